From an optimization exercise on the open Yosys and OpenROAD flow, aimed at small area, a short achievable clock period and few clock cycles; shortcuts taken in it are not production practice.
At most, simulation tests tie the RTL to the original design; equivalence was not proved.
The runs stand in the order in which they began. Some may have run side by side, so a run need not build on the results above it, and the first need not be the original design.
The series may have gaps, and a smaller design here may also do less where the tests do not look.
For runs 2 to 11, 15 to 21, 24, 28, 30 and 37, only the layout was checked, not whether the RTL still works.
Power and IR drop assume default switching activity.

==> flow/run.sh <==
#!/bin/bash
# synth_recipe.tcl (not shown) runs the flow's synth.tcl, then flattens the netlist and writes it again
# the make line also repeats each setting of config.mk as NAME=value (left out here)
make -C /OpenROAD-flow-scripts/flow DESIGN_CONFIG=/design/flow/config.mk WORK_HOME=/design/flow/orfs CLKGATE_MAP_FILE= SYNTH_SCRIPT=/design/flow/synth_recipe.tcl finish
==> flow/config.mk <==
export PLATFORM = sky130hd
export DESIGN_NAME = wire_codec
export DESIGN_NICKNAME = wire_codec
export VERILOG_FILES = /design/flow/design.v
export SDC_FILE = /design/flow/constraint.sdc
export NUM_CORES = 4
export LEC_CHECK = 0
export CAP_MARGIN = 20
export CORE_MARGIN = 2
export CORE_UTILIZATION = 40
export SLEW_MARGIN = 20
==> flow/design.v <==
module wire_codec (
    input  wire        clk,
    input  wire        rst,             
    input  wire        start,
    input  wire [2:0]  start_op,
    input  wire [7:0]  start_n,         
    input  wire [15:0] start_cmd,       
    input  wire [7:0]  start_addr,      
    input  wire [7:0]  start_crc,       
    output wire        busy,
    input  wire        in_valid,
    input  wire [7:0]  in_data,
    output wire        in_ready,
    output reg         out_valid,
    output reg  [7:0]  out_data,
    input  wire        out_ready,
    output reg         done,
    output reg  [15:0] status,
    output reg  [7:0]  res_crc,
    output reg  [7:0]  res_len
);
    localparam [2:0] OP_CRC_GEN   = 3'd0,
                     OP_CRC_CHECK = 3'd1,
                     OP_I2C_WRITE = 3'd2,
                     OP_I2C_READ  = 3'd3,
                     OP_SHDLC_TX  = 3'd4;
    localparam [15:0] ST_OK        = 16'd0;
    localparam [15:0] ST_CRC       = 16'd1;
    localparam [15:0] ST_BYTECOUNT = 16'd2;
    localparam [4:0] S_IDLE    = 5'd0,
                     S_CRC     = 5'd1,    
                     S_W_CMDH  = 5'd2,    
                     S_W_CMDL  = 5'd3,    
                     S_W_B0    = 5'd4,    
                     S_W_B1    = 5'd5,    
                     S_W_CRC   = 5'd6,    
                     S_R_B0    = 5'd7,    
                     S_R_B1    = 5'd8,    
                     S_R_CRC   = 5'd9,    
                     S_R_O0    = 5'd10,   
                     S_R_O1    = 5'd11,   
                     S_R_SKIP  = 5'd12,   
                     S_T_SOF   = 5'd13,   
                     S_T_HDR   = 5'd14,   
                     S_T_PAY   = 5'd15,   
                     S_T_CSUM  = 5'd16,   
                     S_T_ESC   = 5'd17,   
                     S_T_EOF   = 5'd18,   
                     S_FLUSH   = 5'd19,   
                     S_DONE    = 5'd20;
    function [7:0] crc_step;
        input [7:0] acc;
        input [7:0] b;
        integer k;
        reg [7:0] a;
        begin
            a = acc ^ b;
            for (k = 0; k < 8; k = k + 1) begin
                if (a[7]) a = {a[6:0], 1'b0} ^ 8'h31;
                else      a = {a[6:0], 1'b0};
            end
            crc_step = a;
        end
    endfunction
    function is_reserved;
        input [7:0] b;
        begin
            is_reserved = (b == 8'h7E) || (b == 8'h7D) || (b == 8'h11) || (b == 8'h13);
        end
    endfunction
    reg [4:0]  state;
    reg [2:0]  op;
    reg [7:0]  cnt;         
    reg [15:0] cmd;
    reg [7:0]  addr;
    reg [7:0]  expect_crc;
    reg [7:0]  acc;         
    reg [7:0]  csum;        
    reg [7:0]  b0, b1;      
    reg [1:0]  hdr_idx;
    reg [7:0]  esc_byte;
    reg [4:0]  esc_ret;     
    reg [15:0] result;
    wire out_free = !out_valid || out_ready;
    wire want_in = (state == S_CRC) ||
                   (state == S_W_B0) || (state == S_W_B1) ||
                   (state == S_R_B0) || (state == S_R_B1) || (state == S_R_CRC) ||
                   (state == S_R_SKIP) || (state == S_T_PAY);
    wire in_needs_out = (state == S_W_B0) || (state == S_W_B1) || (state == S_T_PAY);
    assign in_ready = want_in && (!in_needs_out || out_free);
    assign busy     = (state != S_IDLE);
    wire take = in_valid && in_ready;
    reg [7:0] hdr_byte;
    always @* begin
        case (hdr_idx)
            2'd0:    hdr_byte = addr;
            2'd1:    hdr_byte = cmd[7:0];
            default: hdr_byte = cnt;
        endcase
    end
    always @(posedge clk) begin
        if (rst) begin
            state     <= S_IDLE;
            out_valid <= 1'b0;
            done      <= 1'b0;
        end else begin
            done <= 1'b0;
            if (out_valid && out_ready)
                out_valid <= 1'b0;
            case (state)
                S_IDLE: begin
                    if (start) begin
                        op         <= start_op;
                        cmd        <= start_cmd;
                        addr       <= start_addr;
                        expect_crc <= start_crc;
                        acc        <= 8'hFF;
                        csum       <= 8'h00;
                        hdr_idx    <= 2'd0;
                        result     <= ST_OK;
                        res_len    <= 8'd0;
                        case (start_op)
                            OP_CRC_GEN, OP_CRC_CHECK: begin
                                cnt   <= start_n;
                                state <= (start_n == 8'd0) ? S_DONE : S_CRC;
                            end
                            OP_I2C_WRITE, OP_I2C_READ: begin
                                cnt <= start_n >> 1;
                                if (start_n[0] || (start_n > 8'd64)) begin
                                    result <= ST_BYTECOUNT;
                                    state  <= S_DONE;
                                end else if (start_op == OP_I2C_WRITE) begin
                                    state <= S_W_CMDH;
                                end else begin
                                    state <= (start_n == 8'd0) ? S_DONE : S_R_B0;
                                end
                            end
                            default: begin   
                                cnt   <= start_n;
                                state <= S_T_SOF;
                            end
                        endcase
                    end
                end
                S_CRC: begin
                    if (take) begin
                        acc <= crc_step(acc, in_data);
                        cnt <= cnt - 8'd1;
                        if (cnt == 8'd1) state <= S_DONE;
                    end
                end
                S_W_CMDH: begin
                    if (out_free) begin
                        out_valid <= 1'b1;
                        out_data  <= cmd[15:8];
                        state     <= S_W_CMDL;
                    end
                end
                S_W_CMDL: begin
                    if (out_free) begin
                        out_valid <= 1'b1;
                        out_data  <= cmd[7:0];
                        state     <= (cnt == 8'd0) ? S_FLUSH : S_W_B0;
                    end
                end
                S_W_B0: begin
                    if (take) begin
                        out_valid <= 1'b1;
                        out_data  <= in_data;
                        acc       <= crc_step(8'hFF, in_data);
                        state     <= S_W_B1;
                    end
                end
                S_W_B1: begin
                    if (take) begin
                        out_valid <= 1'b1;
                        out_data  <= in_data;
                        acc       <= crc_step(acc, in_data);
                        state     <= S_W_CRC;
                    end
                end
                S_W_CRC: begin
                    if (out_free) begin
                        out_valid <= 1'b1;
                        out_data  <= acc;
                        cnt       <= cnt - 8'd1;
                        state     <= (cnt == 8'd1) ? S_FLUSH : S_W_B0;
                    end
                end
                S_R_B0: begin
                    if (take) begin
                        b0    <= in_data;
                        state <= S_R_B1;
                    end
                end
                S_R_B1: begin
                    if (take) begin
                        b1    <= in_data;
                        state <= S_R_CRC;
                    end
                end
                S_R_CRC: begin
                    if (take) begin
                        cnt <= cnt - 8'd1;
                        if (crc_step(crc_step(8'hFF, b0), b1) == in_data) begin
                            state <= S_R_O0;
                        end else begin
                            result <= ST_CRC;
                            state  <= (cnt == 8'd1) ? S_FLUSH : S_R_SKIP;
                        end
                    end
                end
                S_R_O0: begin
                    if (out_free) begin
                        out_valid <= 1'b1;
                        out_data  <= b0;
                        state     <= S_R_O1;
                    end
                end
                S_R_O1: begin
                    if (out_free) begin
                        out_valid <= 1'b1;
                        out_data  <= b1;
                        res_len   <= res_len + 8'd2;
                        state     <= (cnt == 8'd0) ? S_FLUSH : S_R_B0;
                    end
                end
                S_R_SKIP: begin
                    if (take) begin
                        if (hdr_idx == 2'd2) begin
                            hdr_idx <= 2'd0;
                            cnt     <= cnt - 8'd1;
                            if (cnt == 8'd1) state <= S_FLUSH;
                        end else begin
                            hdr_idx <= hdr_idx + 2'd1;
                        end
                    end
                end
                S_T_SOF: begin
                    if (out_free) begin
                        out_valid <= 1'b1;
                        out_data  <= 8'h7E;
                        state     <= S_T_HDR;
                    end
                end
                S_T_HDR: begin
                    if (out_free) begin
                        out_valid <= 1'b1;
                        csum      <= csum + hdr_byte;
                        hdr_idx   <= hdr_idx + 2'd1;
                        if (is_reserved(hdr_byte)) begin
                            out_data <= 8'h7D;
                            esc_byte <= hdr_byte ^ 8'h20;
                            state    <= S_T_ESC;
                            esc_ret  <= (hdr_idx != 2'd2) ? S_T_HDR :
                                        (cnt == 8'd0)     ? S_T_CSUM : S_T_PAY;
                        end else begin
                            out_data <= hdr_byte;
                            if (hdr_idx == 2'd2)
                                state <= (cnt == 8'd0) ? S_T_CSUM : S_T_PAY;
                        end
                    end
                end
                S_T_PAY: begin
                    if (take) begin
                        out_valid <= 1'b1;
                        csum      <= csum + in_data;
                        cnt       <= cnt - 8'd1;
                        if (is_reserved(in_data)) begin
                            out_data <= 8'h7D;
                            esc_byte <= in_data ^ 8'h20;
                            state    <= S_T_ESC;
                            esc_ret  <= (cnt == 8'd1) ? S_T_CSUM : S_T_PAY;
                        end else begin
                            out_data <= in_data;
                            if (cnt == 8'd1) state <= S_T_CSUM;
                        end
                    end
                end
                S_T_CSUM: begin
                    if (out_free) begin
                        out_valid <= 1'b1;
                        if (is_reserved(~csum)) begin
                            out_data <= 8'h7D;
                            esc_byte <= (~csum) ^ 8'h20;
                            esc_ret  <= S_T_EOF;
                            state    <= S_T_ESC;
                        end else begin
                            out_data <= ~csum;
                            state    <= S_T_EOF;
                        end
                    end
                end
                S_T_ESC: begin
                    if (out_free) begin
                        out_valid <= 1'b1;
                        out_data  <= esc_byte;
                        state     <= esc_ret;
                    end
                end
                S_T_EOF: begin
                    if (out_free) begin
                        out_valid <= 1'b1;
                        out_data  <= 8'h7E;
                        state     <= S_FLUSH;
                    end
                end
                S_FLUSH: begin
                    if (!out_valid || out_ready)
                        state <= S_DONE;
                end
                default: begin   
                    done  <= 1'b1;
                    state <= S_IDLE;
                    if (op == OP_CRC_CHECK && result == ST_OK && acc != expect_crc)
                        status <= ST_CRC;
                    else
                        status <= result;
                    res_crc <= acc;
                end
            endcase
        end
    end
endmodule
==> flow/constraint.sdc <==
create_clock -name core_clock -period 5.0 [get_ports {clk}]
set_input_delay 1.0000 -clock core_clock [delete_from_list [all_inputs] [get_ports {clk}]]
set_output_delay 1.0000 -clock core_clock [all_outputs]
set_load 0.01 [all_outputs]
==> results.txt, run 1 <==
- The synthesis-stage register bit count is roughly 120.
- The post-route DRC violation count is 0.
- Data arrives at the worst endpoint at between 2 and 3 ns.
- The tree is rooted in a sky130_fd_sc_hd__clkbuf_16.
- The final number of hold-violating endpoints is 0.
- The worst clock skew is 0.0113 ns.
- The synthesized netlist contains between 70 and 80 unique library cells.
- After clock tree synthesis, the clock-pin slew on the worst setup and hold paths is ~0.060 ns.
- Setup violations remaining at the end of the flow were counted as 0.
- The tool flagged a number of max-cap violations equal to 0.
- The share of the clock period used by the worst path is 77.0%.
- After detailed routing, the total wire length is ~22 mm.
- The met2 usage is between 30% and 40%.
- The number of global-route vias before repair is 5,874.
- The number of clock buffers added by TritonCTS is 17.
- Once the clock tree was built, the setup fixing pass inserted 0 buffers.
- For the pin with the worst max-slew slack, the measured transition is ~0.97 ns.
- The maximum clock frequency is around 260 MHz.
- The global-route usage over all layers is about 22%.
- The count of warnings emitted by yosys is 1.
- The worst path in the final design needs a cycle of around 3.9 ns, including I/O delays and setup.
- The die width is between 100 and 150 um.
- Of all nets on the critical path, the largest fanout is 5.
- Across the whole layout, storage elements account for ~0.0036 mm^2.
- The number of nets in the final layout is 921.
- The remaining max-slew budget at the tightest pin is a little over a third.
- The most used flip-flop cell after synthesis is sky130_fd_sc_hd__edfxtp_1.
- The share of the core filled with cells is between 40 and 50%.
- The net switching share of the total power is between 30% and 40%.
- The delay of the slowest cell on the worst path is 0.58 ns.
- The total of buffers placed on input and output ports is between 80 and 90.
- At the placement stage, the worst setup path has a slack of 1.05 ns.
- The nature of the critical path endpoint is a primary output.
- In this run the power spent charging and discharging nets is approximately 1700 uW.
- The worst hold path belongs to the class reg2reg.
- In the synthesized netlist the async set-or-reset flop fraction comes to 0%.
- The count of buffering cells on the critical path with inverters included is 2.
- Summed over all layers, the global routing overflow is 0.
- The count of flip-flops with a built-in enable after synthesis is about 120.
- The number of hold buffers added after CTS was 0.
- Entering global routing, the biggest net connects 44 pins.
- For this design the ratio of total power to cell area is 488 mW/mm^2.
- Summing all placed instances gives a cell area of approximately 0.0089 mm^2.
- The multi-input combinational cells in the finished layout cover a total of just under 0.004 mm^2.
- Global routing consumed, on the met1 layer, roughly 30% of the routing resources.
- The final sum of negative setup slack is 0 ns.
- After detailed routing, the number of vias per cell comes to between 5 and 6.
- The flow ran to the end and the layout has no timing, DRC or antenna violations.
- TritonCTS built the clock tree.
- The number of antenna violations at the first check in global routing is 0.
- The most heavily used metal layer in global routing is met2.
- The detailed placement HPWL is approximately 16 mm.
- Once routing completed, OpenROAD measured the worst setup slack at 1.15 ns.
- Traced cell by cell, the critical path runs through clkdlybuf4s50_1 -> nand2b_1 -> o21ai_0 -> a31o_2 -> a21oi_1 -> clkdlybuf4s50_1.
- Internal power comes to 2920 uW.
- The average wire per cell in the routed design is about 19 um.
- The iteration count of the initial detailed-routing pass is 5.
- Once layout is done, the placed cells without fillers occupy 0.00950 mm^2.
- The worst setup path is launched from an input pin.
- For this run, the register share of the synthesized area comes to about 46%.
- The clock network burns 27.7% of the power.
- Setup repair after global routing left no endpoint under its margin.
- The family of cells with the greatest summed delay on the critical path is buffers and inverters.
- The most used cell along the critical path is sky130_fd_sc_hd__clkdlybuf4s50_1.
- The routed layout has approximately 6.4k vias.
- The effective utilization at floorplan is 40.4%.
- The combinational share of power is between 40% and 50%.
- 0 antenna diodes ended up in the layout.
- After floorplanning, the core was divided into between 50 and 60 placement rows.
- By startpoint and endpoint, the worst setup path is classified as in2out.
- In this run the remaining antenna-violating nets after routing total 0.
- The H-tree level count is 4.
- The total core area is 0.0193 mm^2.
- After the first detailed-routing iteration, the DRC count stood at about 900.
- The buffer levels on the longest clock path is 2.
- The average cell area after synthesis is between 10 and 15 um^2.
- The die covers between 0.02 and 0.025 mm^2.
- Cells with a size suffix above 1 make up slightly below 9% of the layout.
- Counting every sink on the clock net gives about 120.
- From synthesis to final layout, the design area changed by 21.9%.
- The data required time at the worst endpoint is 4.00 ns.
- Pin placement for this block handled 100 I/O pins.
- Synthesis produced a netlist whose cell count is slightly below 800.
- The final-report max-slew violation count was 0.
- For this design, the slowest cell found on the critical path is sky130_fd_sc_hd__clkdlybuf4s50_1.
- The later pin in the worst-skew pair is clocked with a latency of between 0.4 and 0.5 ns.
- From bottom edge to top edge, the die measures approximately 140 um.
- The leakage power figure is roughly 0.0033 uW.
- The global placement routability congestion is 0.904.
- The first global-routing pass estimated between 30 and 40 mm of wire.
- In this run, flip-flops and latches consume 32.3% of the power.
- Global routing used ~4.1% of the available met3 tracks.
- Across the VDD grid, the largest voltage drop is around 0.28 mV.
- The area of the mapped netlist is slightly below 0.008 mm^2.
- The number of inserted filler cells in the final layout is 1,794.
- Once the clock tree was built, the resizer swapped 0 gates to a different size.
-- cells by family after synthesis --
group           synth area share, %
flops                          46.5
buf+inv                        4.77
mux                            1.57
compound gates                 17.8
simple gates                   15.6
fa+ha+maj                      2.47
other cells                  0.0481
xor+xnor                       11.3
-- worst paths after layout --
kind / from / to / slack (ns) / cells past startpoint
setup reg to reg: state[2]$_SDFFE_PP0P_ / csum[7]$_SDFFCE_PN0P_ / 1.53 / 13
hold reg to reg: result[1]$_SDFFCE_PP0P_ / status[1]$_SDFFCE_PP0P_ / 0.47 / 0
hold / removal: result[1]$_SDFFCE_PP0P_ / status[1]$_SDFFCE_PP0P_ / 0.47 / 0
setup / recovery: out_ready / in_ready / 1.15 / 6
-- synth_stat cells (13+ instances only) --
library cell	instances	share of area (%)
sky130_fd_sc_hd__clkbuf_1	24	1.2
sky130_fd_sc_hd__nor2_1	90	4.3
sky130_fd_sc_hd__a21oi_1	65	4.2
sky130_fd_sc_hd__ha_1	13	2.1
sky130_fd_sc_hd__xor2_1	24	2.7
sky130_fd_sc_hd__a221oi_1	14	1.6
sky130_fd_sc_hd__o21ai_0	44	2.8
sky130_fd_sc_hd__nor3_1	14	0.90
sky130_fd_sc_hd__nand2b_1	23	1.8
sky130_fd_sc_hd__xnor2_1	64	7.2
sky130_fd_sc_hd__nand2_1	40	1.9
sky130_fd_sc_hd__buf_4	16	1.5
sky130_fd_sc_hd__edfxtp_1	116	45
-- state kept, by name, indices dropped and copies added (netlist names), 7 cells and up --
register    cells
expect_crc      8
b0              8
esc_byte        8
b1              8
res_crc         8
csum            8
out_data        8
cnt             8
addr            8
acc             8
res_len         7
cmd            16
-- layout by cell type, fill, tap and decap left out, types with 11 or more instances in the layout --
cell	count
sky130_fd_sc_hd__inv_1	12
sky130_fd_sc_hd__edfxtp_1	116
sky130_fd_sc_hd__nor2b_1	11
sky130_fd_sc_hd__nor3_1	14
sky130_fd_sc_hd__a221oi_1	14
sky130_fd_sc_hd__xor2_1	24
sky130_fd_sc_hd__conb_1	15
sky130_fd_sc_hd__a21oi_1	65
sky130_fd_sc_hd__o21ai_0	44
sky130_fd_sc_hd__nand2b_1	23
sky130_fd_sc_hd__nor2_1	89
sky130_fd_sc_hd__nand2_1	40
sky130_fd_sc_hd__ha_1	13
sky130_fd_sc_hd__clkdlybuf4s50_1	84
sky130_fd_sc_hd__nand3_1	11
sky130_fd_sc_hd__clkbuf_16	17
sky130_fd_sc_hd__a22o_1	12
sky130_fd_sc_hd__xnor2_1	64
sky130_fd_sc_hd__buf_4	21
-- power by group through the flow --
stage | Clock, uW | Combinational (uW) | Sequential [uW]
floorplan | 0 | 1270 | 1500
global placement | 0 | 1820 | 1520
detailed placement | 0 | 1820 | 1520
CTS | 1300 | 1830 | 1500
global route | 1350 | 2050 | 1510
finish | 1290 | 1850 | 1500
-- worst reg2reg max path, delay by kind of cell, from the launching register on --
kind | cells | cell delay [ns]
compound gates | 7 | 1.35
xor+xnor | 1 | 0.13
fa+ha+maj | 1 | 0.28
flops | 1 | 0.33
simple gates | 4 | 1.13
-- metal layers --
metal	wire length [um]	share of wire, %
met1	9490	44
met2	9960	46
met3	1730	8.0
met4	534	2.5
met5	0	0
-- area by class of cell --
| type | instances | area share (%) |
|---|---|---|
| timing repair buffer | 106 | 10.7 |
| clock buffer | 17 | 4.48 |
| inverter | 13 | 0.513 |
| tap | 265 | 3.49 |
| multi-input combinational | 590 | 40.7 |
| sequential | 123 | 38.1 |
| clock inverter | 15 | 2.00 |
-- per-stage QoR --
stage	total power, uW	hold slack (ns)	instances
2_1_floorplan	2770	0.477	784
3_3_place_gp	3340	0.462	1096
3_5_place_dp	3330	0.456	1096
4_1_cts	4630	0.471	1128
5_1_grt	4910	0.496	1129
6_report	4640	0.474	1129
Testbench counts, summed over its fixed seeds: cycles 39,263.
==> run 2: changes to the inputs <==
==> flow/design.v (replaced) <==
module wire_codec (
    input  wire        clk,
    input  wire        rst,             
    input  wire        start,
    input  wire [2:0]  start_op,
    input  wire [7:0]  start_n,         
    input  wire [15:0] start_cmd,       
    input  wire [7:0]  start_addr,      
    input  wire [7:0]  start_crc,       
    output wire        busy,
    input  wire        in_valid,
    input  wire [7:0]  in_data,
    output wire        in_ready,
    output reg         out_valid,
    output reg  [7:0]  out_data,
    input  wire        out_ready,
    output wire        done,
    output wire [15:0] status,
    output wire [7:0]  res_crc,
    output wire [7:0]  res_len
);
    localparam [2:0] OP_CRC_GEN   = 3'd0,
                     OP_CRC_CHECK = 3'd1,
                     OP_I2C_WRITE = 3'd2,
                     OP_I2C_READ  = 3'd3,
                     OP_SHDLC_TX  = 3'd4;
    localparam [3:0] S_IDLE  = 4'd0,
                     S_CRC   = 4'd1,    
                     S_W_CMD = 4'd2,    
                     S_W_HI  = 4'd3,    
                     S_W_LO  = 4'd4,    
                     S_W_CRC = 4'd5,    
                     S_R_HI  = 4'd6,    
                     S_R_LO  = 4'd7,    
                     S_R_CRC = 4'd8,    
                     S_T_HDR = 4'd9,    
                     S_T_PAY = 4'd10,   
                     S_T_CHK = 4'd11,   
                     S_T_EOF = 4'd12,   
                     S_FIN   = 4'd13;   
    function [7:0] crc_step;
        input [7:0] acc;
        input [7:0] b;
        integer k;
        reg [7:0] a;
        begin
            a = acc ^ b;
            for (k = 0; k < 8; k = k + 1) begin
                if (a[7]) a = {a[6:0], 1'b0} ^ 8'h31;
                else      a = {a[6:0], 1'b0};
            end
            crc_step = a;
        end
    endfunction
    function is_reserved;
        input [7:0] b;
        begin
            is_reserved = (b == 8'h7E) || (b == 8'h7D) || (b == 8'h11) || (b == 8'h13);
        end
    endfunction
    reg [3:0] state;
    reg [7:0] cnt;         
    reg [7:0] acc;         
    reg [7:0] p0, p1;      
    reg [1:0] hidx;        
    reg       chk;         
    reg       bad;         
    reg       bcnt;        
    reg       lo_pend;     
    reg       esc;         
    reg       esc6, esc1;  
    reg [5:0] nlen;        
    wire out_free = !out_valid || out_ready;
    wire fin_done = (state == S_FIN) && !lo_pend && out_free;
    assign busy     = !(state == S_IDLE || fin_done);
    assign done     = fin_done;
    assign status   = {14'd0, bcnt, bad | (chk && acc != p0)};
    assign res_crc  = acc;
    assign res_len  = {1'b0, nlen, 1'b0};
    reg rd;
    always @* begin
        case (state)
            S_CRC:                  rd = 1'b1;
            S_W_HI, S_W_LO:         rd = out_free;
            S_R_HI, S_R_LO:         rd = !lo_pend || out_free;
            S_R_CRC:                rd = bad || (!lo_pend && out_free);
            S_T_PAY:                rd = !esc && out_free;
            default:                rd = 1'b0;
        endcase
    end
    assign in_ready = rd;
    wire take = in_valid && rd;
    wire [7:0] t_byte = (state == S_T_PAY) ? in_data :
                        (state == S_T_CHK) ? ~acc : p0;
    wire       t_res  = is_reserved(t_byte);
    wire [7:0] esc_byte = {1'b0, esc6, !esc6, 1'b1, esc6, esc6, esc1, !(esc6 && esc1)};
    wire accept = start && !busy;
    always @(posedge clk) begin
        if (out_valid && out_ready)
            out_valid <= 1'b0;
        case (state)
            S_CRC: begin
                if (take) begin
                    acc <= crc_step(acc, in_data);
                    cnt <= cnt - 8'd1;
                    if (cnt == 8'd1) state <= S_FIN;
                end
            end
            S_W_CMD: begin
                if (out_free) begin
                    out_valid <= 1'b1;
                    out_data  <= p0;
                    state     <= (cnt == 8'd0) ? S_FIN : S_W_HI;
                end
            end
            S_W_HI: begin
                if (take) begin
                    out_valid <= 1'b1;
                    out_data  <= in_data;
                    acc       <= crc_step(8'hFF, in_data);
                    state     <= S_W_LO;
                end
            end
            S_W_LO: begin
                if (take) begin
                    out_valid <= 1'b1;
                    out_data  <= in_data;
                    acc       <= crc_step(acc, in_data);
                    state     <= S_W_CRC;
                end
            end
            S_W_CRC: begin
                if (out_free) begin
                    out_valid <= 1'b1;
                    out_data  <= acc;
                    cnt       <= cnt - 8'd1;
                    state     <= (cnt == 8'd1) ? S_FIN : S_W_HI;
                end
            end
            S_R_HI, S_R_LO, S_R_CRC, S_FIN: begin
                if (lo_pend && out_free) begin
                    out_valid <= 1'b1;
                    out_data  <= p1;
                    lo_pend   <= 1'b0;
                end
                if (take) begin
                    case (state)
                        S_R_HI: begin
                            p0    <= in_data;
                            acc   <= crc_step(8'hFF, in_data);
                            state <= S_R_LO;
                        end
                        S_R_LO: begin
                            p1    <= in_data;
                            acc   <= crc_step(acc, in_data);
                            state <= S_R_CRC;
                        end
                        default: begin   
                            cnt   <= cnt - 8'd1;
                            state <= (cnt == 8'd1) ? S_FIN : S_R_HI;
                            if (!bad) begin
                                if (in_data == acc) begin
                                    out_valid <= 1'b1;
                                    out_data  <= p0;
                                    lo_pend   <= 1'b1;
                                    nlen      <= nlen + 6'd1;
                                end else begin
                                    bad <= 1'b1;
                                end
                            end
                        end
                    endcase
                end
            end
            S_T_HDR, S_T_PAY, S_T_CHK, S_T_EOF: begin
                if (esc) begin
                    if (out_free) begin
                        out_valid <= 1'b1;
                        out_data  <= esc_byte;
                        esc       <= 1'b0;
                    end
                end else if (state == S_T_EOF) begin
                    if (out_free) begin
                        out_valid <= 1'b1;
                        out_data  <= 8'h7E;
                        state     <= S_FIN;
                    end
                end else if ((state == S_T_PAY) ? take : out_free) begin
                    out_valid <= 1'b1;
                    out_data  <= t_res ? 8'h7D : t_byte;
                    esc       <= t_res;
                    esc6      <= t_byte[6];
                    esc1      <= t_byte[1];
                    acc       <= acc + t_byte;
                    case (state)
                        S_T_HDR: begin
                            p0   <= p1;
                            p1   <= cnt;
                            hidx <= hidx + 2'd1;
                            if (hidx == 2'd2)
                                state <= (cnt == 8'd0) ? S_T_CHK : S_T_PAY;
                        end
                        S_T_PAY: begin
                            cnt <= cnt - 8'd1;
                            if (cnt == 8'd1) state <= S_T_CHK;
                        end
                        default:   
                            state <= S_T_EOF;
                    endcase
                end
            end
            default: ;   
        endcase
        if (fin_done)
            state <= S_IDLE;
        if (accept) begin
            chk     <= (start_op == OP_CRC_CHECK);
            bad     <= 1'b0;
            bcnt    <= 1'b0;
            lo_pend <= 1'b0;
            esc     <= 1'b0;
            nlen    <= 6'd0;
            hidx    <= 2'd0;
            p0      <= (start_op == OP_CRC_CHECK) ? start_crc :
                       (start_op == OP_SHDLC_TX)  ? start_addr : start_cmd[7:0];
            p1      <= start_cmd[7:0];
            case (start_op)
                OP_CRC_GEN, OP_CRC_CHECK: begin
                    acc   <= 8'hFF;
                    cnt   <= start_n;
                    state <= (start_n == 8'd0) ? S_FIN : S_CRC;
                end
                OP_I2C_WRITE, OP_I2C_READ: begin
                    cnt <= {1'b0, start_n[7:1]};
                    if (start_n[0] || (start_n > 8'd64)) begin
                        bcnt  <= 1'b1;
                        state <= S_FIN;
                    end else if (start_op == OP_I2C_WRITE) begin
                        out_valid <= 1'b1;
                        out_data  <= start_cmd[15:8];
                        state     <= S_W_CMD;
                    end else begin
                        state <= (start_n == 8'd0) ? S_FIN : S_R_HI;
                    end
                end
                default: begin   
                    acc       <= 8'h00;
                    cnt       <= start_n;
                    out_valid <= 1'b1;
                    out_data  <= 8'h7E;
                    state     <= S_T_HDR;
                end
            endcase
        end
        if (rst) begin
            state     <= S_IDLE;
            out_valid <= 1'b0;
        end
    end
endmodule
==> run 2 against run 1 <==
  * Total power grew 14%
  * Critical endpoint unchanged
  * Critical path depth is the same
  * Highest routed layer unchanged
  * Critical path type unchanged
  * Largest cell class unchanged
  * Still clean
  * Sequential share of layout area shrank 19 points
==> results.txt, run 2 <==
- Hold repair after CTS inserted 0 buffers.
- The delay of the slowest cell on the worst path is 0.59 ns.
- From bottom edge to top edge, the die measures about 130 um.
- Counting I/O delays and the setup requirement, the final critical path takes between 4 and 5 ns.
- The detail route stage leaves a number of antenna-violating nets equal to 0.
- Clock tree synthesis selected as its root buffer the cell sky130_fd_sc_hd__clkbuf_16.
- In the final timing run, aggregate negative setup slack is 0 ns.
- STA classifies the critical path startpoint as an input pin.
- The most used cell along the critical path is sky130_fd_sc_hd__clkdlybuf4s50_1.
- The number of standard cells after synthesis is ~900.
- Clock tree synthesis found a total of 60 sinks.
- Sorting the synthesized cells by area gives the leading types as sky130_fd_sc_hd__edfxtp_1 (13%), sky130_fd_sc_hd__dfxtp_1 (9.6%), sky130_fd_sc_hd__nand2_1 (5.5%).
- The first global-routing pass estimated 38.4 mm of wire.
- The proportion of synthesized chip area in sequential cells is 22.2%.
- For this run, the post-layout net count is between 900 and 1k.
- The final layout contains routed wiring with a total length of ~25 mm.
- Cells with a size suffix above 1 make up 7.20% of the layout.
- The longest clock path from root to sink contains 2 buffers.
- The final-report max-slew violation count came to 0.
- Counting flops with an async set or reset pin after synthesis yields a share of 0%.
- The first detailed-routing pass ran for 5 iterations.
- The critical-path maximum fanout is 9.
- Fill cells in the final layout number ~1.6k.
- For the final database, setup skew stands at roughly 0.014 ns.
- The clock tree from TritonCTS is built.
- The slack of the critical path is ~0.6 ns.
- The die is between 100 and 150 um wide.
- The top cell types in the final layout, fill and taps aside, are sky130_fd_sc_hd__nand2_1 (97), sky130_fd_sc_hd__clkdlybuf4s50_1 (83), sky130_fd_sc_hd__nor2_1 (72).
- The worst setup slack before clock tree synthesis is about 0.67 ns.
- The H-tree level count is 3.
- The number of global-route vias before repair is 6,721.
- At the pin with the least slew margin, the transition time is between 0.9 and 1 ns.
- Across the VDD grid, the largest voltage drop is between 0.2 and 0.3 mV.
- The congestion estimate from routability-driven global placement came to around 0.94.
- The count of final setup violators is 0.
- The floorplan row count is 47.
- The total of buffers placed on input and output ports is just over 80.
- Walking the worst path, the cells encountered are clkdlybuf4s50_1 -> nor2b_1 -> o21bai_1 -> a21o_1 -> or2_2 -> clkdlybuf4s50_1.
- Among all stages on the critical path, the largest delay is contributed by sky130_fd_sc_hd__nor2b_1.
- The count of flip-flops with a built-in enable after synthesis is 28.
- The synthesized design contains 60 register bits.
- The top cell type by area accounts for 12.6% of the synthesized area.
- The pin count of the biggest net entering global routing is 34.
- Ranked by instance count, the synthesized netlist is headed by sky130_fd_sc_hd__nand2_1 (97), sky130_fd_sc_hd__nor2_1 (72), sky130_fd_sc_hd__o21ai_0 (61).
- The most used flip-flop cell after synthesis is sky130_fd_sc_hd__dfxtp_1.
- Dividing the final minimum period by the clock period gives roughly 88%.
- The total congestion overflow after global routing is 0.
- For this run, the number of Yosys warnings is 1.
- The area of the mapped netlist is ~0.0067 mm^2.
- After clock tree synthesis, the clock-pin slew on the worst setup and hold paths is ~0.05 ns.
- The global-route usage over all layers is 27.7%.
- Setup repair after global routing left no endpoint under its margin.
- sky130_fd_sc_hd__nand2_1 is the most common cell in the netlist.
- The worst endpoint data arrival time is around 3.4 ns.
- Data on the critical path is required at its endpoint by roughly 4 ns.
- Once the floorplan was initialized, standard cells occupied 40.6% of the core.
- The most frequent standard cell in the layout excluding fill and tap cells is sky130_fd_sc_hd__nand2_1.
- In this run the power density over the cells is 668 mW/mm^2.
- The average cell area after synthesis is between 7 and 8 um^2.
- The final number of hold-violating endpoints is 0.
- The post-route DRC violation count is 0.
- In this run the worst hold path is classified as reg2reg.
- Clock tree synthesis inserted a total of 9 buffers.
- The count of inserted antenna diode cells is 0.
- Detailed routing inserted a total of around 7.3k vias.
- In this run the post-CTS setup repair buffer count came out at 0.
- The number of violations of the max-capacitance limit is 0.
- Derived from the worst setup path, the maximum achievable clock frequency is approximately 230 MHz.
- Of all cell types, the one taking the most synthesized area is sky130_fd_sc_hd__edfxtp_1.
- Headroom to the max-slew limit came out at 34.9%.
- The worst setup path is captured at a primary output.
- From synthesis to final layout, the design area changed by 18.5%.
- The detailed placement HPWL is about 18 mm.
- The first routing iteration left 840 violations.
- The number of antenna violations at the first check in global routing is 0.
- The total core area is 0.0164 mm^2.
- The die covers about 0.018 mm^2.
- The leakage power figure is 0.00295 uW.
- The post-detailed-route via-to-cell ratio is 6.34.
- The number of instances resized during post-cts repair is 0.
- The average wire per cell in the routed design is about 22 um.
- The run finished with no timing, DRC or antenna violations.
- The count of cell types in the netlist is between 80 and 90.
- The clock reaches the later pin of the worst-skew pair after 0.35 ns.
- The critical path in this run is classified as in2out.
- For this design the top-level I/O count stands at 100.
[run 2: cell count changes after synthesis, moves of 18 or more]
cell / delta
sky130_fd_sc_hd__a21oi_1: -18
sky130_fd_sc_hd__nor2_1: -18
sky130_fd_sc_hd__xnor2_1: -29
sky130_fd_sc_hd__o22ai_1: +19
sky130_fd_sc_hd__edfxtp_1: -88
sky130_fd_sc_hd__dfxtp_1: +25
sky130_fd_sc_hd__nand2_1: +57
[run 2: routing by layer]
metal / GRT usage (%) / part of all wire, % / vias to the layer above
met5: 0 / 0 / -
li1: - / - / 3404
met4: 11.2 / 3.1 / 0
met2: 44.5 / 46 / 424
met3: 4.79 / 9.7 / 53
met1: 37.0 / 42 / 3408
[run 2: critical path: cells and delay by family]
family          cells  cell delay [ns]
buf+inv             2             0.94
simple gates        2             0.90
compound gates      2             0.57
[run 2: final timing paths]
| kind | from | cells past startpoint | end | slack [ns] |
|---|---|---|---|---|
| worst min register to register | hidx[1]$_SDFFE_PP0P_ | 2 | hidx[1]$_SDFFE_PP0P_ | 0.51 |
| worst min-delay path | hidx[1]$_SDFFE_PP0P_ | 2 | hidx[1]$_SDFFE_PP0P_ | 0.51 |
| worst max-delay path | out_ready | 6 | in_ready | 0.59 |
| worst max register to register | state[1]$_SDFFE_PP0P_ | 10 | acc[5]$_DFF_P_ | 1.08 |
[run 2: stage by stage]
stage | utilization, % | instance area [um^2] | hold WS [ns] | total power (uW) | cells
finish | 48.1 | 7900 | 0.511 | 5280 | 1150
global route | 48.1 | 7900 | 0.540 | 5630 | 1150
CTS | 48.1 | 7900 | 0.511 | 5210 | 1150
detailed placement | 46.3 | 7600 | 0.504 | 4540 | 1134
global placement | 46.3 | 7600 | 0.494 | 4560 | 1134
floorplan | - | 6720 | 0.482 | 3520 | 890
[run 2: final cells by class]
cell class / instances / area [um^2] / share of cell area (%)
flip-flops and latches: 60 / 1480 / 18.8
well taps: 220 / 275 / 3.49
inverters: 19 / 71.3 / 0.903
clock buffers: 12 / 246 / 3.12
repair buffers: 107 / 1010 / 12.8
multi-input cells: 728 / 4760 / 60.3
clock inverters: 4 / 48.8 / 0.618
[run 2: report_power, final]
group / internal [uW] / switching [uW] / total, uW
Sequential: 811 / 404 / 1220
Clock: 399 / 246 / 645
Combinational: 1450 / 1960 / 3420
[run 2: logic make-up after synthesis]
logic type,Yosys count,share of synthesized area [%]
AO/OA/AOI/OAI,305,31.9
XOR/XNOR,66,10.9
adder cells (fa/ha/maj),12,2.37
buffers and inverters,102,7.21
flip-flops,60,22.2
multiplexers,12,1.88
other,1,0.0563
AND/OR/NAND/NOR,317,23.5
==> run 3: changes to the inputs <==
--- a/flow/config.mk
+++ b/flow/config.mk
@@ -8,4 +8,6 @@
 export CAP_MARGIN = 20
 export CORE_MARGIN = 2
 export CORE_UTILIZATION = 40
+export SETUP_SLACK_MARGIN = 3.5
 export SLEW_MARGIN = 20
+export TNS_END_PERCENT = 100
==> run 3 against run 2 <==
  * Still clean
  * Fmax grew 49%
  * Via count rose by 21%
  * Final cell count is 15% higher
  * Clock skew fell by 0.0066 ns
  * Cell area increased by 41%
  * First-iteration DRC count rose by 6.0%
  * Register-to-register slack improved by 1.1 ns
  * Worst setup slack improved by 1.5 ns
  * Hold slack gained 0.026 ns
  * Synthesized cell count unchanged
==> results.txt, run 3 <==
- Clock-pin slew was measured on the worst setup and hold paths at 0.06 ns.
- In this run the static leakage power is approximately 0.0044 uW.
- The proportion of synthesized chip area in sequential cells is 22.2%.
- The die span in y is between 100 and 150 um.
- The fraction of synthesis flops using an asynchronous set or reset pin is 0%.
- The maximum clock frequency is 338 MHz.
- The cell count of the worst reg-to-reg path is 12.
- After Yosys synthesis, full adders, half adders and majority gates account for 2.37% of the synthesized area.
- In this run the critical register-to-register path is launched from state[0]$_SDFFE_PP0P_.
- In this run the worst path has a maximum fanout of 26.
- The clock sink count is 60.
- Entering global routing, the biggest net connects 27 pins.
- The synthesized-area fraction occupied by and/or/nand/nor cells is 23.5%.
- The final critical delay including setup and external delays is 2.96 ns.
- The launching element type of the critical path is a register.
- The share of synthesized area in the top cell type comes to 12.6%.
- Counting distinct cell types in the post-synthesis netlist gives between 80 and 90.
- Each instance of the synthesized netlist takes up on average about 7.6 um^2.
- Among all flip-flop cells after synthesis, the most frequent one is sky130_fd_sc_hd__dfxtp_1.
- The count of inserted antenna diode cells is 0.
- Counting instances in the post-synthesis netlist gives the leading cell types as sky130_fd_sc_hd__nand2_1 (97), sky130_fd_sc_hd__nor2_1 (72), sky130_fd_sc_hd__o21ai_0 (61).
- The die width is 133 um.
- The first routing iteration left 890 violations.
- Summing the areas of all xor and xnor instances in the mapped netlist gives about 11% of the synthesized area.
- On the final layout, the worst hold slack is ~0.54 ns.
- Cells with a size suffix above 1 make up between 40% and 50% of the layout.
- The total of buffers placed on input and output ports is 83.
- In the routed design, unresolved DRC markers number 0.
- The die covers between 0.015 and 0.02 mm^2.
- The worst endpoint data arrival time is slightly below 2 ns.
- The path with the worst hold slack has its endpoint at hidx[1]$_SDFFE_PP0P_.
- IR analysis of the VDD net gives a maximum drop of ~0.39 mV.
- The number of antenna violations at the first check in global routing is 0.
- On the critical path, the stage with the largest delay is an instance of sky130_fd_sc_hd__dfxtp_4.
- The final number of hold-violating endpoints is 0.
- The portion of synthesized area spent on multiplexers is under 10%.
- The final-report max-slew violation count is 0.
- The I/O pin total is 100.
- Summed over all instances, the cell type with the most area after synthesis is sky130_fd_sc_hd__edfxtp_1.
- The count of flip-flops with a built-in enable after synthesis is 28.
- The source of the worst hold timing path is hidx[1]$_SDFFE_PP0P_.
- Yosys instantiated no cell more often than sky130_fd_sc_hd__nand2_1.
- The clock reaches the later pin of the worst-skew pair after about 0.35 ns.
- The depth of the worst hold-timing path is 2.
- The complex-gate fraction of the synthesized area is about a third.
- The number of standard cells after synthesis is ~900.
- After legalization and detailed placement, the total HPWL measured about 19 mm.
- CTS built an H-tree with a depth of 3.
- Setup violations remaining at the end of the flow were counted as 0.
- The area of the mapped netlist is 0.00666 mm^2.
- The layout overhead on the synthesized area is 66.7%.
- The most frequent standard cell in the layout excluding fill and tap cells is sky130_fd_sc_hd__buf_4.
- The first-pass GRT wire length is about 50 mm.
- Setup repair after global routing could not meet its margin everywhere.
- Across every metal layer, demand over resource in global routing totals around 36%.
- The global placement routability congestion is roughly 0.93.
- The number of nets in the final layout is about 1.2k.
- The count of warnings emitted by yosys is 1.
- Buffers inserted to repair hold after CTS numbered 0.
- The count of buffering cells on the critical path with inverters included is 2.
- The average wire per cell in the routed design is between 20 and 30 um.
- The total core area is about 0.016 mm^2.
- The data required time at the worst endpoint is approximately 4.0 ns.
- The sum of routed wire length over all layers is 33.1 mm.
- The signal on the critical path passes through buf_12 -> mux2i_1 -> o22ai_4 -> and2_4 -> or2_4 -> buf_6.
- The total congestion overflow after global routing is 0.
- In this run the deepest clock path goes through 2 buffers.
- The synthesized design contains 60 register bits.
- The floorplan has 47 rows.
- The library cells used most frequently in the layout, excluding fill and tap cells, are sky130_fd_sc_hd__buf_4 (117), sky130_fd_sc_hd__buf_6 (74), sky130_fd_sc_hd__nand2_1 (71).
- The clock tree from TritonCTS is built.
- The critical path is of the reg2out type.
- The minimum setup slack among reg-to-reg paths is 2.19 ns.
- The type of the tightest min-delay check is reg2reg.
- Across all layers, the routed design uses 8,831 vias.
- By area the synthesized netlist is led by sky130_fd_sc_hd__edfxtp_1 (13%), sky130_fd_sc_hd__dfxtp_1 (9.6%), sky130_fd_sc_hd__nand2_1 (5.5%).
- Power spread over the standard cell area amounts to 688 mW/mm^2.
- The final sum of negative setup slack is 0 ns.
- The run finished with no timing, DRC or antenna violations.
- The worst setup path is captured at a primary output.
- The reg-to-reg critical path endpoint is acc[5]$_DFF_P_.
- Clock skew on the completed layout was measured at 0.00725 ns.
- The final antenna-violating net count is 0.
- The tree is rooted in a sky130_fd_sc_hd__clkbuf_16.
- The effective utilization at floorplan is 40.6%.
- By area, the combinational part of the netlist is dominated by compound AO/OA/AOI/OAI gates.
- The family of cells with the greatest summed delay on the critical path is simple AND/OR/NAND/NOR gates.
- The delay of the slowest cell on the worst path is about 0.38 ns.
- The transition time of the tightest slew-check pin is between 1 and 1.5 ns.
- Dividing the final minimum period by the clock period gives approximately three fifths.
- TritonCTS created 9 clock buffers.
- Using the TritonRoute via totals, the vias-per-cell ratio works out to ~6.7.
- The iteration count of the initial detailed-routing pass is 7.
- The remaining max-slew budget at the tightest pin is 26.8%.
- The number of violations of the max-capacitance limit is 0.
- The number of global-route vias before repair came to 8,302.
## run 3: per-layer routing
metal | vias up | wire length (um) | GRT usage, %
li1 | 3761 | - | -
met1 | 4141 | 11700 | 43.4
met2 | 744 | 15200 | 58.0
met3 | 185 | 3820 | 6.17
met4 | 0 | 2360 | 24.3
met5 | - | 0 | 0
## run 3: cell type report
cell class,count,area (um^2)
multi-input combinational,733,5980
clock inverter,4,48.8
fill,1284,5300
inverter,19,96.3
sequential,60,1570
timing repair buffer,272,2850
clock buffer,12,246
timing repair inverter,3,36.3
tap,220,275
## run 3: per-stage QoR
step                      setup WS, ns  total power, uW  util (%)  area (um^2)  std cells
after global placement            1.04             4750      48.1         7900       1126
after global routing              2.03             7940      67.7        11100       1323
after floorplan                   2.09             3810         -         7330        890
final                             2.04             7650      67.7        11100       1323
after detailed placement          1.01             4740      48.1         7900       1126
after CTS                         2.05             6840      63.5        10400       1295
## run 3: timing repair
| action | in CTS | in global routing |
|---|---|---|
| pin swaps | 84 | 67 |
| resized for setup | 449 | 103 |
| cloned | 12 | 1 |
| setup buffers | 141 | 27 |
| hold endpoints to repair | 0 | 0 |
| setup endpoints to repair | 116 | 115 |
## run 3: worst max-delay path by stage
stage | startpoint | to | slack (ns) | cells past startpoint
3_5_place_dp | out_ready | state[3]$_SDFFE_PP0P_ | 1.01 | 12
6_report | state[0]$_SDFFE_PP0P_ | in_ready | 2.04 | 6
3_3_place_gp | out_ready | state[3]$_SDFFE_PP0P_ | 1.04 | 12
5_1_grt | state[0]$_SDFFE_PP0P_ | in_ready | 2.03 | 6
4_1_cts | out_ready | in_ready | 2.05 | 6
2_1_floorplan | in_data[3] | acc[5]$_DFF_P_ | 2.09 | 8
## run 3: logic make-up after synthesis
family | count (synthesis)
adders and majority gates | 12
muxes | 12
other | 1
buffers and inverters | 102
AOI/OAI and AO/OA | 305
DFF | 60
and+or+nand+nor | 317
xor gates and xnor gates | 66
## run 3: power by group
group | total (uW) | switching (uW) | internal [uW]
combinational | 5810 | 3030 | 2780
sequential | 1180 | 316 | 862
clock | 658 | 258 | 399
## run 3: worst register-to-register path, cell delays in order (launching register included)
cell,delay (ns)
sky130_fd_sc_hd__dfxtp_4,0.38
sky130_fd_sc_hd__buf_4,0.18
sky130_fd_sc_hd__clkinvlp_4,0.17
sky130_fd_sc_hd__mux2i_1,0.19
sky130_fd_sc_hd__o21ai_2,0.25
sky130_fd_sc_hd__ha_1,0.29
sky130_fd_sc_hd__a21o_1,0.18
sky130_fd_sc_hd__a21oi_2,0.21
sky130_fd_sc_hd__o211ai_1,0.14
sky130_fd_sc_hd__xor2_1,0.15
sky130_fd_sc_hd__a21oi_1,0.16
sky130_fd_sc_hd__o21ai_1,0.09
sky130_fd_sc_hd__a221o_1,0.30
==> run 4: changes to the inputs <==
--- a/flow/config.mk
+++ b/flow/config.mk
@@ -8,6 +8,6 @@
 export CAP_MARGIN = 20
 export CORE_MARGIN = 2
 export CORE_UTILIZATION = 40
-export SETUP_SLACK_MARGIN = 3.5
+export SETUP_SLACK_MARGIN = 2.5
 export SLEW_MARGIN = 20
 export TNS_END_PERCENT = 100
==> run 4 against run 3 <==
  * Combinational power decreased by 21%
  * Largest power group unchanged
  * Die area did not move
  * Hold slack lost 0.032 ns
  * Total power is 16% lower
  * Register-to-register slack improved by 0.06 ns
  * Final cell count decreased by 6.8%
  * Largest cell class unchanged
  * Highest routed layer unchanged
  * Worst setup slack improved by 0.012 ns
  * Critical path depth up 1
==> results.txt, run 4 <==
- The run finished with no timing, DRC or antenna violations.
- For this run, the detailed router's first-pass iteration total came to 8.
- The final layout contains between 1k and 1.5k nets.
- The first global-routing pass estimated roughly 44 mm of wire.
- Leaving out fill and tap cells, the most frequent cell in the layout is sky130_fd_sc_hd__nand2_1.
- The H-tree was split into 3 levels.
- OpenSTA, run right after detailed placement, puts the worst setup slack at between 1 and 1.5 ns.
- The quantity of hold-fixing buffers added after cts is 0.
- The family of cells with the greatest summed delay on the critical path is simple AND/OR/NAND/NOR gates.
- Setup violations remaining at the end of the flow were counted as 0.
- The netlist uses between 80 and 90 different library cells.
- Detailed placement ended at an HPWL of about 19 mm.
- In this run the vertical extent of the chip is roughly 130 um.
- The number of antenna violations at the first check in global routing is 0.
- The share of the clock period used by the worst path is between 50% and 60%.
- The source of the worst hold timing path is hidx[1]$_SDFFE_PP0P_.
- After detailed routing, the number of vias per cell comes to around 6.5.
- Max-cap violations in this run came to 0.
- The total core area is 0.0164 mm^2.
- Counting cells, the worst reg-to-reg path comes to 9.
- The cell area that synthesis handed to floorplanning was about 0.0067 mm^2.
- The worst hold margin is 0.504 ns.
- A synthesized cell averages 7.61 um^2.
- The leakage power figure is approximately 0.0037 uW.
- The final cell count without fillers is approximately 1.2k.
- The count of warnings emitted by yosys is 1.
- In the synthesized netlist, the number of instances is roughly 900.
- The initial utilization of the core area, before any placement, comes to between 40 and 50%.
- Along the worst path, the maximum fanout reaches 2.
- Based on the critical path, the design can be clocked at up to ~340 MHz.
- The post-route DRC violation count is 0.
- Data arrives at the worst endpoint at just under 2 ns.
- The worst setup path is captured at a primary output.
- The floorplan row count is 47.
- The share of Yosys cell area claimed by the top area cell type is 12.6%.
- In this run the tightest slew margin relative to its limit is approximately a third.
- The final critical delay including setup and external delays is 2.95 ns.
- The most used flip-flop cell after synthesis is sky130_fd_sc_hd__dfxtp_1.
- TritonCTS built the clock tree.
- No sink is reached through more buffers than the 2 on the longest clock path.
- The final-report max-slew violation count is 0.
- In the layout the commonest cells are sky130_fd_sc_hd__nand2_1 (93), sky130_fd_sc_hd__buf_4 (79), sky130_fd_sc_hd__nor2_1 (66).
- Together, buffers and inverters on the worst path number 3.
- Of all cell types, the one taking the most synthesized area is sky130_fd_sc_hd__edfxtp_1.
- Dividing the detail-routed wire length by the instance count gives about 24 um.
- The setup path with the least slack is of type in2out.
- The fraction of final layout cells sized beyond drive strength 1 is between 20% and 30%.
- The number of DRC markers after the initial detailed-route iteration is approximately 960.
- Relative to the synthesized area, the layout overhead comes to 43.7%.
- The floorplan die area is ~0.018 mm^2.
- The number of placed instances, taps included, is around 1.1k.
- The clock sink count is 60.
- The die is between 100 and 150 um wide.
- Clock-pin slew was measured on the worst setup and hold paths at roughly 0.06 ns.
- The worst clock skew is slightly above 0.005 ns.
- The number of antenna diodes in the final layout is 0.
- Among all stages on the critical path, the largest delay is contributed by sky130_fd_sc_hd__or2_4.
- For this block, the routed nets add up to 29.4 mm of wire.
- In this run the critical register-to-register path is captured at out_data[7]$_DFF_P_.
- The fraction of synthesis flops using an asynchronous set or reset pin is 0%.
- The pin count of the biggest net entering global routing is 38.
- Setup repair after global routing could not meet its margin everywhere.
- The data required time at the worst endpoint is around 4 ns.
- The slack of the critical path is roughly 2.1 ns.
- 100 I/O pins were placed.
- The final antenna-violating net count is 0.
- The synthesis-stage register bit count is 60.
- The tree is rooted in a sky130_fd_sc_hd__clkbuf_16.
- Global routing consumed, over all layers together, between 30% and 40% of the routing resources.
- After synthesis, the cell types taking the most area are sky130_fd_sc_hd__edfxtp_1 (13%), sky130_fd_sc_hd__dfxtp_1 (9.6%), sky130_fd_sc_hd__nand2_1 (5.5%).
- The worst-case IR drop observed on VDD is roughly 0.36 mV.
- The proportion of synthesized chip area in sequential cells is between 20% and 30%.
- Detailed routing inserted a total of 8,058 vias.
- Among all cell types in the netlist, the one instantiated most often is sky130_fd_sc_hd__nand2_1.
- The total congestion overflow after global routing is 0.
- The global placement routability congestion is slightly below 1.
- Buffers inserted during clock tree synthesis total 9.
- The capture point of the critical path is in_ready.
- The signal on the critical path passes through buf_6 -> nor2b_4 -> buf_6 -> o21bai_4 -> a21o_4 -> or2_4 -> buf_6.
- The most used cell along the critical path is sky130_fd_sc_hd__buf_6.
- In the final timing run, aggregate negative setup slack is 0 ns.
- The number of global-route vias before repair is roughly 7.5k.
- The clock latency on the worst-skew pair is about 0.35 ns.
- The power per cell area is about 670 mW/mm^2.
- The type of the tightest min-delay check is reg2reg.
- In this run the critical register-to-register path is launched from state[0]$_SDFFE_PP0P_.
- In this run the register-to-register setup slack is between 2 and 2.5 ns.
- The final number of hold-violating endpoints was 0.
- The worst setup path is launched from an input pin.
- The delay of the slowest cell on the worst path is around 0.22 ns.
- The transition time of the tightest slew-check pin is slightly above 1 ns.
- Counting buffers and inverters, the worst setup path is 7 cells deep.
- The critical path starts at out_ready.
- The count of buffers added on input and output ports is between 80 and 90.
- The commonest cells after synthesis are sky130_fd_sc_hd__nand2_1 (97), sky130_fd_sc_hd__nor2_1 (72), sky130_fd_sc_hd__o21ai_0 (61).
- The synthesized design contains 28 enable-type register cells.
==> run 4: cell counts after synthesis <==
Identical to the previous run, type by type.
==> run 4: cell families after synthesis <==
group	synth area share [%]
other	0.0563
XOR/XNOR	10.9
AO/OA/AOI/OAI	31.9
AND/OR/NAND/NOR	23.5
multiplexers	1.88
buffers and inverters	7.21
adder cells (fa/ha/maj)	2.37
flip-flops	22.2
==> run 4: final cells by class <==
cell class              instances  area (um^2)
inverters                      19         92.6
multi-input cells             732         5600
flip-flops and latches         60         1510
clock buffers                   9          225
repair buffers                185         1810
clock inverters                 7         51.3
repair inverters                1         8.76
well taps                     220          275
fillers                      1469         6830
==> run 4: what timing repair did <==
action	4_1_cts	5_1_grt
pin swaps	57	41
cloned	5	2
setup buffers	64	16
setup endpoints to repair	95	64
resized for setup	221	42
==> run 4: layer usage <==
| layer | global-route usage, % | up-vias | part of all wire (%) |
|---|---|---|---|
| li1 | - | 3582 | - |
| met1 | 42.0 | 3725 | 38 |
| met2 | 50.1 | 610 | 44 |
| met3 | 5.48 | 141 | 11 |
| met4 | 19.7 | 0 | 7.0 |
| met5 | 0 | - | 0 |
==> run 4: worst reg2reg max path, delay by kind of cell (launching register included) <==
family,cells,cell delay (ns)
AO/OA/AOI/OAI,5,1.38
AND/OR/NAND/NOR,2,0.55
flip-flops,1,0.36
buffers and inverters,2,0.35
==> run 4: worst min path at each step <==
stage                           endpoint  slack [ns]  depth (start not counted)
floorplan           hidx[1]$_SDFFE_PP0P_        0.48                          2
global placement    hidx[1]$_SDFFE_PP0P_        0.50                          2
detailed placement  hidx[1]$_SDFFE_PP0P_        0.50                          2
CTS                 hidx[1]$_SDFFE_PP0P_        0.51                          2
global route        hidx[1]$_SDFFE_PP0P_        0.53                          2
finish              hidx[1]$_SDFFE_PP0P_        0.50                          2
==> run 4: per-stage QoR <==
stage | cell area, um^2 | util (%) | power, uW
after floorplan | 7020 | - | 3670
after global placement | 7800 | 47.5 | 4720
after detailed placement | 7800 | 47.5 | 4700
after CTS | 9230 | 56.2 | 5990
after global routing | 9580 | 58.4 | 6730
final | 9580 | 58.4 | 6400
==> run 4: power by group <==
group          leakage (uW)  switching, uW  internal, uW
sequential         0.000534            399           831
combinational       0.00301           2500          2070
clock              0.000132            267           337
==> run 5: changes to the inputs <==
==> flow/design.v (replaced) <==
module wire_codec (
    input  wire        clk,
    input  wire        rst,             
    input  wire        start,
    input  wire [2:0]  start_op,
    input  wire [7:0]  start_n,         
    input  wire [15:0] start_cmd,       
    input  wire [7:0]  start_addr,      
    input  wire [7:0]  start_crc,       
    output reg         busy,
    input  wire        in_valid,
    input  wire [7:0]  in_data,
    output reg         in_ready,
    output reg         out_valid,
    output reg  [7:0]  out_data,
    input  wire        out_ready,
    output reg         done,
    output wire [15:0] status,
    output wire [7:0]  res_crc,
    output wire [7:0]  res_len
);
    localparam [2:0] OP_CRC_GEN   = 3'd0,
                     OP_CRC_CHECK = 3'd1,
                     OP_I2C_WRITE = 3'd2,
                     OP_I2C_READ  = 3'd3,
                     OP_SHDLC_TX  = 3'd4;
    localparam [3:0] S_IDLE  = 4'd0,
                     S_FIN   = 4'd1,    
                     S_CRC   = 4'd2,    
                     S_W_CMD = 4'd3,    
                     S_W_HI  = 4'd4,    
                     S_W_LO  = 4'd5,    
                     S_W_CRC = 4'd6,    
                     S_R_HI  = 4'd7,    
                     S_R_LO  = 4'd8,    
                     S_R_CRC = 4'd9,    
                     S_T_H0  = 4'd10,   
                     S_T_H1  = 4'd11,   
                     S_T_H2  = 4'd12,   
                     S_T_PAY = 4'd13,   
                     S_T_CHK = 4'd14,   
                     S_T_EOF = 4'd15;   
    function [7:0] crc_step;
        input [7:0] acc;
        input [7:0] b;
        integer k;
        reg [7:0] a;
        begin
            a = acc ^ b;
            for (k = 0; k < 8; k = k + 1) begin
                if (a[7]) a = {a[6:0], 1'b0} ^ 8'h31;
                else      a = {a[6:0], 1'b0};
            end
            crc_step = a;
        end
    endfunction
    function [7:0] crc_unstep;
        input [7:0] e;
        integer k;
        reg [7:0] a;
        begin
            a = e;
            for (k = 0; k < 8; k = k + 1) begin
                if (a[0]) a = {1'b1, a[7:1] ^ 7'h18};
                else      a = {1'b0, a[7:1]};
            end
            crc_unstep = a;
        end
    endfunction
    function is_reserved;
        input [7:0] b;
        begin
            is_reserved = (b == 8'h7E) || (b == 8'h7D) || (b == 8'h11) || (b == 8'h13);
        end
    endfunction
    reg [3:0] state;
    reg [7:0] cnt;         
    reg [7:0] acc;         
    reg [7:0] p0, p1;      
    reg       chk;         
    reg       bad;         
    reg       bcnt;        
    reg       esc;         
    reg       esc6, esc1;  
    reg [5:0] nlen;        
    reg       sk_valid;    
    reg [7:0] sk_data;
    assign status  = {14'd0, bcnt, bad};
    assign res_crc = acc;
    assign res_len = {1'b0, nlen, 1'b0};
    wire st_idle = (state == S_IDLE);
    wire st_fin  = (state == S_FIN);
    wire st_crc  = (state == S_CRC);
    wire st_wcmd = (state == S_W_CMD);
    wire st_whi  = (state == S_W_HI);
    wire st_wlo  = (state == S_W_LO);
    wire st_wcrc = (state == S_W_CRC);
    wire st_rhi  = (state == S_R_HI);
    wire st_rlo  = (state == S_R_LO);
    wire st_rcrc = (state == S_R_CRC);
    wire st_th0  = (state == S_T_H0);
    wire st_th1  = (state == S_T_H1);
    wire st_th2  = (state == S_T_H2);
    wire st_thdr = st_th0 | st_th1 | st_th2;
    wire st_tpay = (state == S_T_PAY);
    wire st_tchk = (state == S_T_CHK);
    wire st_teof = (state == S_T_EOF);
    wire st_t    = st_thdr | st_tpay | st_tchk | st_teof;
    wire take   = in_valid && in_ready;
    wire accept = start && !busy;
    wire a_crc  = (start_op == OP_CRC_GEN) || (start_op == OP_CRC_CHECK);
    wire a_chk  = (start_op == OP_CRC_CHECK);
    wire a_i2c  = (start_op == OP_I2C_WRITE) || (start_op == OP_I2C_READ);
    wire a_wr   = (start_op == OP_I2C_WRITE);
    wire a_tx   = (start_op == OP_SHDLC_TX);
    wire a_bcnt = a_i2c && (start_n[0] || (start_n > 8'd64));
    wire room1 = !sk_valid;    
    wire room2 = !out_valid;   
    wire [7:0] crc_x   = acc ^ in_data;
    wire [7:0] crc_out = crc_step(acc, in_data);
    wire       match   = (crc_x == 8'd0);    
    wire       chk_eq  = (crc_x == p1);      
    wire [7:0] data_byte = ({8{st_wcmd | st_rcrc | st_thdr}} & p0)
                         | ({8{st_whi | st_wlo | st_tpay}} & in_data)
                         | ({8{st_wcrc | st_tchk}} & acc);
    wire       t_res     = is_reserved(data_byte);
    wire [7:0] esc_byte  = {1'b0, esc6, !esc6, 1'b1, esc6, esc6, esc1, !(esc6 && esc1)};
    wire t_go   = !esc && (st_tpay ? take : ((st_thdr | st_tchk) && room1));
    wire eof_go = !esc && st_teof && room1;
    wire esc_go = esc && room1;
    wire r_take = st_rcrc && take;
    wire r_ok   = r_take && !bad && match;
    wire wc_go  = (st_wcmd | st_wcrc) && room1;
    wire push2  = r_ok;
    wire push1  = (accept && ((a_wr && !a_bcnt) || a_tx))
                | wc_go | (take && (st_whi | st_wlo))
                | t_go | eof_go | esc_go | push2;
    wire [7:0] b1 = st_idle ? (a_tx ? 8'h7E : start_cmd[15:8])
                  : esc     ? esc_byte
                  : st_teof ? 8'h7E
                  : (st_t && t_res) ? 8'h7D
                  : data_byte;
    wire last = (st_crc && take && cnt == 8'd1)
              | (st_wcmd && room1 && cnt == 8'd0)
              | (st_wcrc && room1 && cnt == 8'd1)
              | (r_take && cnt == 8'd1)
              | eof_go
              | (accept && ((a_crc && start_n == 8'd0) || a_bcnt ||
                            (start_op == OP_I2C_READ && start_n == 8'd0)));
    wire q_empty = !sk_valid && !push1 && (!out_valid || out_ready);
    wire finish  = (last || st_fin) && q_empty;
    reg [3:0] state_d;
    always @* begin
        state_d = state;
        if (accept) begin
            if (a_crc)       state_d = S_CRC;
            else if (a_bcnt) state_d = S_FIN;
            else if (a_wr)   state_d = S_W_CMD;
            else if (a_i2c)  state_d = S_R_HI;
            else             state_d = S_T_H0;
        end else begin
            case (state)
                S_W_CMD: if (room1) state_d = S_W_HI;
                S_W_HI:  if (take) state_d = S_W_LO;
                S_W_LO:  if (take) state_d = S_W_CRC;
                S_W_CRC: if (room1) state_d = S_W_HI;
                S_R_HI:  if (take) state_d = S_R_LO;
                S_R_LO:  if (take) state_d = S_R_CRC;
                S_R_CRC: if (take) state_d = S_R_HI;
                S_T_H0:  if (t_go) state_d = S_T_H1;
                S_T_H1:  if (t_go) state_d = S_T_H2;
                S_T_H2:  if (t_go) state_d = (cnt == 8'd0) ? S_T_CHK : S_T_PAY;
                S_T_PAY: if (t_go && cnt == 8'd1) state_d = S_T_CHK;
                S_T_CHK: if (t_go) state_d = S_T_EOF;
                default: ;
            endcase
        end
        if (last) state_d = S_FIN;
        if (finish) state_d = S_IDLE;
    end
    wire sk_valid_d = sk_valid ? !(out_valid && out_ready)
                               : (push2 || (push1 && out_valid && !out_ready));
    wire out_valid_d = sk_valid || push1 || (out_valid && !out_ready);
    wire esc_d = t_go ? t_res : (esc && !esc_go);
    wire bad_d = accept ? (a_chk && start_n == 8'd0 && start_crc != 8'hFF)
               : (st_crc && take) ? (chk && !chk_eq)
               : (bad || (r_take && !match));
    wire in_ready_d = (state_d == S_CRC)
                    | (state_d == S_R_HI) | (state_d == S_R_LO)
                    | ((state_d == S_R_CRC) && (bad_d || !out_valid_d))
                    | (((state_d == S_W_HI) | (state_d == S_W_LO)) && !sk_valid_d)
                    | ((state_d == S_T_PAY) && !sk_valid_d && !esc_d);
    always @(posedge clk) begin
        if (!out_valid || out_ready)
            out_data <= sk_valid ? sk_data : b1;
        if (!sk_valid)
            sk_data <= push2 ? p1 : b1;
        out_valid <= out_valid_d;
        sk_valid  <= sk_valid_d;
        state    <= state_d;
        in_ready <= in_ready_d;
        busy     <= (state_d != S_IDLE);
        done     <= finish;
        bad      <= bad_d;
        esc      <= esc_d;
        if (accept || (st_wcrc && room1) || r_take)
            acc <= 8'hFF;
        else if (t_go && !st_tchk)
            acc <= acc - (st_tpay ? in_data : p0);
        else if (take)
            acc <= crc_out;
        if (accept)
            p0 <= a_tx ? start_addr : start_cmd[7:0];
        else if ((st_rhi && take) || (st_thdr && t_go))
            p0 <= st_rhi ? in_data : p1;
        if (accept)
            p1 <= a_chk ? crc_unstep(start_crc) : start_cmd[7:0];
        else if ((st_rlo && take) || (st_thdr && t_go))
            p1 <= st_thdr ? cnt : in_data;
        if (accept)
            cnt <= a_i2c ? {1'b0, start_n[7:1]} : start_n;
        else if ((take && (st_crc | st_rcrc | st_tpay)) || (st_wcrc && room1))
            cnt <= cnt - 8'd1;
        if (accept) begin
            chk  <= a_chk;
            bcnt <= a_bcnt;
            nlen <= 6'd0;
        end else if (r_ok)
            nlen <= nlen + 6'd1;
        if (t_go) begin
            esc6 <= data_byte[6];
            esc1 <= data_byte[1];
        end
        if (rst) begin
            state     <= S_IDLE;
            out_valid <= 1'b0;
            sk_valid  <= 1'b0;
            in_ready  <= 1'b0;
            busy      <= 1'b0;
            done      <= 1'b0;
            esc       <= 1'b0;
        end
    end
endmodule
--- a/flow/config.mk
+++ b/flow/config.mk
@@ -8,6 +8,4 @@
 export CAP_MARGIN = 20
 export CORE_MARGIN = 2
 export CORE_UTILIZATION = 40
-export SETUP_SLACK_MARGIN = 2.5
 export SLEW_MARGIN = 20
-export TNS_END_PERCENT = 100
==> run 5 against run 4 <==
  * Highest routed layer unchanged
  * Count of clock-buffer cells in the layout rose by 3
  * Critical endpoint is now in_ready$_SDFF_PP0_
  * Clock skew rose by 0.00095 ns
  * Utilization fell by 8.5 points
==> results.txt, run 5 <==
- The flow ran to the end and the layout has no timing, DRC or antenna violations.
- The region available for standard cell placement spans between 0.01 and 0.015 mm^2.
- In the routed layout, each cell is associated on average with a via count of between 5 and 6.
- Setup violations remaining at the end of the flow were counted as 0.
- The die is around 120 um tall.
- The number of global-route vias before repair is approximately 4.7k.
- STA classifies the critical path endpoint as a register.
- The number of nets in the final layout is 769.
- TritonCTS created 9 clock buffers.
- For the final routed database, the setup TNS stands at 0 ns.
- In this run the worst path has a maximum fanout of 22.
- Summed over all layers, the global routing overflow is 0.
- The final number of hold-violating endpoints is 0.
- The number of instances resized during post-cts repair is 0.
- The I/O pin total is 100.
- The most frequent standard cell in the layout excluding fill and tap cells is sky130_fd_sc_hd__clkdlybuf4s50_1.
- For the worst setup path, the data arrival time is roughly 3.9 ns.
- The fraction of synthesis flops using an asynchronous set or reset pin is 0%.
- Summed over all nets, the half-perimeter wirelength after detailed placement is 12.6 mm.
- The synthesis-stage register bit count is 69.
- The detailed router finished its first iteration with approximately 420 violations.
- The final antenna-violating net count is 0.
- Registers take roughly 0.0018 mm^2.
- Clock-pin slew was measured on the worst setup and hold paths at around 0.060 ns.
- The global-route usage over all layers is 23.3%.
- The filler cells instantiated in the layout total 1,249.
- The count of flip-flops with a built-in enable after synthesis is 44.
- The data required time at the worst endpoint is around 5.3 ns.
- The library cell with the largest summed area after synthesis is sky130_fd_sc_hd__edfxtp_1.
- The pre-antenna-repair detailed-routing pass consisted of 5 iterations.
- The cell chosen for the clock root is sky130_fd_sc_hd__clkbuf_16.
- The overall power is 2730 uW.
- The worst hold margin is between 0.5 and 0.6 ns.
- The pin count of the biggest net entering global routing is 42.
- In this run the biggest area consumer among cell types represents 24.5% of the synthesized area.
- In the synthesized netlist the dominant register cell turns out to be sky130_fd_sc_hd__edfxtp_1.
- At the pin with the least slew margin, the transition time is around 1.1 ns.
- Cells with a size suffix above 1 make up 6.36% of the layout.
- The proportion of synthesized chip area in sequential cells is between 30% and 40%.
- Across the run, the number of max-cap violations was 0.
- The global placement routability congestion is 0.984.
- After clock tree synthesis, the setup repair step added 0 buffers.
- The number of standard cells after synthesis is 642.
- The final cell count without fillers is between 800 and 900.
- The effective utilization at floorplan is 40.9%.
- Summing every instance area after synthesis gives approximately 0.0054 mm^2.
- The H-tree level count is 3.
- The first global-routing pass estimated between 20 and 30 mm of wire.
- The floorplan has between 40 and 50 rows.
- Clock latency on the worst-skew pair, taken at its later pin, is ~0.34 ns.
- For the final database, setup skew stands at between 0.006 and 0.007 ns.
- For this design the ratio of total power to cell area is slightly above 400 mW/mm^2.
- The launching element type of the critical path is an input pin.
- The die is about 120 um wide.
- Measured against its own limit, the worst slew margin works out to 28.9%.
- Summing all multi-input logic gate instances after layout gives 0.00322 mm^2.
- Relative to the synthesized area, the layout overhead comes to 22.0%.
- Setup repair after global routing left no endpoint under its margin.
- In this run the static leakage power is 0.00255 uW.
- The worst setup path is of the in2reg kind.
- In the layout the commonest cells are sky130_fd_sc_hd__clkdlybuf4s50_1 (83), sky130_fd_sc_hd__nor2_1 (63), sky130_fd_sc_hd__a21oi_1 (63).
- IR analysis of the VDD net gives a maximum drop of 0.158 mV.
- The netlist uses 72 different library cells.
- For this block, the routed nets add up to between 15 and 20 mm of wire.
- The commonest cells after synthesis are sky130_fd_sc_hd__a21oi_1 (63), sky130_fd_sc_hd__nor2_1 (63), sky130_fd_sc_hd__nand2_1 (62).
- The routed design could run at a clock period as short as roughly 3.6 ns.
- The number of cells after detailed placement is between 800 and 900.
- TritonCTS built the clock tree.
- The average wire per cell in the routed design is 18.8 um.
- The average cell area after synthesis is approximately 8.4 um^2.
- The tightest min-delay check is of the reg2reg type.
- The number of antenna violations at the first check in global routing was 0.
- The post-route DRC violation count is 0.
- By area the synthesized netlist is led by sky130_fd_sc_hd__edfxtp_1 (25%), sky130_fd_sc_hd__dfxtp_1 (9.3%), sky130_fd_sc_hd__a21oi_1 (5.8%).
- The final-report max-slew violation count was 0.
- The number of hold buffers added after CTS was 0.
- Buffers placed on the I/O ports in this run total 83.
- The worst path uses 72.1% of the clock period.
- The clock drives 69 sinks.
- 0 antenna diodes ended up in the layout.
- The total vias in the final route is 5,065.
- For this run, the top clock speed supported by timing is ~280 MHz.
- The buffer levels on the longest clock path is 2.
- The count of warnings emitted by yosys is 1.
- The floorplan die area is between 0.01 and 0.015 mm^2.
run 5: worst paths after layout:
check	startpoint	endpoint	slack, ns	depth (start not counted)
worst max-delay path	in_valid	in_ready$_SDFF_PP0_	1.40	10
worst min-delay path	nlen[5]$_SDFFE_PP0P_	nlen[5]$_SDFFE_PP0P_	0.50	2
worst max register to register	state[3]$_SDFF_PP0_	sk_data[3]$_DFFE_PN_	1.50	9
worst min register to register	nlen[5]$_SDFFE_PP0P_	nlen[5]$_SDFFE_PP0P_	0.50	2
run 5: worst max-delay path, stage by stage:
cell                              delay, ns
sky130_fd_sc_hd__clkdlybuf4s50_1       0.44
sky130_fd_sc_hd__and2_1                0.45
sky130_fd_sc_hd__a221o_1               0.45
sky130_fd_sc_hd__a41oi_1               0.32
sky130_fd_sc_hd__nand4b_1              0.22
sky130_fd_sc_hd__a21oi_1               0.26
sky130_fd_sc_hd__nand2b_1              0.20
sky130_fd_sc_hd__and3b_1               0.18
sky130_fd_sc_hd__a21oi_1               0.05
sky130_fd_sc_hd__a221oi_2              0.27
run 5: through the flow:
| stage | worst slack (ns) | utilization [%] | cell area [um^2] |
|---|---|---|---|
| after floorplan | 1.93 | - | 5450 |
| after global placement | 1.22 | 47.5 | 6260 |
| after detailed placement | 1.14 | 47.5 | 6260 |
| after CTS | 1.48 | 49.8 | 6570 |
| after global routing | 1.20 | 49.9 | 6580 |
| final | 1.40 | 49.9 | 6580 |
run 5: layer usage:
metal	GRT usage, %	wire length, um	share of wire [%]	up-vias
met1	31.5	7510	45	2433
met3	3.61	949	5.7	36
li1	-	-	-	2418
met2	36.8	7660	46	178
met4	9.93	524	3.1	0
met5	0	0	0	-
run 5: cells by family (layout without fill, tap and decap cells):
logic type	count (synthesis)	in the layout	synth area share, %
AND/OR/NAND/NOR	216	216	19.4
AO/OA/AOI/OAI	183	183	23.5
buffers and inverters	89	139	7.71
flip-flops	69	69	33.8
XOR/XNOR	55	55	9.19
multiplexers	16	16	3.25
adder cells (fa/ha/maj)	13	13	3.09
other	1	16	0.0696
run 5: cell type report:
type                            instances  area share [%]
Multi-Input combinational cell        499            48.9
Sequential cell                        69            27.7
Timing Repair Buffer                   89            13.3
Clock buffer                           12            4.39
Tap cell                              176            3.35
Inverter                               34            1.94
Clock inverter                          4           0.380
run 5: power breakdown:
part           internal [uW]  switching (uW)
clock network            409             255
logic                    541             631
registers                766             131
total                   1720            1020
==> run 6: changes to the inputs <==
--- a/flow/config.mk
+++ b/flow/config.mk
@@ -7,5 +7,7 @@
 export LEC_CHECK = 0
 export CAP_MARGIN = 20
 export CORE_MARGIN = 2
-export CORE_UTILIZATION = 40
+export CORE_UTILIZATION = 30
+export SETUP_SLACK_MARGIN = 3.0
 export SLEW_MARGIN = 20
+export TNS_END_PERCENT = 0
==> run 6 against run 5 <==
  * Still clean on timing, DRC and antenna
  * Global-route usage decreased by 5.3 points
  * Count of clock-buffer cells in the layout shrank 2
  * Area after synthesis is the same
  * Largest cell class unchanged
==> results.txt, run 6 <==
- The worst clock skew is around 0.0073 ns.
- The count of final setup violators is 0.
- Walking the worst path, the cells encountered are clkdlybuf4s15_2 -> and2_4 -> a221o_1 -> a41oi_2 -> nand4_1 -> o311ai_2 -> a31o_4 -> mux2_4 -> a21oi_2 -> a221oi_2.
- The synthesis-stage register bit count is between 60 and 70.
- The first detailed-routing pass took 5 iterations.
- The reg-to-reg critical path endpoint is in_ready$_SDFF_PP0_.
- The worst hold path terminates at nlen[5]$_SDFFE_PP0P_.
- The clock transition at the register clock pins on the worst setup and hold paths after CTS is roughly 0.060 ns.
- In this run, the clock network consumes between 20% and 30% of the power.
- Clock tree synthesis selected as its root buffer the cell sky130_fd_sc_hd__clkbuf_16.
- The library cell with the largest summed area after synthesis is sky130_fd_sc_hd__edfxtp_1.
- The worst setup path category is in2reg.
- The floorplan step defined a die boundary enclosing between 0.015 and 0.02 mm^2.
- The clock sink count is 69.
- STA classifies the critical path startpoint as an input pin.
- The number of standard cells after synthesis is approximately 640.
- For this run, the slowest stage of the critical path takes 0.35 ns.
- The total core area is ~0.018 mm^2.
- The depth of the worst hold-timing path is 2.
- The critical-path maximum fanout is 6.
- The pin count of the biggest net entering global routing is 24.
- After detailed routing, the wire length on met1 is between 7 and 8 mm.
- The cell count of the worst reg-to-reg path is 8.
- The number of global-route vias before repair is between 4k and 5k.
- The share of the clock period used by the worst path is 57.5%.
- The power dissipated by switching net loads is about 1100 uW.
- Across all register-to-register paths, the minimum setup slack is 2.22 ns.
- The number of antenna violations at the first check in global routing is 0.
- The worst endpoint data arrival time is between 3 and 4 ns.
- The count of cells in the finished layout, fillers not included, comes to about 970.
- The die span in y is about 140 um.
- The synthesized design devotes to its leading area cell type between 20 and 25% of total area.
- The worst setup path is captured at a register.
- The floorplan row count is around 50.
- In this run the tool buffered the top-level ports with a little over 80 buffer cells.
- Summed over all cells, the static leakage comes to 0.00286 uW.
- The post-detailed-route via-to-cell ratio is approximately 5.3.
- The maximum vdd ir drop is between 0.15 and 0.2 mV.
- The final sum of negative setup slack is 0 ns.
- The source of the worst hold timing path is nlen[5]$_SDFFE_PP0P_.
- The average wire per cell in the routed design is 18.0 um.
- The global-route usage over all layers is 17.9%.
- The synthesized design contains 44 enable-type register cells.
- After synthesis, the most frequently instantiated cells are sky130_fd_sc_hd__a21oi_1 (63), sky130_fd_sc_hd__nor2_1 (63), sky130_fd_sc_hd__nand2_1 (62).
- The count of inserted antenna diode cells is 0.
- The clock latency on the worst-skew pair is between 0.3 and 0.4 ns.
- In the layout the commonest cells are sky130_fd_sc_hd__nor2_1 (62), sky130_fd_sc_hd__a21oi_1 (59), sky130_fd_sc_hd__nand2_1 (58).
- Dividing total power by cell area gives a power density of about 390 mW/mm^2.
- Compared with the post-synthesis result, the final layout area differs by 33.7%.
- Summed over all layers, the global routing overflow is 0.
- The final route contains around 5.2k vias.
- Sorting the synthesized cells by area gives the leading types as sky130_fd_sc_hd__edfxtp_1 (25%), sky130_fd_sc_hd__dfxtp_1 (9.3%), sky130_fd_sc_hd__a21oi_1 (5.8%).
- The design area is 0.00721 mm^2.
- The clock tree from TritonCTS is built.
- The count of warnings emitted by yosys is 1.
- For this design, the CTS-stage hold fixing added 0 buffers.
- After synthesis, the mean cell area works out to 8.40 um^2.
- The combinational share of power is around 48%.
- The H-tree was split into 3 levels.
- The wire-length estimate of the detail-placed layout is 12.4 mm.
- Setup repair after global routing could not meet its margin everywhere.
- The initial utilization of the core area, before any placement, comes to a little under a third.
- The maximum clock frequency is ~350 MHz.
- From left edge to right edge, the die measures approximately 140 um.
- The path class of the tightest hold or removal check is reg2reg.
- In this run the tightest slew margin relative to its limit is slightly above 40%.
- The transition time of the tightest slew-check pin is about 0.9 ns.
- The mapped netlist covers between 0.005 and 0.006 mm^2.
- Summing all placed instances gives a cell area of around 0.0064 mm^2.
- Clock tree synthesis inserted a total of 9 buffers.
- After detailed routing, the number of remaining DRC violations is 0.
- The met2 layer wire length in the routed design is a little under 8 mm.
- After detailed routing, the total wire length is about 17 mm.
- The most frequent standard cell in the layout excluding fill and tap cells is sky130_fd_sc_hd__nor2_1.
- The final antenna-violating net count is 0.
- In the detailed route, the total length drawn on met3 is 1.16 mm.
- The first global-routing pass estimated 27.1 mm of wire.
- After detailed placement, the design holds a cell count of just over 900.
- Net switching is between 30% and 40% of the power.
- The origin of the critical flop-to-flop path is sk_valid$_SDFF_PP0_.
- The worst path in the final design needs a cycle of around 2.9 ns, including I/O delays and setup.
- The fraction of final layout cells sized beyond drive strength 1 is 19.5%.
- For this run, asynchronously set or reset flops after synthesis account for 0%.
- Max-cap violations in this run came to 0.
- The final-report max-slew violation count came to 0.
- The final number of hold-violating endpoints is 0.
- The run finished with no timing, DRC or antenna violations.
- In this run, the number of DRC markers left after iteration 0 of detailed routing was about 420.
- The internal portion of the total power is roughly 1700 uW.
- For this run, the post-layout net count is between 800 and 900.
- The count of cell types in the netlist is 72.
- The number of buffers and inverters on the critical path is 1.
- Pin placement for this block handled 100 I/O pins.
- The highest metal layer carrying signal wires in the routed design is met4.
- Cells fill between 40% and 50% of the core in the end.
- The part of the total power dissipated in sequential elements is 32.1%.
- Broken down by cell family, the worst path's largest delay share belongs to compound AO/OA/AOI/OAI gates.
- The buffer levels on the longest clock path is 2.
- The largest individual stage delay along the critical path comes from the cell sky130_fd_sc_hd__a221o_1.
- The proportion of synthesized chip area in sequential cells is about a third.
- The global placement routability congestion is a little under 1.
- The most used flip-flop cell after synthesis is sky130_fd_sc_hd__edfxtp_1.
- At the worst endpoint, the required time is ~5.2 ns.
## run 6: cell families after synthesis
family	count (synthesis)	share of synthesized area [%]
compound gates	183	23.5
xor+xnor	55	9.19
flops	69	33.8
fa+ha+maj	13	3.09
simple gates	216	19.4
other cells	1	0.0696
buf+inv	89	7.71
mux	16	3.25
## run 6: cell type report
class	instances	area, um^2
Clock buffer	10	229
Clock inverter	6	30.0
Fill cell	1785	10600
Inverter	34	136
Multi-Input combinational cell	500	3550
Sequential cell	69	1830
Tap cell	229	287
Timing Repair Buffer	121	1150
## run 6: metrics by stage
stage / worst slack (ns) / hold slack (ns) / power (uW)
4_1_cts: 2.19 / 0.495 / 2780
3_5_place_dp: 1.07 / 0.485 / 2060
5_1_grt: 2.05 / 0.571 / 2980
3_3_place_gp: 1.14 / 0.475 / 2060
6_report: 2.13 / 0.490 / 2820
2_1_floorplan: 1.94 / 0.498 / 1690
## run 6: tightest hold or removal path, cell delays in order (launching register included)
cell,delay [ns]
sky130_fd_sc_hd__dfxtp_1,0.31
sky130_fd_sc_hd__o21ai_0,0.07
sky130_fd_sc_hd__a21oi_1,0.06
## run 6: per-layer routing
layer	vias up	GRT usage, %
met5	-	0
met4	0	9.61
met3	40	3.29
met2	222	27.4
met1	2409	24.1
li1	2487	-
## run 6: worst max-delay path by stage
stage | startpoint | to | depth (start not counted)
2_1_floorplan | start_n[0] | in_ready$_SDFF_PP0_ | 9
3_3_place_gp | in_valid | in_ready$_SDFF_PP0_ | 9
3_5_place_dp | in_valid | in_ready$_SDFF_PP0_ | 9
4_1_cts | start_n[6] | in_ready$_SDFF_PP0_ | 10
5_1_grt | in_data[1] | acc[7]$_SDFFE_PP1P_ | 14
6_report | in_valid | in_ready$_SDFF_PP0_ | 10
## run 6: repair_timing
| action | in CTS | in global routing |
|---|---|---|
| endpoints found under the setup margin | 124 | 116 |
| setup buffers | 23 | 3 |
| hold endpoints to repair | 0 | 0 |
| cloned | 4 | 0 |
| gates resized for setup | 125 | 24 |
| pin swaps | 16 | 12 |
## run 6: power by group through the flow
stage	combinational, uW	sequential (uW)	clock, uW
after floorplan	811	875	0
after global placement	1150	902	0
after detailed placement	1160	901	0
after CTS	1300	903	581
after global routing	1450	922	607
final	1340	906	571
==> run 7: changes to the inputs <==
--- a/flow/config.mk
+++ b/flow/config.mk
@@ -10,4 +10,4 @@
 export CORE_UTILIZATION = 30
 export SETUP_SLACK_MARGIN = 3.0
 export SLEW_MARGIN = 20
-export TNS_END_PERCENT = 0
+export TNS_END_PERCENT = 10
==> run 7 against run 6 <==
  * Wire length grew 1.7%
  * Cell area increased by 1.8%
  * Count of clock-buffer cells in the layout rose by 1
  * Utilization up 0.72 points
  * Sequential share of layout area fell by 0.39 points
  * Synthesized cell count did not move
  * Combinational power about the same
  * Hold slack better by 0.010 ns
  * Clock skew up 0.0017 ns
  * Critical path type unchanged
==> results.txt, run 7 <==
- The run finished with no timing, DRC or antenna violations.
- The global placement routability congestion is roughly 0.97.
- STA puts the critical path data required time at around 5.2 ns.
- The path class of the tightest hold or removal check is reg2reg.
- The library cell with the largest summed area after synthesis is sky130_fd_sc_hd__edfxtp_1.
- The net switching share of the total power is between 30% and 40%.
- The quantity of hold-fixing buffers added after cts is 0.
- The first-pass GRT wire length is about 28 mm.
- Timing would allow up to approximately 340 MHz.
- The power dissipated by switching net loads is 1110 uW.
- Yosys mapped a number of flops with a built-in enable equal to 44.
- The leakage power figure is between 0.002 and 0.003 uW.
- The share of Yosys cell area claimed by the top area cell type is between 20% and 30%.
- The clock period could shrink to approximately 3 ns.
- The internal cell power is between 1500 and 2000 uW.
- The number of nets in the final layout is between 800 and 900.
- For this configuration, the core starts out at a cell density of a little under a third.
- The global-route usage over all layers is 18.7%.
- The count of inserted antenna diode cells is 0.
- The final-report max-slew violation count is 0.
- For this run, the register share of the synthesized area comes to approximately 34%.
- The clock transition at the register clock pins on the worst setup and hold paths after CTS is roughly 0.06 ns.
- The area of the mapped netlist is 0.00539 mm^2.
- Dividing the detail-routed via count by the number of cells gives between 5 and 6.
- The nature of the critical path endpoint is a register.
- The most used flip-flop cell after synthesis is sky130_fd_sc_hd__edfxtp_1.
- The tightest hold path in the finished design has a slack of 0.500 ns.
- The number of DRC markers after the initial detailed-route iteration is about 370.
- The cell sitting at the root of the clock tree is a sky130_fd_sc_hd__clkbuf_16.
- In the post-synthesis netlist, the biggest area contributors are sky130_fd_sc_hd__edfxtp_1 (25%), sky130_fd_sc_hd__dfxtp_1 (9.3%), sky130_fd_sc_hd__a21oi_1 (5.8%).
- For this run, the number of Yosys warnings is 1.
- The I/O pin total is 100.
- The final antenna-violating net count is 0.
- The post-route DRC violation count is 0.
- The floorplan row count is 49.
- Along the worst path, the maximum fanout reaches 5.
- Summed over all failing endpoints, the final setup total negative slack is 0 ns.
- The buffer levels on the longest clock path is 2.
- The synthesized design contains around 70 register bits.
- The iteration count of the initial detailed-routing pass is 5.
- The fraction of final layout cells sized beyond drive strength 1 is between 20 and 25%.
- Synthesis instantiated 72 different standard cells from the library.
- The floorplan step defined a core boundary enclosing 0.0178 mm^2.
- The number of antenna violations at the first check in global routing was 0.
- Counting instances in the post-synthesis netlist gives the leading cell types as sky130_fd_sc_hd__a21oi_1 (63), sky130_fd_sc_hd__nor2_1 (63), sky130_fd_sc_hd__nand2_1 (62).
- The total clock buffers created by CTS is 9.
- The library cell used most frequently in the layout, excluding fill and tap cells, is sky130_fd_sc_hd__nor2_1.
- TritonCTS built the clock tree.
- The worst pin sits at a relative slew slack of approximately 40%.
- In this run the horizontal extent of the chip is 138 um.
- The post-detailed-placement cell area is 0.00645 mm^2.
- The floorplan die area is about 0.019 mm^2.
- In the layout the commonest cells are sky130_fd_sc_hd__nor2_1 (63), sky130_fd_sc_hd__clkdlybuf4s50_1 (61), sky130_fd_sc_hd__nand2_1 (58).
- By startpoint and endpoint, the worst setup path is classified as in2reg.
- The clock sink count is ~70.
- Entering global routing, the biggest net connects 25 pins.
- The fraction of synthesis flops using an asynchronous set or reset pin is 0%.
- Setup repair after global routing could not meet its margin everywhere.
- The die span in y is between 100 and 150 um.
- For the pin with the worst max-slew slack, the measured transition is a little under 0.9 ns.
- The maximum vdd ir drop is ~0.2 mV.
- The detailed placement HPWL is roughly 13 mm.
- Summed over all layers, the global routing overflow is 0.
- The combinational share of power is 46.4%.
- The share of the clock period used by the worst path is between 50% and 60%.
- The layout overhead on the synthesized area is 36.1%.
- In this run the tool buffered the top-level ports with 83 buffer cells.
- The average instance in the mapped netlist occupies 8.40 um^2.
- Synthesis handed over a netlist of roughly 640 instances.
- The part of the total power dissipated in sequential elements is 32.0%.
- The number of inserted filler cells in the final layout is around 1.7k.
- The design area is approximately 0.0073 mm^2.
- Setup violations remaining at the end of the flow were counted as 0.
- The power per cell area is 392 mW/mm^2.
- The worst clock skew is around 0.0090 ns.
- Across the run, the number of max-cap violations was 0.
- The detailed router placed between 5k and 6k vias in this run.
- The H-tree was split into 3 levels.
- The clock reaches the later pin of the worst-skew pair after between 0.3 and 0.4 ns.
- The final number of hold-violating endpoints came to 0.
- The final layout contains routed wiring with a total length of 17.7 mm.
- The number of global-route vias before repair is between 4k and 5k.
- The average wire per cell in the routed design is 18.2 um.
- STA classifies the critical path startpoint as an input pin.
- The worst endpoint data arrival time is 3.15 ns.
- The clock group share of total power is a little over a fifth.
## run 7: layout make-up
class / count / area [um^2] / area share [%]
Multi-Input combinational cell: 501 / 3620 / 49.4
Sequential cell: 69 / 1830 / 25.0
Clock buffer: 11 / 254 / 3.46
Clock inverter: 5 / 25.0 / 0.341
Timing Repair Buffer: 124 / 1180 / 16.1
Inverter: 34 / 136 / 1.86
Tap cell: 229 / 287 / 3.91
## run 7: metrics by stage
stage | cells | util (%) | setup WS (ns) | power, uW
3_5_place_dp | 922 | 36.3 | 1.17 | 2100
5_1_grt | 973 | 41.3 | 1.96 | 3050
2_1_floorplan | 657 | - | 1.94 | 1730
6_report | 973 | 41.3 | 2.07 | 2880
3_3_place_gp | 922 | 36.3 | 1.23 | 2090
4_1_cts | 968 | 40.7 | 2.13 | 2850
## run 7: timing repair
item / 4_1_cts / 5_1_grt
setup buffers: 25 / 5
endpoints found under the setup margin: 133 / 118
pin swaps: 17 / 12
gates resized for setup: 132 / 16
cloned: 5 / 0
## run 7: kinds of logic after synthesis
family / count (synthesis) / synth area share [%]
AO/OA/AOI/OAI: 183 / 23.5
XOR/XNOR: 55 / 9.19
adder cells (fa/ha/maj): 13 / 3.09
buffers and inverters: 89 / 7.71
flip-flops: 69 / 33.8
multiplexers: 16 / 3.25
other: 1 / 0.0696
AND/OR/NAND/NOR: 216 / 19.4
## run 7: power groups by stage
stage	Sequential (uW)	Combinational, uW	Clock, uW
after global placement	909	1180	0
after detailed placement	910	1190	0
final	922	1340	620
after CTS	919	1300	630
after global routing	938	1450	658
after floorplan	883	843	0
## run 7: critical path, cell delays in order
cell	delay, ns
sky130_fd_sc_hd__clkdlybuf4s15_2	0.27
sky130_fd_sc_hd__and2_4	0.21
sky130_fd_sc_hd__and3_1	0.20
sky130_fd_sc_hd__a21o_1	0.19
sky130_fd_sc_hd__a211oi_4	0.32
sky130_fd_sc_hd__o311ai_2	0.18
sky130_fd_sc_hd__a31o_4	0.25
sky130_fd_sc_hd__mux2_4	0.30
sky130_fd_sc_hd__a21oi_2	0.15
sky130_fd_sc_hd__a221oi_2	0.07
## run 7: worst paths after layout
kind | start | end | slack, ns | cells past startpoint
max | in_valid | in_ready$_SDFF_PP0_ | 2.07 | 10
min | nlen[5]$_SDFFE_PP0P_ | nlen[5]$_SDFFE_PP0P_ | 0.50 | 2
max reg2reg | state[1]$_SDFF_PP0_ | in_ready$_SDFF_PP0_ | 2.16 | 11
min reg2reg | nlen[5]$_SDFFE_PP0P_ | nlen[5]$_SDFFE_PP0P_ | 0.50 | 2
## run 7: per-layer routing
layer,GRT usage (%),vias to the layer above,share of wire [%]
met1,25.7,2410,44
met5,0,-,0
met4,8.38,0,3.2
met2,28.4,224,45
li1,-,2496,-
met3,3.95,32,7.4
==> run 8: changes to the inputs <==
--- a/flow/design.v
+++ b/flow/design.v
@@ -140,56 +140,83 @@
                   : st_teof ? 8'h7E
                   : (st_t && t_res) ? 8'h7D
                   : data_byte;
-    wire last = (st_crc && take && cnt == 8'd1)
-              | (st_wcmd && room1 && cnt == 8'd0)
-              | (st_wcrc && room1 && cnt == 8'd1)
-              | (r_take && cnt == 8'd1)
+    wire cnt0   = (cnt == 8'd0);
+    wire cnt1   = (cnt == 8'd1);
+    wire ostall = out_valid && !out_ready;           
+    wire imm    = (a_crc && start_n == 8'd0) || a_bcnt ||
+                  (start_op == OP_I2C_READ && start_n == 8'd0);
+    wire last = (st_crc && take && cnt1)
+              | (st_wcmd && room1 && cnt0)
+              | (st_wcrc && room1 && cnt1)
+              | (r_take && cnt1)
               | eof_go
-              | (accept && ((a_crc && start_n == 8'd0) || a_bcnt ||
-                            (start_op == OP_I2C_READ && start_n == 8'd0)));
-    wire q_empty = !sk_valid && !push1 && (!out_valid || out_ready);
-    wire finish  = (last || st_fin) && q_empty;
+              | (accept && imm);
+    wire finish = (st_idle && accept && imm)
+                | (st_fin && !sk_valid && !ostall)
+                | (st_crc && take && cnt1)
+                | (r_take && cnt1 && !r_ok && !sk_valid && !ostall);
     reg [3:0] state_d;
     always @* begin
         state_d = state;
-        if (accept) begin
-            if (a_crc)       state_d = S_CRC;
-            else if (a_bcnt) state_d = S_FIN;
-            else if (a_wr)   state_d = S_W_CMD;
-            else if (a_i2c)  state_d = S_R_HI;
-            else             state_d = S_T_H0;
-        end else begin
-            case (state)
-                S_W_CMD: if (room1) state_d = S_W_HI;
-                S_W_HI:  if (take) state_d = S_W_LO;
-                S_W_LO:  if (take) state_d = S_W_CRC;
-                S_W_CRC: if (room1) state_d = S_W_HI;
-                S_R_HI:  if (take) state_d = S_R_LO;
-                S_R_LO:  if (take) state_d = S_R_CRC;
-                S_R_CRC: if (take) state_d = S_R_HI;
-                S_T_H0:  if (t_go) state_d = S_T_H1;
-                S_T_H1:  if (t_go) state_d = S_T_H2;
-                S_T_H2:  if (t_go) state_d = (cnt == 8'd0) ? S_T_CHK : S_T_PAY;
-                S_T_PAY: if (t_go && cnt == 8'd1) state_d = S_T_CHK;
-                S_T_CHK: if (t_go) state_d = S_T_EOF;
-                default: ;
-            endcase
-        end
-        if (last) state_d = S_FIN;
-        if (finish) state_d = S_IDLE;
+        case (state)
+            S_IDLE:  if (accept) begin
+                         if (imm)        state_d = S_IDLE;
+                         else if (a_crc) state_d = S_CRC;
+                         else if (a_wr)  state_d = S_W_CMD;
+                         else if (a_i2c) state_d = S_R_HI;
+                         else            state_d = S_T_H0;
+                     end
+            S_FIN:   if (!sk_valid && !ostall) state_d = S_IDLE;
+            S_CRC:   if (take && cnt1) state_d = S_IDLE;
+            S_W_CMD: if (room1) state_d = cnt0 ? S_FIN : S_W_HI;
+            S_W_HI:  if (take) state_d = S_W_LO;
+            S_W_LO:  if (take) state_d = S_W_CRC;
+            S_W_CRC: if (room1) state_d = cnt1 ? S_FIN : S_W_HI;
+            S_R_HI:  if (take) state_d = S_R_LO;
+            S_R_LO:  if (take) state_d = S_R_CRC;
+            S_R_CRC: if (take) state_d = !cnt1 ? S_R_HI :
+                                         (r_ok || sk_valid || ostall) ? S_FIN : S_IDLE;
+            S_T_H0:  if (t_go) state_d = S_T_H1;
+            S_T_H1:  if (t_go) state_d = S_T_H2;
+            S_T_H2:  if (t_go) state_d = cnt0 ? S_T_CHK : S_T_PAY;
+            S_T_PAY: if (t_go && cnt1) state_d = S_T_CHK;
+            S_T_CHK: if (t_go) state_d = S_T_EOF;
+            default: if (eof_go) state_d = S_FIN;    
+        endcase
     end
-    wire sk_valid_d = sk_valid ? !(out_valid && out_ready)
-                               : (push2 || (push1 && out_valid && !out_ready));
-    wire out_valid_d = sk_valid || push1 || (out_valid && !out_ready);
+    wire sk_valid_d  = sk_valid ? !out_ready : (push2 || (push1 && ostall));
+    wire out_valid_d = sk_valid || push1 || ostall;
     wire esc_d = t_go ? t_res : (esc && !esc_go);
     wire bad_d = accept ? (a_chk && start_n == 8'd0 && start_crc != 8'hFF)
                : (st_crc && take) ? (chk && !chk_eq)
                : (bad || (r_take && !match));
-    wire in_ready_d = (state_d == S_CRC)
-                    | (state_d == S_R_HI) | (state_d == S_R_LO)
-                    | ((state_d == S_R_CRC) && (bad_d || !out_valid_d))
-                    | (((state_d == S_W_HI) | (state_d == S_W_LO)) && !sk_valid_d)
-                    | ((state_d == S_T_PAY) && !sk_valid_d && !esc_d);
+    wire nfree = !sk_valid && !ostall;    
+    reg in_ready_d, busy_d;
+    always @* begin
+        case (state)
+            S_IDLE:  in_ready_d = accept && !imm && (a_crc || (a_i2c && !a_wr));
+            S_CRC:   in_ready_d = !(take && cnt1);
+            S_W_CMD: in_ready_d = nfree && !cnt0;
+            S_W_HI:  in_ready_d = sk_valid ? out_ready : !(take && ostall);
+            S_W_LO:  in_ready_d = !take && (!sk_valid || out_ready);
+            S_W_CRC: in_ready_d = nfree && !cnt1;
+            S_R_HI:  in_ready_d = 1'b1;
+            S_R_LO:  in_ready_d = !take || bad || nfree;
+            S_R_CRC: in_ready_d = take ? !cnt1 : (bad || nfree);
+            S_T_H2:  in_ready_d = !esc && nfree && !cnt0 && !t_res;
+            S_T_PAY: in_ready_d = take ? (!cnt1 && !ostall && !t_res)
+                                : esc  ? nfree
+                                : (!sk_valid || out_ready);
+            default: in_ready_d = 1'b0;
+        endcase
+        case (state)
+            S_IDLE:  busy_d = accept && !imm;
+            S_FIN:   busy_d = sk_valid || ostall;
+            S_CRC:   busy_d = !(take && cnt1);
+            S_R_CRC: busy_d = !(take && cnt1 && !r_ok && nfree);
+            default: busy_d = 1'b1;
+        endcase
+    end
     always @(posedge clk) begin
         if (!out_valid || out_ready)
             out_data <= sk_valid ? sk_data : b1;
@@ -199,7 +226,7 @@
         sk_valid  <= sk_valid_d;
         state    <= state_d;
         in_ready <= in_ready_d;
-        busy     <= (state_d != S_IDLE);
+        busy     <= busy_d;
         done     <= finish;
         bad      <= bad_d;
         esc      <= esc_d;
--- a/flow/config.mk
+++ b/flow/config.mk
@@ -10,4 +10,4 @@
 export CORE_UTILIZATION = 30
 export SETUP_SLACK_MARGIN = 3.0
 export SLEW_MARGIN = 20
-export TNS_END_PERCENT = 10
+export TNS_END_PERCENT = 0
==> run 8 against run 7 <==
  * Still clean on timing, DRC and antenna
  * Clock power up 3%
  * Sequential share of layout area down 0.52 points
  * Flip-flop and latch count unchanged
  * Area after synthesis up 7.5%
  * Critical endpoint is now state[1]$_SDFFE_PP0P_
  * Highest routed layer unchanged
==> results.txt, run 8 <==
- The die covers a little over 0.02 mm^2.
- Of all flip-flops after synthesis, the portion carrying an async set or reset was 0%.
- The H-tree was split into 3 levels.
- The mux cell area share after synthesis is approximately 4.4%.
- The count of warnings emitted by yosys is 1.
- Summed over all layers, the routed wires come to ~19 mm.
- Synthesis produced ~700 cells.
- The number of hold buffers added after CTS was 0.
- The xor-xnor portion of the synthesized cell area is 9.61%.
- The design area is approximately 0.0075 mm^2.
- After filler insertion, the fill cell instance count of the layout stands at between 1.5k and 2k.
- In this run the deepest clock path goes through 2 buffers.
- In this run the power density over the cells is a little under 500 mW/mm^2.
- The synthesized design contains roughly 70 register bits.
- Counting flops with a built-in enable in the synthesized netlist gives 44.
- The post-detailed-placement cell area is ~0.0067 mm^2.
- During placement, the flow inserted port buffers numbering 83.
- The total clock buffers created by CTS is 9.
- Traced cell by cell, the critical path runs through buf_6 -> or4_4 -> or4b_4 -> o31ai_4 -> a21oi_2 -> buf_4 -> nor4_4 -> a211oi_2.
- The wire-length estimate of the detail-placed layout is 13.8 mm.
- The final-report max-slew violation count came to 0.
- The repair_antennas step left the layout with diodes totalling 0.
- Setup repair after global routing could not meet its margin everywhere.
- The worst setup path is captured at a register.
- For this design, the slowest cell found on the critical path is sky130_fd_sc_hd__or4b_4.
- The layout overhead on the synthesized area is 29.3%.
- The most instantiated library cell after synthesis is sky130_fd_sc_hd__nand2_1.
- The synthesized netlist occupies a cell area of just under 0.006 mm^2.
- In the post-synthesis netlist, the biggest area contributors are sky130_fd_sc_hd__edfxtp_1 (23%), sky130_fd_sc_hd__dfxtp_1 (8.6%), sky130_fd_sc_hd__nand2_1 (7.0%).
- The type of the tightest min-delay check is reg2reg.
- The top cell type by area accounts for approximately 23% of the synthesized area.
- The fraction of final layout cells sized beyond drive strength 1 is ~16%.
- The maximum vdd ir drop is around 0.21 mV.
- The source of the worst hold timing path is nlen[5]$_SDFFE_PP0P_.
- Measured along the y axis, the die boundary spans between 100 and 150 um.
- The iteration count of the initial detailed-routing pass is 5.
- The total core area is roughly 0.019 mm^2.
- The final route contains ~5.6k vias.
- The worst register-to-register path begins at state[2]$_SDFFE_PP0P_.
- The remaining max-slew budget at the tightest pin is ~46%.
- The clock sink count is 69.
- The clock tree from TritonCTS is built.
- For the worst-skew pair, the clock arrives at the later sink with an insertion delay of between 0.3 and 0.4 ns.
- Measured along the x axis, the die boundary spans around 140 um.
- Of all cell types, the one taking the most synthesized area is sky130_fd_sc_hd__edfxtp_1.
- The average cell area after synthesis is roughly 8.4 um^2.
- Clock skew on the completed layout was measured at around 0.0076 ns.
- The floorplan row count is 50.
- In the routed design, unresolved DRC markers number 0.
- Sorting the synthesized cells by how often they occur yields sky130_fd_sc_hd__nand2_1 (108), sky130_fd_sc_hd__nor2_1 (56), sky130_fd_sc_hd__edfxtp_1 (44).
- The post-detailed-route via-to-cell ratio is between 5 and 6.
- The final number of hold-violating endpoints is 0.
- The flow ran to the end and the layout has no timing, DRC or antenna violations.
- The count of cell types in the netlist is 75.
- Dividing the final minimum period by the clock period gives 53.9%.
- In this design, the stage delay of the slowest critical-path cell is between 0.5 and 0.6 ns.
- The number of global-route vias before repair is between 5k and 6k.
- The launching element type of the critical path is an input pin.
- Measured in cells, the most critical reg-to-reg path has a length of 8.
- The data required time at the worst endpoint is 5.21 ns.
- The clock transition at the register clock pins on the worst setup and hold paths after CTS is 0.05 ns.
- In this run the worst path has a maximum fanout of 3.
- The adder-cell share of the synthesized area is 2.68%.
- The combinational family with the most area after synthesis is simple AND/OR/NAND/NOR gates.
- The worst endpoint data arrival time is between 2 and 3 ns.
- Summed over all layers, the global routing overflow is 0.
- The number of violations of the max-capacitance limit is 0.
- The depth of the worst hold-timing path is 2.
- The cell chosen for the clock root is sky130_fd_sc_hd__clkbuf_16.
- The launch point of the worst path is start_n[2].
- The global-route usage over all layers is 18.2%.
- The library cell used most frequently in the layout, excluding fill and tap cells, is sky130_fd_sc_hd__nand2_1.
- Leaving out fill and tap cells, the most frequent cells in the layout are sky130_fd_sc_hd__nand2_1 (106), sky130_fd_sc_hd__clkdlybuf4s50_1 (67), sky130_fd_sc_hd__nor2_1 (54).
- For this run, the top clock speed supported by timing is about 370 MHz.
- After synthesis, flip-flops and latches occupy 31.4% of the total area.
- Entering global routing, the biggest net connects 34 pins.
- The most used flip-flop cell after synthesis is sky130_fd_sc_hd__edfxtp_1.
- The final critical delay including setup and external delays is roughly 2.7 ns.
- The setup path with the least slack is of type in2reg.
- The number of nets in the final layout is 840.
- The number of antenna violations at the first check in global routing is 0.
- The complex-gate fraction of the synthesized area is between 20% and 30%.
- The effective utilization at floorplan is 30.8%.
- After the first detailed-routing iteration, the DRC count stood at between 500 and 600.
- The final sum of negative setup slack is 0 ns.
- The first-pass GRT wire length is around 29 mm.
- The final antenna-violating net count is 0.
- Summed over all cells, the static leakage comes to 0.00286 uW.
- The I/O pin total is 100.
- The synthesized-area fraction occupied by and/or/nand/nor cells is between 20% and 30%.
- The congestion estimate from routability-driven global placement came to between 0.9 and 1.
- After detailed routing, the average wire length per cell comes to 18.1 um.
- The count of final setup violators is 0.
- The transition time of the tightest slew-check pin is between 0.8 and 0.9 ns.
[run 8: kinds of logic (layout without fill, tap and decap cells)]
group | Yosys count | after routing
other | 1 | 16
buffers and inverters | 80 | 154
AOI/OAI and AO/OA | 178 | 178
adders and majority gates | 12 | 12
xor gates and xnor gates | 62 | 62
and+or+nand+nor | 262 | 262
muxes | 25 | 25
DFF | 69 | 69
[run 8: path summary, 6_finish.rpt]
kind | end | slack, ns
min | nlen[5]$_SDFFE_PP0P_ | 0.50
max reg2reg | out_data[6]$_DFFE_PN_ | 2.35
max | state[1]$_SDFFE_PP0P_ | 2.30
min reg2reg | nlen[5]$_SDFFE_PP0P_ | 0.50
[run 8: report_power, final]
part           internal [uW]  total, uW  switching, uW
clock network            383        636            253
logic                    898       1990           1090
registers                877       1080            202
[run 8: cell type report]
cell class	instances	area, um^2	area share (%)
repair buffers	120	1140	15.2
clock buffers	11	233	3.11
multi-input cells	555	3840	51.3
clock inverters	5	51.3	0.685
flip-flops and latches	69	1830	24.4
inverters	18	71.3	0.952
well taps	260	325	4.34
[run 8: what timing repair did]
action | in CTS | in global routing
pin swaps | 16 | 22
setup buffers | 18 | 6
gates cloned | 0 | 1
hold endpoints to repair | 0 | 0
gates resized for setup | 82 | 43
endpoints found under the setup margin | 140 | 130
[run 8: layer usage]
layer / wire length [um] / up-vias / global-route usage [%]
li1: - / 2661 / -
met1: 8460 / 2645 / 25.7
met2: 8420 / 264 / 27.7
met3: 1480 / 28 / 3.19
met4: 432 / 0 / 6.88
met5: 0 / - / 0
[run 8: metrics by stage]
stage | instances | hold slack (ns) | utilization, % | worst slack (ns) | power (uW)
3_3_place_gp | 997 | 0.476 | 35.6 | 1.30 | 2810
4_1_cts | 1031 | 0.499 | 38.7 | 2.21 | 3540
5_1_grt | 1038 | 0.523 | 39.8 | 2.22 | 3940
3_5_place_dp | 997 | 0.487 | 35.6 | 1.24 | 2800
2_1_floorplan | 704 | 0.498 | - | 2.13 | 2300
6_report | 1038 | 0.496 | 39.8 | 2.30 | 3700
[run 8: critical path, delay by kind of cell]
kind / cells / cell delay (ns)
AND/OR/NAND/NOR: 3 / 1.26
AO/OA/AOI/OAI: 3 / 0.36
buffers and inverters: 2 / 0.27
==> run 9: changes to the inputs <==
--- a/flow/config.mk
+++ b/flow/config.mk
@@ -8,6 +8,6 @@
 export CAP_MARGIN = 20
 export CORE_MARGIN = 2
 export CORE_UTILIZATION = 30
-export SETUP_SLACK_MARGIN = 3.0
+export SETUP_SLACK_MARGIN = 3.4
 export SLEW_MARGIN = 20
 export TNS_END_PERCENT = 0
==> run 9 against run 8 <==
  * Critical path depth unchanged
  * Global-route usage stayed put
  * Fmax stayed put
  * Synthesized cell count unchanged
  * Wire length did not move
  * Largest cell class unchanged
  * Hold slack is the same
  * Die area unchanged
==> results.txt, run 9 <==
- In the global route stage, met2 resource usage came out at about 28%.
- Multiplexer cells account for about 4.4% of the synthesized area.
- The synthesized-area fraction occupied by and/or/nand/nor cells is between 20 and 25%.
- Data on the critical path arrives at its endpoint at between 2 and 3 ns.
- After synthesis, the netlist uses between 70 and 80 different library cells.
- The share of Yosys cell area claimed by the top area cell type is 22.8%.
- Setup violations remaining at the end of the flow were counted as 0.
- The most frequent standard cell in the layout excluding fill and tap cells is sky130_fd_sc_hd__nand2_1.
- The depth of the critical timing path with buffers and inverters included is 8.
- The total vias in the final route is between 5k and 6k.
- The number of antenna violations at the first check in global routing came to 0.
- The synthesized netlist devotes about a tenth of its cell area to XOR and XNOR gates.
- The adder-cell share of the synthesized area is under 10%.
- After synthesis, the largest family of logic cells by area is simple AND/OR/NAND/NOR gates.
- The pin count of the biggest net entering global routing is 34.
- The number of global-route vias before repair came to 5,215.
- The number of cells after detailed placement is ~1,000.
- The pre-antenna-repair detailed-routing pass consisted of 5 iterations.
- The final critical delay including setup and external delays is around 2.7 ns.
- CTS saw a little under 70 sinks.
- In this run the worst path has a maximum fanout of 3.
- Yosys instantiated no cell more often than sky130_fd_sc_hd__nand2_1.
- After the last flow step, the layout net total stands at between 800 and 900.
- The largest single stage delay on the critical path is around 0.53 ns.
- Of all cell types, the one taking the most synthesized area is sky130_fd_sc_hd__edfxtp_1.
- The post-route DRC violation count is 0.
- By count the netlist is led by sky130_fd_sc_hd__nand2_1 (108), sky130_fd_sc_hd__nor2_1 (56), sky130_fd_sc_hd__edfxtp_1 (44).
- The global placement routability congestion is a little over 0.9.
- The maximum clock frequency is approximately 370 MHz.
- The synthesis-stage register bit count is 69.
- The area growth from synthesis to layout is 29.3%.
- The met3 usage in global routing is under 10%.
- The cell sitting at the root of the clock tree is a sky130_fd_sc_hd__clkbuf_16.
- The met1 track demand over resource in global routing is 25.7%.
- Net switching is a little over two fifths of the power.
- The effective utilization at floorplan is roughly 30%.
- The final antenna-violating net count is 0.
- The final sum of negative setup slack is 0 ns.
- The count of inserted antenna diode cells is 0.
- The flow ran to the end and the layout has no timing, DRC or antenna violations.
- The detailed placement HPWL is roughly 14 mm.
- The count of warnings emitted by yosys is 1.
- The number of violations of the max-capacitance limit is 0.
- The number of hold buffers added after CTS was 0.
- The clock arrives with between 0.007 and 0.008 ns of skew.
- The die span in y is ~140 um.
- The number of DRC markers after the initial detailed-route iteration is 543.
- The complex-gate fraction of the synthesized area is 21.0%.
- The synthesized netlist occupies a cell area of between 0.005 and 0.006 mm^2.
- The total congestion overflow after global routing is 0.
- The clock latency on the worst-skew pair is 0.35 ns.
- TritonCTS built the clock tree.
- The final layout contains routed wiring with a total length of about 19 mm.
- The power per cell area is 495 mW/mm^2.
- The worst setup path category is in2reg.
- The core region is roughly 0.019 mm^2.
- The worst-case IR drop observed on VDD is between 0.2 and 0.25 mV.
- The die width is 143 um.
- The proportion of synthesized chip area in sequential cells is about a third.
- The most heavily used metal layer in global routing is met2.
- The cell with the largest stage delay on the worst path is sky130_fd_sc_hd__or4b_4.
- No sink is reached through more buffers than the 2 on the longest clock path.
- Setup repair after global routing could not meet its margin everywhere.
- The final-report max-slew violation count is 0.
- The cell count of the worst reg-to-reg path is 8.
- During I/O placement, the number of pins put on the boundary was 100.
- The post-detailed-route via-to-cell ratio is 5.39.
- Per report_power, the sequential group accounts for between 20% and 30% of the total.
- The clock group share of total power is 17.2%.
- In this run the tightest slew margin relative to its limit is between 40 and 50%.
- The nature of the critical path endpoint is a register.
- The H-tree level count is 3.
- Setup slack on the worst reg-to-reg path comes out at between 2 and 2.5 ns.
- Broken down by cell family, the worst path's largest delay share belongs to simple AND/OR/NAND/NOR gates.
- The count of flip-flops with a built-in enable after synthesis is 44.
- The fraction of final layout cells sized beyond drive strength 1 is between 15 and 20%.
- Counting instances, the worst hold path has a depth of 2.
- The final number of hold-violating endpoints is 0.
- The average wire per cell in the routed design is between 15 and 20 um.
- The number of clock buffers added by TritonCTS is 9.
- At the pin with the least slew margin, the transition time is just over 0.8 ns.
- The top cell types in the final layout, fill and taps aside, are sky130_fd_sc_hd__nand2_1 (106), sky130_fd_sc_hd__clkdlybuf4s50_1 (67), sky130_fd_sc_hd__nor2_1 (54).
- Walking the worst path, the cells encountered are buf_6 -> or4_4 -> or4b_4 -> o31ai_4 -> a21oi_2 -> buf_4 -> nor4_4 -> a211oi_2.
- Of the available clock period, the critical path in the final layout requires ~54%.
- The analysis attributes to cell leakage a power of 0.00286 uW.
- The number of standard cells after synthesis is 689.
- Internal power comes to 2160 uW.
- The total of buffers placed on input and output ports is a little over 80.
- Combinational logic burns between 50% and 60% of the power.
- The final cell count without fillers is just over 1k.
- The most used flip-flop cell after synthesis is sky130_fd_sc_hd__edfxtp_1.
- In this run the mean area of a mapped cell was 8.41 um^2.
- The initialized floorplan defines 50 standard-cell rows.
- The power dissipated by switching net loads is roughly 1500 uW.
- The filler cells instantiated in the layout total around 1.9k.
- Of all flip-flops after synthesis, the portion carrying an async set or reset was 0%.
- The count of buffering cells on the critical path with inverters included is 2.
- At the worst endpoint, the required time is 5.21 ns.
- By area the synthesized netlist is led by sky130_fd_sc_hd__edfxtp_1 (23%), sky130_fd_sc_hd__dfxtp_1 (8.6%), sky130_fd_sc_hd__nand2_1 (7.0%).
- The launching element type of the critical path is an input pin.
- The global-route usage over all layers is 18.2%.
- After clock tree synthesis, the clock-pin slew on the worst setup and hold paths is about 0.05 ns.
- The die covers between 0.02 and 0.025 mm^2.
- The first-pass GRT wire length is roughly 29 mm.
- The path class of the tightest hold or removal check is reg2reg.
-- run 9: logic make-up (layout without fill, tap and decap cells) --
kind of cell | Yosys count | count (layout)
and+or+nand+nor | 262 | 262
AOI/OAI and AO/OA | 178 | 178
buffers and inverters | 80 | 154
DFF | 69 | 69
xor gates and xnor gates | 62 | 62
muxes | 25 | 25
adders and majority gates | 12 | 12
other | 1 | 16
-- run 9: final timing paths --
kind | startpoint | endpoint
max | start_n[2] | state[1]$_SDFFE_PP0P_
min reg2reg | nlen[5]$_SDFFE_PP0P_ | nlen[5]$_SDFFE_PP0P_
max reg2reg | state[2]$_SDFFE_PP0P_ | out_data[6]$_DFFE_PN_
min | nlen[5]$_SDFFE_PP0P_ | nlen[5]$_SDFFE_PP0P_
-- run 9: tightest hold or removal path: cells and delay by family, from the launching register on --
kind	cells	cell delay, ns
AO/OA/AOI/OAI	2	0.13
flip-flops	1	0.32
-- run 9: metrics by stage --
stage	util [%]	worst slack (ns)	hold WS, ns	power, uW	instance area (um^2)
finish	39.8	2.30	0.496	3700	7490
global route	39.8	2.22	0.523	3940	7490
CTS	38.7	2.21	0.499	3540	7280
detailed placement	35.6	1.24	0.487	2800	6700
global placement	35.6	1.30	0.476	2810	6700
floorplan	-	2.13	0.498	2300	5860
-- run 9: timing repair --
action	CTS	global route
endpoints found under the setup margin	141	141
gates cloned	0	1
pin swaps	16	22
gates resized for setup	82	43
hold endpoints to repair	0	0
setup buffers	18	6
-- run 9: per-layer routing --
layer  wire, um  share of wire [%]  vias to the layer above
met1       8460                 45                     2645
met2       8420                 45                      264
met3       1480                7.9                       28
li1           -                  -                     2661
met4        432                2.3                        0
met5          0                  0                        -
-- run 9: area by class of cell --
class / instances / area, um^2 / area share (%)
Multi-Input combinational cell: 555 / 3840 / 51.3
Clock buffer: 11 / 233 / 3.11
Timing Repair Buffer: 120 / 1140 / 15.2
Inverter: 18 / 71.3 / 0.952
Tap cell: 260 / 325 / 4.34
Clock inverter: 5 / 51.3 / 0.685
Sequential cell: 69 / 1830 / 24.4
-- run 9: power by group through the flow --
stage / Clock, uW / Sequential, uW / Combinational, uW
2_1_floorplan: 0 / 1020 / 1280
3_3_place_gp: 0 / 1090 / 1720
3_5_place_dp: 0 / 1090 / 1720
4_1_cts: 643 / 1070 / 1830
5_1_grt: 662 / 1100 / 2180
6_report: 636 / 1080 / 1990
==> run 10: changes to the inputs <==
==> flow/flow/run.sh (new file) <==
#!/bin/bash
# Standard layout, with the port buffers made from buf_4 cells instead of the smallest buffer.
set -euo pipefail
export BUFFER_PORTS_ARGS="-buffer_cell sky130_fd_sc_hd__buf_4"
bash standard.sh > standard_flow.log 2>&1
==> flow/standard.sh (new file) <==
#!/bin/bash
# synth_recipe.tcl (not shown) runs the flow's synth.tcl, then flattens the netlist and writes it again
# the make line also repeats each setting of config.mk as NAME=value (left out here)
make -C /OpenROAD-flow-scripts/flow DESIGN_CONFIG=/design/flow/config.mk WORK_HOME=/design/flow/orfs CLKGATE_MAP_FILE= SYNTH_SCRIPT=/design/flow/synth_recipe.tcl "${@:-finish}"
--- a/flow/config.mk
+++ b/flow/config.mk
@@ -8,6 +8,6 @@
 export CAP_MARGIN = 20
 export CORE_MARGIN = 2
 export CORE_UTILIZATION = 30
-export SETUP_SLACK_MARGIN = 3.4
+export SETUP_SLACK_MARGIN = 3.0
 export SLEW_MARGIN = 20
 export TNS_END_PERCENT = 0
removed: flow/run.sh
==> run 10 against run 9 <==
  * Worst setup slack worse by 0.073 ns
  * Clock skew is 0.0022 ns higher
  * Area after synthesis stayed put
  * Register-to-register slack hardly changed
  * Total power is 6.3% lower
  * Clock power is 2% lower
  * Critical path depth stayed put
  * First-iteration DRC count is 18% lower
  * Critical path type unchanged
  * Critical endpoint is now state[0]$_SDFFE_PP0P_
==> results.txt, run 10 <==
- The run finished with no timing, DRC or antenna violations.
- The launching element type of the critical path is an input pin.
- The worst setup slack before clock tree synthesis is roughly 1.7 ns.
- The share of Yosys cell area claimed by the top area cell type is 22.8%.
- Internal power comes to between 2000 and 2500 uW.
- Static timing analysis puts the maximum clock frequency at ~360 MHz.
- In this run the worst path has a maximum fanout of 4.
- TritonCTS built the clock tree.
- The complex-gate fraction of the synthesized area is 21.0%.
- 100 I/O pins were placed.
- The xor-xnor portion of the synthesized cell area is 9.61%.
- Of the total power, the share spent switching nets is 42.1%.
- The average cell area after synthesis is between 8 and 9 um^2.
- In this run the power density over the cells is just under 500 mW/mm^2.
- From bottom edge to top edge, the die measures between 100 and 150 um.
- The final-report max-slew violation count is 0.
- Of all cell types, the one taking the most synthesized area is sky130_fd_sc_hd__edfxtp_1.
- By count the netlist is led by sky130_fd_sc_hd__nand2_1 (108), sky130_fd_sc_hd__nor2_1 (56), sky130_fd_sc_hd__edfxtp_1 (44).
- Cells fill a little under two fifths of the core in the end.
- After synthesis, the largest family of logic cells by area is simple AND/OR/NAND/NOR gates.
- The count of cells in the finished layout, fillers not included, comes to between 1k and 1.5k.
- The clock sink count is 69.
- In the layout the commonest cells are sky130_fd_sc_hd__nand2_1 (107), sky130_fd_sc_hd__buf_4 (94), sky130_fd_sc_hd__nor2_1 (56).
- The count of flip-flops with a built-in enable after synthesis is 44.
- After synthesis, the share of cell area in mux cells is roughly 4.4%.
- The post-route DRC violation count is 0.
- Headroom to the max-slew limit came out at 44.6%.
- The data required time at the worst endpoint is 5.23 ns.
- Dividing the detail-routed wire length by the instance count gives 17.8 um.
- After global routing the overflow that remains totals 0.
- The total core area is roughly 0.019 mm^2.
- The detailed router finished its first iteration with roughly 450 violations.
- In this run the deepest clock path goes through 2 buffers.
- Traced cell by cell, the critical path runs through buf_4 -> or4_4 -> or4b_4 -> o31ai_4 -> a21oi_2 -> a32o_1 -> nor4_2 -> nor3_1.
- The H-tree level count is 3.
- The number of violations of the max-capacitance limit is 0.
- After clock tree synthesis, the clock-pin slew on the worst setup and hold paths is 0.06 ns.
- The clock network burns between 10% and 20% of the power.
- The number of standard cells after synthesis is around 700.
- The total clock buffers created by CTS is 9.
- By area the synthesized netlist is led by sky130_fd_sc_hd__edfxtp_1 (23%), sky130_fd_sc_hd__dfxtp_1 (8.6%), sky130_fd_sc_hd__nand2_1 (7.0%).
- The clock latency on the worst-skew pair is approximately 0.35 ns.
- The fraction of synthesis flops using an asynchronous set or reset pin is 0%.
- The iteration count of the initial detailed-routing pass is 5.
- The power dissipated by switching net loads is approximately 1500 uW.
- In this run the clock root is driven by a sky130_fd_sc_hd__clkbuf_16.
- Summing over every cut layer, the via total after detailed routing is about 5.5k.
- The largest single stage delay on the critical path is roughly 0.54 ns.
- The combinational share of power is 50.6%.
- The final number of hold-violating endpoints is 0.
- The min-delay analysis places its worst path in the category reg2reg.
- The floorplan row count is 50.
- The final critical delay including setup and external delays is 2.77 ns.
- For this design, the CTS-stage hold fixing added 0 buffers.
- The number of inserted filler cells in the final layout is around 1.9k.
- Routability-driven placement finished with a final weighted congestion of roughly 0.9.
- Of the total synthesized cell area, the portion taken by AND, OR, NAND and NOR gates is approximately 22%.
- The worst clock skew is a little under 0.01 ns.
- The slack of the critical path is ~2.2 ns.
- The proportion of synthesized chip area in sequential cells is 31.4%.
- For this run, the post-layout net count is 818.
- The count of buffering cells on the critical path with inverters included is 1.
- The cell with the largest stage delay on the worst path is sky130_fd_sc_hd__or4b_4.
- The most instantiated library cell after synthesis is sky130_fd_sc_hd__nand2_1.
- The most used flip-flop cell after synthesis is sky130_fd_sc_hd__edfxtp_1.
- The count of cell types in the netlist is between 70 and 80.
- Relative to the synthesized area, the layout overhead comes to 20.5%.
- Input and output buffers added on the ports amount to 83.
- Once detail routing completed, the nets flagged for antenna violations numbered 0.
- The count of final setup violators is 0.
- The detailed placement HPWL is between 10 and 15 mm.
- Setup repair after global routing could not meet its margin everywhere.
- Across the VDD grid, the largest voltage drop is roughly 0.21 mV.
- The die covers 0.0204 mm^2.
- The number of global-route vias before repair is 5,020.
- The final critical path takes up a little under three fifths of the cycle.
- In the routed layout, each cell is associated on average with a via count of ~5.4.
- The effective utilization at floorplan is 30.8%.
- The family of cells with the greatest summed delay on the critical path is simple AND/OR/NAND/NOR gates.
- The synthesis-stage register bit count is between 60 and 70.
- The synthesized netlist devotes about 2.7% of its cell area to adder and majority cells.
- The number of cells after detailed placement is ~1,000.
- The tightest hold path in the finished design has a slack of around 0.48 ns.
- The sum of routed wire length over all layers is around 18 mm.
- For the final routed database, the setup TNS stands at 0 ns.
- The worst setup path category is in2reg.
- The worst endpoint data arrival time is ~3.0 ns.
- The fraction of final layout cells sized beyond drive strength 1 is 20.4%.
- The first global-routing pass estimated roughly 28 mm of wire.
- The most frequent standard cell in the layout excluding fill and tap cells is sky130_fd_sc_hd__nand2_1.
- The nature of the critical path endpoint is a register.
- The repair_antennas step left the layout with diodes totalling 0.
- The die is about 140 um wide.
- The transition time of the tightest slew-check pin is between 0.8 and 0.9 ns.
- In this run the static leakage power is 0.00279 uW.
- Sequential cells burn between 30% and 40% of the power.
- The pin count of the biggest net entering global routing is 34.
- The area of the mapped netlist is about 0.0058 mm^2.
- The number of antenna violations at the first check in global routing is 0.
- The global-route usage over all layers is roughly 18%.
- For this run, the number of Yosys warnings is 1.
## run 10: final timing paths
kind | from | to | cells after the start | slack (ns)
min reg2reg | nlen[5]$_SDFFE_PP0P_ | nlen[5]$_SDFFE_PP0P_ | 2 | 0.48
max reg2reg | state[1]$_SDFFE_PP0P_ | acc[6]$_SDFFE_PP1P_ | 12 | 2.35
min | nlen[5]$_SDFFE_PP0P_ | nlen[5]$_SDFFE_PP0P_ | 2 | 0.48
max | start_n[1] | state[0]$_SDFFE_PP0P_ | 8 | 2.23
## run 10: per-layer routing
layer  global-route usage (%)  wire (um)  part of all wire (%)  up-vias
li1                         -          -                     -     2627
met1                     25.8       8130                    45     2543
met2                     26.3       7810                    43      267
met3                     2.75       1630                   9.0       31
met4                     6.57        464                   2.6        0
met5                        0          0                     0        -
## run 10: worst register-to-register path: cells and delay by family, from the launching register on
kind	cells	cell delay, ns
flops	1	0.45
xor+xnor	1	0.14
buf+inv	1	0.16
mux	1	0.36
compound gates	4	0.43
simple gates	3	0.40
fa+ha+maj	2	0.63
## run 10: cell families (layout without fill, tap and decap cells)
| group | after synthesis | after routing |
|---|---|---|
| compound gates | 178 | 178 |
| xor+xnor | 62 | 62 |
| flops | 69 | 69 |
| buf+inv | 80 | 131 |
| simple gates | 262 | 262 |
| other cells | 1 | 16 |
| mux | 25 | 25 |
| fa+ha+maj | 12 | 12 |
## run 10: layout make-up
| cell class | instances | area (um^2) | share of cell area [%] |
|---|---|---|---|
| Inverter | 18 | 71.3 | 1.02 |
| Timing Repair Buffer | 98 | 748 | 10.7 |
| Clock buffer | 10 | 229 | 3.28 |
| Multi-Input combinational cell | 555 | 3730 | 53.4 |
| Tap cell | 260 | 325 | 4.66 |
| Sequential cell | 69 | 1830 | 26.2 |
| Clock inverter | 5 | 52.6 | 0.753 |
## run 10: timing repair
action | 4_1_cts | 5_1_grt
hold endpoints to repair | 0 | 0
pin swaps | 1 | 3
setup buffers | 2 | 0
resized for setup | 11 | 26
setup endpoints to repair | 111 | 110
cloned | 0 | 1
## run 10: per-stage QoR
stage / instance area, um^2 / total power (uW)
final: 6980 / 3470
after CTS: 6840 / 3410
after detailed placement: 6490 / 2760
after global placement: 6490 / 2760
after floorplan: 5860 / 2300
after global routing: 6980 / 3700
## run 10: power by group through the flow
stage / sequential, uW / clock [uW] / combinational, uW
3_3_place_gp: 1080 / 0 / 1680
6_report: 1090 / 623 / 1760
5_1_grt: 1120 / 652 / 1930
2_1_floorplan: 1020 / 0 / 1280
4_1_cts: 1070 / 632 / 1700
3_5_place_dp: 1080 / 0 / 1680
==> run 11: changes to the inputs <==
==> flow/design.v (replaced) <==
module wire_codec (
    input  wire        clk,
    input  wire        rst,             
    input  wire        start,
    input  wire [2:0]  start_op,
    input  wire [7:0]  start_n,         
    input  wire [15:0] start_cmd,       
    input  wire [7:0]  start_addr,      
    input  wire [7:0]  start_crc,       
    output reg         busy,
    input  wire        in_valid,
    input  wire [7:0]  in_data,
    output reg         in_ready,
    output reg         out_valid,
    output reg  [7:0]  out_data,
    input  wire        out_ready,
    output reg         done,
    output wire [15:0] status,
    output wire [7:0]  res_crc,
    output wire [7:0]  res_len
);
    localparam [2:0] OP_CRC_GEN   = 3'd0,
                     OP_CRC_CHECK = 3'd1,
                     OP_I2C_WRITE = 3'd2,
                     OP_I2C_READ  = 3'd3,
                     OP_SHDLC_TX  = 3'd4;
    function [7:0] crc_step;
        input [7:0] acc;
        input [7:0] b;
        integer k;
        reg [7:0] a;
        begin
            a = acc ^ b;
            for (k = 0; k < 8; k = k + 1) begin
                if (a[7]) a = {a[6:0], 1'b0} ^ 8'h31;
                else      a = {a[6:0], 1'b0};
            end
            crc_step = a;
        end
    endfunction
    function [7:0] crc_unstep;
        input [7:0] e;
        integer k;
        reg [7:0] a;
        begin
            a = e;
            for (k = 0; k < 8; k = k + 1) begin
                if (a[0]) a = {1'b1, a[7:1] ^ 7'h18};
                else      a = {1'b0, a[7:1]};
            end
            crc_unstep = a;
        end
    endfunction
    function is_reserved;
        input [7:0] b;
        begin
            is_reserved = (b == 8'h7E) || (b == 8'h7D) || (b == 8'h11) || (b == 8'h13);
        end
    endfunction
    reg s_fin;             
    reg s_crc;             
    reg s_wcmd;            
    reg s_whi, s_wlo;      
    reg s_wcrc;            
    reg s_rhi, s_rlo;      
    reg s_rcrc;            
    reg s_th0, s_th1, s_th2;  
    reg s_tpay;            
    reg s_tchk;            
    reg s_teof;            
    reg [7:0] cnt;         
    reg [7:0] acc;         
    reg [7:0] p0, p1;      
    reg       chk;         
    reg       bad;         
    reg       bcnt;        
    reg       esc;         
    reg       esc6, esc1;  
    reg [5:0] nlen;        
    reg       sk_valid;    
    reg [7:0] sk_data;
    assign status  = {14'd0, bcnt, bad};
    assign res_crc = acc;
    assign res_len = {1'b0, nlen, 1'b0};
    wire s_thdr = s_th0 | s_th1 | s_th2;
    wire s_t    = s_thdr | s_tpay | s_tchk | s_teof;
    wire take   = in_valid && in_ready;
    wire accept = start && !busy;
    wire a_crc  = (start_op == OP_CRC_GEN) || (start_op == OP_CRC_CHECK);
    wire a_chk  = (start_op == OP_CRC_CHECK);
    wire a_i2c  = (start_op == OP_I2C_WRITE) || (start_op == OP_I2C_READ);
    wire a_wr   = (start_op == OP_I2C_WRITE);
    wire a_rd   = (start_op == OP_I2C_READ);
    wire a_tx   = (start_op == OP_SHDLC_TX);
    wire a_bcnt = a_i2c && (start_n[0] || (start_n > 8'd64));
    wire cnt0   = (cnt == 8'd0);
    wire cnt1   = (cnt == 8'd1);
    wire room1  = !sk_valid;                  
    wire room2  = !out_valid;                 
    wire ostall = out_valid && !out_ready;    
    wire nfree  = !sk_valid && !ostall;       
    wire [7:0] crc_x   = acc ^ in_data;
    wire [7:0] crc_out = crc_step(acc, in_data);
    wire       match   = (crc_x == 8'd0);    
    wire       chk_eq  = (crc_x == p1);      
    wire [7:0] data_byte = ({8{s_wcmd | s_rcrc | s_thdr}} & p0)
                         | ({8{s_whi | s_wlo | s_tpay}} & in_data)
                         | ({8{s_wcrc | s_tchk}} & acc);
    wire       t_res     = is_reserved(data_byte);
    wire [7:0] esc_byte  = {1'b0, esc6, !esc6, 1'b1, esc6, esc6, esc1, !(esc6 && esc1)};
    wire t_go   = !esc && (s_tpay ? take : ((s_thdr | s_tchk) && room1));
    wire eof_go = !esc && s_teof && room1;
    wire esc_go = esc && room1;
    wire r_take = s_rcrc && take;
    wire r_ok   = r_take && !bad && match;
    wire wc_go  = (s_wcmd | s_wcrc) && room1;
    wire push2  = r_ok;
    wire push1  = (accept && ((a_wr && !a_bcnt) || a_tx))
                | wc_go | (take && (s_whi | s_wlo))
                | t_go | eof_go | esc_go | push2;
    wire [7:0] b1 = !busy  ? (a_tx ? 8'h7E : start_cmd[15:8])
                  : esc    ? esc_byte
                  : s_teof ? 8'h7E
                  : (s_t && t_res) ? 8'h7D
                  : data_byte;
    wire r_last = r_take && cnt1;
    wire finish = (s_fin && nfree)
                | (s_crc && ((take && cnt1) || cnt0))
                | (s_rhi && cnt0)
                | (r_last && !r_ok && nfree);
    wire to_fin = (accept && a_bcnt)
                | (s_wcmd && room1 && cnt0)
                | (s_wcrc && room1 && cnt1)
                | (r_last && (r_ok || !nfree))
                | eof_go
                | (s_fin && !nfree);
    wire sk_valid_d  = sk_valid ? !out_ready : (push2 || (push1 && ostall));
    wire out_valid_d = sk_valid || push1 || ostall;
    wire esc_d = t_go ? t_res : (esc && !esc_go);
    wire bad_d = accept ? (a_chk && start_crc != 8'hFF)
               : (s_crc && take) ? (chk && !chk_eq)
               : (bad || (r_take && !match));
    wire in_ready_d =
          (accept && (a_crc || (a_rd && !a_bcnt)) && start_n != 8'd0)
        | (s_crc  && !(take && cnt1) && !cnt0)
        | (s_wcmd && nfree && !cnt0)
        | (s_whi  && (sk_valid ? out_ready : !(take && ostall)))
        | (s_wlo  && !take && (!sk_valid || out_ready))
        | (s_wcrc && nfree && !cnt1)
        | (s_rhi  && !cnt0)
        | (s_rlo  && (!take || bad || nfree))
        | (s_rcrc && (take ? !cnt1 : (bad || nfree)))
        | (s_th2  && !esc && nfree && !cnt0 && !t_res)
        | (s_tpay && (take ? (!cnt1 && !ostall && !t_res)
                    : esc  ? nfree
                    : (!sk_valid || out_ready)));
    always @(posedge clk) begin
        if (!out_valid || out_ready)
            out_data <= sk_valid ? sk_data : b1;
        if (!sk_valid)
            sk_data <= push2 ? p1 : b1;
        out_valid <= out_valid_d;
        sk_valid  <= sk_valid_d;
        busy   <= accept || (busy && !finish);
        done   <= finish;
        s_fin  <= to_fin;
        s_crc  <= (accept && a_crc) || (s_crc && !finish);
        s_wcmd <= (accept && a_wr && !a_bcnt) || (s_wcmd && !room1);
        s_whi  <= (s_wcmd && room1 && !cnt0) || (s_wcrc && room1 && !cnt1) || (s_whi && !take);
        s_wlo  <= (s_whi && take) || (s_wlo && !take);
        s_wcrc <= (s_wlo && take) || (s_wcrc && !room1);
        s_rhi  <= (accept && a_rd && !a_bcnt) || (s_rhi && !take && !cnt0) || (r_take && !cnt1);
        s_rlo  <= (s_rhi && take) || (s_rlo && !take);
        s_rcrc <= (s_rlo && take) || (s_rcrc && !take);
        s_th0  <= (accept && a_tx) || (s_th0 && !t_go);
        s_th1  <= (s_th0 && t_go) || (s_th1 && !t_go);
        s_th2  <= (s_th1 && t_go) || (s_th2 && !t_go);
        s_tpay <= (s_th2 && t_go && !cnt0) || (s_tpay && !(t_go && cnt1));
        s_tchk <= (s_th2 && t_go && cnt0) || (s_tpay && t_go && cnt1) || (s_tchk && !t_go);
        s_teof <= (s_tchk && t_go) || (s_teof && !eof_go);
        in_ready <= in_ready_d;
        bad      <= bad_d;
        esc      <= esc_d;
        if (accept || (s_wcrc && room1) || r_take)
            acc <= 8'hFF;
        else if (t_go && !s_tchk)
            acc <= acc - (s_tpay ? in_data : p0);
        else if (take)
            acc <= crc_out;
        if (accept)
            p0 <= a_tx ? start_addr : start_cmd[7:0];
        else if ((s_rhi && take) || (s_thdr && t_go))
            p0 <= s_rhi ? in_data : p1;
        if (accept)
            p1 <= a_chk ? crc_unstep(start_crc) : start_cmd[7:0];
        else if ((s_rlo && take) || (s_thdr && t_go))
            p1 <= s_thdr ? cnt : in_data;
        if (accept)
            cnt <= a_i2c ? {1'b0, start_n[7:1]} : start_n;
        else if ((take && (s_crc | s_rcrc | s_tpay)) || (s_wcrc && room1))
            cnt <= cnt - 8'd1;
        if (accept) begin
            chk  <= a_chk;
            bcnt <= a_bcnt;
            nlen <= 6'd0;
        end else if (r_ok)
            nlen <= nlen + 6'd1;
        if (t_go) begin
            esc6 <= data_byte[6];
            esc1 <= data_byte[1];
        end
        if (rst) begin
            busy      <= 1'b0;
            done      <= 1'b0;
            in_ready  <= 1'b0;
            out_valid <= 1'b0;
            sk_valid  <= 1'b0;
            esc       <= 1'b0;
            s_fin     <= 1'b0;
            s_crc     <= 1'b0;
            s_wcmd    <= 1'b0;
            s_whi     <= 1'b0;
            s_wlo     <= 1'b0;
            s_wcrc    <= 1'b0;
            s_rhi     <= 1'b0;
            s_rlo     <= 1'b0;
            s_rcrc    <= 1'b0;
            s_th0     <= 1'b0;
            s_th1     <= 1'b0;
            s_th2     <= 1'b0;
            s_tpay    <= 1'b0;
            s_tchk    <= 1'b0;
            s_teof    <= 1'b0;
        end
    end
endmodule
==> run 11 against run 10 <==
  * Non-clock buffer count is 3 higher
  * Register-to-register slack lost 0.08 ns
  * Sequential power fell by 22%
  * Worst setup slack improved by 0.041 ns
  * Hold slack improved by 0.0037 ns
  * Fmax rose by 1.5%
  * Synthesized cell count decreased by 7.0%
  * Count of clock-buffer cells in the layout is 3 higher
  * Die area fell by 3.8%
  * Clock skew is 0.0030 ns lower
  * First-iteration DRC count fell by 11%
  * Largest cell class unchanged
  * Highest routed layer unchanged
==> results.txt, run 11 <==
- The flow ran to the end and the layout has no timing, DRC or antenna violations.
- In the synthesized netlist the async set-or-reset flop fraction comes to 0%.
- The floorplan row count is 49.
- In this run the remaining antenna-violating nets after routing total 0.
- The clock sink count is 80.
- The count of flip-flops with a built-in enable after synthesis is 44.
- The first-pass GRT wire length is between 20 and 30 mm.
- The floorplan die area is 0.0197 mm^2.
- In the layout the commonest cells are sky130_fd_sc_hd__buf_4 (97), sky130_fd_sc_hd__nand2_1 (81), sky130_fd_sc_hd__nor2_1 (55).
- Setup violations remaining at the end of the flow were counted as 0.
- The number of clock buffers added by TritonCTS is 9.
- The power per cell area is approximately 320 mW/mm^2.
- The combinational share of power is 28.3%.
- For the worst setup path, the data arrival time is roughly 2.8 ns.
- After synthesis, the most frequently instantiated cells are sky130_fd_sc_hd__nand2_1 (81), sky130_fd_sc_hd__nor2_1 (55), sky130_fd_sc_hd__edfxtp_1 (44).
- Dividing the detail-routed via count by the number of cells gives about 5.4.
- The proportion of synthesized chip area in sequential cells is between 30% and 40%.
- Fill cells in the final layout number approximately 1.9k.
- The library cell with the largest summed area after synthesis is sky130_fd_sc_hd__edfxtp_1.
- The share of the clock period used by the worst path is 54.6%.
- Adding up every negative setup slack in the final design gives 0 ns.
- The analysis attributes to net switching a power of 678 uW.
- The routed design could run at a clock period as short as between 2 and 3 ns.
- The total vias in the final route is ~5.1k.
- Entering global routing, the biggest net connects 29 pins.
- Along the worst path, the maximum fanout reaches 6.
- The internal portion of the total power is 1490 uW.
- Counting flops and latches in the post-synthesis netlist gives 80.
- Cells fill 37.9% of the core in the end.
- The buffer levels on the longest clock path is 2.
- The remaining max-slew budget at the tightest pin is about half.
- The nature of the critical path endpoint is a register.
- The total core area is 0.0181 mm^2.
- The total congestion overflow after global routing is 0.
- The cell chosen for the clock root is sky130_fd_sc_hd__clkbuf_16.
- The count of cell types in the netlist is 63.
- Setup repair after global routing could not meet its margin everywhere.
- In this run, the number of DRC markers left after iteration 0 of detailed routing was roughly 400.
- In this run the biggest area consumer among cell types represents 23.7% of the synthesized area.
- The share of total power dissipated in sequential elements is about two fifths.
- After clock tree synthesis, the clock-pin slew on the worst setup and hold paths is approximately 0.060 ns.
- The number of global-route vias before repair is about 4.8k.
- The count of buffers added on input and output ports is between 80 and 90.
- The sum of routed wire length over all layers is 17.0 mm.
- The library cell used most frequently in the layout, excluding fill and tap cells, is sky130_fd_sc_hd__buf_4.
- The net switching share of the total power is 31.3%.
- The die span in y is 140 um.
- The average wire per cell in the routed design is about 18 um.
- The detailed placement HPWL is about 13 mm.
- The overall power is ~2200 uW.
- At the worst endpoint, the required time is 5.09 ns.
- The critical path goes through buf_12 -> or3_4 -> buf_6 -> a22oi_2 -> o211ai_1 -> a2111o_1 -> a211o_4 -> a21oi_4 -> o31ai_1.
- The final layout contains a little under 800 nets.
- The number of standard cells after synthesis is about 640.
- The transition time of the tightest slew-check pin is between 0.7 and 0.8 ns.
- The worst setup path category is reg2reg.
- Final hold analysis gives a worst-case slack of about 0.5 ns.
- The number of antenna violations at the first check in global routing is 0.
- A synthesized cell averages between 8 and 9 um^2.
- Compared with the post-synthesis result, the final layout area differs by 23.0%.
- The min-delay analysis places its worst path in the category reg2reg.
- In this run the number of H-tree levels came out at 3.
- The most instantiated library cell after synthesis is sky130_fd_sc_hd__nand2_1.
- The global placement routability congestion is 0.923.
- Based on the critical path, the design can be clocked at up to 366 MHz.
- The leakage power figure is ~0.0026 uW.
- STA classifies the critical path startpoint as a register.
- TritonCTS built the clock tree.
- The final number of hold-violating endpoints was 0.
- The most used flip-flop cell after synthesis is sky130_fd_sc_hd__edfxtp_1.
- The die width is 140 um.
- The maximum vdd ir drop is approximately 0.17 mV.
- The number of hold buffers added after CTS was 0.
- By area the synthesized netlist is led by sky130_fd_sc_hd__edfxtp_1 (24%), sky130_fd_sc_hd__dfxtp_1 (13%), sky130_fd_sc_hd__xnor2_1 (5.7%).
- The delay of the slowest cell on the worst path is 0.48 ns.
- Global routing used roughly 17% of the available tracks.
- The slowest stage of the critical path is the sky130_fd_sc_hd__a2111o_1 cell.
- Of the cells placed in the final design, the portion with a size suffix greater than 1 is 21.1%.
- 0 antenna diodes ended up in the layout.
- The number of violations of the max-capacitance limit is 0.
- The area of the mapped netlist is ~0.0056 mm^2.
- Once the floorplan was initialized, standard cells occupied between 30% and 40% of the core.
- For this run, the number of Yosys warnings is 1.
- The clock network burns 32.2% of the power.
- Clock latency on the worst-skew pair, taken at its later pin, is between 0.3 and 0.4 ns.
- In the routed design, unresolved DRC markers number 0.
- The iteration count of the initial detailed-routing pass is 7.
- 100 I/O pins were placed.
- The final-report max-slew violation count is 0.
- Clock skew on the completed layout was measured at 0.00676 ns.
==> run 11: cell count changes after synthesis, moves of 6 or more <==
cell	before	now
sky130_fd_sc_hd__xor2_1	27	21
sky130_fd_sc_hd__o31ai_1	14	3
sky130_fd_sc_hd__nor2b_1	9	17
sky130_fd_sc_hd__a211oi_1	13	19
sky130_fd_sc_hd__o21ai_0	28	22
sky130_fd_sc_hd__and3_1	12	3
sky130_fd_sc_hd__clkbuf_1	21	35
sky130_fd_sc_hd__buf_2	7	0
sky130_fd_sc_hd__clkbuf_8	10	0
sky130_fd_sc_hd__dfxtp_1	25	36
sky130_fd_sc_hd__nand4b_1	8	0
sky130_fd_sc_hd__nand2_1	108	81
==> run 11: repair_timing <==
| item | 4_1_cts | 5_1_grt |
|---|---|---|
| setup endpoints to repair | 90 | 105 |
| gates resized for setup | 7 | 16 |
| setup buffers | 6 | 5 |
| endpoints found under the hold margin | 0 | 0 |
| pin swaps | 8 | 9 |
==> run 11: layer usage <==
metal | up-vias | track usage, % | routed length (um)
met5 | - | 0 | 0
met4 | 0 | 5.26 | 329
met3 | 23 | 3.69 | 1170
met2 | 233 | 26.5 | 7680
met1 | 2420 | 23.9 | 7820
li1 | 2434 | - | -
==> run 11: layout make-up <==
type                       instances  area, um^2  area share, %
clock inverter                     3        18.8          0.274
clock buffer                      13         303           4.42
sequential                        80        2050           29.9
inverter                          17        67.6          0.986
multi-input combinational        501        3340           48.7
timing repair buffer             101         791           11.5
tap                              229         287           4.18
==> run 11: worst max-delay path, delay by kind of cell (launching register included) <==
kind            cells  cell delay, ns
compound gates      6            1.49
buf+inv             2            0.25
flops               1            0.33
simple gates        1            0.40
==> run 11: power by group through the flow <==
stage | clock [uW] | combinational [uW] | sequential [uW]
finish | 699 | 614 | 855
global route | 734 | 674 | 863
CTS | 709 | 601 | 851
detailed placement | 0 | 594 | 865
global placement | 0 | 590 | 866
floorplan | 0 | 426 | 844
==> run 11: per-stage QoR <==
step           instance area [um^2]  cells  worst slack [ns]
2_1_floorplan                  5680    656              2.20
3_3_place_gp                   6330    917              1.83
3_5_place_dp                   6330    917              1.87
4_1_cts                        6740    939              2.24
5_1_grt                        6850    944              2.19
6_report                       6850    944              2.27
==> run 11: final timing paths <==
path	startpoint	endpoint	slack (ns)	depth (start not counted)
worst max-delay path	s_tpay$_SDFF_PP0_	sk_data[1]$_DFFE_PN_	2.27	9
worst min-delay path	nlen[5]$_SDFFE_PP0P_	nlen[5]$_SDFFE_PP0P_	0.49	2
worst max register to register	s_tpay$_SDFF_PP0_	sk_data[1]$_DFFE_PN_	2.27	9
worst min register to register	nlen[5]$_SDFFE_PP0P_	nlen[5]$_SDFFE_PP0P_	0.49	2
==> run 11: kinds of logic (layout without fill, tap and decap cells) <==
logic type / Yosys count / after routing / share of synthesized area [%]
flops: 80 / 80 / 36.7
mux: 22 / 22 / 4.00
buf+inv: 75 / 134 / 6.54
other cells: 1 / 16 / 0.0673
simple gates: 221 / 221 / 18.8
compound gates: 172 / 172 / 21.7
fa+ha+maj: 12 / 12 / 2.83
xor+xnor: 58 / 58 / 9.37
==> run 12: changes to the inputs <==
--- a/flow/design.v
+++ b/flow/design.v
@@ -77,6 +77,7 @@
     reg       esc;         
     reg       esc6, esc1;  
     reg [5:0] nlen;        
+    reg       inc;         
     reg       sk_valid;    
     reg [7:0] sk_data;
     assign status  = {14'd0, bcnt, bad};
@@ -105,9 +106,15 @@
     wire       chk_eq  = (crc_x == p1);      
     wire [7:0] data_byte = ({8{s_wcmd | s_rcrc | s_thdr}} & p0)
                          | ({8{s_whi | s_wlo | s_tpay}} & in_data)
-                         | ({8{s_wcrc | s_tchk}} & acc);
-    wire       t_res     = is_reserved(data_byte);
-    wire [7:0] esc_byte  = {1'b0, esc6, !esc6, 1'b1, esc6, esc6, esc1, !(esc6 && esc1)};
+                         | ({8{s_wcrc | s_tchk}} & acc)
+                         | ({8{!busy}} & start_cmd[15:8]);
+    wire       t_res     = (s_thdr && is_reserved(p0))
+                         | (s_tpay && is_reserved(in_data))
+                         | (s_tchk && is_reserved(acc));
+    wire       k_7e      = s_teof || !busy;
+    wire [7:0] k_byte    = esc ? {1'b0, esc6, !esc6, 1'b1, esc6, esc6, esc1, !(esc6 && esc1)}
+                               : {6'b011111, k_7e, !k_7e};
+    wire       use_k     = esc || s_teof || (!busy && a_tx) || t_res;
     wire t_go   = !esc && (s_tpay ? take : ((s_thdr | s_tchk) && room1));
     wire eof_go = !esc && s_teof && room1;
     wire esc_go = esc && room1;
@@ -118,11 +125,7 @@
     wire push1  = (accept && ((a_wr && !a_bcnt) || a_tx))
                 | wc_go | (take && (s_whi | s_wlo))
                 | t_go | eof_go | esc_go | push2;
-    wire [7:0] b1 = !busy  ? (a_tx ? 8'h7E : start_cmd[15:8])
-                  : esc    ? esc_byte
-                  : s_teof ? 8'h7E
-                  : (s_t && t_res) ? 8'h7D
-                  : data_byte;
+    wire [7:0] b1 = use_k ? k_byte : data_byte;
     wire r_last = r_take && cnt1;
     wire finish = (s_fin && nfree)
                 | (s_crc && ((take && cnt1) || cnt0))
@@ -141,7 +144,7 @@
                : (s_crc && take) ? (chk && !chk_eq)
                : (bad || (r_take && !match));
     wire in_ready_d =
-          (accept && (a_crc || (a_rd && !a_bcnt)) && start_n != 8'd0)
+          (accept && (a_crc || a_rd))
         | (s_crc  && !(take && cnt1) && !cnt0)
         | (s_wcmd && nfree && !cnt0)
         | (s_whi  && (sk_valid ? out_ready : !(take && ostall)))
@@ -183,10 +186,8 @@
         esc      <= esc_d;
         if (accept || (s_wcrc && room1) || r_take)
             acc <= 8'hFF;
-        else if (t_go && !s_tchk)
-            acc <= acc - (s_tpay ? in_data : p0);
-        else if (take)
-            acc <= crc_out;
+        else if (take || (s_thdr && t_go))
+            acc <= (s_thdr | s_tpay) ? acc - (s_tpay ? in_data : p0) : crc_out;
         if (accept)
             p0 <= a_tx ? start_addr : start_cmd[7:0];
         else if ((s_rhi && take) || (s_thdr && t_go))
@@ -203,8 +204,9 @@
             chk  <= a_chk;
             bcnt <= a_bcnt;
             nlen <= 6'd0;
-        end else if (r_ok)
+        end else if (inc)
             nlen <= nlen + 6'd1;
+        inc <= r_ok;
         if (t_go) begin
             esc6 <= data_byte[6];
             esc1 <= data_byte[1];
@@ -216,6 +218,7 @@
             out_valid <= 1'b0;
             sk_valid  <= 1'b0;
             esc       <= 1'b0;
+            inc       <= 1'b0;
             s_fin     <= 1'b0;
             s_crc     <= 1'b0;
             s_wcmd    <= 1'b0;
==> run 12 against run 11 <==
  * Count of clock-buffer cells in the layout decreased by 3
  * Total power is 2.9% lower
  * Via count decreased by 2.9%
  * Critical path type is now in2reg
==> results.txt, run 12 <==
- The share of the clock period used by the worst path is roughly half.
- The final route contains 4,961 vias.
- The critical path contains buffers and inverters numbering 3 combined.
- After floorplanning, the core was sized to cover between 0.015 and 0.02 mm^2.
- Clock tree synthesis selected as its root buffer the cell sky130_fd_sc_hd__clkbuf_16.
- The final critical delay including setup and external delays is around 2.4 ns.
- The number of global-route vias before repair was about 4.8k.
- Leaving out fill and tap cells, the most frequent cells in the layout are sky130_fd_sc_hd__buf_4 (94), sky130_fd_sc_hd__nand2_1 (74), sky130_fd_sc_hd__nor2_1 (50).
- At the end of routability-driven placement, the weighted congestion stood at 0.936.
- The die width is 139 um.
- On the final layout, the worst clock skew is about 0.0078 ns.
- Setup repair after global routing could not meet its margin everywhere.
- The post-route DRC violation count is 0.
- For this run, the number of Yosys warnings is 1.
- For this run the aggregate overflow at the end of global routing stands at 0.
- The run finished with no timing, DRC or antenna violations.
- Across every metal layer, demand over resource in global routing totals between 10% and 20%.
- The synthesized design spends more area on one cell type than any other, namely sky130_fd_sc_hd__edfxtp_1.
- In the final design database the tool counted approximately 760 nets.
- Setup violations remaining at the end of the flow were counted as 0.
- The synthesis-stage register bit count is 81.
- The floorplan die area is 0.0192 mm^2.
- The worst setup path is launched from an input pin.
- The worst hold margin is around 0.49 ns.
- The proportion of synthesized chip area in sequential cells is 37.9%.
- The iteration count of the initial detailed-routing pass is 7.
- The final-report max-slew violation count is 0.
- The final number of hold-violating endpoints is 0.
- The most used flip-flop cell after synthesis is sky130_fd_sc_hd__edfxtp_1.
- Fill cells in the final layout number about 1.8k.
- Counting along the longest clock path gives a buffer depth of 2.
- The floorplan has between 40 and 50 rows.
- In the final layout, flip-flops and latches occupy roughly 0.0021 mm^2.
- The post-detailed-route via-to-cell ratio is 5.35.
- The average cell area after synthesis is ~8.9 um^2.
- The synthesized design contains 44 enable-type register cells.
- The count of inserted antenna diode cells is 0.
- Pin placement for this block handled 100 I/O pins.
- Leaving out fill and tap cells, the most frequent cell in the layout is sky130_fd_sc_hd__buf_4.
- In this run the vertical extent of the chip is between 100 and 150 um.
- TritonCTS built the clock tree.
- The average wire per cell in the routed design is around 18 um.
- The most instantiated library cell after synthesis is sky130_fd_sc_hd__nand2_1.
- The synthesized design devotes to its leading area cell type approximately a quarter of total area.
- The cell with the largest stage delay on the worst path is sky130_fd_sc_hd__nor4_1.
- The layout overhead on the synthesized area is 27.0%.
- The effective utilization at floorplan is a little under a third.
- The sum of routed wire length over all layers is between 15 and 20 mm.
- The leakage power figure is 0.00263 uW.
- The area of the mapped netlist is about 0.0054 mm^2.
- After clock tree synthesis, the clock-pin slew on the worst setup and hold paths is ~0.060 ns.
- The pin count of the biggest net entering global routing is between 40 and 50.
- Data on the critical path is required at its endpoint by between 5 and 6 ns.
- The number of DRC markers after the initial detailed-route iteration is ~440.
- Counting flops with an async set or reset pin after synthesis yields a share of 0%.
- The quantity of hold-fixing buffers added after cts is 0.
- The count of buffers added on input and output ports is 83.
- Detailed placement ended at an HPWL of between 10 and 15 mm.
- Of the cells placed in the final design, the portion with a size suffix greater than 1 is 24.4%.
- The critical-path maximum fanout is 7.
- The clock sink count is 81.
- The internal cell power is around 1400 uW.
- The transition time of the tightest slew-check pin is 0.777 ns.
- The combinational share of power is 29.1%.
- The maximum vdd ir drop is approximately 0.18 mV.
- Counting every instance in the synthesized netlist gives a little over 600.
- The clock group share of total power is a little over 30%.
- The tool flagged a number of max-cap violations equal to 0.
- Sequential cells burn between 40 and 50% of the power.
- For the final routed database, the setup TNS stands at 0 ns.
- The number of different library cells used by synthesis comes to 68.
- The power dissipated by switching net loads is about 690 uW.
- The detail route stage leaves a number of antenna-violating nets equal to 0.
- Total power for the finished layout comes to about 2100 uW.
- The maximum clock frequency is 412 MHz.
- In this run the tightest slew margin relative to its limit is between 40% and 50%.
- The critical path goes through buf_6 -> xor2_4 -> nor4_2 -> nand4_1 -> buf_4 -> buf_4 -> nor4_1.
- The clock latency on the worst-skew pair is 0.35 ns.
- The number of antenna violations at the first check in global routing is 0.
- The H-tree generated during clock tree synthesis spans 3 levels.
- The first global-routing pass estimated 26.8 mm of wire.
- In this run, CTS created clock tree buffers numbering 9.
- The area taken by multi-input logic gates is 0.00341 mm^2.
- STA puts the critical path data arrival time at about 2.6 ns.
- The family of cells with the greatest summed delay on the critical path is simple AND/OR/NAND/NOR gates.
- The nature of the critical path endpoint is a register.
- Net switching is around a third of the power.
- Dividing total power by cell area gives a power density of 305 mW/mm^2.
- By startpoint and endpoint, the worst setup path is classified as in2reg.
- The type of the tightest min-delay check is reg2reg.
- Sorting the synthesized cells by how often they occur yields sky130_fd_sc_hd__nand2_1 (74), sky130_fd_sc_hd__nor2_1 (50), sky130_fd_sc_hd__a21oi_1 (46).
- The most numerous cell type found on the critical path is sky130_fd_sc_hd__buf_4.
- After synthesis, the cell types taking the most area are sky130_fd_sc_hd__edfxtp_1 (24%), sky130_fd_sc_hd__dfxtp_1 (14%), sky130_fd_sc_hd__nand2_1 (5.1%).
- On the worst path, the slowest cell contributes a delay of about 0.47 ns.
-- run 12: changes by cell type in the layout (fill, tap and decap cells not counted), sizes merged, moves of 6 or more --
cell    previous run  this run
nand2             81        74
o21ai             22        29
mux2               2         8
xnor2             36        30
o211ai            13         3
a21oi             37        46
-- run 12: kinds of logic (layout without fill, tap and decap cells) --
group,count (synthesis),in the layout,share of synthesized area [%]
compound gates,169,169,20.9
mux,26,26,4.96
simple gates,208,208,18.2
other cells,1,16,0.0689
buf+inv,65,133,6.02
fa+ha+maj,12,12,2.89
xor+xnor,53,53,9.05
flops,81,81,37.9
-- run 12: stage by stage --
| stage | cell area, um^2 | utilization, % | worst slack, ns | instances |
|---|---|---|---|---|
| 4_1_cts | 6780 | 37.9 | 2.58 | 923 |
| 5_1_grt | 6920 | 38.6 | 2.55 | 927 |
| 3_5_place_dp | 6200 | 34.6 | 1.73 | 895 |
| 3_3_place_gp | 6190 | 34.6 | 1.82 | 894 |
| 6_report | 6920 | 38.6 | 2.57 | 927 |
| 2_1_floorplan | 5550 | - | 2.31 | 630 |
-- run 12: worst paths after layout --
kind	startpoint	endpoint	cells past startpoint	slack, ns
hold reg to reg	nlen[5]$_SDFFE_PP0P_	nlen[5]$_SDFFE_PP0P_	2	0.49
setup reg to reg	s_th0$_SDFF_PP0_	sk_valid$_SDFF_PP0_	6	2.68
setup / recovery	in_data[1]	inc$_SDFF_PP0_	7	2.57
hold / removal	nlen[5]$_SDFFE_PP0P_	nlen[5]$_SDFFE_PP0P_	2	0.49
-- run 12: timing repair --
item                       CTS  global route
pin swaps                    8            12
gates resized for setup     40            22
setup endpoints to repair  104            95
setup buffers               12             4
-- run 12: cell type report --
cell class	instances	area share, %
multi-input combinational	484	49.3
timing repair buffer	102	11.8
clock inverter	6	0.615
sequential	81	29.9
inverter	15	0.868
tap	229	4.14
clock buffer	10	3.46
-- run 12: power by group through the flow --
stage                     Clock [uW]  Combinational (uW)  Sequential [uW]
after floorplan                    0                 389              842
after global placement             0                 551              863
after detailed placement           0                 554              863
after CTS                        647                 589              854
after global routing             674                 671              863
final                            637                 613              856
-- run 12: metal layers --
metal	up-vias	GRT usage [%]	wire, um
li1	2387	-	-
met5	-	0	0
met2	246	25.7	7430
met1	2291	25.4	7630
met3	37	3.25	1410
met4	0	6.96	421
-- run 12: worst reg2reg max path, delay by kind of cell (launching register included) --
family / cells / cell delay (ns)
flip-flops: 1 / 0.36
AO/OA/AOI/OAI: 3 / 0.68
AND/OR/NAND/NOR: 3 / 1.17
Testbench counts for the RTL of run 12, summed over its fixed seeds: cycles 31,410.
==> run 13: changes to the inputs <==
--- a/flow/config.mk
+++ b/flow/config.mk
@@ -8,6 +8,6 @@
 export CAP_MARGIN = 20
 export CORE_MARGIN = 2
 export CORE_UTILIZATION = 30
-export SETUP_SLACK_MARGIN = 3.0
+export SETUP_SLACK_MARGIN = 3.3
 export SLEW_MARGIN = 20
-export TNS_END_PERCENT = 0
+export TNS_END_PERCENT = 5
==> run 13 against run 12 <==
  * Fmax increased by 2.3%
  * Critical path depth increased by 2
  * First-iteration DRC count increased by 2.5%
  * Utilization increased by 1.1 points
  * Area after synthesis unchanged
  * Wire length increased by 1.1%
  * Worst setup slack improved by 0.054 ns
  * Sequential power about the same
  * Largest cell class unchanged
==> results.txt, run 13 <==
- Power comes to between 2000 and 2500 uW.
- The number of global-route vias before repair came to about 4.8k.
- The clock sink count is between 80 and 90.
- After detailed routing, the average wire length per cell comes to approximately 18 um.
- The number of clock buffers added by TritonCTS is 9.
- The worst clock skew is 0.00828 ns.
- The die width is between 100 and 150 um.
- The detailed router finished its first iteration with 450 violations.
- Sequential cells were found to cover 37.9% of the synthesized design area.
- In this run the number of H-tree levels came out at 3.
- The floorplan die area is approximately 0.019 mm^2.
- The pin count of the biggest net entering global routing is 28.
- Dividing total power by cell area gives a power density of 314 mW/mm^2.
- The area growth from synthesis to layout is 30.5%.
- The data required time at the worst endpoint is roughly 5.1 ns.
- The count of inserted antenna diode cells is 0.
- The worst setup path is launched from an input pin.
- After detailed routing, the number of vias per cell comes to around 5.4.
- In this run the biggest area consumer among cell types represents 24.3% of the synthesized area.
- The final-report max-slew violation count is 0.
- The depth of the worst hold-timing path is 2.
- For this run, the detailed router's first-pass iteration total came to 6.
- The die span in y is about 140 um.
- The floorplan row count is 49.
- The terminating pin of the worst hold path is nlen[5]$_SDFFE_PP0P_.
- The startpoint identified for the worst hold timing path is nlen[5]$_SDFFE_PP0P_.
- Setup repair after global routing could not meet its margin everywhere.
- The total congestion overflow after global routing is 0.
- The largest total area in the synthesized netlist belongs to sky130_fd_sc_hd__edfxtp_1.
- The clock period could shrink to 2.37 ns.
- Once detailed placement completed, the half-perimeter wirelength came to around 13 mm.
- The routed layout has around 5.1k vias.
- The area of the mapped netlist is roughly 0.0054 mm^2.
- The critical path in this run is classified as in2reg.
- The first global-routing pass estimated 27.0 mm of wire.
- The average cell area after synthesis is around 8.9 um^2.
- For this run, asynchronously set or reset flops after synthesis account for 0%.
- The later pin in the worst-skew pair is clocked with a latency of ~0.35 ns.
- Across the VDD grid, the largest voltage drop is between 0.15 and 0.2 mV.
- Once placement finished, the instance area stood at 0.00621 mm^2.
- After layout, the worst path uses 47.5% of the clock period.
- The fraction of final layout cells sized beyond drive strength 1 is between 20% and 30%.
- For this design the static power due to leakage is ~0.0027 uW.
- The nature of the critical path endpoint is a register.
- The buffer levels on the longest clock path is 2.
- Timing would allow up to about 420 MHz.
- In this run the remaining antenna-violating nets after routing total 0.
- The flow ran to the end and the layout has no timing, DRC or antenna violations.
- The most instantiated library cell after synthesis is sky130_fd_sc_hd__nand2_1.
- By count the netlist is led by sky130_fd_sc_hd__nand2_1 (74), sky130_fd_sc_hd__nor2_1 (50), sky130_fd_sc_hd__a21oi_1 (46).
- The sum of routed wire length over all layers is ~17 mm.
- Counting tap cells, the placed design contains a total of roughly 900 instances.
- Clock-pin slew was measured on the worst setup and hold paths at ~0.070 ns.
- After clock tree synthesis, the flow added hold-fix buffers numbering 0.
- The transition time of the tightest slew-check pin is just over 0.7 ns.
- The clock tree from TritonCTS is built.
- Yosys mapped a number of flops with a built-in enable equal to 44.
- The number of antenna violations at the first check in global routing is 0.
- Leaving out fill and tap cells, the most frequent cell in the layout is sky130_fd_sc_hd__buf_4.
- The effective utilization at floorplan is a little under a third.
- The total of buffers placed on input and output ports is 83.
- The tool flagged a number of max-cap violations equal to 0.
- The number of inserted filler cells in the final layout is 1,812.
- The most used flip-flop cell after synthesis is sky130_fd_sc_hd__edfxtp_1.
- The final sum of negative setup slack is 0 ns.
- The critical-path maximum fanout is 7.
- After detailed routing, the number of remaining DRC violations is 0.
- For this design the top-level I/O count stands at 100.
- After routing the design area is just over 0.007 mm^2.
- Sorting the synthesized cells by area gives the leading types as sky130_fd_sc_hd__edfxtp_1 (24%), sky130_fd_sc_hd__dfxtp_1 (14%), sky130_fd_sc_hd__nand2_1 (5.1%).
- The total core area is 0.0179 mm^2.
- The global placement routability congestion is between 0.9 and 1.
- Setup violations remaining at the end of the flow were counted as 0.
- The area taken by multi-input logic gates is about 0.0034 mm^2.
- The number of nets in the final layout is slightly below 800.
- The area of all sequential standard cells is slightly above 0.002 mm^2.
- The final number of hold-violating endpoints is 0.
- In the layout the commonest cells are sky130_fd_sc_hd__buf_4 (102), sky130_fd_sc_hd__nand2_1 (74), sky130_fd_sc_hd__nor2_1 (50).
- The minimum setup slack among reg-to-reg paths is 2.69 ns.
- The count of cell types in the netlist is 68.
- For the worst flop-to-flop path, the logic depth is 5.
- Headroom to the max-slew limit came out at a little over half.
- The count of warnings emitted by yosys is 1.
- The cell chosen for the clock root is sky130_fd_sc_hd__clkbuf_16.
- The worst hold margin is just under 0.5 ns.
- The synthesized design contains between 80 and 90 register bits.
- The min-delay analysis places its worst path in the category reg2reg.
- The reg-to-reg critical path endpoint is sk_data[1]$_DFFE_PN_.
- The worst endpoint data arrival time is between 2 and 2.5 ns.
- The global-route usage over all layers is 17.7%.
- After technology mapping, the gate count stands at 615.
- The final cell count without fillers is 939.
## run 13: cell types whose count changed in the layout (fill, tap and decap cells not counted), sizes merged
cell / before / now
buf: 102 / 113
bufinv: 0 / 2
inv: 14 / 13
## run 13: logic make-up (layout without fill, tap and decap cells)
kind of cell,after synthesis,after routing,share of synthesized area [%]
compound gates,169,169,20.9
xor+xnor,53,53,9.05
fa+ha+maj,12,12,2.89
buf+inv,65,145,6.02
flops,81,81,37.9
mux,26,26,4.96
other cells,1,16,0.0689
simple gates,208,208,18.2
## run 13: area by class of cell
class | instances | share of cell area [%]
Inverter | 15 | 0.898
Timing Repair Buffer | 113 | 13.1
Timing Repair inverter | 1 | 0.0704
Tap cell | 229 | 4.03
Multi-Input combinational cell | 484 | 48.3
Clock inverter | 6 | 1.28
Sequential cell | 81 | 29.1
Clock buffer | 10 | 3.22
## run 13: critical path: stages
cell	delay (ns)
sky130_fd_sc_hd__buf_12	0.11
sky130_fd_sc_hd__xor2_4	0.16
sky130_fd_sc_hd__nor4_4	0.28
sky130_fd_sc_hd__nand4_1	0.21
sky130_fd_sc_hd__nor3_4	0.19
sky130_fd_sc_hd__buf_6	0.17
sky130_fd_sc_hd__buf_6	0.12
sky130_fd_sc_hd__a21oi_2	0.03
sky130_fd_sc_hd__a22o_1	0.20
## run 13: layer usage
| layer | GRT usage (%) | vias to the layer above | routed length, um |
|---|---|---|---|
| met5 | 0 | - | 0 |
| li1 | - | 2398 | - |
| met1 | 25.2 | 2404 | 7900 |
| met4 | 7.28 | 0 | 366 |
| met3 | 3.11 | 30 | 1250 |
| met2 | 26.8 | 222 | 7570 |
## run 13: worst max path at each step
stage	from	end	slack, ns	depth (start not counted)
after floorplan	in_data[1]	sk_data[5]$_DFFE_PN_	2.31	8
final	in_data[0]	sk_data[5]$_DFFE_PN_	2.63	9
after global placement	in_data[1]	sk_data[1]$_DFFE_PN_	1.74	6
after global routing	in_data[6]	sk_data[1]$_DFFE_PN_	2.56	8
after detailed placement	in_data[1]	sk_data[1]$_DFFE_PN_	1.72	6
after CTS	in_data[0]	sk_data[5]$_DFFE_PN_	2.58	9
## run 13: where the power goes
group / switching [uW] / internal [uW] / total [uW]
registers: 81.4 / 773 / 855
logic: 339 / 311 / 649
clock network: 289 / 440 / 729
## run 13: metrics by stage
| step | util [%] | setup WS [ns] |
|---|---|---|
| final | 39.7 | 2.63 |
| after global routing | 39.7 | 2.56 |
| after CTS | 38.9 | 2.58 |
| after detailed placement | 34.7 | 1.72 |
| after global placement | 34.7 | 1.74 |
| after floorplan | - | 2.31 |
## run 13: what timing repair did
item | in CTS | in global routing
pin swaps | 12 | 10
gates cloned | 1 | 0
endpoints found under the setup margin | 132 | 139
setup buffers | 23 | 4
gates resized for setup | 52 | 23
==> run 14: changes to the inputs <==
--- a/flow/config.mk
+++ b/flow/config.mk
@@ -7,7 +7,7 @@
 export LEC_CHECK = 0
 export CAP_MARGIN = 20
 export CORE_MARGIN = 2
-export CORE_UTILIZATION = 30
-export SETUP_SLACK_MARGIN = 3.3
+export CORE_UTILIZATION = 45
+export SETUP_SLACK_MARGIN = 3.0
 export SLEW_MARGIN = 20
-export TNS_END_PERCENT = 5
+export TNS_END_PERCENT = 0
==> run 14 against run 13 <==
  * Clock skew about the same
  * Worst setup slack got worse by 0.071 ns
  * Via count up 0.61%
  * Synthesized cell count did not move
  * Count of clock-buffer cells in the layout up 4
  * Register-to-register slack got worse by 0.09 ns
  * Largest cell class unchanged
  * Highest routed layer unchanged
==> results.txt, run 14 <==
- Clock latency on the worst-skew pair, taken at its later pin, is 0.35 ns.
- For this run, the number of Yosys warnings is 1.
- The effective utilization at floorplan is 45.7%.
- On the worst path, the slowest cell contributes a delay of approximately 0.3 ns.
- After filler insertion, the fill cell instance count of the layout stands at 1,065.
- The number of DRC markers after the initial detailed-route iteration is roughly 370.
- The critical path is of the in2reg type.
- The worst hold path begins at nlen[5]$_SDFFE_PP0P_.
- In the post-synthesis netlist, the biggest area contributors are sky130_fd_sc_hd__edfxtp_1 (24%), sky130_fd_sc_hd__dfxtp_1 (14%), sky130_fd_sc_hd__nand2_1 (5.1%).
- Detailed placement ended at an HPWL of ~12 mm.
- The global placement routability congestion is 0.990.
- Counting every instance in the synthesized netlist gives just over 600.
- After detailed routing, the average wire length per cell comes to 19.7 um.
- The H-tree generated during clock tree synthesis spans 3 levels.
- The minimum setup slack among reg-to-reg paths is roughly 2.6 ns.
- The run finished with no timing, DRC or antenna violations.
- The remaining max-slew budget at the tightest pin is roughly 46%.
- The clock sink count is 81.
- sky130_fd_sc_hd__edfxtp_1 takes more of the synthesized area than any other cell.
- Clock tree synthesis selected as its root buffer the cell sky130_fd_sc_hd__clkbuf_16.
- The final route contains a little over 5k vias.
- The total core area is between 0.01 and 0.015 mm^2.
- The sequential cells in the finished layout cover a total of between 0.002 and 0.0025 mm^2.
- The final-report max-slew violation count is 0.
- The clock tree from TritonCTS is built.
- The power per cell area is about 320 mW/mm^2.
- The number of nets in the final layout is roughly 760.
- The die covers around 0.013 mm^2.
- The critical-path maximum fanout is 7.
- Setup repair after global routing could not meet its margin everywhere.
- The final number of hold-violating endpoints came to 0.
- In this run the horizontal extent of the chip is 114 um.
- Among cell families on the critical path, the largest total delay comes from simple AND/OR/NAND/NOR gates.
- After synthesis, the most frequently instantiated cells are sky130_fd_sc_hd__nand2_1 (74), sky130_fd_sc_hd__nor2_1 (50), sky130_fd_sc_hd__a21oi_1 (46).
- In the layout the commonest cells are sky130_fd_sc_hd__buf_4 (92), sky130_fd_sc_hd__nand2_1 (74), sky130_fd_sc_hd__nor2_1 (50).
- The die span in y is 114 um.
- The total congestion overflow after global routing is 0.
- Counting tap cells, the placed design contains a total of just over 800 instances.
- The overall power is roughly 2200 uW.
- The analysis attributes to cell leakage a power of 0.00264 uW.
- The launching element type of the critical path is an input pin.
- The endpoint identified for the worst register-to-register timing path is out_data[0]$_DFFE_PN_.
- The floorplan row count is 40.
- The post-route DRC violation count is 0.
- Once detail routing completed, the nets flagged for antenna violations numbered 0.
- The final sum of negative setup slack is 0 ns.
- Port buffering added 83 buffers.
- Along the worst hold path, the cell count comes to 2.
- The transition time of the tightest slew-check pin is 0.809 ns.
- The most instantiated library cell after synthesis is sky130_fd_sc_hd__nand2_1.
- The path with the worst hold slack has its endpoint at nlen[5]$_SDFFE_PP0P_.
- In the final layout, the share of cells above drive strength 1 is between 20% and 30%.
- The total clock buffers created by CTS is 9.
- The maximum clock frequency is between 400 and 500 MHz.
- Traced cell by cell, the critical path runs through buf_6 -> xor2_4 -> nor4_2 -> nand4_1 -> nor3_4 -> buf_12 -> buf_8 -> a21oi_2 -> a22o_1.
- The post-detailed-placement cell area is around 0.006 mm^2.
- The clock transition at the register clock pins on the worst setup and hold paths after CTS is 0.06 ns.
- The origin of the critical flop-to-flop path is s_tpay$_SDFF_PP0_.
- The number of global-route vias before repair was roughly 4.7k.
- The worst path in the final design needs a cycle of 2.45 ns, including I/O delays and setup.
- The sum of routed wire length over all layers is 16.6 mm.
- The worst clock skew is slightly above 0.008 ns.
- The count of cell types in the netlist is 68.
- The longest clock path from root to sink contains 2 buffers.
- 100 I/O pins were placed.
- The repair_antennas step left the layout with diodes totalling 0.
- The first-pass GRT wire length is between 20 and 30 mm.
- The number of antenna violations at the first check in global routing is 0.
- The data required time at the worst endpoint is a little over 5 ns.
- The global-route usage over all layers is about a quarter.
- Leaving out fill and tap cells, the most frequent cell in the layout is sky130_fd_sc_hd__buf_4.
- Together, buffers and inverters on the worst path number 3.
- The most used flip-flop cell after synthesis is sky130_fd_sc_hd__edfxtp_1.
- The count of final setup violators is 0.
- The share of the clock period used by the worst path is 48.9%.
- Summed over its instances, the top area cell type makes up between 20 and 25% of the synthesized netlist area.
- The synthesis-stage register bit count is 81.
- The proportion of synthesized chip area in sequential cells is between 30% and 40%.
- Counting flops with an async set or reset pin after synthesis yields a share of 0%.
- The cell count of the worst reg-to-reg path is 5.
- The worst-case IR drop observed on VDD is 0.137 mV.
- The design area is 0.00684 mm^2.
- After synthesis, the mean cell area works out to 8.86 um^2.
- The number of violations of the max-capacitance limit is 0.
- The synthesized design contains 44 enable-type register cells.
- The worst endpoint data arrival time is between 2 and 3 ns.
- The area of the mapped netlist is around 0.0054 mm^2.
- The cell with the largest stage delay on the worst path is sky130_fd_sc_hd__nor4_2.
- After detailed routing, the number of vias per cell comes to 6.01.
- The nature of the critical path endpoint is a register.
- The first detailed-routing pass took 6 iterations.
- The area taken by multi-input logic gates is roughly 0.0033 mm^2.
- The layout overhead on the synthesized area is 25.6%.
- The finished layout holds 846 standard cells, fillers aside.
- The pin count of the biggest net entering global routing is 43.
- The type of the tightest min-delay check is reg2reg.
[run 14: cell counts after synthesis]
No cell type changed its count.
[run 14: worst reg2reg max path, cell delays in order, from the launching register on]
cell                       delay (ns)
sky130_fd_sc_hd__dfxtp_4         0.44
sky130_fd_sc_hd__or3_1           0.59
sky130_fd_sc_hd__a222oi_1        0.43
sky130_fd_sc_hd__a21boi_0        0.38
sky130_fd_sc_hd__mux2_2          0.25
sky130_fd_sc_hd__o21ai_1         0.06
[run 14: routing by layer]
| metal | up-vias | GRT usage, % | part of all wire [%] |
|---|---|---|---|
| met5 | - | 0 | 0 |
| li1 | 2390 | - | - |
| met1 | 2396 | 35.5 | 44 |
| met3 | 47 | 5.69 | 7.8 |
| met4 | 0 | 10.7 | 2.9 |
| met2 | 252 | 39.9 | 46 |
[run 14: cell families (layout without fill, tap and decap cells)]
| family | count (synthesis) | after routing | synth area share, % |
|---|---|---|---|
| xor+xnor | 53 | 53 | 9.05 |
| mux | 26 | 26 | 4.96 |
| other cells | 1 | 16 | 0.0689 |
| flops | 81 | 81 | 37.9 |
| buf+inv | 65 | 134 | 6.02 |
| simple gates | 208 | 208 | 18.2 |
| compound gates | 169 | 169 | 20.9 |
| fa+ha+maj | 12 | 12 | 2.89 |
[run 14: power breakdown]
group / switching [uW] / total [uW] / leakage (uW) / internal [uW]
logic: 322 / 610 / 0.00173 / 288
clock network: 271 / 713 / 0.000164 / 441
registers: 80.8 / 855 / 0.000742 / 774
total: 674 / 2180 / 0.00264 / 1500
[run 14: how the worst max path moves through the flow]
stage / from / end / slack [ns] / cells past startpoint
final: in_data[0] / sk_data[5]$_DFFE_PN_ / 2.55 / 9
after global placement: in_data[6] / sk_data[7]$_DFFE_PN_ / 1.82 / 6
after CTS: in_data[3] / sk_data[1]$_DFFE_PN_ / 2.53 / 8
after detailed placement: in_data[6] / sk_data[1]$_DFFE_PN_ / 1.76 / 6
after global routing: in_data[0] / sk_data[5]$_DFFE_PN_ / 2.48 / 9
after floorplan: in_data[1] / sk_data[5]$_DFFE_PN_ / 2.31 / 8
[run 14: area by class of cell]
class	count	area share, %
inverter	15	0.878
clock inverter	2	0.201
sequential	81	30.2
tap	147	2.69
clock buffer	14	4.65
timing repair buffer	103	12.7
multi-input combinational	484	48.7
[run 14: timing repair]
item,CTS,global route
setup buffers,13,4
setup endpoints to repair,92,99
hold buffers,0,0
pin swaps,7,8
gates resized for setup,42,10
[run 14: stage by stage]
stage	utilization, %	hold WS, ns	setup slack [ns]
finish	57.4	0.486	2.55
global route	57.4	0.507	2.48
CTS	56.8	0.496	2.53
detailed placement	51.2	0.482	1.76
global placement	51.2	0.468	1.82
floorplan	-	0.459	2.31
==> run 15: changes to the inputs <==
--- a/flow/design.v
+++ b/flow/design.v
@@ -7,14 +7,14 @@
     input  wire [15:0] start_cmd,       
     input  wire [7:0]  start_addr,      
     input  wire [7:0]  start_crc,       
-    output reg         busy,
+    output wire        busy,
     input  wire        in_valid,
     input  wire [7:0]  in_data,
     output reg         in_ready,
     output reg         out_valid,
     output reg  [7:0]  out_data,
     input  wire        out_ready,
-    output reg         done,
+    output wire        done,
     output wire [15:0] status,
     output wire [7:0]  res_crc,
     output wire [7:0]  res_len
@@ -85,6 +85,10 @@
     assign res_len = {1'b0, nlen, 1'b0};
     wire s_thdr = s_th0 | s_th1 | s_th2;
     wire s_t    = s_thdr | s_tpay | s_tchk | s_teof;
+    reg  busy_r, done_r;
+    wire fin_now = s_fin && !sk_valid && (!out_valid || out_ready);
+    assign busy  = busy_r && !fin_now;
+    assign done  = done_r || fin_now;
     wire take   = in_valid && in_ready;
     wire accept = start && !busy;
     wire a_crc  = (start_op == OP_CRC_GEN) || (start_op == OP_CRC_CHECK);
@@ -127,8 +131,7 @@
                 | t_go | eof_go | esc_go | push2;
     wire [7:0] b1 = use_k ? k_byte : data_byte;
     wire r_last = r_take && cnt1;
-    wire finish = (s_fin && nfree)
-                | (s_crc && ((take && cnt1) || cnt0))
+    wire finish = (s_crc && ((take && cnt1) || cnt0))
                 | (s_rhi && cnt0)
                 | (r_last && !r_ok && nfree);
     wire to_fin = (accept && a_bcnt)
@@ -164,8 +167,8 @@
             sk_data <= push2 ? p1 : b1;
         out_valid <= out_valid_d;
         sk_valid  <= sk_valid_d;
-        busy   <= accept || (busy && !finish);
-        done   <= finish;
+        busy_r <= accept || (busy && !finish);
+        done_r <= finish;
         s_fin  <= to_fin;
         s_crc  <= (accept && a_crc) || (s_crc && !finish);
         s_wcmd <= (accept && a_wr && !a_bcnt) || (s_wcmd && !room1);
@@ -212,8 +215,8 @@
             esc1 <= data_byte[1];
         end
         if (rst) begin
-            busy      <= 1'b0;
-            done      <= 1'b0;
+            busy_r    <= 1'b0;
+            done_r    <= 1'b0;
             in_ready  <= 1'b0;
             out_valid <= 1'b0;
             sk_valid  <= 1'b0;
--- a/flow/config.mk
+++ b/flow/config.mk
@@ -7,7 +7,7 @@
 export LEC_CHECK = 0
 export CAP_MARGIN = 20
 export CORE_MARGIN = 2
-export CORE_UTILIZATION = 45
+export CORE_UTILIZATION = 30
 export SETUP_SLACK_MARGIN = 3.0
 export SLEW_MARGIN = 20
 export TNS_END_PERCENT = 0
==> run 15 against run 14 <==
  * Non-clock buffer count decreased by 9
  * Die area up 51%
  * Final cell count increased by 9.6%
  * Cell area decreased by 1.6%
  * Area after synthesis up 2.1%
  * Clock power is 4.9% lower
==> results.txt, run 15 <==
- The floorplan step defined a die boundary enclosing slightly below 0.02 mm^2.
- Entering global routing, the biggest net connects 34 pins.
- The sequential cells in the finished layout cover a total of approximately 0.0021 mm^2.
- The most heavily used metal layer in global routing is met2.
- The cell with the largest stage delay on the worst path is sky130_fd_sc_hd__nor2b_4.
- The most used flip-flop cell after synthesis is sky130_fd_sc_hd__edfxtp_1.
- The quantity of hold-fixing buffers added after cts is 0.
- After clock tree synthesis, the clock-pin slew on the worst setup and hold paths is 0.07 ns.
- Global routing consumed, on the met1 layer, 23.1% of the routing resources.
- The area of the mapped netlist is 0.00556 mm^2.
- In the post-synthesis netlist, the biggest area contributors are sky130_fd_sc_hd__edfxtp_1 (24%), sky130_fd_sc_hd__dfxtp_1 (13%), sky130_fd_sc_hd__nand2_1 (5.2%).
- Once detail routing completed, the nets flagged for antenna violations numbered 0.
- Global routing consumed, on the met2 layer, 25.2% of the routing resources.
- The total clock buffers created by CTS is 9.
- Traced cell by cell, the critical path runs through buf_8 -> nor2b_4 -> nor2_4 -> a21o_1 -> buf_6.
- The die span in y is around 140 um.
- In this run the worst hold path is classified as reg2reg.
- At the end of the flow, the number of nets in the layout was 761.
- On the worst path, the slowest cell contributes a delay of between 0.2 and 0.25 ns.
- A synthesized cell averages 8.92 um^2.
- The global placement routability congestion is 0.885.
- The overall power is ~2000 uW.
- In the layout the commonest cells are sky130_fd_sc_hd__buf_4 (92), sky130_fd_sc_hd__nand2_1 (76), sky130_fd_sc_hd__nor2_1 (59).
- Ranked by instance count, the synthesized netlist is headed by sky130_fd_sc_hd__nand2_1 (77), sky130_fd_sc_hd__nor2_1 (60), sky130_fd_sc_hd__edfxtp_1 (44).
- The area taken by multi-input logic gates is 0.00330 mm^2.
- Cells with a size suffix above 1 make up 21.2% of the layout.
- The worst endpoint data arrival time is roughly 1.7 ns.
- The average wire per cell in the routed design is about 18 um.
- The worst clock skew is about 0.012 ns.
- The number of standard cells after synthesis is 623.
- The number of global-route vias before repair was roughly 4.6k.
- At the worst endpoint, the required time is ~4.0 ns.
- The clock tree from TritonCTS is built.
- The transition time of the tightest slew-check pin is 0.910 ns.
- The tree built by TritonCTS fans out to 81 sinks.
- The count of warnings emitted by yosys is 1.
- Setup repair after global routing could not meet its margin everywhere.
- The share of synthesized area in the top cell type comes to between 20% and 30%.
- The count of inserted antenna diode cells is 0.
- The worst setup path category is in2out.
- The share of the clock period used by the worst path is about 54%.
- The count of cell types in the netlist is 73.
- The first-pass GRT wire length is between 20 and 30 mm.
- The floorplan row count is between 40 and 50.
- The detailed placement HPWL is ~12 mm.
- The total core area is 0.0181 mm^2.
- The most frequent standard cell in the layout excluding fill and tap cells is sky130_fd_sc_hd__buf_4.
- From synthesis to final layout, the design area changed by 21.1%.
- The run finished with no timing, DRC or antenna violations.
- The total of buffers placed on input and output ports is between 80 and 90.
- In this run, synthesis produced a sequential element count of 81.
- The post-detailed-route via-to-cell ratio is about 5.3.
- The leakage power figure is between 0.002 and 0.003 uW.
- In this run the number of H-tree levels came out at 3.
- For this block, the routed nets add up to 16.4 mm of wire.
- The final-report max-slew violation count is 0.
- The final number of hold-violating endpoints is 0.
- The global-route usage over all layers is around 17%.
- The worst pin sits at a relative slew slack of 39.0%.
- In this run, the number of DRC markers left after iteration 0 of detailed routing was 285.
- Clock latency on the worst-skew pair, taken at its later pin, is roughly 0.36 ns.
- Across the VDD grid, the largest voltage drop is about 0.16 mV.
- Derived from the worst setup path, the maximum achievable clock frequency is 374 MHz.
- Counting flops with a built-in enable in the synthesized netlist gives between 40 and 50.
- After detailed routing, the number of remaining DRC violations is 0.
- In this run the worst path has a maximum fanout of 4.
- The I/O pin total is 100.
- The library cell with the largest summed area after synthesis is sky130_fd_sc_hd__edfxtp_1.
- The number of antenna violations at the first check in global routing is 0.
- The total congestion overflow after global routing is 0.
- Among all cell types in the netlist, the one instantiated most often is sky130_fd_sc_hd__nand2_1.
- Subtracting the final worst setup slack from the clock period gives 2.68 ns.
- After synthesis, flip-flops and latches occupy 37.1% of the total area.
- The launching element type of the critical path is an input pin.
- Setup violations remaining at the end of the flow were counted as 0.
- The cell chosen for the clock root is sky130_fd_sc_hd__clkbuf_16.
- The final sum of negative setup slack is 0 ns.
- For this design the ratio of total power to cell area is around 300 mW/mm^2.
- The worst setup path is captured at a primary output.
- The initial utilization of the core area, before any placement, comes to between 30 and 40%.
- Global routing consumed, on the met3 layer, under 10% of the routing resources.
- The die width is roughly 140 um.
- The tool flagged a number of max-cap violations equal to 0.
- The fraction of synthesis flops using an asynchronous set or reset pin is 0%.
- For this block, the via count after detailed routing is 4,905.
- The number of inserted filler cells in the final layout is about 1.8k.
- The buffer levels on the longest clock path is 2.
- The iteration count of the initial detailed-routing pass is 24.
run 15: cell count changes in the layout (fill, tap and decap cells not counted), sizes merged, moves of 4 or more:
cell	previous run	this run
nor2b	13	17
mux2i	18	22
nor3	12	6
clkbuf	14	10
nor2	50	60
a21oi	46	39
buf	103	94
mux2	8	3
run 15: layout make-up:
type | count | share of cell area (%)
Inverter | 16 | 0.930
Multi-Input combinational cell | 491 | 49.1
Tap cell | 229 | 4.26
Clock buffer | 10 | 3.40
Clock inverter | 6 | 1.00
Timing Repair Buffer | 94 | 10.7
Sequential cell | 81 | 30.7
run 15: metrics by stage:
stage	hold slack, ns	cell area, um^2	utilization, %	setup slack, ns	std cells
finish	0.504	6730	37.2	2.32	927
global route	0.536	6730	37.2	2.30	927
CTS	0.508	6700	37.0	2.33	927
detailed placement	0.498	6290	34.8	1.45	903
global placement	0.496	6290	34.8	1.57	903
floorplan	0.466	5640	-	2.20	638
run 15: worst paths after layout:
| path | from | to | slack (ns) | cells past startpoint |
|---|---|---|---|---|
| max | out_ready | done | 2.32 | 5 |
| max reg2reg | register | sk_data[5]$_DFFE_PN_ | 2.47 | 5 |
| min | register | register | 0.50 | 2 |
| min reg2reg | register | register | 0.50 | 2 |
run 15: cell families (layout without fill, tap and decap cells):
family / after synthesis / after routing / synth area share, %
DFF: 81 / 81 / 37.1
muxes: 25 / 25 / 4.57
adders and majority gates: 12 / 12 / 2.84
AOI/OAI and AO/OA: 162 / 162 / 19.6
xor gates and xnor gates: 54 / 54 / 9.90
other: 1 / 16 / 0.0675
and+or+nand+nor: 222 / 222 / 19.9
buffers and inverters: 66 / 126 / 6.05
run 15: critical path, delay by kind of cell:
family | cells | cell delay (ns)
and+or+nand+nor | 2 | 0.28
buffers and inverters | 2 | 0.22
AOI/OAI and AO/OA | 1 | 0.18
run 15: power by group:
part | switching [uW] | internal [uW] | total, uW | leakage [uW]
registers | 65.6 | 764 | 829 | 0.000742
logic | 274 | 247 | 521 | 0.00172
clock network | 289 | 389 | 678 | 0.000139
run 15: repair_timing:
action                     CTS  global route
setup endpoints to repair  113           111
pin swaps                    5             1
setup buffers                8             0
resized for setup           12             9
cloned                       0             0
run 15: layer usage:
| layer | vias up | wire [um] | part of all wire, % |
|---|---|---|---|
| li1 | 2388 | - | - |
| met1 | 2298 | 7660 | 47 |
| met2 | 195 | 7270 | 44 |
| met3 | 24 | 1090 | 6.7 |
| met4 | 0 | 351 | 2.1 |
| met5 | - | 0 | 0 |
==> run 16: changes to the inputs <==
==> flow/design.v (replaced) <==
module wire_codec (
    input  wire        clk,
    input  wire        rst,             
    input  wire        start,
    input  wire [2:0]  start_op,
    input  wire [7:0]  start_n,         
    input  wire [15:0] start_cmd,       
    input  wire [7:0]  start_addr,      
    input  wire [7:0]  start_crc,       
    output wire        busy,
    input  wire        in_valid,
    input  wire [7:0]  in_data,
    output wire        in_ready,
    output reg         out_valid,
    output reg  [7:0]  out_data,
    input  wire        out_ready,
    output wire        done,
    output wire [15:0] status,
    output wire [7:0]  res_crc,
    output wire [7:0]  res_len
);
    localparam [2:0] OP_CRC_GEN   = 3'd0,
                     OP_CRC_CHECK = 3'd1,
                     OP_I2C_WRITE = 3'd2,
                     OP_I2C_READ  = 3'd3,
                     OP_SHDLC_TX  = 3'd4;
    function [7:0] crc_step;
        input [7:0] acc;
        input [7:0] b;
        integer k;
        reg [7:0] a;
        begin
            a = acc ^ b;
            for (k = 0; k < 8; k = k + 1) begin
                if (a[7]) a = {a[6:0], 1'b0} ^ 8'h31;
                else      a = {a[6:0], 1'b0};
            end
            crc_step = a;
        end
    endfunction
    function [7:0] crc_unstep;
        input [7:0] e;
        integer k;
        reg [7:0] a;
        begin
            a = e;
            for (k = 0; k < 8; k = k + 1) begin
                if (a[0]) a = {1'b1, a[7:1] ^ 7'h18};
                else      a = {1'b0, a[7:1]};
            end
            crc_unstep = a;
        end
    endfunction
    function is_reserved;
        input [7:0] b;
        begin
            is_reserved = (b == 8'h7E) || (b == 8'h7D) || (b == 8'h11) || (b == 8'h13);
        end
    endfunction
    reg s_fin;             
    reg s_crc;             
    reg s_wcmd;            
    reg s_whi, s_wlo;      
    reg s_wcrc;            
    reg s_rhi, s_rlo;      
    reg s_rcrc;            
    reg s_th0, s_th1, s_th2;  
    reg s_tpay;            
    reg s_tchk;            
    reg s_teof;            
    reg       busy_r;      
    reg       done_r;      
    reg       ir_any;      
    reg       ir_out;      
    reg [7:0] cnt;         
    reg [7:0] acc;         
    reg [7:0] p0, p1;      
    reg       chk;         
    reg       bad;         
    reg       bcnt;        
    reg       lo_pend;     
    reg       esc;         
    reg       esc6, esc1;  
    reg [5:0] nlen;        
    reg       inc;         
    assign status  = {14'd0, bcnt, bad};
    assign res_crc = acc;
    assign res_len = {1'b0, nlen, 1'b0};
    wire of      = !out_valid || out_ready;    
    wire fin_now = s_fin && !lo_pend && of;    
    assign busy     = busy_r && !fin_now;
    assign done     = done_r || fin_now;
    assign in_ready = ir_any || (ir_out && out_ready);
    wire s_thdr = s_th0 | s_th1 | s_th2;
    wire take   = in_valid && in_ready;
    wire accept = start && !busy;
    wire a_crc  = (start_op == OP_CRC_GEN) || (start_op == OP_CRC_CHECK);
    wire a_chk  = (start_op == OP_CRC_CHECK);
    wire a_i2c  = (start_op == OP_I2C_WRITE) || (start_op == OP_I2C_READ);
    wire a_wr   = (start_op == OP_I2C_WRITE);
    wire a_rd   = (start_op == OP_I2C_READ);
    wire a_tx   = (start_op == OP_SHDLC_TX);
    wire a_bcnt = a_i2c && (start_n[0] || (start_n > 8'd64));
    wire cnt0   = (cnt == 8'd0);
    wire cnt1   = (cnt == 8'd1);
    wire [7:0] crc_x   = acc ^ in_data;
    wire [7:0] crc_out = crc_step(acc, in_data);
    wire       match   = (crc_x == 8'd0);    
    wire       chk_eq  = (crc_x == p1);      
    wire [7:0] data_byte = ({8{s_wcmd | s_thdr | s_rcrc}} & p0)
                         | ({8{s_whi | s_wlo | s_tpay}} & in_data)
                         | ({8{s_wcrc | s_tchk}} & acc)
                         | ({8{!busy}} & start_cmd[15:8]);
    wire       t_res     = (s_thdr && is_reserved(p0))
                         | (s_tpay && is_reserved(in_data))
                         | (s_tchk && is_reserved(acc));
    wire       k_7e      = s_teof || !busy;
    wire [7:0] k_byte    = esc ? {1'b0, esc6, !esc6, 1'b1, esc6, esc6, esc1, !(esc6 && esc1)}
                               : {6'b011111, k_7e, !k_7e};
    wire       use_k     = esc || s_teof || (!busy && a_tx) || t_res;
    wire [7:0] b1        = use_k ? k_byte : data_byte;
    wire t_go   = !esc && (s_tpay ? take : ((s_thdr | s_tchk) && of));
    wire eof_go = !esc && s_teof && of;
    wire esc_go = esc && of;
    wire r_take = s_rcrc && take;
    wire r_ok   = r_take && !bad && match;
    wire lo_go  = lo_pend && of;
    wire produce = (accept && ((a_wr && !a_bcnt) || a_tx))
                 | ((s_wcmd | s_wcrc) && of)
                 | (take && (s_whi | s_wlo))
                 | t_go | eof_go | esc_go | r_ok | lo_go;
    wire r_last  = r_take && cnt1;
    wire finish  = (s_crc && ((take && cnt1) || cnt0))
                 | (s_rhi && cnt0)
                 | (r_last && !r_ok && !lo_pend);
    wire to_fin  = (accept && a_bcnt)
                 | (s_wcmd && of && cnt0)
                 | (s_wcrc && of && cnt1)
                 | (r_last && (r_ok || lo_pend))
                 | eof_go
                 | (s_fin && !fin_now);
    wire out_valid_d = produce || (out_valid && !out_ready);
    wire lo_pend_d   = r_ok || (lo_pend && !of);
    wire esc_d       = t_go ? t_res : (esc && !esc_go);
    wire bad_d = accept ? (a_chk && start_crc != 8'hFF)
               : (s_crc && take) ? (chk && !chk_eq)
               : (bad || (r_take && !match));
    wire n_crc  = (accept && a_crc) || (s_crc && !finish);
    wire n_wcmd = (accept && a_wr && !a_bcnt) || (s_wcmd && !of);
    wire n_whi  = (s_wcmd && of && !cnt0) || (s_wcrc && of && !cnt1) || (s_whi && !take);
    wire n_wlo  = (s_whi && take) || (s_wlo && !take);
    wire n_wcrc = (s_wlo && take) || (s_wcrc && !of);
    wire n_rhi  = (accept && a_rd && !a_bcnt) || (s_rhi && !take && !cnt0) || (r_take && !cnt1);
    wire n_rlo  = (s_rhi && take) || (s_rlo && !take);
    wire n_rcrc = (s_rlo && take) || (s_rcrc && !take);
    wire n_th0  = (accept && a_tx) || (s_th0 && !t_go);
    wire n_th1  = (s_th0 && t_go) || (s_th1 && !t_go);
    wire n_th2  = (s_th1 && t_go) || (s_th2 && !t_go);
    wire n_tpay = (s_th2 && t_go && !cnt0) || (s_tpay && !(t_go && cnt1));
    wire n_tchk = (s_th2 && t_go && cnt0) || (s_tpay && t_go && cnt1) || (s_tchk && !t_go);
    wire n_teof = (s_tchk && t_go) || (s_teof && !eof_go);
    wire ir_any_d = n_crc || n_rlo || (n_rhi && !lo_pend_d) || (n_rcrc && bad_d)
                  || (((n_whi || n_wlo || (n_rcrc && !bad_d && !lo_pend_d) || (n_rhi && lo_pend_d))
                       && !out_valid_d) || (n_tpay && !esc_d && !out_valid_d));
    wire ir_out_d = n_whi || n_wlo || (n_rcrc && !bad_d && !lo_pend_d) || (n_rhi && lo_pend_d)
                  || (n_tpay && !esc_d);
    always @(posedge clk) begin
        if (of)
            out_data <= lo_go ? p0 : b1;
        out_valid <= out_valid_d;
        lo_pend   <= lo_pend_d;
        busy_r <= accept || (busy && !finish);
        done_r <= finish;
        s_fin  <= to_fin;
        s_crc  <= n_crc;
        s_wcmd <= n_wcmd;
        s_whi  <= n_whi;
        s_wlo  <= n_wlo;
        s_wcrc <= n_wcrc;
        s_rhi  <= n_rhi;
        s_rlo  <= n_rlo;
        s_rcrc <= n_rcrc;
        s_th0  <= n_th0;
        s_th1  <= n_th1;
        s_th2  <= n_th2;
        s_tpay <= n_tpay;
        s_tchk <= n_tchk;
        s_teof <= n_teof;
        ir_any <= ir_any_d;
        ir_out <= ir_out_d;
        bad    <= bad_d;
        esc    <= esc_d;
        if (accept || (s_wcrc && of) || r_take)
            acc <= 8'hFF;
        else if (take || (s_thdr && t_go))
            acc <= (s_thdr | s_tpay) ? acc - (s_tpay ? in_data : p0) : crc_out;
        if (accept)
            p0 <= a_tx ? start_addr : start_cmd[7:0];
        else if ((s_rhi && take) || (s_thdr && t_go) || r_ok)
            p0 <= s_rhi ? in_data : p1;
        if (accept)
            p1 <= a_chk ? crc_unstep(start_crc) : start_cmd[7:0];
        else if ((s_rlo && take) || (s_thdr && t_go))
            p1 <= s_thdr ? cnt : in_data;
        if (accept)
            cnt <= a_i2c ? {1'b0, start_n[7:1]} : start_n;
        else if ((take && (s_crc | s_rcrc | s_tpay)) || (s_wcrc && of))
            cnt <= cnt - 8'd1;
        if (accept) begin
            chk  <= a_chk;
            bcnt <= a_bcnt;
            nlen <= 6'd0;
        end else if (inc)
            nlen <= nlen + 6'd1;
        inc <= r_ok;
        if (t_go) begin
            esc6 <= data_byte[6];
            esc1 <= data_byte[1];
        end
        if (rst) begin
            busy_r    <= 1'b0;
            done_r    <= 1'b0;
            ir_any    <= 1'b0;
            ir_out    <= 1'b0;
            out_valid <= 1'b0;
            lo_pend   <= 1'b0;
            esc       <= 1'b0;
            inc       <= 1'b0;
            s_fin     <= 1'b0;
            s_crc     <= 1'b0;
            s_wcmd    <= 1'b0;
            s_whi     <= 1'b0;
            s_wlo     <= 1'b0;
            s_wcrc    <= 1'b0;
            s_rhi     <= 1'b0;
            s_rlo     <= 1'b0;
            s_rcrc    <= 1'b0;
            s_th0     <= 1'b0;
            s_th1     <= 1'b0;
            s_th2     <= 1'b0;
            s_tpay    <= 1'b0;
            s_tchk    <= 1'b0;
            s_teof    <= 1'b0;
        end
    end
endmodule
==> run 16 against run 15 <==
  * First-iteration DRC count grew 28%
  * Still clean on timing, DRC and antenna
  * Critical path type unchanged
  * Count of clock-buffer cells in the layout grew 1
  * Highest routed layer unchanged
  * Non-clock buffer count grew 20
==> results.txt, run 16 <==
- For this design, the slowest cell found on the critical path is sky130_fd_sc_hd__buf_4.
- The worst endpoint data arrival time is 1.65 ns.
- For this run, the detailed router's first-pass iteration total came to 8.
- The nature of the critical path endpoint is a primary output.
- The leakage power figure is about 0.0026 uW.
- In the final design database the tool counted approximately 730 nets.
- After detailed routing, the number of vias per cell comes to 5.14.
- The number of standard cells after synthesis is around 580.
- The launch point of the worst path is out_ready.
- TritonCTS built the clock tree.
- The initial utilization of the core area, before any placement, comes to a little under a third.
- Of all nets on the critical path, the largest fanout is 3.
- The most frequent standard cell in the layout excluding fill and tap cells is sky130_fd_sc_hd__buf_4.
- Sequential cells account for roughly 38% of the total power.
- Pin placement for this block handled 100 I/O pins.
- The fraction of synthesis flops using an asynchronous set or reset pin is 0%.
- The worst clock skew is ~0.0067 ns.
- Setup violations remaining at the end of the flow were counted as 0.
- The clock latency on the worst-skew pair is between 0.3 and 0.4 ns.
- The fraction of final layout cells sized beyond drive strength 1 is 25.6%.
- The layout overhead on the synthesized area is 29.1%.
- The final critical delay including setup and external delays is 2.65 ns.
- The power dissipated by switching net loads is 671 uW.
- The data required time at the worst endpoint is 4.00 ns.
- The number of violations of the max-capacitance limit is 0.
- The cell chosen for the clock root is sky130_fd_sc_hd__clkbuf_16.
- The clock group share of total power is roughly 31%.
- The share of the clock period used by the worst path is 53.0%.
- The terminating pin of the worst hold path is s_teof$_SDFF_PP0_.
- The final antenna-violating net count is 0.
- The reg-to-reg critical path endpoint is acc[6]$_SDFFE_PP1P_.
- The average cell area after synthesis is just under 9 um^2.
- Timing would allow up to roughly 380 MHz.
- The die covers ~0.018 mm^2.
- The total clock buffers created by CTS is 9.
- Setup repair after global routing could not meet its margin everywhere.
- The minimum setup slack among reg-to-reg paths is about 2.5 ns.
- The worst-case IR drop observed on VDD is about 0.17 mV.
- The total of buffers placed on input and output ports is between 80 and 90.
- The average wire per cell in the routed design is 17.1 um.
- Counting every sink on the clock net gives 74.
- The first routing iteration left 365 violations.
- The placed instances occupy a cell area of approximately 0.0058 mm^2.
- For this run, design rule violations remaining after detail routing come to 0.
- The detailed placement HPWL is approximately 11 mm.
- The depth of the worst hold-timing path is 2.
- The origin of the critical flop-to-flop path is s_tpay$_SDFF_PP0_.
- The die width is around 130 um.
- The synthesized design spends more area on one cell type than any other, namely sky130_fd_sc_hd__edfxtp_1.
- Ranked by total cell area, the synthesized netlist is headed by sky130_fd_sc_hd__edfxtp_1 (21%), sky130_fd_sc_hd__dfxtp_1 (15%), sky130_fd_sc_hd__xnor2_1 (6.4%).
- The sum of routed wire length over all layers is 15.2 mm.
- In this run the worst hold path is classified as reg2reg.
- The most used flip-flop cell after synthesis is sky130_fd_sc_hd__dfxtp_1.
- With fillers left out, the area of the finished cells amounts to 0.00654 mm^2.
- The clock transition at the register clock pins on the worst setup and hold paths after CTS is 0.06 ns.
- The clock passes through at most 2 buffers.
- The H-tree level count is 3.
- The total congestion overflow after global routing is 0.
- Counting instances in the post-synthesis netlist gives the leading cell types as sky130_fd_sc_hd__nor2_1 (62), sky130_fd_sc_hd__nand2_1 (51), sky130_fd_sc_hd__a21oi_1 (45).
- The critical path is of the in2out type.
- The number of cells on the worst reg-to-reg path is 10.
- The final-report max-slew violation count was 0.
- For this run, the number of Yosys warnings is 1.
- The total core area is around 0.017 mm^2.
- The flow ran to the end and the layout has no timing, DRC or antenna violations.
- The count of cell types in the netlist is between 60 and 70.
- The proportion of synthesized chip area in sequential cells is between 30% and 40%.
- The final number of hold-violating endpoints is 0.
- The final sum of negative setup slack is 0 ns.
- The delay of the slowest cell on the worst path is 0.14 ns.
- The share of Yosys cell area claimed by the top area cell type is 21.3%.
- The floorplan has between 40 and 50 rows.
- The source of the worst hold timing path is s_teof$_SDFF_PP0_.
- Of the total power, the share spent switching nets is 32.3%.
- In this run the power density over the cells is 318 mW/mm^2.
- 0 antenna diodes ended up in the layout.
- The detailed router placed 4,582 vias in this run.
- The number of global-route vias before repair is about 4.4k.
- The global-route usage over all layers is between 10% and 20%.
- The number of antenna violations at the first check in global routing came to 0.
- The transition time of the tightest slew-check pin is ~0.85 ns.
- By instance count, the cell type seen most on the critical path is sky130_fd_sc_hd__buf_6.
- The area of the mapped netlist is 0.00506 mm^2.
- The count of flip-flops with a built-in enable after synthesis is 36.
- In this run, synthesis produced a sequential element count of 74.
- The first global-routing pass estimated about 24 mm of wire.
- The launching element type of the critical path is an input pin.
- The internal cell power is between 1000 and 1500 uW.
- The floorplan step set the die height to around 130 um.
- In this run the tightest slew margin relative to its limit is roughly 43%.
- The critical path goes through buf_6 -> nor2b_1 -> buf_4 -> o21ai_2 -> buf_6 -> inv_4 -> buf_6.
- Combinational logic burns 31.4% of the power.
- The pin count of the biggest net entering global routing is between 40 and 50.
- In the layout the commonest cells are sky130_fd_sc_hd__buf_4 (106), sky130_fd_sc_hd__nor2_1 (61), sky130_fd_sc_hd__nand2_1 (51).
- In the post-synthesis netlist, the cell with the most instances is sky130_fd_sc_hd__nor2_1.
- At the end of routability-driven placement, the weighted congestion stood at just under 0.9.
run 16: cell count changes in the layout (fill, tap and decap cells not counted), sizes merged, moves of 8 or more:
cell	delta
edfxtp	-8
a31oi	-13
nand2	-26
buf	+20
mux2i	+9
run 16: power groups by stage:
stage	combinational (uW)	sequential [uW]	clock (uW)
6_report	652	782	644
3_3_place_gp	566	788	0
3_5_place_dp	570	788	0
2_1_floorplan	397	777	0
4_1_cts	614	779	658
5_1_grt	714	788	679
run 16: worst max-delay path, delay by kind of cell:
family / cells / cell delay [ns]
AO/OA/AOI/OAI: 1 / 0.05
AND/OR/NAND/NOR: 1 / 0.09
buffers and inverters: 5 / 0.50
run 16: per-stage QoR:
step	setup slack, ns	std cells	hold slack [ns]	power, uW	utilization [%]
2_1_floorplan	2.21	590	0.465	1170	-
3_3_place_gp	1.48	849	0.499	1350	35.1
3_5_place_dp	1.43	849	0.490	1360	35.1
4_1_cts	2.33	883	0.507	2050	38.5
5_1_grt	2.28	892	0.541	2180	39.6
6_report	2.35	892	0.508	2080	39.6
run 16: how the worst max path moves through the flow:
stage	end	slack, ns	cells after the start
3_3_place_gp	p0[3]$_DFFE_PP_	1.48	10
5_1_grt	acc[7]$_SDFFE_PP1P_	2.28	12
6_report	busy	2.35	7
2_1_floorplan	ir_any$_SDFF_PP0_	2.21	9
4_1_cts	ir_any$_SDFF_PP0_	2.33	9
3_5_place_dp	p0[3]$_DFFE_PP_	1.43	10
run 16: kinds of logic after synthesis:
kind of cell	count (synthesis)	synth area share, %
AOI/OAI and AO/OA	141	18.6
xor gates and xnor gates	57	10.2
adders and majority gates	11	2.87
buffers and inverters	66	6.60
DFF	74	36.4
muxes	33	6.57
other	1	0.0740
and+or+nand+nor	192	18.8
run 16: final cells by class:
type / instances / area [um^2]
clock buffers: 11 / 264
clock inverters: 5 / 36.3
fillers: 1641 / 9990
inverters: 17 / 76.3
multi-input cells: 450 / 3130
flip-flops and latches: 74 / 1840
well taps: 220 / 275
repair buffers: 114 / 912
repair inverters: 1 / 5.00
run 16: routing by layer:
metal | track usage (%) | wire length [um] | vias up
li1 | - | - | 2248
met1 | 23.3 | 7050 | 2130
met2 | 26.8 | 6860 | 182
met3 | 4.04 | 1040 | 22
met4 | 5.32 | 301 | 0
met5 | 0 | 0 | -
run 16: repair_timing:
item / CTS / global route
pin swaps: 10 / 13
hold buffers: 0 / 0
endpoints found under the setup margin: 108 / 103
cloned: 1 / 0
setup buffers: 17 / 9
resized for setup: 32 / 24
==> run 17: changes to the inputs <==
--- a/flow/design.v
+++ b/flow/design.v
@@ -68,8 +68,9 @@
     reg s_tpay;            
     reg s_tchk;            
     reg s_teof;            
-    reg       busy_r;      
-    reg       done_r;      
+    reg       bz_any;      
+    reg       dn_any;      
+    reg       dn_out;      
     reg       ir_any;      
     reg       ir_out;      
     reg [7:0] cnt;         
@@ -88,8 +89,8 @@
     assign res_len = {1'b0, nlen, 1'b0};
     wire of      = !out_valid || out_ready;    
     wire fin_now = s_fin && !lo_pend && of;    
-    assign busy     = busy_r && !fin_now;
-    assign done     = done_r || fin_now;
+    assign busy     = bz_any && !(dn_out && out_ready);
+    assign done     = dn_any || (dn_out && out_ready);
     assign in_ready = ir_any || (ir_out && out_ready);
     wire s_thdr = s_th0 | s_th1 | s_th2;
     wire take   = in_valid && in_ready;
@@ -169,8 +170,9 @@
             out_data <= lo_go ? p0 : b1;
         out_valid <= out_valid_d;
         lo_pend   <= lo_pend_d;
-        busy_r <= accept || (busy && !finish);
-        done_r <= finish;
+        bz_any <= (accept || (busy && !finish)) && !(to_fin && !lo_pend_d && !out_valid_d);
+        dn_any <= finish || (to_fin && !lo_pend_d && !out_valid_d);
+        dn_out <= to_fin && !lo_pend_d;
         s_fin  <= to_fin;
         s_crc  <= n_crc;
         s_wcmd <= n_wcmd;
@@ -218,8 +220,9 @@
             esc1 <= data_byte[1];
         end
         if (rst) begin
-            busy_r    <= 1'b0;
-            done_r    <= 1'b0;
+            bz_any    <= 1'b0;
+            dn_any    <= 1'b0;
+            dn_out    <= 1'b0;
             ir_any    <= 1'b0;
             ir_out    <= 1'b0;
             out_valid <= 1'b0;
==> run 17 against run 16 <==
  * Area after synthesis is 0.69% higher
  * Critical path type is now in2reg
  * Synthesized cell count increased by 1.9%
  * Largest power group unchanged
  * Utilization decreased by 1.1 points
  * Die area grew 0.67%
  * First-iteration DRC count rose by 33%
  * Wire length is 1.9% lower
  * Clock power is 16% higher
  * Critical endpoint is now ir_any$_SDFF_PP0_
  * Register-to-register slack worse by 0.03 ns
==> results.txt, run 17 <==
- In the synthesized netlist, mux cells make up 4.15% of the area.
- Ranked by total cell area, the synthesized netlist is headed by sky130_fd_sc_hd__edfxtp_1 (21%), sky130_fd_sc_hd__dfxtp_1 (15%), sky130_fd_sc_hd__nand2_1 (5.2%).
- The analysis attributes to cell leakage a power of 0.00251 uW.
- The number of global-route vias before repair is 4,408.
- Of the total synthesized cell area, the portion taken by XOR and XNOR cells is about a tenth.
- Clock-pin slew was measured on the worst setup and hold paths at roughly 0.060 ns.
- At the worst endpoint, the required time is ~5.3 ns.
- Across all hold checks on the routed design, the worst slack comes to 0.506 ns.
- The die covers about 0.018 mm^2.
- The slack of the critical path is 2.33 ns.
- The design area is ~0.0064 mm^2.
- The remaining max-slew budget at the tightest pin is 39.3%.
- The critical-path maximum fanout is 7.
- The worst setup path is launched from an input pin.
- The detail route stage leaves a number of antenna-violating nets equal to 0.
- Summing the areas of all and, or, nand and nor instances in the mapped netlist gives about a fifth of the synthesized area.
- Counting distinct cell types in the post-synthesis netlist gives 70.
- The final cell count without fillers is slightly below 900.
- The area of the mapped netlist is 0.00510 mm^2.
- The routed design could run at a clock period as short as between 2 and 3 ns.
- The final sum of negative setup slack is 0 ns.
- For this run, the number of Yosys warnings is 1.
- After global routing the overflow that remains totals 0.
- The buffer levels on the longest clock path is 2.
- The first-pass GRT wire length is 23.8 mm.
- The floorplan has between 40 and 50 rows.
- The post-detailed-route via-to-cell ratio is between 5 and 6.
- The final number of hold-violating endpoints came to 0.
- After floorplanning, the core was sized to cover 0.0166 mm^2.
- In the layout the commonest cells are sky130_fd_sc_hd__buf_4 (90), sky130_fd_sc_hd__nand2_1 (68), sky130_fd_sc_hd__nor2_1 (55).
- The tightest min-delay check is of the reg2reg type.
- The placed instances occupy a cell area of ~0.0059 mm^2.
- The top cell type by area accounts for a little over a fifth of the synthesized area.
- The number of nets in the final layout is slightly above 700.
- Based on the critical path, the design can be clocked at up to ~370 MHz.
- The sum of routed wire length over all layers is between 10 and 15 mm.
- Setup repair after global routing could not meet its margin everywhere.
- The worst setup path category is in2reg.
- The die width is between 100 and 150 um.
- After technology mapping, the gate count stands at ~590.
- The count of final setup violators is 0.
- The flow ran to the end and the layout has no timing, DRC or antenna violations.
- The iteration count of the initial detailed-routing pass is 5.
- The total clock buffers created by CTS is 9.
- The power per cell area is roughly 330 mW/mm^2.
- The most used flip-flop cell after synthesis is sky130_fd_sc_hd__dfxtp_1.
- After synthesis, the mean cell area works out to slightly below 9 um^2.
- The maximum vdd ir drop is 0.177 mV.
- The H-tree level count is 3.
- After the first detailed-routing iteration, the DRC count stood at 484.
- The fraction of final layout cells sized beyond drive strength 1 is ~22%.
- The combinational family with the most area after synthesis is simple AND/OR/NAND/NOR gates.
- The worst setup path is captured at a register.
- The die span in y is 134 um.
- The synthesis-stage register bit count is 75.
- The fraction of synthesis flops using an asynchronous set or reset pin is 0%.
- For this design, the CTS-stage hold fixing added 0 buffers.
- The final-report max-slew violation count came to 0.
- The layout overhead on the synthesized area is 25.2%.
- The number of cells after detailed placement is roughly 860.
- The most instantiated library cell after synthesis is sky130_fd_sc_hd__nand2_1.
- The I/O pin total is 100.
- In the finished design, the share of the clock period the worst path needs comes to 53.3%.
- The number of violations of the max-capacitance limit is 0.
- The average wire per cell in the routed design is 17.0 um.
- At the end of routability-driven placement, the weighted congestion stood at 0.858.
- Counting instances in the post-synthesis netlist gives the leading cell types as sky130_fd_sc_hd__nand2_1 (70), sky130_fd_sc_hd__nor2_1 (55), sky130_fd_sc_hd__dfxtp_1 (39).
- For the worst-skew pair, the clock arrives at the later sink with an insertion delay of roughly 0.35 ns.
- The clock sink count is 75.
- Entering global routing, the biggest net connects 30 pins.
- The effective utilization at floorplan is just over 30%.
- For this run, the register share of the synthesized area comes to between 30% and 40%.
- The repair_antennas step left the layout with diodes totalling 0.
- The complex-gate fraction of the synthesized area is around a fifth.
- The cell chosen for the clock root is sky130_fd_sc_hd__clkbuf_16.
- The detailed placement HPWL is roughly 11 mm.
- The most frequent standard cell in the layout excluding fill and tap cells is sky130_fd_sc_hd__buf_4.
- The count of buffers added on input and output ports is 83.
- At the pin with the least slew margin, the transition time is roughly 0.9 ns.
- The layout has roughly 1.7k filler cells.
- The clock tree from TritonCTS is built.
- The number of antenna violations at the first check in global routing is 0.
- The routed layout has around 4.6k vias.
- The worst endpoint data arrival time is roughly 3.0 ns.
- The worst clock skew is roughly 0.007 ns.
- Counting flops with a built-in enable in the synthesized netlist gives 36.
- The adder-cell share of the synthesized area is approximately 2.8%.
- The library cell with the largest summed area after synthesis is sky130_fd_sc_hd__edfxtp_1.
- The worst setup slack before clock tree synthesis is about 1.4 ns.
- The global-route usage over all layers is 17.0%.
- The post-route DRC violation count is 0.
## run 17: cell types whose count changed after synthesis, moves of 7 or more
cell / change
sky130_fd_sc_hd__o21ai_0: -9
sky130_fd_sc_hd__xnor2_1: -9
sky130_fd_sc_hd__nand2_1: +19
sky130_fd_sc_hd__a21oi_1: -10
sky130_fd_sc_hd__a31oi_1: +12
sky130_fd_sc_hd__nor2_1: -7
sky130_fd_sc_hd__mux2i_1: -11
## run 17: area by class of cell
type	count	area [um^2]	area share, %
clock buffer	10	250	3.92
clock inverter	6	91.3	1.43
inverter	18	67.6	1.06
multi-input combinational	456	3100	48.6
sequential	75	1860	29.1
tap	220	275	4.31
timing repair buffer	93	739	11.6
## run 17: per-layer routing
metal	track usage [%]	routed length, um
met5	0	0
met1	23.1	6910
met3	3.36	921
met4	6.08	285
met2	26.7	6840
## run 17: through the flow
| stage | utilization (%) | total power, uW |
|---|---|---|
| after global routing | 38.5 | 2200 |
| after floorplan | - | 1150 |
| final | 38.5 | 2090 |
| after global placement | 35.4 | 1320 |
| after CTS | 38.4 | 2090 |
| after detailed placement | 35.4 | 1320 |
## run 17: cell families after synthesis
logic type               count (synthesis)
multiplexers                            21
flip-flops                              75
XOR/XNOR                                55
AO/OA/AOI/OAI                          144
adder cells (fa/ha/maj)                 11
AND/OR/NAND/NOR                        209
other                                    1
buffers and inverters                   70
## run 17: repair_timing
action,CTS,global route
resized for setup,20,8
gates cloned,1,0
endpoints found under the setup margin,102,95
hold endpoints to repair,0,0
setup buffers,3,0
pin swaps,0,1
## run 17: final timing paths
kind,cells after the start,slack [ns],from,end
min reg2reg,2,0.51,s_tchk$_SDFF_PP0_,s_teof$_SDFF_PP0_
max reg2reg,8,2.45,acc[2]$_SDFFE_PP1P_,out_data[0]$_DFFE_PN_
max,9,2.33,in_data[3],ir_any$_SDFF_PP0_
min,2,0.51,s_tchk$_SDFF_PP0_,s_teof$_SDFF_PP0_
## run 17: report_power, final
part           total, uW  leakage, uW  internal, uW  switching, uW
logic                564      0.00167           262            302
registers            781     0.000667           721           60.7
clock network        744     0.000169           472            272
## run 17: critical path, stage by stage
cell and delay [ns]:
sky130_fd_sc_hd__buf_4 0.16, sky130_fd_sc_hd__xor2_4 0.21, sky130_fd_sc_hd__or4_4 0.58, sky130_fd_sc_hd__o2111ai_1 0.22
sky130_fd_sc_hd__a21oi_1 0.11, sky130_fd_sc_hd__o31ai_2 0.09, sky130_fd_sc_hd__nand2_1 0.15, sky130_fd_sc_hd__o311ai_2 0.28
sky130_fd_sc_hd__a22o_1 0.16
==> run 18: changes to the inputs <==
--- a/flow/design.v
+++ b/flow/design.v
@@ -49,6 +49,25 @@
                 else      a = {1'b0, a[7:1]};
             end
             crc_unstep = a;
+        end
+    endfunction
+    function [7:0] sub8;
+        input [7:0] a;
+        input [7:0] b;
+        integer i, d;
+        reg [8:0] g, p, g2, p2;
+        begin
+            g = {a & ~b, 1'b1};
+            p = {a ^ ~b, 1'b0};
+            for (d = 1; d < 9; d = d * 2) begin
+                g2 = g; p2 = p;
+                for (i = d; i < 9; i = i + 1) begin
+                    g2[i] = g[i] | (p[i] & g[i - d]);
+                    p2[i] = p[i] & p[i - d];
+                end
+                g = g2; p = p2;
+            end
+            sub8 = (a ^ ~b) ^ g[7:0];
         end
     endfunction
     function is_reserved;
@@ -160,11 +179,8 @@
     wire n_tpay = (s_th2 && t_go && !cnt0) || (s_tpay && !(t_go && cnt1));
     wire n_tchk = (s_th2 && t_go && cnt0) || (s_tpay && t_go && cnt1) || (s_tchk && !t_go);
     wire n_teof = (s_tchk && t_go) || (s_teof && !eof_go);
-    wire ir_any_d = n_crc || n_rlo || (n_rhi && !lo_pend_d) || (n_rcrc && bad_d)
-                  || (((n_whi || n_wlo || (n_rcrc && !bad_d && !lo_pend_d) || (n_rhi && lo_pend_d))
-                       && !out_valid_d) || (n_tpay && !esc_d && !out_valid_d));
-    wire ir_out_d = n_whi || n_wlo || (n_rcrc && !bad_d && !lo_pend_d) || (n_rhi && lo_pend_d)
-                  || (n_tpay && !esc_d);
+    wire ir_any_d = n_crc || n_rlo || (n_rcrc && bad);
+    wire ir_out_d = n_whi || n_wlo || n_rhi || (n_rcrc && !bad) || (n_tpay && !esc_d);
     always @(posedge clk) begin
         if (of)
             out_data <= lo_go ? p0 : b1;
@@ -195,7 +211,7 @@
         if (accept || (s_wcrc && of) || r_take)
             acc <= 8'hFF;
         else if (take || (s_thdr && t_go))
-            acc <= (s_thdr | s_tpay) ? acc - (s_tpay ? in_data : p0) : crc_out;
+            acc <= (s_thdr | s_tpay) ? sub8(acc, s_tpay ? in_data : p0) : crc_out;
         if (accept)
             p0 <= a_tx ? start_addr : start_cmd[7:0];
         else if ((s_rhi && take) || (s_thdr && t_go) || r_ok)
==> run 18 against run 17 <==
  * Fmax increased by 2.7%
  * Largest cell class unchanged
  * Global-route usage about the same
  * Critical endpoint is now out_data[2]$_DFFE_PN_
  * Utilization decreased by 0.47 points
  * Critical path depth decreased by 2
  * Hold slack got worse by 0.019 ns
  * Critical path type unchanged
==> results.txt, run 18 <==
- The flow ran to the end and the layout has no timing, DRC or antenna violations.
- The family of cells with the greatest summed delay on the critical path is compound AO/OA/AOI/OAI gates.
- The count of flip-flops with a built-in enable after synthesis is 36.
- For this run, the top clock speed supported by timing is just under 400 MHz.
- The worst setup slack before clock tree synthesis is 1.67 ns.
- The transition time of the tightest slew-check pin is roughly 0.83 ns.
- Summed over all layers, the routed wires come to 15.2 mm.
- The net switching share of the total power is 31.8%.
- The final cell count without fillers is ~900.
- The met2 usage is 27.4%.
- The final number of hold-violating endpoints is 0.
- Across every metal layer, demand over resource in global routing totals roughly 17%.
- The number of antenna violations at the first check in global routing is 0.
- The part of the total power dissipated in sequential elements is 37.2%.
- The post-detailed-placement cell area is a little under 0.006 mm^2.
- Walking the worst path, the cells encountered are buf_12 -> or4_4 -> o21ai_2 -> a21oi_2 -> o311ai_4 -> o21ai_2 -> a221o_1.
- Sorting the synthesized cells by area gives the leading types as sky130_fd_sc_hd__edfxtp_1 (21%), sky130_fd_sc_hd__dfxtp_1 (15%), sky130_fd_sc_hd__xnor2_1 (5.9%).
- The pin count of the biggest net entering global routing is 36.
- TritonCTS built the clock tree.
- Compared with the post-synthesis result, the final layout area differs by 23.0%.
- The final sum of negative setup slack is 0 ns.
- Setup repair after global routing could not meet its margin everywhere.
- 100 I/O pins were placed.
- After layout, the minimum clock period comes to 2.60 ns.
- Across the run, the number of max-cap violations was 0.
- The count of inserted antenna diode cells is 0.
- For the worst setup path, the data arrival time is 2.68 ns.
- The synthesis-stage register bit count is 75.
- Summed over its instances, the top area cell type makes up about a fifth of the synthesized netlist area.
- For this run, global-route usage on met3 was measured as under 10%.
- After synthesis, flip-flops and latches occupy between 30% and 40% of the total area.
- The fraction of synthesis flops using an asynchronous set or reset pin is 0%.
- After detailed routing, the number of remaining DRC violations is 0.
- The worst-case IR drop observed on VDD is about 0.17 mV.
- The post-detailed-route via-to-cell ratio is 5.22.
- The area taken by multi-input logic gates is 0.00309 mm^2.
- The total vias in the final route is ~4.6k.
- Setup violations remaining at the end of the flow were counted as 0.
- The die covers roughly 0.018 mm^2.
- The delay of the slowest cell on the worst path is 0.53 ns.
- The filler cells instantiated in the layout total 1,733.
- The final-report max-slew violation count came to 0.
- The launching element type of the critical path is an input pin.
- The top cell types in the final layout, fill and taps aside, are sky130_fd_sc_hd__buf_4 (89), sky130_fd_sc_hd__nand2_1 (71), sky130_fd_sc_hd__nor2_1 (44).
- In this run the power density over the cells is between 300 and 400 mW/mm^2.
- The power dissipated by switching net loads is slightly below 700 uW.
- The total of buffers placed on input and output ports is 83.
- The clock transition at the register clock pins on the worst setup and hold paths after CTS is about 0.060 ns.
- The clock passes through at most 2 buffers.
- The region available for standard cell placement spans 0.0167 mm^2.
- The fraction of final layout cells sized beyond drive strength 1 is about a fifth.
- The detailed placement HPWL is 11.7 mm.
- Each instance of the synthesized netlist takes up on average about 8.8 um^2.
- The share of the clock period used by the worst path is 51.9%.
- Across the routed clock network, the largest skew measured is 0.0113 ns.
- The count of cell types in the netlist is between 70 and 80.
- The most frequent standard cell in the layout excluding fill and tap cells is sky130_fd_sc_hd__buf_4.
- The first global-routing pass estimated roughly 24 mm of wire.
- At the later pin of the worst-skew pair, clock insertion delay measures 0.34 ns.
- The number of global-route vias before repair is between 4k and 5k.
- met2 is the most crowded layer.
- The total clock buffers created by CTS is 9.
- The number of cells after detailed placement is between 800 and 900.
- Internal power comes to around 1500 uW.
- The global placement routability congestion is roughly 0.8.
- The library cell with the largest summed area after synthesis is sky130_fd_sc_hd__edfxtp_1.
- The number of standard cells after synthesis is just under 600.
- Global routing used 23.1% of the available met1 tracks.
- Row generation in the floorplan step produced between 40 and 50 rows.
- From bottom edge to top edge, the die measures 135 um.
- Among all cell types in the netlist, the one instantiated most often is sky130_fd_sc_hd__nand2_1.
- The slack of the critical path is 2.40 ns.
- The leakage power figure is around 0.0025 uW.
- The most used cell along the critical path is sky130_fd_sc_hd__o21ai_2.
- The H-tree level count is 3.
- The remaining max-slew budget at the tightest pin is between 40% and 50%.
- The count of nets left with antenna violations once routing finished came out at 0.
- After routing the design area is between 0.006 and 0.007 mm^2.
- Of all nets on the critical path, the largest fanout is 8.
- In the final design database the tool counted between 700 and 800 nets.
- The total congestion overflow after global routing is 0.
- Ranked by instance count, the synthesized netlist is headed by sky130_fd_sc_hd__nand2_1 (72), sky130_fd_sc_hd__nor2_1 (44), sky130_fd_sc_hd__a21oi_1 (39), sky130_fd_sc_hd__dfxtp_1 (39), sky130_fd_sc_hd__edfxtp_1 (36).
- The effective utilization at floorplan is a little under a third.
- Among all flip-flop cells after synthesis, the most frequent one is sky130_fd_sc_hd__dfxtp_1.
- Data on the critical path is required at its endpoint by roughly 5.1 ns.
- STA classifies the critical path endpoint as a register.
- The clock sink count is 75.
- After detailed routing, the average wire length per cell comes to 17.1 um.
- The cell sitting at the root of the clock tree is a sky130_fd_sc_hd__clkbuf_16.
- The worst setup path category is in2reg.
- The clock group share of total power is around a third.
- The quantity of hold-fixing buffers added after cts is 0.
- The number of DRC markers after the initial detailed-route iteration is roughly 400.
- The number of buffers and inverters on the critical path is 1.
- For this run, the number of Yosys warnings is 1.
- Summing every instance area after synthesis gives just over 0.005 mm^2.
- Registers take approximately 0.0019 mm^2.
- The share of total power dissipated in combinational logic is between 20% and 30%.
- The iteration count of the initial detailed-routing pass is 9.
- On the critical path, the stage with the largest delay is an instance of sky130_fd_sc_hd__or4_4.
- The path class of the tightest hold or removal check is reg2reg.
- The floorplan step set the die width to ~140 um.
-- run 18: logic make-up after synthesis --
| family | share of synthesized area (%) |
|---|---|
| flip-flops | 36.0 |
| other | 0.0726 |
| AO/OA/AOI/OAI | 19.8 |
| XOR/XNOR | 10.3 |
| AND/OR/NAND/NOR | 20.3 |
| multiplexers | 3.88 |
| buffers and inverters | 6.88 |
| adder cells (fa/ha/maj) | 2.66 |
-- run 18: repair_timing --
action | 4_1_cts | 5_1_grt
pin swaps | 6 | 2
setup buffers | 6 | 0
resized for setup | 16 | 10
setup endpoints to repair | 108 | 98
-- run 18: power by group through the flow --
stage	Clock, uW	Combinational [uW]	Sequential, uW
final	718	636	801
after CTS	727	627	799
after global placement	0	608	812
after global routing	754	702	810
after detailed placement	0	611	812
after floorplan	0	424	798
-- run 18: worst register-to-register path, stage by stage, from the launching register on --
cell	delay, ns
sky130_fd_sc_hd__dfxtp_2	0.64
sky130_fd_sc_hd__mux2i_2	0.33
sky130_fd_sc_hd__inv_1	0.07
sky130_fd_sc_hd__ha_1	0.31
sky130_fd_sc_hd__o21ai_2	0.23
sky130_fd_sc_hd__a211oi_2	0.12
sky130_fd_sc_hd__a21o_1	0.19
sky130_fd_sc_hd__a21oi_1	0.16
sky130_fd_sc_hd__xor2_1	0.18
sky130_fd_sc_hd__o311ai_1	0.09
-- run 18: final timing paths --
path	endpoint	slack (ns)	cells past startpoint	startpoint
worst max-delay path	out_data[2]$_DFFE_PN_	2.40	7	in_data[2]
worst min-delay path	nlen[5]$_SDFFE_PP0P_	0.49	2	nlen[5]$_SDFFE_PP0P_
worst max register to register	acc[6]$_SDFFE_PP1P_	2.54	9	s_tpay$_SDFF_PP0_
worst min register to register	nlen[5]$_SDFFE_PP0P_	0.49	2	nlen[5]$_SDFFE_PP0P_
-- run 18: cell type report --
| class | instances | area share (%) |
|---|---|---|
| Clock buffer | 12 | 4.39 |
| Multi-Input combinational cell | 466 | 48.7 |
| Sequential cell | 75 | 29.3 |
| Tap cell | 220 | 4.33 |
| Timing Repair Buffer | 93 | 11.4 |
| Clock inverter | 4 | 0.827 |
| Inverter | 17 | 1.04 |
-- run 18: per-stage QoR --
stage / power, uW / hold slack (ns) / utilization [%]
2_1_floorplan: 1220 / 0.460 / -
3_3_place_gp: 1420 / 0.473 / 35.1
3_5_place_dp: 1420 / 0.483 / 35.2
6_report: 2160 / 0.487 / 38.0
5_1_grt: 2270 / 0.516 / 38.0
4_1_cts: 2150 / 0.495 / 37.8
-- run 18: routing by layer --
metal	wire length, um	vias up	share of wire (%)
li1	-	2282	-
met5	0	-	0
met1	7020	2135	46
met2	6890	185	45
met4	296	0	1.9
met3	991	24	6.5
==> run 19: changes to the inputs <==
==> flow/flow/run.sh (replaced) <==
#!/bin/bash
# Standard layout, with the port buffers made from buf_2 cells instead of the smallest buffer.
set -euo pipefail
export BUFFER_PORTS_ARGS="-buffer_cell sky130_fd_sc_hd__buf_2"
bash standard.sh > standard_flow.log 2>&1
==> run 19 against run 18 <==
  * Still clean
  * Count of clock-buffer cells in the layout rose by 2
  * Global-route usage about the same
  * Flip-flop and latch count did not move
  * Worst setup slack better by 0.038 ns
  * Non-clock buffer count rose by 1
  * Fmax grew 1.5%
  * Wire length fell by 0.86%
  * Via count up 0.50%
  * Largest cell class unchanged
  * Largest power group unchanged
==> results.txt, run 19 <==
- The number of antenna diodes in the final layout is 0.
- The layout overhead on the synthesized area is 19.5%.
- Averaged over all synthesized cells, the footprint is ~8.8 um^2.
- The run finished with no timing, DRC or antenna violations.
- The die is 135 um wide.
- The final number of hold-violating endpoints is 0.
- Counting instances in the post-synthesis netlist gives the leading cell types as sky130_fd_sc_hd__nand2_1 (72), sky130_fd_sc_hd__nor2_1 (44), sky130_fd_sc_hd__a21oi_1 (39), sky130_fd_sc_hd__dfxtp_1 (39), sky130_fd_sc_hd__edfxtp_1 (36).
- In this run the worst path has a maximum fanout of 7.
- In the layout the commonest cells are sky130_fd_sc_hd__buf_2 (77), sky130_fd_sc_hd__nand2_1 (71), sky130_fd_sc_hd__nor2_1 (44).
- The slowest stage of the critical path belongs to the cell sky130_fd_sc_hd__or4_4.
- In the global route stage, overall resource usage came out at roughly 17%.
- The power per cell area is around 330 mW/mm^2.
- In the final timing run, aggregate negative setup slack is 0 ns.
- Setup repair after global routing could not meet its margin everywhere.
- The clock transition at the register clock pins on the worst setup and hold paths after CTS is 0.06 ns.
- The first global-routing pass estimated about 24 mm of wire.
- The floorplan row count is 47.
- Yosys mapped a number of flops with a built-in enable equal to 36.
- The buffer levels on the longest clock path is 2.
- At the pin with the least slew margin, the transition time is 0.709 ns.
- CTS saw between 70 and 80 sinks.
- The number of inserted filler cells in the final layout is approximately 1.8k.
- The total congestion overflow after global routing is 0.
- The final-report max-slew violation count is 0.
- The final cell count without fillers is around 900.
- 100 I/O pins were placed.
- The total core area is 0.0167 mm^2.
- Synthesis produced a netlist whose cell count is between 500 and 600.
- The count of buffers added on input and output ports is 83.
- The final antenna-violating net count is 0.
- The pin count of the biggest net entering global routing is 36.
- The worst hold margin is slightly below 0.5 ns.
- The library cell with the largest summed area after synthesis is sky130_fd_sc_hd__edfxtp_1.
- STA classifies the critical path startpoint as an input pin.
- The area of the mapped netlist is roughly 0.0052 mm^2.
- The share of the clock period used by the worst path is 51.2%.
- In this run the number of H-tree levels came out at 3.
- The netlist uses 71 different library cells.
- For this run, the share of the core covered by cells in the final layout is between 30 and 40%.
- The delay of the slowest cell on the worst path is between 0.5 and 0.6 ns.
- Of the synthesized area, sequential elements account for a little over a third.
- TritonCTS built the clock tree.
- The sum of routed wire length over all layers is between 15 and 20 mm.
- The post-detailed-route via-to-cell ratio is roughly 5.2.
- Setup violations remaining at the end of the flow were counted as 0.
- The number of antenna violations at the first check in global routing is 0.
- The number of DRC markers after the initial detailed-route iteration is about 520.
- The number of violations of the max-capacitance limit is 0.
- The maximum clock frequency is 391 MHz.
- The die span in y is 135 um.
- Detailed placement ended at an HPWL of 11.6 mm.
- The data required time at the worst endpoint is approximately 5.1 ns.
- Subtracting the final worst setup slack from the clock period gives about 2.6 ns.
- In the routed design, unresolved DRC markers number 0.
- Summed over all cells, the static leakage comes to about 0.0024 uW.
- OpenSTA, run right after detailed placement, puts the worst setup slack at approximately 1.7 ns.
- The worst clock skew is just over 0.009 ns.
- Among all flip-flop cells after synthesis, the most frequent one is sky130_fd_sc_hd__dfxtp_1.
- After layout, the worst setup slack is about 2.4 ns.
- The synthesis-stage register bit count is between 70 and 80.
- In the post-synthesis netlist, the biggest area contributors are sky130_fd_sc_hd__edfxtp_1 (21%), sky130_fd_sc_hd__dfxtp_1 (15%), sky130_fd_sc_hd__xnor2_1 (5.9%).
- The maximum vdd ir drop is 0.176 mV.
- The cell chosen for the clock root is sky130_fd_sc_hd__clkbuf_16.
- Counting tap cells, the placed design contains a total of between 800 and 900 instances.
- The worst endpoint data arrival time is 2.65 ns.
- The clock latency on the worst-skew pair is around 0.34 ns.
- The average wire per cell in the routed design is about 17 um.
- The worst setup path category is in2reg.
- The remaining max-slew budget at the tightest pin is between 50% and 60%.
- The die covers roughly 0.018 mm^2.
- The most frequent standard cell in the layout excluding fill and tap cells is sky130_fd_sc_hd__buf_2.
- In this run, CTS created clock tree buffers numbering 9.
- The fraction of final layout cells sized beyond drive strength 1 is about a fifth.
- The final route contains roughly 4.6k vias.
- The iteration count of the initial detailed-routing pass is 8.
- The number of nets in the final layout is 730.
- After synthesis, the share of flip-flops with an asynchronous set or reset is 0%.
- The number of global-route vias before repair is between 4k and 5k.
- Routability-driven placement finished with a final weighted congestion of between 0.8 and 0.9.
- Traced cell by cell, the critical path runs through buf_12 -> or4_4 -> o21ai_2 -> a21oi_2 -> o311ai_4 -> buf_4 -> mux2i_1 -> o21ai_1.
- The top cell type by area accounts for 20.9% of the synthesized area.
- The count of warnings emitted by yosys is 1.
- STA classifies the critical path endpoint as a register.
- The most common cell in the synthesized netlist is sky130_fd_sc_hd__nand2_1.
- For this configuration, the core starts out at a cell density of 30.9%.
- The worst hold path belongs to the class reg2reg.
[run 19: metal layers]
metal / global-route usage [%] / part of all wire [%] / vias to the layer above
li1: - / - / 2277
met1: 24.2 / 46 / 2187
met2: 25.9 / 46 / 169
met3: 3.37 / 6.7 / 16
met4: 5.32 / 1.4 / 0
met5: 0 / 0 / -
[run 19: final timing paths]
check / startpoint / to / slack [ns] / depth (start not counted)
worst max register to register: register / out_data[2]$_DFFE_PN_ / 2.63 / 6
worst min register to register: nlen[5]$_SDFFE_PP0P_ / nlen[5]$_SDFFE_PP0P_ / 0.48 / 2
worst min-delay path: nlen[5]$_SDFFE_PP0P_ / nlen[5]$_SDFFE_PP0P_ / 0.48 / 2
worst max-delay path: in_data[2] / out_data[1]$_DFFE_PN_ / 2.44 / 8
[run 19: per-stage QoR]
stage / area (um^2) / power [uW]
after global routing: 6170 / 2160
after global placement: 5660 / 1390
after detailed placement: 5660 / 1390
after floorplan: 5230 / 1220
after CTS: 6130 / 2050
final: 6170 / 2050
[run 19: report_power, final]
part	switching [uW]	internal, uW
sequential	75.7	725
combinational	341	272
clock	251	382
total	668	1380
[run 19: cell families after synthesis]
| group | Yosys count | synth area share, % |
|---|---|---|
| buffers and inverters | 64 | 6.88 |
| xor gates and xnor gates | 58 | 10.3 |
| AOI/OAI and AO/OA | 150 | 19.8 |
| and+or+nand+nor | 211 | 20.3 |
| DFF | 75 | 36.0 |
| muxes | 20 | 3.88 |
| adders and majority gates | 11 | 2.66 |
| other | 1 | 0.0726 |
[run 19: area by class of cell]
type	instances	area, um^2	area share, %
Clock inverter	2	17.5	0.284
Sequential cell	75	1870	30.2
Inverter	17	66.3	1.07
Tap cell	220	275	4.46
Clock buffer	14	275	4.46
Timing Repair Buffer	94	557	9.02
Multi-Input combinational cell	466	3110	50.5
[run 19: critical path: cells and delay by family]
kind,cells,cell delay (ns)
AND/OR/NAND/NOR,1,0.52
AO/OA/AOI/OAI,4,0.64
multiplexers,1,0.19
buffers and inverters,2,0.30
[run 19: repair_timing]
action / in CTS / in global routing
hold buffers: 0 / 0
setup buffers: 7 / 0
endpoints found under the setup margin: 108 / 87
pin swaps: 9 / 0
gates resized for setup: 31 / 7
==> run 20: changes to the inputs <==
==> flow/flow/run.sh (replaced) <==
#!/bin/bash
# Standard layout, with the port buffers made from buf_4 cells instead of the smallest
# buffer, and timing repair free to change a cell's footprint when it resizes it.
set -euo pipefail
export BUFFER_PORTS_ARGS="-buffer_cell sky130_fd_sc_hd__buf_4"
bash standard.sh MATCH_CELL_FOOTPRINT=0 finish > standard_flow.log 2>&1
==> run 20 against run 19 <==
  * Utilization up 1.1 points
  * Hold slack gained 0.0047 ns
  * Clock skew is 0.0022 ns higher
  * Critical endpoint is now out_data[2]$_DFFE_PN_
  * Largest power group unchanged
  * Count of clock-buffer cells in the layout shrank 2
  * Non-clock buffer count decreased by 1
  * Register-to-register slack got worse by 0.09 ns
  * First-iteration DRC count is 22% lower
==> results.txt, run 20 <==
- In this run the power spent charging and discharging nets is 684 uW.
- The floorplan row count is 47.
- The count of final setup violators is 0.
- Of the synthesized area, sequential elements account for roughly 36%.
- Among all cell types in the netlist, the one instantiated most often is sky130_fd_sc_hd__nand2_1.
- The H-tree level count is 3.
- The buffer levels on the longest clock path is 2.
- From bottom edge to top edge, the die measures ~140 um.
- After synthesis, the netlist uses 71 different library cells.
- Of all flip-flops after synthesis, the portion carrying an async set or reset was 0%.
- The filler cells instantiated in the layout total ~1.7k.
- The largest total area in the synthesized netlist belongs to sky130_fd_sc_hd__edfxtp_1.
- The I/O pin total is 100.
- Leaving out fill and tap cells, the most frequent cell in the layout is sky130_fd_sc_hd__buf_4.
- The post-route DRC violation count is 0.
- The first detailed-routing pass ran for 9 iterations.
- The final antenna-violating net count is 0.
- The clock tree from TritonCTS is built.
- Internal power comes to between 1000 and 1500 uW.
- The region available for standard cell placement spans roughly 0.017 mm^2.
- The commonest cells after synthesis are sky130_fd_sc_hd__nand2_1 (72), sky130_fd_sc_hd__nor2_1 (44), sky130_fd_sc_hd__a21oi_1 (39), sky130_fd_sc_hd__dfxtp_1 (39), sky130_fd_sc_hd__edfxtp_1 (36).
- Clock skew on the completed layout was measured at around 0.011 ns.
- Yosys attributes the largest share of cell area to sky130_fd_sc_hd__edfxtp_1 (21%), sky130_fd_sc_hd__dfxtp_1 (15%), sky130_fd_sc_hd__xnor2_1 (5.9%).
- The floorplan die area is approximately 0.018 mm^2.
- After synthesis, the mean cell area works out to 8.75 um^2.
- The first global-routing pass estimated between 20 and 25 mm of wire.
- For this run, the number of Yosys warnings is 1.
- The leakage power figure is 0.00250 uW.
- In this run the tightest slew margin relative to its limit is 44.8%.
- The synthesis-stage register bit count is 75.
- Setup repair after global routing could not meet its margin everywhere.
- The number of standard cells after synthesis is between 500 and 600.
- Clock-pin slew was measured on the worst setup and hold paths at 0.06 ns.
- The critical-path maximum fanout is 8.
- Subtracting the final worst setup slack from the clock period gives ~2.6 ns.
- STA puts the critical path data arrival time at between 2 and 3 ns.
- Of the cells placed in the final design, the portion with a size suffix greater than 1 is about a fifth.
- The clock sink count is 75.
- The final number of hold-violating endpoints is 0.
- The final critical path takes up roughly half of the cycle.
- The min-delay analysis places its worst path in the category reg2reg.
- The top cell types in the final layout, fill and taps aside, are sky130_fd_sc_hd__buf_4 (89), sky130_fd_sc_hd__nand2_1 (71), sky130_fd_sc_hd__nor2_1 (44).
- The final cell count without fillers is between 800 and 900.
- Based on the critical path, the design can be clocked at up to 385 MHz.
- The area taken by multi-input logic gates is a little over 0.003 mm^2.
- The total congestion overflow after global routing is 0.
- The number of cells after detailed placement is between 800 and 900.
- The quantity of hold-fixing buffers added after cts is 0.
- The number of antenna violations at the first check in global routing is 0.
- The detailed router placed 4,626 vias in this run.
- The launching element type of the critical path is an input pin.
- After the last flow step, the layout net total stands at approximately 730.
- The maximum vdd ir drop is approximately 0.17 mV.
- The die width is between 100 and 150 um.
- The total of buffers placed on input and output ports is 83.
- The clock group share of total power is around 33%.
- The worst setup path is captured at a register.
- The final-report max-slew violation count is 0.
- The initial utilization of the core area, before any placement, comes to a little under a third.
- Among all flip-flop cells after synthesis, the most frequent one is sky130_fd_sc_hd__dfxtp_1.
- The worst setup path category is in2reg.
- The number of global-route vias before repair came to 4,489.
- The global placement routability congestion is just over 0.8.
- The combinational share of power is 29.5%.
- At the pin with the least slew margin, the transition time is around 0.83 ns.
- The number of violations of the max-capacitance limit is 0.
- The power per cell area is 339 mW/mm^2.
- The run finished with no timing, DRC or antenna violations.
- In this run, the number of DRC markers left after iteration 0 of detailed routing was approximately 410.
- The global-route usage over all layers is between 10% and 20%.
- Summed over all failing endpoints, the final setup total negative slack is 0 ns.
- The pin count of the biggest net entering global routing is 36.
- The total clock buffers created by CTS is 9.
- The count of flip-flops with a built-in enable after synthesis is 36.
- The area of the mapped netlist is 0.00516 mm^2.
- The layout overhead on the synthesized area is 23.0%.
- For this block, the routed nets add up to roughly 15 mm of wire.
- The detailed placement HPWL is roughly 12 mm.
- The part of the total power dissipated in sequential elements is 37.2%.
- Net switching is approximately a third of the power.
- The post-detailed-route via-to-cell ratio is about 5.2.
- After detailed routing, the average wire length per cell comes to around 17 um.
- The clock reaches the later pin of the worst-skew pair after between 0.3 and 0.4 ns.
- The data required time at the worst endpoint is just over 5 ns.
- In this run the clock root is driven by a sky130_fd_sc_hd__clkbuf_16.
- The sequential cells in the finished layout cover a total of 0.00186 mm^2.
- The count of inserted antenna diode cells is 0.
- After synthesis, the largest area contributor takes up approximately a fifth of total cell area.
run 20: layout make-up:
cell class	instances	area share [%]
Clock buffer	12	4.39
Clock inverter	4	0.827
Inverter	17	1.04
Multi-Input combinational cell	466	48.7
Sequential cell	75	29.3
Tap cell	220	4.33
Timing Repair Buffer	93	11.4
run 20: worst max-delay path, stage by stage:
cell and delay [ns]:
sky130_fd_sc_hd__buf_12 0.11, sky130_fd_sc_hd__or4_4 0.53, sky130_fd_sc_hd__o21ai_2 0.08, sky130_fd_sc_hd__a21oi_2 0.09, sky130_fd_sc_hd__o311ai_4 0.38, sky130_fd_sc_hd__o21ai_2 0.12, sky130_fd_sc_hd__a221o_1 0.37
run 20: path summary, 6_finish.rpt:
kind / start / end / slack [ns] / cells after the start
min reg2reg: nlen[5]$_SDFFE_PP0P_ / nlen[5]$_SDFFE_PP0P_ / 0.49 / 2
min: nlen[5]$_SDFFE_PP0P_ / nlen[5]$_SDFFE_PP0P_ / 0.49 / 2
max: in_data[2] / out_data[2]$_DFFE_PN_ / 2.40 / 7
max reg2reg: s_tpay$_SDFF_PP0_ / acc[6]$_SDFFE_PP1P_ / 2.54 / 9
run 20: power groups by stage:
stage | Combinational [uW] | Clock, uW | Sequential (uW)
6_report | 636 | 718 | 801
5_1_grt | 702 | 754 | 810
4_1_cts | 627 | 727 | 799
3_5_place_dp | 611 | 0 | 812
3_3_place_gp | 608 | 0 | 812
2_1_floorplan | 424 | 0 | 798
run 20: what timing repair did:
item	CTS	global route
gates cloned	0	0
setup endpoints to repair	108	98
gates resized for setup	16	10
pin swaps	6	2
setup buffers	6	0
endpoints found under the hold margin	0	0
run 20: per-stage QoR:
stage	setup WS (ns)	utilization, %	cell area (um^2)	hold slack, ns	total power [uW]
2_1_floorplan	2.25	-	5230	0.460	1220
3_3_place_gp	1.77	35.1	5870	0.473	1420
3_5_place_dp	1.67	35.2	5870	0.483	1420
4_1_cts	2.44	37.8	6310	0.495	2150
5_1_grt	2.38	38.0	6350	0.516	2270
6_report	2.40	38.0	6350	0.487	2160
run 20: metal layers:
layer / global-route usage [%] / part of all wire [%]
met4: 5.61 / 1.9
met3: 2.92 / 6.5
met1: 23.1 / 46
met2: 27.4 / 45
met5: 0 / 0
run 20: cells by family after synthesis:
| group | share of synthesized area, % |
|---|---|
| other | 0.0726 |
| buffers and inverters | 6.88 |
| XOR/XNOR | 10.3 |
| multiplexers | 3.88 |
| adder cells (fa/ha/maj) | 2.66 |
| AND/OR/NAND/NOR | 20.3 |
| AO/OA/AOI/OAI | 19.8 |
| flip-flops | 36.0 |
==> run 21: changes to the inputs <==
--- a/flow/design.v
+++ b/flow/design.v
@@ -73,7 +73,9 @@
     function is_reserved;
         input [7:0] b;
         begin
-            is_reserved = (b == 8'h7E) || (b == 8'h7D) || (b == 8'h11) || (b == 8'h13);
+            is_reserved = !b[7] && b[4] &&
+                          (( b[6] &&  b[5] &&  b[3] &&  b[2] && (b[1] ^ b[0])) ||
+                           (!b[6] && !b[5] && !b[3] && !b[2] && b[0]));
         end
     endfunction
     reg s_fin;             
@@ -114,6 +116,8 @@
     wire s_thdr = s_th0 | s_th1 | s_th2;
     wire take   = in_valid && in_ready;
     wire accept = start && !busy;
+    wire sidle  = !bz_any || dn_out;
+    wire sacc   = start && sidle;
     wire a_crc  = (start_op == OP_CRC_GEN) || (start_op == OP_CRC_CHECK);
     wire a_chk  = (start_op == OP_CRC_CHECK);
     wire a_i2c  = (start_op == OP_I2C_WRITE) || (start_op == OP_I2C_READ);
@@ -130,14 +134,14 @@
     wire [7:0] data_byte = ({8{s_wcmd | s_thdr | s_rcrc}} & p0)
                          | ({8{s_whi | s_wlo | s_tpay}} & in_data)
                          | ({8{s_wcrc | s_tchk}} & acc)
-                         | ({8{!busy}} & start_cmd[15:8]);
+                         | ({8{sidle}} & start_cmd[15:8]);
     wire       t_res     = (s_thdr && is_reserved(p0))
                          | (s_tpay && is_reserved(in_data))
                          | (s_tchk && is_reserved(acc));
-    wire       k_7e      = s_teof || !busy;
+    wire       k_7e      = s_teof || sidle;
     wire [7:0] k_byte    = esc ? {1'b0, esc6, !esc6, 1'b1, esc6, esc6, esc1, !(esc6 && esc1)}
                                : {6'b011111, k_7e, !k_7e};
-    wire       use_k     = esc || s_teof || (!busy && a_tx) || t_res;
+    wire       use_k     = esc || s_teof || (sidle && a_tx) || t_res;
     wire [7:0] b1        = use_k ? k_byte : data_byte;
     wire t_go   = !esc && (s_tpay ? take : ((s_thdr | s_tchk) && of));
     wire eof_go = !esc && s_teof && of;
@@ -183,7 +187,7 @@
     wire ir_out_d = n_whi || n_wlo || n_rhi || (n_rcrc && !bad) || (n_tpay && !esc_d);
     always @(posedge clk) begin
         if (of)
-            out_data <= lo_go ? p0 : b1;
+            out_data <= lo_go ? p1 : b1;
         out_valid <= out_valid_d;
         lo_pend   <= lo_pend_d;
         bz_any <= (accept || (busy && !finish)) && !(to_fin && !lo_pend_d && !out_valid_d);
@@ -208,24 +212,25 @@
         ir_out <= ir_out_d;
         bad    <= bad_d;
         esc    <= esc_d;
-        if (accept || (s_wcrc && of) || r_take)
+        if (sacc || (s_wcrc && of) || r_take)
             acc <= 8'hFF;
         else if (take || (s_thdr && t_go))
             acc <= (s_thdr | s_tpay) ? sub8(acc, s_tpay ? in_data : p0) : crc_out;
-        if (accept)
+        if (sacc)
             p0 <= a_tx ? start_addr : start_cmd[7:0];
-        else if ((s_rhi && take) || (s_thdr && t_go) || r_ok)
+        else if ((s_rhi && take) || (s_thdr && t_go))
             p0 <= s_rhi ? in_data : p1;
-        if (accept)
+        if (sacc)
             p1 <= a_chk ? crc_unstep(start_crc) : start_cmd[7:0];
         else if ((s_rlo && take) || (s_thdr && t_go))
             p1 <= s_thdr ? cnt : in_data;
-        if (accept)
+        if (sacc)
             cnt <= a_i2c ? {1'b0, start_n[7:1]} : start_n;
         else if ((take && (s_crc | s_rcrc | s_tpay)) || (s_wcrc && of))
             cnt <= cnt - 8'd1;
+        if (sacc)
+            chk  <= a_chk;
         if (accept) begin
-            chk  <= a_chk;
             bcnt <= a_bcnt;
             nlen <= 6'd0;
         end else if (inc)
==> flow/flow/run.sh (replaced) <==
#!/bin/bash
# Standard layout, with the port buffers made from buf_2 cells instead of the smallest buffer.
set -euo pipefail
export BUFFER_PORTS_ARGS="-buffer_cell sky130_fd_sc_hd__buf_2"
bash standard.sh > standard_flow.log 2>&1
==> run 21 against run 20 <==
  * Count of clock-buffer cells in the layout down 3
  * Area after synthesis up 0.75%
  * Still clean on timing, DRC and antenna
  * Die area up 0.73%
  * Largest power group unchanged
  * Highest routed layer unchanged
  * Cell area down 0.57%
  * Global-route usage up 0.43 points
==> results.txt, run 21 <==
- After layout, the worst path uses between 40% and 50% of the clock period.
- The launching element type of the critical path is an input pin.
- The post-detailed-placement cell area is roughly 0.0057 mm^2.
- Dividing total power by cell area gives a power density of 320 mW/mm^2.
- The synthesized netlist contains 72 unique library cells.
- The type of the tightest min-delay check is reg2reg.
- Across every metal layer, demand over resource in global routing totals 17.4%.
- By count the netlist is led by sky130_fd_sc_hd__nand2_1 (86), sky130_fd_sc_hd__nor2_1 (52), sky130_fd_sc_hd__a21oi_1 (41).
- After detailed routing, the number of remaining DRC violations is 0.
- STA puts the critical path data arrival time at roughly 1.5 ns.
- The finished layout holds 908 standard cells, fillers aside.
- The worst path meets setup with around 2.5 ns of slack.
- The synthesized design contains between 70 and 80 register bits.
- The setup path with the least slack is of type in2out.
- The number of global-route vias before repair was about 4.5k.
- The most instantiated library cell after synthesis is sky130_fd_sc_hd__nand2_1.
- The number of cells after detailed placement is a little under 900.
- The floorplan step set the die height to around 140 um.
- Of all nets on the critical path, the largest fanout is 4.
- The floorplan step defined a die boundary enclosing around 0.018 mm^2.
- The pre-antenna-repair detailed-routing pass consisted of 5 iterations.
- The data required time at the worst endpoint is 4.00 ns.
- Setup repair after global routing could not meet its margin everywhere.
- In the layout the commonest cells are sky130_fd_sc_hd__nand2_1 (84), sky130_fd_sc_hd__buf_2 (78), sky130_fd_sc_hd__nor2_1 (52).
- The most frequent standard cell in the layout excluding fill and tap cells is sky130_fd_sc_hd__nand2_1.
- TritonCTS built the clock tree.
- The I/O pin total is 100.
- The H-tree level count is 3.
- The count of inserted antenna diode cells is 0.
- Clock tree synthesis selected as its root buffer the cell sky130_fd_sc_hd__clkbuf_16.
- The quantity of hold-fixing buffers added after cts is 0.
- The library cell with the largest summed area after synthesis is sky130_fd_sc_hd__edfxtp_1.
- Counting flops with an async set or reset pin after synthesis yields a share of 0%.
- The top cell type by area accounts for 20.8% of the synthesized area.
- For the pin with the worst max-slew slack, the measured transition is about 0.83 ns.
- The worst setup slack before clock tree synthesis is 2.00 ns.
- The number of DRC markers after the initial detailed-route iteration is ~330.
- In this run the core area contains 48 standard-cell rows.
- For the finished layout, the period the worst path requires is approximately 2.5 ns.
- The clock latency on the worst-skew pair is 0.35 ns.
- Averaged over all synthesized cells, the footprint is ~8.6 um^2.
- The first global-routing pass estimated 24.7 mm of wire.
- Counting every instance in the synthesized netlist gives between 600 and 700.
- The run finished with no timing, DRC or antenna violations.
- For this run, the number of Yosys warnings is 1.
- The number of nets in the final layout is between 700 and 800.
- The area of the mapped netlist is 0.00520 mm^2.
- The layout overhead on the synthesized area is 21.4%.
- After detailed routing, the average wire length per cell comes to between 15 and 20 um.
- The final number of hold-violating endpoints was 0.
- Sorting the synthesized cells by area gives the leading types as sky130_fd_sc_hd__edfxtp_1 (21%), sky130_fd_sc_hd__dfxtp_1 (15%), sky130_fd_sc_hd__nand2_1 (6.2%).
- The count of final setup violators is 0.
- Wires add up to roughly 16 mm.
- The global placement routability congestion is between 0.9 and 1.
- The final antenna-violating net count is 0.
- The most used flip-flop cell after synthesis is sky130_fd_sc_hd__dfxtp_1.
- For this design the static power due to leakage is ~0.0025 uW.
- The final-report max-slew violation count is 0.
- The worst setup path is captured at a primary output.
- The number of clock buffers added by TritonCTS is 9.
- Of the cells placed in the final design, the portion with a size suffix greater than 1 is between 20% and 30%.
- The total vias in the final route is roughly 4.8k.
- Global routing finished with a remaining overflow of 0.
- The proportion of synthesized chip area in sequential cells is between 30% and 40%.
- The remaining max-slew budget at the tightest pin is between 40% and 50%.
- CTS saw 75 sinks.
- The pin count of the biggest net entering global routing is 36.
- The total of buffers placed on input and output ports is 83.
- The clock arrives with around 0.013 ns of skew.
- The maximum vdd ir drop is around 0.15 mV.
- The tool flagged a number of max-cap violations equal to 0.
- The clock transition at the register clock pins on the worst setup and hold paths after CTS is about 0.060 ns.
- The total core area is between 0.015 and 0.02 mm^2.
- The clock passes through at most 2 buffers.
- The die width is about 140 um.
- The effective utilization at floorplan is slightly above 30%.
- Timing would allow up to about 400 MHz.
- The detailed placement HPWL is roughly 12 mm.
- Counting the fill cells in the layout gives about 1.8k.
- The synthesized design contains 36 enable-type register cells.
- The number of antenna violations at the first check in global routing is 0.
- In the routed layout, each cell is associated on average with a via count of about 5.3.
- After routing the design area is 0.00632 mm^2.
- For the final routed database, the setup TNS stands at 0 ns.
==> run 21: what timing repair did <==
item                       CTS  global route
pin swaps                    2             6
setup endpoints to repair   81            80
setup buffers                5             4
hold endpoints to repair     0             0
resized for setup           11            28
==> run 21: cells by family after synthesis <==
| group | after synthesis | share of synthesized area, % |
|---|---|---|
| AOI/OAI and AO/OA | 145 | 19.0 |
| xor gates and xnor gates | 59 | 10.9 |
| adders and majority gates | 12 | 2.89 |
| buffers and inverters | 64 | 6.13 |
| DFF | 75 | 35.8 |
| muxes | 21 | 4.04 |
| other | 1 | 0.0721 |
| and+or+nand+nor | 226 | 21.1 |
==> run 21: layout make-up <==
type | count | area [um^2] | share of cell area [%]
Clock buffer | 9 | 225 | 3.57
Clock inverter | 7 | 92.6 | 1.47
Inverter | 17 | 67.6 | 1.07
Multi-Input combinational cell | 479 | 3250 | 51.4
Sequential cell | 75 | 1860 | 29.5
Tap cell | 225 | 282 | 4.46
Timing Repair Buffer | 96 | 541 | 8.56
==> run 21: metrics by stage <==
stage	total power [uW]	utilization, %	hold WS, ns
2_1_floorplan	1140	-	0.451
3_3_place_gp	1280	33.5	0.471
3_5_place_dp	1280	33.5	0.478
4_1_cts	1980	35.9	0.490
5_1_grt	2100	36.9	0.510
6_report	2020	36.9	0.486
==> run 21: final timing paths <==
path                startpoint  cells after the start                  end  slack, ns
max                  out_ready                      4             in_ready       2.52
min           s_wlo$_SDFF_PP0_                      2    s_wcrc$_SDFF_PP0_       0.49
max reg2reg  s_tpay$_SDFF_PP0_                      8  acc[5]$_SDFFE_PP1P_       2.65
min reg2reg   s_wlo$_SDFF_PP0_                      2    s_wcrc$_SDFF_PP0_       0.49
==> run 21: worst max-delay path, stage by stage <==
cell	delay (ns)
sky130_fd_sc_hd__buf_8	0.11
sky130_fd_sc_hd__a21oi_4	0.16
sky130_fd_sc_hd__inv_2	0.08
sky130_fd_sc_hd__buf_2	0.14
==> run 21: report_power, final <==
part | switching, uW | internal, uW
sequential | 68.1 | 701
clock | 261 | 435
combinational | 305 | 249
total | 635 | 1380
==> run 21: routing by layer <==
metal	part of all wire [%]	vias up	global-route usage, %
li1	-	2308	-
met1	45	2282	23.6
met2	46	158	27.5
met3	6.8	27	3.25
met4	2.2	0	6.37
met5	0	-	0
==> run 22: changes to the inputs <==
--- a/flow/design.v
+++ b/flow/design.v
@@ -187,7 +187,7 @@
     wire ir_out_d = n_whi || n_wlo || n_rhi || (n_rcrc && !bad) || (n_tpay && !esc_d);
     always @(posedge clk) begin
         if (of)
-            out_data <= lo_go ? p1 : b1;
+            out_data <= lo_go ? p0 : b1;
         out_valid <= out_valid_d;
         lo_pend   <= lo_pend_d;
         bz_any <= (accept || (busy && !finish)) && !(to_fin && !lo_pend_d && !out_valid_d);
@@ -218,7 +218,7 @@
             acc <= (s_thdr | s_tpay) ? sub8(acc, s_tpay ? in_data : p0) : crc_out;
         if (sacc)
             p0 <= a_tx ? start_addr : start_cmd[7:0];
-        else if ((s_rhi && take) || (s_thdr && t_go))
+        else if ((s_rhi && take) || (s_thdr && t_go) || r_ok)
             p0 <= s_rhi ? in_data : p1;
         if (sacc)
             p1 <= a_chk ? crc_unstep(start_crc) : start_cmd[7:0];
==> flow/flow/run.sh (replaced) <==
#!/bin/bash
# Standard layout, with the port buffers made from buf_1 cells instead of the smallest buffer.
set -euo pipefail
export BUFFER_PORTS_ARGS="-buffer_cell sky130_fd_sc_hd__buf_1"
bash standard.sh > standard_flow.log 2>&1
==> run 22 against run 21 <==
  * Worst setup slack improved by 0.026 ns
  * Critical path type unchanged
  * Total power decreased by 2.0%
  * Largest power group unchanged
  * Count of clock-buffer cells in the layout increased by 4
  * Highest routed layer unchanged
  * Register-to-register slack got worse by 0.02 ns
  * Synthesized cell count decreased by 2.5%
  * Still clean
  * Fmax increased by 1.1%
  * Via count decreased by 3.8%
  * Combinational power about the same
==> results.txt, run 22 <==
- The slowest stage of the critical path belongs to the cell sky130_fd_sc_hd__a21o_1.
- Synthesis produced a netlist whose cell count is approximately 590.
- The post-detailed-route via-to-cell ratio is around 5.
- The layout overhead on the synthesized area is 20.5%.
- For this block, the via count after detailed routing is 4,593.
- The transition time of the tightest slew-check pin is around 1.0 ns.
- For this run, asynchronously set or reset flops after synthesis account for 0%.
- The maximum vdd ir drop is approximately 0.16 mV.
- The count of final setup violators is 0.
- Clock-pin slew was measured on the worst setup and hold paths at 0.05 ns.
- Summed over all failing endpoints, the final setup total negative slack is 0 ns.
- The final critical delay including setup and external delays is around 2.5 ns.
- The filler cells instantiated in the layout total ~1.8k.
- The path class of the tightest hold or removal check is reg2reg.
- The maximum clock frequency is approximately 410 MHz.
- The worst setup path category is in2out.
- Together, buffers and inverters on the worst path number 2.
- The library cell used most frequently in the layout, excluding fill and tap cells, is sky130_fd_sc_hd__buf_1.
- The final-report max-slew violation count is 0.
- Counting flops with a built-in enable in the synthesized netlist gives 36.
- Following the worst setup path forward leads to its endpoint at in_ready.
- The number of nets in the final layout is 730.
- Traced cell by cell, the critical path runs through buf_8 -> a21o_1 -> buf_2.
- The met2 layer wire length in the routed design is ~6.9 mm.
- The number of DRC markers after the initial detailed-route iteration is about 390.
- In this run the core area contains 48 standard-cell rows.
- The post-route DRC violation count is 0.
- The uppermost layer routed is met4.
- The count of inserted antenna diode cells is 0.
- The most used flip-flop cell after synthesis is sky130_fd_sc_hd__dfxtp_1.
- Power spread over the standard cell area amounts to 318 mW/mm^2.
- The data required time at the worst endpoint is roughly 4.0 ns.
- The depth of the critical timing path with buffers and inverters included is 3.
- At the end of routability-driven placement, the weighted congestion stood at 0.876.
- After detailed routing, the met3 layer carries roughly 980 um of wire.
- Of the cells placed in the final design, the portion with a size suffix greater than 1 is a little over an eighth.
- In this run the worst path has a maximum fanout of 4.
- Cells fill ~37% of the core in the end.
- STA puts the critical path data arrival time at 1.45 ns.
- The global-route usage over all layers is 16.3%.
- The launch point of the worst path is out_ready.
- The mapped netlist covers a little over 0.005 mm^2.
- The I/O pin total is 100.
- Summing the sequential cell areas from Yosys gives 36.0% of the chip area.
- The total of buffers placed on input and output ports is just over 80.
- The cell count of the worst reg-to-reg path is 7.
- sky130_fd_sc_hd__nand2_1 is the most common cell in the netlist.
- The minimum setup slack among reg-to-reg paths is around 2.6 ns.
- The average wire per cell in the routed design is around 17 um.
- The die width is 135 um.
- The worst setup path is captured at a primary output.
- Max-cap violations in this run came to 0.
- The number of cells after detailed placement is approximately 870.
- The number of antenna violations at the first check in global routing is 0.
- The run finished with no timing, DRC or antenna violations.
- Setup repair after global routing could not meet its margin everywhere.
- In this run the tightest slew margin relative to its limit is around 33%.
- The pin count of the biggest net entering global routing is 40.
- The worst clock skew is between 0.01 and 0.015 ns.
- After global routing the overflow that remains totals 0.
- For this configuration, the core starts out at a cell density of 30.3%.
- The launching element type of the critical path is an input pin.
- The total clock buffers created by CTS is 9.
- The average cell area after synthesis is roughly 8.8 um^2.
- Broken down by cell family, the worst path's largest delay share belongs to buffers and inverters.
- The count of cell types in the netlist is 62.
- No sink is reached through more buffers than the 2 on the longest clock path.
- The synthesis-stage register bit count is between 70 and 80.
- The library cells used most frequently in the layout, excluding fill and tap cells, are sky130_fd_sc_hd__buf_1 (72), sky130_fd_sc_hd__nand2_1 (70), sky130_fd_sc_hd__nor2_1 (47).
- In the finished design, the share of the clock period the worst path needs comes to around half.
- The count of warnings emitted by yosys is 1.
- In this run the critical register-to-register path is captured at ir_out$_SDFF_PP0_.
- The analysis attributes to cell leakage a power of ~0.0023 uW.
- The detailed placement HPWL is approximately 11 mm.
- The routed design has about 15 mm of wire.
- The floorplan step defined a die boundary enclosing 0.0183 mm^2.
- The tree is rooted in a sky130_fd_sc_hd__clkbuf_16.
- By area the synthesized netlist is led by sky130_fd_sc_hd__edfxtp_1 (21%), sky130_fd_sc_hd__dfxtp_1 (15%), sky130_fd_sc_hd__xnor2_1 (5.3%).
- In this run the critical register-to-register path is launched from cnt[4]$_DFFE_PP_.
- Measured along the y axis, the die boundary spans 135 um.
- The clock latency on the worst-skew pair is about 0.35 ns.
- CTS built an H-tree with a depth of 3.
- The first detailed-routing pass ran for 8 iterations.
- The overall power is 1980 uW.
- The final number of hold-violating endpoints was 0.
- The final cell count without fillers is a little under 900.
- The total area inside the core boundary comes to about 0.017 mm^2.
- The number of global-route vias before repair was ~4.2k.
- The clock sink count is 75.
- The library cell with the largest summed area after synthesis is sky130_fd_sc_hd__edfxtp_1.
- In this design, the stage delay of the slowest critical-path cell is roughly 0.19 ns.
- The clock tree from TritonCTS is built.
- The first global-routing pass estimated ~23 mm of wire.
- The met1 layer wirelength in the final routing is about 7 mm.
- By count the netlist is led by sky130_fd_sc_hd__nand2_1 (72), sky130_fd_sc_hd__nor2_1 (47), sky130_fd_sc_hd__a21oi_1 (41).
- The count of nets left with antenna violations once routing finished came out at 0.
- Of the post-synthesis cell area, the dominant cell type holds a little over a fifth.
- The quantity of hold-fixing buffers added after cts is 0.
[run 22: cell count changes after synthesis, sizes merged, moves of 5 or more]
cell	before	now
a21o	3	9
nor2	52	47
nand2	88	72
o211ai	1	6
buf	24	32
clkbuf	23	18
[run 22: per-layer routing]
| layer | GRT usage (%) | vias up |
|---|---|---|
| li1 | - | 2253 |
| met1 | 22.8 | 2138 |
| met2 | 25.3 | 180 |
| met3 | 2.84 | 22 |
| met4 | 6.02 | 0 |
| met5 | 0 | - |
[run 22: kinds of logic after synthesis]
logic type                 count (synthesis)  share of synthesized area (%)
buffers and inverters                     65                           6.58
muxes                                     20                           3.87
and+or+nand+nor                          204                           19.7
AOI/OAI and AO/OA                        153                           19.9
xor gates and xnor gates                  58                           10.9
other                                      1                         0.0725
adders and majority gates                 12                           2.90
DFF                                       75                           36.0
[run 22: worst min-delay path: stages (launching register included)]
cell and delay (ns):
sky130_fd_sc_hd__dfxtp_1 0.31, sky130_fd_sc_hd__o21ai_0 0.07, sky130_fd_sc_hd__a21oi_1 0.06
[run 22: how the worst min path moves through the flow]
| stage | startpoint | end | slack, ns | depth (start not counted) |
|---|---|---|---|---|
| 2_1_floorplan | s_rlo$_SDFF_PP0_ | s_rlo$_SDFF_PP0_ | 0.45 | 2 |
| 3_5_place_dp | nlen[5]$_SDFFE_PP0P_ | nlen[5]$_SDFFE_PP0P_ | 0.48 | 2 |
| 5_1_grt | s_rlo$_SDFF_PP0_ | s_rlo$_SDFF_PP0_ | 0.51 | 2 |
| 3_3_place_gp | nlen[5]$_SDFFE_PP0P_ | nlen[5]$_SDFFE_PP0P_ | 0.47 | 2 |
| 6_report | nlen[5]$_SDFFE_PP0P_ | nlen[5]$_SDFFE_PP0P_ | 0.49 | 2 |
| 4_1_cts | nlen[5]$_SDFFE_PP0P_ | nlen[5]$_SDFFE_PP0P_ | 0.49 | 2 |
[run 22: cell type report]
type | count | area, um^2 | share of cell area (%)
inverters | 15 | 62.6 | 1.00
multi-input cells | 463 | 3230 | 51.8
well taps | 225 | 282 | 4.52
clock inverters | 3 | 17.5 | 0.281
clock buffers | 13 | 293 | 4.70
repair buffers | 98 | 482 | 7.73
flip-flops and latches | 75 | 1870 | 29.9
[run 22: what timing repair did]
item	CTS	global route
setup buffers	6	5
setup endpoints to repair	96	99
pin swaps	9	9
resized for setup	35	27
[run 22: metrics by stage]
step / worst slack (ns) / instance area [um^2] / hold slack [ns]
4_1_cts: 2.55 / 6090 / 0.491
3_5_place_dp: 1.64 / 5620 / 0.483
6_report: 2.55 / 6230 / 0.490
3_3_place_gp: 1.75 / 5620 / 0.470
2_1_floorplan: 2.40 / 5300 / 0.447
5_1_grt: 2.48 / 6230 / 0.514
[run 22: report_power, final]
| group | switching, uW | internal [uW] | total [uW] |
|---|---|---|---|
| Sequential | 68.8 | 701 | 769 |
| Combinational | 301 | 253 | 553 |
| Clock | 249 | 408 | 657 |
Testbench counts for the RTL of run 22, summed over its fixed seeds: cycles 29,678.
==> run 23: changes to the inputs <==
==> flow/flow/run.sh (replaced) <==
#!/bin/bash
# Standard layout, with the port buffers made from buf_2 cells instead of the smallest buffer.
set -euo pipefail
export BUFFER_PORTS_ARGS="-buffer_cell sky130_fd_sc_hd__buf_2"
bash standard.sh > standard_flow.log 2>&1
==> run 23 against run 22 <==
  * Critical path depth is the same
  * Utilization increased by 0.25 points
  * Worst setup slack improved by 0.0052 ns
  * Clock power fell by 9.4%
  * Via count is 0.54% lower
  * Critical endpoint unchanged
  * Fmax up 0.21%
  * Highest routed layer unchanged
  * First-iteration DRC count increased by 19%
==> results.txt, run 23 <==
- The library cell with the largest summed area after synthesis is sky130_fd_sc_hd__edfxtp_1.
- The floorplan die area is 0.0183 mm^2.
- The share of Yosys cell area claimed by the top area cell type is about a fifth.
- The overall power is 1930 uW.
- For this run, the total global-route usage over all layers was measured as between 15 and 20%.
- The final number of hold-violating endpoints came to 0.
- The detailed router placed 4,568 vias in this run.
- CTS built an H-tree with a depth of 3.
- The post-route netlist has about a quarter of its cells at a drive strength greater than 1.
- Entering global routing, the biggest net connects 40 pins.
- Once placement completed, the tool counted placed cells totaling 865.
- The iteration count of the initial detailed-routing pass is 5.
- Excluding fillers, the count of instances in the completed layout stands at between 800 and 900.
- Setup violations remaining at the end of the flow were counted as 0.
- The area of the mapped netlist is roughly 0.0052 mm^2.
- The commonest cells after synthesis are sky130_fd_sc_hd__nand2_1 (72), sky130_fd_sc_hd__nor2_1 (47), sky130_fd_sc_hd__a21oi_1 (41).
- The clock tree from TritonCTS is built.
- The most used flip-flop cell after synthesis is sky130_fd_sc_hd__dfxtp_1.
- The average cell area after synthesis is ~8.8 um^2.
- The die span in y is 135 um.
- For this run, the number of Yosys warnings is 1.
- The depth of the worst hold-timing path is 2.
- The number of hold buffers added after CTS was 0.
- Setup repair after global routing could not meet its margin everywhere.
- For this design the static power due to leakage is roughly 0.0025 uW.
- Detailed placement finished with a half-perimeter wire length of between 10 and 15 mm.
- The post-detailed-route via-to-cell ratio is ~5.1.
- Leaving out fill and tap cells, the most frequent cells in the layout are sky130_fd_sc_hd__buf_2 (74), sky130_fd_sc_hd__nand2_1 (70), sky130_fd_sc_hd__nor2_1 (46).
- The final antenna-violating net count is 0.
- The worst path uses about half of the clock period.
- The clock latency on the worst-skew pair is 0.35 ns.
- The post-detailed-placement cell area is around 0.0057 mm^2.
- The clock passes through at most 2 buffers.
- The layout overhead on the synthesized area is 21.4%.
- The count of flip-flops with a built-in enable after synthesis is 36.
- After clock tree synthesis, the clock-pin slew on the worst setup and hold paths is roughly 0.06 ns.
- Counting every instance in the synthesized netlist gives 588.
- The number of cells on the worst reg-to-reg path is 7.
- The most frequent standard cell in the layout excluding fill and tap cells is sky130_fd_sc_hd__buf_2.
- The average wire per cell in the routed design is between 15 and 20 um.
- The nature of the critical path endpoint is a primary output.
- The I/O pin total is 100.
- The flow ran to the end and the layout has no timing, DRC or antenna violations.
- The number of violations of the max-capacitance limit is 0.
- In the routed design, unresolved DRC markers number 0.
- The synthesized design contains 75 register bits.
- The worst clock skew is a little under 0.009 ns.
- The worst setup path is launched from an input pin.
- The total congestion overflow after global routing is 0.
- The number of DRC markers after the initial detailed-route iteration is roughly 460.
- The die width is between 100 and 150 um.
- The floorplan row count is 48.
- The final sum of negative setup slack is 0 ns.
- Counting the buffers created by CTS gives 9.
- In this run the worst hold path is classified as reg2reg.
- The final-report max-slew violation count was 0.
- The cell chosen for the clock root is sky130_fd_sc_hd__clkbuf_16.
- In the final design database the tool counted ~730 nets.
- The first-pass GRT wire length is 23.2 mm.
- After synthesis, the cell types taking the most area are sky130_fd_sc_hd__edfxtp_1 (21%), sky130_fd_sc_hd__dfxtp_1 (15%), sky130_fd_sc_hd__xnor2_1 (5.3%).
- The clock sink count is 75.
- The worst path needs roughly 2.4 ns of the cycle, external delays included.
- 0 antenna diodes ended up in the layout.
- At the worst endpoint, the required time is 4.00 ns.
- The total core area is approximately 0.017 mm^2.
- The design area is about 0.0063 mm^2.
- For the pin with the worst max-slew slack, the measured transition is 0.937 ns.
- The most instantiated library cell after synthesis is sky130_fd_sc_hd__nand2_1.
- The worst endpoint data arrival time is roughly 1.5 ns.
- The maximum vdd ir drop is 0.169 mV.
- The number of antenna violations at the first check in global routing is 0.
- The sum of routed wire length over all layers is ~15 mm.
- The remaining max-slew budget at the tightest pin is approximately 37%.
- Of all nets on the critical path, the largest fanout is 4.
- Buffers placed on the I/O ports in this run total 83.
- The worst setup path category is in2out.
- The count of cell types in the netlist is 62.
- The global placement routability congestion is about 0.86.
- The number of global-route vias before repair is 4,232.
- Sequential cells were found to cover between 30% and 40% of the synthesized design area.
- The effective utilization at floorplan is 30.3%.
- After synthesis, the share of flip-flops with an asynchronous set or reset is 0%.
- Power spread over the standard cell area amounts to about 310 mW/mm^2.
- The maximum clock frequency is 409 MHz.
## run 23: cell counts after synthesis
No cell type changed its count.
## run 23: per-layer routing
layer | global-route usage (%) | part of all wire [%] | vias up | wire [um]
li1 | - | - | 2257 | -
met1 | 22.7 | 45 | 2110 | 6670
met2 | 25.7 | 47 | 189 | 6920
met3 | 3.44 | 7.4 | 12 | 1100
met4 | 4.63 | 1.2 | 0 | 180
met5 | 0 | 0 | - | 0
## run 23: final cells by class
class | instances | area (um^2)
Clock inverter | 5 | 36.3
Tap cell | 225 | 282
Fill cell | 1769 | 10800
Timing Repair Buffer | 99 | 597
Inverter | 15 | 56.3
Multi-Input combinational cell | 463 | 3210
Sequential cell | 75 | 1870
Clock buffer | 11 | 233
## run 23: path summary, 6_finish.rpt
kind	slack (ns)	from	to
worst min register to register	0.48	nlen[5]$_SDFFE_PP0P_	nlen[5]$_SDFFE_PP0P_
worst min-delay path	0.48	nlen[5]$_SDFFE_PP0P_	nlen[5]$_SDFFE_PP0P_
worst max-delay path	2.55	out_ready	in_ready
worst max register to register	2.62	cnt[4]$_DFFE_PP_	ir_out$_SDFF_PP0_
## run 23: logic make-up (layout without fill, tap and decap cells)
kind of cell | Yosys count | count (layout) | share of synthesized area, %
muxes | 20 | 20 | 3.87
and+or+nand+nor | 204 | 204 | 19.7
adders and majority gates | 12 | 12 | 2.90
xor gates and xnor gates | 58 | 58 | 10.9
DFF | 75 | 75 | 36.0
AOI/OAI and AO/OA | 153 | 153 | 19.9
other | 1 | 16 | 0.0725
buffers and inverters | 65 | 130 | 6.58
## run 23: repair_timing
| item | 4_1_cts | 5_1_grt |
|---|---|---|
| setup buffers | 9 | 3 |
| setup endpoints to repair | 84 | 97 |
| pin swaps | 11 | 11 |
| endpoints found under the hold margin | 0 | 0 |
| resized for setup | 31 | 18 |
## run 23: worst max-delay path, stage by stage
cell and delay (ns):
sky130_fd_sc_hd__buf_8 0.11, sky130_fd_sc_hd__a21o_1 0.21, sky130_fd_sc_hd__buf_6 0.13
## run 23: power breakdown
group	internal, uW	total, uW	leakage (uW)	switching (uW)
Clock	338	595	0.000130	258
Combinational	266	568	0.00165	302
Sequential	701	768	0.000670	67.4
## run 23: through the flow
step | worst slack (ns) | hold WS (ns) | util (%)
finish | 2.55 | 0.483 | 36.8
global route | 2.49 | 0.508 | 36.8
CTS | 2.55 | 0.486 | 36.3
detailed placement | 1.69 | 0.478 | 33.5
global placement | 1.77 | 0.468 | 33.5
floorplan | 2.40 | 0.447 | -
==> run 24: changes to the inputs <==
--- a/flow/design.v
+++ b/flow/design.v
@@ -105,6 +105,7 @@
     reg       esc6, esc1;  
     reg [5:0] nlen;        
     reg       inc;         
+    reg       pend;        
     assign status  = {14'd0, bcnt, bad};
     assign res_crc = acc;
     assign res_len = {1'b0, nlen, 1'b0};
@@ -131,13 +132,16 @@
     wire [7:0] crc_out = crc_step(acc, in_data);
     wire       match   = (crc_x == 8'd0);    
     wire       chk_eq  = (crc_x == p1);      
+    wire [7:0] sub_out = sub8(acc, s_thdr ? p0 : p1);
+    wire [7:0] csum    = pend ? sub_out : acc;
     wire [7:0] data_byte = ({8{s_wcmd | s_thdr | s_rcrc}} & p0)
                          | ({8{s_whi | s_wlo | s_tpay}} & in_data)
-                         | ({8{s_wcrc | s_tchk}} & acc)
+                         | ({8{s_wcrc}} & acc)
+                         | ({8{s_tchk}} & csum)
                          | ({8{sidle}} & start_cmd[15:8]);
     wire       t_res     = (s_thdr && is_reserved(p0))
                          | (s_tpay && is_reserved(in_data))
-                         | (s_tchk && is_reserved(acc));
+                         | (s_tchk && is_reserved(csum));
     wire       k_7e      = s_teof || sidle;
     wire [7:0] k_byte    = esc ? {1'b0, esc6, !esc6, 1'b1, esc6, esc6, esc1, !(esc6 && esc1)}
                                : {6'b011111, k_7e, !k_7e};
@@ -214,15 +218,16 @@
         esc    <= esc_d;
         if (sacc || (s_wcrc && of) || r_take)
             acc <= 8'hFF;
-        else if (take || (s_thdr && t_go))
-            acc <= (s_thdr | s_tpay) ? sub8(acc, s_tpay ? in_data : p0) : crc_out;
+        else if ((take && !s_tpay) || (s_thdr && t_go) || pend)
+            acc <= (s_thdr | pend) ? sub_out : crc_out;
+        pend <= s_tpay && take;
         if (sacc)
             p0 <= a_tx ? start_addr : start_cmd[7:0];
         else if ((s_rhi && take) || (s_thdr && t_go) || r_ok)
             p0 <= s_rhi ? in_data : p1;
         if (sacc)
             p1 <= a_chk ? crc_unstep(start_crc) : start_cmd[7:0];
-        else if ((s_rlo && take) || (s_thdr && t_go))
+        else if (((s_rlo | s_tpay) && take) || (s_thdr && t_go))
             p1 <= s_thdr ? cnt : in_data;
         if (sacc)
             cnt <= a_i2c ? {1'b0, start_n[7:1]} : start_n;
@@ -250,6 +255,7 @@
             lo_pend   <= 1'b0;
             esc       <= 1'b0;
             inc       <= 1'b0;
+            pend      <= 1'b0;
             s_fin     <= 1'b0;
             s_crc     <= 1'b0;
             s_wcmd    <= 1'b0;
==> run 24 against run 23 <==
  * Still clean
  * Worst setup slack lost 0.89 ns
  * Clock power grew 19%
  * Flip-flop and latch count grew 1
  * Utilization shrank 0.096 points
  * Register-to-register slack lost 0.95 ns
  * Area after synthesis grew 4.7%
  * Critical path type is now reg2reg
  * Critical endpoint is now out_data[0]$_DFFE_PN_
==> results.txt, run 24 <==
- The run finished with no timing, DRC or antenna violations.
- The area of the mapped netlist is approximately 0.0054 mm^2.
- After synthesis, the most frequently instantiated cells are sky130_fd_sc_hd__nand2_1 (93), sky130_fd_sc_hd__nor2_1 (47), sky130_fd_sc_hd__a21oi_1 (44).
- The floorplan die area is about 0.019 mm^2.
- Counting distinct cell types in the post-synthesis netlist gives between 60 and 70.
- The number of antenna violations at the first check in global routing is 0.
- The number of violations of the max-capacitance limit is 0.
- The total clock buffers created by CTS is 9.
- After clock tree synthesis, the clock-pin slew on the worst setup and hold paths is 0.07 ns.
- In the post-synthesis netlist, the cell with the most instances is sky130_fd_sc_hd__nand2_1.
- Dividing the detail-routed wire length by the instance count gives between 15 and 20 um.
- In the synthesized netlist the async set-or-reset flop fraction comes to 0%.
- The worst clock skew is 0.0122 ns.
- The die span in y is about 140 um.
- The count of inserted antenna diode cells is 0.
- STA classifies the critical path endpoint as a register.
- The clock period could shrink to 3.33 ns.
- STA puts the critical path data arrival time at around 3.5 ns.
- The number of DRC markers after the initial detailed-route iteration is roughly 530.
- The data required time at the worst endpoint is 5.17 ns.
- The iteration count of the initial detailed-routing pass is 6.
- The remaining max-slew budget at the tightest pin is roughly 38%.
- For this run the aggregate overflow at the end of global routing stands at 0.
- The later pin in the worst-skew pair is clocked with a latency of roughly 0.35 ns.
- Among all flip-flop cells after synthesis, the most frequent one is sky130_fd_sc_hd__dfxtp_1.
- The completed layout was analyzed and its total power is roughly 2200 uW.
- The H-tree was split into 3 levels.
- The analysis attributes to cell leakage a power of 0.00252 uW.
- The critical-path maximum fanout is 7.
- Dividing total power by cell area gives a power density of ~330 mW/mm^2.
- The I/O pin total is 100.
- Along the worst hold path, the cell count comes to 2.
- The final sum of negative setup slack is 0 ns.
- Counting flops with a built-in enable in the synthesized netlist gives 36.
- The effective utilization at floorplan is a little under a third.
- The first-pass GRT wire length is roughly 27 mm.
- The final number of hold-violating endpoints came to 0.
- After floorplanning, the core was divided into 49 placement rows.
- The die width is 138 um.
- In the layout the commonest cells are sky130_fd_sc_hd__nand2_1 (93), sky130_fd_sc_hd__buf_2 (83), sky130_fd_sc_hd__nor2_1 (47).
- The clock sink count is 76.
- The sum of routed wire length over all layers is roughly 17 mm.
- The post-route DRC violation count is 0.
- The share of the core filled with cells is a little under two fifths.
- The global placement routability congestion is around 0.9.
- The layout overhead on the synthesized area is 20.9%.
- The average cell area after synthesis is ~8.4 um^2.
- The detailed placement HPWL is between 10 and 15 mm.
- The buffer levels on the longest clock path is 2.
- The floorplan step defined a core boundary enclosing 0.0178 mm^2.
- The share of the clock period used by the worst path is about two thirds.
- The worst setup path is launched from a register.
- Leaving out fill and tap cells, the most frequent cell in the layout is sky130_fd_sc_hd__nand2_1.
- The worst setup path is of the reg2reg kind.
- The post-detailed-route via-to-cell ratio is ~5.4.
- Synthesis produced a netlist whose cell count is roughly 650.
- The fraction of final layout cells sized beyond drive strength 1 is between 20% and 30%.
- The global-route usage over all layers is approximately 18%.
- Summing the sequential cell areas from Yosys gives a little over a third of the chip area.
- Static timing analysis puts the maximum clock frequency at between 200 and 300 MHz.
- The total of buffers placed on input and output ports is 83.
- The transition time of the tightest slew-check pin is around 0.9 ns.
- The total vias in the final route is 5,125.
- The net count of the finished layout is between 700 and 800.
- The synthesis-stage register bit count is between 70 and 80.
- Ranked by total cell area, the synthesized netlist is headed by sky130_fd_sc_hd__edfxtp_1 (20%), sky130_fd_sc_hd__dfxtp_1 (15%), sky130_fd_sc_hd__xnor2_1 (6.8%).
- The count of warnings emitted by yosys is 1.
- The count of final setup violators is 0.
- Setup repair after global routing could not meet its margin everywhere.
- The number of global-route vias before repair is approximately 4.8k.
- VDD sags by at most 0.224 mV.
- The synthesized design spends more area on one cell type than any other, namely sky130_fd_sc_hd__edfxtp_1.
- The pin count of the biggest net entering global routing is 37.
- The cell count of the worst reg-to-reg path is 11.
- The clock tree from TritonCTS is built.
- The detail route stage leaves a number of antenna-violating nets equal to 0.
- The final-report max-slew violation count is 0.
- The cell sitting at the root of the clock tree is a sky130_fd_sc_hd__clkbuf_16.
- The path class of the tightest hold or removal check is reg2reg.
- After synthesis, the largest area contributor takes up between 10% and 20% of total cell area.
## run 24: cell count changes after synthesis, sizes merged, moves of 5 or more
cell,before,now
xnor2,34,42
o31ai,0,5
nor4,4,11
buf,32,26
xor2,24,17
nand2,72,93
clkbuf,18,26
o21ai,27,33
## run 24: worst max-delay path: stages, from the launching register on
cell and delay [ns]:
sky130_fd_sc_hd__dfxtp_1 0.34, sky130_fd_sc_hd__or3_4 0.46, sky130_fd_sc_hd__mux2i_2 0.21, sky130_fd_sc_hd__ha_4 0.32, sky130_fd_sc_hd__nor2b_4 0.18, sky130_fd_sc_hd__o2111ai_4 0.15
sky130_fd_sc_hd__and3b_2 0.26, sky130_fd_sc_hd__o31ai_4 0.39, sky130_fd_sc_hd__and4b_4 0.33, sky130_fd_sc_hd__o211a_4 0.24, sky130_fd_sc_hd__nor4_2 0.05, sky130_fd_sc_hd__nor4_1 0.22
## run 24: path summary, 6_finish.rpt
kind | from | end | slack (ns)
worst max-delay path | register | out_data[0]$_DFFE_PN_ | 1.67
worst min-delay path | nlen[5]$_SDFFE_PP0P_ | nlen[5]$_SDFFE_PP0P_ | 0.49
worst max register to register | register | out_data[0]$_DFFE_PN_ | 1.67
worst min register to register | nlen[5]$_SDFFE_PP0P_ | nlen[5]$_SDFFE_PP0P_ | 0.49
## run 24: cells by family (layout without fill, tap and decap cells)
kind of cell	count (synthesis)	count (layout)	synth area share, %
adder cells (fa/ha/maj)	12	12	2.77
XOR/XNOR	59	59	9.54
AND/OR/NAND/NOR	233	233	20.5
AO/OA/AOI/OAI	176	177	21.9
other	1	16	0.0693
buffers and inverters	67	129	6.17
multiplexers	23	23	4.28
flip-flops	76	76	34.8
## run 24: through the flow
step	cell area [um^2]	hold WS (ns)	cells	setup WS, ns
3_5_place_dp	6000	0.486	928	1.27
6_report	6550	0.493	954	1.67
5_1_grt	6550	0.541	954	1.57
3_3_place_gp	6000	0.468	928	1.33
4_1_cts	6500	0.497	953	1.74
2_1_floorplan	5550	0.456	662	1.71
## run 24: power breakdown
group	total (uW)	switching [uW]	internal (uW)
Combinational	683	389	294
Clock	707	300	407
Sequential	800	71.5	729
Total	2190	761	1430
## run 24: repair_timing
item	4_1_cts	5_1_grt
gates resized for setup	20	6
hold buffers	0	0
pin swaps	22	4
endpoints found under the setup margin	104	110
setup buffers	8	1
cloned	1	0
## run 24: final cells by class
| cell class | instances | area [um^2] |
|---|---|---|
| multi-input combinational | 520 | 3470 |
| clock buffer | 11 | 275 |
| fill | 1845 | 11300 |
| tap | 229 | 287 |
| clock inverter | 5 | 43.8 |
| timing repair buffer | 98 | 528 |
| inverter | 15 | 56.3 |
| sequential | 76 | 1880 |
## run 24: metal layers
layer | wire length, um | track usage, % | up-vias
met5 | 0 | 0 | -
met4 | 344 | 5.91 | 0
met3 | 1240 | 3.05 | 28
met2 | 7720 | 27.6 | 234
met1 | 7810 | 24.3 | 2378
li1 | - | - | 2485
==> run 25: changes to the inputs <==
--- a/flow/design.v
+++ b/flow/design.v
@@ -105,7 +105,6 @@
     reg       esc6, esc1;  
     reg [5:0] nlen;        
     reg       inc;         
-    reg       pend;        
     assign status  = {14'd0, bcnt, bad};
     assign res_crc = acc;
     assign res_len = {1'b0, nlen, 1'b0};
@@ -132,16 +131,13 @@
     wire [7:0] crc_out = crc_step(acc, in_data);
     wire       match   = (crc_x == 8'd0);    
     wire       chk_eq  = (crc_x == p1);      
-    wire [7:0] sub_out = sub8(acc, s_thdr ? p0 : p1);
-    wire [7:0] csum    = pend ? sub_out : acc;
     wire [7:0] data_byte = ({8{s_wcmd | s_thdr | s_rcrc}} & p0)
                          | ({8{s_whi | s_wlo | s_tpay}} & in_data)
-                         | ({8{s_wcrc}} & acc)
-                         | ({8{s_tchk}} & csum)
+                         | ({8{s_wcrc | s_tchk}} & acc)
                          | ({8{sidle}} & start_cmd[15:8]);
     wire       t_res     = (s_thdr && is_reserved(p0))
                          | (s_tpay && is_reserved(in_data))
-                         | (s_tchk && is_reserved(csum));
+                         | (s_tchk && is_reserved(acc));
     wire       k_7e      = s_teof || sidle;
     wire [7:0] k_byte    = esc ? {1'b0, esc6, !esc6, 1'b1, esc6, esc6, esc1, !(esc6 && esc1)}
                                : {6'b011111, k_7e, !k_7e};
@@ -218,16 +214,15 @@
         esc    <= esc_d;
         if (sacc || (s_wcrc && of) || r_take)
             acc <= 8'hFF;
-        else if ((take && !s_tpay) || (s_thdr && t_go) || pend)
-            acc <= (s_thdr | pend) ? sub_out : crc_out;
-        pend <= s_tpay && take;
+        else if (take || (s_thdr && t_go))
+            acc <= (s_thdr | s_tpay) ? sub8(acc, s_tpay ? in_data : p0) : crc_out;
         if (sacc)
             p0 <= a_tx ? start_addr : start_cmd[7:0];
         else if ((s_rhi && take) || (s_thdr && t_go) || r_ok)
             p0 <= s_rhi ? in_data : p1;
         if (sacc)
             p1 <= a_chk ? crc_unstep(start_crc) : start_cmd[7:0];
-        else if (((s_rlo | s_tpay) && take) || (s_thdr && t_go))
+        else if ((s_rlo && take) || (s_thdr && t_go))
             p1 <= s_thdr ? cnt : in_data;
         if (sacc)
             cnt <= a_i2c ? {1'b0, start_n[7:1]} : start_n;
@@ -255,7 +250,6 @@
             lo_pend   <= 1'b0;
             esc       <= 1'b0;
             inc       <= 1'b0;
-            pend      <= 1'b0;
             s_fin     <= 1'b0;
             s_crc     <= 1'b0;
             s_wcmd    <= 1'b0;
--- a/flow/config.mk
+++ b/flow/config.mk
@@ -7,7 +7,7 @@
 export LEC_CHECK = 0
 export CAP_MARGIN = 20
 export CORE_MARGIN = 2
-export CORE_UTILIZATION = 30
+export CORE_UTILIZATION = 40
 export SETUP_SLACK_MARGIN = 3.0
 export SLEW_MARGIN = 20
 export TNS_END_PERCENT = 0
==> run 25 against run 24 <==
  * Cell area shrank 4.2%
  * Highest routed layer unchanged
  * Still clean
  * Critical path depth shrank 8
  * Critical endpoint is now in_ready
  * Largest power group unchanged
  * Final cell count fell by 12%
  * Register-to-register slack better by 0.96 ns
==> results.txt, run 25 <==
- From synthesis to final layout, the design area changed by 21.3%.
- The number of violations of the max-capacitance limit is 0.
- The signal on the critical path passes through buf_8 -> a21o_1 -> buf_2.
- The clock sink count is 75.
- The delay of the slowest cell on the worst path is roughly 0.2 ns.
- The later pin in the worst-skew pair is clocked with a latency of roughly 0.34 ns.
- In this run the mean area of a mapped cell was 8.79 um^2.
- The share of Yosys cell area claimed by the top area cell type is a little over a fifth.
- Ranked by total cell area, the synthesized netlist is headed by sky130_fd_sc_hd__edfxtp_1 (21%), sky130_fd_sc_hd__dfxtp_1 (15%), sky130_fd_sc_hd__xnor2_1 (5.3%).
- The most used flip-flop cell after synthesis is sky130_fd_sc_hd__dfxtp_1.
- The family of cells with the greatest summed delay on the critical path is buffers and inverters.
- The first-pass GRT wire length is 23.3 mm.
- In this run the tightest slew margin relative to its limit is between 40% and 50%.
- For this run, the number of Yosys warnings is 1.
- The slack of the critical path is roughly 2.5 ns.
- The global placement routability congestion is 0.863.
- In the layout the commonest cells are sky130_fd_sc_hd__buf_2 (76), sky130_fd_sc_hd__nand2_1 (70), sky130_fd_sc_hd__nor2_1 (47).
- Once placement completed, the tool counted placed cells totaling between 800 and 900.
- The slowest stage of the critical path is the sky130_fd_sc_hd__a21o_1 cell.
- The total clock buffers created by CTS is 9.
- Setup repair after global routing could not meet its margin everywhere.
- For this run, design rule violations remaining after detail routing come to 0.
- In the synthesized netlist, the cells that appear most often are sky130_fd_sc_hd__nand2_1 (72), sky130_fd_sc_hd__nor2_1 (47), sky130_fd_sc_hd__a21oi_1 (41).
- The count of cell types in the netlist is between 60 and 70.
- The average wire per cell in the routed design is ~17 um.
- In this run the power density over the cells is between 300 and 400 mW/mm^2.
- The worst clock skew is approximately 0.0096 ns.
- The worst endpoint data arrival time is between 1 and 1.5 ns.
- Leaving out fill and tap cells, the most frequent cell in the layout is sky130_fd_sc_hd__buf_2.
- The floorplan step defined a die boundary enclosing roughly 0.014 mm^2.
- The flow ran to the end and the layout has no timing, DRC or antenna violations.
- The floorplan step set the die width to 118 um.
- The number of DRC markers after the initial detailed-route iteration is roughly 330.
- The H-tree was split into 3 levels.
- Using the TritonRoute via totals, the vias-per-cell ratio works out to around 5.6.
- Adding up every negative setup slack in the final design gives 0 ns.
- The most common cell in the synthesized netlist is sky130_fd_sc_hd__nand2_1.
- The final number of hold-violating endpoints is 0.
- For this run the aggregate overflow at the end of global routing stands at 0.
- IR analysis of the VDD net gives a maximum drop of about 0.15 mV.
- The worst path uses about half of the clock period.
- Summing all multi-input logic gate instances after layout gives 0.00321 mm^2.
- Summed over all layers, the routed wires come to 14.6 mm.
- The cell area that synthesis handed to floorplanning was ~0.0052 mm^2.
- The repair_antennas step left the layout with diodes totalling 0.
- In this run the vertical extent of the chip is around 120 um.
- The count of buffering cells on the critical path with inverters included is 2.
- The number of antenna violations at the first check in global routing came to 0.
- The worst setup slack before clock tree synthesis is between 1.5 and 2 ns.
- The clock transition at the register clock pins on the worst setup and hold paths after CTS is ~0.060 ns.
- The cell chosen for the clock root is sky130_fd_sc_hd__clkbuf_16.
- The number of standard cells after synthesis is just under 600.
- sky130_fd_sc_hd__edfxtp_1 takes more of the synthesized area than any other cell.
- The critical-path maximum fanout is 4.
- The pin count of the biggest net entering global routing is 40.
- The nature of the critical path endpoint is a primary output.
- Across all hold checks on the routed design, the worst slack comes to approximately 0.5 ns.
- The area of all sequential standard cells is 0.00186 mm^2.
- Row generation in the floorplan step produced slightly above 40 rows.
- For the finished layout, the period the worst path requires is 2.45 ns.
- The initial utilization of the core area, before any placement, comes to between 40% and 50%.
- The count of final setup violators is 0.
- The final-report max-slew violation count is 0.
- The number of global-route vias before repair came to about 4.4k.
- The final cell count without fillers is roughly 840.
- The synthesis-stage register bit count is 75.
- The count of flip-flops with a built-in enable after synthesis is 36.
- In the global route stage, overall resource usage came out at approximately a fifth.
- In this run the number of cells on the critical path is 3.
- The transition time of the tightest slew-check pin is between 0.8 and 0.9 ns.
- The first TritonRoute pass finished after 5 iterations.
- The clock tree from TritonCTS is built.
- 100 I/O pins were placed.
- The worst hold path was traced through 2 stages.
- The count of nets left with antenna violations once routing finished came out at 0.
- The count of buffers added on input and output ports is 83.
- The total vias in the final route is around 4.7k.
- The launching element type of the critical path is an input pin.
- The number of inserted filler cells in the final layout is 1,226.
- Measured in cells, the most critical reg-to-reg path has a length of 9.
- The analysis attributes to cell leakage a power of about 0.0025 uW.
- The data required time at the worst endpoint is around 4.0 ns.
- The post-route netlist has a little under a quarter of its cells at a drive strength greater than 1.
- The core region is approximately 0.013 mm^2.
- Summing the sequential cell areas from Yosys gives a little over a third of the chip area.
- In the final design database the tool counted roughly 730 nets.
- In the synthesized netlist the async set-or-reset flop fraction comes to 0%.
- The setup path with the least slack is of type in2out.
- The min-delay analysis places its worst path in the category reg2reg.
- The buffer levels on the longest clock path is 2.
- Timing would allow up to about 410 MHz.
- The wire-length estimate of the detail-placed layout is roughly 11 mm.
## run 25: logic make-up after synthesis
family          count (synthesis)  share of synthesized area [%]
compound gates                153                           19.9
buf+inv                        65                           6.58
simple gates                  204                           19.7
flops                          75                           36.0
fa+ha+maj                      12                           2.90
xor+xnor                       58                           10.9
other cells                     1                         0.0725
mux                            20                           3.87
## run 25: per-layer routing
layer	track usage, %	share of wire [%]
met1	27.9	44
met2	34.3	47
met3	4.31	7.0
met4	7.30	1.9
met5	0	0
## run 25: final timing paths
kind                              from                    to  slack, ns
hold reg to reg   nlen[5]$_SDFFE_PP0P_  nlen[5]$_SDFFE_PP0P_       0.49
hold / removal    nlen[5]$_SDFFE_PP0P_  nlen[5]$_SDFFE_PP0P_       0.49
setup reg to reg     s_tpay$_SDFF_PP0_   acc[5]$_SDFFE_PP1P_       2.63
setup / recovery             out_ready              in_ready       2.55
## run 25: worst register-to-register path: stages (launching register included)
cell and delay, ns:
sky130_fd_sc_hd__dfxtp_2 0.59, sky130_fd_sc_hd__mux2i_2 0.28, sky130_fd_sc_hd__ha_1 0.29, sky130_fd_sc_hd__nor2b_4 0.15, sky130_fd_sc_hd__o21ai_2 0.14, sky130_fd_sc_hd__a21o_1 0.15
sky130_fd_sc_hd__nand2b_1 0.07, sky130_fd_sc_hd__xnor2_1 0.18, sky130_fd_sc_hd__nor2_1 0.06, sky130_fd_sc_hd__o32a_1 0.35
## run 25: per-stage QoR
step           total power (uW)  cell area [um^2]  utilization [%]
6_report                   2040              6270             49.7
5_1_grt                    2130              6270             49.7
4_1_cts                    2010              6150             48.7
3_5_place_dp               1290              5650             44.8
3_3_place_gp               1280              5650             44.8
2_1_floorplan              1150              5300                -
## run 25: where the power goes
| part | switching [uW] | leakage [uW] | internal (uW) | total, uW |
|---|---|---|---|---|
| clock network | 252 | 0.000143 | 438 | 690 |
| logic | 308 | 0.00167 | 272 | 580 |
| registers | 65.9 | 0.000669 | 701 | 767 |
| total | 626 | 0.00248 | 1410 | 2040 |
## run 25: final cells by class
class | instances | area share (%)
repair buffers | 102 | 9.86
well taps | 172 | 3.43
flip-flops and latches | 75 | 29.7
multi-input cells | 463 | 51.1
clock buffers | 12 | 3.77
inverters | 15 | 0.898
clock inverters | 4 | 1.20
## run 25: repair_timing
action / CTS / global route
resized for setup: 28 / 18
cloned: 0 / 0
endpoints found under the setup margin: 89 / 92
hold buffers: 0 / 0
pin swaps: 10 / 12
setup buffers: 8 / 7
Testbench counts for the RTL of run 25, summed over its fixed seeds: cycles 29,678.
==> run 26: changes to the inputs <==
--- a/flow/config.mk
+++ b/flow/config.mk
@@ -7,7 +7,7 @@
 export LEC_CHECK = 0
 export CAP_MARGIN = 20
 export CORE_MARGIN = 2
-export CORE_UTILIZATION = 40
-export SETUP_SLACK_MARGIN = 3.0
+export CORE_UTILIZATION = 30
+export SETUP_SLACK_MARGIN = 3.5
 export SLEW_MARGIN = 20
 export TNS_END_PERCENT = 0
==> run 26 against run 25 <==
  * Still clean on timing, DRC and antenna
  * Cell area about the same
  * Sequential share of layout area hardly changed
  * Worst setup slack better by 0.0029 ns
  * Fmax grew 0.12%
  * Area after synthesis stayed put
  * Highest routed layer unchanged
==> results.txt, run 26 <==
- After routing, the total negative slack on setup checks comes to 0 ns.
- The worst endpoint data arrival time is 1.45 ns.
- The first routing iteration left approximately 460 violations.
- The total congestion overflow after global routing is 0.
- The launch point of the worst path is out_ready.
- The number of antenna violations at the first check in global routing is 0.
- For this run, the number of Yosys warnings is 1.
- Setup repair after global routing could not meet its margin everywhere.
- For this design, the sink count on the clock tree is between 70 and 80.
- At the later pin of the worst-skew pair, clock insertion delay measures around 0.35 ns.
- The total clock buffers created by CTS is 9.
- The most frequent standard cell in the layout excluding fill and tap cells is sky130_fd_sc_hd__buf_2.
- The clock tree from TritonCTS is built.
- The slowest stage of the critical path is the sky130_fd_sc_hd__a21o_1 cell.
- The detailed placement HPWL is around 11 mm.
- For the pin with the worst max-slew slack, the measured transition is 0.937 ns.
- The number of global-route vias before repair is ~4.2k.
- Setup violations remaining at the end of the flow were counted as 0.
- The origin of the critical flop-to-flop path is cnt[4]$_DFFE_PP_.
- The global placement routability congestion is approximately 0.86.
- The clock transition at the register clock pins on the worst setup and hold paths after CTS is 0.06 ns.
- The synthesized design contains 75 register bits.
- The worst clock skew is about 0.0089 ns.
- In this run, post-CTS hold repair placed 0 buffers.
- The worst setup path category is in2out.
- Leaving out fill and tap cells, the most frequent cells in the layout are sky130_fd_sc_hd__buf_2 (74), sky130_fd_sc_hd__nand2_1 (70), sky130_fd_sc_hd__nor2_1 (46).
- Global routing consumed, over all layers together, around 16% of the routing resources.
- The critical-path maximum fanout is 4.
- STA classifies the critical path endpoint as a primary output.
- The share of Yosys cell area claimed by the top area cell type is between 20% and 30%.
- The final antenna-violating net count is 0.
- The total vias in the final route is ~4.6k.
- The final cell count without fillers is approximately 890.
- The launching element type of the critical path is an input pin.
- Counting tap cells, the placed design contains a total of slightly below 900 instances.
- The first detailed-routing pass took 5 iterations.
- The share of the Yosys chip area taken by registers is 36.0%.
- After synthesis, the netlist uses 62 different library cells.
- In the synthesized netlist the dominant register cell turns out to be sky130_fd_sc_hd__dfxtp_1.
- Compared with the post-synthesis result, the final layout area differs by 21.4%.
- The post-detailed-placement cell area is 0.00572 mm^2.
- In this run the worst hold path is classified as reg2reg.
- The average cell area after synthesis is 8.79 um^2.
- The initial utilization of the core area, before any placement, comes to about 30%.
- Ranked by total cell area, the synthesized netlist is headed by sky130_fd_sc_hd__edfxtp_1 (21%), sky130_fd_sc_hd__dfxtp_1 (15%), sky130_fd_sc_hd__xnor2_1 (5.3%).
- Summing every instance area after synthesis gives 0.00517 mm^2.
- The share of the clock period used by the worst path is around 49%.
- The worst hold margin is approximately 0.48 ns.
- Across the run, the number of max-cap violations was 0.
- For this run, the top clock speed supported by timing is ~410 MHz.
- The remaining max-slew budget at the tightest pin is between 30% and 40%.
- For this run, design rule violations remaining after detail routing come to 0.
- The most common cell in the synthesized netlist is sky130_fd_sc_hd__nand2_1.
- Clock tree synthesis selected as its root buffer the cell sky130_fd_sc_hd__clkbuf_16.
- The floorplan step defined a die boundary enclosing around 0.018 mm^2.
- Port buffering added 83 buffers.
- Yosys mapped a number of flops with a built-in enable equal to 36.
- The die is roughly 140 um wide.
- The flow ran to the end and the layout has no timing, DRC or antenna violations.
- Row generation in the floorplan step produced 48 rows.
- The final layout contains routed wiring with a total length of about 15 mm.
- Entering global routing, the biggest net connects 40 pins.
- The final number of hold-violating endpoints came to 0.
- The number of standard cells after synthesis is about 590.
- The fraction of synthesis flops using an asynchronous set or reset pin is 0%.
- Together, buffers and inverters on the worst path number 2.
- Grouping stages by cell kind, the critical path spends the most delay in buffers and inverters.
- After synthesis, the most frequently instantiated cells are sky130_fd_sc_hd__nand2_1 (72), sky130_fd_sc_hd__nor2_1 (47), sky130_fd_sc_hd__a21oi_1 (41).
- The floorplan step set the die height to between 100 and 150 um.
- Summed over all cells, the static leakage comes to between 0.002 and 0.0025 uW.
- The source of the worst hold timing path is nlen[5]$_SDFFE_PP0P_.
- In this run the power density over the cells is roughly 310 mW/mm^2.
- The delay of the slowest cell on the worst path is ~0.21 ns.
- For this design the top-level I/O count stands at 100.
- Of the cells placed in the final design, the portion with a size suffix greater than 1 is about a quarter.
- The post-detailed-route via-to-cell ratio is 5.12.
- The final critical delay including setup and external delays is around 2.4 ns.
- The first global-routing pass estimated 23.2 mm of wire.
- The number of nets in the final layout is roughly 730.
- The data required time at the worst endpoint is around 4 ns.
- The worst-case IR drop observed on VDD is 0.169 mV.
- The core region is roughly 0.017 mm^2.
- The minimum setup slack among reg-to-reg paths is about 2.6 ns.
- The design area is about 0.0063 mm^2.
- After detailed routing, the average wire length per cell comes to 16.6 um.
- The final-report max-slew violation count is 0.
- The clock passes through at most 2 buffers.
- The library cell with the largest summed area after synthesis is sky130_fd_sc_hd__edfxtp_1.
- The repair_antennas step left the layout with diodes totalling 0.
- The H-tree level count is 3.
- The signal on the critical path passes through buf_8 -> a21o_1 -> buf_6.
[run 26: worst min-delay path, stage by stage (launching register included)]
cell and delay, ns:
sky130_fd_sc_hd__dfxtp_1 0.31, sky130_fd_sc_hd__o21ai_0 0.07, sky130_fd_sc_hd__a21oi_1 0.06
[run 26: through the flow]
step	util [%]	power, uW	setup WS (ns)
CTS	36.3	1920	2.55
floorplan	-	1150	2.40
finish	36.8	1930	2.55
global route	36.8	2030	2.49
global placement	33.5	1290	1.77
detailed placement	33.5	1290	1.69
[run 26: worst paths after layout]
path / to / cells past startpoint
setup reg to reg: ir_out$_SDFF_PP0_ / 7
setup / recovery: in_ready / 3
hold reg to reg: nlen[5]$_SDFFE_PP0P_ / 2
hold / removal: nlen[5]$_SDFFE_PP0P_ / 2
[run 26: final cells by class]
| cell class | count | area (um^2) |
|---|---|---|
| clock buffer | 11 | 233 |
| clock inverter | 5 | 36.3 |
| fill | 1769 | 10800 |
| inverter | 15 | 56.3 |
| multi-input combinational | 463 | 3210 |
| sequential | 75 | 1870 |
| tap | 225 | 282 |
| timing repair buffer | 99 | 597 |
[run 26: routing by layer]
metal,vias up,GRT usage (%),part of all wire (%)
met5,-,0,0
met4,0,4.63,1.2
met3,12,3.44,7.4
met2,189,25.7,47
met1,2110,22.7,45
li1,2257,-,-
[run 26: timing repair]
| item | 4_1_cts | 5_1_grt |
|---|---|---|
| setup buffers | 9 | 3 |
| setup endpoints to repair | 133 | 124 |
| pin swaps | 11 | 11 |
| gates resized for setup | 31 | 18 |
[run 26: cell families (layout without fill, tap and decap cells)]
logic type	Yosys count	in the layout	synth area share (%)
flip-flops	75	75	36.0
AND/OR/NAND/NOR	204	204	19.7
adder cells (fa/ha/maj)	12	12	2.90
multiplexers	20	20	3.87
buffers and inverters	65	130	6.58
XOR/XNOR	58	58	10.9
AO/OA/AOI/OAI	153	153	19.9
other	1	16	0.0725
[run 26: power by group]
part | internal, uW | switching, uW | total, uW
Sequential | 701 | 67.4 | 768
Combinational | 266 | 302 | 568
Clock | 338 | 258 | 595
Total | 1300 | 627 | 1930
==> run 27: changes to the inputs <==
--- a/flow/config.mk
+++ b/flow/config.mk
@@ -8,6 +8,6 @@
 export CAP_MARGIN = 20
 export CORE_MARGIN = 2
 export CORE_UTILIZATION = 30
-export SETUP_SLACK_MARGIN = 3.5
+export SETUP_SLACK_MARGIN = 3.0
 export SLEW_MARGIN = 20
-export TNS_END_PERCENT = 0
+export TNS_END_PERCENT = 5
==> run 27 against run 26 <==
  * Final cell count grew 2.1%
  * Total power grew 6.3%
  * Critical endpoint unchanged
  * Still clean
  * Non-clock buffer count grew 19
==> results.txt, run 27 <==
- The share of the clock period used by the worst path is 48.3%.
- At the end of the flow, the number of nets in the layout was between 700 and 800.
- Clock tree synthesis inserted a total of 9 buffers.
- In the routed design, unresolved DRC markers number 0.
- The worst clock skew is 0.00922 ns.
- The synthesized netlist contains between 60 and 70 unique library cells.
- The internal cell power is 1400 uW.
- The layout overhead on the synthesized area is 28.5%.
- The cell count after synthesis came out at between 500 and 600.
- The synthesized design contains 36 enable-type register cells.
- The average wire per cell in the routed design is ~17 um.
- Net switching is 31.7% of the power.
- The floorplan row count is between 40 and 50.
- The number of violations of the max-capacitance limit is 0.
- In this run the tightest slew margin relative to its limit is between 30% and 40%.
- The worst-case IR drop observed on VDD is 0.180 mV.
- The analysis attributes to cell leakage a power of between 0.002 and 0.003 uW.
- In this run the tool buffered the top-level ports with 83 buffer cells.
- For this run, the number of Yosys warnings is 1.
- The I/O pin total is 100.
- The worst setup path is captured at a primary output.
- The number of global-route vias before repair is 4,330.
- The type of the tightest min-delay check is reg2reg.
- The final number of hold-violating endpoints came to 0.
- The signal on the critical path passes through buf_8 -> a21o_1 -> buf_2.
- In this run the horizontal extent of the chip is 135 um.
- The critical-path maximum fanout is 4.
- The part of the total power dissipated in sequential elements is 37.5%.
- The transition time of the tightest slew-check pin is 0.975 ns.
- The area of the mapped netlist is around 0.0052 mm^2.
- Broken down by cell family, the worst path's largest delay share belongs to buffers and inverters.
- Across all layers, the routed design uses 4,667 vias.
- The HPWL after detailed placement is 11.3 mm.
- TritonCTS built the clock tree.
- The fraction of synthesis flops using an asynchronous set or reset pin is 0%.
- In the layout the commonest cells are sky130_fd_sc_hd__buf_2 (76), sky130_fd_sc_hd__nand2_1 (70), sky130_fd_sc_hd__nor2_1 (47).
- In the post-synthesis netlist, the biggest area contributors are sky130_fd_sc_hd__edfxtp_1 (21%), sky130_fd_sc_hd__dfxtp_1 (15%), sky130_fd_sc_hd__xnor2_1 (5.3%).
- The power dissipated by switching net loads is 651 uW.
- The share of the core filled with cells is around two fifths.
- The final critical delay including setup and external delays is roughly 2.4 ns.
- The buffer levels on the longest clock path is 2.
- Setup violations remaining at the end of the flow were counted as 0.
- 0 antenna diodes ended up in the layout.
- On the worst path, the slowest cell contributes a delay of around 0.17 ns.
- The run finished with no timing, DRC or antenna violations.
- The congestion estimate from routability-driven global placement came to between 0.8 and 0.9.
- The worst endpoint data arrival time is between 1 and 1.5 ns.
- After clock tree synthesis, the clock-pin slew on the worst setup and hold paths is ~0.060 ns.
- The clock sink count is 75.
- The number of hold buffers added after CTS was 0.
- The synthesis-stage register bit count is between 70 and 80.
- The data required time at the worst endpoint is about 4 ns.
- The die covers 0.0183 mm^2.
- Fill cells in the final layout number 1,742.
- The final sum of negative setup slack is 0 ns.
- The iteration count of the initial detailed-routing pass is 8.
- The most frequent standard cell in the layout excluding fill and tap cells is sky130_fd_sc_hd__buf_2.
- At the later pin of the worst-skew pair, clock insertion delay measures between 0.3 and 0.4 ns.
- The share of total power dissipated in combinational logic is a little under a third.
- The sum of routed wire length over all layers is about 15 mm.
- The final-report max-slew violation count came to 0.
- The launching element type of the critical path is an input pin.
- The critical path is of the in2out type.
- Setup repair after global routing could not meet its margin everywhere.
- In the final layout, the share of cells above drive strength 1 is between 20% and 30%.
- The commonest cells after synthesis are sky130_fd_sc_hd__nand2_1 (72), sky130_fd_sc_hd__nor2_1 (47), sky130_fd_sc_hd__a21oi_1 (41).
- Timing would allow up to 414 MHz.
- In this run the power density over the cells is just over 300 mW/mm^2.
- The most instantiated library cell after synthesis is sky130_fd_sc_hd__nand2_1.
- In this run, the clock network consumes 31.3% of the power.
- The share of Yosys cell area claimed by the top area cell type is 20.9%.
- The effective utilization at floorplan is between 30% and 40%.
- The count of buffering cells on the critical path with inverters included is 2.
- The H-tree was split into 3 levels.
- Using the TritonRoute via totals, the vias-per-cell ratio works out to ~5.1.
- Among all flip-flop cells after synthesis, the most frequent one is sky130_fd_sc_hd__dfxtp_1.
- In the post-route analysis, the smallest setup slack over all paths is around 2.6 ns.
- The global-route usage over all layers is 16.4%.
- A synthesized cell averages ~9 um^2.
- The final antenna-violating net count is 0.
- The worst setup slack before clock tree synthesis is between 1.5 and 2 ns.
- The tree is rooted in a sky130_fd_sc_hd__clkbuf_16.
- The first global-routing pass estimated 23.4 mm of wire.
- The total core area is around 0.017 mm^2.
- The largest total area in the synthesized netlist belongs to sky130_fd_sc_hd__edfxtp_1.
- The cell with the largest stage delay on the worst path is sky130_fd_sc_hd__a21o_1.
- The proportion of synthesized chip area in sequential cells is approximately 36%.
- The number of antenna violations at the first check in global routing was 0.
- Summed over all layers, the global routing overflow is 0.
- The die span in y is between 100 and 150 um.
- The number of DRC markers after the initial detailed-route iteration is 383.
- The pin count of the biggest net entering global routing is 40.
-- run 27: worst paths after layout --
path                        start                   end  slack, ns  cells after the start
max reg2reg      cnt[4]$_DFFE_PP_     ir_out$_SDFF_PP0_       2.68                      7
min reg2reg  nlen[5]$_SDFFE_PP0P_  nlen[5]$_SDFFE_PP0P_       0.49                      2
max                     out_ready              in_ready       2.58                      3
min          nlen[5]$_SDFFE_PP0P_  nlen[5]$_SDFFE_PP0P_       0.49                      2
-- run 27: layout make-up --
class                      count  area (um^2)  area share [%]
clock buffer                  10          229            3.45
clock inverter                 6         65.1           0.979
inverter                      15         70.1            1.05
multi-input combinational    463         3350            50.5
sequential                    75         1870            28.1
tap                          225          282            4.24
timing repair buffer         118          778            11.7
-- run 27: cells by family after synthesis --
group | Yosys count | synth area share, %
AO/OA/AOI/OAI | 153 | 19.9
XOR/XNOR | 58 | 10.9
adder cells (fa/ha/maj) | 12 | 2.90
buffers and inverters | 65 | 6.58
flip-flops | 75 | 36.0
multiplexers | 20 | 3.87
other | 1 | 0.0725
AND/OR/NAND/NOR | 204 | 19.7
-- run 27: what timing repair did --
item	in CTS	in global routing
endpoints found under the setup margin	86	91
pin swaps	15	22
resized for setup	40	46
setup buffers	14	16
cloned	0	1
-- run 27: power by group through the flow --
stage | Combinational, uW | Clock [uW] | Sequential (uW)
floorplan | 389 | 0 | 765
global placement | 509 | 0 | 780
detailed placement | 514 | 0 | 778
CTS | 562 | 652 | 768
global route | 698 | 679 | 778
finish | 639 | 643 | 771
-- run 27: layer usage --
layer	share of wire [%]	global-route usage, %	vias up
met5	0	0	-
met4	1.7	6.42	0
met3	7.1	2.43	19
met2	47	25.6	195
met1	44	22.7	2160
li1	-	-	2293
-- run 27: per-stage QoR --
stage	instances	hold WS, ns	instance area [um^2]	total power, uW
2_1_floorplan	603	0.447	5310	1150
3_3_place_gp	865	0.471	5720	1290
3_5_place_dp	865	0.485	5720	1290
4_1_cts	895	0.496	6290	1980
5_1_grt	912	0.529	6640	2150
6_report	912	0.493	6640	2050
-- run 27: worst min-delay path, cell delays in order (launching register included) --
cell                      delay, ns
sky130_fd_sc_hd__dfxtp_1       0.31
sky130_fd_sc_hd__o21ai_0       0.07
sky130_fd_sc_hd__a21oi_1       0.06
==> run 28: changes to the inputs <==
--- a/flow/design.v
+++ b/flow/design.v
@@ -92,8 +92,6 @@
     reg       bz_any;      
     reg       dn_any;      
     reg       dn_out;      
-    reg       ir_any;      
-    reg       ir_out;      
     reg [7:0] cnt;         
     reg [7:0] acc;         
     reg [7:0] p0, p1;      
@@ -112,6 +110,8 @@
     wire fin_now = s_fin && !lo_pend && of;    
     assign busy     = bz_any && !(dn_out && out_ready);
     assign done     = dn_any || (dn_out && out_ready);
+    wire ir_any = s_crc || s_rlo || (s_rcrc && bad);
+    wire ir_out = s_whi || s_wlo || s_rhi || (s_rcrc && !bad) || (s_tpay && !esc);
     assign in_ready = ir_any || (ir_out && out_ready);
     wire s_thdr = s_th0 | s_th1 | s_th2;
     wire take   = in_valid && in_ready;
@@ -183,8 +183,6 @@
     wire n_tpay = (s_th2 && t_go && !cnt0) || (s_tpay && !(t_go && cnt1));
     wire n_tchk = (s_th2 && t_go && cnt0) || (s_tpay && t_go && cnt1) || (s_tchk && !t_go);
     wire n_teof = (s_tchk && t_go) || (s_teof && !eof_go);
-    wire ir_any_d = n_crc || n_rlo || (n_rcrc && bad);
-    wire ir_out_d = n_whi || n_wlo || n_rhi || (n_rcrc && !bad) || (n_tpay && !esc_d);
     always @(posedge clk) begin
         if (of)
             out_data <= lo_go ? p0 : b1;
@@ -208,8 +206,6 @@
         s_tpay <= n_tpay;
         s_tchk <= n_tchk;
         s_teof <= n_teof;
-        ir_any <= ir_any_d;
-        ir_out <= ir_out_d;
         bad    <= bad_d;
         esc    <= esc_d;
         if (sacc || (s_wcrc && of) || r_take)
@@ -244,8 +240,6 @@
             bz_any    <= 1'b0;
             dn_any    <= 1'b0;
             dn_out    <= 1'b0;
-            ir_any    <= 1'b0;
-            ir_out    <= 1'b0;
             out_valid <= 1'b0;
             lo_pend   <= 1'b0;
             esc       <= 1'b0;
--- a/flow/config.mk
+++ b/flow/config.mk
@@ -10,4 +10,4 @@
 export CORE_UTILIZATION = 30
 export SETUP_SLACK_MARGIN = 3.0
 export SLEW_MARGIN = 20
-export TNS_END_PERCENT = 5
+export TNS_END_PERCENT = 0
==> run 28 against run 27 <==
  * Final cell count decreased by 0.66%
  * Still clean
  * Global-route usage about the same
  * Hold slack got worse by 0.0015 ns
  * Synthesized cell count increased by 1.0%
  * Fmax decreased by 1.8%
  * Count of clock-buffer cells in the layout unchanged
  * Flip-flop and latch count decreased by 2
  * Sequential share of layout area about the same
  * Clock skew decreased by 0.0019 ns
  * Sequential power increased by 2%
  * Worst setup slack got worse by 0.044 ns
==> results.txt, run 28 <==
- The flow ran to the end and the layout has no timing, DRC or antenna violations.
- The maximum vdd ir drop is around 0.18 mV.
- The number of nets in the final layout is approximately 750.
- Of the cells placed in the final design, the portion with a size suffix greater than 1 is between 20% and 30%.
- The die covers between 0.015 and 0.02 mm^2.
- The count of warnings emitted by yosys is 1.
- Registers are responsible for 35.9% of the overall power.
- The die span in y is approximately 140 um.
- The internal cell power is between 1000 and 1500 uW.
- The synthesized-area fraction occupied by and/or/nand/nor cells is a little under 20%.
- The first detailed-routing pass ran for 7 iterations.
- For the worst-skew pair, the clock arrives at the later sink with an insertion delay of about 0.35 ns.
- The mapped netlist covers slightly above 0.005 mm^2.
- The share of total power dissipated in the clock network is around 33%.
- Counting flops with a built-in enable in the synthesized netlist gives 36.
- Entering global routing, the biggest net connects 37 pins.
- In this run switching power makes up between 30% and 40% of total power.
- In this run the tool buffered the top-level ports with 83 buffer cells.
- Measured against its own limit, the worst slew margin works out to 51.5%.
- Leaving out fill and tap cells, the most frequent cell in the layout is sky130_fd_sc_hd__buf_2.
- The total core area is about 0.017 mm^2.
- The synthesized netlist devotes between 20% and 30% of its cell area to compound gates.
- Data arrives at the worst endpoint at 1.46 ns.
- Across all register-to-register paths, the minimum setup slack is around 2.7 ns.
- Routability-driven placement finished with a final weighted congestion of 0.863.
- The type of the tightest min-delay check is reg2reg.
- The average wire per cell in the routed design is roughly 17 um.
- By area the synthesized netlist is led by sky130_fd_sc_hd__edfxtp_1 (21%), sky130_fd_sc_hd__dfxtp_1 (14%), sky130_fd_sc_hd__xnor2_1 (5.3%).
- The clock sink count is between 70 and 80.
- Buffers inserted during clock tree synthesis total 9.
- The sum of routed wire length over all layers is 15.1 mm.
- Setup repair after global routing could not meet its margin everywhere.
- STA classifies the critical path startpoint as an input pin.
- Measured in cells, the most critical reg-to-reg path has a length of 5.
- In this run the clock root is driven by a sky130_fd_sc_hd__clkbuf_16.
- The clock transition at the register clock pins on the worst setup and hold paths after CTS is roughly 0.06 ns.
- The I/O pin total is 100.
- After Yosys synthesis, full adders, half adders and majority gates account for 2.67% of the synthesized area.
- The final number of hold-violating endpoints was 0.
- The leakage power figure is between 0.002 and 0.003 uW.
- The total congestion overflow after global routing is 0.
- The share of the clock period used by the worst path is about half.
- The top cell types in the final layout, fill and taps aside, are sky130_fd_sc_hd__buf_2 (74), sky130_fd_sc_hd__nand2_1 (70), sky130_fd_sc_hd__nor2_1 (51).
- The combinational family with the most area after synthesis is compound AO/OA/AOI/OAI gates.
- The post-route DRC violation count is 0.
- The H-tree generated during clock tree synthesis spans 3 levels.
- The worst hold margin is slightly below 0.5 ns.
- The worst setup path category is in2out.
- Of the post-synthesis cell area, the part taken by muxes is 4.10%.
- Of the total synthesized cell area, the portion taken by XOR and XNOR cells is 11.0%.
- The floorplan row count is 47.
- The source of the worst hold timing path is nlen[5]$_SDFFE_PP0P_.
- TritonCTS built the clock tree.
- The share of Yosys cell area claimed by the top area cell type is approximately a fifth.
- For the final database, setup skew stands at approximately 0.0073 ns.
- The layout has ~1.7k filler cells.
- At the worst endpoint, the required time is ~4 ns.
- The launch point of the worst path is out_ready.
- Ranked by instance count, the synthesized netlist is headed by sky130_fd_sc_hd__nand2_1 (72), sky130_fd_sc_hd__nor2_1 (52), sky130_fd_sc_hd__a21oi_1 (48).
- The depth of the worst hold-timing path is 2.
- Detailed placement ended at an HPWL of 11.2 mm.
- The number of violations of the max-capacitance limit is 0.
- The count of final setup violators is 0.
- The final antenna-violating net count is 0.
- The number of global-route vias before repair came to about 4.2k.
- Setup total negative slack on the finished layout was measured at 0 ns.
- For this run, the leading register cell type out of synthesis is sky130_fd_sc_hd__dfxtp_1.
- The synthesis-stage register bit count is 73.
- Once the floorplan was initialized, standard cells occupied between 30% and 40% of the core.
- The count of cell types in the netlist is between 60 and 70.
- The first global-routing pass estimated roughly 23 mm of wire.
- The die width is approximately 140 um.
- The critical-path maximum fanout is 6.
- For this design the ratio of total power to cell area is around 330 mW/mm^2.
- Global routing used around 16% of the available tracks.
- The buffer levels on the longest clock path is 2.
- The proportion of synthesized chip area in sequential cells is around 35%.
- STA classifies the critical path endpoint as a primary output.
- By instance count, the leading cell after synthesis is sky130_fd_sc_hd__nand2_1.
- The final-report max-slew violation count is 0.
- A synthesized cell averages between 8 and 9 um^2.
- The final critical delay including setup and external delays is roughly 2.5 ns.
- The combinational share of power is 31.5%.
- The library cell with the largest summed area after synthesis is sky130_fd_sc_hd__edfxtp_1.
- The number of DRC markers after the initial detailed-route iteration is 374.
- The terminating pin of the worst hold path is nlen[5]$_SDFFE_PP0P_.
- The reg-to-reg critical path endpoint is out_data[6]$_DFFE_PN_.
- For the pin with the worst max-slew slack, the measured transition is 0.725 ns.
- The number of antenna violations at the first check in global routing came to 0.
- The number of standard cells after synthesis is around 590.
- The repair_antennas step left the layout with diodes totalling 0.
- For this design the total switching power over the nets is approximately 720 uW.
- The post-detailed-route via-to-cell ratio is a little over 5.
- The maximum clock frequency is roughly 400 MHz.
- The layout overhead on the synthesized area is 26.9%.
- The fraction of synthesis flops using an asynchronous set or reset pin is 0%.
- The total vias in the final route is 4,665.
==> run 28: changes by cell type in the layout (fill, tap and decap cells not counted), moves of 4 or more <==
| cell | delta |
|---|---|
| sky130_fd_sc_hd__dfxtp_1 | -4 |
| sky130_fd_sc_hd__xnor2_4 | +5 |
| sky130_fd_sc_hd__buf_4 | +5 |
| sky130_fd_sc_hd__nor2_1 | +4 |
| sky130_fd_sc_hd__a21o_1 | -4 |
| sky130_fd_sc_hd__a21oi_1 | +11 |
==> run 28: metal layers <==
layer / vias up / global-route usage (%) / share of wire (%)
met5: - / 0 / 0
li1: 2291 / - / -
met1: 2165 / 23.2 / 46
met2: 187 / 25.0 / 45
met3: 22 / 2.82 / 7.0
met4: 0 / 5.67 / 2.3
==> run 28: cells by family (layout without fill, tap and decap cells) <==
family | count (synthesis) | in the layout
compound gates | 153 | 153
xor+xnor | 58 | 58
fa+ha+maj | 11 | 11
buf+inv | 68 | 145
flops | 73 | 73
mux | 21 | 21
other cells | 1 | 16
simple gates | 209 | 209
==> run 28: metrics by stage <==
step / power [uW] / cell area (um^2) / instances / worst slack (ns) / utilization (%)
2_1_floorplan: 1240 / 5320 / 609 / 2.39 / -
3_3_place_gp: 1390 / 5710 / 861 / 1.70 / 34.2
3_5_place_dp: 1390 / 5710 / 861 / 1.65 / 34.2
4_1_cts: 2150 / 6330 / 894 / 2.54 / 37.9
5_1_grt: 2300 / 6540 / 906 / 2.52 / 39.1
6_report: 2180 / 6540 / 906 / 2.54 / 39.1
==> run 28: how the worst max path moves through the flow <==
stage | endpoint | slack, ns
2_1_floorplan | acc[6]$_SDFFE_PP1P_ | 2.39
3_3_place_gp | cnt[6]$_DFFE_PP_ | 1.70
3_5_place_dp | cnt[6]$_DFFE_PP_ | 1.65
4_1_cts | in_ready | 2.54
5_1_grt | acc[5]$_SDFFE_PP1P_ | 2.52
6_report | in_ready | 2.54
==> run 28: power by group through the flow <==
stage          Clock [uW]  Sequential, uW  Combinational, uW
2_1_floorplan           0             779                457
3_3_place_gp            0             791                599
3_5_place_dp            0             791                600
4_1_cts               722             780                646
5_1_grt               751             790                755
6_report              712             784                689
==> run 28: timing repair <==
action	in CTS	in global routing
hold buffers	0	0
setup buffers	17	12
gates resized for setup	40	22
pin swaps	10	12
gates cloned	0	0
setup endpoints to repair	89	94
==> run 28: critical path: stages <==
cell	delay [ns]
sky130_fd_sc_hd__buf_8	0.12
sky130_fd_sc_hd__a21oi_4	0.06
sky130_fd_sc_hd__o21ai_2	0.14
sky130_fd_sc_hd__buf_2	0.14
==> run 28: area by class of cell <==
type                       count  area [um^2]  area share (%)
clock buffer                  10          250            3.83
clock inverter                 6         78.8            1.21
inverter                      14         56.3           0.861
multi-input combinational    468         3350            51.2
sequential                    73         1830            28.0
tap                          220          275            4.21
timing repair buffer         115          697            10.7
==> run 29: changes to the inputs <==
--- a/flow/design.v
+++ b/flow/design.v
@@ -92,6 +92,8 @@
     reg       bz_any;      
     reg       dn_any;      
     reg       dn_out;      
+    reg       ir_any;      
+    reg       ir_out;      
     reg [7:0] cnt;         
     reg [7:0] acc;         
     reg [7:0] p0, p1;      
@@ -110,8 +112,6 @@
     wire fin_now = s_fin && !lo_pend && of;    
     assign busy     = bz_any && !(dn_out && out_ready);
     assign done     = dn_any || (dn_out && out_ready);
-    wire ir_any = s_crc || s_rlo || (s_rcrc && bad);
-    wire ir_out = s_whi || s_wlo || s_rhi || (s_rcrc && !bad) || (s_tpay && !esc);
     assign in_ready = ir_any || (ir_out && out_ready);
     wire s_thdr = s_th0 | s_th1 | s_th2;
     wire take   = in_valid && in_ready;
@@ -183,6 +183,8 @@
     wire n_tpay = (s_th2 && t_go && !cnt0) || (s_tpay && !(t_go && cnt1));
     wire n_tchk = (s_th2 && t_go && cnt0) || (s_tpay && t_go && cnt1) || (s_tchk && !t_go);
     wire n_teof = (s_tchk && t_go) || (s_teof && !eof_go);
+    wire ir_any_d = n_crc || n_rlo || (n_rcrc && bad);
+    wire ir_out_d = n_whi || n_wlo || n_rhi || (n_rcrc && !bad) || (n_tpay && !esc_d);
     always @(posedge clk) begin
         if (of)
             out_data <= lo_go ? p0 : b1;
@@ -206,6 +208,8 @@
         s_tpay <= n_tpay;
         s_tchk <= n_tchk;
         s_teof <= n_teof;
+        ir_any <= ir_any_d;
+        ir_out <= ir_out_d;
         bad    <= bad_d;
         esc    <= esc_d;
         if (sacc || (s_wcrc && of) || r_take)
@@ -240,6 +244,8 @@
             bz_any    <= 1'b0;
             dn_any    <= 1'b0;
             dn_out    <= 1'b0;
+            ir_any    <= 1'b0;
+            ir_out    <= 1'b0;
             out_valid <= 1'b0;
             lo_pend   <= 1'b0;
             esc       <= 1'b0;
--- a/flow/config.mk
+++ b/flow/config.mk
@@ -8,6 +8,7 @@
 export CAP_MARGIN = 20
 export CORE_MARGIN = 2
 export CORE_UTILIZATION = 30
+export CTS_BUF_LIST = sky130_fd_sc_hd__clkbuf_8
 export SETUP_SLACK_MARGIN = 3.0
 export SLEW_MARGIN = 20
 export TNS_END_PERCENT = 0
==> run 29 against run 28 <==
  * Wire length fell by 1.3%
  * Final cell count fell by 1.2%
  * Global-route usage fell by 0.30 points
==> results.txt, run 29 <==
- The count of cell types in the netlist is 62.
- The worst clock skew is ~0.015 ns.
- The I/O pin total is 100.
- The worst setup path category is in2out.
- The worst setup path is captured at a primary output.
- The leakage power figure is ~0.0024 uW.
- Hold repair after CTS inserted 0 buffers.
- Prior to clock tree synthesis, the placed netlist has a worst setup slack of roughly 1.7 ns.
- The maximum vdd ir drop is between 0.1 and 0.15 mV.
- For this block, the routed nets add up to 14.9 mm of wire.
- The first-pass GRT wire length is ~23 mm.
- The most frequent standard cell in the layout excluding fill and tap cells is sky130_fd_sc_hd__buf_2.
- In the final design database the tool counted about 730 nets.
- The share of the clock period used by the worst path is 49.0%.
- The average cell area after synthesis is ~8.8 um^2.
- The commonest cells after synthesis are sky130_fd_sc_hd__nand2_1 (72), sky130_fd_sc_hd__nor2_1 (47), sky130_fd_sc_hd__a21oi_1 (41).
- The library cell with the largest summed area after synthesis is sky130_fd_sc_hd__edfxtp_1.
- In the routed design, unresolved DRC markers number 0.
- Summing every instance area after synthesis gives roughly 0.0052 mm^2.
- After global routing, the most crowded layer is met2.
- The H-tree level count is 3.
- Across all setup checks in the final design, the least slack found is between 2 and 3 ns.
- The count of nets left with antenna violations once routing finished came out at 0.
- The number of DRC markers after the initial detailed-route iteration is around 420.
- Hold is met by 0.487 ns.
- Yosys attributes the largest share of cell area to sky130_fd_sc_hd__edfxtp_1 (21%), sky130_fd_sc_hd__dfxtp_1 (15%), sky130_fd_sc_hd__xnor2_1 (5.3%).
- Of all nets on the critical path, the largest fanout is 4.
- In the synthesized netlist, the number of instances is 588.
- The flow ran to the end and the layout has no timing, DRC or antenna violations.
- Data on the critical path arrives at its endpoint at 1.45 ns.
- The final cell count without fillers is a little under 900.
- The count of final setup violators is 0.
- The total core area is 0.0171 mm^2.
- The clock tree from TritonCTS is built.
- The worst setup path is launched from an input pin.
- The first detailed-routing pass took 7 iterations.
- The die span in y is about 140 um.
- The later pin in the worst-skew pair is clocked with a latency of 0.37 ns.
- The cell chosen for the clock root is sky130_fd_sc_hd__clkbuf_8.
- The final-report max-slew violation count is 0.
- In this run the tightest slew margin relative to its limit is between 30% and 40%.
- The floorplan row count is 48.
- The total clock buffers created by CTS is 9.
- The share of total power dissipated in the clock network is 23.7%.
- The count of warnings emitted by yosys is 1.
- Of the total power, the share spent switching nets is a little over a third.
- The average wire per cell in the routed design is roughly 17 um.
- The final critical delay including setup and external delays is about 2.5 ns.
- For met3 alone, demand over resource in global routing was under 10%.
- In the post-synthesis netlist, the cell with the most instances is sky130_fd_sc_hd__nand2_1.
- Setup repair after global routing could not meet its margin everywhere.
- Counting tap cells, the placed design contains a total of 865 instances.
- Leaving out fill and tap cells, the most frequent cells in the layout are sky130_fd_sc_hd__buf_2 (74), sky130_fd_sc_hd__nand2_1 (70), sky130_fd_sc_hd__nor2_1 (46).
- The data required time at the worst endpoint is 4.00 ns.
- The power dissipated by switching net loads is 611 uW.
- In the synthesized netlist the async set-or-reset flop fraction comes to 0%.
- The layout has ~1.8k filler cells.
- The design draws between 1500 and 2000 uW.
- The effective utilization at floorplan is a little over 30%.
- Counting instances, the worst hold path has a depth of 2.
- The top cell type by area accounts for between 20% and 30% of the synthesized area.
- The number of violations of the max-capacitance limit is 0.
- The proportion of synthesized chip area in sequential cells is a little over a third.
- Across all layers, the routed design uses around 4.6k vias.
- The detailed placement HPWL is about 11 mm.
- The final number of hold-violating endpoints is 0.
- Derived from the worst setup path, the maximum achievable clock frequency is about 410 MHz.
- The area taken by multi-input logic gates is between 0.003 and 0.004 mm^2.
- Clock tree synthesis found a total of 75 sinks.
- The buffer levels on the longest clock path is 2.
- The clock transition at the register clock pins on the worst setup and hold paths after CTS is 0.08 ns.
- The pin count of the biggest net entering global routing is 40.
- For the pin with the worst max-slew slack, the measured transition is 0.937 ns.
- The total of buffers placed on input and output ports is 83.
- In this run the power density over the cells is approximately 280 mW/mm^2.
- After routing, the total negative slack on setup checks comes to 0 ns.
- The fraction of final layout cells sized beyond drive strength 1 is around 24%.
- Yosys mapped a number of flops with a built-in enable equal to 36.
- In the global route stage, met1 resource usage came out at 22.5%.
- The total congestion overflow after global routing is 0.
- The synthesis-stage register bit count is 75.
- The number of global-route vias before repair is 4,169.
- In this run the worst hold path is classified as reg2reg.
- Counting cells, the worst reg-to-reg path comes to 7.
- The part of the total power dissipated in sequential elements is 43.5%.
- Global routing consumed, on the met2 layer, 25.0% of the routing resources.
- The number of antenna violations at the first check in global routing is 0.
- The post-detailed-route via-to-cell ratio is 5.11.
- Per report_power, the combinational group accounts for approximately a third of the total.
- Among all flip-flop cells after synthesis, the most frequent one is sky130_fd_sc_hd__dfxtp_1.
- Across every metal layer, demand over resource in global routing totals about 16%.
- The floorplan die area is between 0.015 and 0.02 mm^2.
- Registers take about 0.0019 mm^2.
- The internal cell power is roughly 1200 uW.
- The count of inserted antenna diode cells is 0.
- The global placement routability congestion is 0.864.
- The die width is 135 um.
- The layout overhead on the synthesized area is 20.5%.
## run 29: changes by cell type in the layout (fill, tap and decap cells not counted), moves of 5 or more
cell,before,now
sky130_fd_sc_hd__clkbuf_16,10,0
sky130_fd_sc_hd__buf_4,35,19
sky130_fd_sc_hd__clkbuf_8,0,9
sky130_fd_sc_hd__nor2_1,51,46
sky130_fd_sc_hd__o21ai_0,14,19
sky130_fd_sc_hd__a21oi_1,46,38
sky130_fd_sc_hd__xnor2_4,8,2
## run 29: timing repair
action,4_1_cts,5_1_grt
setup buffers,3,11
pin swaps,3,17
gates resized for setup,20,37
setup endpoints to repair,83,89
## run 29: metal layers
layer	share of wire, %	wire, um
met5	0	0
met3	7.3	1090
met4	1.1	165
met1	45	6680
met2	47	6920
## run 29: path summary, 6_finish.rpt
kind	startpoint	end	slack, ns
setup / recovery	out_ready	in_ready	2.55
hold / removal	nlen[5]$_SDFFE_PP0P_	nlen[5]$_SDFFE_PP0P_	0.49
setup reg to reg	cnt[4]$_DFFE_PP_	ir_out$_SDFF_PP0_	2.63
hold reg to reg	nlen[5]$_SDFFE_PP0P_	nlen[5]$_SDFFE_PP0P_	0.49
## run 29: power groups by stage
stage | clock [uW] | sequential (uW) | combinational [uW]
after floorplan | 0 | 765 | 389
after global placement | 0 | 777 | 511
after detailed placement | 0 | 778 | 511
after CTS | 420 | 766 | 523
after global routing | 450 | 774 | 636
final | 418 | 767 | 578
## run 29: layout make-up
class | count | area share [%]
Clock inverter | 7 | 0.703
Multi-Input combinational cell | 463 | 51.8
Tap cell | 225 | 4.52
Timing Repair Buffer | 101 | 10.2
Inverter | 15 | 0.903
Sequential cell | 75 | 29.9
Clock buffer | 9 | 1.99
## run 29: kinds of logic after synthesis
kind of cell               Yosys count  synth area share, %
buffers and inverters               65                 6.58
and+or+nand+nor                    204                 19.7
adders and majority gates           12                 2.90
DFF                                 75                 36.0
other                                1               0.0725
xor gates and xnor gates            58                 10.9
AOI/OAI and AO/OA                  153                 19.9
muxes                               20                 3.87
## run 29: worst max-delay path, stage by stage
cell and delay (ns):
sky130_fd_sc_hd__buf_8 0.11, sky130_fd_sc_hd__a21o_1 0.21, sky130_fd_sc_hd__buf_6 0.13
## run 29: metrics by stage
step | cell area, um^2 | util [%]
after global routing | 6230 | 36.5
after detailed placement | 5720 | 33.5
final | 6230 | 36.5
after global placement | 5720 | 33.5
after CTS | 5990 | 35.1
after floorplan | 5300 | -
Testbench counts for the RTL of run 29, summed over its fixed seeds: cycles 29,678.
==> run 30: changes to the inputs <==
--- a/flow/design.v
+++ b/flow/design.v
@@ -36,19 +36,6 @@
                 else      a = {a[6:0], 1'b0};
             end
             crc_step = a;
-        end
-    endfunction
-    function [7:0] crc_unstep;
-        input [7:0] e;
-        integer k;
-        reg [7:0] a;
-        begin
-            a = e;
-            for (k = 0; k < 8; k = k + 1) begin
-                if (a[0]) a = {1'b1, a[7:1] ^ 7'h18};
-                else      a = {1'b0, a[7:1]};
-            end
-            crc_unstep = a;
         end
     endfunction
     function [7:0] sub8;
@@ -130,7 +117,7 @@
     wire [7:0] crc_x   = acc ^ in_data;
     wire [7:0] crc_out = crc_step(acc, in_data);
     wire       match   = (crc_x == 8'd0);    
-    wire       chk_eq  = (crc_x == p1);      
+    wire       chk_eq  = (crc_out == p1);    
     wire [7:0] data_byte = ({8{s_wcmd | s_thdr | s_rcrc}} & p0)
                          | ({8{s_whi | s_wlo | s_tpay}} & in_data)
                          | ({8{s_wcrc | s_tchk}} & acc)
@@ -221,7 +208,7 @@
         else if ((s_rhi && take) || (s_thdr && t_go) || r_ok)
             p0 <= s_rhi ? in_data : p1;
         if (sacc)
-            p1 <= a_chk ? crc_unstep(start_crc) : start_cmd[7:0];
+            p1 <= a_chk ? start_crc : start_cmd[7:0];
         else if ((s_rlo && take) || (s_thdr && t_go))
             p1 <= s_thdr ? cnt : in_data;
         if (sacc)
--- a/flow/config.mk
+++ b/flow/config.mk
@@ -8,7 +8,6 @@
 export CAP_MARGIN = 20
 export CORE_MARGIN = 2
 export CORE_UTILIZATION = 30
-export CTS_BUF_LIST = sky130_fd_sc_hd__clkbuf_8
 export SETUP_SLACK_MARGIN = 3.0
 export SLEW_MARGIN = 20
 export TNS_END_PERCENT = 0
==> run 30 against run 29 <==
  * Global-route usage increased by 1.1 points
  * Clock skew is 0.0070 ns lower
  * Fmax decreased by 0.12%
  * Combinational power increased by 24%
  * Sequential share of layout area decreased by 1.2 points
  * Total power is 25% higher
  * Register-to-register slack gained 0.03 ns
  * Critical endpoint is now p0[4]$_DFFE_PP_
  * Largest power group unchanged
==> results.txt, run 30 <==
- After synthesis, the share of flip-flops with an asynchronous set or reset is 0%.
- Internal power comes to 1440 uW.
- STA classifies the critical path startpoint as an input pin.
- In the final routing, the length of wire on met1 measures between 7 and 8 mm.
- The worst path uses about 49% of the clock period.
- Clock tree synthesis inserted a total of 9 buffers.
- The clock tree from TritonCTS is built.
- Net switching is between 30% and 40% of the power.
- The critical path is of the in2reg type.
- The worst setup slack before clock tree synthesis is 1.76 ns.
- Of all nets on the critical path, the largest fanout is 8.
- Summing all multi-input logic gate instances after layout gives roughly 0.0033 mm^2.
- For this run, the number of Yosys warnings is 1.
- The total core area is about 0.017 mm^2.
- The first global-routing pass estimated ~24 mm of wire.
- Counting tap cells, the placed design contains a total of 849 instances.
- The H-tree level count is 3.
- In the synthesized netlist the dominant register cell turns out to be sky130_fd_sc_hd__dfxtp_1.
- The I/O pin total is 100.
- The detailed placement HPWL is about 12 mm.
- The most instantiated library cell after synthesis is sky130_fd_sc_hd__nand2_1.
- The buffer levels on the longest clock path is 2.
- Once the floorplan was initialized, standard cells occupied a little under a third of the core.
- The run finished with no timing, DRC or antenna violations.
- The average cell area after synthesis is slightly below 9 um^2.
- The leakage power figure is between 0.002 and 0.003 uW.
- Setup slack on the critical path of the routed design comes to around 2.5 ns.
- The share of Yosys cell area claimed by the top area cell type is a little over a fifth.
- Summed over all failing endpoints, the final setup total negative slack is 0 ns.
- The library cell used most frequently in the layout, excluding fill and tap cells, is sky130_fd_sc_hd__buf_2.
- Measured against its own limit, the worst slew margin works out to between 50% and 60%.
- Setup repair after global routing could not meet its margin everywhere.
- For the final database, setup skew stands at 0.00810 ns.
- Routability-driven placement finished with a final weighted congestion of about 0.87.
- The count of flip-flops with a built-in enable after synthesis is 36.
- The transition time of the tightest slew-check pin is between 0.6 and 0.7 ns.
- Across the run, the number of max-cap violations was 0.
- The worst path in the final design needs a cycle of about 2.5 ns, including I/O delays and setup.
- The floorplan has 47 rows.
- By area the synthesized netlist is led by sky130_fd_sc_hd__edfxtp_1 (21%), sky130_fd_sc_hd__dfxtp_1 (15%), sky130_fd_sc_hd__nand2_1 (4.8%).
- The combinational share of power is around a third.
- The cell chosen for the clock root is sky130_fd_sc_hd__clkbuf_16.
- In this run the horizontal extent of the chip is between 100 and 150 um.
- The worst endpoint data arrival time is between 2 and 3 ns.
- The final antenna-violating net count is 0.
- The clock latency on the worst-skew pair is approximately 0.35 ns.
- The sum of routed wire length over all layers is approximately 16 mm.
- Setup violations remaining at the end of the flow were counted as 0.
- The floorplan die area is between 0.015 and 0.02 mm^2.
- The uppermost layer routed is met4.
- In the final layout, flip-flops and latches occupy ~0.0019 mm^2.
- The met2 layer wire length in the routed design is roughly 7 mm.
- The number of antenna violations at the first check in global routing came to 0.
- After detailed routing, the average wire length per cell comes to 17.7 um.
- The met3 wirelength from detailed routing is approximately 1.1 mm.
- The count of cell types in the netlist is 68.
- The maximum vdd ir drop is 0.202 mV.
- The total vias in the final route is roughly 4.7k.
- In this run, flip-flops and latches consume between 30 and 40% of the power.
- The clock sink count is 75.
- The power dissipated by switching net loads is 761 uW.
- The count of inserted antenna diode cells is 0.
- The number of standard cells after synthesis is between 500 and 600.
- The pin count of the biggest net entering global routing is 36.
- The quantity of hold-fixing buffers added after cts is 0.
- The layout overhead on the synthesized area is 26.9%.
- The total of buffers placed on input and output ports is 83.
- The mapped netlist covers around 0.0051 mm^2.
- The finished layout holds ~890 standard cells, fillers aside.
- The number of global-route vias before repair is about 4.3k.
- The top cell types in the final layout, fill and taps aside, are sky130_fd_sc_hd__buf_2 (74), sky130_fd_sc_hd__nand2_1 (63), sky130_fd_sc_hd__nor2_1 (42).
- The library cell with the largest summed area after synthesis is sky130_fd_sc_hd__edfxtp_1.
- The final number of hold-violating endpoints is 0.
- The pre-antenna-repair detailed-routing pass consisted of 5 iterations.
- Of the synthesized area, sequential elements account for between 30% and 40%.
- After detailed routing, the number of remaining DRC violations is 0.
- The global-route usage over all layers is ~17%.
- The die span in y is between 100 and 150 um.
- STA puts the critical path data required time at 5.05 ns.
- Once layout is complete, the utilization of the core stands at approximately two fifths.
- The type of the tightest min-delay check is reg2reg.
- The power per cell area is roughly 340 mW/mm^2.
- The maximum clock frequency is roughly 400 MHz.
- Dividing the detail-routed via count by the number of cells gives about 5.3.
- Counting the fill cells in the layout gives roughly 1.6k.
- Counting flops and latches in the post-synthesis netlist gives 75.
- The clock transition at the register clock pins on the worst setup and hold paths after CTS is 0.07 ns.
- By count the netlist is led by sky130_fd_sc_hd__nand2_1 (65), sky130_fd_sc_hd__nor2_1 (43), sky130_fd_sc_hd__dfxtp_1 (39).
- The fraction of final layout cells sized beyond drive strength 1 is 26.1%.
- For this block, the initial DRC count from the detailed router was approximately 410.
- After the last flow step, the layout net total stands at approximately 730.
- The final-report max-slew violation count is 0.
- The total congestion overflow after global routing is 0.
- The worst setup path is captured at a register.
- Per report_power, the clock group accounts for between 30 and 40% of the total.
-- run 30: cells by family (layout without fill, tap and decap cells) --
logic type	count (synthesis)	in the layout	synth area share [%]
AND/OR/NAND/NOR	212	212	20.6
AO/OA/AOI/OAI	147	147	19.7
other	1	16	0.0732
adder cells (fa/ha/maj)	12	12	2.93
flip-flops	75	75	36.3
buffers and inverters	63	135	6.08
XOR/XNOR	43	43	9.11
multiplexers	26	26	5.13
-- run 30: through the flow --
step	hold WS, ns	total power [uW]	instance area [um^2]
global route	0.519	2300	6500
CTS	0.484	2140	6210
floorplan	0.447	1250	5230
finish	0.485	2200	6500
detailed placement	0.476	1410	5660
global placement	0.473	1420	5660
-- run 30: timing repair --
action | CTS | global route
endpoints found under the setup margin | 90 | 97
pin swaps | 11 | 24
setup buffers | 9 | 12
resized for setup | 38 | 42
-- run 30: layer usage --
metal / vias to the layer above / track usage (%)
met2: 219 / 25.2
li1: 2249 / -
met1: 2196 / 24.3
met3: 23 / 3.23
met4: 0 / 7.66
met5: - / 0
-- run 30: power by group through the flow --
stage	Sequential (uW)	Combinational (uW)	Clock [uW]
after detailed placement	808	606	0
after floorplan	796	452	0
after CTS	798	650	694
after global routing	811	777	715
final	804	717	681
after global placement	810	606	0
-- run 30: critical path: stages --
cell and delay [ns]:
sky130_fd_sc_hd__buf_12 0.11, sky130_fd_sc_hd__xnor2_4 0.28, sky130_fd_sc_hd__nand4_1 0.23, sky130_fd_sc_hd__or3_4 0.47, sky130_fd_sc_hd__or2_4 0.28, sky130_fd_sc_hd__nand3_4 0.14
-- run 30: cell type report --
type                            count  share of cell area, %
Inverter                           12                  0.693
Clock buffer                       10                   3.85
Timing Repair Buffer              107                   10.7
Sequential cell                    75                   28.7
Multi-Input combinational cell    456                   50.9
Clock inverter                      6                  0.962
Tap cell                          220                   4.23
-- run 30: final timing paths --
| path | end | slack (ns) | cells past startpoint | startpoint |
|---|---|---|---|---|
| hold reg to reg | s_rlo$_SDFF_PP0_ | 0.49 | 2 | s_rlo$_SDFF_PP0_ |
| setup / recovery | p0[4]$_DFFE_PP_ | 2.55 | 6 | in_data[7] |
| hold / removal | s_rlo$_SDFF_PP0_ | 0.49 | 2 | s_rlo$_SDFF_PP0_ |
| setup reg to reg | bad$_DFF_P_ | 2.66 | 6 | acc[3]$_SDFFE_PP1P_ |
==> run 31: changes to the inputs <==
--- a/flow/design.v
+++ b/flow/design.v
@@ -36,6 +36,19 @@
                 else      a = {a[6:0], 1'b0};
             end
             crc_step = a;
+        end
+    endfunction
+    function [7:0] crc_unstep;
+        input [7:0] e;
+        integer k;
+        reg [7:0] a;
+        begin
+            a = e;
+            for (k = 0; k < 8; k = k + 1) begin
+                if (a[0]) a = {1'b1, a[7:1] ^ 7'h18};
+                else      a = {1'b0, a[7:1]};
+            end
+            crc_unstep = a;
         end
     endfunction
     function [7:0] sub8;
@@ -117,7 +130,7 @@
     wire [7:0] crc_x   = acc ^ in_data;
     wire [7:0] crc_out = crc_step(acc, in_data);
     wire       match   = (crc_x == 8'd0);    
-    wire       chk_eq  = (crc_out == p1);    
+    wire       chk_eq  = (crc_x == p1);      
     wire [7:0] data_byte = ({8{s_wcmd | s_thdr | s_rcrc}} & p0)
                          | ({8{s_whi | s_wlo | s_tpay}} & in_data)
                          | ({8{s_wcrc | s_tchk}} & acc)
@@ -208,7 +221,7 @@
         else if ((s_rhi && take) || (s_thdr && t_go) || r_ok)
             p0 <= s_rhi ? in_data : p1;
         if (sacc)
-            p1 <= a_chk ? start_crc : start_cmd[7:0];
+            p1 <= a_chk ? crc_unstep(start_crc) : start_cmd[7:0];
         else if ((s_rlo && take) || (s_thdr && t_go))
             p1 <= s_thdr ? cnt : in_data;
         if (sacc)
--- a/flow/config.mk
+++ b/flow/config.mk
@@ -8,6 +8,7 @@
 export CAP_MARGIN = 20
 export CORE_MARGIN = 2
 export CORE_UTILIZATION = 30
-export SETUP_SLACK_MARGIN = 3.0
+export CTS_BUF_LIST = sky130_fd_sc_hd__clkbuf_8
+export SETUP_SLACK_MARGIN = 2.6
 export SLEW_MARGIN = 20
 export TNS_END_PERCENT = 0
==> run 31 against run 30 <==
  * Still clean
  * Total power fell by 20%
  * Flip-flop and latch count is the same
  * Count of clock-buffer cells in the layout decreased by 1
  * Synthesized cell count rose by 1.6%
  * Fmax shrank 0.33%
  * Largest cell class unchanged
  * Highest routed layer unchanged
==> results.txt, run 31 <==
- For this run, design rule violations remaining after detail routing come to 0.
- Once detailed placement completed, the half-perimeter wirelength came to 11.2 mm.
- The effective utilization at floorplan is 30.3%.
- The proportion of synthesized chip area in sequential cells is between 30% and 40%.
- The synthesized design contains 75 register bits.
- The clock sink count is 75.
- Counting distinct cell types in the post-synthesis netlist gives slightly above 60.
- The total of buffers placed on input and output ports is 83.
- The final sum of negative setup slack is 0 ns.
- Routability-driven placement finished with a final weighted congestion of between 0.8 and 0.9.
- After the first detailed-routing iteration, the DRC count stood at 469.
- The detail route stage leaves a number of antenna-violating nets equal to 0.
- The H-tree level count is 3.
- The number of nets in the final layout is approximately 730.
- The delay of the slowest cell on the worst path is ~0.22 ns.
- After clock tree synthesis, the clock-pin slew on the worst setup and hold paths is about 0.080 ns.
- The worst setup path is of the in2out kind.
- The iteration count of the initial detailed-routing pass is 6.
- The post-detailed-placement cell area is 0.00572 mm^2.
- The tool flagged a number of max-cap violations equal to 0.
- The critical path goes through buf_6 -> a21o_4 -> buf_6.
- The worst pin sits at a relative slew slack of 37.0%.
- The total vias in the final route is 4,570.
- The worst setup path is captured at a primary output.
- The largest total area in the synthesized netlist belongs to sky130_fd_sc_hd__edfxtp_1.
- The repair_antennas step left the layout with diodes totalling 0.
- Relative to the synthesized area, the layout overhead comes to 21.1%.
- The number of standard cells after synthesis is approximately 600.
- Across the routed clock network, the largest skew measured is about 0.014 ns.
- The final-report max-slew violation count came to 0.
- The number of global-route vias before repair was slightly above 4k.
- By instance count, the leading cell after synthesis is sky130_fd_sc_hd__nand2_1.
- In this run, post-CTS hold repair placed 0 buffers.
- The total overflow left after global routing is 0.
- The share of the clock period used by the worst path is between 40% and 50%.
- For this run, the total global-route usage over all layers was measured as between 10% and 20%.
- The maximum vdd ir drop is between 0.1 and 0.15 mV.
- The total clock buffers created by CTS is 9.
- The most used flip-flop cell after synthesis is sky130_fd_sc_hd__dfxtp_1.
- The transition time of the tightest slew-check pin is between 0.9 and 1 ns.
- The final number of hold-violating endpoints is 0.
- The worst setup path is launched from an input pin.
- The post-route netlist has between 20% and 30% of its cells at a drive strength greater than 1.
- After layout, the minimum clock period comes to 2.46 ns.
- The count of warnings emitted by yosys is 1.
- Yosys attributes the largest share of cell area to sky130_fd_sc_hd__edfxtp_1 (21%), sky130_fd_sc_hd__dfxtp_1 (15%), sky130_fd_sc_hd__xnor2_1 (5.3%).
- The sum of routed wire length over all layers is roughly 15 mm.
- For the worst-skew pair, the clock arrives at the later sink with an insertion delay of 0.36 ns.
- The area of the mapped netlist is between 0.005 and 0.006 mm^2.
- Setup violations remaining at the end of the flow were counted as 0.
- For the worst setup path, the data arrival time is about 1.5 ns.
- The floorplan die area is between 0.015 and 0.02 mm^2.
- The region available for standard cell placement spans around 0.017 mm^2.
- Dividing the detail-routed wire length by the instance count gives between 15 and 20 um.
- The worst register-to-register path has a depth of 7.
- The run finished with no timing, DRC or antenna violations.
- Counting stages on the worst path, the most repeated cell is sky130_fd_sc_hd__buf_6.
- The maximum clock frequency is slightly above 400 MHz.
- The cell chosen for the clock root is sky130_fd_sc_hd__clkbuf_8.
- The type of the tightest min-delay check is reg2reg.
- A synthesized cell averages 8.79 um^2.
- The first global-routing pass estimated about 23 mm of wire.
- At the worst endpoint, the required time is approximately 4 ns.
- The I/O pin total is 100.
- Entering global routing, the biggest net connects 40 pins.
- The count of flip-flops with a built-in enable after synthesis is 36.
- The cell with the largest stage delay on the worst path is sky130_fd_sc_hd__a21o_4.
- The worst hold path was traced through 2 stages.
- By count the netlist is led by sky130_fd_sc_hd__nand2_1 (72), sky130_fd_sc_hd__nor2_1 (47), sky130_fd_sc_hd__a21oi_1 (41).
- In this run the worst path has a maximum fanout of 4.
- Setup repair after global routing could not meet its margin everywhere.
- In the layout the commonest cells are sky130_fd_sc_hd__buf_2 (74), sky130_fd_sc_hd__nand2_1 (70), sky130_fd_sc_hd__nor2_1 (46).
- The die width is approximately 140 um.
- The leakage power figure is approximately 0.0024 uW.
- TritonCTS built the clock tree.
- The most frequent standard cell in the layout excluding fill and tap cells is sky130_fd_sc_hd__buf_2.
- The number of antenna violations at the first check in global routing was 0.
- The die is around 140 um tall.
- Dividing total power by cell area gives a power density of between 200 and 300 mW/mm^2.
- The design area is roughly 0.0063 mm^2.
- After detailed routing, the number of vias per cell comes to between 5 and 6.
- The floorplan row count is 48.
- The clock passes through at most 2 buffers.
- The fraction of synthesis flops using an asynchronous set or reset pin is 0%.
- The share of Yosys cell area claimed by the top area cell type is 20.9%.
## run 31: changes by cell type after synthesis, moves of 4 or more
| cell | delta |
|---|---|
| sky130_fd_sc_hd__xor2_1 | +5 |
| sky130_fd_sc_hd__a21oi_1 | +8 |
| sky130_fd_sc_hd__a211oi_1 | -4 |
| sky130_fd_sc_hd__nor2b_1 | -10 |
| sky130_fd_sc_hd__nor2_1 | +4 |
| sky130_fd_sc_hd__o21ai_0 | +4 |
| sky130_fd_sc_hd__nand2_1 | +7 |
| sky130_fd_sc_hd__mux2i_1 | -4 |
| sky130_fd_sc_hd__xnor2_1 | +12 |
| sky130_fd_sc_hd__clkbuf_1 | -6 |
## run 31: path summary, 6_finish.rpt
check / startpoint / slack (ns) / end
worst max-delay path: out_ready / 2.54 / in_ready
worst min-delay path: nlen[5]$_SDFFE_PP0P_ / 0.49 / nlen[5]$_SDFFE_PP0P_
worst min register to register: nlen[5]$_SDFFE_PP0P_ / 0.49 / nlen[5]$_SDFFE_PP0P_
worst max register to register: cnt[4]$_DFFE_PP_ / 2.65 / ir_out$_SDFF_PP0_
## run 31: area by class of cell
| type | instances | area, um^2 |
|---|---|---|
| Tap cell | 225 | 282 |
| Timing Repair Buffer | 100 | 617 |
| Inverter | 15 | 58.8 |
| Fill cell | 1775 | 10800 |
| Clock inverter | 7 | 43.8 |
| Multi-Input combinational cell | 463 | 3270 |
| Sequential cell | 75 | 1870 |
| Clock buffer | 9 | 124 |
## run 31: cell families (layout without fill, tap and decap cells)
family | after synthesis | after routing | synth area share (%)
compound gates | 153 | 153 | 19.9
other cells | 1 | 16 | 0.0725
flops | 75 | 75 | 36.0
fa+ha+maj | 12 | 12 | 2.90
simple gates | 204 | 204 | 19.7
xor+xnor | 58 | 58 | 10.9
mux | 20 | 20 | 3.87
buf+inv | 65 | 131 | 6.58
## run 31: timing repair
item	4_1_cts	5_1_grt
endpoints found under the setup margin	45	35
resized for setup	17	50
gates cloned	0	0
setup buffers	1	12
pin swaps	1	21
## run 31: where the power goes
part,internal (uW),switching (uW),leakage [uW],total [uW]
sequential,699,68.6,0.000670,768
combinational,277,307,0.00168,584
clock,178,238,0.0000925,416
## run 31: critical path: cells and delay by family
| family | cells | cell delay [ns] |
|---|---|---|
| compound gates | 1 | 0.22 |
| buf+inv | 2 | 0.23 |
## run 31: metal layers
metal / part of all wire [%] / up-vias / track usage (%)
met2: 46 / 181 / 24.9
met5: 0 / - / 0
met3: 7.6 / 14 / 3.82
met1: 45 / 2116 / 22.3
met4: 1.3 / 0 / 4.05
li1: - / 2259 / -
## run 31: stage by stage
step	instances	utilization, %	total power [uW]	worst slack (ns)	hold slack, ns
after floorplan	603	-	1150	2.40	0.447
after global placement	865	33.5	1290	1.77	0.468
after detailed placement	865	33.5	1290	1.69	0.478
after CTS	882	34.9	1700	2.53	0.489
after global routing	894	36.7	1860	2.53	0.513
final	894	36.7	1770	2.54	0.486
Testbench counts for the RTL of run 31, summed over its fixed seeds: cycles 29,678.
==> run 32: changes to the inputs <==
==> flow/flow/run.sh (replaced) <==
#!/bin/bash
# Standard layout, with the port buffers made from buf_1 cells instead of the smallest buffer.
set -euo pipefail
export BUFFER_PORTS_ARGS="-buffer_cell sky130_fd_sc_hd__buf_1"
bash standard.sh > standard_flow.log 2>&1
--- a/flow/config.mk
+++ b/flow/config.mk
@@ -9,6 +9,6 @@
 export CORE_MARGIN = 2
 export CORE_UTILIZATION = 30
 export CTS_BUF_LIST = sky130_fd_sc_hd__clkbuf_8
-export SETUP_SLACK_MARGIN = 2.6
+export SETUP_SLACK_MARGIN = 3.0
 export SLEW_MARGIN = 20
 export TNS_END_PERCENT = 0
==> run 32 against run 31 <==
  * Still clean
  * Via count increased by 0.98%
  * Sequential share of layout area increased by 0.58 points
  * Worst setup slack lost 0.0034 ns
  * Sequential power is essentially flat
  * Flip-flop and latch count stayed put
  * Fmax fell by 0.14%
  * Global-route usage rose by 0.31 points
  * Utilization down 0.70 points
  * Register-to-register slack got worse by 0.02 ns
  * Non-clock buffer count unchanged
  * Largest cell class unchanged
==> results.txt, run 32 <==
- The count of cell types in the netlist is between 60 and 70.
- The library cell used most frequently in the layout, excluding fill and tap cells, is sky130_fd_sc_hd__buf_1.
- Data on the critical path arrives at its endpoint at 2.75 ns.
- Sorting the synthesized cells by area gives the leading types as sky130_fd_sc_hd__edfxtp_1 (21%), sky130_fd_sc_hd__dfxtp_1 (15%), sky130_fd_sc_hd__xnor2_1 (5.3%).
- The leakage power figure is 0.00224 uW.
- Setup repair after global routing could not meet its margin everywhere.
- The floorplan has between 40 and 50 rows.
- The buffer levels on the longest clock path is 2.
- STA classifies the critical path startpoint as an input pin.
- The synthesis-stage register bit count is 75.
- For the final database, setup skew stands at about 0.014 ns.
- After global routing the overflow that remains totals 0.
- Once detail routing completed, the nets flagged for antenna violations numbered 0.
- After clock tree synthesis, the clock-pin slew on the worst setup and hold paths is about 0.07 ns.
- The die covers about 0.018 mm^2.
- The share of synthesized area in the top cell type comes to around a fifth.
- For flop-to-flop paths, the worst setup slack is 2.63 ns.
- The largest total area in the synthesized netlist belongs to sky130_fd_sc_hd__edfxtp_1.
- In the layout the commonest cells are sky130_fd_sc_hd__buf_1 (72), sky130_fd_sc_hd__nand2_1 (70), sky130_fd_sc_hd__nor2_1 (47).
- By instance count, the leading cell after synthesis is sky130_fd_sc_hd__nand2_1.
- Walking the worst path, the cells encountered are buf_4 -> xor2_4 -> nor4b_4 -> nand4_1 -> or3_4 -> nor4b_4 -> nor2b_4 -> nor3_2.
- The global placement routability congestion is around 0.9.
- The number of global-route vias before repair was 4,278.
- By count the netlist is led by sky130_fd_sc_hd__nand2_1 (72), sky130_fd_sc_hd__nor2_1 (47), sky130_fd_sc_hd__a21oi_1 (41).
- The delay of the slowest cell on the worst path is 0.48 ns.
- The transition time of the tightest slew-check pin is between 0.9 and 1 ns.
- The pin count of the biggest net entering global routing is 40.
- The synthesized netlist occupies a cell area of between 0.005 and 0.006 mm^2.
- The maximum clock frequency is a little over 400 MHz.
- The clock sink count is 75.
- The sum of routed wire length over all layers is 15.0 mm.
- The iteration count of the initial detailed-routing pass is 5.
- Detailed placement finished with a half-perimeter wire length of about 11 mm.
- CTS built an H-tree with a depth of 3.
- TritonCTS built the clock tree.
- The filler cells instantiated in the layout total around 1.8k.
- TritonCTS created 9 clock buffers.
- Using the TritonRoute via totals, the vias-per-cell ratio works out to 5.16.
- The post-route DRC violation count is 0.
- After layout, the worst path uses 49.3% of the clock period.
- Total power for the finished layout comes to 1830 uW.
- The final critical delay including setup and external delays is 2.47 ns.
- The final number of hold-violating endpoints is 0.
- The final route contains ~4.6k vias.
- The cell count after synthesis came out at 588.
- The core region is 0.0171 mm^2.
- During placement, the flow inserted port buffers numbering between 80 and 90.
- The number of antenna violations at the first check in global routing was 0.
- The root buffer cell chosen for the clock tree is sky130_fd_sc_hd__clkbuf_8.
- In this run the vertical extent of the chip is between 100 and 150 um.
- Together, buffers and inverters on the worst path number 1.
- The number of nets in the final layout is ~730.
- The critical path in this run is classified as in2reg.
- The most used cell along the critical path is sky130_fd_sc_hd__nor4b_4.
- The average cell area after synthesis is just under 9 um^2.
- STA classifies the critical path endpoint as a register.
- The first global-routing pass estimated around 23 mm of wire.
- In this run the horizontal extent of the chip is 135 um.
- The flow ran to the end and the layout has no timing, DRC or antenna violations.
- The final-report max-slew violation count came to 0.
- The clock latency on the worst-skew pair is ~0.37 ns.
- The count of final setup violators is 0.
- The cell with the largest stage delay on the worst path is sky130_fd_sc_hd__or3_4.
- The layout overhead on the synthesized area is 18.7%.
- Sequential elements use 36.0% of the synthesized area.
- Yosys mapped a number of flops with a built-in enable equal to 36.
- Power spread over the standard cell area amounts to roughly 300 mW/mm^2.
- In this run the worst hold path is classified as reg2reg.
- Among all flip-flop cells after synthesis, the most frequent one is sky130_fd_sc_hd__dfxtp_1.
- For this run, the number of Yosys warnings is 1.
- The initial utilization of the core area, before any placement, comes to between 30% and 40%.
- Adding up every negative setup slack in the final design gives 0 ns.
- Of all flip-flops after synthesis, the portion carrying an async set or reset was 0%.
- The fraction of final layout cells sized beyond drive strength 1 is 12.9%.
- The maximum vdd ir drop is 0.111 mV.
- 0 antenna diodes ended up in the layout.
- The remaining max-slew budget at the tightest pin is between 30% and 40%.
- The data required time at the worst endpoint is 5.29 ns.
- 100 I/O pins were placed.
- The average wire per cell in the routed design is 16.8 um.
- In this run the worst path has a maximum fanout of 7.
- Across every metal layer, demand over resource in global routing totals between 10% and 20%.
- The number of DRC markers after the initial detailed-route iteration is ~440.
- The tool flagged a number of max-cap violations equal to 0.
- The family of cells with the greatest summed delay on the critical path is simple AND/OR/NAND/NOR gates.
-- run 32: kinds of logic after synthesis --
| logic type | Yosys count | synth area share (%) |
|---|---|---|
| AND/OR/NAND/NOR | 204 | 19.7 |
| AO/OA/AOI/OAI | 153 | 19.9 |
| flip-flops | 75 | 36.0 |
| buffers and inverters | 65 | 6.58 |
| XOR/XNOR | 58 | 10.9 |
| multiplexers | 20 | 3.87 |
| adder cells (fa/ha/maj) | 12 | 2.90 |
| other | 1 | 0.0725 |
-- run 32: worst paths after layout --
path | startpoint | end | depth (start not counted)
worst max-delay path | in_data[6] | bz_any$_SDFF_PP0_ | 8
worst max register to register | cnt[4]$_DFFE_PP_ | ir_out$_SDFF_PP0_ | 7
worst min register to register | nlen[5]$_SDFFE_PP0P_ | nlen[5]$_SDFFE_PP0P_ | 2
worst min-delay path | nlen[5]$_SDFFE_PP0P_ | nlen[5]$_SDFFE_PP0P_ | 2
-- run 32: routing by layer --
metal  vias up  GRT usage [%]  wire length, um
met5         -              0                0
met4         0           5.73              297
met3        24           3.11              872
met2       156           25.1             6890
met1      2179           22.9             6970
li1       2256              -                -
-- run 32: worst reg2reg max path, cell delays in order (launching register included) --
cell,delay [ns]
sky130_fd_sc_hd__edfxtp_1,0.46
sky130_fd_sc_hd__or4_4,0.60
sky130_fd_sc_hd__nor3_4,0.24
sky130_fd_sc_hd__nand2_1,0.15
sky130_fd_sc_hd__a32o_1,0.27
sky130_fd_sc_hd__a31oi_1,0.22
sky130_fd_sc_hd__o21a_1,0.18
sky130_fd_sc_hd__o211ai_1,0.08
-- run 32: final cells by class --
cell class	count	area (um^2)	share of cell area, %
Clock buffer	10	138	2.24
Inverter	15	62.6	1.02
Sequential cell	75	1870	30.4
Clock inverter	6	81.3	1.32
Tap cell	225	282	4.59
Multi-Input combinational cell	463	3210	52.2
Timing Repair Buffer	100	504	8.21
-- run 32: power by group --
part / total, uW / internal (uW) / switching (uW)
registers: 768 / 700 / 68.4
logic: 545 / 247 / 298
clock network: 520 / 291 / 229
-- run 32: per-stage QoR --
step / area (um^2) / hold WS [ns] / instances / setup WS, ns / util [%]
after floorplan: 5300 / 0.447 / 603 / 2.40 / -
after global placement: 5620 / 0.470 / 865 / 1.75 / 32.9
after detailed placement: 5620 / 0.483 / 865 / 1.64 / 32.9
after CTS: 5950 / 0.493 / 885 / 2.55 / 34.9
after global routing: 6140 / 0.518 / 894 / 2.49 / 36.0
final: 6140 / 0.495 / 894 / 2.53 / 36.0
-- run 32: repair_timing --
item                                    4_1_cts  5_1_grt
setup buffers                                 4        9
cloned                                        0        0
endpoints found under the setup margin       85       94
hold buffers                                  0        0
resized for setup                            29       31
pin swaps                                     6       15
==> run 33: changes to the inputs <==
==> flow/flow/run.sh (replaced) <==
#!/bin/bash
# Standard layout, with the port buffers made from buf_2 cells instead of the smallest buffer.
set -euo pipefail
export BUFFER_PORTS_ARGS="-buffer_cell sky130_fd_sc_hd__buf_2"
bash standard.sh > standard_flow.log 2>&1
--- a/flow/config.mk
+++ b/flow/config.mk
@@ -9,6 +9,6 @@
 export CORE_MARGIN = 2
 export CORE_UTILIZATION = 30
 export CTS_BUF_LIST = sky130_fd_sc_hd__clkbuf_8
-export SETUP_SLACK_MARGIN = 3.0
+export SETUP_SLACK_MARGIN = 2.5
 export SLEW_MARGIN = 20
 export TNS_END_PERCENT = 0
==> run 33 against run 32 <==
  * Still clean on timing, DRC and antenna
  * Register-to-register slack lost 0.04 ns
  * Flip-flop and latch count is the same
  * Via count shrank 1.7%
  * Die area is the same
  * Final cell count shrank 0.34%
  * Largest cell class unchanged
  * Largest power group unchanged
  * Highest routed layer unchanged
==> results.txt, run 33 <==
- In the routed design, unresolved DRC markers number 0.
- The power per cell area is between 200 and 300 mW/mm^2.
- The count of buffering cells on the critical path with inverters included is 2.
- After global routing the overflow that remains totals 0.
- The iteration count of the initial detailed-routing pass is 7.
- The area taken by multi-input logic gates is between 0.003 and 0.004 mm^2.
- Summed over all failing endpoints, the final setup total negative slack is 0 ns.
- Among cell families on the critical path, the largest total delay comes from buffers and inverters.
- Along the worst path, the maximum fanout reaches 4.
- The floorplan die area is around 0.018 mm^2.
- Counting every sink on the clock net gives 75.
- The number of antenna diodes in the final layout is 0.
- The analysis attributes to cell leakage a power of around 0.0024 uW.
- The quantity of hold-fixing buffers added after cts is 0.
- The final number of hold-violating endpoints is 0.
- The number of global-route vias before repair is between 4k and 5k.
- The depth of the critical timing path with buffers and inverters included is 3.
- Using the TritonRoute via totals, the vias-per-cell ratio works out to roughly 5.
- The count of final setup violators is 0.
- Summed over its instances, the top area cell type makes up about a fifth of the synthesized netlist area.
- TritonCTS built the clock tree.
- The launching element type of the critical path is an input pin.
- For this run, the number of Yosys warnings is 1.
- The worst clock skew is 0.0152 ns.
- The biggest area contributor in the post-synthesis netlist is sky130_fd_sc_hd__edfxtp_1.
- The first global-routing pass estimated about 23 mm of wire.
- The reg-to-reg critical path endpoint is acc[5]$_SDFFE_PP1P_.
- The cell chosen for the clock root is sky130_fd_sc_hd__clkbuf_8.
- The library cell used most frequently in the layout, excluding fill and tap cells, is sky130_fd_sc_hd__buf_2.
- Clock tree synthesis inserted a total of 9 buffers.
- After synthesis, the most frequently instantiated cells are sky130_fd_sc_hd__nand2_1 (72), sky130_fd_sc_hd__nor2_1 (47), sky130_fd_sc_hd__a21oi_1 (41).
- The worst setup path category is in2out.
- After clock tree synthesis, the clock-pin slew on the worst setup and hold paths is around 0.08 ns.
- The count of cell types in the netlist is 62.
- The number of antenna violations at the first check in global routing came to 0.
- The final-report max-slew violation count is 0.
- The worst hold path terminates at nlen[5]$_SDFFE_PP0P_.
- After floorplanning, the core was sized to cover around 0.017 mm^2.
- The final critical delay including setup and external delays is roughly 2.5 ns.
- The most used flip-flop cell after synthesis is sky130_fd_sc_hd__dfxtp_1.
- Setup slack on the worst reg-to-reg path comes out at 2.59 ns.
- The wire-length estimate of the detail-placed layout is ~11 mm.
- STA classifies the critical path endpoint as a primary output.
- No sink is reached through more buffers than the 2 on the longest clock path.
- The average wire per cell in the routed design is 16.5 um.
- Setup repair after global routing could not meet its margin everywhere.
- In this run the remaining antenna-violating nets after routing total 0.
- The cell count of the worst reg-to-reg path is 9.
- Walking the worst path, the cells encountered are buf_2 -> a21o_1 -> buf_2.
- Summing every instance area after synthesis gives between 0.005 and 0.006 mm^2.
- The proportion of synthesized chip area in sequential cells is 36.0%.
- In this run the horizontal extent of the chip is around 140 um.
- The startpoint identified for the worst hold timing path is nlen[5]$_SDFFE_PP0P_.
- The fraction of final layout cells sized beyond drive strength 1 is 23.3%.
- The worst hold path passes through 2 cells.
- Each instance of the synthesized netlist takes up on average 8.79 um^2.
- The floorplan has 48 rows.
- The global-route usage over all layers is 16.0%.
- The initial utilization of the core area, before any placement, comes to between 30% and 40%.
- The flow ran to the end and the layout has no timing, DRC or antenna violations.
- The total of buffers placed on input and output ports is between 80 and 90.
- From bottom edge to top edge, the die measures roughly 140 um.
- Measured against its own limit, the worst slew margin works out to between 30% and 40%.
- CTS built an H-tree with a depth of 3.
- After layout, the worst path uses approximately 50% of the clock period.
- At the pin with the least slew margin, the transition time is slightly above 0.9 ns.
- The worst hold margin is approximately 0.49 ns.
- The global placement routability congestion is between 0.8 and 0.9.
- Yosys mapped a number of flops with a built-in enable equal to 36.
- The sequential cells in the finished layout cover a total of between 0.0015 and 0.002 mm^2.
- For this block, the via count after detailed routing is 4,537.
- Counting every instance in the synthesized netlist gives around 590.
- The top cell types in the final layout, fill and taps aside, are sky130_fd_sc_hd__buf_2 (78), sky130_fd_sc_hd__nand2_1 (70), sky130_fd_sc_hd__nor2_1 (47).
- The worst endpoint data arrival time is roughly 1.5 ns.
- The number of inserted filler cells in the final layout is approximately 1.8k.
- The maximum clock frequency is 402 MHz.
- The type of the tightest min-delay check is reg2reg.
- The clock latency on the worst-skew pair is 0.37 ns.
- At the end of the flow, the number of nets in the layout was about 730.
- The most instantiated library cell after synthesis is sky130_fd_sc_hd__nand2_1.
- Yosys attributes the largest share of cell area to sky130_fd_sc_hd__edfxtp_1 (21%), sky130_fd_sc_hd__dfxtp_1 (15%), sky130_fd_sc_hd__xnor2_1 (5.3%).
- The cell that appears most often on the critical path is sky130_fd_sc_hd__buf_2.
- The origin of the critical flop-to-flop path is s_tpay$_SDFF_PP0_.
- Data on the critical path is required at its endpoint by approximately 4 ns.
- The layout overhead on the synthesized area is 18.5%.
- Across the VDD grid, the largest voltage drop is approximately 0.11 mV.
- The sum of routed wire length over all layers is roughly 15 mm.
- Pin placement for this block handled 100 I/O pins.
- For this design, the slowest cell found on the critical path is sky130_fd_sc_hd__a21o_1.
- After synthesis the netlist holds a flip-flop and latch count of 75.
- The number of DRC markers after the initial detailed-route iteration is 461.
- Max-cap violations in this run came to 0.
- The pin count of the biggest net entering global routing is 40.
- For this run, the slowest stage of the critical path takes between 0.15 and 0.2 ns.
- The fraction of synthesis flops using an asynchronous set or reset pin is 0%.
## run 33: cell counts after synthesis
Identical to the previous run, type by type.
## run 33: timing repair
| action | CTS | global route |
|---|---|---|
| endpoints found under the hold margin | 0 | 0 |
| pin swaps | 0 | 13 |
| endpoints found under the setup margin | 28 | 30 |
| setup buffers | 0 | 10 |
| resized for setup | 8 | 32 |
## run 33: how the worst max path moves through the flow
stage                          start  slack [ns]                   to
after floorplan           in_data[0]        2.40  acc[6]$_SDFFE_PP1P_
after global placement     out_ready        1.77      p1[6]$_DFFE_PP_
after detailed placement   out_ready        1.69      p1[6]$_DFFE_PP_
after CTS                  out_ready        2.45                 busy
after global routing      in_data[1]        2.46  acc[5]$_SDFFE_PP1P_
final                      out_ready        2.51             in_ready
## run 33: stage by stage
step / instance area, um^2 / utilization (%) / instances / worst slack (ns) / total power, uW
after floorplan: 5300 / - / 603 / 2.40 / 1150
after global placement: 5720 / 33.5 / 865 / 1.77 / 1290
after detailed placement: 5720 / 33.5 / 865 / 1.69 / 1290
after CTS: 5910 / 34.7 / 881 / 2.45 / 1700
after global routing: 6130 / 35.9 / 891 / 2.46 / 1830
final: 6130 / 35.9 / 891 / 2.51 / 1730
## run 33: power by group
group,switching (uW),internal [uW]
combinational,295,250
sequential,68.0,700
clock,238,178
## run 33: routing by layer
metal  up-vias  part of all wire, %  global-route usage (%)
met5         -                    0                       0
met4         0                  1.2                    4.05
met2       167                   46                    24.8
met3        18                  7.0                    3.82
met1      2102                   46                    22.3
li1       2250                    -                       -
## run 33: cell type report
cell class / instances / share of cell area (%)
Clock buffer: 9 / 2.02
Clock inverter: 7 / 0.715
Inverter: 15 / 1.06
Multi-Input combinational cell: 463 / 52.4
Sequential cell: 75 / 30.4
Tap cell: 225 / 4.60
Timing Repair Buffer: 97 / 8.82
## run 33: kinds of logic (layout without fill, tap and decap cells)
family,count (synthesis),count (layout),share of synthesized area (%)
xor gates and xnor gates,58,58,10.9
other,1,16,0.0725
AOI/OAI and AO/OA,153,153,19.9
muxes,20,20,3.87
adders and majority gates,12,12,2.90
DFF,75,75,36.0
and+or+nand+nor,204,204,19.7
buffers and inverters,65,128,6.58
## run 33: worst register-to-register path, delay by kind of cell (launching register included)
kind | cells | cell delay, ns
compound gates | 3 | 0.68
xor+xnor | 1 | 0.15
fa+ha+maj | 1 | 0.30
flops | 1 | 0.61
mux | 1 | 0.29
simple gates | 3 | 0.28
==> run 34: changes to the inputs <==
--- a/flow/config.mk
+++ b/flow/config.mk
@@ -9,6 +9,7 @@
 export CORE_MARGIN = 2
 export CORE_UTILIZATION = 30
 export CTS_BUF_LIST = sky130_fd_sc_hd__clkbuf_8
+export PLACE_DENSITY = 0.85
 export SETUP_SLACK_MARGIN = 2.5
 export SLEW_MARGIN = 20
 export TNS_END_PERCENT = 0
==> run 34 against run 33 <==
  * Still clean
  * Utilization fell by 0.98 points
  * Clock power is 26% higher
  * Total power increased by 4.4%
  * Flip-flop and latch count is the same
  * Global-route usage down 0.094 points
  * Cell area down 2.7%
  * Sequential share of layout area rose by 0.85 points
  * Sequential power shrank 0.5%
  * Via count increased by 3.4%
  * Final cell count down 1.1%
  * Fmax is 3.4% lower
  * Critical path type is now in2reg
==> results.txt, run 34 <==
- The min-delay analysis places its worst path in the category reg2reg.
- The layer flagged by global routing as most heavily used is met2.
- The iteration count of the initial detailed-routing pass is 5.
- The global-route usage over all layers is ~16%.
- The area of the mapped netlist is approximately 0.0052 mm^2.
- The number of violations of the max-capacitance limit is 0.
- The count of inserted antenna diode cells is 0.
- The first-pass GRT wire length is about 23 mm.
- The final antenna-violating net count is 0.
- The effective utilization at floorplan is 30.3%.
- The die width is about 140 um.
- The share of Yosys cell area claimed by the top area cell type is 20.9%.
- The congestion estimate from routability-driven global placement came to 0.935.
- The count of warnings emitted by yosys is 1.
- The floorplan die area is 0.0183 mm^2.
- The number of global-route vias before repair was 4,314.
- The post-route netlist has 20.1% of its cells at a drive strength greater than 1.
- Dividing total power by cell area gives a power density of approximately 300 mW/mm^2.
- The number of antenna violations at the first check in global routing was 0.
- The H-tree level count is 3.
- The number of DRC markers after the initial detailed-route iteration is 455.
- The total congestion overflow after global routing is 0.
- The average cell area after synthesis is 8.79 um^2.
- The tree is rooted in a sky130_fd_sc_hd__clkbuf_8.
- The worst endpoint data arrival time is approximately 2.8 ns.
- The layout overhead on the synthesized area is 15.2%.
- The synthesized design contains 36 enable-type register cells.
- After synthesis, the most frequently instantiated cells are sky130_fd_sc_hd__nand2_1 (72), sky130_fd_sc_hd__nor2_1 (47), sky130_fd_sc_hd__a21oi_1 (41).
- The total of buffers placed on input and output ports is between 80 and 90.
- TritonCTS built the clock tree.
- The multi-input combinational cells in the finished layout cover a total of 0.00309 mm^2.
- The critical-path maximum fanout is 7.
- The most used flip-flop cell after synthesis is sky130_fd_sc_hd__dfxtp_1.
- The launching element type of the critical path is an input pin.
- In this run the standard cell core region covers around 0.017 mm^2.
- By startpoint and endpoint, the worst setup path is classified as in2reg.
- Counting flops and latches in the post-synthesis netlist gives 75.
- The largest single stage delay on the critical path is around 0.29 ns.
- The final-report max-slew violation count was 0.
- The I/O pin total is 100.
- Traced cell by cell, the critical path runs through buf_2 -> mux2i_1 -> inv_1 -> ha_4 -> o21ai_2 -> a211oi_2 -> a21o_1 -> a21oi_2 -> xor2_1 -> o21ai_1 -> o22a_1.
- Wires add up to roughly 14 mm.
- The pin count of the biggest net entering global routing is 40.
- The met1 track demand over resource in global routing is between 20% and 30%.
- In the post-synthesis netlist, the biggest area contributors are sky130_fd_sc_hd__edfxtp_1 (21%), sky130_fd_sc_hd__dfxtp_1 (15%), sky130_fd_sc_hd__xnor2_1 (5.3%).
- The sequential cells in the finished layout cover a total of between 0.0015 and 0.002 mm^2.
- The flow ran to the end and the layout has no timing, DRC or antenna violations.
- The clock passes through at most 2 buffers.
- Setup repair after global routing could not meet its margin everywhere.
- The total vias in the final route is ~4.7k.
- STA puts the critical path data required time at approximately 5.3 ns.
- The slack of the critical path is ~2.4 ns.
- The final layout contains between 700 and 800 nets.
- Clock latency on the worst-skew pair, taken at its later pin, is ~0.37 ns.
- The clock arrives with around 0.01 ns of skew.
- Counting distinct cell types in the post-synthesis netlist gives 62.
- The leakage power figure is 0.00233 uW.
- The transition time of the tightest slew-check pin is about 0.86 ns.
- Dividing the final minimum period by the clock period gives about half.
- After detailed routing, the number of remaining DRC violations is 0.
- The number of inserted filler cells in the final layout is about 1.8k.
- Once detailed placement completed, the half-perimeter wirelength came to roughly 11 mm.
- The quantity of hold-fixing buffers added after cts is 0.
- The floorplan row count is 48.
- Across the VDD grid, the largest voltage drop is 0.131 mV.
- The most instantiated library cell after synthesis is sky130_fd_sc_hd__nand2_1.
- The final sum of negative setup slack is 0 ns.
- The library cell used most frequently in the layout, excluding fill and tap cells, is sky130_fd_sc_hd__buf_2.
- The floorplan step set the die height to between 100 and 150 um.
- The number of clock buffers added by TritonCTS is 9.
- Prior to clock tree synthesis, the placed netlist has a worst setup slack of between 1.5 and 2 ns.
- Sequential cells were found to cover 36.0% of the synthesized design area.
- The worst hold margin is 0.485 ns.
- The cell with the largest stage delay on the worst path is sky130_fd_sc_hd__ha_4.
- Global routing used 25.4% of the available met2 tracks.
- Of all cell types, the one taking the most synthesized area is sky130_fd_sc_hd__edfxtp_1.
- The maximum clock frequency is roughly 390 MHz.
- Counting flops with an async set or reset pin after synthesis yields a share of 0%.
- The count of final setup violators is 0.
- The final number of hold-violating endpoints is 0.
- Counting every sink on the clock net gives 75.
- After detailed routing, the average wire length per cell comes to between 15 and 20 um.
- The post-detailed-route via-to-cell ratio is about 5.3.
- Cells fill a little over a third of the core in the end.
- The number of standard cells after synthesis is approximately 590.
- The library cells used most frequently in the layout, excluding fill and tap cells, are sky130_fd_sc_hd__buf_2 (83), sky130_fd_sc_hd__nand2_1 (71), sky130_fd_sc_hd__nor2_1 (47).
- The worst path needs 2.58 ns of the cycle, external delays included.
- The clock transition at the register clock pins on the worst setup and hold paths after CTS is 0.07 ns.
- The nature of the critical path endpoint is a register.
- Global routing consumed, on the met3 layer, under 10% of the routing resources.
- In this run the tightest slew margin relative to its limit is 42.4%.
## run 34: final cells by class
cell class                 instances  share of cell area [%]
clock buffer                      10                    2.31
inverter                          15                   0.945
timing repair buffer              87                    7.47
multi-input combinational        463                    51.9
clock inverter                     6                    1.36
sequential                        75                    31.3
tap                              225                    4.72
## run 34: cells by family after synthesis
kind of cell,count (synthesis),share of synthesized area (%)
AOI/OAI and AO/OA,153,19.9
and+or+nand+nor,204,19.7
other,1,0.0725
DFF,75,36.0
muxes,20,3.87
xor gates and xnor gates,58,10.9
adders and majority gates,12,2.90
buffers and inverters,65,6.58
## run 34: timing repair
| item | CTS | global route |
|---|---|---|
| setup endpoints to repair | 26 | 32 |
| resized for setup | 6 | 1 |
| cloned | 0 | 0 |
| setup buffers | 0 | 0 |
| hold endpoints to repair | 0 | 0 |
## run 34: worst paths after layout
path                         from                    to  slack, ns  cells after the start
max                    in_data[0]   acc[6]$_SDFFE_PP1P_       2.42                     11
max reg2reg     s_tpay$_SDFF_PP0_   acc[6]$_SDFFE_PP1P_       2.54                     10
min          nlen[5]$_SDFFE_PP0P_  nlen[5]$_SDFFE_PP0P_       0.49                      2
min reg2reg  nlen[5]$_SDFFE_PP0P_  nlen[5]$_SDFFE_PP0P_       0.49                      2
## run 34: critical path, delay by kind of cell
kind | cells | cell delay, ns
adder cells (fa/ha/maj) | 1 | 0.29
multiplexers | 1 | 0.25
buffers and inverters | 2 | 0.28
AO/OA/AOI/OAI | 6 | 0.87
XOR/XNOR | 1 | 0.14
## run 34: routing by layer
layer | part of all wire [%] | vias up | wire, um
li1 | - | 2225 | -
met1 | 43 | 2203 | 6250
met2 | 47 | 234 | 6730
met3 | 8.4 | 30 | 1210
met4 | 1.9 | 0 | 278
met5 | 0 | - | 0
## run 34: metrics by stage
step                std cells  total power (uW)  instance area (um^2)
floorplan                 603              1150                  5300
global placement          865              1270                  5720
detailed placement        865              1290                  5720
CTS                       881              1800                  5950
global route              881              1890                  5960
finish                    881              1800                  5960
## run 34: power breakdown
group          leakage (uW)  total, uW  internal (uW)  switching [uW]
clock              0.000115        523            291             231
sequential         0.000669        764            700            64.0
combinational       0.00155        518            230             288
total               0.00233       1800           1220             583
==> run 35: changes to the inputs <==
--- a/flow/config.mk
+++ b/flow/config.mk
@@ -7,9 +7,8 @@
 export LEC_CHECK = 0
 export CAP_MARGIN = 20
 export CORE_MARGIN = 2
-export CORE_UTILIZATION = 30
+export CORE_UTILIZATION = 22
 export CTS_BUF_LIST = sky130_fd_sc_hd__clkbuf_8
-export PLACE_DENSITY = 0.85
 export SETUP_SLACK_MARGIN = 2.5
 export SLEW_MARGIN = 20
 export TNS_END_PERCENT = 0
==> run 35 against run 34 <==
  * Largest cell class unchanged
  * Utilization decreased by 8.3 points
  * Critical path type unchanged
  * Via count decreased by 2.4%
  * Cell area grew 3.9%
  * First-iteration DRC count fell by 23%
  * Still clean on timing, DRC and antenna
==> results.txt, run 35 <==
- The power dissipated by switching net loads is 610 uW.
- Row generation in the floorplan step produced 56 rows.
- The launching element type of the critical path is an input pin.
- The count of final setup violators is 0.
- Using the TritonRoute via totals, the vias-per-cell ratio works out to around 4.7.
- The post-route DRC violation count is 0.
- The floorplan step set the die height to about 160 um.
- The number of cells on the worst reg-to-reg path is 10.
- The most heavily used metal layer in global routing is met2.
- The number of antenna violations at the first check in global routing was 0.
- The cell chosen for the clock root is sky130_fd_sc_hd__clkbuf_8.
- Buffers inserted during clock tree synthesis total 9.
- After detailed routing, the average wire length per cell comes to between 15 and 20 um.
- Global routing used ~2.2% of the available met3 tracks.
- The number of standard cells after synthesis is about 600.
- Power spread over the standard cell area amounts to approximately 290 mW/mm^2.
- The area of all sequential standard cells is roughly 0.0019 mm^2.
- The startpoint identified for the worst register-to-register timing path is s_tpay$_SDFF_PP0_.
- Routability-driven placement finished with a final weighted congestion of about 0.84.
- The worst endpoint data arrival time is about 2.8 ns.
- The sum of routed wire length over all layers is approximately 16 mm.
- The data required time at the worst endpoint is 5.26 ns.
- The source of the worst hold timing path is s_th0$_SDFF_PP0_.
- After legalization and detailed placement, the total HPWL measured 12.1 mm.
- The final antenna-violating net count is 0.
- Across every metal layer, demand over resource in global routing totals 12.6%.
- The finished cells cover between 0.006 and 0.007 mm^2.
- The synthesized-area fraction occupied by and/or/nand/nor cells is about 20%.
- Setup repair after global routing could not meet its margin everywhere.
- The nature of the critical path endpoint is a register.
- After floorplanning, the core was sized to cover around 0.023 mm^2.
- Buffers inserted to repair hold after CTS numbered 0.
- After the first detailed-routing iteration, the DRC count stood at ~350.
- After layout, the worst path uses 50.0% of the clock period.
- After synthesis, the largest family of logic cells by area is compound AO/OA/AOI/OAI gates.
- The multi-input combinational cells in the finished layout cover a total of 0.00317 mm^2.
- The count of warnings emitted by yosys is 1.
- The first global-routing pass estimated ~24 mm of wire.
- The clock sink count is 75.
- In the global route stage, met1 resource usage came out at between 10% and 20%.
- The proportion of synthesized chip area in sequential cells is 36.0%.
- The later pin in the worst-skew pair is clocked with a latency of between 0.3 and 0.4 ns.
- The effective utilization at floorplan is around 22%.
- The pin count of the biggest net entering global routing is 40.
- The transition time of the tightest slew-check pin is around 0.93 ns.
- Summed over all failing endpoints, the final setup total negative slack is 0 ns.
- The worst hold path was traced through 2 stages.
- The internal portion of the total power is 1190 uW.
- The met2 usage is between 10% and 20%.
- The final number of hold-violating endpoints is 0.
- After synthesis, the most frequently instantiated cells are sky130_fd_sc_hd__nand2_1 (72), sky130_fd_sc_hd__nor2_1 (47), sky130_fd_sc_hd__a21oi_1 (41).
- The routed layout has between 4k and 5k vias.
- The worst hold margin is 0.502 ns.
- The share of total power dissipated in the clock network is 27.1%.
- The buffer levels on the longest clock path is 2.
- The fraction of synthesis flops using an asynchronous set or reset pin is 0%.
- The maximum vdd ir drop is roughly 0.13 mV.
- In this run switching power makes up 33.9% of total power.
- Summing the areas of all xor and xnor instances in the mapped netlist gives 10.9% of the synthesized area.
- The H-tree level count is 3.
- The worst register-to-register path ends at acc[6]$_SDFFE_PP1P_.
- The most instantiated library cell after synthesis is sky130_fd_sc_hd__nand2_1.
- Of all nets on the critical path, the largest fanout is 7.
- The synthesized netlist devotes 19.9% of its cell area to compound gates.
- The analysis attributes to cell leakage a power of between 0.002 and 0.0025 uW.
- The clock tree from TritonCTS is built.
- The worst clock skew is roughly 0.0096 ns.
- The average cell area after synthesis is between 8 and 9 um^2.
- The share of the core filled with cells is a little over a quarter.
- The number of inserted filler cells in the final layout is between 2k and 3k.
- In the layout the commonest cells are sky130_fd_sc_hd__buf_2 (81), sky130_fd_sc_hd__nand2_1 (70), sky130_fd_sc_hd__nor2_1 (47).
- Synthesis inferred 75 register bits.
- The minimum setup slack among reg-to-reg paths is 2.61 ns.
- The number of global-route vias before repair is ~4.2k.
- The most frequent standard cell in the layout excluding fill and tap cells is sky130_fd_sc_hd__buf_2.
- Summing all placed instances gives a cell area of between 0.005 and 0.006 mm^2.
- The most used flip-flop cell after synthesis is sky130_fd_sc_hd__dfxtp_1.
- 100 I/O pins were placed.
- The tool flagged a number of max-cap violations equal to 0.
- The library cell with the largest summed area after synthesis is sky130_fd_sc_hd__edfxtp_1.
- The combinational share of power is 30.2%.
- The adder-cell share of the synthesized area is under 10%.
- The total of buffers placed on input and output ports is 83.
- After synthesis, the largest area contributor takes up 20.9% of total cell area.
- In the post-synthesis netlist, the biggest area contributors are sky130_fd_sc_hd__edfxtp_1 (21%), sky130_fd_sc_hd__dfxtp_1 (15%), sky130_fd_sc_hd__xnor2_1 (5.3%).
- After global routing the overflow that remains totals 0.
- The mux cell area share after synthesis is approximately 3.9%.
- The die width is 157 um.
- Yosys mapped a number of flops with a built-in enable equal to 36.
- The number of antenna diodes in the final layout is 0.
- The path with the worst hold slack has its endpoint at s_th0$_SDFF_PP0_.
- The final critical delay including setup and external delays is between 2 and 3 ns.
- The layout overhead on the synthesized area is 19.7%.
- The worst setup slack before clock tree synthesis is between 1.5 and 2 ns.
- The part of the total power dissipated in sequential elements is 42.7%.
- Summing every instance area after synthesis gives approximately 0.0052 mm^2.
- The die covers ~0.025 mm^2.
- Measured against its own limit, the worst slew margin works out to a little under two fifths.
- The iteration count of the initial detailed-routing pass is 7.
- Setup slack on the critical path of the routed design comes to 2.50 ns.
- In the final design database the tool counted roughly 730 nets.
- The min-delay analysis places its worst path in the category reg2reg.
- The run finished with no timing, DRC or antenna violations.
- The final-report max-slew violation count is 0.
- The worst setup path is of the in2reg kind.
- The maximum clock frequency is about 400 MHz.
- The clock transition at the register clock pins on the worst setup and hold paths after CTS is roughly 0.080 ns.
- The fraction of final layout cells sized beyond drive strength 1 is a little under a quarter.
- The count of cell types in the netlist is 62.
==> run 35: power groups by stage <==
stage               registers (uW)  logic (uW)  clock network, uW
global placement               779         512                  0
floorplan                      765         389                  0
finish                         767         543                488
detailed placement             779         517                  0
global route                   774         598                519
CTS                            765         522                499
==> run 35: layout make-up <==
cell class	instances	area share, %
clock buffers	10	2.22
clock inverters	6	1.05
inverters	15	1.05
multi-input cells	463	51.1
flip-flops and latches	75	30.1
well taps	319	6.45
repair buffers	93	8.00
==> run 35: logic make-up (layout without fill, tap and decap cells) <==
kind of cell | Yosys count | after routing
AOI/OAI and AO/OA | 153 | 153
xor gates and xnor gates | 58 | 58
adders and majority gates | 12 | 12
buffers and inverters | 65 | 124
DFF | 75 | 75
muxes | 20 | 20
other | 1 | 16
and+or+nand+nor | 204 | 204
==> run 35: metrics by stage <==
stage	instances	power, uW
detailed placement	959	1300
global route	981	1890
CTS	975	1790
finish	981	1800
floorplan	603	1150
global placement	959	1290
==> run 35: timing repair <==
item | 4_1_cts | 5_1_grt
pin swaps | 0 | 2
endpoints found under the hold margin | 0 | 0
endpoints found under the setup margin | 25 | 32
setup buffers | 0 | 6
gates resized for setup | 6 | 19
==> run 35: metal layers <==
layer	vias up	wire length, um
li1	2244	-
met5	-	0
met1	2129	7170
met2	189	7030
met3	19	1160
met4	0	253
==> run 35: critical path, cell delays in order <==
cell	delay [ns]
sky130_fd_sc_hd__buf_2	0.17
sky130_fd_sc_hd__mux2i_2	0.21
sky130_fd_sc_hd__inv_1	0.10
sky130_fd_sc_hd__ha_4	0.30
sky130_fd_sc_hd__o21ai_4	0.06
sky130_fd_sc_hd__a211oi_2	0.29
sky130_fd_sc_hd__a21o_1	0.17
sky130_fd_sc_hd__a21oi_2	0.06
sky130_fd_sc_hd__xor2_1	0.14
sky130_fd_sc_hd__o21ai_1	0.08
sky130_fd_sc_hd__o22a_1	0.19
==> run 35: worst max-delay path by stage <==
stage               start             endpoint  slack (ns)  depth (start not counted)
4_1_cts        in_data[5]    bz_any$_SDFF_PP0_        2.44                          8
5_1_grt         out_ready    bz_any$_SDFF_PP0_        2.46                         10
3_3_place_gp    out_ready    bz_any$_SDFF_PP0_        1.76                         10
6_report       in_data[0]  acc[6]$_SDFFE_PP1P_        2.50                         11
3_5_place_dp    out_ready      p1[5]$_DFFE_PP_        1.70                          8
2_1_floorplan  in_data[0]  acc[6]$_SDFFE_PP1P_        2.40                         11
==> run 36: changes to the inputs <==
--- a/flow/config.mk
+++ b/flow/config.mk
@@ -7,7 +7,7 @@
 export LEC_CHECK = 0
 export CAP_MARGIN = 20
 export CORE_MARGIN = 2
-export CORE_UTILIZATION = 22
+export CORE_UTILIZATION = 35
 export CTS_BUF_LIST = sky130_fd_sc_hd__clkbuf_8
 export SETUP_SLACK_MARGIN = 2.5
 export SLEW_MARGIN = 20
==> run 36 against run 35 <==
  * Sequential power barely moved
  * Total power rose by 2.4%
  * Via count rose by 1.8%
  * Worst setup slack improved by 0.0090 ns
  * Area after synthesis did not move
  * Utilization rose by 15 points
  * Clock power rose by 8.0%
  * Clock skew rose by 0.0050 ns
  * Largest power group unchanged
==> results.txt, run 36 <==
- The flow ran to the end and the layout has no timing, DRC or antenna violations.
- The type of the tightest min-delay check is reg2reg.
- The effective utilization at floorplan is a little over a third.
- The reg-to-reg critical path endpoint is ir_out$_SDFF_PP0_.
- The launching element type of the critical path is an input pin.
- The maximum clock frequency is between 400 and 500 MHz.
- The global placement routability congestion is 0.882.
- In this run, the number of DRC markers left after iteration 0 of detailed routing was 475.
- The average wire per cell in the routed design is around 18 um.
- Port buffering added 83 buffers.
- The nature of the critical path endpoint is a primary output.
- The first-pass GRT wire length is between 20 and 25 mm.
- The clock passes through at most 2 buffers.
- After synthesis, flip-flops and latches occupy 36.0% of the total area.
- The count of final setup violators is 0.
- The clock net in this run drives a total of 75 sinks.
- The design area is just over 0.006 mm^2.
- From left edge to right edge, the die measures between 100 and 150 um.
- The detail route stage leaves a number of antenna-violating nets equal to 0.
- The first detailed-routing pass took 7 iterations.
- After floorplanning, the core was sized to cover around 0.014 mm^2.
- The routed layout has between 4k and 5k vias.
- Cells with a size suffix above 1 make up 23.5% of the layout.
- The global-route usage over all layers is 18.6%.
- The count of cell types in the netlist is 62.
- For this run, asynchronously set or reset flops after synthesis account for 0%.
- The floorplan row count is 44.
- In this run the critical register-to-register path is launched from cnt[2]$_DFFE_PP_.
- Sorting the synthesized cells by area gives the leading types as sky130_fd_sc_hd__edfxtp_1 (21%), sky130_fd_sc_hd__dfxtp_1 (15%), sky130_fd_sc_hd__xnor2_1 (5.3%).
- The worst endpoint data arrival time is approximately 1.5 ns.
- The critical-path maximum fanout is 4.
- The analysis attributes to cell leakage a power of ~0.0024 uW.
- A synthesized cell averages 8.79 um^2.
- In the finished design, the share of the clock period the worst path needs comes to about half.
- Net switching is approximately a third of the power.
- The cell count of the worst reg-to-reg path is 7.
- Compared with the post-synthesis result, the final layout area differs by 17.6%.
- The clock tree from TritonCTS is built.
- The overall power is approximately 1800 uW.
- The synthesized netlist devotes a little over a tenth of its cell area to XOR and XNOR gates.
- The combinational share of power is between 20% and 30%.
- The most used flip-flop cell after synthesis is sky130_fd_sc_hd__dfxtp_1.
- 100 I/O pins were placed.
- The synthesized netlist devotes roughly 20% of its cell area to simple gates.
- Setup slack on the worst reg-to-reg path comes out at 2.60 ns.
- The adder-cell share of the synthesized area is under 10%.
- The remaining max-slew budget at the tightest pin is between 30% and 40%.
- The floorplan die area is roughly 0.016 mm^2.
- The synthesized netlist devotes around a fifth of its cell area to compound gates.
- 0 antenna diodes ended up in the layout.
- After detailed placement, the total cell area comes to about 0.0057 mm^2.
- After synthesis, the share of cell area in mux cells is a little under 4%.
- The quantity of hold-fixing buffers added after cts is 0.
- The clock latency on the worst-skew pair is around 0.37 ns.
- The capture point of the critical path is busy.
- Counting I/O delays and the setup requirement, the final critical path takes around 2.5 ns.
- Synthesis produced 588 cells.
- Sorting the synthesized cells by how often they occur yields sky130_fd_sc_hd__nand2_1 (72), sky130_fd_sc_hd__nor2_1 (47), sky130_fd_sc_hd__a21oi_1 (41).
- Cell internal power was estimated by the tool at about 1200 uW.
- The worst hold margin is around 0.50 ns.
- After detailed routing, the number of vias per cell comes to 5.48.
- In the final design database the tool counted 730 nets.
- Before CTS, the worst setup slack after placement is around 1.7 ns.
- The number of violations of the max-capacitance limit is 0.
- The transition time of the tightest slew-check pin is ~0.95 ns.
- The count of flip-flops with a built-in enable after synthesis is 36.
- The share of Yosys cell area claimed by the top area cell type is a little over a fifth.
- Summed over all nets, the half-perimeter wirelength after detailed placement is 11.3 mm.
- After synthesis the cells add up to 0.00517 mm^2.
- The data required time at the worst endpoint is around 4.0 ns.
- The launch point of the worst path is out_ready.
- For this block, the routed nets add up to between 15 and 20 mm of wire.
- The final number of hold-violating endpoints is 0.
- The worst setup path category is in2out.
- The H-tree level count is 3.
- The library cell with the largest summed area after synthesis is sky130_fd_sc_hd__edfxtp_1.
- The slack of the critical path is 2.51 ns.
- The number of antenna violations at the first check in global routing is 0.
- For this run, the number of Yosys warnings is 1.
- The clock group share of total power is 28.6%.
- The most frequent standard cell in the layout excluding fill and tap cells is sky130_fd_sc_hd__buf_2.
- The total congestion overflow after global routing is 0.
- The combinational family with the most area after synthesis is compound AO/OA/AOI/OAI gates.
- The final-report max-slew violation count came to 0.
- The power dissipated by switching net loads is 602 uW.
- The top cell types in the final layout, fill and taps aside, are sky130_fd_sc_hd__buf_2 (81), sky130_fd_sc_hd__nand2_1 (70), sky130_fd_sc_hd__nor2_1 (47).
- The number of clock buffers added by TritonCTS is 9.
- Setup repair after global routing could not meet its margin everywhere.
- For this run, design rule violations remaining after detail routing come to 0.
- The startpoint identified for the worst hold timing path is s_rlo$_SDFF_PP0_.
- The part of the total power dissipated in sequential elements is a little over two fifths.
- The cell chosen for the clock root is sky130_fd_sc_hd__clkbuf_8.
- The number of global-route vias before repair is roughly 4.5k.
- After routing, the total negative slack on setup checks comes to 0 ns.
- VDD sags by at most approximately 0.11 mV.
- The most instantiated library cell after synthesis is sky130_fd_sc_hd__nand2_1.
- From bottom edge to top edge, the die measures between 100 and 150 um.
- For the final database, setup skew stands at ~0.015 ns.
- The synthesis-stage register bit count is 75.
- The pin count of the biggest net entering global routing is 40.
- Power spread over the standard cell area amounts to a little over 300 mW/mm^2.
- After clock tree synthesis, the clock-pin slew on the worst setup and hold paths is approximately 0.080 ns.
run 36: repair_timing:
item | 4_1_cts | 5_1_grt
endpoints found under the setup margin | 25 | 36
resized for setup | 6 | 23
pin swaps | 0 | 7
setup buffers | 0 | 11
run 36: cell families (layout without fill, tap and decap cells):
| kind of cell | after synthesis | in the layout |
|---|---|---|
| XOR/XNOR | 58 | 58 |
| flip-flops | 75 | 75 |
| AND/OR/NAND/NOR | 204 | 204 |
| AO/OA/AOI/OAI | 153 | 153 |
| other | 1 | 16 |
| buffers and inverters | 65 | 129 |
| adder cells (fa/ha/maj) | 12 | 12 |
| multiplexers | 20 | 20 |
run 36: power groups by stage:
stage               Sequential [uW]  Clock [uW]  Combinational, uW
floorplan                       765           0                389
global placement                777           0                505
detailed placement              777           0                515
CTS                             763         531                518
global route                    772         560                604
finish                          767         527                548
run 36: stage by stage:
stage          utilization [%]  std cells
2_1_floorplan                -        603
3_3_place_gp              39.1        824
3_5_place_dp              39.1        824
4_1_cts                   40.8        840
5_1_grt                   42.0        851
6_report                  42.0        851
run 36: layer usage:
| metal | part of all wire (%) | vias to the layer above | GRT usage, % |
|---|---|---|---|
| li1 | - | 2248 | - |
| met1 | 45 | 2207 | 25.6 |
| met2 | 47 | 186 | 29.5 |
| met3 | 6.4 | 23 | 3.21 |
| met4 | 1.8 | 0 | 6.73 |
| met5 | 0 | - | 0 |
run 36: area by class of cell:
| type | instances | area, um^2 |
|---|---|---|
| clock buffers | 10 | 138 |
| fillers | 1448 | 8400 |
| repair buffers | 98 | 541 |
| inverters | 15 | 62.6 |
| well taps | 184 | 230 |
| flip-flops and latches | 75 | 1860 |
| multi-input cells | 463 | 3160 |
| clock inverters | 6 | 81.3 |
run 36: how the worst min path moves through the flow:
stage / end / slack [ns] / depth (start not counted)
2_1_floorplan: s_rlo$_SDFF_PP0_ / 0.45 / 2
3_5_place_dp: s_rlo$_SDFF_PP0_ / 0.49 / 2
6_report: s_rlo$_SDFF_PP0_ / 0.50 / 2
4_1_cts: s_rlo$_SDFF_PP0_ / 0.50 / 2
3_3_place_gp: nlen[5]$_SDFFE_PP0P_ / 0.47 / 2
5_1_grt: s_rlo$_SDFF_PP0_ / 0.52 / 2
run 36: worst max-delay path, stage by stage:
cell,delay (ns)
sky130_fd_sc_hd__buf_2,0.14
sky130_fd_sc_hd__a21boi_2,0.19
sky130_fd_sc_hd__buf_2,0.16
==> run 37: changes to the inputs <==
--- a/flow/design.v
+++ b/flow/design.v
@@ -104,7 +104,6 @@
     reg       esc;         
     reg       esc6, esc1;  
     reg [5:0] nlen;        
-    reg       inc;         
     assign status  = {14'd0, bcnt, bad};
     assign res_crc = acc;
     assign res_len = {1'b0, nlen, 1'b0};
@@ -233,9 +232,8 @@
         if (accept) begin
             bcnt <= a_bcnt;
             nlen <= 6'd0;
-        end else if (inc)
+        end else if (r_ok)
             nlen <= nlen + 6'd1;
-        inc <= r_ok;
         if (t_go) begin
             esc6 <= data_byte[6];
             esc1 <= data_byte[1];
@@ -249,7 +247,6 @@
             out_valid <= 1'b0;
             lo_pend   <= 1'b0;
             esc       <= 1'b0;
-            inc       <= 1'b0;
             s_fin     <= 1'b0;
             s_crc     <= 1'b0;
             s_wcmd    <= 1'b0;
--- a/flow/config.mk
+++ b/flow/config.mk
@@ -7,7 +7,7 @@
 export LEC_CHECK = 0
 export CAP_MARGIN = 20
 export CORE_MARGIN = 2
-export CORE_UTILIZATION = 35
+export CORE_UTILIZATION = 30
 export CTS_BUF_LIST = sky130_fd_sc_hd__clkbuf_8
 export SETUP_SLACK_MARGIN = 2.5
 export SLEW_MARGIN = 20
==> run 37 against run 36 <==
  * Hold slack got worse by 0.0012 ns
  * Combinational power is 3.8% lower
  * Utilization shrank 5.4 points
  * Largest cell class unchanged
  * Total power decreased by 6.4%
  * Cell area grew 0.21%
  * Clock skew hardly changed
  * Fmax decreased by 6.6%
  * Area after synthesis fell by 0.68%
  * Register-to-register slack worse by 0.18 ns
  * Final cell count rose by 4.8%
  * Critical path depth is 3 higher
  * Sequential power decreased by 0.9%
==> results.txt, run 37 <==
- The remaining max-slew budget at the tightest pin is ~47%.
- In the synthesized netlist, the cells that appear most often are sky130_fd_sc_hd__nand2_1 (74), sky130_fd_sc_hd__nor2_1 (48), sky130_fd_sc_hd__a21oi_1 (38), sky130_fd_sc_hd__dfxtp_1 (38), sky130_fd_sc_hd__edfxtp_1 (36).
- The final-report max-slew violation count is 0.
- By area the synthesized netlist is led by sky130_fd_sc_hd__edfxtp_1 (21%), sky130_fd_sc_hd__dfxtp_1 (15%), sky130_fd_sc_hd__xnor2_1 (5.8%).
- With fillers left out, the area of the finished cells amounts to roughly 0.0061 mm^2.
- STA classifies the critical path endpoint as a register.
- The number of violations of the max-capacitance limit is 0.
- Each instance of the synthesized netlist takes up on average just under 9 um^2.
- The synthesized netlist occupies a cell area of between 0.005 and 0.006 mm^2.
- The number of inserted filler cells in the final layout is 1,762.
- The worst hold margin is 0.496 ns.
- Power spread over the standard cell area amounts to 283 mW/mm^2.
- The library cells used most frequently in the layout, excluding fill and tap cells, are sky130_fd_sc_hd__buf_2 (79), sky130_fd_sc_hd__nand2_1 (73), sky130_fd_sc_hd__nor2_1 (47).
- From left edge to right edge, the die measures between 100 and 150 um.
- No sink is reached through more buffers than the 2 on the longest clock path.
- The synthesis-stage register bit count is 74.
- The critical path goes through buf_12 -> xor2_4 -> or4_4 -> or4_4 -> buf_4 -> nand3_4.
- The data required time at the worst endpoint is 5.07 ns.
- The share of the clock period used by the worst path is between 50% and 60%.
- The total vias in the final route is roughly 4.6k.
- TritonCTS built the clock tree.
- The most frequent standard cell in the layout excluding fill and tap cells is sky130_fd_sc_hd__buf_2.
- Row generation in the floorplan step produced 47 rows.
- The number of antenna violations at the first check in global routing is 0.
- The final critical delay including setup and external delays is about 2.7 ns.
- Summed over all layers, the global routing overflow is 0.
- Of all nets on the critical path, the largest fanout is 8.
- The global-route usage over all layers is 17.2%.
- Summed over all nets, the half-perimeter wirelength after detailed placement is roughly 12 mm.
- The H-tree level count is 3.
- The tree is rooted in a sky130_fd_sc_hd__clkbuf_8.
- Measured on the finished design, the core utilization comes to between 30% and 40%.
- The post-route DRC violation count is 0.
- The clock transition at the register clock pins on the worst setup and hold paths after CTS is 0.07 ns.
- The library cell with the largest summed area after synthesis is sky130_fd_sc_hd__edfxtp_1.
- The maximum vdd ir drop is 0.106 mV.
- The number of DRC markers after the initial detailed-route iteration is 417.
- The type of the tightest min-delay check is reg2reg.
- The share of Yosys cell area claimed by the top area cell type is between 20% and 30%.
- The pin count of the biggest net entering global routing is 36.
- Setup repair after global routing could not meet its margin everywhere.
- At the end of routability-driven placement, the weighted congestion stood at around 0.9.
- The total clock buffers created by CTS is 9.
- In this run the vertical extent of the chip is 135 um.
- Setup total negative slack on the finished layout was measured at 0 ns.
- After detailed routing, the total wire length is approximately 15 mm.
- In this run the remaining antenna-violating nets after routing total 0.
- The launching element type of the critical path is an input pin.
- The layout overhead on the synthesized area is 18.6%.
- The average wire per cell in the routed design is roughly 17 um.
- Setup violations remaining at the end of the flow were counted as 0.
- The leakage power figure is around 0.0024 uW.
- Counting tap cells, the placed design contains a total of ~860 instances.
- Once the floorplan was initialized, standard cells occupied between 30% and 40% of the core.
- The run finished with no timing, DRC or antenna violations.
- The first-pass GRT wire length is ~24 mm.
- The delay of the slowest cell on the worst path is around 0.61 ns.
- The post-detailed-placement cell area is about 0.0057 mm^2.
- The clock arrives with between 0.01 and 0.015 ns of skew.
- The count of cell types in the netlist is 73.
- The post-detailed-route via-to-cell ratio is just over 5.
- The number of standard cells after synthesis is approximately 590.
- In this run the standard cell core region covers around 0.017 mm^2.
- The worst setup path category is in2reg.
- The number of global-route vias before repair came to 4,496.
- The fraction of synthesis flops using an asynchronous set or reset pin is 0%.
- The total of buffers placed on input and output ports is just over 80.
- The clock latency on the worst-skew pair is approximately 0.37 ns.
- Cells with a size suffix above 1 make up between 20 and 25% of the layout.
- The count of flip-flops with a built-in enable after synthesis is 36.
- The finished layout holds ~890 standard cells, fillers aside.
- The slowest stage of the critical path belongs to the cell sky130_fd_sc_hd__or4_4.
- The clock sink count is 74.
- The most used cell along the critical path is sky130_fd_sc_hd__or4_4.
- After the last flow step, the layout net total stands at about 740.
- 100 I/O pins were placed.
- For the pin with the worst max-slew slack, the measured transition is a little under 0.8 ns.
- The floorplan die area is between 0.015 and 0.02 mm^2.
- The number of antenna diodes in the final layout is 0.
- The most used flip-flop cell after synthesis is sky130_fd_sc_hd__dfxtp_1.
- The quantity of hold-fixing buffers added after cts is 0.
- The first detailed-routing pass took 7 iterations.
- STA puts the critical path data arrival time at 2.74 ns.
- Yosys instantiated no cell more often than sky130_fd_sc_hd__nand2_1.
- For this run, the register share of the synthesized area comes to a little over a third.
- The maximum clock frequency is roughly 370 MHz.
- For this run, the number of Yosys warnings is 1.
- The final number of hold-violating endpoints is 0.
## run 37: changes by cell type after synthesis, sizes merged, moves of 4 or more
| cell | before | now |
|---|---|---|
| o21ai | 27 | 21 |
| nor4b | 5 | 0 |
| a21o | 9 | 5 |
| o211ai | 6 | 1 |
| nor4 | 4 | 8 |
| buf | 32 | 22 |
| clkbuf | 18 | 28 |
| nand3b | 0 | 4 |
## run 37: cells by family after synthesis
family	after synthesis	share of synthesized area, %
and+or+nand+nor	214	20.2
AOI/OAI and AO/OA	148	19.7
DFF	74	35.9
buffers and inverters	63	6.28
xor gates and xnor gates	59	11.1
muxes	20	3.90
adders and majority gates	12	2.92
other	1	0.0730
## run 37: timing repair
action / in CTS / in global routing
setup endpoints to repair: 48 / 49
endpoints found under the hold margin: 0 / 0
gates resized for setup: 16 / 17
gates cloned: 0 / 0
setup buffers: 3 / 10
pin swaps: 4 / 5
## run 37: report_power, final
group	total [uW]	switching [uW]	leakage, uW	internal [uW]
combinational	527	289	0.00159	238
sequential	760	68.3	0.000661	692
clock	437	222	0.000102	216
## run 37: final timing paths
| path | startpoint | to | slack, ns | depth (start not counted) |
|---|---|---|---|---|
| worst min register to register | s_rlo$_SDFF_PP0_ | s_rlo$_SDFF_PP0_ | 0.50 | 2 |
| worst max register to register | acc[4]$_SDFFE_PP1P_ | p0[1]$_DFFE_PP_ | 2.42 | 5 |
| worst min-delay path | s_rlo$_SDFF_PP0_ | s_rlo$_SDFF_PP0_ | 0.50 | 2 |
| worst max-delay path | in_data[4] | p0[1]$_DFFE_PP_ | 2.33 | 6 |
## run 37: area by class of cell
cell class	count	area [um^2]	area share [%]
multi-input cells	469	3160	51.9
flip-flops and latches	74	1840	30.3
repair buffers	100	573	9.41
well taps	220	275	4.52
clock buffers	12	165	2.71
inverters	13	57.6	0.945
clock inverters	4	18.8	0.308
## run 37: stage by stage
| step | total power, uW | setup slack (ns) |
|---|---|---|
| 2_1_floorplan | 1120 | 2.02 |
| 3_3_place_gp | 1260 | 1.71 |
| 3_5_place_dp | 1260 | 1.69 |
| 4_1_cts | 1700 | 2.34 |
| 5_1_grt | 1810 | 2.30 |
| 6_report | 1720 | 2.33 |
## run 37: routing by layer
layer  wire [um]  GRT usage (%)  up-vias
li1            -              -     2281
met1        7160           23.8     2135
met2        6930           27.0      177
met3        1100           4.09       19
met4         188           4.39        0
met5           0              0        -
## run 37: worst max-delay path, delay by kind of cell
family / cells / cell delay, ns
and+or+nand+nor: 3 / 1.30
xor gates and xnor gates: 1 / 0.15
buffers and inverters: 2 / 0.28
==> run 38: changes to the inputs <==
--- a/flow/design.v
+++ b/flow/design.v
@@ -104,6 +104,7 @@
     reg       esc;         
     reg       esc6, esc1;  
     reg [5:0] nlen;        
+    reg       inc;         
     assign status  = {14'd0, bcnt, bad};
     assign res_crc = acc;
     assign res_len = {1'b0, nlen, 1'b0};
@@ -232,8 +233,9 @@
         if (accept) begin
             bcnt <= a_bcnt;
             nlen <= 6'd0;
-        end else if (r_ok)
+        end else if (inc)
             nlen <= nlen + 6'd1;
+        inc <= r_ok;
         if (t_go) begin
             esc6 <= data_byte[6];
             esc1 <= data_byte[1];
@@ -247,6 +249,7 @@
             out_valid <= 1'b0;
             lo_pend   <= 1'b0;
             esc       <= 1'b0;
+            inc       <= 1'b0;
             s_fin     <= 1'b0;
             s_crc     <= 1'b0;
             s_wcmd    <= 1'b0;
--- a/flow/config.mk
+++ b/flow/config.mk
@@ -9,6 +9,6 @@
 export CORE_MARGIN = 2
 export CORE_UTILIZATION = 30
 export CTS_BUF_LIST = sky130_fd_sc_hd__clkbuf_8
-export SETUP_SLACK_MARGIN = 2.5
+export SETUP_SLACK_MARGIN = 2.8
 export SLEW_MARGIN = 20
 export TNS_END_PERCENT = 0
==> run 38 against run 37 <==
  * Synthesized cell count shrank 0.51%
  * Fmax increased by 8.9%
  * Still clean on timing, DRC and antenna
  * Sequential share of layout area fell by 0.32 points
  * Clock skew up 0.00093 ns
  * Clock power shrank 4%
  * Hold slack worse by 0.0092 ns
==> results.txt, run 38 <==
- The run finished with no timing, DRC or antenna violations.
- Across the run, the number of max-cap violations was 0.
- The final-report max-slew violation count is 0.
- The final critical delay including setup and external delays is between 2 and 2.5 ns.
- The total core area is ~0.017 mm^2.
- The synthesis-stage register bit count is 75.
- The maximum vdd ir drop is about 0.11 mV.
- The die covers around 0.018 mm^2.
- For the final database, setup skew stands at 0.0151 ns.
- The total clock buffers created by CTS is 9.
- The internal cell power is 1150 uW.
- The post-detailed-route via-to-cell ratio is 5.11.
- The critical-path maximum fanout is 4.
- The final antenna-violating net count is 0.
- Of all flip-flops after synthesis, the portion carrying an async set or reset was 0%.
- After clock tree synthesis, the clock-pin slew on the worst setup and hold paths is about 0.08 ns.
- The launch point of the worst path is out_ready.
- The post-route DRC violation count is 0.
- The launching element type of the critical path is an input pin.
- The I/O pin total is 100.
- On the final layout, the worst hold slack is approximately 0.49 ns.
- The remaining max-slew budget at the tightest pin is a little under two fifths.
- The count of flip-flops with a built-in enable after synthesis is 36.
- Summed over all nets, the switching power comes to 611 uW.
- The cell count of the worst reg-to-reg path is 7.
- The sum of routed wire length over all layers is 14.9 mm.
- The buffer levels on the longest clock path is 2.
- Ranked by total cell area, the synthesized netlist is headed by sky130_fd_sc_hd__edfxtp_1 (21%), sky130_fd_sc_hd__dfxtp_1 (15%), sky130_fd_sc_hd__xnor2_1 (5.3%).
- In this run the clock root is driven by a sky130_fd_sc_hd__clkbuf_8.
- The part of the total power dissipated in sequential elements is between 40 and 50%.
- The iteration count of the initial detailed-routing pass is 7.
- The quantity of hold-fixing buffers added after cts is 0.
- The proportion of synthesized chip area in sequential cells is a little over a third.
- The share of the clock period used by the worst path is 49.0%.
- The worst endpoint data arrival time is 1.45 ns.
- The total congestion overflow after global routing is 0.
- The data required time at the worst endpoint is approximately 4 ns.
- The tree built by TritonCTS fans out to 75 sinks.
- In this run the horizontal extent of the chip is around 140 um.
- The share of Yosys cell area claimed by the top area cell type is 20.9%.
- Static timing analysis puts the maximum clock frequency at 408 MHz.
- In this run, distinct cell masters in the synthesized netlist total between 60 and 70.
- The global-route usage over all layers is around 16%.
- The average instance in the mapped netlist occupies 8.79 um^2.
- The worst setup path is of the in2out kind.
- The reg-to-reg critical path endpoint is ir_out$_SDFF_PP0_.
- The total of buffers placed on input and output ports is 83.
- In this run, the combinational gates consume 32.8% of the power.
- The number of standard cells after synthesis is 588.
- The count of final setup violators is 0.
- The routed layout has between 4k and 5k vias.
- At the pin with the least slew margin, the transition time is approximately 0.94 ns.
- Compared with the post-synthesis result, the final layout area differs by 20.5%.
- The first routing iteration left roughly 420 violations.
- Row generation in the floorplan step produced 48 rows.
- Ranked by instance count, the synthesized netlist is headed by sky130_fd_sc_hd__nand2_1 (72), sky130_fd_sc_hd__nor2_1 (47), sky130_fd_sc_hd__a21oi_1 (41).
- The power per cell area is ~280 mW/mm^2.
- The number of nets in the final layout is 733.
- In this run the register-to-register setup slack is roughly 2.6 ns.
- Once the floorplan was initialized, standard cells occupied 30.3% of the core.
- Setup repair after global routing could not meet its margin everywhere.
- The most used flip-flop cell after synthesis is sky130_fd_sc_hd__dfxtp_1.
- The die span in y is around 140 um.
- In this run the critical register-to-register path is launched from cnt[4]$_DFFE_PP_.
- The nature of the critical path endpoint is a primary output.
- The type of the tightest min-delay check is reg2reg.
- Leaving out fill and tap cells, the most frequent cell in the layout is sky130_fd_sc_hd__buf_2.
- Of the total power, the share spent switching nets is roughly a third.
- Entering global routing, the biggest net connects 40 pins.
- The count of warnings emitted by yosys is 1.
- The detailed placement HPWL is around 11 mm.
- The final number of hold-violating endpoints is 0.
- After detailed routing, the average wire length per cell comes to roughly 17 um.
- The fraction of final layout cells sized beyond drive strength 1 is between 20% and 30%.
- The count of inserted antenna diode cells is 0.
- Leaving out fill and tap cells, the most frequent cells in the layout are sky130_fd_sc_hd__buf_2 (74), sky130_fd_sc_hd__nand2_1 (70), sky130_fd_sc_hd__nor2_1 (46).
- In the final timing run, aggregate negative setup slack is 0 ns.
- The worst hold path begins at nlen[5]$_SDFFE_PP0P_.
- The number of global-route vias before repair is roughly 4.2k.
- The leakage power figure is between 0.002 and 0.0025 uW.
- The most common cell in the synthesized netlist is sky130_fd_sc_hd__nand2_1.
- The number of antenna violations at the first check in global routing was 0.
- The clock tree from TritonCTS is built.
- The area of the mapped netlist is approximately 0.0052 mm^2.
- The global placement routability congestion is 0.864.
- The first global-routing pass estimated 22.8 mm of wire.
- The largest total area in the synthesized netlist belongs to sky130_fd_sc_hd__edfxtp_1.
- The later pin in the worst-skew pair is clocked with a latency of about 0.37 ns.
- The clock tree synthesis step divided the H-tree into 3 levels.
- The capture point of the critical path is in_ready.
- In this run, the clock network consumes 23.7% of the power.
run 38: changes by cell type in the layout (fill, tap and decap cells not counted), sizes merged, moves of 3 or more:
cell | before | now
a21o | 5 | 9
inv | 13 | 19
nand3b | 4 | 0
clkbuf | 12 | 9
nor4b | 0 | 5
o21ai | 21 | 27
a21oi | 38 | 41
o211ai | 1 | 6
nor3 | 16 | 13
a22o | 7 | 4
nor4 | 8 | 4
run 38: critical path, stage by stage:
cell and delay (ns):
sky130_fd_sc_hd__buf_8 0.11, sky130_fd_sc_hd__a21o_1 0.21, sky130_fd_sc_hd__buf_6 0.13
run 38: final cells by class:
cell class              instances  area (um^2)
multi-input cells             463         3230
well taps                     225          282
flip-flops and latches         75         1870
clock buffers                   9          124
inverters                      15         56.3
fillers                      1775        10800
clock inverters                 7         43.8
repair buffers                101          633
run 38: worst min path at each step:
| stage | endpoint | slack [ns] | depth (start not counted) |
|---|---|---|---|
| finish | nlen[5]$_SDFFE_PP0P_ | 0.49 | 2 |
| global route | nlen[5]$_SDFFE_PP0P_ | 0.51 | 2 |
| CTS | nlen[5]$_SDFFE_PP0P_ | 0.49 | 2 |
| detailed placement | nlen[5]$_SDFFE_PP0P_ | 0.48 | 2 |
| global placement | nlen[5]$_SDFFE_PP0P_ | 0.47 | 2 |
| floorplan | s_rlo$_SDFF_PP0_ | 0.45 | 2 |
run 38: power by group through the flow:
stage,combinational [uW],sequential (uW),clock [uW]
floorplan,389,765,0
global placement,511,777,0
detailed placement,511,778,0
CTS,523,766,420
global route,636,774,450
finish,578,767,418
run 38: cells by family after synthesis:
logic type	Yosys count	share of synthesized area, %
buffers and inverters	65	6.58
AND/OR/NAND/NOR	204	19.7
flip-flops	75	36.0
XOR/XNOR	58	10.9
other	1	0.0725
multiplexers	20	3.87
adder cells (fa/ha/maj)	12	2.90
AO/OA/AOI/OAI	153	19.9
run 38: per-layer routing:
layer  part of all wire (%)  track usage (%)  wire, um
met1                     45             22.5      6680
met2                     47             25.0      6920
met3                    7.3             3.55      1090
met4                    1.1             4.05       165
met5                      0                0         0
run 38: through the flow:
stage / util, % / instances / instance area (um^2) / total power [uW] / worst slack [ns]
6_report: 36.5 / 895 / 6230 / 1760 / 2.55
5_1_grt: 36.5 / 895 / 6230 / 1860 / 2.52
4_1_cts: 35.1 / 884 / 5990 / 1710 / 2.55
3_5_place_dp: 33.5 / 865 / 5720 / 1290 / 1.69
3_3_place_gp: 33.5 / 865 / 5720 / 1290 / 1.77
2_1_floorplan: - / 603 / 5300 / 1150 / 2.40
run 38: repair_timing:
action | CTS | global route
pin swaps | 3 | 17
endpoints found under the setup margin | 64 | 59
setup buffers | 3 | 11
resized for setup | 20 | 37
Testbench counts for the RTL of run 38, summed over its fixed seeds: cycles 29,678.

-- afterwards: timing with drivers on the ports --
How much do the figures lean on ideal ports? The routed layouts below were timed once more, with nothing changed but the port constraints. Step 1 sets driving cells, clkbuf_16 on the clock port and buf_2 on the other inputs (assumed; they add their load-dependent delay and slew). Step 2 times the ports against the registers' clock, not the clock port: input delays grow and output delays shrink by t, the midpoint of the rising clock arrivals with the driver on. Slacks: no drivers / after step 1 / after step 2; pairs: no drivers / after step 1.
run | t, ns | setup slack, ns | hold slack, ns | latest minus earliest clock arrival (ns)
run 1 | 0.470 | 1.148 / 1.119 / 1.011 | 0.474 / 0.474 / 0.474 | 0.012 / 0.012
run 2 | 0.387 | 0.587 / 0.565 / 0.565 | 0.511 / 0.511 / 0.511 | 0.014 / 0.014
run 3 | 0.390 | 2.042 / 1.997 / 1.752 | 0.536 / 0.536 / 0.536 | 0.007 / 0.007
run 4 | 0.389 | 2.053 / 2.023 / 1.684 | 0.504 / 0.504 / 0.504 | 0.005 / 0.005
run 5 | 0.376 | 1.395 / 1.414 / 1.038 | 0.501 / 0.501 / 0.501 | 0.007 / 0.007
run 6 | 0.382 | 2.126 / 2.136 / 1.754 | 0.490 / 0.490 / 0.490 | 0.007 / 0.008
run 7 | 0.385 | 2.065 / 2.084 / 1.700 | 0.500 / 0.500 / 0.500 | 0.010 / 0.009
run 8 | 0.389 | 2.303 / 2.313 / 1.924 | 0.496 / 0.496 / 0.496 | 0.008 / 0.008
run 9 | 0.389 | 2.303 / 2.313 / 1.924 | 0.496 / 0.496 / 0.496 | 0.008 / 0.008
run 10 | 0.394 | 2.229 / 2.256 / 1.862 | 0.482 / 0.482 / 0.482 | 0.010 / 0.010
run 11 | 0.387 | 2.271 / 2.271 / 1.971 | 0.486 / 0.486 / 0.486 | 0.007 / 0.007
run 12 | 0.390 | 2.571 / 2.579 / 2.189 | 0.487 / 0.487 / 0.487 | 0.007 / 0.008
run 13 | 0.390 | 2.626 / 2.619 / 2.229 | 0.489 / 0.489 / 0.489 | 0.008 / 0.008
run 14 | 0.382 | 2.554 / 2.549 / 2.168 | 0.486 / 0.486 / 0.486 | 0.008 / 0.009
run 15 | 0.392 | 2.325 / 2.280 / 2.044 | 0.504 / 0.504 / 0.504 | 0.013 / 0.013
run 16 | 0.380 | 2.351 / 2.319 / 1.992 | 0.508 / 0.508 / 0.508 | 0.007 / 0.007
run 17 | 0.386 | 2.333 / 2.332 / 1.963 | 0.506 / 0.506 / 0.506 | 0.007 / 0.007
run 18 | 0.378 | 2.404 / 2.399 / 2.022 | 0.487 / 0.487 / 0.487 | 0.011 / 0.011
run 19 | 0.380 | 2.442 / 2.416 / 2.037 | 0.483 / 0.483 / 0.483 | 0.009 / 0.009
run 20 | 0.378 | 2.404 / 2.399 / 2.022 | 0.487 / 0.487 / 0.487 | 0.011 / 0.011
run 21 | 0.383 | 2.521 / 2.482 / 2.208 | 0.486 / 0.486 / 0.486 | 0.013 / 0.013
run 22 | 0.379 | 2.547 / 2.504 / 2.190 | 0.490 / 0.490 / 0.490 | 0.011 / 0.011
run 23 | 0.389 | 2.553 / 2.512 / 2.195 | 0.483 / 0.483 / 0.483 | 0.011 / 0.010
run 24 | 0.382 | 1.665 / 1.665 / 1.553 | 0.493 / 0.493 / 0.493 | 0.012 / 0.013
run 25 | 0.374 | 2.550 / 2.508 / 2.189 | 0.491 / 0.491 / 0.491 | 0.009 / 0.009
run 26 | 0.389 | 2.553 / 2.512 / 2.195 | 0.483 / 0.483 / 0.483 | 0.011 / 0.010
run 27 | 0.378 | 2.583 / 2.540 / 2.253 | 0.493 / 0.493 / 0.493 | 0.009 / 0.009
run 28 | 0.385 | 2.539 / 2.489 / 2.205 | 0.491 / 0.491 / 0.491 | 0.008 / 0.007
run 29 | 0.399 | 2.549 / 2.509 / 2.160 | 0.487 / 0.487 / 0.487 | 0.016 / 0.016
run 30 | 0.389 | 2.546 / 2.521 / 2.151 | 0.485 / 0.485 / 0.485 | 0.008 / 0.008
run 31 | 0.397 | 2.538 / 2.507 / 2.176 | 0.486 / 0.486 / 0.486 | 0.014 / 0.015
run 32 | 0.399 | 2.535 / 2.504 / 2.140 | 0.495 / 0.495 / 0.495 | 0.014 / 0.015
run 33 | 0.402 | 2.510 / 2.491 / 2.155 | 0.486 / 0.486 / 0.486 | 0.016 / 0.016
run 34 | 0.395 | 2.423 / 2.437 / 2.042 | 0.485 / 0.485 / 0.485 | 0.011 / 0.010
run 35 | 0.405 | 2.499 / 2.486 / 2.099 | 0.502 / 0.502 / 0.502 | 0.009 / 0.010
run 36 | 0.396 | 2.508 / 2.489 / 2.137 | 0.497 / 0.497 / 0.497 | 0.015 / 0.015
run 37 | 0.392 | 2.332 / 2.315 / 1.923 | 0.496 / 0.496 / 0.496 | 0.014 / 0.014
run 38 | 0.399 | 2.549 / 2.509 / 2.160 | 0.487 / 0.487 / 0.487 | 0.016 / 0.016
After both steps every run listed still meets setup and hold. The setup slack of run 37, which loses most, moves by -0.017 ns with the drivers and by -0.409 ns with both steps.
